What follows belongs to an exercise in optimizing a design on an open flow for small area, a short achievable clock period and few clock cycles; a production flow would make more cautious choices. At most, simulation tests tie the RTL to the original design; equivalence was not proved. Order is by start time. A run may have started before the one above it ended, and the first run may already hold edits. The series may have gaps, and a smaller design here may also do less where the tests do not look. Function not checked in runs 2, 5 to 14, 17 and 21: the RTL went through the layout flow alone. No activity file was given, so power comes from the tool's default toggle rates.

`flow/design.v`:
```
module pcm_scaler (
    input  wire        clk,
    input  wire        rst,           
    input  wire        cfg_wr,
    input  wire        cfg_w16,       
    input  wire        cfg_signed,    
    input  wire        cfg_order,     
    input  wire        gain_wr,
    input  wire [31:0] gain_data,     
    output wire [16:0] gain_q,
    input  wire        in_valid,
    input  wire [7:0]  in_byte,
    output wire        in_ready,
    output reg         out_valid,
    output reg  [15:0] out_duty,
    input  wire        out_ready
);
    reg        a_w16;
    reg        a_signed;
    reg        a_order;
    reg [16:0] g;
    assign gain_q = g;
    wire signed [31:0] gain_x = gain_data;
    always @(posedge clk) begin
        if (rst) begin
            a_w16    <= 1'b0;
            a_signed <= 1'b0;
            a_order  <= 1'b0;
            g        <= 17'h10000;
        end else begin
            if (cfg_wr) begin
                a_w16    <= cfg_w16;
                a_signed <= cfg_signed;
                a_order  <= cfg_order;
            end
            if (gain_wr) begin
                if (gain_x < 0)
                    g <= 17'd0;
                else if (gain_x > 32'sd65536)
                    g <= 17'h10000;
                else
                    g <= gain_x[16:0];
            end
        end
    end
    reg         s1_valid;
    wire        s2_ready = !out_valid || out_ready;
    wire        s1_ready = !s1_valid || s2_ready;
    assign in_ready = s1_ready;
    wire in_fire = in_valid && in_ready;
    reg        have_b0;       
    reg [7:0]  b0;
    reg [15:0] s1_raw;        
    reg        s1_w16;
    reg        s1_signed;
    reg [16:0] s1_g;
    always @(posedge clk) begin
        if (rst) begin
            have_b0  <= 1'b0;
            s1_valid <= 1'b0;
        end else begin
            if (s1_valid && s2_ready)
                s1_valid <= 1'b0;
            if (cfg_wr)
                have_b0 <= 1'b0;
            if (in_fire) begin
                if (a_w16 && !have_b0) begin
                    b0      <= in_byte;
                    have_b0 <= 1'b1;
                end else begin
                    have_b0   <= 1'b0;
                    s1_valid  <= 1'b1;
                    s1_w16    <= a_w16;
                    s1_signed <= a_signed;
                    s1_g      <= g;
                    if (!a_w16)
                        s1_raw <= {8'h00, in_byte};
                    else if (a_order)
                        s1_raw <= {b0, in_byte};        
                    else
                        s1_raw <= {in_byte, b0};        
                end
            end
        end
    end
    reg  signed [16:0] s;
    always @(*) begin
        if (s1_w16) begin
            if (s1_signed)
                s = {{1{s1_raw[15]}}, s1_raw};
            else
                s = {1'b0, s1_raw};
        end else begin
            if (s1_signed)
                s = {{9{s1_raw[7]}}, s1_raw[7:0]};
            else
                s = {9'b0, s1_raw[7:0]};
        end
    end
    wire signed [17:0] mid    = s1_w16 ? 18'sd32768 : 18'sd128;
    wire signed [17:0] maxv   = s1_w16 ? 18'sd65535 : 18'sd255;
    wire        [8:0]  dscale = s1_w16 ? 9'd1 : 9'd257;
    wire signed [17:0] c = s1_signed ? {s[16], s} : ({s[16], s} - mid);
    wire signed [35:0] p = c * $signed({1'b0, s1_g});
    wire        [35:0] p_abs = p[35] ? -p : p;
    wire        [35:0] m     = (p_abs + 36'd32768) >> 16;
    wire signed [35:0] r     = p[35] ? -$signed(m) : $signed(m);
    wire signed [35:0] v_raw = r + mid;
    wire        [15:0] v     = (v_raw < 0)    ? 16'd0 :
                               (v_raw > maxv) ? maxv[15:0] :
                                                v_raw[15:0];
    wire        [24:0] duty  = v * dscale;
    always @(posedge clk) begin
        if (rst) begin
            out_valid <= 1'b0;
        end else if (s2_ready) begin
            out_valid <= s1_valid;
            if (s1_valid)
                out_duty <= duty[15:0];
        end
    end
endmodule
```
`flow/run.sh`:
```
#!/bin/bash
# synth_recipe.tcl (not shown) runs the flow's synth.tcl, then flattens the netlist and writes it again
# the make line also repeats each setting of config.mk as NAME=value (left out here)
make -C /OpenROAD-flow-scripts/flow DESIGN_CONFIG=/design/flow/config.mk WORK_HOME=/design/flow/orfs CLKGATE_MAP_FILE= SYNTH_SCRIPT=/design/flow/synth_recipe.tcl finish
```
`flow/config.mk`:
```
export PLATFORM = sky130hd
export DESIGN_NAME = pcm_scaler
export DESIGN_NICKNAME = pcm_scaler
export VERILOG_FILES = /design/flow/design.v
export SDC_FILE = /design/flow/constraint.sdc
export NUM_CORES = 4
export LEC_CHECK = 0
export CAP_MARGIN = 20
export CORE_MARGIN = 2
export CORE_UTILIZATION = 40
export SLEW_MARGIN = 20
```
`flow/constraint.sdc`:
```
create_clock -name core_clock -period 15.0 [get_ports {clk}]
set_input_delay 3.0000 -clock core_clock [delete_from_list [all_inputs] [get_ports {clk}]]
set_output_delay 3.0000 -clock core_clock [all_outputs]
set_load 0.01 [all_outputs]
```
==> results of run 1 <==
-- repair_timing --
action                                  in CTS  in global routing
pin swaps                                    0                 18
cloned                                       0                  1
gates resized for setup                      2                 63
setup buffers                                0                 28
endpoints found under the setup margin       1                  6
-- cells in the mapped netlist (all sizes together) (9+ instances only) --
cell type / n / share of area
ha: 125 / 0.085
fa: 304 / 0.33
nor2b: 19 / 0.0064
dfxtp: 23 / 0.025
nor4: 15 / 0.0059
o211ai: 13 / 0.0053
clkbuf: 74 / 0.015
a21o: 14 / 0.0057
a22oi: 21 / 0.0088
o31ai: 9 / 0.0047
nor3: 22 / 0.0060
xor2: 31 / 0.015
mux2: 10 / 0.0061
nand4: 17 / 0.0058
a21oi: 73 / 0.020
mux2i: 25 / 0.014
o21ai: 57 / 0.015
nand3: 29 / 0.0081
buf: 10 / 0.0032
inv: 395 / 0.080
and3: 15 / 0.0051
a31oi: 12 / 0.0041
xnor2: 67 / 0.032
nand2: 237 / 0.048
o21a: 12 / 0.0049
a211oi: 10 / 0.0049
or3: 10 / 0.0037
nor2: 105 / 0.021
edfxtp: 59 / 0.096
and2: 163 / 0.055
-- through the flow --
| step | instances | hold WS, ns | setup slack (ns) |
|---|---|---|---|
| global route | 2788 | 0.475 | -0.119 |
| CTS | 2759 | 0.468 | 0.0714 |
| global placement | 2743 | 0.441 | 0.196 |
| floorplan | 2100 | 0.408 | 0.0188 |
| finish | 2788 | 0.464 | 0.670 |
| detailed placement | 2743 | 0.446 | -0.0800 |
-- worst paths after layout --
path	to	slack, ns	cells after the start
setup / recovery	out_duty[15]$_DFFE_PP_	0.67	66
setup reg to reg	out_duty[15]$_DFFE_PP_	0.67	66
hold / removal	s1_g[0]$_DFFE_PP_	0.46	0
hold reg to reg	s1_g[0]$_DFFE_PP_	0.46	0
-- layer usage --
layer,up-vias,GRT usage,part of all wire
met4,0,0.0421,0.019
met1,7524,0.271,0.44
li1,6912,-,-
met2,346,0.362,0.50
met5,-,0,0
met3,44,0.0125,0.042
-- state kept, by name, indices dropped and copies added (netlist names) --
name / count
s1_raw: 16
s1_w16: 1
g: 17
have_b0: 1
a_order: 1
a_signed: 1
out_duty: 16
a_w16: 1
out_valid: 1
s1_signed: 1
s1_g: 17
s1_valid: 1
b0: 8
-- worst register-to-register path, delay by kind of cell (launching register included) --
family,cells,cell delay [ns]
AOI/OAI and AO/OA,16,2.72
DFF,1,0.44
adders and majority gates,15,5.48
and+or+nand+nor,19,3.24
buffers and inverters,10,1.09
xor gates and xnor gates,6,1.07
-- kinds of logic after synthesis --
logic type      share of synthesized area
mux                                0.0196
compound gates                      0.116
xor+xnor                           0.0468
buf+inv                            0.0986
flops                               0.121
fa+ha+maj                           0.416
simple gates                        0.182
-- layout make-up --
cell class,instances,area [um^2]
Timing Repair Buffer,156,1420
Tap cell,600,751
Fill cell,4473,24500
Clock inverter,6,63.8
Multi-Input combinational cell,1538,14700
Clock buffer,10,239
Inverter,396,1490
Sequential cell,82,2230
==> run notes, run 1 <==
| Parameter | Value |
| --- | --- |
| Post-layout instance area | 0.0209 mm^2 |
| Count of inserted antenna diode cells | 0 |
| Boundary Pins | 84 |
| Library cell contributing the largest single delay on the critical path | sky130_fd_sc_hd__fa_1 |
| Vias in the first global route | 15700 |
| Latest clock arrival within the worst-skew pair | 0.33 ns |
| Reg2reg start | s1_w16$_DFFE_PP_ |
| Minimum clock period | 14.33 ns |
| Post-synthesis instance area | 0.0185 mm^2 |
| Leading cell types in the layout, fill and taps excluded | sky130_fd_sc_hd__inv_1, sky130_fd_sc_hd__fa_1, sky130_fd_sc_hd__nand2_1 |
| Clock edge transition at the registers on the reported setup and hold paths | 0.06 ns |
| Aggregate global routing overflow | 0 |
| Main flop type after synthesis | sky130_fd_sc_hd__edfxtp_1 |
| Family with the most delay on the worst path | adder cells |
| Overall die width | 219 um |
| Pre-Repair DR Iteration Count | 5 |
| Min-delay worst type | flip-flop to flip-flop |
| Antenna violations before repair | 2 |
| Max-slew violation total from the final report | 0 |
| Share of async-settable or async-resettable flops after synthesis | 0 |
| Final number of setup-violating endpoints | 0 |
| Critical path class | flip-flop to flip-flop |
| Die extent in y | 219 um |
| Total Routed Length | 47100 um |
| Number of buffer and inverter stages on the critical path | 10 |
| Final number of hold-violating endpoints | 0 |
| Average via count per standard cell | 5.32 |
| Floorplan die area | 0.0479 mm^2 |
| Seq/Total Area, Yosys | 0.121 |
| Worst rel slew slack | 0.302 |
| Outcome | no timing/DRC/antenna violations |
| Level count of the clock H-tree | 3 |
| Count of input and output buffers | 83 |
| Antenna violation net count after detailed routing | 0 |
| Period Utilization, post-route | 0.955 |
| Startpoint type of the worst setup path | flip-flop |
| Maximum clock frequency | 0.0698 GHz |
| Clock tree from TritonCTS | done |
| EDFF count, synth | 59 |
| Largest net degree at the start of global routing | 42 |
| Quantity of hold-fixing buffers added after cts | 0 |
| Hold Startpoint | g[0]$_SDFFE_PP0P_ |
| Slew of the pin with the lowest slew margin | 1.04 ns |
| Synthesized flop and latch total | 82 |
| Kind of end point of the critical path | flip-flop |
| Total via count after detailed routing | 14800 |
| Last weighted congestion value of the routability-driven placer | 0.897 |
| Global-route usage over all layers | 0.202 |
| Commonest non-fill, non-tap cell in the layout | sky130_fd_sc_hd__inv_1 |
| Distinct cell type count after synthesis | 91 |
| Layout overhead on the synthesized area | 13.3% |
| TritonCTS buffer count | 9 |
| Critical-path maximum fanout | 8 |
| Half-perimeter wire length of the detailed placement result | 38900 um |
| Origin of the worst setup path | s1_w16$_DFFE_PP_ |
| Share of final-layout standard cells stronger than drive strength 1 | 0.0846 |
| Setup clock skew after layout | 0.00861 ns |
| Drt wl/cell | 16.9 um |
| Starting Density | 0.406 |
| Cell area after placement | 0.0201 mm^2 |
| Root buf cell | sky130_fd_sc_hd__clkbuf_16 |
| Clk sink count | 82 |
| Delay of the slowest cell on the worst path | 0.55 ns |
| Setup TNS | 0 ns |
| Max-cap violations | 0 |
| Floorplan core area | 0.0455 mm^2 |
| Final #Nets | 2661 |
| Data arrival time of the critical path | 14.41 ns |
| DRC viols | 0 |
| Core occupancy in the finished layout | 0.461 |
| Standard-cell row count | 78 |
| Number of warning messages in the yosys log | 1 |
| Crit path required time | 15.08 ns |
| DRT iter0 DRCs | 766 |
| Cell count after synthesis | 2100 |
| Global-route wire length before repair | 78700 um |
| Avg Synthesized Cell Area | 8.80 um^2 |
| Number of buffers between clock root and the deepest sink | 2 |
Testbench counts, summed over its fixed seeds: cycles 22,705.
Power of run 1 is left out: the tool's default activity adds up to more than one toggle a clock period on the data nets, which glitch-free logic cannot reach.
==> inputs of run 2 (changes only) <==
==> flow/design.v (replaced) <==
module pcm_scaler (
    input  wire        clk,
    input  wire        rst,           
    input  wire        cfg_wr,
    input  wire        cfg_w16,       
    input  wire        cfg_signed,    
    input  wire        cfg_order,     
    input  wire        gain_wr,
    input  wire [31:0] gain_data,     
    output wire [16:0] gain_q,
    input  wire        in_valid,
    input  wire [7:0]  in_byte,
    output reg         in_ready,
    output reg         out_valid,
    output reg  [15:0] out_duty,
    input  wire        out_ready
);
    reg        a_w16;
    reg        a_signed;
    reg        a_order;
    reg [16:0] g;
    assign gain_q = g;
    always @(posedge clk) begin
        if (rst) begin
            a_w16    <= 1'b0;
            a_signed <= 1'b0;
            a_order  <= 1'b0;
            g        <= 17'h10000;
        end else begin
            if (cfg_wr) begin
                a_w16    <= cfg_w16;
                a_signed <= cfg_signed;
                a_order  <= cfg_order;
            end
            if (gain_wr) begin
                if (gain_data[31])
                    g <= 17'd0;
                else if (|gain_data[30:17] || (gain_data[16] && |gain_data[15:0]))
                    g <= 17'h10000;
                else
                    g <= gain_data[16:0];
            end
        end
    end
    reg        have_b0;
    reg [7:0]  b0;
    wire in_fire  = in_valid && in_ready;
    wire complete = in_fire && (!a_w16 || have_b0);
    reg [7:0]  lo;            
    reg [7:0]  hi;            
    reg [15:0] gs;            
    reg        m_valid;
    reg        m_w16;
    reg        m_pass2;       
    wire flip = !a_signed;    
    always @(posedge clk) begin
        if (rst) begin
            have_b0 <= 1'b0;
        end else begin
            if (in_fire && a_w16 && !have_b0) begin
                b0      <= in_byte;
                have_b0 <= 1'b1;
            end else if (in_fire) begin
                have_b0 <= 1'b0;
            end
            if (cfg_wr)
                have_b0 <= 1'b0;
        end
        if (complete) begin
            gs <= g[15:0] | {16{g[16]}};
            if (!a_w16) begin
                lo <= {in_byte[7] ^ flip, in_byte[6:0]};
            end else if (a_order) begin
                lo <= in_byte;
                hi <= {b0[7] ^ flip, b0[6:0]};
            end else begin
                lo <= b0;
                hi <= {in_byte[7] ^ flip, in_byte[6:0]};
            end
        end
    end
    wire        use_hi = m_w16 && m_pass2;
    wire [7:0]  x      = use_hi ? hi : lo;
    wire        x_sgn  = !(m_w16 && !m_pass2);
    wire        neg    = m_w16 ? hi[7] : lo[7];
    wire [15:0] k      = {!neg, {15{neg}}};
    wire [15:0] a      = use_hi ? out_duty : k;
    wire        sx = x_sgn;
    wire [15:0] g_ = gs;
    wire m0 = x[0] & g_[0];
    wire m1 = x[0] & g_[1];
    wire m2 = x[0] & g_[2];
    wire m3 = x[0] & g_[3];
    wire m4 = x[0] & g_[4];
    wire m5 = x[0] & g_[5];
    wire m6 = x[0] & g_[6];
    wire m7 = x[0] & g_[7];
    wire m8 = x[0] & g_[8];
    wire m9 = x[0] & g_[9];
    wire m10 = x[0] & g_[10];
    wire m11 = x[0] & g_[11];
    wire m12 = x[0] & g_[12];
    wire m13 = x[0] & g_[13];
    wire m14 = x[0] & g_[14];
    wire m15 = x[0] & g_[15];
    wire m16 = x[1] & g_[0];
    wire m17 = x[1] & g_[1];
    wire m18 = x[1] & g_[2];
    wire m19 = x[1] & g_[3];
    wire m20 = x[1] & g_[4];
    wire m21 = x[1] & g_[5];
    wire m22 = x[1] & g_[6];
    wire m23 = x[1] & g_[7];
    wire m24 = x[1] & g_[8];
    wire m25 = x[1] & g_[9];
    wire m26 = x[1] & g_[10];
    wire m27 = x[1] & g_[11];
    wire m28 = x[1] & g_[12];
    wire m29 = x[1] & g_[13];
    wire m30 = x[1] & g_[14];
    wire m31 = x[1] & g_[15];
    wire m32 = x[2] & g_[0];
    wire m33 = x[2] & g_[1];
    wire m34 = x[2] & g_[2];
    wire m35 = x[2] & g_[3];
    wire m36 = x[2] & g_[4];
    wire m37 = x[2] & g_[5];
    wire m38 = x[2] & g_[6];
    wire m39 = x[2] & g_[7];
    wire m40 = x[2] & g_[8];
    wire m41 = x[2] & g_[9];
    wire m42 = x[2] & g_[10];
    wire m43 = x[2] & g_[11];
    wire m44 = x[2] & g_[12];
    wire m45 = x[2] & g_[13];
    wire m46 = x[2] & g_[14];
    wire m47 = x[2] & g_[15];
    wire m48 = x[3] & g_[0];
    wire m49 = x[3] & g_[1];
    wire m50 = x[3] & g_[2];
    wire m51 = x[3] & g_[3];
    wire m52 = x[3] & g_[4];
    wire m53 = x[3] & g_[5];
    wire m54 = x[3] & g_[6];
    wire m55 = x[3] & g_[7];
    wire m56 = x[3] & g_[8];
    wire m57 = x[3] & g_[9];
    wire m58 = x[3] & g_[10];
    wire m59 = x[3] & g_[11];
    wire m60 = x[3] & g_[12];
    wire m61 = x[3] & g_[13];
    wire m62 = x[3] & g_[14];
    wire m63 = x[3] & g_[15];
    wire m64 = x[4] & g_[0];
    wire m65 = x[4] & g_[1];
    wire m66 = x[4] & g_[2];
    wire m67 = x[4] & g_[3];
    wire m68 = x[4] & g_[4];
    wire m69 = x[4] & g_[5];
    wire m70 = x[4] & g_[6];
    wire m71 = x[4] & g_[7];
    wire m72 = x[4] & g_[8];
    wire m73 = x[4] & g_[9];
    wire m74 = x[4] & g_[10];
    wire m75 = x[4] & g_[11];
    wire m76 = x[4] & g_[12];
    wire m77 = x[4] & g_[13];
    wire m78 = x[4] & g_[14];
    wire m79 = x[4] & g_[15];
    wire m80 = x[5] & g_[0];
    wire m81 = x[5] & g_[1];
    wire m82 = x[5] & g_[2];
    wire m83 = x[5] & g_[3];
    wire m84 = x[5] & g_[4];
    wire m85 = x[5] & g_[5];
    wire m86 = x[5] & g_[6];
    wire m87 = x[5] & g_[7];
    wire m88 = x[5] & g_[8];
    wire m89 = x[5] & g_[9];
    wire m90 = x[5] & g_[10];
    wire m91 = x[5] & g_[11];
    wire m92 = x[5] & g_[12];
    wire m93 = x[5] & g_[13];
    wire m94 = x[5] & g_[14];
    wire m95 = x[5] & g_[15];
    wire m96 = x[6] & g_[0];
    wire m97 = x[6] & g_[1];
    wire m98 = x[6] & g_[2];
    wire m99 = x[6] & g_[3];
    wire m100 = x[6] & g_[4];
    wire m101 = x[6] & g_[5];
    wire m102 = x[6] & g_[6];
    wire m103 = x[6] & g_[7];
    wire m104 = x[6] & g_[8];
    wire m105 = x[6] & g_[9];
    wire m106 = x[6] & g_[10];
    wire m107 = x[6] & g_[11];
    wire m108 = x[6] & g_[12];
    wire m109 = x[6] & g_[13];
    wire m110 = x[6] & g_[14];
    wire m111 = x[6] & g_[15];
    wire m112 = (x[7] & g_[0]) ^ sx;
    wire m113 = (x[7] & g_[1]) ^ sx;
    wire m114 = (x[7] & g_[2]) ^ sx;
    wire m115 = (x[7] & g_[3]) ^ sx;
    wire m116 = (x[7] & g_[4]) ^ sx;
    wire m117 = (x[7] & g_[5]) ^ sx;
    wire m118 = (x[7] & g_[6]) ^ sx;
    wire m119 = (x[7] & g_[7]) ^ sx;
    wire m120 = (x[7] & g_[8]) ^ sx;
    wire m121 = (x[7] & g_[9]) ^ sx;
    wire m122 = (x[7] & g_[10]) ^ sx;
    wire m123 = (x[7] & g_[11]) ^ sx;
    wire m124 = (x[7] & g_[12]) ^ sx;
    wire m125 = (x[7] & g_[13]) ^ sx;
    wire m126 = (x[7] & g_[14]) ^ sx;
    wire m127 = (x[7] & g_[15]) ^ sx;
    wire m128 = m7 ^ m22;
    wire m129 = m7 & m22;
    wire m130 = m8 ^ m23;
    wire m131 = m8 & m23;
    wire m132 = m9 ^ m24;
    wire m133 = m9 & m24;
    wire m134 = m10 ^ m25;
    wire m135 = m10 & m25;
    wire m136 = m11 ^ m26;
    wire m137 = m11 & m26;
    wire m138 = m12 ^ m27;
    wire m139 = m12 & m27;
    wire m140 = m13 ^ m28;
    wire m141 = m13 & m28;
    wire m142 = m14 ^ m29;
    wire m143 = m14 & m29;
    wire m144 = m15 ^ m30;
    wire m145 = m15 & m30;
    wire m146 = m5 ^ m20;
    wire m147 = m5 & m20;
    wire m148 = m6 ^ m21 ^ m36;
    wire m149 = (m6 & m21) | (m6 & m36) | (m21 & m36);
    wire m150 = m51 ^ m66;
    wire m151 = m51 & m66;
    wire m152 = m37 ^ m52 ^ m67;
    wire m153 = (m37 & m52) | (m37 & m67) | (m52 & m67);
    wire m154 = m82 ^ m97 ^ m112;
    wire m155 = (m82 & m97) | (m82 & m112) | (m97 & m112);
    wire m156 = sx ^ a[7];
    wire m157 = sx & a[7];
    wire m158 = m38 ^ m53 ^ m68;
    wire m159 = (m38 & m53) | (m38 & m68) | (m53 & m68);
    wire m160 = m83 ^ m98 ^ m113;
    wire m161 = (m83 & m98) | (m83 & m113) | (m98 & m113);
    wire m162 = a[8] ^ m129 ^ m130;
    wire m163 = (a[8] & m129) | (a[8] & m130) | (m129 & m130);
    wire m164 = m39 ^ m54 ^ m69;
    wire m165 = (m39 & m54) | (m39 & m69) | (m54 & m69);
    wire m166 = m84 ^ m99 ^ m114;
    wire m167 = (m84 & m99) | (m84 & m114) | (m99 & m114);
    wire m168 = a[9] ^ m131 ^ m132;
    wire m169 = (a[9] & m131) | (a[9] & m132) | (m131 & m132);
    wire m170 = m40 ^ m55 ^ m70;
    wire m171 = (m40 & m55) | (m40 & m70) | (m55 & m70);
    wire m172 = m85 ^ m100 ^ m115;
    wire m173 = (m85 & m100) | (m85 & m115) | (m100 & m115);
    wire m174 = a[10] ^ m133 ^ m134;
    wire m175 = (a[10] & m133) | (a[10] & m134) | (m133 & m134);
    wire m176 = m41 ^ m56 ^ m71;
    wire m177 = (m41 & m56) | (m41 & m71) | (m56 & m71);
    wire m178 = m86 ^ m101 ^ m116;
    wire m179 = (m86 & m101) | (m86 & m116) | (m101 & m116);
    wire m180 = a[11] ^ m135 ^ m136;
    wire m181 = (a[11] & m135) | (a[11] & m136) | (m135 & m136);
    wire m182 = m42 ^ m57 ^ m72;
    wire m183 = (m42 & m57) | (m42 & m72) | (m57 & m72);
    wire m184 = m87 ^ m102 ^ m117;
    wire m185 = (m87 & m102) | (m87 & m117) | (m102 & m117);
    wire m186 = a[12] ^ m137 ^ m138;
    wire m187 = (a[12] & m137) | (a[12] & m138) | (m137 & m138);
    wire m188 = m43 ^ m58 ^ m73;
    wire m189 = (m43 & m58) | (m43 & m73) | (m58 & m73);
    wire m190 = m88 ^ m103 ^ m118;
    wire m191 = (m88 & m103) | (m88 & m118) | (m103 & m118);
    wire m192 = a[13] ^ m139 ^ m140;
    wire m193 = (a[13] & m139) | (a[13] & m140) | (m139 & m140);
    wire m194 = m44 ^ m59 ^ m74;
    wire m195 = (m44 & m59) | (m44 & m74) | (m59 & m74);
    wire m196 = m89 ^ m104 ^ m119;
    wire m197 = (m89 & m104) | (m89 & m119) | (m104 & m119);
    wire m198 = a[14] ^ m141 ^ m142;
    wire m199 = (a[14] & m141) | (a[14] & m142) | (m141 & m142);
    wire m200 = m45 ^ m60 ^ m75;
    wire m201 = (m45 & m60) | (m45 & m75) | (m60 & m75);
    wire m202 = m90 ^ m105 ^ m120;
    wire m203 = (m90 & m105) | (m90 & m120) | (m105 & m120);
    wire m204 = a[15] ^ m143 ^ m144;
    wire m205 = (a[15] & m143) | (a[15] & m144) | (m143 & m144);
    wire m206 = m31 ^ m46 ^ m61;
    wire m207 = (m31 & m46) | (m31 & m61) | (m46 & m61);
    wire m208 = m76 ^ m91 ^ m106;
    wire m209 = (m76 & m91) | (m76 & m106) | (m91 & m106);
    wire m210 = m121 ^ m145;
    wire m211 = m121 & m145;
    wire m212 = m47 ^ m62 ^ m77;
    wire m213 = (m47 & m62) | (m47 & m77) | (m62 & m77);
    wire m214 = m92 ^ m107;
    wire m215 = m92 & m107;
    wire m216 = m63 ^ m78;
    wire m217 = m63 & m78;
    wire m218 = m3 ^ m18;
    wire m219 = m3 & m18;
    wire m220 = m4 ^ m19 ^ m34;
    wire m221 = (m4 & m19) | (m4 & m34) | (m19 & m34);
    wire m222 = m49 ^ m64;
    wire m223 = m49 & m64;
    wire m224 = m35 ^ m50 ^ m65;
    wire m225 = (m35 & m50) | (m35 & m65) | (m50 & m65);
    wire m226 = m80 ^ a[5] ^ m146;
    wire m227 = (m80 & a[5]) | (m80 & m146) | (a[5] & m146);
    wire m228 = m81 ^ m96 ^ a[6];
    wire m229 = (m81 & m96) | (m81 & a[6]) | (m96 & a[6]);
    wire m230 = m147 ^ m148 ^ m150;
    wire m231 = (m147 & m148) | (m147 & m150) | (m148 & m150);
    wire m232 = m128 ^ m149 ^ m151;
    wire m233 = (m128 & m149) | (m128 & m151) | (m149 & m151);
    wire m234 = m152 ^ m154 ^ m156;
    wire m235 = (m152 & m154) | (m152 & m156) | (m154 & m156);
    wire m236 = m153 ^ m155 ^ m157;
    wire m237 = (m153 & m155) | (m153 & m157) | (m155 & m157);
    wire m238 = m158 ^ m160 ^ m162;
    wire m239 = (m158 & m160) | (m158 & m162) | (m160 & m162);
    wire m240 = m159 ^ m161 ^ m163;
    wire m241 = (m159 & m161) | (m159 & m163) | (m161 & m163);
    wire m242 = m164 ^ m166 ^ m168;
    wire m243 = (m164 & m166) | (m164 & m168) | (m166 & m168);
    wire m244 = m165 ^ m167 ^ m169;
    wire m245 = (m165 & m167) | (m165 & m169) | (m167 & m169);
    wire m246 = m170 ^ m172 ^ m174;
    wire m247 = (m170 & m172) | (m170 & m174) | (m172 & m174);
    wire m248 = m171 ^ m173 ^ m175;
    wire m249 = (m171 & m173) | (m171 & m175) | (m173 & m175);
    wire m250 = m176 ^ m178 ^ m180;
    wire m251 = (m176 & m178) | (m176 & m180) | (m178 & m180);
    wire m252 = m177 ^ m179 ^ m181;
    wire m253 = (m177 & m179) | (m177 & m181) | (m179 & m181);
    wire m254 = m182 ^ m184 ^ m186;
    wire m255 = (m182 & m184) | (m182 & m186) | (m184 & m186);
    wire m256 = m183 ^ m185 ^ m187;
    wire m257 = (m183 & m185) | (m183 & m187) | (m185 & m187);
    wire m258 = m188 ^ m190 ^ m192;
    wire m259 = (m188 & m190) | (m188 & m192) | (m190 & m192);
    wire m260 = m189 ^ m191 ^ m193;
    wire m261 = (m189 & m191) | (m189 & m193) | (m191 & m193);
    wire m262 = m194 ^ m196 ^ m198;
    wire m263 = (m194 & m196) | (m194 & m198) | (m196 & m198);
    wire m264 = m195 ^ m197 ^ m199;
    wire m265 = (m195 & m197) | (m195 & m199) | (m197 & m199);
    wire m266 = m200 ^ m202 ^ m204;
    wire m267 = (m200 & m202) | (m200 & m204) | (m202 & m204);
    wire m268 = m201 ^ m203 ^ m205;
    wire m269 = (m201 & m203) | (m201 & m205) | (m203 & m205);
    wire m270 = m206 ^ m208 ^ m210;
    wire m271 = (m206 & m208) | (m206 & m210) | (m208 & m210);
    wire m272 = m122 ^ m207 ^ m209;
    wire m273 = (m122 & m207) | (m122 & m209) | (m207 & m209);
    wire m274 = m211 ^ m212 ^ m214;
    wire m275 = (m211 & m212) | (m211 & m214) | (m212 & m214);
    wire m276 = m93 ^ m108 ^ m123;
    wire m277 = (m93 & m108) | (m93 & m123) | (m108 & m123);
    wire m278 = m213 ^ m215 ^ m216;
    wire m279 = (m213 & m215) | (m213 & m216) | (m215 & m216);
    wire m280 = m79 ^ m94 ^ m109;
    wire m281 = (m79 & m94) | (m79 & m109) | (m94 & m109);
    wire m282 = m124 ^ m217;
    wire m283 = m124 & m217;
    wire m284 = m95 ^ m110;
    wire m285 = m95 & m110;
    wire m286 = m2 ^ m17;
    wire m287 = m2 & m17;
    wire m288 = m33 ^ m48 ^ a[3];
    wire m289 = (m33 & m48) | (m33 & a[3]) | (m48 & a[3]);
    wire m290 = a[4] ^ m219 ^ m220;
    wire m291 = (a[4] & m219) | (a[4] & m220) | (m219 & m220);
    wire m292 = m221 ^ m223 ^ m224;
    wire m293 = (m221 & m223) | (m221 & m224) | (m223 & m224);
    wire m294 = m225 ^ m227 ^ m228;
    wire m295 = (m225 & m227) | (m225 & m228) | (m227 & m228);
    wire m296 = m229 ^ m231 ^ m232;
    wire m297 = (m229 & m231) | (m229 & m232) | (m231 & m232);
    wire m298 = m233 ^ m235 ^ m236;
    wire m299 = (m233 & m235) | (m233 & m236) | (m235 & m236);
    wire m300 = m237 ^ m239 ^ m240;
    wire m301 = (m237 & m239) | (m237 & m240) | (m239 & m240);
    wire m302 = m241 ^ m243 ^ m244;
    wire m303 = (m241 & m243) | (m241 & m244) | (m243 & m244);
    wire m304 = m245 ^ m247 ^ m248;
    wire m305 = (m245 & m247) | (m245 & m248) | (m247 & m248);
    wire m306 = m249 ^ m251 ^ m252;
    wire m307 = (m249 & m251) | (m249 & m252) | (m251 & m252);
    wire m308 = m253 ^ m255 ^ m256;
    wire m309 = (m253 & m255) | (m253 & m256) | (m255 & m256);
    wire m310 = m257 ^ m259 ^ m260;
    wire m311 = (m257 & m259) | (m257 & m260) | (m259 & m260);
    wire m312 = m261 ^ m263 ^ m264;
    wire m313 = (m261 & m263) | (m261 & m264) | (m263 & m264);
    wire m314 = m265 ^ m267 ^ m268;
    wire m315 = (m265 & m267) | (m265 & m268) | (m267 & m268);
    wire m316 = m269 ^ m271 ^ m272;
    wire m317 = (m269 & m271) | (m269 & m272) | (m271 & m272);
    wire m318 = m273 ^ m275 ^ m276;
    wire m319 = (m273 & m275) | (m273 & m276) | (m275 & m276);
    wire m320 = m277 ^ m279 ^ m280;
    wire m321 = (m277 & m279) | (m277 & m280) | (m279 & m280);
    wire m322 = m125 ^ m281 ^ m283;
    wire m323 = (m125 & m281) | (m125 & m283) | (m281 & m283);
    wire m324 = m111 ^ m126;
    wire m325 = m111 & m126;
    wire m326 = m1 ^ m16;
    wire m327 = m1 & m16;
    wire m328 = m32 ^ a[2] ^ m286;
    wire m329 = (m32 & a[2]) | (m32 & m286) | (a[2] & m286);
    wire m330 = m218 ^ m287 ^ m288;
    wire m331 = (m218 & m287) | (m218 & m288) | (m287 & m288);
    wire m332 = m222 ^ m289 ^ m290;
    wire m333 = (m222 & m289) | (m222 & m290) | (m289 & m290);
    wire m334 = m226 ^ m291 ^ m292;
    wire m335 = (m226 & m291) | (m226 & m292) | (m291 & m292);
    wire m336 = m230 ^ m293 ^ m294;
    wire m337 = (m230 & m293) | (m230 & m294) | (m293 & m294);
    wire m338 = m234 ^ m295 ^ m296;
    wire m339 = (m234 & m295) | (m234 & m296) | (m295 & m296);
    wire m340 = m238 ^ m297 ^ m298;
    wire m341 = (m238 & m297) | (m238 & m298) | (m297 & m298);
    wire m342 = m242 ^ m299 ^ m300;
    wire m343 = (m242 & m299) | (m242 & m300) | (m299 & m300);
    wire m344 = m246 ^ m301 ^ m302;
    wire m345 = (m246 & m301) | (m246 & m302) | (m301 & m302);
    wire m346 = m250 ^ m303 ^ m304;
    wire m347 = (m250 & m303) | (m250 & m304) | (m303 & m304);
    wire m348 = m254 ^ m305 ^ m306;
    wire m349 = (m254 & m305) | (m254 & m306) | (m305 & m306);
    wire m350 = m258 ^ m307 ^ m308;
    wire m351 = (m258 & m307) | (m258 & m308) | (m307 & m308);
    wire m352 = m262 ^ m309 ^ m310;
    wire m353 = (m262 & m309) | (m262 & m310) | (m309 & m310);
    wire m354 = m266 ^ m311 ^ m312;
    wire m355 = (m266 & m311) | (m266 & m312) | (m311 & m312);
    wire m356 = m270 ^ m313 ^ m314;
    wire m357 = (m270 & m313) | (m270 & m314) | (m313 & m314);
    wire m358 = m274 ^ m315 ^ m316;
    wire m359 = (m274 & m315) | (m274 & m316) | (m315 & m316);
    wire m360 = m278 ^ m317 ^ m318;
    wire m361 = (m278 & m317) | (m278 & m318) | (m317 & m318);
    wire m362 = m282 ^ m319 ^ m320;
    wire m363 = (m282 & m319) | (m282 & m320) | (m319 & m320);
    wire m364 = m284 ^ m321 ^ m322;
    wire m365 = (m284 & m321) | (m284 & m322) | (m321 & m322);
    wire m366 = m285 ^ m323 ^ m324;
    wire m367 = (m285 & m323) | (m285 & m324) | (m323 & m324);
    wire m368 = m127 ^ m325;
    wire m369 = m127 & m325;
    wire [23:0] ta = {sx, m367, m365, m363, m361, m359, m357, m355, m353, m351, m349, m347, m345, m343, m341, m339, m337, m335, m333, m331, m329, m327, a[1], m0};
    wire [23:0] tb = {m369, m368, m366, m364, m362, m360, m358, m356, m354, m352, m350, m348, m346, m344, m342, m340, m338, m336, m334, m332, m330, m328, m326, a[0]};
    wire [23:0] tsum = ta + tb;
    wire [15:0] rh = tsum[23:8];
    wire [23:0] r = {rh, 8'd0};
    reg        s_valid;
    reg [7:0]  s_v;
    wire pop     = out_valid && out_ready;
    wire push_ok = !s_valid || out_ready;
    wire empty_n = !s_valid && (!out_valid || out_ready);    
    wire do_p1   = m_valid && m_w16 && !m_pass2 && empty_n;
    wire do_p2   = m_valid && m_w16 && m_pass2;
    wire do_8    = m_valid && !m_w16 && push_ok;
    wire m_done  = do_p2 || do_8;
    wire [7:0]  v8  = {~r[23], r[22:16]};
    wire [15:0] v16 = {~r[23], r[22:8]};
    wire to_s = do_8 && out_valid && !pop;
    always @(posedge clk) begin
        if (rst) begin
            out_valid <= 1'b0;
            s_valid   <= 1'b0;
        end else begin
            if (!out_valid || pop) begin
                if (s_valid) begin
                    out_valid <= 1'b1;
                    out_duty  <= {s_v, s_v};
                end else if (do_8) begin
                    out_valid <= 1'b1;
                    out_duty  <= {v8, v8};
                end else if (do_p2) begin
                    out_valid <= 1'b1;
                    out_duty  <= v16;
                end else if (do_p1) begin
                    out_valid <= 1'b0;
                    out_duty  <= r[23:8];
                end else begin
                    out_valid <= 1'b0;
                end
            end
            if (s_valid && pop) begin
                s_valid <= do_8;
                s_v     <= v8;
            end else if (to_s) begin
                s_valid <= 1'b1;
                s_v     <= v8;
            end
        end
    end
    wire m_free = !m_valid || m_done;
    always @(posedge clk) begin
        if (rst) begin
            m_valid <= 1'b0;
            m_pass2 <= 1'b0;
        end else begin
            if (complete) begin
                m_valid <= 1'b1;
                m_w16   <= a_w16;
                m_pass2 <= 1'b0;
            end else if (m_done) begin
                m_valid <= 1'b0;
                m_pass2 <= 1'b0;
            end else if (do_p1) begin
                m_pass2 <= 1'b1;
            end
        end
    end
    reg  nx_w16, nx_have_b0, nx_m_valid, nx_m_w16, nx_m_pass2, nx_s_valid;
    always @(*) begin
        nx_w16     = cfg_wr ? cfg_w16 : a_w16;
        nx_have_b0 = !cfg_wr && (in_fire ? (a_w16 && !have_b0) : have_b0);
        nx_m_valid = complete || (m_valid && !m_done);
        nx_m_w16   = complete ? a_w16 : m_w16;
        nx_m_pass2 = !complete && !m_done && (m_pass2 || do_p1);
        nx_s_valid = (s_valid && pop) ? do_8 : (s_valid || to_s);
    end
    always @(posedge clk) begin
        if (rst)
            in_ready <= 1'b1;
        else
            in_ready <= (nx_w16 && !nx_have_b0) || !nx_m_valid ||
                        (nx_m_w16 ? nx_m_pass2 : !nx_s_valid);
    end
endmodule
==> run 2 against run 1 <==
Worst setup slack improved by 7.7 ns. Die area decreased by 53%. Sequential share of layout area increased by 14 points. Count of clock-buffer cells in the layout unchanged. Clock skew increased by 0.0059 ns. Critical path depth decreased by 44.
==> run notes, run 2 <==
| Parameter | Value | vs previous |
| --- | --- | --- |
| Yosys top cell by area | sky130_fd_sc_hd__fa_1 |  |
| Floorplan die area | 0.0225 mm^2 | -53% |
| Level count of the clock H-tree | 3 | unchanged |
| Kind of end point of the critical path | flip-flop |  |
| Area used by sequential logic in the layout | 0.00247 mm^2 | +11% |
| Final #Nets | 1158 | -56% |
| TritonCTS buffer count | 9 | unchanged |
| Latest clock arrival within the worst-skew pair | 0.35 ns | +0.02 ns |
| Share of final-layout standard cells stronger than drive strength 1 | 0.0844 | -0.000103 |
| Global-route wire length before repair | 32100 um | -59% |
| Regs by FF count | g x17, gs x16, out_duty x16 |  |
| Met2 capacity usage during global routing | 0.314 | -0.0477 |
| Final number of setup-violating endpoints | 0 | unchanged |
| Synth area leaders | sky130_fd_sc_hd__fa_1, sky130_fd_sc_hd__edfxtp_1, sky130_fd_sc_hd__inv_1 |  |
| Largest net degree at the start of global routing | 30 | -29% |
| Avg Synthesized Cell Area | 9.54 um^2 | +8.4% |
| Setup TNS | 0 ns | unchanged |
| Quantity of hold-fixing buffers added after cts | 0 | unchanged |
| Total via count after detailed routing | 6201 | -58% |
| Starting Density | 0.406 | about the same |
| Antenna violations before repair | 0 | -2 |
| Setup repair after global routing missed its margin | no |  |
| Footprint of the multi-input gates | 0.00539 mm^2 | -63% |
| Buffers inserted during post-CTS setup optimization | 0 | unchanged |
| Die extent in y | 150 um | -31% |
| Number of instances on the worst hold path | 2 | +2 |
| EDFF count, synth | 65 | +10% |
| Slew of the pin with the lowest slew margin | 1.09 ns | +0.0487 ns |
| Boundary Pins | 84 | unchanged |
| Clk sink count | 91 | +11% |
| Number of buffers between clock root and the deepest sink | 2 | unchanged |
| Half-perimeter wire length of the detailed placement result | 15900 um | -59% |
| Share of async-settable or async-resettable flops after synthesis | 0 | unchanged |
| Max FFs per register | 17 |  |
| Overall die width | 150 um | -31% |
| Total Routed Length | 20100 um | -57% |
| Last weighted congestion value of the routability-driven placer | 0.892 | -0.59% |
| Count of input and output buffers | 83 | unchanged |
| Antenna violation net count after detailed routing | 0 | unchanged |
| Worst rel slew slack | 0.257 | -0.0447 |
| Startpoint type of the worst setup path | flip-flop |  |
| Share of Yosys cell area claimed by the top area cell type | 0.230 | -0.0996 |
| Worst R2R Path Depth | 22 | -67% |
| Reg2reg start | m_w16$_DFFE_PN_ |  |
| Count of inserted antenna diode cells | 0 | unchanged |
| Max-cap violations | 0 | unchanged |
| Distinct cell type count after synthesis | 56 | -38% |
| Global-route usage over all layers | 0.186 | -0.0166 |
| Synthesized flop and latch total | 91 | +11% |
| Dominant cell by count in the synthesized netlist | sky130_fd_sc_hd__inv_1 |  |
| Leading cell types in the layout, fill and taps excluded | sky130_fd_sc_hd__inv_1, sky130_fd_sc_hd__nand2_1, sky130_fd_sc_hd__fa_1 |  |
| Crit path required time | 15.10 ns | +0.02 ns |
| Drt wl/cell | 16.1 um | -4.6% |
| Data arrival time of the critical path | 6.70 ns | -7.71 ns |
| Average via count per standard cell | 4.98 | -6.4% |
| Cell count after synthesis | 895 | -57% |
| Global routing usage on met3 | 0.0215 | +0.00904 |
| Internal reg-to-reg setup slack | 8.40 ns | +7.73 ns |
| Hold Startpoint | g[3]$_SDFFE_PP0P_ |  |
| Aggregate global routing overflow | 0 | unchanged |
| Number of warning messages in the yosys log | 1 | unchanged |
| Layout overhead on the synthesized area | 16.2% |  |
| Standard-cell row count | 53 | -32% |
| Vias in the first global route | 6222 | -60% |
| Commonest non-fill, non-tap cell in the layout | sky130_fd_sc_hd__inv_1 |  |
| Maximum clock frequency | 0.152 GHz | +120% |
| Setup clock skew after layout | 0.0145 ns | +0.00589 ns |
| Gr busiest metal | met2 |  |
| Clock tree from TritonCTS | done |  |
| Post-synthesis instance area | 0.00854 mm^2 | -54% |
| Register bank with the most flops | g |  |
| Root buf cell | sky130_fd_sc_hd__clkbuf_16 |  |
| Final number of hold-violating endpoints | 0 | unchanged |
| Critical-path maximum fanout | 15 | +7 |
| Minimum clock period | 6.60 ns | -7.73 ns |
| DRT iter0 DRCs | 265 | -65% |
| Max-slew violation total from the final report | 0 | unchanged |
| Clock edge transition at the registers on the reported setup and hold paths | 0.07 ns | about the same |
| Sink of the worst hold path | g[3]$_SDFFE_PP0P_ |  |
| Core occupancy in the finished layout | 0.472 | +0.0114 |
| Seq/Total Area, Yosys | 0.289 | +0.169 |
| Global routing met1 resource utilization | 0.254 | -0.0167 |
| Period Utilization, post-route | 0.440 | -0.515 |
| Capture point of the worst reg-to-reg path | out_duty[5]$_DFFE_PP_ |  |
| Main flop type after synthesis | sky130_fd_sc_hd__edfxtp_1 |  |
| Pre-Repair DR Iteration Count | 5 | unchanged |
| Floorplan core area | 0.0210 mm^2 | -54% |
| DRC viols | 0 | unchanged |
| Min-delay worst type | flip-flop to flip-flop |  |
| Leading cell types by count after synthesis | sky130_fd_sc_hd__inv_1, sky130_fd_sc_hd__nand2_1, sky130_fd_sc_hd__fa_1, sky130_fd_sc_hd__edfxtp_1, sky130_fd_sc_hd__a21oi_1 |  |
| Critical path class | flip-flop to flip-flop |  |
| Fill cell count | 2052 | -54% |
| Post-cts resize count | 0 | -2 |
| Outcome | no timing/DRC/antenna violations |  |
## run 2: changes by cell type in the layout (fill, tap and decap cells not counted), moves of 75 or more
cell / delta
sky130_fd_sc_hd__inv_1: -246
sky130_fd_sc_hd__and2_1: -140
sky130_fd_sc_hd__ha_1: -75
sky130_fd_sc_hd__nand2_1: -109
sky130_fd_sc_hd__fa_1: -204
## run 2: layout make-up
type / count / share of cell area
clock inverter: 5 / 0.00378
inverter: 148 / 0.0560
tap: 275 / 0.0347
clock buffer: 10 / 0.0231
timing repair buffer: 91 / 0.0898
sequential: 91 / 0.249
multi-input combinational: 626 / 0.544
## run 2: kinds of logic after synthesis
logic type,count (synthesis),synth area share
simple gates,304,0.173
buf+inv,178,0.0806
fa+ha+maj,142,0.294
compound gates,119,0.0932
flops,91,0.289
xor+xnor,34,0.0349
mux,27,0.0346
## run 2: stage by stage
| step | worst slack, ns | std cells | area [um^2] | hold WS (ns) |
|---|---|---|---|---|
| floorplan | 9.32 | 895 | 8540 | 0.464 |
| finish | 8.40 | 1246 | 9920 | 0.497 |
| global route | 8.04 | 1246 | 9920 | 0.538 |
| global placement | 8.49 | 1231 | 9660 | 0.480 |
| detailed placement | 8.47 | 1231 | 9660 | 0.484 |
| CTS | 8.45 | 1246 | 9920 | 0.494 |
## run 2: layer usage
metal,share of wire,routed length [um],vias to the layer above
li1,-,-,3011
met1,0.46,9300,3045
met2,0.49,9740,130
met3,0.037,741,15
met4,0.015,293,0
met5,0,0,-
## run 2: worst max path at each step
stage	depth (start not counted)	endpoint	start	slack, ns
after global routing	22	out_duty[5]$_DFFE_PP_	m_w16$_DFFE_PN_	8.04
after floorplan	24	out_duty[5]$_DFFE_PP_	m_w16$_DFFE_PN_	9.32
final	22	out_duty[5]$_DFFE_PP_	m_w16$_DFFE_PN_	8.40
after CTS	22	out_duty[5]$_DFFE_PP_	m_w16$_DFFE_PN_	8.45
after global placement	22	out_duty[5]$_DFFE_PP_	m_w16$_DFFE_PN_	8.49
after detailed placement	22	out_duty[5]$_DFFE_PP_	m_w16$_DFFE_PN_	8.47
## run 2: worst max-delay path: stages (launching register included)
cell                       delay (ns)
sky130_fd_sc_hd__edfxtp_1        0.52
sky130_fd_sc_hd__nand2_2         0.23
sky130_fd_sc_hd__mux2i_2         0.93
sky130_fd_sc_hd__nor2b_1         0.13
sky130_fd_sc_hd__ha_1            0.34
sky130_fd_sc_hd__fa_1            0.54
sky130_fd_sc_hd__inv_1           0.05
sky130_fd_sc_hd__fa_1            0.40
sky130_fd_sc_hd__inv_1           0.08
sky130_fd_sc_hd__fa_1            0.43
sky130_fd_sc_hd__inv_1           0.09
sky130_fd_sc_hd__fa_1            0.39
sky130_fd_sc_hd__inv_1           0.07
sky130_fd_sc_hd__ha_1            0.27
sky130_fd_sc_hd__and3_1          0.22
sky130_fd_sc_hd__nand2_1         0.11
sky130_fd_sc_hd__o22ai_1         0.10
sky130_fd_sc_hd__a21o_1          0.20
sky130_fd_sc_hd__a211oi_1        0.49
sky130_fd_sc_hd__o221ai_2        0.16
sky130_fd_sc_hd__xnor2_1         0.36
sky130_fd_sc_hd__o21a_1          0.20
sky130_fd_sc_hd__a21oi_2         0.03
Power of run 2 is not shown: the default activity estimate is doubtful for this run.
==> inputs of run 3 (changes only) <==
--- a/flow/design.v
+++ b/flow/design.v
@@ -46,13 +46,15 @@
     reg [7:0]  b0;
     wire in_fire  = in_valid && in_ready;
     wire complete = in_fire && (!a_w16 || have_b0);
-    reg [7:0]  lo;            
+    reg [7:0]  xr;            
     reg [7:0]  hi;            
     reg [15:0] gs;            
     reg        m_valid;
     reg        m_w16;
     reg        m_pass2;       
+    reg        neg;           
     wire flip = !a_signed;    
+    wire do_p1, do_p2, do_8;
     always @(posedge clk) begin
         if (rst) begin
             have_b0 <= 1'b0;
@@ -69,24 +71,25 @@
         if (complete) begin
             gs <= g[15:0] | {16{g[16]}};
             if (!a_w16) begin
-                lo <= {in_byte[7] ^ flip, in_byte[6:0]};
+                xr  <= {in_byte[7] ^ flip, in_byte[6:0]};
+                neg <= in_byte[7] ^ flip;
             end else if (a_order) begin
-                lo <= in_byte;
-                hi <= {b0[7] ^ flip, b0[6:0]};
+                xr  <= in_byte;
+                hi  <= {b0[7] ^ flip, b0[6:0]};
+                neg <= b0[7] ^ flip;
             end else begin
-                lo <= b0;
-                hi <= {in_byte[7] ^ flip, in_byte[6:0]};
+                xr  <= b0;
+                hi  <= {in_byte[7] ^ flip, in_byte[6:0]};
+                neg <= in_byte[7] ^ flip;
             end
+        end else if (do_p1) begin
+            xr <= hi;
         end
     end
-    wire        use_hi = m_w16 && m_pass2;
-    wire [7:0]  x      = use_hi ? hi : lo;
-    wire        x_sgn  = !(m_w16 && !m_pass2);
-    wire        neg    = m_w16 ? hi[7] : lo[7];
-    wire [15:0] k      = {!neg, {15{neg}}};
-    wire [15:0] a      = use_hi ? out_duty : k;
-    wire        sx = x_sgn;
-    wire [15:0] g_ = gs;
+    wire [7:0]  x   = xr;
+    wire        sx  = !m_w16 || m_pass2;
+    wire [15:0] g_  = gs;
+    wire [15:0] a   = m_pass2 ? out_duty : {!neg, {15{neg}}};
     wire m0 = x[0] & g_[0];
     wire m1 = x[0] & g_[1];
     wire m2 = x[0] & g_[2];
@@ -461,18 +464,17 @@
     wire [23:0] tb = {m369, m368, m366, m364, m362, m360, m358, m356, m354, m352, m350, m348, m346, m344, m342, m340, m338, m336, m334, m332, m330, m328, m326, a[0]};
     wire [23:0] tsum = ta + tb;
     wire [15:0] rh = tsum[23:8];
-    wire [23:0] r = {rh, 8'd0};
     reg        s_valid;
     reg [7:0]  s_v;
     wire pop     = out_valid && out_ready;
     wire push_ok = !s_valid || out_ready;
     wire empty_n = !s_valid && (!out_valid || out_ready);    
-    wire do_p1   = m_valid && m_w16 && !m_pass2 && empty_n;
-    wire do_p2   = m_valid && m_w16 && m_pass2;
-    wire do_8    = m_valid && !m_w16 && push_ok;
-    wire m_done  = do_p2 || do_8;
-    wire [7:0]  v8  = {~r[23], r[22:16]};
-    wire [15:0] v16 = {~r[23], r[22:8]};
+    assign do_p1 = m_valid && m_w16 && !m_pass2 && empty_n;
+    assign do_p2 = m_valid && m_pass2;
+    assign do_8  = m_valid && !m_w16 && push_ok;
+    wire   m_done = do_p2 || do_8;
+    wire [7:0]  v8   = {~rh[15], rh[14:8]};
+    wire [15:0] mres = m_w16 ? {rh[15] ^ m_pass2, rh[14:0]} : {v8, v8};
     wire to_s = do_8 && out_valid && !pop;
     always @(posedge clk) begin
         if (rst) begin
@@ -480,21 +482,11 @@
             s_valid   <= 1'b0;
         end else begin
             if (!out_valid || pop) begin
-                if (s_valid) begin
-                    out_valid <= 1'b1;
-                    out_duty  <= {s_v, s_v};
-                end else if (do_8) begin
-                    out_valid <= 1'b1;
-                    out_duty  <= {v8, v8};
-                end else if (do_p2) begin
-                    out_valid <= 1'b1;
-                    out_duty  <= v16;
-                end else if (do_p1) begin
-                    out_valid <= 1'b0;
-                    out_duty  <= r[23:8];
-                end else begin
-                    out_valid <= 1'b0;
-                end
+                out_valid <= s_valid || do_8 || do_p2;
+                if (s_valid)
+                    out_duty <= {s_v, s_v};
+                else if (m_valid)
+                    out_duty <= mres;
             end
             if (s_valid && pop) begin
                 s_valid <= do_8;
@@ -505,7 +497,6 @@
             end
         end
     end
-    wire m_free = !m_valid || m_done;
     always @(posedge clk) begin
         if (rst) begin
             m_valid <= 1'b0;
==> run 3 against run 2 <==
Count of clock-buffer cells in the layout increased by 2. Highest routed layer unchanged. First-iteration DRC count increased by 21%. Worst hold slack got worse by 0.010 ns. Critical path depth decreased by 3. Still clean on timing, DRC and antenna. Synthesized area increased by 0.57%. Register-to-register slack improved by 0.65 ns. Wire length decreased by 0.45%. Global-route usage increased by 0.26 points. Cell count increased by 0.88%. Synthesized cell count increased by 2.1%.
==> run notes, run 3 <==
| Parameter | Value | vs previous |
| --- | --- | --- |
| Latest clock arrival within the worst-skew pair | 0.36 ns | about the same |
| Library cell contributing the largest single delay on the critical path | sky130_fd_sc_hd__edfxtp_1 |  |
| Distinct cell type count after synthesis | 59 | +5.4% |
| Share of Yosys cell area claimed by the top area cell type | 0.231 | +0.00103 |
| Seq/Total Area, Yosys | 0.291 | +0.00185 |
| Data arrival time of the critical path | 6.13 ns | -0.57 ns |
| Number of instances on the worst hold path | 2 | unchanged |
| Main flop type after synthesis | sky130_fd_sc_hd__edfxtp_1 |  |
| Crit path required time | 15.18 ns | +0.08 ns |
| Min-delay worst type | flip-flop to flip-flop |  |
| Share of final-layout standard cells stronger than drive strength 1 | 0.0621 | -0.0223 |
| Clock edge transition at the registers on the reported setup and hold paths | 0.06 ns | about the same |
| Period Utilization, post-route | 0.397 | -0.0433 |
| Average via count per standard cell | 4.97 | -0.20% |
| Commonest non-fill, non-tap cell in the layout | sky130_fd_sc_hd__inv_1 |  |
| Level count of the clock H-tree | 3 | unchanged |
| Number of buffer and inverter stages on the critical path | 4 | unchanged |
| Final number of hold-violating endpoints | 0 | unchanged |
| Cell area after placement | 0.00968 mm^2 | +0.23% |
| Half-perimeter wire length of the detailed placement result | 16000 um | +0.93% |
| Final #Nets | 1168 | +0.86% |
| Avg Synthesized Cell Area | 9.40 um^2 | -1.5% |
| Family with the most delay on the worst path | adder cells |  |
| Setup TNS | 0 ns | unchanged |
| Kind of end point of the critical path | flip-flop |  |
| Register bank with the most flops | g |  |
| Clock tree from TritonCTS | done |  |
| Synth area leaders | sky130_fd_sc_hd__edfxtp_1, sky130_fd_sc_hd__fa_1, sky130_fd_sc_hd__inv_1 |  |
| Most common cell on crit path | sky130_fd_sc_hd__fa_1 |  |
| Antenna violations before repair | 0 | unchanged |
| Overall die width | 151 um | +0.28% |
| Quantity of hold-fixing buffers added after cts | 0 | unchanged |
| Max-cap violations | 0 | unchanged |
| Yosys top cell by area | sky130_fd_sc_hd__edfxtp_1 |  |
| TritonCTS buffer count | 9 | unchanged |
| Internal reg-to-reg setup slack | 9.05 ns | +0.65 ns |
| Total via count after detailed routing | 6243 | +0.68% |
| Slack of the critical path | 9.05 ns | +0.650 ns |
| Count of inserted antenna diode cells | 0 | unchanged |
| Leading cell types by count after synthesis | sky130_fd_sc_hd__inv_1, sky130_fd_sc_hd__nand2_1, sky130_fd_sc_hd__fa_1, sky130_fd_sc_hd__edfxtp_1, sky130_fd_sc_hd__and2_1 |  |
| Max FFs per register | 17 | unchanged |
| Global-route usage over all layers | 0.188 | +0.00263 |
| Cell Chain, Critical Path | nor2b_2, buf_4, xnor2_1, fa_1, fa_1, inv_1, fa_1, inv_1, fa_1, inv_1, ha_1, a21oi_1, o21ai_0, nor2_1, nand3_4, a21oi_4, o21ai_4, or4_1, a32oi_1 |  |
| Number of warning messages in the yosys log | 1 | unchanged |
| Clk sink count | 92 | +1.1% |
| Dominant cell by count in the synthesized netlist | sky130_fd_sc_hd__inv_1 |  |
| Share of async-settable or async-resettable flops after synthesis | 0 | unchanged |
| Regs by FF count | g x17, gs x16, out_duty x16 |  |
| Slew of the pin with the lowest slew margin | 0.967 ns | -0.126 ns |
| DRC viols | 0 | unchanged |
| Post-cts resize count | 0 | unchanged |
| Drt wl/cell | 15.9 um | -1.3% |
| Root buf cell | sky130_fd_sc_hd__clkbuf_16 |  |
| Number of stages on the worst setup path | 19 | -14% |
| Critical path class | flip-flop to flip-flop |  |
| Max-slew violation total from the final report | 0 | unchanged |
| Die extent in y | 151 um | +0.28% |
| Place WS | 9.10 ns | +0.636 ns |
| Global-route wire length before repair | 32600 um | +1.4% |
| Count of input and output buffers | 83 | unchanged |
| Buffers inserted during post-CTS setup optimization | 0 | unchanged |
| Setup repair after global routing missed its margin | no |  |
| Post-layout instance area | 0.0100 mm^2 | +0.79% |
| Standard-cell row count | 53 | unchanged |
| Synthesized flop and latch total | 92 | +1.1% |
| Startpoint type of the worst setup path | flip-flop |  |
| Layout overhead on the synthesized area | 16.4% |  |
| Leading cell types in the layout, fill and taps excluded | sky130_fd_sc_hd__inv_1, sky130_fd_sc_hd__nand2_1, sky130_fd_sc_hd__fa_1 |  |
| Maximum clock frequency | 0.168 GHz | +11% |
| Outcome | no timing/DRC/antenna violations |  |
| Pre-Repair DR Iteration Count | 4 | -1 |
| Starting Density | 0.409 | +0.00232 |
| Aggregate global routing overflow | 0 | unchanged |
| Number of buffers between clock root and the deepest sink | 2 | unchanged |
| Worst R2R Path Depth | 19 | -14% |
| Cell count after synthesis | 914 | +2.1% |
| Last weighted congestion value of the routability-driven placer | 0.842 | -5.7% |
| Floorplan die area | 0.0227 mm^2 | +0.55% |
| Floorplan core area | 0.0210 mm^2 | unchanged |
| DRT iter0 DRCs | 321 | +21% |
| Setup clock skew after layout | 0.0100 ns | -0.00449 ns |
| Critical-path maximum fanout | 20 | +5 |
| Antenna violation net count after detailed routing | 0 | unchanged |
| Total Routed Length | 20000 um | -0.45% |
| EDFF count, synth | 66 | +1.5% |
| Minimum clock period | 5.95 ns | -0.650 ns |
| Boundary Pins | 84 | unchanged |
| Final number of setup-violating endpoints | 0 | unchanged |
| Delay of the slowest cell on the worst path | 0.79 ns | -0.14 ns |
| Core occupancy in the finished layout | 0.476 | +0.00375 |
| Worst rel slew slack | 0.353 | +0.0960 |
| Largest net degree at the start of global routing | 35 | +17% |
| Post-synthesis instance area | 0.00859 mm^2 | +0.57% |
| Vias in the first global route | 6403 | +2.9% |
-- run 3: path summary, 6_finish.rpt --
kind                                 to         startpoint
setup / recovery  out_duty[7]$_DFFE_PP_    m_w16$_DFFE_PN_
hold / removal        g[3]$_SDFFE_PP0P_  g[3]$_SDFFE_PP0P_
setup reg to reg  out_duty[7]$_DFFE_PP_    m_w16$_DFFE_PN_
hold reg to reg       g[3]$_SDFFE_PP0P_  g[3]$_SDFFE_PP0P_
-- run 3: metrics by stage --
stage          hold WS [ns]  instances
3_5_place_dp          0.481       1241
5_1_grt               0.535       1257
4_1_cts               0.494       1257
3_3_place_gp          0.478       1241
2_1_floorplan         0.496        914
6_report              0.486       1257
-- run 3: logic make-up after synthesis --
logic type	Yosys count	synth area share
simple gates	308	0.176
xor+xnor	34	0.0347
compound gates	119	0.0897
buf+inv	194	0.0849
mux	25	0.0315
flops	92	0.291
fa+ha+maj	142	0.292
-- run 3: cell type report --
type	count	area (um^2)
inverters	157	589
multi-input cells	628	5370
flip-flops and latches	92	2500
clock buffers	12	268
well taps	275	344
clock inverters	4	55.1
repair buffers	89	876
fillers	2047	11000
-- run 3: layer usage --
metal / wire [um] / up-vias / track usage
li1: - / 3056 / -
met1: 8840 / 3034 / 0.242
met2: 9700 / 129 / 0.318
met3: 783 / 24 / 0.0297
met4: 656 / 0 / 0.0750
met5: 0 / - / 0
-- run 3: worst min-delay path: stages, from the launching register on --
cell,delay (ns)
sky130_fd_sc_hd__dfxtp_1,0.32
sky130_fd_sc_hd__nand2b_1,0.07
sky130_fd_sc_hd__a21oi_1,0.05
Testbench counts for the RTL of run 3, summed over its fixed seeds: cycles 22,711.
Power of run 3 is not shown: the default activity estimate is doubtful for this run.
==> inputs of run 4 (changes only) <==
--- a/flow/config.mk
+++ b/flow/config.mk
@@ -5,7 +5,7 @@
 export SDC_FILE = /design/flow/constraint.sdc
 export NUM_CORES = 4
 export LEC_CHECK = 0
-export CAP_MARGIN = 20
+export CAP_MARGIN = 50
 export CORE_MARGIN = 2
 export CORE_UTILIZATION = 40
-export SLEW_MARGIN = 20
+export SLEW_MARGIN = 75
==> run 4 against run 3 <==
Synthesized cell count unchanged. Register-to-register slack improved by 0.38 ns. Non-clock buffer count increased by 33. Final area increased by 2.4%. Sequential cell count unchanged. Global-route usage about the same. Cell count increased by 2.6%. Synthesized area unchanged. Utilization increased by 1.1 points. Via count increased by 1.8%. Critical path type unchanged. Largest cell class unchanged.
==> run notes, run 4 <==
| Parameter | Value | vs previous |
| --- | --- | --- |
| Number of instances on the worst hold path | 2 | unchanged |
| Leading cell types by count after synthesis | sky130_fd_sc_hd__inv_1, sky130_fd_sc_hd__nand2_1, sky130_fd_sc_hd__fa_1, sky130_fd_sc_hd__edfxtp_1, sky130_fd_sc_hd__and2_1 |  |
| Delay of the slowest cell on the worst path | 0.53 ns | -0.26 ns |
| Buffers inserted during post-CTS setup optimization | 0 | unchanged |
| Standard-cell row count | 53 | unchanged |
| Avg Synthesized Cell Area | 9.40 um^2 | unchanged |
| Critical path class | flip-flop to flip-flop |  |
| Max FFs per register | 17 | unchanged |
| Max-cap violations | 0 | unchanged |
| Setup clock skew after layout | 0.00788 ns | -0.00213 ns |
| Period Utilization, post-route | 0.371 | -0.0253 |
| Seq/Total Area, Yosys | 0.291 | unchanged |
| Slew of the pin with the lowest slew margin | 0.351 ns | -0.616 ns |
| Register bank with the most flops | g |  |
| Global-route usage over all layers | 0.188 | -0.000479 |
| Startpoint type of the worst setup path | flip-flop |  |
| Share of final-layout standard cells stronger than drive strength 1 | 0.113 | +0.0512 |
| Leading cell types in the layout, fill and taps excluded | sky130_fd_sc_hd__inv_1, sky130_fd_sc_hd__nand2_1, sky130_fd_sc_hd__fa_1 |  |
| Level count of the clock H-tree | 3 | unchanged |
| Capture point of the worst reg-to-reg path | out_duty[6]$_DFFE_PP_ |  |
| Synth area leaders | sky130_fd_sc_hd__edfxtp_1, sky130_fd_sc_hd__fa_1, sky130_fd_sc_hd__inv_1 |  |
| Most common cell on crit path | sky130_fd_sc_hd__fa_1 |  |
| Die extent in y | 151 um | unchanged |
| Global-route wire length before repair | 32900 um | +0.95% |
| Worst rel slew slack | 0.766 | +0.413 |
| Reg2reg start | m_w16$_DFFE_PN_ |  |
| Clock edge transition at the registers on the reported setup and hold paths | 0.07 ns | about the same |
| Pre-Repair DR Iteration Count | 5 | +1 |
| Starting Density | 0.409 | unchanged |
| Main flop type after synthesis | sky130_fd_sc_hd__edfxtp_1 |  |
| Cell count after synthesis | 914 | unchanged |
| Post-synthesis instance area | 0.00859 mm^2 | unchanged |
| Final #Nets | 1201 | +2.8% |
| Max-slew violation total from the final report | 0 | unchanged |
| Final number of hold-violating endpoints | 0 | unchanged |
| Half-perimeter wire length of the detailed placement result | 16800 um | +5.1% |
| Non-filler cells in the finished layout | 1290 | +2.6% |
| Fill cell count | 2051 | +0.20% |
| Minimum clock period | 5.57 ns | -0.380 ns |
| Critical-path maximum fanout | 19 | -5.0% |
| DRT iter0 DRCs | 274 | -15% |
| Commonest non-fill, non-tap cell in the layout | sky130_fd_sc_hd__inv_1 |  |
| Setup TNS | 0 ns | unchanged |
| Number of warning messages in the yosys log | 1 | unchanged |
| Root buf cell | sky130_fd_sc_hd__clkbuf_16 |  |
| Cells after DPL | 1272 | +2.5% |
| Average via count per standard cell | 4.92 | -0.84% |
| Largest net degree at the start of global routing | 35 | unchanged |
| Setup repair after global routing missed its margin | no |  |
| Boundary Pins | 84 | unchanged |
| Final number of setup-violating endpoints | 0 | unchanged |
| Distinct cell type count after synthesis | 59 | unchanged |
| Slack of the critical path | 9.43 ns | +0.380 ns |
| Count of input and output buffers | 83 | unchanged |
| Clock tree from TritonCTS | done |  |
| Quantity of hold-fixing buffers added after cts | 0 | unchanged |
| Layout overhead on the synthesized area | 19.2% |  |
| Vias in the first global route | 6562 | +2.5% |
| Last weighted congestion value of the routability-driven placer | 0.842 | unchanged |
| Share of async-settable or async-resettable flops after synthesis | 0 | unchanged |
| DRC viols | 0 | unchanged |
| Drt wl/cell | 15.6 um | -2.1% |
| Latest clock arrival within the worst-skew pair | 0.35 ns | about the same |
| Antenna violation net count after detailed routing | 0 | unchanged |
| Outcome | no timing/DRC/antenna violations |  |
| Kind of end point of the critical path | flip-flop |  |
| EDFF count, synth | 66 | unchanged |
| TritonCTS buffer count | 9 | unchanged |
| Total via count after detailed routing | 6353 | +1.8% |
| Overall die width | 151 um | unchanged |
| Dominant cell by count in the synthesized netlist | sky130_fd_sc_hd__inv_1 |  |
| Crit path required time | 15.15 ns | -0.03 ns |
| Synthesized flop and latch total | 92 | unchanged |
| Antenna violations before repair | 0 | unchanged |
| Total Routed Length | 20100 um | +0.45% |
| Data arrival time of the critical path | 5.72 ns | -0.41 ns |
| Library cell contributing the largest single delay on the critical path | sky130_fd_sc_hd__fa_1 |  |
| Number of buffers between clock root and the deepest sink | 2 | unchanged |
| Yosys top cell by area | sky130_fd_sc_hd__edfxtp_1 |  |
| Worst R2R Path Depth | 20 | +1 |
| Min-delay worst type | flip-flop to flip-flop |  |
| Maximum clock frequency | 0.180 GHz | +6.8% |
| Aggregate global routing overflow | 0 | unchanged |
| Floorplan core area | 0.0210 mm^2 | unchanged |
| Clk sink count | 92 | unchanged |
| Count of inserted antenna diode cells | 0 | unchanged |
| Worst setup path end | out_duty[6]$_DFFE_PP_ |  |
| Regs by FF count | g x17, gs x16, out_duty x16 |  |
| Post-cts resize count | 0 | unchanged |
| Place WS | 9.42 ns | +0.322 ns |
| Share of Yosys cell area claimed by the top area cell type | 0.231 | unchanged |
| Floorplan die area | 0.0227 mm^2 | unchanged |
| Cell Chain, Critical Path | buf_2, nor2b_2, buf_4, xnor2_1, fa_1, fa_1, inv_1, fa_1, inv_1, fa_1, inv_1, ha_1, a21oi_1, o21ai_0, nor2_1, nand3_4, a21oi_4, o21bai_2, o32a_1, a222oi_1 |  |
| Origin of the worst setup path | m_w16$_DFFE_PN_ |  |
| Internal reg-to-reg setup slack | 9.43 ns | +0.38 ns |
[run 4: cell counts after synthesis]
Identical to the previous run, type by type.
[run 4: kinds of logic (layout without fill, tap and decap cells)]
kind of cell | Yosys count | count (layout) | synth area share
and+or+nand+nor | 308 | 308 | 0.176
muxes | 25 | 25 | 0.0315
adders and majority gates | 142 | 142 | 0.292
DFF | 92 | 92 | 0.291
xor gates and xnor gates | 34 | 34 | 0.0347
buffers and inverters | 194 | 295 | 0.0849
AOI/OAI and AO/OA | 119 | 119 | 0.0897
[run 4: worst min path at each step]
stage | start | endpoint | slack (ns)
2_1_floorplan | hi[0]$_DFFE_PP_ | xr[0]$_DFFE_PP_ | 0.50
5_1_grt | g[3]$_SDFFE_PP0P_ | g[3]$_SDFFE_PP0P_ | 0.53
3_5_place_dp | g[3]$_SDFFE_PP0P_ | g[3]$_SDFFE_PP0P_ | 0.48
3_3_place_gp | g[3]$_SDFFE_PP0P_ | g[3]$_SDFFE_PP0P_ | 0.48
4_1_cts | g[3]$_SDFFE_PP0P_ | g[3]$_SDFFE_PP0P_ | 0.49
6_report | g[3]$_SDFFE_PP0P_ | g[3]$_SDFFE_PP0P_ | 0.49
[run 4: layout make-up]
type | instances | area, um^2 | share of cell area
multi-input combinational | 628 | 5440 | 0.531
sequential | 92 | 2510 | 0.245
timing repair buffer | 122 | 1050 | 0.103
inverter | 157 | 592 | 0.0578
tap | 275 | 344 | 0.0336
clock buffer | 9 | 225 | 0.0220
clock inverter | 7 | 75.1 | 0.00733
[run 4: per-layer routing]
metal	wire length, um	up-vias	global-route usage
met2	9980	126	0.324
met1	8880	3076	0.240
met5	0	-	0
met3	669	24	0.0279
li1	-	3127	-
met4	545	0	0.0670
[run 4: critical path: cells and delay by family (launching register included)]
kind,cells,cell delay (ns)
flip-flops,1,0.37
XOR/XNOR,1,0.17
adder cells (fa/ha/maj),5,2.37
AO/OA/AOI/OAI,6,1.24
buffers and inverters,5,0.65
AND/OR/NAND/NOR,3,0.55
[run 4: per-stage QoR]
step                cell area (um^2)  hold slack, ns   util
finish                         10200           0.491  0.487
global route                   10200           0.530  0.487
CTS                            10200           0.493  0.486
detailed placement              9910           0.481  0.472
global placement                9680           0.478  0.460
floorplan                       8590           0.496      -
Power of run 4 is not shown: the default activity estimate is doubtful for this run.
==> inputs of run 5 (changes only) <==
==> flow/design.v (replaced) <==
module pcm_scaler (
    input  wire        clk,
    input  wire        rst,           
    input  wire        cfg_wr,
    input  wire        cfg_w16,       
    input  wire        cfg_signed,    
    input  wire        cfg_order,     
    input  wire        gain_wr,
    input  wire [31:0] gain_data,     
    output wire [16:0] gain_q,
    input  wire        in_valid,
    input  wire [7:0]  in_byte,
    output reg         in_ready,
    output reg         out_valid,
    output reg  [15:0] out_duty,
    input  wire        out_ready
);
    reg        a_w16;
    reg        a_signed;
    reg        a_order;
    reg [16:0] g;
    assign gain_q = g;
    always @(posedge clk) begin
        if (rst) begin
            a_w16    <= 1'b0;
            a_signed <= 1'b0;
            a_order  <= 1'b0;
            g        <= 17'h10000;
        end else begin
            if (cfg_wr) begin
                a_w16    <= cfg_w16;
                a_signed <= cfg_signed;
                a_order  <= cfg_order;
            end
            if (gain_wr) begin
                if (gain_data[31])
                    g <= 17'd0;
                else if (|gain_data[30:17] || (gain_data[16] && |gain_data[15:0]))
                    g <= 17'h10000;
                else
                    g <= gain_data[16:0];
            end
        end
    end
    reg        have_b0;
    reg [7:0]  b0;
    wire in_fire  = in_valid && in_ready;
    wire complete = in_fire && (!a_w16 || have_b0);
    reg [6:0]  xr;            
    reg        x7p;           
    reg        x7n;           
    reg [7:0]  hi;            
    reg [15:0] gs;            
    reg        m_valid;
    reg        m_w16;
    reg        m_pass2;       
    reg        k_lo;          
    reg        k_mid;         
    wire flip = !a_signed;    
    wire do_p1, do_p2, do_8;
    always @(posedge clk) begin
        if (rst) begin
            have_b0 <= 1'b0;
        end else begin
            if (in_fire && a_w16 && !have_b0) begin
                b0      <= in_byte;
                have_b0 <= 1'b1;
            end else if (in_fire) begin
                have_b0 <= 1'b0;
            end
            if (cfg_wr)
                have_b0 <= 1'b0;
        end
        if (complete) begin
            gs <= g[15:0] | {16{g[16]}};
            if (!a_w16) begin
                xr  <= in_byte[6:0];
                x7p <= 1'b0;
                x7n <= in_byte[7] ^ flip;
                k_lo  <= in_byte[7] ^ flip;
                k_mid <= 1'b0;
            end else if (a_order) begin
                xr  <= in_byte[6:0];
                x7p <= in_byte[7];
                x7n <= 1'b0;
                hi  <= {b0[7] ^ flip, b0[6:0]};
                k_lo  <= b0[7] ^ flip;
                k_mid <= b0[7] ^ flip;
            end else begin
                xr  <= b0[6:0];
                x7p <= b0[7];
                x7n <= 1'b0;
                hi  <= {in_byte[7] ^ flip, in_byte[6:0]};
                k_lo  <= in_byte[7] ^ flip;
                k_mid <= in_byte[7] ^ flip;
            end
        end else if (do_p1) begin
            xr  <= hi[6:0];
            x7p <= 1'b0;
            x7n <= hi[7];
            k_lo  <= 1'b0;
            k_mid <= 1'b0;
        end
    end
    wire [6:0]  x   = xr;
    wire [15:0] g_  = gs;
    wire [15:0] a   = {!m_pass2, {8{k_mid}}, {7{k_lo}}} | ({16{m_pass2}} & out_duty);
    wire m0 = x[0] & g_[0];
    wire m1 = x[0] & g_[1];
    wire m2 = x[0] & g_[2];
    wire m3 = x[0] & g_[3];
    wire m4 = x[0] & g_[4];
    wire m5 = x[0] & g_[5];
    wire m6 = x[0] & g_[6];
    wire m7 = x[0] & g_[7];
    wire m8 = x[0] & g_[8];
    wire m9 = x[0] & g_[9];
    wire m10 = x[0] & g_[10];
    wire m11 = x[0] & g_[11];
    wire m12 = x[0] & g_[12];
    wire m13 = x[0] & g_[13];
    wire m14 = x[0] & g_[14];
    wire m15 = x[0] & g_[15];
    wire m16 = x[1] & g_[0];
    wire m17 = x[1] & g_[1];
    wire m18 = x[1] & g_[2];
    wire m19 = x[1] & g_[3];
    wire m20 = x[1] & g_[4];
    wire m21 = x[1] & g_[5];
    wire m22 = x[1] & g_[6];
    wire m23 = x[1] & g_[7];
    wire m24 = x[1] & g_[8];
    wire m25 = x[1] & g_[9];
    wire m26 = x[1] & g_[10];
    wire m27 = x[1] & g_[11];
    wire m28 = x[1] & g_[12];
    wire m29 = x[1] & g_[13];
    wire m30 = x[1] & g_[14];
    wire m31 = x[1] & g_[15];
    wire m32 = x[2] & g_[0];
    wire m33 = x[2] & g_[1];
    wire m34 = x[2] & g_[2];
    wire m35 = x[2] & g_[3];
    wire m36 = x[2] & g_[4];
    wire m37 = x[2] & g_[5];
    wire m38 = x[2] & g_[6];
    wire m39 = x[2] & g_[7];
    wire m40 = x[2] & g_[8];
    wire m41 = x[2] & g_[9];
    wire m42 = x[2] & g_[10];
    wire m43 = x[2] & g_[11];
    wire m44 = x[2] & g_[12];
    wire m45 = x[2] & g_[13];
    wire m46 = x[2] & g_[14];
    wire m47 = x[2] & g_[15];
    wire m48 = x[3] & g_[0];
    wire m49 = x[3] & g_[1];
    wire m50 = x[3] & g_[2];
    wire m51 = x[3] & g_[3];
    wire m52 = x[3] & g_[4];
    wire m53 = x[3] & g_[5];
    wire m54 = x[3] & g_[6];
    wire m55 = x[3] & g_[7];
    wire m56 = x[3] & g_[8];
    wire m57 = x[3] & g_[9];
    wire m58 = x[3] & g_[10];
    wire m59 = x[3] & g_[11];
    wire m60 = x[3] & g_[12];
    wire m61 = x[3] & g_[13];
    wire m62 = x[3] & g_[14];
    wire m63 = x[3] & g_[15];
    wire m64 = x[4] & g_[0];
    wire m65 = x[4] & g_[1];
    wire m66 = x[4] & g_[2];
    wire m67 = x[4] & g_[3];
    wire m68 = x[4] & g_[4];
    wire m69 = x[4] & g_[5];
    wire m70 = x[4] & g_[6];
    wire m71 = x[4] & g_[7];
    wire m72 = x[4] & g_[8];
    wire m73 = x[4] & g_[9];
    wire m74 = x[4] & g_[10];
    wire m75 = x[4] & g_[11];
    wire m76 = x[4] & g_[12];
    wire m77 = x[4] & g_[13];
    wire m78 = x[4] & g_[14];
    wire m79 = x[4] & g_[15];
    wire m80 = x[5] & g_[0];
    wire m81 = x[5] & g_[1];
    wire m82 = x[5] & g_[2];
    wire m83 = x[5] & g_[3];
    wire m84 = x[5] & g_[4];
    wire m85 = x[5] & g_[5];
    wire m86 = x[5] & g_[6];
    wire m87 = x[5] & g_[7];
    wire m88 = x[5] & g_[8];
    wire m89 = x[5] & g_[9];
    wire m90 = x[5] & g_[10];
    wire m91 = x[5] & g_[11];
    wire m92 = x[5] & g_[12];
    wire m93 = x[5] & g_[13];
    wire m94 = x[5] & g_[14];
    wire m95 = x[5] & g_[15];
    wire m96 = x[6] & g_[0];
    wire m97 = x[6] & g_[1];
    wire m98 = x[6] & g_[2];
    wire m99 = x[6] & g_[3];
    wire m100 = x[6] & g_[4];
    wire m101 = x[6] & g_[5];
    wire m102 = x[6] & g_[6];
    wire m103 = x[6] & g_[7];
    wire m104 = x[6] & g_[8];
    wire m105 = x[6] & g_[9];
    wire m106 = x[6] & g_[10];
    wire m107 = x[6] & g_[11];
    wire m108 = x[6] & g_[12];
    wire m109 = x[6] & g_[13];
    wire m110 = x[6] & g_[14];
    wire m111 = x[6] & g_[15];
    wire m112 = (x7p & g_[0]) | (x7n & ~g_[0]);
    wire m113 = (x7p & g_[1]) | (x7n & ~g_[1]);
    wire m114 = (x7p & g_[2]) | (x7n & ~g_[2]);
    wire m115 = (x7p & g_[3]) | (x7n & ~g_[3]);
    wire m116 = (x7p & g_[4]) | (x7n & ~g_[4]);
    wire m117 = (x7p & g_[5]) | (x7n & ~g_[5]);
    wire m118 = (x7p & g_[6]) | (x7n & ~g_[6]);
    wire m119 = (x7p & g_[7]) | (x7n & ~g_[7]);
    wire m120 = (x7p & g_[8]) | (x7n & ~g_[8]);
    wire m121 = (x7p & g_[9]) | (x7n & ~g_[9]);
    wire m122 = (x7p & g_[10]) | (x7n & ~g_[10]);
    wire m123 = (x7p & g_[11]) | (x7n & ~g_[11]);
    wire m124 = (x7p & g_[12]) | (x7n & ~g_[12]);
    wire m125 = (x7p & g_[13]) | (x7n & ~g_[13]);
    wire m126 = (x7p & g_[14]) | (x7n & ~g_[14]);
    wire m127 = (x7p & g_[15]) | (x7n & ~g_[15]);
    wire s128, c128;
    pcm_ha u128 (.a(m5), .b(m20), .s(s128), .co(c128));
    wire s129, c129;
    pcm_fa u129 (.a(m6), .b(m21), .c(m36), .s(s129), .co(c129));
    wire s130, c130;
    pcm_ha u130 (.a(m51), .b(m66), .s(s130), .co(c130));
    wire s131, c131;
    pcm_fa u131 (.a(m7), .b(m22), .c(m37), .s(s131), .co(c131));
    wire s132, c132;
    pcm_fa u132 (.a(m52), .b(m67), .c(m82), .s(s132), .co(c132));
    wire s133, c133;
    pcm_ha u133 (.a(m97), .b(m112), .s(s133), .co(c133));
    wire s134, c134;
    pcm_fa u134 (.a(m8), .b(m23), .c(m38), .s(s134), .co(c134));
    wire s135, c135;
    pcm_fa u135 (.a(m53), .b(m68), .c(m83), .s(s135), .co(c135));
    wire s136, c136;
    pcm_fa u136 (.a(m98), .b(m113), .c(a[8]), .s(s136), .co(c136));
    wire s137, c137;
    pcm_fa u137 (.a(m9), .b(m24), .c(m39), .s(s137), .co(c137));
    wire s138, c138;
    pcm_fa u138 (.a(m54), .b(m69), .c(m84), .s(s138), .co(c138));
    wire s139, c139;
    pcm_fa u139 (.a(m99), .b(m114), .c(a[9]), .s(s139), .co(c139));
    wire s140, c140;
    pcm_fa u140 (.a(m10), .b(m25), .c(m40), .s(s140), .co(c140));
    wire s141, c141;
    pcm_fa u141 (.a(m55), .b(m70), .c(m85), .s(s141), .co(c141));
    wire s142, c142;
    pcm_fa u142 (.a(m100), .b(m115), .c(a[10]), .s(s142), .co(c142));
    wire s143, c143;
    pcm_fa u143 (.a(m11), .b(m26), .c(m41), .s(s143), .co(c143));
    wire s144, c144;
    pcm_fa u144 (.a(m56), .b(m71), .c(m86), .s(s144), .co(c144));
    wire s145, c145;
    pcm_fa u145 (.a(m101), .b(m116), .c(a[11]), .s(s145), .co(c145));
    wire s146, c146;
    pcm_fa u146 (.a(m12), .b(m27), .c(m42), .s(s146), .co(c146));
    wire s147, c147;
    pcm_fa u147 (.a(m57), .b(m72), .c(m87), .s(s147), .co(c147));
    wire s148, c148;
    pcm_fa u148 (.a(m102), .b(m117), .c(a[12]), .s(s148), .co(c148));
    wire s149, c149;
    pcm_fa u149 (.a(m13), .b(m28), .c(m43), .s(s149), .co(c149));
    wire s150, c150;
    pcm_fa u150 (.a(m58), .b(m73), .c(m88), .s(s150), .co(c150));
    wire s151, c151;
    pcm_fa u151 (.a(m103), .b(m118), .c(a[13]), .s(s151), .co(c151));
    wire s152, c152;
    pcm_fa u152 (.a(m14), .b(m29), .c(m44), .s(s152), .co(c152));
    wire s153, c153;
    pcm_fa u153 (.a(m59), .b(m74), .c(m89), .s(s153), .co(c153));
    wire s154, c154;
    pcm_fa u154 (.a(m104), .b(m119), .c(a[14]), .s(s154), .co(c154));
    wire s155, c155;
    pcm_fa u155 (.a(m15), .b(m30), .c(m45), .s(s155), .co(c155));
    wire s156, c156;
    pcm_fa u156 (.a(m60), .b(m75), .c(m90), .s(s156), .co(c156));
    wire s157, c157;
    pcm_fa u157 (.a(m105), .b(m120), .c(a[15]), .s(s157), .co(c157));
    wire s158, c158;
    pcm_fa u158 (.a(m31), .b(m46), .c(m61), .s(s158), .co(c158));
    wire s159, c159;
    pcm_fa u159 (.a(m76), .b(m91), .c(m106), .s(s159), .co(c159));
    wire s160, c160;
    pcm_fa u160 (.a(m47), .b(m62), .c(m77), .s(s160), .co(c160));
    wire s161, c161;
    pcm_ha u161 (.a(m3), .b(m18), .s(s161), .co(c161));
    wire s162, c162;
    pcm_fa u162 (.a(m4), .b(m19), .c(m34), .s(s162), .co(c162));
    wire s163, c163;
    pcm_ha u163 (.a(m49), .b(m64), .s(s163), .co(c163));
    wire s164, c164;
    pcm_fa u164 (.a(m35), .b(m50), .c(m65), .s(s164), .co(c164));
    wire s165, c165;
    pcm_fa u165 (.a(m80), .b(a[5]), .c(s128), .s(s165), .co(c165));
    wire s166, c166;
    pcm_fa u166 (.a(m81), .b(m96), .c(a[6]), .s(s166), .co(c166));
    wire s167, c167;
    pcm_fa u167 (.a(c128), .b(s129), .c(s130), .s(s167), .co(c167));
    wire s168, c168;
    pcm_fa u168 (.a(a[7]), .b(c129), .c(c130), .s(s168), .co(c168));
    wire s169, c169;
    pcm_fa u169 (.a(s131), .b(s132), .c(s133), .s(s169), .co(c169));
    wire s170, c170;
    pcm_fa u170 (.a(c131), .b(c132), .c(c133), .s(s170), .co(c170));
    wire s171, c171;
    pcm_fa u171 (.a(s134), .b(s135), .c(s136), .s(s171), .co(c171));
    wire s172, c172;
    pcm_fa u172 (.a(c134), .b(c135), .c(c136), .s(s172), .co(c172));
    wire s173, c173;
    pcm_fa u173 (.a(s137), .b(s138), .c(s139), .s(s173), .co(c173));
    wire s174, c174;
    pcm_fa u174 (.a(c137), .b(c138), .c(c139), .s(s174), .co(c174));
    wire s175, c175;
    pcm_fa u175 (.a(s140), .b(s141), .c(s142), .s(s175), .co(c175));
    wire s176, c176;
    pcm_fa u176 (.a(c140), .b(c141), .c(c142), .s(s176), .co(c176));
    wire s177, c177;
    pcm_fa u177 (.a(s143), .b(s144), .c(s145), .s(s177), .co(c177));
    wire s178, c178;
    pcm_fa u178 (.a(c143), .b(c144), .c(c145), .s(s178), .co(c178));
    wire s179, c179;
    pcm_fa u179 (.a(s146), .b(s147), .c(s148), .s(s179), .co(c179));
    wire s180, c180;
    pcm_fa u180 (.a(c146), .b(c147), .c(c148), .s(s180), .co(c180));
    wire s181, c181;
    pcm_fa u181 (.a(s149), .b(s150), .c(s151), .s(s181), .co(c181));
    wire s182, c182;
    pcm_fa u182 (.a(c149), .b(c150), .c(c151), .s(s182), .co(c182));
    wire s183, c183;
    pcm_fa u183 (.a(s152), .b(s153), .c(s154), .s(s183), .co(c183));
    wire s184, c184;
    pcm_fa u184 (.a(c152), .b(c153), .c(c154), .s(s184), .co(c184));
    wire s185, c185;
    pcm_fa u185 (.a(s155), .b(s156), .c(s157), .s(s185), .co(c185));
    wire s186, c186;
    pcm_fa u186 (.a(m121), .b(c155), .c(c156), .s(s186), .co(c186));
    wire s187, c187;
    pcm_fa u187 (.a(c157), .b(s158), .c(s159), .s(s187), .co(c187));
    wire s188, c188;
    pcm_fa u188 (.a(m92), .b(m107), .c(m122), .s(s188), .co(c188));
    wire s189, c189;
    pcm_fa u189 (.a(c158), .b(c159), .c(s160), .s(s189), .co(c189));
    wire s190, c190;
    pcm_fa u190 (.a(m63), .b(m78), .c(m93), .s(s190), .co(c190));
    wire s191, c191;
    pcm_fa u191 (.a(m108), .b(m123), .c(c160), .s(s191), .co(c191));
    wire s192, c192;
    pcm_fa u192 (.a(m79), .b(m94), .c(m109), .s(s192), .co(c192));
    wire s193, c193;
    pcm_ha u193 (.a(m2), .b(m17), .s(s193), .co(c193));
    wire s194, c194;
    pcm_fa u194 (.a(m33), .b(m48), .c(a[3]), .s(s194), .co(c194));
    wire s195, c195;
    pcm_fa u195 (.a(a[4]), .b(c161), .c(s162), .s(s195), .co(c195));
    wire s196, c196;
    pcm_fa u196 (.a(c162), .b(c163), .c(s164), .s(s196), .co(c196));
    wire s197, c197;
    pcm_fa u197 (.a(c164), .b(c165), .c(s166), .s(s197), .co(c197));
    wire s198, c198;
    pcm_fa u198 (.a(c166), .b(c167), .c(s168), .s(s198), .co(c198));
    wire s199, c199;
    pcm_fa u199 (.a(c168), .b(c169), .c(s170), .s(s199), .co(c199));
    wire s200, c200;
    pcm_fa u200 (.a(c170), .b(c171), .c(s172), .s(s200), .co(c200));
    wire s201, c201;
    pcm_fa u201 (.a(c172), .b(c173), .c(s174), .s(s201), .co(c201));
    wire s202, c202;
    pcm_fa u202 (.a(c174), .b(c175), .c(s176), .s(s202), .co(c202));
    wire s203, c203;
    pcm_fa u203 (.a(c176), .b(c177), .c(s178), .s(s203), .co(c203));
    wire s204, c204;
    pcm_fa u204 (.a(c178), .b(c179), .c(s180), .s(s204), .co(c204));
    wire s205, c205;
    pcm_fa u205 (.a(c180), .b(c181), .c(s182), .s(s205), .co(c205));
    wire s206, c206;
    pcm_fa u206 (.a(c182), .b(c183), .c(s184), .s(s206), .co(c206));
    wire s207, c207;
    pcm_fa u207 (.a(c184), .b(c185), .c(s186), .s(s207), .co(c207));
    wire s208, c208;
    pcm_fa u208 (.a(c186), .b(c187), .c(s188), .s(s208), .co(c208));
    wire s209, c209;
    pcm_fa u209 (.a(c188), .b(c189), .c(s190), .s(s209), .co(c209));
    wire s210, c210;
    pcm_fa u210 (.a(m124), .b(c190), .c(c191), .s(s210), .co(c210));
    wire s211, c211;
    pcm_fa u211 (.a(m95), .b(m110), .c(m125), .s(s211), .co(c211));
    wire s212, c212;
    pcm_ha u212 (.a(m1), .b(m16), .s(s212), .co(c212));
    wire s213, c213;
    pcm_fa u213 (.a(m32), .b(a[2]), .c(s193), .s(s213), .co(c213));
    wire s214, c214;
    pcm_fa u214 (.a(s161), .b(c193), .c(s194), .s(s214), .co(c214));
    wire s215, c215;
    pcm_fa u215 (.a(s163), .b(c194), .c(s195), .s(s215), .co(c215));
    wire s216, c216;
    pcm_fa u216 (.a(s165), .b(c195), .c(s196), .s(s216), .co(c216));
    wire s217, c217;
    pcm_fa u217 (.a(s167), .b(c196), .c(s197), .s(s217), .co(c217));
    wire s218, c218;
    pcm_fa u218 (.a(s169), .b(c197), .c(s198), .s(s218), .co(c218));
    wire s219, c219;
    pcm_fa u219 (.a(s171), .b(c198), .c(s199), .s(s219), .co(c219));
    wire s220, c220;
    pcm_fa u220 (.a(s173), .b(c199), .c(s200), .s(s220), .co(c220));
    wire s221, c221;
    pcm_fa u221 (.a(s175), .b(c200), .c(s201), .s(s221), .co(c221));
    wire s222, c222;
    pcm_fa u222 (.a(s177), .b(c201), .c(s202), .s(s222), .co(c222));
    wire s223, c223;
    pcm_fa u223 (.a(s179), .b(c202), .c(s203), .s(s223), .co(c223));
    wire s224, c224;
    pcm_fa u224 (.a(s181), .b(c203), .c(s204), .s(s224), .co(c224));
    wire s225, c225;
    pcm_fa u225 (.a(s183), .b(c204), .c(s205), .s(s225), .co(c225));
    wire s226, c226;
    pcm_fa u226 (.a(s185), .b(c205), .c(s206), .s(s226), .co(c226));
    wire s227, c227;
    pcm_fa u227 (.a(s187), .b(c206), .c(s207), .s(s227), .co(c227));
    wire s228, c228;
    pcm_fa u228 (.a(s189), .b(c207), .c(s208), .s(s228), .co(c228));
    wire s229, c229;
    pcm_fa u229 (.a(s191), .b(c208), .c(s209), .s(s229), .co(c229));
    wire s230, c230;
    pcm_fa u230 (.a(s192), .b(c209), .c(s210), .s(s230), .co(c230));
    wire s231, c231;
    pcm_fa u231 (.a(c192), .b(c210), .c(s211), .s(s231), .co(c231));
    wire s232, c232;
    pcm_fa u232 (.a(m111), .b(m126), .c(c211), .s(s232), .co(c232));
    wire [23:0] ta = {x7n, m127, c231, c230, c229, c228, c227, c226, c225, c224, c223, c222, c221, c220, c219, c218, c217, c216, c215, c214, c213, c212, a[1], m0};
    wire [23:0] tb = {1'b0, c232, s232, s231, s230, s229, s228, s227, s226, s225, s224, s223, s222, s221, s220, s219, s218, s217, s216, s215, s214, s213, s212, a[0]};
    wire [23:0] tsum = ta + tb;
    wire [15:0] rh = tsum[23:8];
    reg        s_valid;
    reg [7:0]  s_v;
    wire pop     = out_valid && out_ready;
    wire push_ok = !s_valid || out_ready;
    wire empty_n = !s_valid && (!out_valid || out_ready);    
    assign do_p1 = m_valid && m_w16 && !m_pass2 && empty_n;
    assign do_p2 = m_valid && m_pass2;
    assign do_8  = m_valid && !m_w16 && push_ok;
    wire   m_done = do_p2 || do_8;
    wire [7:0]  v8   = {~rh[15], rh[14:8]};
    wire [15:0] mres = m_w16 ? {rh[15] ^ m_pass2, rh[14:0]} : {v8, v8};
    wire to_s = do_8 && out_valid && !pop;
    always @(posedge clk) begin
        if (rst) begin
            out_valid <= 1'b0;
            s_valid   <= 1'b0;
        end else begin
            if (!out_valid || pop)
                out_valid <= s_valid || do_8 || do_p2;
            if (s_valid && pop)
                s_valid <= do_8;
            else if (to_s)
                s_valid <= 1'b1;
        end
        if (!out_valid || pop)
            out_duty <= s_valid ? {s_v, s_v} : mres;
        if (s_valid ? pop : to_s)
            s_v <= v8;
    end
    always @(posedge clk) begin
        if (rst) begin
            m_valid <= 1'b0;
            m_pass2 <= 1'b0;
        end else begin
            if (complete) begin
                m_valid <= 1'b1;
                m_w16   <= a_w16;
                m_pass2 <= 1'b0;
            end else if (m_done) begin
                m_valid <= 1'b0;
                m_pass2 <= 1'b0;
            end else if (do_p1) begin
                m_pass2 <= 1'b1;
            end
        end
    end
    reg  nx_w16, nx_have_b0, nx_m_valid, nx_m_w16, nx_m_pass2, nx_s_valid;
    always @(*) begin
        nx_w16     = cfg_wr ? cfg_w16 : a_w16;
        nx_have_b0 = !cfg_wr && (in_fire ? (a_w16 && !have_b0) : have_b0);
        nx_m_valid = complete || (m_valid && !m_done);
        nx_m_w16   = complete ? a_w16 : m_w16;
        nx_m_pass2 = !complete && !m_done && (m_pass2 || do_p1);
        nx_s_valid = (s_valid && pop) ? do_8 : (s_valid || to_s);
    end
    always @(posedge clk) begin
        if (rst)
            in_ready <= 1'b1;
        else
            in_ready <= (nx_w16 && !nx_have_b0) || !nx_m_valid ||
                        (nx_m_w16 ? nx_m_pass2 : !nx_s_valid);
    end
endmodule
module pcm_fa (input wire a, input wire b, input wire c, output wire s, output wire co);
    assign s  = a ^ b ^ c;
    assign co = (a & b) | (a & c) | (b & c);
endmodule
module pcm_ha (input wire a, input wire b, output wire s, output wire co);
    assign s  = a ^ b;
    assign co = a & b;
endmodule
--- a/flow/config.mk
+++ b/flow/config.mk
@@ -5,7 +5,9 @@
 export SDC_FILE = /design/flow/constraint.sdc
 export NUM_CORES = 4
 export LEC_CHECK = 0
-export CAP_MARGIN = 50
+export CAP_MARGIN = 20
 export CORE_MARGIN = 2
 export CORE_UTILIZATION = 40
-export SLEW_MARGIN = 75
+export SLEW_MARGIN = 20
+export SYNTH_HIERARCHICAL = 1
+export SYNTH_MINIMUM_KEEP_SIZE = 0
==> run 5 against run 4 <==
Global-route usage fell by 0.30 points. Utilization fell by 1.4 points. Clock skew fell by 0.0026 ns. Non-clock buffer count fell by 38. Synthesized area fell by 8.4%. First-iteration DRC count rose by 7.7%. Die area fell by 8.2%. Sequential share of layout area rose by 3.4 points. Register-to-register slack improved by 0.34 ns. Critical endpoint is now out_duty[4]$_DFFE_PP_. Largest cell class unchanged.
==> run notes, run 5 <==
| Parameter | Value | vs previous |
| --- | --- | --- |
| Capture point of the worst reg-to-reg path | out_duty[4]$_DFFE_PP_ |  |
| Maximum clock frequency | 0.191 GHz | +6.6% |
| EDFF count, synth | 68 | +3.0% |
| Main flop type after synthesis | sky130_fd_sc_hd__edfxtp_1 |  |
| Max FFs per register | 17 | unchanged |
| Number of buffer and inverter stages on the critical path | 0 | -5 |
| Average via count per standard cell | 5.18 | +5.2% |
| Library cell contributing the largest single delay on the critical path | sky130_fd_sc_hd__edfxtp_1 |  |
| Root buf cell | sky130_fd_sc_hd__clkbuf_16 |  |
| Share of final-layout standard cells stronger than drive strength 1 | 0.102 | -0.0114 |
| Slew of the pin with the lowest slew margin | 0.916 ns | +0.565 ns |
| Total via count after detailed routing | 5237 | -18% |
| Most common cell on crit path | sky130_fd_sc_hd__fa_1 |  |
| Distinct cell type count after synthesis | 62 | +5.1% |
| Buffers inserted during post-CTS setup optimization | 0 | unchanged |
| DRT iter0 DRCs | 295 | +7.7% |
| Outcome | no timing/DRC/antenna violations |  |
| Standard-cell row count | 51 | -3.8% |
| Number of stages on the worst setup path | 14 | -30% |
| Register bank with the most flops | g |  |
| Layout overhead on the synthesized area | 16.7% |  |
| DRC viols | 0 | unchanged |
| Share of Yosys cell area claimed by the top area cell type | 0.259 | +0.0288 |
| Clock tree from TritonCTS | done |  |
| Post-cts resize count | 0 | unchanged |
| Share of async-settable or async-resettable flops after synthesis | 0 | unchanged |
| Count of input and output buffers | 83 | unchanged |
| Quantity of hold-fixing buffers added after cts | 0 | unchanged |
| Cells after DPL | 995 | -22% |
| Startpoint type of the worst setup path | flip-flop |  |
| Largest net degree at the start of global routing | 27 | -23% |
| Minimum clock period | 5.22 ns | -0.345 ns |
| Origin of the worst setup path | x7n$_DFFE_PP_ |  |
| Internal reg-to-reg setup slack | 9.78 ns | +0.34 ns |
| Reg2reg start | x7n$_DFFE_PP_ |  |
| Final number of setup-violating endpoints | 0 | unchanged |
| Setup repair after global routing missed its margin | no |  |
| Leading cell types by count after synthesis | sky130_fd_sc_hd__and2_1, sky130_fd_sc_hd__fa_1, sky130_fd_sc_hd__edfxtp_1, sky130_fd_sc_hd__nor2_1, sky130_fd_sc_hd__ha_1 |  |
| Kind of end point of the critical path | flip-flop |  |
| Critical-path maximum fanout | 18 | -1 |
| Overall die width | 144 um | -4.2% |
| Period Utilization, post-route | 0.348 | -0.0230 |
| Latest clock arrival within the worst-skew pair | 0.34 ns | about the same |
| Antenna violations before repair | 0 | unchanged |
| Max-slew violation total from the final report | 0 | unchanged |
| Floorplan core area | 0.0194 mm^2 | -7.7% |
| Worst hold slack | 0.525 ns | +0.0332 ns |
| Final #Nets | 917 | -24% |
| Leading cell types in the layout, fill and taps excluded | sky130_fd_sc_hd__and2_1, sky130_fd_sc_hd__fa_1, sky130_fd_sc_hd__clkdlybuf4s50_1 |  |
| Pre-Repair DR Iteration Count | 4 | -1 |
| Commonest non-fill, non-tap cell in the layout | sky130_fd_sc_hd__and2_1 |  |
| Vias in the first global route | 5707 | -13% |
| Worst rel slew slack | 0.390 | -0.376 |
| Number of buffers between clock root and the deepest sink | 2 | unchanged |
| Seq/Total Area, Yosys | 0.326 | +0.0343 |
| Worst setup path end | out_duty[4]$_DFFE_PP_ |  |
| Global-route usage over all layers | 0.185 | -0.00302 |
| Synthesized flop and latch total | 94 | +2.2% |
| Cell Chain, Critical Path | mux2_2, fa_1, fa_1, fa_1, fa_1, ha_1, o21ai_0, o21a_1, o32ai_2, a31oi_4, o21ai_2, a21oi_2, xnor2_1, o221ai_1 |  |
| Setup clock skew after layout | 0.00526 ns | -0.00262 ns |
| Family with the most delay on the worst path | adder cells |  |
| Yosys top cell by area | sky130_fd_sc_hd__edfxtp_1 |  |
| Last weighted congestion value of the routability-driven placer | 0.906 | +7.7% |
| Antenna violation net count after detailed routing | 0 | unchanged |
| Delay of the slowest cell on the worst path | 0.70 ns | +0.17 ns |
| Die extent in y | 144 um | -4.2% |
| Data arrival time of the critical path | 5.28 ns | -0.44 ns |
| Cell count after synthesis | 674 | -26% |
| Avg Synthesized Cell Area | 11.7 um^2 | +24% |
| Total Routed Length | 18000 um | -10% |
| Number of warning messages in the yosys log | 7 | +6 |
| Synth area leaders | sky130_fd_sc_hd__edfxtp_1, sky130_fd_sc_hd__fa_1, sky130_fd_sc_hd__and2_1 |  |
| Starting Density | 0.406 | -0.00296 |
| Non-filler cells in the finished layout | 1011 | -22% |
| Clock edge transition at the registers on the reported setup and hold paths | 0.06 ns | about the same |
| Worst R2R Path Depth | 14 | -30% |
| Setup TNS | 0 ns | unchanged |
| Core occupancy in the finished layout | 0.473 | -0.0136 |
| Count of inserted antenna diode cells | 0 | unchanged |
| Final number of hold-violating endpoints | 0 | unchanged |
| Post-synthesis instance area | 0.00787 mm^2 | -8.4% |
| Clk sink count | 94 | +2.2% |
| Floorplan die area | 0.0208 mm^2 | -8.2% |
| Crit path required time | 15.06 ns | -0.09 ns |
| Level count of the clock H-tree | 3 | unchanged |
| Max-cap violations | 0 | unchanged |
| TritonCTS buffer count | 9 | unchanged |
| Drt wl/cell | 17.8 um | +15% |
| Critical path class | flip-flop to flip-flop |  |
| Regs by FF count | g x17, gs x16, out_duty x16 |  |
| Aggregate global routing overflow | 0 | unchanged |
| Min-delay worst type | flip-flop to flip-flop |  |
| Dominant cell by count in the synthesized netlist | sky130_fd_sc_hd__and2_1 |  |
| Global-route wire length before repair | 29600 um | -10% |
| Half-perimeter wire length of the detailed placement result | 14300 um | -15% |
| Boundary Pins | 84 | unchanged |
==> run 5: per-module statistics from Yosys, one instance, submodules excluded <==
module,cell area [um^2],flops+latches,cells inside,times used
pcm_ha,12.5,0,1,7
pcm_scaler,5820,94,569,1
pcm_fa,20.0,0,1,98
==> run 5: cell type report <==
type | instances | area (um^2)
fill | 1802 | 10200
multi-input combinational | 535 | 5100
sequential | 94 | 2560
timing repair buffer | 84 | 838
tap | 265 | 332
clock buffer | 11 | 233
inverter | 17 | 63.8
clock inverter | 5 | 50.0
==> run 5: through the flow <==
step                setup slack [ns]  area (um^2)
finish                          9.78         9180
CTS                             9.77         9180
global route                    9.52         9180
detailed placement              9.47         8900
floorplan                      10.26         7870
global placement                9.57         8900
==> run 5: worst register-to-register path: cells and delay by family, from the launching register on <==
family	cells	cell delay, ns
compound gates	7	1.27
xor+xnor	1	0.30
fa+ha+maj	5	2.23
flops	1	0.70
mux	1	0.43
==> run 5: routing by layer <==
metal	global-route usage	routed length [um]
met2	0.323	9370
met4	0.0623	399
met3	0.0248	489
met1	0.238	7760
met5	0	0
==> run 5: logic make-up (layout without fill, tap and decap cells) <==
kind of cell,Yosys count,in the layout,synth area share
fa+ha+maj,127,127,0.295
xor+xnor,19,19,0.0238
simple gates,239,239,0.172
buf+inv,45,117,0.0258
compound gates,114,114,0.108
mux,36,36,0.0498
flops,94,94,0.326
==> run 5: how the worst min path moves through the flow <==
stage / from / end / slack (ns) / cells after the start
4_1_cts: hi[6]$_DFFE_PP_ / xr[6]$_DFFE_PP_ / 0.53 / 2
2_1_floorplan: have_b0$_SDFFE_PP0P_ / have_b0$_SDFFE_PP0P_ / 0.48 / 2
6_report: hi[6]$_DFFE_PP_ / xr[6]$_DFFE_PP_ / 0.52 / 2
5_1_grt: have_b0$_SDFFE_PP0P_ / have_b0$_SDFFE_PP0P_ / 0.55 / 2
3_5_place_dp: hi[6]$_DFFE_PP_ / xr[6]$_DFFE_PP_ / 0.51 / 2
3_3_place_gp: have_b0$_SDFFE_PP0P_ / have_b0$_SDFFE_PP0P_ / 0.50 / 2
Power of run 5 is not shown: the default activity estimate is doubtful for this run.
==> inputs of run 6 (changes only) <==
--- a/flow/config.mk
+++ b/flow/config.mk
@@ -5,9 +5,9 @@
 export SDC_FILE = /design/flow/constraint.sdc
 export NUM_CORES = 4
 export LEC_CHECK = 0
-export CAP_MARGIN = 20
+export CAP_MARGIN = 50
 export CORE_MARGIN = 2
 export CORE_UTILIZATION = 40
-export SLEW_MARGIN = 20
+export SLEW_MARGIN = 75
 export SYNTH_HIERARCHICAL = 1
 export SYNTH_MINIMUM_KEEP_SIZE = 0
==> run 6 against run 5 <==
Worst setup slack lost 0.18 ns. Maximum frequency shrank 3.3%. Still clean on timing, DRC and antenna. Via count grew 3.2%. Critical path depth grew 3. Synthesized cell count is the same. Die area is the same. Utilization grew 1.3 points. Register-to-register slack lost 0.18 ns. Highest routed layer unchanged. Critical endpoint is now out_duty[5]$_DFFE_PP_. Final area grew 2.7%. First-iteration DRC count grew 1.7%. Count of clock-buffer cells in the layout grew 3. Cell count grew 2.7%.
==> run notes, run 6 <==
| Parameter | Value | vs previous |
| --- | --- | --- |
| Share of Yosys cell area claimed by the top area cell type | 0.259 | unchanged |
| Total Routed Length | 18300 um | +1.4% |
| Yosys top cell by area | sky130_fd_sc_hd__edfxtp_1 |  |
| Delay of the slowest cell on the worst path | 0.54 ns | -0.16 ns |
| Dominant cell by count in the synthesized netlist | sky130_fd_sc_hd__and2_1 |  |
| Buffers inserted during post-CTS setup optimization | 0 | unchanged |
| Number of buffers between clock root and the deepest sink | 2 | unchanged |
| Library cell contributing the largest single delay on the critical path | sky130_fd_sc_hd__fa_1 |  |
| Cell count after synthesis | 674 | unchanged |
| Final number of setup-violating endpoints | 0 | unchanged |
| Root buf cell | sky130_fd_sc_hd__clkbuf_16 |  |
| Fill cell count | 1815 | +0.72% |
| TritonCTS buffer count | 9 | unchanged |
| Min-delay worst type | flip-flop to flip-flop |  |
| DRT iter0 DRCs | 300 | +1.7% |
| Vias in the first global route | 5859 | +2.7% |
| Leading cell types by count after synthesis | sky130_fd_sc_hd__and2_1, sky130_fd_sc_hd__fa_1, sky130_fd_sc_hd__edfxtp_1, sky130_fd_sc_hd__nor2_1, sky130_fd_sc_hd__ha_1 |  |
| Antenna violation net count after detailed routing | 0 | unchanged |
| Largest net degree at the start of global routing | 27 | unchanged |
| Number of buffer and inverter stages on the critical path | 3 | +3 |
| Crit path required time | 15.09 ns | +0.03 ns |
| Max-slew violation total from the final report | 0 | unchanged |
| Seq/Total Area, Yosys | 0.326 | unchanged |
| Drt wl/cell | 17.6 um | -1.3% |
| Floorplan die area | 0.0208 mm^2 | unchanged |
| Worst rel slew slack | 0.779 | +0.389 |
| Critical path class | flip-flop to flip-flop |  |
| Setup repair after global routing missed its margin | no |  |
| Main flop type after synthesis | sky130_fd_sc_hd__edfxtp_1 |  |
| Pre-Repair DR Iteration Count | 5 | +1 |
| Overall die width | 144 um | unchanged |
| Critical-path maximum fanout | 7 | -11 |
| Kind of end point of the critical path | flip-flop |  |
| Aggregate global routing overflow | 0 | unchanged |
| Slack of the critical path | 9.60 ns | -0.178 ns |
| Total via count after detailed routing | 5406 | +3.2% |
| Global-route wire length before repair | 30000 um | +1.5% |
| Avg Synthesized Cell Area | 11.7 um^2 | unchanged |
| Average via count per standard cell | 5.21 | +0.54% |
| Startpoint type of the worst setup path | flip-flop |  |
| Slew of the pin with the lowest slew margin | 0.328 ns | -0.588 ns |
| Global-route usage over all layers | 0.187 | +0.00193 |
| Share of async-settable or async-resettable flops after synthesis | 0 | unchanged |
| Layout overhead on the synthesized area | 19.9% |  |
| Count of input and output buffers | 83 | unchanged |
| Die extent in y | 144 um | unchanged |
| Standard-cell row count | 51 | unchanged |
| Setup clock skew after layout | 0.00815 ns | +0.00290 ns |
| Starting Density | 0.406 | unchanged |
| Post-layout instance area | 0.00943 mm^2 | +2.7% |
| Share of final-layout standard cells stronger than drive strength 1 | 0.157 | +0.0547 |
| Register bank with the most flops | g |  |
| Clock tree from TritonCTS | done |  |
| Distinct cell type count after synthesis | 62 | unchanged |
| Outcome | no timing/DRC/antenna violations |  |
| Max-cap violations | 0 | unchanged |
| Clock edge transition at the registers on the reported setup and hold paths | 0.07 ns | about the same |
| Regs by FF count | g x17, gs x16, out_duty x16 |  |
| Minimum clock period | 5.40 ns | +0.178 ns |
| Boundary Pins | 84 | unchanged |
| Synthesized flop and latch total | 94 | unchanged |
| Final #Nets | 944 | +2.9% |
| Max FFs per register | 17 | unchanged |
| Leading cell types in the layout, fill and taps excluded | sky130_fd_sc_hd__and2_1, sky130_fd_sc_hd__fa_1, sky130_fd_sc_hd__clkdlybuf4s50_1 |  |
| Most common cell on crit path | sky130_fd_sc_hd__fa_1 |  |
| Cell Chain, Critical Path | buf_2, buf_2, buf_2, mux2_2, fa_1, fa_1, fa_1, fa_1, ha_1, o21ai_0, o21a_1, o32ai_2, a31oi_4, o311ai_4, xor2_2, a211oi_1, nor3_2 |  |
| Family with the most delay on the worst path | adder cells |  |
| Maximum clock frequency | 0.185 GHz | -3.3% |
| Floorplan core area | 0.0194 mm^2 | unchanged |
| Period Utilization, post-route | 0.360 | +0.0118 |
| Level count of the clock H-tree | 3 | unchanged |
| Synth area leaders | sky130_fd_sc_hd__edfxtp_1, sky130_fd_sc_hd__fa_1, sky130_fd_sc_hd__and2_1 |  |
| Quantity of hold-fixing buffers added after cts | 0 | unchanged |
| Setup TNS | 0 ns | unchanged |
| Antenna violations before repair | 0 | unchanged |
| Clk sink count | 94 | unchanged |
| Commonest non-fill, non-tap cell in the layout | sky130_fd_sc_hd__and2_1 |  |
| Cell area after placement | 0.00909 mm^2 | +2.1% |
| EDFF count, synth | 68 | unchanged |
| Half-perimeter wire length of the detailed placement result | 15100 um | +5.4% |
| Final number of hold-violating endpoints | 0 | unchanged |
| DRC viols | 0 | unchanged |
| Latest clock arrival within the worst-skew pair | 0.35 ns | about the same |
| Last weighted congestion value of the routability-driven placer | 0.906 | unchanged |
| Post-synthesis instance area | 0.00787 mm^2 | unchanged |
| Number of warning messages in the yosys log | 7 | unchanged |
| Count of inserted antenna diode cells | 0 | unchanged |
| Place WS | 9.68 ns | +0.203 ns |
| Data arrival time of the critical path | 5.49 ns | +0.21 ns |
| Post-cts resize count | 0 | unchanged |
-- run 6: changes by cell type in the layout (fill, tap and decap cells not counted), sizes merged --
cell | before | now
buf | 1 | 27
clkbuf | 11 | 15
bufinv | 1 | 0
clkinv | 4 | 3
clkinvlp | 1 | 0
-- run 6: kinds of logic (layout without fill, tap and decap cells) --
group / count (synthesis) / in the layout / share of synthesized area
simple gates: 239 / 239 / 0.172
mux: 36 / 36 / 0.0498
compound gates: 114 / 114 / 0.108
xor+xnor: 19 / 19 / 0.0238
flops: 94 / 94 / 0.326
fa+ha+maj: 127 / 127 / 0.295
buf+inv: 45 / 144 / 0.0258
-- run 6: worst paths after layout --
| check | slack [ns] | cells past startpoint | end | from |
|---|---|---|---|---|
| worst min register to register | 0.53 | 2 | xr[6]$_DFFE_PP_ | hi[6]$_DFFE_PP_ |
| worst min-delay path | 0.53 | 2 | xr[6]$_DFFE_PP_ | hi[6]$_DFFE_PP_ |
| worst max register to register | 9.60 | 17 | out_duty[5]$_DFFE_PP_ | x7n$_DFFE_PP_ |
| worst max-delay path | 9.60 | 17 | out_duty[5]$_DFFE_PP_ | x7n$_DFFE_PP_ |
-- run 6: modules after synthesis, one instance, submodules excluded --
module      cells  flops+latches
pcm_ha          1              0
pcm_fa          1              0
pcm_scaler    569             94
-- run 6: area by class of cell --
| class | instances | area (um^2) | share of cell area |
|---|---|---|---|
| clock inverters | 2 | 13.8 | 0.00146 |
| clock buffers | 14 | 285 | 0.0302 |
| flip-flops and latches | 94 | 2570 | 0.273 |
| inverters | 17 | 67.6 | 0.00716 |
| repair buffers | 111 | 972 | 0.103 |
| well taps | 265 | 332 | 0.0352 |
| multi-input cells | 535 | 5190 | 0.550 |
-- run 6: per-layer routing --
metal,track usage,routed length (um)
met1,0.236,7720
met2,0.334,9700
met3,0.0265,531
met4,0.0547,328
met5,0,0
-- run 6: worst reg2reg max path: stages, from the launching register on --
cell                       delay (ns)
sky130_fd_sc_hd__edfxtp_1        0.45
sky130_fd_sc_hd__buf_2           0.20
sky130_fd_sc_hd__buf_2           0.19
sky130_fd_sc_hd__buf_2           0.17
sky130_fd_sc_hd__mux2_2          0.28
sky130_fd_sc_hd__fa_1            0.48
sky130_fd_sc_hd__fa_1            0.42
sky130_fd_sc_hd__fa_1            0.54
sky130_fd_sc_hd__fa_1            0.43
sky130_fd_sc_hd__ha_1            0.36
sky130_fd_sc_hd__o21ai_0         0.11
sky130_fd_sc_hd__o21a_1          0.20
sky130_fd_sc_hd__o32ai_2         0.33
sky130_fd_sc_hd__a31oi_4         0.11
sky130_fd_sc_hd__o311ai_4        0.34
sky130_fd_sc_hd__xor2_2          0.14
sky130_fd_sc_hd__a211oi_1        0.32
sky130_fd_sc_hd__nor3_2          0.09
-- run 6: metrics by stage --
stage | cells | util | hold slack [ns]
finish | 1038 | 0.486 | 0.525
global route | 1038 | 0.486 | 0.562
floorplan | 674 | - | 0.476
detailed placement | 1020 | 0.469 | 0.512
CTS | 1036 | 0.484 | 0.529
global placement | 995 | 0.459 | 0.499
Power of run 6 is not shown: the default activity estimate is doubtful for this run.
==> inputs of run 7 (changes only) <==
==> flow/flow/run.sh (new file) <==
#!/bin/bash
# Own layout flow: the standard ORFS flow (standard synthesis, floorplan,
# placement, CTS, routing) unchanged, except that the ports are buffered with
# the small sky130_fd_sc_hd__buf_1 instead of the delay buffer buffer_ports
# picks by default. Each run's full output goes to a log in this folder.
set -euo pipefail
export BUFFER_PORTS_ARGS="-buffer_cell sky130_fd_sc_hd__buf_1"
bash standard.sh finish > standard_flow.log 2>&1
==> flow/standard.sh (new file) <==
#!/bin/bash
# synth_recipe.tcl (not shown) runs the flow's synth.tcl, then flattens the netlist and writes it again
# the make line also repeats each setting of config.mk as NAME=value (left out here)
make -C /OpenROAD-flow-scripts/flow DESIGN_CONFIG=/design/flow/config.mk WORK_HOME=/design/flow/orfs CLKGATE_MAP_FILE= SYNTH_SCRIPT=/design/flow/synth_recipe.tcl "${@:-finish}"
--- a/flow/config.mk
+++ b/flow/config.mk
@@ -5,9 +5,9 @@
 export SDC_FILE = /design/flow/constraint.sdc
 export NUM_CORES = 4
 export LEC_CHECK = 0
-export CAP_MARGIN = 50
+export CAP_MARGIN = 20
 export CORE_MARGIN = 2
 export CORE_UTILIZATION = 40
-export SLEW_MARGIN = 75
+export SLEW_MARGIN = 20
 export SYNTH_HIERARCHICAL = 1
 export SYNTH_MINIMUM_KEEP_SIZE = 0
removed: flow/run.sh
==> run 7 against run 6 <==
Synthesized cell count stayed put. Critical path type unchanged. Cell count down 2.6%. Clock skew decreased by 0.0019 ns. Worst setup slack gained 0.14 ns. Global-route usage shrank 0.80 points. Wire length shrank 3.9%. Via count is 2.1% lower. Non-clock buffer count decreased by 27. Die area stayed put. Sequential cell count did not move. Critical path depth shrank 3.
==> run notes, run 7 <==
| Parameter | Value | vs previous |
| --- | --- | --- |
| Outcome | no timing/DRC/antenna violations |  |
| Final number of setup-violating endpoints | 0 | unchanged |
| Delay of the slowest cell on the worst path | 0.69 ns | +0.15 ns |
| Root buf cell | sky130_fd_sc_hd__clkbuf_16 |  |
| Max-cap violations | 0 | unchanged |
| Internal reg-to-reg setup slack | 9.74 ns | +0.14 ns |
| Data arrival time of the critical path | 5.32 ns | -0.17 ns |
| Min-delay worst type | flip-flop to flip-flop |  |
| Worst hold slack | 0.522 ns | -0.00274 ns |
| Max-slew violation total from the final report | 0 | unchanged |
| Floorplan core area | 0.0194 mm^2 | unchanged |
| Worst R2R Path Depth | 14 | -3 |
| Setup repair after global routing missed its margin | no |  |
| Last weighted congestion value of the routability-driven placer | 0.850 | -6.2% |
| Library cell contributing the largest single delay on the critical path | sky130_fd_sc_hd__edfxtp_1 |  |
| Number of buffers between clock root and the deepest sink | 2 | unchanged |
| Avg Synthesized Cell Area | 11.7 um^2 | unchanged |
| Slew of the pin with the lowest slew margin | 0.934 ns | +0.607 ns |
| Regs by FF count | g x17, gs x16, out_duty x16 |  |
| DRC viols | 0 | unchanged |
| Commonest non-fill, non-tap cell in the layout | sky130_fd_sc_hd__and2_1 |  |
| Largest net degree at the start of global routing | 27 | unchanged |
| Starting Density | 0.406 | unchanged |
| Count of input and output buffers | 83 | unchanged |
| Clock tree from TritonCTS | done |  |
| Sink of the worst hold path | have_b0$_SDFFE_PP0P_ |  |
| Cell count after synthesis | 674 | unchanged |
| Buffers inserted during post-CTS setup optimization | 0 | unchanged |
| Global-route usage over all layers | 0.179 | -0.00800 |
| Worst rel slew slack | 0.377 | -0.402 |
| Aggregate global routing overflow | 0 | unchanged |
| Floorplan die area | 0.0208 mm^2 | unchanged |
| Share of async-settable or async-resettable flops after synthesis | 0 | unchanged |
| Startpoint type of the worst setup path | flip-flop |  |
| Global-route wire length before repair | 28400 um | -5.6% |
| Count of inserted antenna diode cells | 0 | unchanged |
| Capture point of the worst reg-to-reg path | out_duty[4]$_DFFE_PP_ |  |
| DRT iter0 DRCs | 247 | -18% |
| Share of final-layout standard cells stronger than drive strength 1 | 0.101 | -0.0560 |
| Share of Yosys cell area claimed by the top area cell type | 0.259 | unchanged |
| EDFF count, synth | 68 | unchanged |
| Critical path class | flip-flop to flip-flop |  |
| Die extent in y | 144 um | unchanged |
| Level count of the clock H-tree | 3 | unchanged |
| Synth area leaders | sky130_fd_sc_hd__edfxtp_1, sky130_fd_sc_hd__fa_1, sky130_fd_sc_hd__and2_1 |  |
| Post-cts resize count | 0 | unchanged |
| Clk sink count | 94 | unchanged |
| Leading cell types by count after synthesis | sky130_fd_sc_hd__and2_1, sky130_fd_sc_hd__fa_1, sky130_fd_sc_hd__edfxtp_1, sky130_fd_sc_hd__nor2_1, sky130_fd_sc_hd__ha_1 |  |
| Crit path required time | 15.06 ns | -0.03 ns |
| Register bank with the most flops | g |  |
| Hold Startpoint | have_b0$_SDFFE_PP0P_ |  |
| Seq/Total Area, Yosys | 0.326 | unchanged |
| Antenna violations before repair | 0 | unchanged |
| Most common cell on crit path | sky130_fd_sc_hd__fa_1 |  |
| Half-perimeter wire length of the detailed placement result | 14200 um | -5.9% |
| Post-synthesis instance area | 0.00787 mm^2 | unchanged |
| Standard-cell row count | 51 | unchanged |
| Number of warning messages in the yosys log | 7 | unchanged |
| Minimum clock period | 5.26 ns | -0.140 ns |
| Total Routed Length | 17600 um | -3.9% |
| Post-layout instance area | 0.00866 mm^2 | -8.2% |
| Critical-path maximum fanout | 18 | +11 |
| Pre-Repair DR Iteration Count | 4 | -1 |
| Setup TNS | 0 ns | unchanged |
| Number of instances on the worst hold path | 2 | unchanged |
| Average via count per standard cell | 5.24 | +0.52% |
| Overall die width | 144 um | unchanged |
| Synthesized flop and latch total | 94 | unchanged |
| Clock edge transition at the registers on the reported setup and hold paths | 0.07 ns | about the same |
| Kind of end point of the critical path | flip-flop |  |
| Final number of hold-violating endpoints | 0 | unchanged |
| Total via count after detailed routing | 5293 | -2.1% |
| Final #Nets | 917 | -2.9% |
| Period Utilization, post-route | 0.351 | -0.00933 |
| Cell Chain, Critical Path | mux2_2, fa_1, fa_1, fa_1, fa_1, ha_1, a21o_1, a211oi_2, o32ai_2, a31oi_4, o21ai_2, a21oi_2, xnor2_1, o221ai_1 |  |
| Latest clock arrival within the worst-skew pair | 0.35 ns | about the same |
| Layout overhead on the synthesized area | 10.1% |  |
| Maximum clock frequency | 0.190 GHz | +2.7% |
| Antenna violation net count after detailed routing | 0 | unchanged |
| Leading cell types in the layout, fill and taps excluded | sky130_fd_sc_hd__and2_1, sky130_fd_sc_hd__fa_1, sky130_fd_sc_hd__buf_1 |  |
| Dominant cell by count in the synthesized netlist | sky130_fd_sc_hd__and2_1 |  |
| Boundary Pins | 84 | unchanged |
| Drt wl/cell | 17.4 um | -1.3% |
| Max FFs per register | 17 | unchanged |
| Reg2reg start | x7n$_DFFE_PP_ |  |
| Fill cell count | 1842 | +1.5% |
| Yosys top cell by area | sky130_fd_sc_hd__edfxtp_1 |  |
| Main flop type after synthesis | sky130_fd_sc_hd__edfxtp_1 |  |
| TritonCTS buffer count | 9 | unchanged |
| Setup clock skew after layout | 0.00624 ns | -0.00191 ns |
| Quantity of hold-fixing buffers added after cts | 0 | unchanged |
| Vias in the first global route | 5572 | -4.9% |
| Distinct cell type count after synthesis | 62 | unchanged |
| Cell area after placement | 0.00838 mm^2 | -7.8% |
run 7: layer usage:
| layer | GRT usage | vias up | wire length, um | part of all wire |
|---|---|---|---|---|
| met5 | 0 | - | 0 | 0 |
| li1 | - | 2489 | - | - |
| met1 | 0.223 | 2696 | 7410 | 0.42 |
| met3 | 0.0245 | 20 | 519 | 0.030 |
| met4 | 0.0664 | 0 | 409 | 0.023 |
| met2 | 0.317 | 88 | 9230 | 0.53 |
run 7: layout make-up:
type	instances	area (um^2)	share of cell area
multi-input combinational	535	5100	0.589
sequential	94	2560	0.296
tap	265	332	0.0383
timing repair buffer	84	319	0.0368
clock buffer	10	229	0.0264
inverter	17	63.8	0.00737
clock inverter	6	52.6	0.00607
run 7: Yosys stat by module, one instance, submodules excluded:
| module | times used | area (um^2) |
|---|---|---|
| pcm_ha | 7 | 12.5 |
| pcm_scaler | 1 | 5820 |
| pcm_fa | 98 | 20.0 |
run 7: logic make-up after synthesis:
| kind of cell | Yosys count | synth area share |
|---|---|---|
| AO/OA/AOI/OAI | 114 | 0.108 |
| XOR/XNOR | 19 | 0.0238 |
| adder cells (fa/ha/maj) | 127 | 0.295 |
| buffers and inverters | 45 | 0.0258 |
| flip-flops | 94 | 0.326 |
| multiplexers | 36 | 0.0498 |
| AND/OR/NAND/NOR | 239 | 0.172 |
run 7: critical path, delay by kind of cell (launching register included):
kind | cells | cell delay [ns]
adder cells (fa/ha/maj) | 5 | 2.22
flip-flops | 1 | 0.69
XOR/XNOR | 1 | 0.22
AO/OA/AOI/OAI | 7 | 1.41
multiplexers | 1 | 0.41
run 7: metrics by stage:
stage	util	std cells	setup WS (ns)
floorplan	-	674	10.26
global placement	0.432	995	9.76
detailed placement	0.432	995	9.75
CTS	0.447	1011	9.72
global route	0.447	1011	9.54
finish	0.447	1011	9.74
run 7: worst max path at each step:
stage,start,to,depth (start not counted)
final,x7n$_DFFE_PP_,out_duty[4]$_DFFE_PP_,14
after global routing,m_pass2$_SDFFE_PP0P_,out_duty[4]$_DFFE_PP_,14
after CTS,x7n$_DFFE_PP_,out_duty[4]$_DFFE_PP_,14
after detailed placement,x7n$_DFFE_PP_,out_duty[4]$_DFFE_PP_,14
after global placement,x7n$_DFFE_PP_,out_duty[4]$_DFFE_PP_,14
after floorplan,x7n$_DFFE_PP_,out_duty[5]$_DFFE_PP_,17
Power of run 7 is not shown: the default activity estimate is doubtful for this run.
==> inputs of run 8 (changes only) <==
==> flow/flow/run.sh (replaced) <==
#!/bin/bash
# Own layout flow: the standard ORFS flow (standard synthesis, floorplan,
# placement, CTS, routing) with two changes: the ports are buffered with the
# small sky130_fd_sc_hd__buf_1 instead of the delay buffer buffer_ports picks
# by default, and timing repair aims at a setup slack of SETUP_SLACK_MARGIN
# at the design's clock period, so it sizes the critical paths. Each run's
# full output goes to a log in this folder.
set -euo pipefail
export BUFFER_PORTS_ARGS="-buffer_cell sky130_fd_sc_hd__buf_1"
export SETUP_SLACK_MARGIN=10.5
bash standard.sh finish > standard_flow.log 2>&1
==> run 8 against run 7 <==
Wire length increased by 8.3%. Final area increased by 11%. Worst hold slack improved by 0.0011 ns. Count of clock-buffer cells in the layout decreased by 1.
==> run notes, run 8 <==
| Parameter | Value | vs previous |
| --- | --- | --- |
| Outcome | no timing/DRC/antenna violations |  |
| Register bank with the most flops | g |  |
| Critical path class | flip-flop to flip-flop |  |
| Number of buffers between clock root and the deepest sink | 2 | unchanged |
| TritonCTS buffer count | 9 | unchanged |
| Setup repair after global routing missed its margin | yes |  |
| Slew of the pin with the lowest slew margin | 0.782 ns | -0.152 ns |
| Final #Nets | 976 | +6.4% |
| Share of Yosys cell area claimed by the top area cell type | 0.259 | unchanged |
| Origin of the worst setup path | gs[2]$_DFFE_PP_ |  |
| Starting Density | 0.406 | unchanged |
| Root buf cell | sky130_fd_sc_hd__clkbuf_16 |  |
| Minimum clock period | 4.73 ns | -0.532 ns |
| Min-delay worst type | flip-flop to flip-flop |  |
| Floorplan die area | 0.0208 mm^2 | unchanged |
| Synthesized flop and latch total | 94 | unchanged |
| Setup clock skew after layout | 0.0117 ns | +0.00547 ns |
| Leading cell types by count after synthesis | sky130_fd_sc_hd__and2_1, sky130_fd_sc_hd__fa_1, sky130_fd_sc_hd__edfxtp_1, sky130_fd_sc_hd__nor2_1, sky130_fd_sc_hd__ha_1 |  |
| Number of stages on the worst setup path | 13 | -1 |
| Total via count after detailed routing | 5568 | +5.2% |
| Setup TNS | 0 ns | unchanged |
| Data arrival time of the critical path | 4.84 ns | -0.48 ns |
| Main flop type after synthesis | sky130_fd_sc_hd__edfxtp_1 |  |
| Number of instances on the worst hold path | 2 | unchanged |
| Final number of setup-violating endpoints | 0 | unchanged |
| DRC viols | 0 | unchanged |
| Library cell contributing the largest single delay on the critical path | sky130_fd_sc_hd__fa_1 |  |
| Global-route usage over all layers | 0.189 | +0.0105 |
| Level count of the clock H-tree | 3 | unchanged |
| Pre-Repair DR Iteration Count | 4 | unchanged |
| Total Routed Length | 19000 um | +8.3% |
| Dominant cell by count in the synthesized netlist | sky130_fd_sc_hd__and2_1 |  |
| Clock edge transition at the registers on the reported setup and hold paths | 0.07 ns | about the same |
| Clock tree from TritonCTS | done |  |
| Max FFs per register | 17 | unchanged |
| Most common cell on crit path | sky130_fd_sc_hd__fa_1 |  |
| Post-synthesis instance area | 0.00787 mm^2 | unchanged |
| Capture point of the worst reg-to-reg path | out_duty[13]$_DFFE_PP_ |  |
| Drt wl/cell | 17.8 um | +2.3% |
| Internal reg-to-reg setup slack | 10.27 ns | +0.53 ns |
| Reg2reg start | gs[2]$_DFFE_PP_ |  |
| Last weighted congestion value of the routability-driven placer | 0.859 | +1.0% |
| Worst R2R Path Depth | 13 | -1 |
| Aggregate global routing overflow | 0 | unchanged |
| Worst setup path end | out_duty[13]$_DFFE_PP_ |  |
| Vias in the first global route | 5955 | +6.9% |
| Delay of the slowest cell on the worst path | 0.56 ns | -0.13 ns |
| Leading cell types in the layout, fill and taps excluded | sky130_fd_sc_hd__and2_1, sky130_fd_sc_hd__buf_1, sky130_fd_sc_hd__fa_1 |  |
| Count of input and output buffers | 83 | unchanged |
| Regs by FF count | g x17, gs x16, out_duty x16 |  |
| Overall die width | 144 um | unchanged |
| Share of final-layout standard cells stronger than drive strength 1 | 0.270 | +0.169 |
| Half-perimeter wire length of the detailed placement result | 14300 um | +0.89% |
| Max-cap violations | 0 | unchanged |
| Clk sink count | 94 | unchanged |
| Latest clock arrival within the worst-skew pair | 0.35 ns | about the same |
| DRT iter0 DRCs | 242 | -2.0% |
| Floorplan core area | 0.0194 mm^2 | unchanged |
| Die extent in y | 144 um | unchanged |
| Quantity of hold-fixing buffers added after cts | 0 | unchanged |
| Cell Chain, Critical Path | mux2_2, fa_2, fa_1, fa_1, fa_1, ha_4, o21ai_1, o21a_1, o32ai_4, a31oi_4, o311ai_4, xor2_2, mux2_2 |  |
| EDFF count, synth | 68 | unchanged |
| Commonest non-fill, non-tap cell in the layout | sky130_fd_sc_hd__and2_1 |  |
| Family with the most delay on the worst path | adder cells |  |
| Avg Synthesized Cell Area | 11.7 um^2 | unchanged |
| Cell count after synthesis | 674 | unchanged |
| Antenna violations before repair | 0 | unchanged |
| Distinct cell type count after synthesis | 62 | unchanged |
| Layout overhead on the synthesized area | 21.9% |  |
| Critical-path maximum fanout | 8 | -10 |
| Largest net degree at the start of global routing | 27 | unchanged |
| Crit path required time | 15.11 ns | +0.05 ns |
| Period Utilization, post-route | 0.315 | -0.0355 |
| Final number of hold-violating endpoints | 0 | unchanged |
| Antenna violation net count after detailed routing | 0 | unchanged |
| Startpoint type of the worst setup path | flip-flop |  |
| Synth area leaders | sky130_fd_sc_hd__edfxtp_1, sky130_fd_sc_hd__fa_1, sky130_fd_sc_hd__and2_1 |  |
| Maximum clock frequency | 0.211 GHz | +11% |
| Max-slew violation total from the final report | 0 | unchanged |
| Number of buffer and inverter stages on the critical path | 0 | unchanged |
| Boundary Pins | 84 | unchanged |
| Average via count per standard cell | 5.20 | -0.60% |
| Number of warning messages in the yosys log | 7 | unchanged |
| Global-route wire length before repair | 30100 um | +6.2% |
| Count of inserted antenna diode cells | 0 | unchanged |
| Worst rel slew slack | 0.478 | +0.101 |
| Kind of end point of the critical path | flip-flop |  |
| Standard-cell row count | 51 | unchanged |
| Seq/Total Area, Yosys | 0.326 | unchanged |
| Yosys top cell by area | sky130_fd_sc_hd__edfxtp_1 |  |
| Share of async-settable or async-resettable flops after synthesis | 0 | unchanged |
-- run 8: cell types whose count changed in the layout (fill, tap and decap cells not counted), sizes merged --
cell / previous run / this run
clkbuf: 10 / 9
clkinv: 5 / 4
bufinv: 1 / 0
clkinvlp: 1 / 4
buf: 84 / 143
-- run 8: cell type report --
cell class	count	area, um^2
inverter	17	67.6
sequential	94	2570
tap	265	332
timing repair buffer	143	786
clock inverter	7	48.8
clock buffer	9	225
fill	1791	9800
multi-input combinational	535	5570
-- run 8: per-layer routing --
layer,GRT usage,part of all wire,vias up
li1,-,-,2600
met1,0.227,0.41,2842
met2,0.336,0.52,92
met3,0.0301,0.030,34
met4,0.0843,0.035,0
met5,0,0,-
-- run 8: modules after synthesis (local to each module, per instance) --
module / flip-flops and latches / times used / cell area (um^2)
pcm_scaler: 94 / 1 / 5820
pcm_fa: 0 / 98 / 20.0
pcm_ha: 0 / 7 / 12.5
-- run 8: how the worst min path moves through the flow --
stage	endpoint	start	slack (ns)
2_1_floorplan	have_b0$_SDFFE_PP0P_	have_b0$_SDFFE_PP0P_	0.48
3_3_place_gp	have_b0$_SDFFE_PP0P_	have_b0$_SDFFE_PP0P_	0.50
3_5_place_dp	x7n$_DFFE_PP_	hi[7]$_DFFE_PP_	0.51
4_1_cts	have_b0$_SDFFE_PP0P_	have_b0$_SDFFE_PP0P_	0.53
5_1_grt	x7n$_DFFE_PP_	hi[7]$_DFFE_PP_	0.54
6_report	have_b0$_SDFFE_PP0P_	have_b0$_SDFFE_PP0P_	0.52
-- run 8: cell families (layout without fill, tap and decap cells) --
group | Yosys count | in the layout | synth area share
AND/OR/NAND/NOR | 239 | 239 | 0.172
adder cells (fa/ha/maj) | 127 | 127 | 0.295
AO/OA/AOI/OAI | 114 | 114 | 0.108
flip-flops | 94 | 94 | 0.326
buffers and inverters | 45 | 176 | 0.0258
multiplexers | 36 | 36 | 0.0498
XOR/XNOR | 19 | 19 | 0.0238
-- run 8: worst reg2reg max path, stage by stage, from the launching register on --
cell and delay [ns]:
sky130_fd_sc_hd__edfxtp_1 0.50, sky130_fd_sc_hd__mux2_2 0.38, sky130_fd_sc_hd__fa_2 0.35, sky130_fd_sc_hd__fa_1 0.50, sky130_fd_sc_hd__fa_1 0.56, sky130_fd_sc_hd__fa_1 0.46, sky130_fd_sc_hd__ha_4 0.30, sky130_fd_sc_hd__o21ai_1 0.06
sky130_fd_sc_hd__o21a_1 0.21, sky130_fd_sc_hd__o32ai_4 0.32, sky130_fd_sc_hd__a31oi_4 0.11, sky130_fd_sc_hd__o311ai_4 0.29, sky130_fd_sc_hd__xor2_2 0.15, sky130_fd_sc_hd__mux2_2 0.29
-- run 8: repair_timing --
| action | CTS | global route |
|---|---|---|
| setup endpoints to repair | 50 | 24 |
| setup buffers | 47 | 12 |
| pin swaps | 17 | 15 |
| resized for setup | 49 | 24 |
| endpoints found under the hold margin | 0 | 0 |
-- run 8: through the flow --
| step | setup slack [ns] | hold slack, ns | std cells | area [um^2] | util |
|---|---|---|---|---|---|
| floorplan | 10.46 | 0.476 | 674 | 8000 | - |
| global placement | 9.94 | 0.500 | 995 | 8500 | 0.438 |
| detailed placement | 9.88 | 0.508 | 995 | 8500 | 0.438 |
| CTS | 10.25 | 0.526 | 1058 | 9390 | 0.484 |
| global route | 10.10 | 0.542 | 1070 | 9600 | 0.495 |
| finish | 10.27 | 0.524 | 1070 | 9600 | 0.495 |
Power of run 8 is not shown: the default activity estimate is doubtful for this run.
==> inputs of run 9 (changes only) <==
--- a/flow/flow/run.sh
+++ b/flow/flow/run.sh
@@ -7,5 +7,5 @@
 # full output goes to a log in this folder.
 set -euo pipefail
 export BUFFER_PORTS_ARGS="-buffer_cell sky130_fd_sc_hd__buf_1"
-export SETUP_SLACK_MARGIN=10.5
+export SETUP_SLACK_MARGIN=11.2
 bash standard.sh finish > standard_flow.log 2>&1
==> run 9 against run 8 <==
Non-clock buffer count up 47. Via count rose by 2.6%. Sequential share of layout area down 2.0 points. Final area increased by 9.1%. Worst setup slack better by 0.015 ns. Sequential cell count stayed put. Global-route usage increased by 1.1 points. Maximum frequency grew 0.32%. Wire length grew 6.5%. Largest cell class unchanged. Utilization increased by 4.5 points. Die area is the same. Count of clock-buffer cells in the layout grew 4.
==> run notes, run 9 <==
| Parameter | Value | vs previous |
| --- | --- | --- |
| Maximum clock frequency | 0.212 GHz | +0.32% |
| Setup TNS | 0 ns | unchanged |
| Simple logic cell fraction of the synthesized area | 0.172 | unchanged |
| Antenna violations before repair | 0 | unchanged |
| Share of final-layout standard cells stronger than drive strength 1 | 0.431 | +0.161 |
| DRT iter0 DRCs | 239 | -1.2% |
| Max-slew violation total from the final report | 0 | unchanged |
| Drt wl/cell | 18.1 um | +2.0% |
| Leading cell types in the layout, fill and taps excluded | sky130_fd_sc_hd__and2_1, sky130_fd_sc_hd__buf_4, sky130_fd_sc_hd__edfxtp_1 |  |
| Startpoint type of the worst setup path | flip-flop |  |
| Antenna violation net count after detailed routing | 0 | unchanged |
| Average via count per standard cell | 5.11 | -1.8% |
| Clock tree from TritonCTS | done |  |
| Global-route wire length before repair | 31800 um | +5.6% |
| Commonest non-fill, non-tap cell in the layout | sky130_fd_sc_hd__and2_1 |  |
| Final #Nets | 1023 | +4.8% |
| Outcome | no timing/DRC/antenna violations |  |
| Global-route usage over all layers | 0.200 | +0.0111 |
| Data arrival time of the critical path | 4.81 ns | -0.03 ns |
| Cell count after synthesis | 674 | unchanged |
| Kind of end point of the critical path | flip-flop |  |
| Multiplexer fraction of the synthesized cell area | 0.0498 | unchanged |
| Seq/Total Area, Yosys | 0.326 | unchanged |
| Layout overhead on the synthesized area | 33.0% |  |
| Pre-Repair DR Iteration Count | 4 | unchanged |
| Final number of setup-violating endpoints | 0 | unchanged |
| Half-perimeter wire length of the detailed placement result | 14300 um | +0.10% |
| Total via count after detailed routing | 5710 | +2.6% |
| Main flop type after synthesis | sky130_fd_sc_hd__edfxtp_1 |  |
| Worst rel slew slack | 0.412 | -0.0659 |
| Critical-path maximum fanout | 11 | +3 |
| Min-delay worst type | flip-flop to flip-flop |  |
| Starting Density | 0.406 | unchanged |
| Leading cell types by count after synthesis | sky130_fd_sc_hd__and2_1, sky130_fd_sc_hd__fa_1, sky130_fd_sc_hd__edfxtp_1, sky130_fd_sc_hd__nor2_1, sky130_fd_sc_hd__ha_1 |  |
| Dominant combinational cell family by area after synthesis | adder cells |  |
| Compound-cell area share of the yosys netlist | 0.108 | unchanged |
| Slew of the pin with the lowest slew margin | 0.880 ns | +0.0987 ns |
| Floorplan core area | 0.0194 mm^2 | unchanged |
| Last weighted congestion value of the routability-driven placer | 0.869 | +1.2% |
| Count of input and output buffers | 83 | unchanged |
| Total Routed Length | 20300 um | +6.5% |
| Yosys top cell by area | sky130_fd_sc_hd__edfxtp_1 |  |
| Latest clock arrival within the worst-skew pair | 0.35 ns | about the same |
| TritonCTS buffer count | 9 | unchanged |
| Floorplan die area | 0.0208 mm^2 | unchanged |
| Synth area leaders | sky130_fd_sc_hd__edfxtp_1, sky130_fd_sc_hd__fa_1, sky130_fd_sc_hd__and2_1 |  |
| Distinct cell type count after synthesis | 62 | unchanged |
| Period Utilization, post-route | 0.314 | -0.00100 |
| Boundary Pins | 84 | unchanged |
| Final number of hold-violating endpoints | 0 | unchanged |
| Regs by FF count | g x17, gs x16, out_duty x16 |  |
| XOR/XNOR share of the synthesized area | 0.0238 | unchanged |
| Minimum clock period | 4.72 ns | -0.0150 ns |
| Crit path required time | 15.09 ns | -0.02 ns |
| Root buf cell | sky130_fd_sc_hd__clkbuf_16 |  |
| Adder-cell share of the synthesized area | 0.295 | unchanged |
| Largest net degree at the start of global routing | 27 | unchanged |
| DRC viols | 0 | unchanged |
| Fill cell count | 1704 | -4.9% |
| Level count of the clock H-tree | 3 | unchanged |
| Max-cap violations | 0 | unchanged |
| Count of inserted antenna diode cells | 0 | unchanged |
| Critical path class | flip-flop to flip-flop |  |
| Share of async-settable or async-resettable flops after synthesis | 0 | unchanged |
| Setup repair after global routing missed its margin | yes |  |
| Overall die width | 144 um | unchanged |
| Clock edge transition at the registers on the reported setup and hold paths | 0.07 ns | about the same |
| Max FFs per register | 17 | unchanged |
| Number of warning messages in the yosys log | 7 | unchanged |
| Aggregate global routing overflow | 0 | unchanged |
| Footprint of the multi-input gates | 0.00583 mm^2 | +4.6% |
| Standard-cell row count | 51 | unchanged |
| Register bank with the most flops | g |  |
| Clk sink count | 94 | unchanged |
| Number of buffers between clock root and the deepest sink | 2 | unchanged |
| Quantity of hold-fixing buffers added after cts | 0 | unchanged |
| EDFF count, synth | 68 | unchanged |
| Setup clock skew after layout | 0.00783 ns | -0.00388 ns |
| Vias in the first global route | 6171 | +3.6% |
| Die extent in y | 144 um | unchanged |
| Avg Synthesized Cell Area | 11.7 um^2 | unchanged |
| Dominant cell by count in the synthesized netlist | sky130_fd_sc_hd__and2_1 |  |
| Area used by sequential logic in the layout | 0.00259 mm^2 | +1.0% |
| Share of Yosys cell area claimed by the top area cell type | 0.259 | unchanged |
| Synthesized flop and latch total | 94 | unchanged |
| Post-synthesis instance area | 0.00787 mm^2 | unchanged |
[run 9: changes by cell type in the layout (fill, tap and decap cells not counted), moves of 18 or more]
cell | before | now
sky130_fd_sc_hd__buf_6 | 3 | 30
sky130_fd_sc_hd__dfxtp_1 | 25 | 6
sky130_fd_sc_hd__buf_1 | 83 | 51
sky130_fd_sc_hd__dfxtp_2 | 0 | 18
sky130_fd_sc_hd__buf_4 | 56 | 93
[run 9: logic make-up (layout without fill, tap and decap cells)]
logic type,Yosys count,count (layout)
mux,36,36
fa+ha+maj,127,127
compound gates,114,114
flops,94,94
buf+inv,45,223
xor+xnor,19,19
simple gates,239,239
[run 9: through the flow]
step                      hold WS, ns  instance area [um^2]   util  instances  worst slack (ns)
after floorplan                 0.476                  8170      -        674             10.46
after global placement          0.500                  8610  0.444        995              9.91
after detailed placement        0.505                  8610  0.444        995              9.90
after CTS                       0.515                 10200  0.525       1104             10.30
after global routing            0.541                 10500  0.540       1117             10.15
final                           0.522                 10500  0.540       1117             10.28
[run 9: cell type report]
class                           instances  share of cell area
Clock inverter                          3             0.00179
Inverter                               17             0.00657
Tap cell                              265              0.0317
Clock buffer                           13              0.0250
Sequential cell                        94               0.248
Multi-Input combinational cell        535               0.557
Timing Repair Buffer                  190               0.131
[run 9: worst paths after layout]
kind                         from                     to  slack (ns)  cells after the start
min          have_b0$_SDFFE_PP0P_   have_b0$_SDFFE_PP0P_        0.52                      2
max                 x7n$_DFFE_PP_  out_duty[7]$_DFFE_PP_       10.28                     14
max reg2reg         x7n$_DFFE_PP_  out_duty[7]$_DFFE_PP_       10.28                     14
min reg2reg  have_b0$_SDFFE_PP0P_   have_b0$_SDFFE_PP0P_        0.52                      2
[run 9: metal layers]
metal	global-route usage	wire, um	vias up
li1	-	-	2696
met1	0.247	8050	2881
met2	0.366	11200	108
met3	0.0252	596	25
met4	0.0629	399	0
met5	0	0	-
[run 9: modules after synthesis, one instance, submodules excluded]
module / times used / cell area, um^2
pcm_scaler: 1 / 5820
pcm_fa: 98 / 20.0
pcm_ha: 7 / 12.5
[run 9: repair_timing]
item | 4_1_cts | 5_1_grt
pin swaps | 66 | 43
resized for setup | 150 | 47
endpoints found under the setup margin | 120 | 101
setup buffers | 93 | 13
[run 9: critical path: stages (launching register included)]
cell	delay, ns
sky130_fd_sc_hd__edfxtp_1	0.41
sky130_fd_sc_hd__buf_12	0.17
sky130_fd_sc_hd__mux2_4	0.27
sky130_fd_sc_hd__fa_2	0.34
sky130_fd_sc_hd__fa_1	0.52
sky130_fd_sc_hd__fa_1	0.54
sky130_fd_sc_hd__fa_1	0.46
sky130_fd_sc_hd__ha_4	0.30
sky130_fd_sc_hd__nand2_1	0.08
sky130_fd_sc_hd__or2_4	0.28
sky130_fd_sc_hd__nor4_4	0.30
sky130_fd_sc_hd__nand3b_1	0.17
sky130_fd_sc_hd__o211ai_2	0.13
sky130_fd_sc_hd__xor2_2	0.18
sky130_fd_sc_hd__o221a_1	0.30
Power of run 9 is not shown: the default activity estimate is doubtful for this run.
==> inputs of run 10 (changes only) <==
--- a/flow/design.v
+++ b/flow/design.v
@@ -19,6 +19,7 @@
     reg        a_signed;
     reg        a_order;
     reg [16:0] g;
+    reg        g_max;         
     assign gain_q = g;
     always @(posedge clk) begin
         if (rst) begin
@@ -26,6 +27,7 @@
             a_signed <= 1'b0;
             a_order  <= 1'b0;
             g        <= 17'h10000;
+            g_max    <= 1'b1;
         end else begin
             if (cfg_wr) begin
                 a_w16    <= cfg_w16;
@@ -33,12 +35,16 @@
                 a_order  <= cfg_order;
             end
             if (gain_wr) begin
-                if (gain_data[31])
-                    g <= 17'd0;
-                else if (|gain_data[30:17] || (gain_data[16] && |gain_data[15:0]))
-                    g <= 17'h10000;
-                else
-                    g <= gain_data[16:0];
+                if (gain_data[31]) begin
+                    g     <= 17'd0;
+                    g_max <= 1'b0;
+                end else if (|gain_data[30:17] || (gain_data[16] && |gain_data[15:0])) begin
+                    g     <= 17'h10000;
+                    g_max <= 1'b1;
+                end else begin
+                    g     <= gain_data[16:0];
+                    g_max <= gain_data[16];
+                end
             end
         end
     end
@@ -46,6 +52,8 @@
     reg [7:0]  b0;
     wire in_fire  = in_valid && in_ready;
     wire complete = in_fire && (!a_w16 || have_b0);
+    wire ld_b0    = a_w16 && !have_b0;
+    wire ld       = in_ready && (!a_w16 || have_b0);
     reg [6:0]  xr;            
     reg        x7p;           
     reg        x7n;           
@@ -63,7 +71,6 @@
             have_b0 <= 1'b0;
         end else begin
             if (in_fire && a_w16 && !have_b0) begin
-                b0      <= in_byte;
                 have_b0 <= 1'b1;
             end else if (in_fire) begin
                 have_b0 <= 1'b0;
@@ -71,8 +78,11 @@
             if (cfg_wr)
                 have_b0 <= 1'b0;
         end
-        if (complete) begin
-            gs <= g[15:0] | {16{g[16]}};
+        if (ld_b0)
+            b0 <= in_byte;
+        if (ld) begin
+            m_w16 <= a_w16;
+            gs <= g[15:0] | {16{g_max}};
             if (!a_w16) begin
                 xr  <= in_byte[6:0];
                 x7p <= 1'b0;
@@ -105,194 +115,194 @@
     wire [6:0]  x   = xr;
     wire [15:0] g_  = gs;
     wire [15:0] a   = {!m_pass2, {8{k_mid}}, {7{k_lo}}} | ({16{m_pass2}} & out_duty);
-    wire m0 = x[0] & g_[0];
-    wire m1 = x[0] & g_[1];
-    wire m2 = x[0] & g_[2];
-    wire m3 = x[0] & g_[3];
-    wire m4 = x[0] & g_[4];
-    wire m5 = x[0] & g_[5];
-    wire m6 = x[0] & g_[6];
-    wire m7 = x[0] & g_[7];
-    wire m8 = x[0] & g_[8];
-    wire m9 = x[0] & g_[9];
-    wire m10 = x[0] & g_[10];
-    wire m11 = x[0] & g_[11];
-    wire m12 = x[0] & g_[12];
-    wire m13 = x[0] & g_[13];
-    wire m14 = x[0] & g_[14];
-    wire m15 = x[0] & g_[15];
-    wire m16 = x[1] & g_[0];
-    wire m17 = x[1] & g_[1];
-    wire m18 = x[1] & g_[2];
-    wire m19 = x[1] & g_[3];
-    wire m20 = x[1] & g_[4];
-    wire m21 = x[1] & g_[5];
-    wire m22 = x[1] & g_[6];
-    wire m23 = x[1] & g_[7];
-    wire m24 = x[1] & g_[8];
-    wire m25 = x[1] & g_[9];
-    wire m26 = x[1] & g_[10];
-    wire m27 = x[1] & g_[11];
-    wire m28 = x[1] & g_[12];
-    wire m29 = x[1] & g_[13];
-    wire m30 = x[1] & g_[14];
-    wire m31 = x[1] & g_[15];
-    wire m32 = x[2] & g_[0];
-    wire m33 = x[2] & g_[1];
-    wire m34 = x[2] & g_[2];
-    wire m35 = x[2] & g_[3];
-    wire m36 = x[2] & g_[4];
-    wire m37 = x[2] & g_[5];
-    wire m38 = x[2] & g_[6];
-    wire m39 = x[2] & g_[7];
-    wire m40 = x[2] & g_[8];
-    wire m41 = x[2] & g_[9];
-    wire m42 = x[2] & g_[10];
-    wire m43 = x[2] & g_[11];
-    wire m44 = x[2] & g_[12];
-    wire m45 = x[2] & g_[13];
-    wire m46 = x[2] & g_[14];
-    wire m47 = x[2] & g_[15];
-    wire m48 = x[3] & g_[0];
-    wire m49 = x[3] & g_[1];
-    wire m50 = x[3] & g_[2];
-    wire m51 = x[3] & g_[3];
-    wire m52 = x[3] & g_[4];
-    wire m53 = x[3] & g_[5];
-    wire m54 = x[3] & g_[6];
-    wire m55 = x[3] & g_[7];
-    wire m56 = x[3] & g_[8];
-    wire m57 = x[3] & g_[9];
-    wire m58 = x[3] & g_[10];
-    wire m59 = x[3] & g_[11];
-    wire m60 = x[3] & g_[12];
-    wire m61 = x[3] & g_[13];
-    wire m62 = x[3] & g_[14];
-    wire m63 = x[3] & g_[15];
-    wire m64 = x[4] & g_[0];
-    wire m65 = x[4] & g_[1];
-    wire m66 = x[4] & g_[2];
-    wire m67 = x[4] & g_[3];
-    wire m68 = x[4] & g_[4];
-    wire m69 = x[4] & g_[5];
-    wire m70 = x[4] & g_[6];
-    wire m71 = x[4] & g_[7];
-    wire m72 = x[4] & g_[8];
-    wire m73 = x[4] & g_[9];
-    wire m74 = x[4] & g_[10];
-    wire m75 = x[4] & g_[11];
-    wire m76 = x[4] & g_[12];
-    wire m77 = x[4] & g_[13];
-    wire m78 = x[4] & g_[14];
-    wire m79 = x[4] & g_[15];
-    wire m80 = x[5] & g_[0];
-    wire m81 = x[5] & g_[1];
-    wire m82 = x[5] & g_[2];
-    wire m83 = x[5] & g_[3];
-    wire m84 = x[5] & g_[4];
-    wire m85 = x[5] & g_[5];
-    wire m86 = x[5] & g_[6];
-    wire m87 = x[5] & g_[7];
-    wire m88 = x[5] & g_[8];
-    wire m89 = x[5] & g_[9];
-    wire m90 = x[5] & g_[10];
-    wire m91 = x[5] & g_[11];
-    wire m92 = x[5] & g_[12];
-    wire m93 = x[5] & g_[13];
-    wire m94 = x[5] & g_[14];
-    wire m95 = x[5] & g_[15];
-    wire m96 = x[6] & g_[0];
-    wire m97 = x[6] & g_[1];
-    wire m98 = x[6] & g_[2];
-    wire m99 = x[6] & g_[3];
-    wire m100 = x[6] & g_[4];
-    wire m101 = x[6] & g_[5];
-    wire m102 = x[6] & g_[6];
-    wire m103 = x[6] & g_[7];
-    wire m104 = x[6] & g_[8];
-    wire m105 = x[6] & g_[9];
-    wire m106 = x[6] & g_[10];
-    wire m107 = x[6] & g_[11];
-    wire m108 = x[6] & g_[12];
-    wire m109 = x[6] & g_[13];
-    wire m110 = x[6] & g_[14];
-    wire m111 = x[6] & g_[15];
-    wire m112 = (x7p & g_[0]) | (x7n & ~g_[0]);
-    wire m113 = (x7p & g_[1]) | (x7n & ~g_[1]);
-    wire m114 = (x7p & g_[2]) | (x7n & ~g_[2]);
-    wire m115 = (x7p & g_[3]) | (x7n & ~g_[3]);
-    wire m116 = (x7p & g_[4]) | (x7n & ~g_[4]);
-    wire m117 = (x7p & g_[5]) | (x7n & ~g_[5]);
-    wire m118 = (x7p & g_[6]) | (x7n & ~g_[6]);
-    wire m119 = (x7p & g_[7]) | (x7n & ~g_[7]);
-    wire m120 = (x7p & g_[8]) | (x7n & ~g_[8]);
-    wire m121 = (x7p & g_[9]) | (x7n & ~g_[9]);
-    wire m122 = (x7p & g_[10]) | (x7n & ~g_[10]);
-    wire m123 = (x7p & g_[11]) | (x7n & ~g_[11]);
-    wire m124 = (x7p & g_[12]) | (x7n & ~g_[12]);
-    wire m125 = (x7p & g_[13]) | (x7n & ~g_[13]);
-    wire m126 = (x7p & g_[14]) | (x7n & ~g_[14]);
-    wire m127 = (x7p & g_[15]) | (x7n & ~g_[15]);
+    wire m0 = ~(x[0] & g_[0]);
+    wire m1 = ~(x[0] & g_[1]);
+    wire m2 = ~(x[0] & g_[2]);
+    wire m3 = ~(x[0] & g_[3]);
+    wire m4 = ~(x[0] & g_[4]);
+    wire m5 = ~(x[0] & g_[5]);
+    wire m6 = ~(x[0] & g_[6]);
+    wire m7 = ~(x[0] & g_[7]);
+    wire m8 = ~(x[0] & g_[8]);
+    wire m9 = ~(x[0] & g_[9]);
+    wire m10 = ~(x[0] & g_[10]);
+    wire m11 = ~(x[0] & g_[11]);
+    wire m12 = ~(x[0] & g_[12]);
+    wire m13 = ~(x[0] & g_[13]);
+    wire m14 = ~(x[0] & g_[14]);
+    wire m15 = ~(x[0] & g_[15]);
+    wire m16 = ~(x[1] & g_[0]);
+    wire m17 = ~(x[1] & g_[1]);
+    wire m18 = ~(x[1] & g_[2]);
+    wire m19 = ~(x[1] & g_[3]);
+    wire m20 = ~(x[1] & g_[4]);
+    wire m21 = ~(x[1] & g_[5]);
+    wire m22 = ~(x[1] & g_[6]);
+    wire m23 = ~(x[1] & g_[7]);
+    wire m24 = ~(x[1] & g_[8]);
+    wire m25 = ~(x[1] & g_[9]);
+    wire m26 = ~(x[1] & g_[10]);
+    wire m27 = ~(x[1] & g_[11]);
+    wire m28 = ~(x[1] & g_[12]);
+    wire m29 = ~(x[1] & g_[13]);
+    wire m30 = ~(x[1] & g_[14]);
+    wire m31 = ~(x[1] & g_[15]);
+    wire m32 = ~(x[2] & g_[0]);
+    wire m33 = ~(x[2] & g_[1]);
+    wire m34 = ~(x[2] & g_[2]);
+    wire m35 = ~(x[2] & g_[3]);
+    wire m36 = ~(x[2] & g_[4]);
+    wire m37 = ~(x[2] & g_[5]);
+    wire m38 = ~(x[2] & g_[6]);
+    wire m39 = ~(x[2] & g_[7]);
+    wire m40 = ~(x[2] & g_[8]);
+    wire m41 = ~(x[2] & g_[9]);
+    wire m42 = ~(x[2] & g_[10]);
+    wire m43 = ~(x[2] & g_[11]);
+    wire m44 = ~(x[2] & g_[12]);
+    wire m45 = ~(x[2] & g_[13]);
+    wire m46 = ~(x[2] & g_[14]);
+    wire m47 = ~(x[2] & g_[15]);
+    wire m48 = ~(x[3] & g_[0]);
+    wire m49 = ~(x[3] & g_[1]);
+    wire m50 = ~(x[3] & g_[2]);
+    wire m51 = ~(x[3] & g_[3]);
+    wire m52 = ~(x[3] & g_[4]);
+    wire m53 = ~(x[3] & g_[5]);
+    wire m54 = ~(x[3] & g_[6]);
+    wire m55 = ~(x[3] & g_[7]);
+    wire m56 = ~(x[3] & g_[8]);
+    wire m57 = ~(x[3] & g_[9]);
+    wire m58 = ~(x[3] & g_[10]);
+    wire m59 = ~(x[3] & g_[11]);
+    wire m60 = ~(x[3] & g_[12]);
+    wire m61 = ~(x[3] & g_[13]);
+    wire m62 = ~(x[3] & g_[14]);
+    wire m63 = ~(x[3] & g_[15]);
+    wire m64 = ~(x[4] & g_[0]);
+    wire m65 = ~(x[4] & g_[1]);
+    wire m66 = ~(x[4] & g_[2]);
+    wire m67 = ~(x[4] & g_[3]);
+    wire m68 = ~(x[4] & g_[4]);
+    wire m69 = ~(x[4] & g_[5]);
+    wire m70 = ~(x[4] & g_[6]);
+    wire m71 = ~(x[4] & g_[7]);
+    wire m72 = ~(x[4] & g_[8]);
+    wire m73 = ~(x[4] & g_[9]);
+    wire m74 = ~(x[4] & g_[10]);
+    wire m75 = ~(x[4] & g_[11]);
+    wire m76 = ~(x[4] & g_[12]);
+    wire m77 = ~(x[4] & g_[13]);
+    wire m78 = ~(x[4] & g_[14]);
+    wire m79 = ~(x[4] & g_[15]);
+    wire m80 = ~(x[5] & g_[0]);
+    wire m81 = ~(x[5] & g_[1]);
+    wire m82 = ~(x[5] & g_[2]);
+    wire m83 = ~(x[5] & g_[3]);
+    wire m84 = ~(x[5] & g_[4]);
+    wire m85 = ~(x[5] & g_[5]);
+    wire m86 = ~(x[5] & g_[6]);
+    wire m87 = ~(x[5] & g_[7]);
+    wire m88 = ~(x[5] & g_[8]);
+    wire m89 = ~(x[5] & g_[9]);
+    wire m90 = ~(x[5] & g_[10]);
+    wire m91 = ~(x[5] & g_[11]);
+    wire m92 = ~(x[5] & g_[12]);
+    wire m93 = ~(x[5] & g_[13]);
+    wire m94 = ~(x[5] & g_[14]);
+    wire m95 = ~(x[5] & g_[15]);
+    wire m96 = ~(x[6] & g_[0]);
+    wire m97 = ~(x[6] & g_[1]);
+    wire m98 = ~(x[6] & g_[2]);
+    wire m99 = ~(x[6] & g_[3]);
+    wire m100 = ~(x[6] & g_[4]);
+    wire m101 = ~(x[6] & g_[5]);
+    wire m102 = ~(x[6] & g_[6]);
+    wire m103 = ~(x[6] & g_[7]);
+    wire m104 = ~(x[6] & g_[8]);
+    wire m105 = ~(x[6] & g_[9]);
+    wire m106 = ~(x[6] & g_[10]);
+    wire m107 = ~(x[6] & g_[11]);
+    wire m108 = ~(x[6] & g_[12]);
+    wire m109 = ~(x[6] & g_[13]);
+    wire m110 = ~(x[6] & g_[14]);
+    wire m111 = ~(x[6] & g_[15]);
+    wire m112 = ~((x7p & g_[0]) | (x7n & ~g_[0]));
+    wire m113 = ~((x7p & g_[1]) | (x7n & ~g_[1]));
+    wire m114 = ~((x7p & g_[2]) | (x7n & ~g_[2]));
+    wire m115 = ~((x7p & g_[3]) | (x7n & ~g_[3]));
+    wire m116 = ~((x7p & g_[4]) | (x7n & ~g_[4]));
+    wire m117 = ~((x7p & g_[5]) | (x7n & ~g_[5]));
+    wire m118 = ~((x7p & g_[6]) | (x7n & ~g_[6]));
+    wire m119 = ~((x7p & g_[7]) | (x7n & ~g_[7]));
+    wire m120 = ~((x7p & g_[8]) | (x7n & ~g_[8]));
+    wire m121 = ~((x7p & g_[9]) | (x7n & ~g_[9]));
+    wire m122 = ~((x7p & g_[10]) | (x7n & ~g_[10]));
+    wire m123 = ~((x7p & g_[11]) | (x7n & ~g_[11]));
+    wire m124 = ~((x7p & g_[12]) | (x7n & ~g_[12]));
+    wire m125 = ~((x7p & g_[13]) | (x7n & ~g_[13]));
+    wire m126 = ~((x7p & g_[14]) | (x7n & ~g_[14]));
+    wire m127 = ~((x7p & g_[15]) | (x7n & ~g_[15]));
     wire s128, c128;
-    pcm_ha u128 (.a(m5), .b(m20), .s(s128), .co(c128));
+    pcm_hai u128 (.a(m5), .b(m20), .s(s128), .co(c128));
     wire s129, c129;
     pcm_fa u129 (.a(m6), .b(m21), .c(m36), .s(s129), .co(c129));
     wire s130, c130;
-    pcm_ha u130 (.a(m51), .b(m66), .s(s130), .co(c130));
+    pcm_hai u130 (.a(m51), .b(m66), .s(s130), .co(c130));
     wire s131, c131;
     pcm_fa u131 (.a(m7), .b(m22), .c(m37), .s(s131), .co(c131));
     wire s132, c132;
     pcm_fa u132 (.a(m52), .b(m67), .c(m82), .s(s132), .co(c132));
     wire s133, c133;
-    pcm_ha u133 (.a(m97), .b(m112), .s(s133), .co(c133));
+    pcm_hai u133 (.a(m97), .b(m112), .s(s133), .co(c133));
     wire s134, c134;
     pcm_fa u134 (.a(m8), .b(m23), .c(m38), .s(s134), .co(c134));
     wire s135, c135;
     pcm_fa u135 (.a(m53), .b(m68), .c(m83), .s(s135), .co(c135));
     wire s136, c136;
-    pcm_fa u136 (.a(m98), .b(m113), .c(a[8]), .s(s136), .co(c136));
+    pcm_fa u136 (.a(m98), .b(m113), .c(~(a[8])), .s(s136), .co(c136));
     wire s137, c137;
     pcm_fa u137 (.a(m9), .b(m24), .c(m39), .s(s137), .co(c137));
     wire s138, c138;
     pcm_fa u138 (.a(m54), .b(m69), .c(m84), .s(s138), .co(c138));
     wire s139, c139;
-    pcm_fa u139 (.a(m99), .b(m114), .c(a[9]), .s(s139), .co(c139));
+    pcm_fa u139 (.a(m99), .b(m114), .c(~(a[9])), .s(s139), .co(c139));
     wire s140, c140;
     pcm_fa u140 (.a(m10), .b(m25), .c(m40), .s(s140), .co(c140));
     wire s141, c141;
     pcm_fa u141 (.a(m55), .b(m70), .c(m85), .s(s141), .co(c141));
     wire s142, c142;
-    pcm_fa u142 (.a(m100), .b(m115), .c(a[10]), .s(s142), .co(c142));
+    pcm_fa u142 (.a(m100), .b(m115), .c(~(a[10])), .s(s142), .co(c142));
     wire s143, c143;
     pcm_fa u143 (.a(m11), .b(m26), .c(m41), .s(s143), .co(c143));
     wire s144, c144;
     pcm_fa u144 (.a(m56), .b(m71), .c(m86), .s(s144), .co(c144));
     wire s145, c145;
-    pcm_fa u145 (.a(m101), .b(m116), .c(a[11]), .s(s145), .co(c145));
+    pcm_fa u145 (.a(m101), .b(m116), .c(~(a[11])), .s(s145), .co(c145));
     wire s146, c146;
     pcm_fa u146 (.a(m12), .b(m27), .c(m42), .s(s146), .co(c146));
     wire s147, c147;
     pcm_fa u147 (.a(m57), .b(m72), .c(m87), .s(s147), .co(c147));
     wire s148, c148;
-    pcm_fa u148 (.a(m102), .b(m117), .c(a[12]), .s(s148), .co(c148));
+    pcm_fa u148 (.a(m102), .b(m117), .c(~(a[12])), .s(s148), .co(c148));
     wire s149, c149;
     pcm_fa u149 (.a(m13), .b(m28), .c(m43), .s(s149), .co(c149));
     wire s150, c150;
     pcm_fa u150 (.a(m58), .b(m73), .c(m88), .s(s150), .co(c150));
     wire s151, c151;
-    pcm_fa u151 (.a(m103), .b(m118), .c(a[13]), .s(s151), .co(c151));
+    pcm_fa u151 (.a(m103), .b(m118), .c(~(a[13])), .s(s151), .co(c151));
     wire s152, c152;
     pcm_fa u152 (.a(m14), .b(m29), .c(m44), .s(s152), .co(c152));
     wire s153, c153;
     pcm_fa u153 (.a(m59), .b(m74), .c(m89), .s(s153), .co(c153));
     wire s154, c154;
-    pcm_fa u154 (.a(m104), .b(m119), .c(a[14]), .s(s154), .co(c154));
+    pcm_fa u154 (.a(m104), .b(m119), .c(~(a[14])), .s(s154), .co(c154));
     wire s155, c155;
     pcm_fa u155 (.a(m15), .b(m30), .c(m45), .s(s155), .co(c155));
     wire s156, c156;
     pcm_fa u156 (.a(m60), .b(m75), .c(m90), .s(s156), .co(c156));
     wire s157, c157;
-    pcm_fa u157 (.a(m105), .b(m120), .c(a[15]), .s(s157), .co(c157));
+    pcm_fa u157 (.a(m105), .b(m120), .c(~(a[15])), .s(s157), .co(c157));
     wire s158, c158;
     pcm_fa u158 (.a(m31), .b(m46), .c(m61), .s(s158), .co(c158));
     wire s159, c159;
@@ -300,21 +310,21 @@
     wire s160, c160;
     pcm_fa u160 (.a(m47), .b(m62), .c(m77), .s(s160), .co(c160));
     wire s161, c161;
-    pcm_ha u161 (.a(m3), .b(m18), .s(s161), .co(c161));
+    pcm_hai u161 (.a(m3), .b(m18), .s(s161), .co(c161));
     wire s162, c162;
     pcm_fa u162 (.a(m4), .b(m19), .c(m34), .s(s162), .co(c162));
     wire s163, c163;
-    pcm_ha u163 (.a(m49), .b(m64), .s(s163), .co(c163));
+    pcm_hai u163 (.a(m49), .b(m64), .s(s163), .co(c163));
     wire s164, c164;
     pcm_fa u164 (.a(m35), .b(m50), .c(m65), .s(s164), .co(c164));
     wire s165, c165;
-    pcm_fa u165 (.a(m80), .b(a[5]), .c(s128), .s(s165), .co(c165));
+    pcm_fa u165 (.a(m80), .b(~(a[5])), .c(s128), .s(s165), .co(c165));
     wire s166, c166;
-    pcm_fa u166 (.a(m81), .b(m96), .c(a[6]), .s(s166), .co(c166));
+    pcm_fa u166 (.a(m81), .b(m96), .c(~(a[6])), .s(s166), .co(c166));
     wire s167, c167;
     pcm_fa u167 (.a(c128), .b(s129), .c(s130), .s(s167), .co(c167));
     wire s168, c168;
-    pcm_fa u168 (.a(a[7]), .b(c129), .c(c130), .s(s168), .co(c168));
+    pcm_fa u168 (.a(~(a[7])), .b(c129), .c(c130), .s(s168), .co(c168));
     wire s169, c169;
     pcm_fa u169 (.a(s131), .b(s132), .c(s133), .s(s169), .co(c169));
     wire s170, c170;
@@ -364,11 +374,11 @@
     wire s192, c192;
     pcm_fa u192 (.a(m79), .b(m94), .c(m109), .s(s192), .co(c192));
     wire s193, c193;
-    pcm_ha u193 (.a(m2), .b(m17), .s(s193), .co(c193));
+    pcm_hai u193 (.a(m2), .b(m17), .s(s193), .co(c193));
     wire s194, c194;
-    pcm_fa u194 (.a(m33), .b(m48), .c(a[3]), .s(s194), .co(c194));
+    pcm_fa u194 (.a(m33), .b(m48), .c(~(a[3])), .s(s194), .co(c194));
     wire s195, c195;
-    pcm_fa u195 (.a(a[4]), .b(c161), .c(s162), .s(s195), .co(c195));
+    pcm_fa u195 (.a(~(a[4])), .b(c161), .c(s162), .s(s195), .co(c195));
     wire s196, c196;
     pcm_fa u196 (.a(c162), .b(c163), .c(s164), .s(s196), .co(c196));
     wire s197, c197;
@@ -402,9 +412,9 @@
     wire s211, c211;
     pcm_fa u211 (.a(m95), .b(m110), .c(m125), .s(s211), .co(c211));
     wire s212, c212;
-    pcm_ha u212 (.a(m1), .b(m16), .s(s212), .co(c212));
+    pcm_hai u212 (.a(m1), .b(m16), .s(s212), .co(c212));
     wire s213, c213;
-    pcm_fa u213 (.a(m32), .b(a[2]), .c(s193), .s(s213), .co(c213));
+    pcm_fa u213 (.a(m32), .b(~(a[2])), .c(s193), .s(s213), .co(c213));
     wire s214, c214;
     pcm_fa u214 (.a(s161), .b(c193), .c(s194), .s(s214), .co(c214));
     wire s215, c215;
@@ -443,10 +453,10 @@
     pcm_fa u231 (.a(c192), .b(c210), .c(s211), .s(s231), .co(c231));
     wire s232, c232;
     pcm_fa u232 (.a(m111), .b(m126), .c(c211), .s(s232), .co(c232));
-    wire [23:0] ta = {x7n, m127, c231, c230, c229, c228, c227, c226, c225, c224, c223, c222, c221, c220, c219, c218, c217, c216, c215, c214, c213, c212, a[1], m0};
-    wire [23:0] tb = {1'b0, c232, s232, s231, s230, s229, s228, s227, s226, s225, s224, s223, s222, s221, s220, s219, s218, s217, s216, s215, s214, s213, s212, a[0]};
-    wire [23:0] tsum = ta + tb;
-    wire [15:0] rh = tsum[23:8];
+    wire [23:0] ta = {~(x7n), m127, c231, c230, c229, c228, c227, c226, c225, c224, c223, c222, c221, c220, c219, c218, c217, c216, c215, c214, c213, c212, ~(a[1]), m0};
+    wire [23:0] tb = {1'b1, c232, s232, s231, s230, s229, s228, s227, s226, s225, s224, s223, s222, s221, s220, s219, s218, s217, s216, s215, s214, s213, s212, ~(a[0])};
+    wire [23:0] tsum = ta + tb + 24'd1;
+    wire [15:0] rh = ~tsum[23:8];
     reg        s_valid;
     reg [7:0]  s_v;
     wire pop     = out_valid && out_ready;
@@ -483,7 +493,6 @@
         end else begin
             if (complete) begin
                 m_valid <= 1'b1;
-                m_w16   <= a_w16;
                 m_pass2 <= 1'b0;
             end else if (m_done) begin
                 m_valid <= 1'b0;
@@ -498,7 +507,7 @@
         nx_w16     = cfg_wr ? cfg_w16 : a_w16;
         nx_have_b0 = !cfg_wr && (in_fire ? (a_w16 && !have_b0) : have_b0);
         nx_m_valid = complete || (m_valid && !m_done);
-        nx_m_w16   = complete ? a_w16 : m_w16;
+        nx_m_w16   = ld ? a_w16 : m_w16;
         nx_m_pass2 = !complete && !m_done && (m_pass2 || do_p1);
         nx_s_valid = (s_valid && pop) ? do_8 : (s_valid || to_s);
     end
@@ -514,7 +523,7 @@
     assign s  = a ^ b ^ c;
     assign co = (a & b) | (a & c) | (b & c);
 endmodule
-module pcm_ha (input wire a, input wire b, output wire s, output wire co);
-    assign s  = a ^ b;
-    assign co = a & b;
+module pcm_hai (input wire a, input wire b, output wire s, output wire co);
+    assign s  = ~(a ^ b);
+    assign co = a | b;
 endmodule
==> flow/flow/run.sh (replaced) <==
#!/bin/bash
# Own layout flow: the standard ORFS flow (standard synthesis, floorplan,
# placement, CTS, routing) unchanged, except that the ports are buffered with
# the small sky130_fd_sc_hd__buf_1 instead of the delay buffer buffer_ports
# picks by default. Each run's full output goes to a log in this folder.
set -euo pipefail
export BUFFER_PORTS_ARGS="-buffer_cell sky130_fd_sc_hd__buf_1"
bash standard.sh finish > standard_flow.log 2>&1
==> run 10 against run 9 <==
Still clean on timing, DRC and antenna. Clock skew up 0.0020 ns. Wire length fell by 16%. Final area is 20% lower. Die area is 3.8% lower. Count of clock-buffer cells in the layout unchanged. Global-route usage decreased by 1.8 points. Utilization shrank 9.3 points. Maximum frequency shrank 11%. Synthesized cell count increased by 4.2%. Critical path depth unchanged. Critical path type unchanged.
==> run notes, run 10 <==
| Parameter | Value | vs previous |
| --- | --- | --- |
| Delay of the slowest cell on the worst path | 0.85 ns | +0.31 ns |
| Latest clock arrival within the worst-skew pair | 0.35 ns | about the same |
| Fill cell count | 1783 | +4.6% |
| Seq/Total Area, Yosys | 0.337 | +0.0118 |
| DRT iter0 DRCs | 322 | +35% |
| Final #Nets | 925 | -9.6% |
| Yosys top cell by area | sky130_fd_sc_hd__edfxtp_1 |  |
| Starting Density | 0.406 | about the same |
| Final number of hold-violating endpoints | 0 | unchanged |
| Worst R2R Path Depth | 14 | unchanged |
| Critical-path maximum fanout | 16 | +5 |
| Post-cts resize count | 0 | -100% |
| Kind of end point of the critical path | flip-flop |  |
| Commonest non-fill, non-tap cell in the layout | sky130_fd_sc_hd__nand2_1 |  |
| Slew of the pin with the lowest slew margin | 0.860 ns | -0.0207 ns |
| Share of async-settable or async-resettable flops after synthesis | 0 | unchanged |
| Minimum clock period | 5.32 ns | +0.606 ns |
| Setup repair after global routing missed its margin | no |  |
| TritonCTS buffer count | 9 | unchanged |
| DRC viols | 0 | unchanged |
| Level count of the clock H-tree | 3 | unchanged |
| Layout overhead on the synthesized area | 10.1% |  |
| Regs by FF count | g x17, gs x16, out_duty x16 |  |
| Final number of setup-violating endpoints | 0 | unchanged |
| Main flop type after synthesis | sky130_fd_sc_hd__edfxtp_1 |  |
| Reg2reg start | xr[0]$_DFFE_PP_ |  |
| Drt wl/cell | 17.3 um | -4.6% |
| Footprint of the multi-input gates | 0.00467 mm^2 | -20% |
| Crit path required time | 15.08 ns | about the same |
| Average via count per standard cell | 5.31 | +3.8% |
| Setup TNS | 0 ns | unchanged |
| Maximum clock frequency | 0.188 GHz | -11% |
| Total Routed Length | 17100 um | -16% |
| Leading cell types in the layout, fill and taps excluded | sky130_fd_sc_hd__nand2_1, sky130_fd_sc_hd__fa_1, sky130_fd_sc_hd__buf_1 |  |
| Antenna violation net count after detailed routing | 0 | unchanged |
| Library cell contributing the largest single delay on the critical path | sky130_fd_sc_hd__edfxtp_1 |  |
| Aggregate global routing overflow | 0 | unchanged |
| Global-route usage over all layers | 0.182 | -0.0180 |
| Min-delay worst type | flip-flop to flip-flop |  |
| Distinct cell type count after synthesis | 55 | -11% |
| Data arrival time of the critical path | 5.40 ns | +0.59 ns |
| Half-perimeter wire length of the detailed placement result | 13500 um | -5.8% |
| Worst rel slew slack | 0.426 | +0.0138 |
| Count of inserted antenna diode cells | 0 | unchanged |
| Internal reg-to-reg setup slack | 9.68 ns | -0.61 ns |
| Leading cell types by count after synthesis | sky130_fd_sc_hd__nand2_1, sky130_fd_sc_hd__fa_1, sky130_fd_sc_hd__edfxtp_1, sky130_fd_sc_hd__clkbuf_1, sky130_fd_sc_hd__inv_1 |  |
| Dominant cell by count in the synthesized netlist | sky130_fd_sc_hd__nand2_1 |  |
| Max-slew violation total from the final report | 0 | unchanged |
| Register bank with the most flops | g |  |
| Root buf cell | sky130_fd_sc_hd__clkbuf_16 |  |
| Post-synthesis instance area | 0.00756 mm^2 | -3.9% |
| Clock edge transition at the registers on the reported setup and hold paths | 0.07 ns | about the same |
| Standard-cell row count | 50 | -2.0% |
| Share of final-layout standard cells stronger than drive strength 1 | 0.0769 | -0.354 |
| Critical path class | flip-flop to flip-flop |  |
| Die extent in y | 142 um | -1.9% |
| Most common cell on crit path | sky130_fd_sc_hd__fa_1 |  |
| Pre-Repair DR Iteration Count | 5 | +1 |
| Floorplan core area | 0.0186 mm^2 | -3.9% |
| Synthesized flop and latch total | 94 | unchanged |
| Buffers inserted during post-CTS setup optimization | 0 | -100% |
| Period Utilization, post-route | 0.355 | +0.0404 |
| Hold Startpoint | m_valid$_SDFFE_PP0N_ |  |
| Boundary Pins | 84 | unchanged |
| Cell Chain, Critical Path | nand2_1, fa_1, fa_1, fa_1, fa_1, ha_1, and3_1, a221oi_1, o21a_1, o211ai_4, a311o_1, a21oi_1, xnor2_1, o221ai_1 |  |
| Share of Yosys cell area claimed by the top area cell type | 0.266 | +0.00650 |
| Area used by sequential logic in the layout | 0.00255 mm^2 | -1.5% |
| Floorplan die area | 0.0200 mm^2 | -3.8% |
| Total via count after detailed routing | 5244 | -8.2% |
| Clk sink count | 94 | unchanged |
| Number of instances on the worst hold path | 2 | unchanged |
| Largest net degree at the start of global routing | 30 | +11% |
| EDFF count, synth | 67 | -1.5% |
| Number of buffers between clock root and the deepest sink | 2 | unchanged |
| Setup clock skew after layout | 0.00987 ns | +0.00204 ns |
| Capture point of the worst reg-to-reg path | out_duty[6]$_DFFE_PP_ |  |
| Cell count after synthesis | 702 | +4.2% |
| Startpoint type of the worst setup path | flip-flop |  |
| Clock tree from TritonCTS | done |  |
| Max-cap violations | 0 | unchanged |
| Overall die width | 142 um | -1.9% |
| Max FFs per register | 17 | unchanged |
| Number of warning messages in the yosys log | 7 | unchanged |
| Last weighted congestion value of the routability-driven placer | 0.835 | -3.9% |
| Count of input and output buffers | 83 | unchanged |
| Avg Synthesized Cell Area | 10.8 um^2 | -7.7% |
| Antenna violations before repair | 0 | unchanged |
| Outcome | no timing/DRC/antenna violations |  |
| Vias in the first global route | 5627 | -8.8% |
| Quantity of hold-fixing buffers added after cts | 0 | unchanged |
| Global-route wire length before repair | 28400 um | -11% |
| Sink of the worst hold path | out_valid$_SDFFE_PP0P_ |  |
| Synth area leaders | sky130_fd_sc_hd__edfxtp_1, sky130_fd_sc_hd__fa_1, sky130_fd_sc_hd__dfxtp_1 |  |
## run 10: changes by cell type after synthesis, moves of 5 or more
cell,previous run,this run
sky130_fd_sc_hd__o21ai_1,12,1
sky130_fd_sc_hd__mux2i_1,11,31
sky130_fd_sc_hd__o21ai_0,12,23
sky130_fd_sc_hd__and2_1,113,1
sky130_fd_sc_hd__nand2_1,28,139
sky130_fd_sc_hd__inv_1,14,37
sky130_fd_sc_hd__a21oi_1,21,31
sky130_fd_sc_hd__a21o_1,23,4
sky130_fd_sc_hd__mux2_2,25,13
sky130_fd_sc_hd__clkbuf_1,20,46
sky130_fd_sc_hd__nor2_1,34,29
## run 10: worst max-delay path by stage
stage | from | slack, ns | cells past startpoint | end
finish | xr[0]$_DFFE_PP_ | 9.68 | 14 | out_duty[6]$_DFFE_PP_
global route | xr[0]$_DFFE_PP_ | 9.38 | 13 | out_duty[12]$_DFFE_PP_
CTS | xr[0]$_DFFE_PP_ | 9.69 | 14 | out_duty[6]$_DFFE_PP_
detailed placement | xr[0]$_DFFE_PP_ | 9.70 | 14 | out_duty[6]$_DFFE_PP_
global placement | xr[0]$_DFFE_PP_ | 9.71 | 14 | out_duty[6]$_DFFE_PP_
floorplan | x7n$_DFFE_PP_ | 10.11 | 16 | out_duty[6]$_DFFE_PP_
## run 10: metrics by stage
stage / hold WS [ns] / cell area (um^2) / instances / setup slack [ns] / utilization
finish: 0.527 / 8330 / 988 / 9.68 / 0.447
global route: 0.567 / 8330 / 988 / 9.38 / 0.447
CTS: 0.537 / 8330 / 988 / 9.69 / 0.447
detailed placement: 0.527 / 7990 / 972 / 9.70 / 0.429
global placement: 0.505 / 7990 / 972 / 9.71 / 0.429
floorplan: 0.484 / 7560 / 702 / 10.11 / -
## run 10: layout make-up
cell class                      count  share of cell area
Multi-Input combinational cell    520               0.561
Sequential cell                    94               0.306
Timing Repair Buffer               86              0.0403
Tap cell                          234              0.0351
Clock buffer                       13              0.0326
Inverter                           38              0.0171
Clock inverter                      3             0.00781
## run 10: critical path, delay by kind of cell, from the launching register on
family	cells	cell delay, ns
adder cells (fa/ha/maj)	5	2.29
AND/OR/NAND/NOR	2	0.41
XOR/XNOR	1	0.23
flip-flops	1	0.85
AO/OA/AOI/OAI	6	1.26
## run 10: kinds of logic (layout without fill, tap and decap cells)
| group | Yosys count | after routing | share of synthesized area |
|---|---|---|---|
| multiplexers | 44 | 44 | 0.0604 |
| flip-flops | 94 | 94 | 0.337 |
| AND/OR/NAND/NOR | 231 | 231 | 0.136 |
| AO/OA/AOI/OAI | 102 | 102 | 0.0930 |
| buffers and inverters | 88 | 140 | 0.0452 |
| adder cells (fa/ha/maj) | 127 | 127 | 0.307 |
| XOR/XNOR | 16 | 16 | 0.0203 |
## run 10: per-layer routing
layer,part of all wire,global-route usage,vias to the layer above
li1,-,-,2467
met1,0.43,0.231,2595
met2,0.50,0.311,140
met3,0.040,0.0307,42
met4,0.032,0.0763,0
met5,0,0,-
## run 10: Yosys stat by module (local to each module, per instance)
module	flip-flops and latches	area (um^2)	cells	copies in the design
pcm_fa	0	20.0	1	98
pcm_hai	0	27.5	5	7
pcm_scaler	94	5410	569	1
Power of run 10 is not shown: default switching activity piles up to over one toggle a cycle in this logic, so the estimate is an artifact.
==> inputs of run 11 (changes only) <==
==> flow/flow/run.sh (replaced) <==
#!/bin/bash
# Own layout flow: the standard ORFS flow (standard synthesis, floorplan,
# placement, CTS, routing) with two changes: the ports are buffered with the
# small sky130_fd_sc_hd__buf_1 instead of the delay buffer buffer_ports picks
# by default, and timing repair aims at a setup slack of SETUP_SLACK_MARGIN
# at the design's clock period, so it sizes the critical paths. Each run's
# full output goes to a log in this folder.
set -euo pipefail
export BUFFER_PORTS_ARGS="-buffer_cell sky130_fd_sc_hd__buf_1"
export SETUP_SLACK_MARGIN=10.0
bash standard.sh finish > standard_flow.log 2>&1
==> run 11 against run 10 <==
Still clean on timing, DRC and antenna. Synthesized area unchanged. Die area did not move. First-iteration DRC count is 18% higher. Critical endpoint unchanged.
==> run notes, run 11 <==
| Parameter | Value | vs previous |
| --- | --- | --- |
| Commonest non-fill, non-tap cell in the layout | sky130_fd_sc_hd__nand2_1 |  |
| Final number of setup-violating endpoints | 0 | unchanged |
| Max FFs per register | 17 | unchanged |
| Distinct cell type count after synthesis | 55 | unchanged |
| Outcome | no timing/DRC/antenna violations |  |
| Final #Nets | 983 | +6.3% |
| Largest net degree at the start of global routing | 30 | unchanged |
| Drt wl/cell | 17.2 um | -0.60% |
| Clk sink count | 94 | unchanged |
| Dominant cell by count in the synthesized netlist | sky130_fd_sc_hd__nand2_1 |  |
| Setup repair after global routing missed its margin | no |  |
| Met2 layer wire length in the routed design | 8990 um | +5.5% |
| Standard-cell row count | 50 | unchanged |
| Leading cell types by count after synthesis | sky130_fd_sc_hd__nand2_1, sky130_fd_sc_hd__fa_1, sky130_fd_sc_hd__edfxtp_1, sky130_fd_sc_hd__clkbuf_1, sky130_fd_sc_hd__inv_1 |  |
| DRT iter0 DRCs | 380 | +18% |
| Worst rel slew slack | 0.425 | -0.00137 |
| Total via count after detailed routing | 5521 | +5.3% |
| Latest clock arrival within the worst-skew pair | 0.35 ns | about the same |
| Starting Density | 0.406 | unchanged |
| Floorplan core area | 0.0186 mm^2 | unchanged |
| Synth area leaders | sky130_fd_sc_hd__edfxtp_1, sky130_fd_sc_hd__fa_1, sky130_fd_sc_hd__dfxtp_1 |  |
| Number of instances on the worst hold path | 2 | unchanged |
| Data arrival time of the critical path | 4.95 ns | -0.45 ns |
| Sink of the worst hold path | out_valid$_SDFFE_PP0P_ |  |
| Max-cap violations | 0 | unchanged |
| Worst R2R Path Depth | 15 | +1 |
| Antenna violation net count after detailed routing | 0 | unchanged |
| Die extent in y | 142 um | unchanged |
| Post-synthesis instance area | 0.00756 mm^2 | unchanged |
| Floorplan die area | 0.0200 mm^2 | unchanged |
| Synthesized flop and latch total | 94 | unchanged |
| Aggregate global routing overflow | 0 | unchanged |
| Count of input and output buffers | 83 | unchanged |
| Yosys top cell by area | sky130_fd_sc_hd__edfxtp_1 |  |
| Delay of the slowest cell on the worst path | 0.57 ns | -0.28 ns |
| EDFF count, synth | 67 | unchanged |
| Kind of end point of the critical path | flip-flop |  |
| Max-slew violation total from the final report | 0 | unchanged |
| Number of buffer and inverter stages on the critical path | 1 | +1 |
| Leading cell types in the layout, fill and taps excluded | sky130_fd_sc_hd__nand2_1, sky130_fd_sc_hd__fa_1, sky130_fd_sc_hd__buf_1 |  |
| Reg2reg start | gs[7]$_DFFE_PP_ |  |
| Regs by FF count | g x17, gs x16, out_duty x16 |  |
| Share of final-layout standard cells stronger than drive strength 1 | 0.187 | +0.110 |
| DRC viols | 0 | unchanged |
| Number of warning messages in the yosys log | 7 | unchanged |
| Top sig layer | met4 |  |
| Family with the most delay on the worst path | adder cells |  |
| Seq/Total Area, Yosys | 0.337 | unchanged |
| Maximum clock frequency | 0.206 GHz | +9.6% |
| Crit path required time | 15.10 ns | +0.02 ns |
| Global-route usage over all layers | 0.186 | +0.00356 |
| Minimum clock period | 4.86 ns | -0.466 ns |
| Setup clock skew after layout | 0.0104 ns | +0.000530 ns |
| Final number of hold-violating endpoints | 0 | unchanged |
| Count of inserted antenna diode cells | 0 | unchanged |
| Pre-Repair DR Iteration Count | 6 | +1 |
| Root buf cell | sky130_fd_sc_hd__clkbuf_16 |  |
| Global-route wire length before repair | 29000 um | +2.1% |
| Hold Startpoint | m_valid$_SDFFE_PP0N_ |  |
| Capture point of the worst reg-to-reg path | out_duty[6]$_DFFE_PP_ |  |
| Critical-path maximum fanout | 4 | -12 |
| Overall die width | 142 um | unchanged |
| Boundary Pins | 84 | unchanged |
| Clock edge transition at the registers on the reported setup and hold paths | 0.07 ns | about the same |
| Clock tree from TritonCTS | done |  |
| Cell count after synthesis | 702 | unchanged |
| Antenna violations before repair | 0 | unchanged |
| Cell Chain, Critical Path | buf_4, mux2i_4, fa_2, fa_1, fa_1, fa_1, ha_4, and3_1, a221oi_2, o21a_1, o211ai_4, a311o_1, a21oi_2, xnor2_2, o221ai_2 |  |
| Number of buffers between clock root and the deepest sink | 2 | unchanged |
| Half-perimeter wire length of the detailed placement result | 13500 um | unchanged |
| Main flop type after synthesis | sky130_fd_sc_hd__edfxtp_1 |  |
| Startpoint type of the worst setup path | flip-flop |  |
| Last weighted congestion value of the routability-driven placer | 0.835 | unchanged |
| Met1 routed wirelength after detailed routing | 7540 um | +2.7% |
| Library cell contributing the largest single delay on the critical path | sky130_fd_sc_hd__fa_1 |  |
| Total Routed Length | 18000 um | +5.2% |
| Share of async-settable or async-resettable flops after synthesis | 0 | unchanged |
| Avg Synthesized Cell Area | 10.8 um^2 | unchanged |
| TritonCTS buffer count | 9 | unchanged |
| Most common cell on crit path | sky130_fd_sc_hd__fa_1 |  |
| Period Utilization, post-route | 0.324 | -0.0310 |
| Routed wire length on met3 | 761 um | +10% |
| Critical path class | flip-flop to flip-flop |  |
| Layout overhead on the synthesized area | 20.0% |  |
| Min-delay worst type | flip-flop to flip-flop |  |
| Register bank with the most flops | g |  |
| Average via count per standard cell | 5.28 | -0.56% |
| Setup TNS | 0 ns | unchanged |
| Vias in the first global route | 5725 | +1.7% |
| Slew of the pin with the lowest slew margin | 0.862 ns | +0.00205 ns |
| Share of Yosys cell area claimed by the top area cell type | 0.266 | unchanged |
| Level count of the clock H-tree | 3 | unchanged |
| Internal reg-to-reg setup slack | 10.14 ns | +0.47 ns |
-- run 11: worst max-delay path by stage --
stage	start	end	slack [ns]	cells after the start
floorplan	x7n$_DFFE_PP_	out_duty[6]$_DFFE_PP_	10.11	16
global placement	xr[0]$_DFFE_PP_	out_duty[6]$_DFFE_PP_	9.71	14
detailed placement	xr[0]$_DFFE_PP_	out_duty[6]$_DFFE_PP_	9.70	14
CTS	gs[6]$_DFFE_PP_	out_duty[6]$_DFFE_PP_	10.02	14
global route	gs[7]$_DFFE_PP_	out_duty[6]$_DFFE_PP_	9.95	15
finish	gs[7]$_DFFE_PP_	out_duty[6]$_DFFE_PP_	10.14	15
-- run 11: area by class of cell --
class	count	area [um^2]
inverter	38	143
clock buffer	13	272
fill	1707	9570
timing repair buffer	144	871
tap	234	293
multi-input combinational	520	4880
sequential	94	2560
clock inverter	3	65.1
-- run 11: modules after synthesis (local to each module, per instance) --
module,cells,area [um^2],times used,flops+latches
pcm_fa,1,20.0,98,0
pcm_hai,5,27.5,7,0
pcm_scaler,569,5410,1,94
-- run 11: what timing repair did --
item | CTS | global route
pin swaps | 0 | 13
hold buffers | 0 | 0
setup endpoints to repair | 17 | 15
gates resized for setup | 1 | 42
setup buffers | 25 | 33
-- run 11: stage by stage --
stage / area, um^2 / worst slack (ns) / cells / hold WS, ns / util
finish: 9070 / 10.14 / 1046 / 0.527 / 0.487
global route: 9070 / 9.95 / 1046 / 0.567 / 0.487
detailed placement: 7990 / 9.70 / 972 / 0.527 / 0.429
global placement: 7990 / 9.71 / 972 / 0.505 / 0.429
CTS: 8610 / 10.02 / 1013 / 0.537 / 0.462
floorplan: 7560 / 10.11 / 702 / 0.484 / -
-- run 11: kinds of logic after synthesis --
kind of cell | share of synthesized area
AND/OR/NAND/NOR | 0.136
adder cells (fa/ha/maj) | 0.307
AO/OA/AOI/OAI | 0.0930
flip-flops | 0.337
buffers and inverters | 0.0452
multiplexers | 0.0604
XOR/XNOR | 0.0203
-- run 11: worst min-delay path, delay by kind of cell, from the launching register on --
family | cells | cell delay, ns
flops | 1 | 0.34
simple gates | 1 | 0.08
compound gates | 1 | 0.06
-- run 11: metal layers --
layer | up-vias | global-route usage
met4 | 0 | 0.0879
met2 | 159 | 0.315
met3 | 54 | 0.0304
met1 | 2723 | 0.234
li1 | 2585 | -
met5 | - | 0
Power of run 11 is left out for the same reason.
==> inputs of run 12 (changes only) <==
--- a/flow/design.v
+++ b/flow/design.v
@@ -84,165 +84,197 @@
             m_w16 <= a_w16;
             gs <= g[15:0] | {16{g_max}};
             if (!a_w16) begin
-                xr  <= in_byte[6:0];
-                x7p <= 1'b0;
-                x7n <= in_byte[7] ^ flip;
                 k_lo  <= in_byte[7] ^ flip;
                 k_mid <= 1'b0;
             end else if (a_order) begin
-                xr  <= in_byte[6:0];
-                x7p <= in_byte[7];
-                x7n <= 1'b0;
                 hi  <= {b0[7] ^ flip, b0[6:0]};
                 k_lo  <= b0[7] ^ flip;
                 k_mid <= b0[7] ^ flip;
             end else begin
-                xr  <= b0[6:0];
-                x7p <= b0[7];
-                x7n <= 1'b0;
                 hi  <= {in_byte[7] ^ flip, in_byte[6:0]};
                 k_lo  <= in_byte[7] ^ flip;
                 k_mid <= in_byte[7] ^ flip;
             end
         end else if (do_p1) begin
-            xr  <= hi[6:0];
-            x7p <= 1'b0;
-            x7n <= hi[7];
             k_lo  <= 1'b0;
             k_mid <= 1'b0;
         end
     end
-    wire [6:0]  x   = xr;
+    reg [6:0] x_nx;
+    reg       x7p_nx, x7n_nx;
+    always @(*) begin
+        x_nx   = xr;
+        x7p_nx = x7p;
+        x7n_nx = x7n;
+        if (ld) begin
+            if (!a_w16) begin
+                x_nx   = in_byte[6:0];
+                x7p_nx = 1'b0;
+                x7n_nx = in_byte[7] ^ flip;
+            end else if (a_order) begin
+                x_nx   = in_byte[6:0];
+                x7p_nx = in_byte[7];
+                x7n_nx = 1'b0;
+            end else begin
+                x_nx   = b0[6:0];
+                x7p_nx = b0[7];
+                x7n_nx = 1'b0;
+            end
+        end else if (do_p1) begin
+            x_nx   = hi[6:0];
+            x7p_nx = 1'b0;
+            x7n_nx = hi[7];
+        end
+    end
+    reg [6:0] xr_b;
+    reg       x7p_b, x7n_b;
+    always @(posedge clk) begin
+        xr  <= x_nx;
+        x7p <= x7p_nx;
+        x7n <= x7n_nx;
+        if (rst) begin
+            xr_b  <= 7'd0;
+            x7p_b <= 1'b0;
+            x7n_b <= 1'b0;
+        end else begin
+            xr_b  <= x_nx;
+            x7p_b <= x7p_nx;
+            x7n_b <= x7n_nx;
+        end
+    end
+    wire [6:0]  xa  = xr;
+    wire [6:0]  xb  = xr_b;
+    wire        x7pa = x7p, x7na = x7n, x7pb = x7p_b, x7nb = x7n_b;
     wire [15:0] g_  = gs;
     wire [15:0] a   = {!m_pass2, {8{k_mid}}, {7{k_lo}}} | ({16{m_pass2}} & out_duty);
-    wire m0 = ~(x[0] & g_[0]);
-    wire m1 = ~(x[0] & g_[1]);
-    wire m2 = ~(x[0] & g_[2]);
-    wire m3 = ~(x[0] & g_[3]);
-    wire m4 = ~(x[0] & g_[4]);
-    wire m5 = ~(x[0] & g_[5]);
-    wire m6 = ~(x[0] & g_[6]);
-    wire m7 = ~(x[0] & g_[7]);
-    wire m8 = ~(x[0] & g_[8]);
-    wire m9 = ~(x[0] & g_[9]);
-    wire m10 = ~(x[0] & g_[10]);
-    wire m11 = ~(x[0] & g_[11]);
-    wire m12 = ~(x[0] & g_[12]);
-    wire m13 = ~(x[0] & g_[13]);
-    wire m14 = ~(x[0] & g_[14]);
-    wire m15 = ~(x[0] & g_[15]);
-    wire m16 = ~(x[1] & g_[0]);
-    wire m17 = ~(x[1] & g_[1]);
-    wire m18 = ~(x[1] & g_[2]);
-    wire m19 = ~(x[1] & g_[3]);
-    wire m20 = ~(x[1] & g_[4]);
-    wire m21 = ~(x[1] & g_[5]);
-    wire m22 = ~(x[1] & g_[6]);
-    wire m23 = ~(x[1] & g_[7]);
-    wire m24 = ~(x[1] & g_[8]);
-    wire m25 = ~(x[1] & g_[9]);
-    wire m26 = ~(x[1] & g_[10]);
-    wire m27 = ~(x[1] & g_[11]);
-    wire m28 = ~(x[1] & g_[12]);
-    wire m29 = ~(x[1] & g_[13]);
-    wire m30 = ~(x[1] & g_[14]);
-    wire m31 = ~(x[1] & g_[15]);
-    wire m32 = ~(x[2] & g_[0]);
-    wire m33 = ~(x[2] & g_[1]);
-    wire m34 = ~(x[2] & g_[2]);
-    wire m35 = ~(x[2] & g_[3]);
-    wire m36 = ~(x[2] & g_[4]);
-    wire m37 = ~(x[2] & g_[5]);
-    wire m38 = ~(x[2] & g_[6]);
-    wire m39 = ~(x[2] & g_[7]);
-    wire m40 = ~(x[2] & g_[8]);
-    wire m41 = ~(x[2] & g_[9]);
-    wire m42 = ~(x[2] & g_[10]);
-    wire m43 = ~(x[2] & g_[11]);
-    wire m44 = ~(x[2] & g_[12]);
-    wire m45 = ~(x[2] & g_[13]);
-    wire m46 = ~(x[2] & g_[14]);
-    wire m47 = ~(x[2] & g_[15]);
-    wire m48 = ~(x[3] & g_[0]);
-    wire m49 = ~(x[3] & g_[1]);
-    wire m50 = ~(x[3] & g_[2]);
-    wire m51 = ~(x[3] & g_[3]);
-    wire m52 = ~(x[3] & g_[4]);
-    wire m53 = ~(x[3] & g_[5]);
-    wire m54 = ~(x[3] & g_[6]);
-    wire m55 = ~(x[3] & g_[7]);
-    wire m56 = ~(x[3] & g_[8]);
-    wire m57 = ~(x[3] & g_[9]);
-    wire m58 = ~(x[3] & g_[10]);
-    wire m59 = ~(x[3] & g_[11]);
-    wire m60 = ~(x[3] & g_[12]);
-    wire m61 = ~(x[3] & g_[13]);
-    wire m62 = ~(x[3] & g_[14]);
-    wire m63 = ~(x[3] & g_[15]);
-    wire m64 = ~(x[4] & g_[0]);
-    wire m65 = ~(x[4] & g_[1]);
-    wire m66 = ~(x[4] & g_[2]);
-    wire m67 = ~(x[4] & g_[3]);
-    wire m68 = ~(x[4] & g_[4]);
-    wire m69 = ~(x[4] & g_[5]);
-    wire m70 = ~(x[4] & g_[6]);
-    wire m71 = ~(x[4] & g_[7]);
-    wire m72 = ~(x[4] & g_[8]);
-    wire m73 = ~(x[4] & g_[9]);
-    wire m74 = ~(x[4] & g_[10]);
-    wire m75 = ~(x[4] & g_[11]);
-    wire m76 = ~(x[4] & g_[12]);
-    wire m77 = ~(x[4] & g_[13]);
-    wire m78 = ~(x[4] & g_[14]);
-    wire m79 = ~(x[4] & g_[15]);
-    wire m80 = ~(x[5] & g_[0]);
-    wire m81 = ~(x[5] & g_[1]);
-    wire m82 = ~(x[5] & g_[2]);
-    wire m83 = ~(x[5] & g_[3]);
-    wire m84 = ~(x[5] & g_[4]);
-    wire m85 = ~(x[5] & g_[5]);
-    wire m86 = ~(x[5] & g_[6]);
-    wire m87 = ~(x[5] & g_[7]);
-    wire m88 = ~(x[5] & g_[8]);
-    wire m89 = ~(x[5] & g_[9]);
-    wire m90 = ~(x[5] & g_[10]);
-    wire m91 = ~(x[5] & g_[11]);
-    wire m92 = ~(x[5] & g_[12]);
-    wire m93 = ~(x[5] & g_[13]);
-    wire m94 = ~(x[5] & g_[14]);
-    wire m95 = ~(x[5] & g_[15]);
-    wire m96 = ~(x[6] & g_[0]);
-    wire m97 = ~(x[6] & g_[1]);
-    wire m98 = ~(x[6] & g_[2]);
-    wire m99 = ~(x[6] & g_[3]);
-    wire m100 = ~(x[6] & g_[4]);
-    wire m101 = ~(x[6] & g_[5]);
-    wire m102 = ~(x[6] & g_[6]);
-    wire m103 = ~(x[6] & g_[7]);
-    wire m104 = ~(x[6] & g_[8]);
-    wire m105 = ~(x[6] & g_[9]);
-    wire m106 = ~(x[6] & g_[10]);
-    wire m107 = ~(x[6] & g_[11]);
-    wire m108 = ~(x[6] & g_[12]);
-    wire m109 = ~(x[6] & g_[13]);
-    wire m110 = ~(x[6] & g_[14]);
-    wire m111 = ~(x[6] & g_[15]);
-    wire m112 = ~((x7p & g_[0]) | (x7n & ~g_[0]));
-    wire m113 = ~((x7p & g_[1]) | (x7n & ~g_[1]));
-    wire m114 = ~((x7p & g_[2]) | (x7n & ~g_[2]));
-    wire m115 = ~((x7p & g_[3]) | (x7n & ~g_[3]));
-    wire m116 = ~((x7p & g_[4]) | (x7n & ~g_[4]));
-    wire m117 = ~((x7p & g_[5]) | (x7n & ~g_[5]));
-    wire m118 = ~((x7p & g_[6]) | (x7n & ~g_[6]));
-    wire m119 = ~((x7p & g_[7]) | (x7n & ~g_[7]));
-    wire m120 = ~((x7p & g_[8]) | (x7n & ~g_[8]));
-    wire m121 = ~((x7p & g_[9]) | (x7n & ~g_[9]));
-    wire m122 = ~((x7p & g_[10]) | (x7n & ~g_[10]));
-    wire m123 = ~((x7p & g_[11]) | (x7n & ~g_[11]));
-    wire m124 = ~((x7p & g_[12]) | (x7n & ~g_[12]));
-    wire m125 = ~((x7p & g_[13]) | (x7n & ~g_[13]));
-    wire m126 = ~((x7p & g_[14]) | (x7n & ~g_[14]));
-    wire m127 = ~((x7p & g_[15]) | (x7n & ~g_[15]));
+    wire m0 = ~(xa[0] & g_[0]);
+    wire m1 = ~(xa[0] & g_[1]);
+    wire m2 = ~(xa[0] & g_[2]);
+    wire m3 = ~(xa[0] & g_[3]);
+    wire m4 = ~(xa[0] & g_[4]);
+    wire m5 = ~(xa[0] & g_[5]);
+    wire m6 = ~(xa[0] & g_[6]);
+    wire m7 = ~(xa[0] & g_[7]);
+    wire m8 = ~(xb[0] & g_[8]);
+    wire m9 = ~(xb[0] & g_[9]);
+    wire m10 = ~(xb[0] & g_[10]);
+    wire m11 = ~(xb[0] & g_[11]);
+    wire m12 = ~(xb[0] & g_[12]);
+    wire m13 = ~(xb[0] & g_[13]);
+    wire m14 = ~(xb[0] & g_[14]);
+    wire m15 = ~(xb[0] & g_[15]);
+    wire m16 = ~(xa[1] & g_[0]);
+    wire m17 = ~(xa[1] & g_[1]);
+    wire m18 = ~(xa[1] & g_[2]);
+    wire m19 = ~(xa[1] & g_[3]);
+    wire m20 = ~(xa[1] & g_[4]);
+    wire m21 = ~(xa[1] & g_[5]);
+    wire m22 = ~(xa[1] & g_[6]);
+    wire m23 = ~(xa[1] & g_[7]);
+    wire m24 = ~(xb[1] & g_[8]);
+    wire m25 = ~(xb[1] & g_[9]);
+    wire m26 = ~(xb[1] & g_[10]);
+    wire m27 = ~(xb[1] & g_[11]);
+    wire m28 = ~(xb[1] & g_[12]);
+    wire m29 = ~(xb[1] & g_[13]);
+    wire m30 = ~(xb[1] & g_[14]);
+    wire m31 = ~(xb[1] & g_[15]);
+    wire m32 = ~(xa[2] & g_[0]);
+    wire m33 = ~(xa[2] & g_[1]);
+    wire m34 = ~(xa[2] & g_[2]);
+    wire m35 = ~(xa[2] & g_[3]);
+    wire m36 = ~(xa[2] & g_[4]);
+    wire m37 = ~(xa[2] & g_[5]);
+    wire m38 = ~(xa[2] & g_[6]);
+    wire m39 = ~(xa[2] & g_[7]);
+    wire m40 = ~(xb[2] & g_[8]);
+    wire m41 = ~(xb[2] & g_[9]);
+    wire m42 = ~(xb[2] & g_[10]);
+    wire m43 = ~(xb[2] & g_[11]);
+    wire m44 = ~(xb[2] & g_[12]);
+    wire m45 = ~(xb[2] & g_[13]);
+    wire m46 = ~(xb[2] & g_[14]);
+    wire m47 = ~(xb[2] & g_[15]);
+    wire m48 = ~(xa[3] & g_[0]);
+    wire m49 = ~(xa[3] & g_[1]);
+    wire m50 = ~(xa[3] & g_[2]);
+    wire m51 = ~(xa[3] & g_[3]);
+    wire m52 = ~(xa[3] & g_[4]);
+    wire m53 = ~(xa[3] & g_[5]);
+    wire m54 = ~(xa[3] & g_[6]);
+    wire m55 = ~(xa[3] & g_[7]);
+    wire m56 = ~(xb[3] & g_[8]);
+    wire m57 = ~(xb[3] & g_[9]);
+    wire m58 = ~(xb[3] & g_[10]);
+    wire m59 = ~(xb[3] & g_[11]);
+    wire m60 = ~(xb[3] & g_[12]);
+    wire m61 = ~(xb[3] & g_[13]);
+    wire m62 = ~(xb[3] & g_[14]);
+    wire m63 = ~(xb[3] & g_[15]);
+    wire m64 = ~(xa[4] & g_[0]);
+    wire m65 = ~(xa[4] & g_[1]);
+    wire m66 = ~(xa[4] & g_[2]);
+    wire m67 = ~(xa[4] & g_[3]);
+    wire m68 = ~(xa[4] & g_[4]);
+    wire m69 = ~(xa[4] & g_[5]);
+    wire m70 = ~(xa[4] & g_[6]);
+    wire m71 = ~(xa[4] & g_[7]);
+    wire m72 = ~(xb[4] & g_[8]);
+    wire m73 = ~(xb[4] & g_[9]);
+    wire m74 = ~(xb[4] & g_[10]);
+    wire m75 = ~(xb[4] & g_[11]);
+    wire m76 = ~(xb[4] & g_[12]);
+    wire m77 = ~(xb[4] & g_[13]);
+    wire m78 = ~(xb[4] & g_[14]);
+    wire m79 = ~(xb[4] & g_[15]);
+    wire m80 = ~(xa[5] & g_[0]);
+    wire m81 = ~(xa[5] & g_[1]);
+    wire m82 = ~(xa[5] & g_[2]);
+    wire m83 = ~(xa[5] & g_[3]);
+    wire m84 = ~(xa[5] & g_[4]);
+    wire m85 = ~(xa[5] & g_[5]);
+    wire m86 = ~(xa[5] & g_[6]);
+    wire m87 = ~(xa[5] & g_[7]);
+    wire m88 = ~(xb[5] & g_[8]);
+    wire m89 = ~(xb[5] & g_[9]);
+    wire m90 = ~(xb[5] & g_[10]);
+    wire m91 = ~(xb[5] & g_[11]);
+    wire m92 = ~(xb[5] & g_[12]);
+    wire m93 = ~(xb[5] & g_[13]);
+    wire m94 = ~(xb[5] & g_[14]);
+    wire m95 = ~(xb[5] & g_[15]);
+    wire m96 = ~(xa[6] & g_[0]);
+    wire m97 = ~(xa[6] & g_[1]);
+    wire m98 = ~(xa[6] & g_[2]);
+    wire m99 = ~(xa[6] & g_[3]);
+    wire m100 = ~(xa[6] & g_[4]);
+    wire m101 = ~(xa[6] & g_[5]);
+    wire m102 = ~(xa[6] & g_[6]);
+    wire m103 = ~(xa[6] & g_[7]);
+    wire m104 = ~(xb[6] & g_[8]);
+    wire m105 = ~(xb[6] & g_[9]);
+    wire m106 = ~(xb[6] & g_[10]);
+    wire m107 = ~(xb[6] & g_[11]);
+    wire m108 = ~(xb[6] & g_[12]);
+    wire m109 = ~(xb[6] & g_[13]);
+    wire m110 = ~(xb[6] & g_[14]);
+    wire m111 = ~(xb[6] & g_[15]);
+    wire m112 = ~((x7pa & g_[0]) | (x7na & ~g_[0]));
+    wire m113 = ~((x7pa & g_[1]) | (x7na & ~g_[1]));
+    wire m114 = ~((x7pa & g_[2]) | (x7na & ~g_[2]));
+    wire m115 = ~((x7pa & g_[3]) | (x7na & ~g_[3]));
+    wire m116 = ~((x7pa & g_[4]) | (x7na & ~g_[4]));
+    wire m117 = ~((x7pa & g_[5]) | (x7na & ~g_[5]));
+    wire m118 = ~((x7pa & g_[6]) | (x7na & ~g_[6]));
+    wire m119 = ~((x7pa & g_[7]) | (x7na & ~g_[7]));
+    wire m120 = ~((x7pb & g_[8]) | (x7nb & ~g_[8]));
+    wire m121 = ~((x7pb & g_[9]) | (x7nb & ~g_[9]));
+    wire m122 = ~((x7pb & g_[10]) | (x7nb & ~g_[10]));
+    wire m123 = ~((x7pb & g_[11]) | (x7nb & ~g_[11]));
+    wire m124 = ~((x7pb & g_[12]) | (x7nb & ~g_[12]));
+    wire m125 = ~((x7pb & g_[13]) | (x7nb & ~g_[13]));
+    wire m126 = ~((x7pb & g_[14]) | (x7nb & ~g_[14]));
+    wire m127 = ~((x7pb & g_[15]) | (x7nb & ~g_[15]));
     wire s128, c128;
     pcm_hai u128 (.a(m5), .b(m20), .s(s128), .co(c128));
     wire s129, c129;
@@ -453,7 +485,7 @@
     pcm_fa u231 (.a(c192), .b(c210), .c(s211), .s(s231), .co(c231));
     wire s232, c232;
     pcm_fa u232 (.a(m111), .b(m126), .c(c211), .s(s232), .co(c232));
-    wire [23:0] ta = {~(x7n), m127, c231, c230, c229, c228, c227, c226, c225, c224, c223, c222, c221, c220, c219, c218, c217, c216, c215, c214, c213, c212, ~(a[1]), m0};
+    wire [23:0] ta = {~(x7na), m127, c231, c230, c229, c228, c227, c226, c225, c224, c223, c222, c221, c220, c219, c218, c217, c216, c215, c214, c213, c212, ~(a[1]), m0};
     wire [23:0] tb = {1'b1, c232, s232, s231, s230, s229, s228, s227, s226, s225, s224, s223, s222, s221, s220, s219, s218, s217, s216, s215, s214, s213, s212, ~(a[0])};
     wire [23:0] tsum = ta + tb + 24'd1;
     wire [15:0] rh = ~tsum[23:8];
==> flow/flow/run.sh (replaced) <==
#!/bin/bash
# Own layout flow: the standard ORFS flow (standard synthesis, floorplan,
# placement, CTS, routing) unchanged, except that the ports are buffered with
# the small sky130_fd_sc_hd__buf_1 instead of the delay buffer buffer_ports
# picks by default. Each run's full output goes to a log in this folder.
set -euo pipefail
export BUFFER_PORTS_ARGS="-buffer_cell sky130_fd_sc_hd__buf_1"
bash standard.sh finish > standard_flow.log 2>&1
==> run 12 against run 11 <==
Die area increased by 5.6%. First-iteration DRC count fell by 20%. Clock skew is essentially flat. Cell count increased by 4.6%. Critical path type unchanged. Maximum frequency down 4.9%. Wire length up 4.6%.
==> run notes, run 12 <==
| Parameter | Value | vs previous |
| --- | --- | --- |
| Compound-cell area share of the yosys netlist | 0.105 | +0.0121 |
| Combinational share of power | 0.660 |  |
| Origin of the worst setup path | m_pass2$_SDFFE_PP0P_ |  |
| Post-synthesis instance area | 0.00800 mm^2 | +5.8% |
| Reg2reg start | m_pass2$_SDFFE_PP0P_ |  |
| Non-filler cells in the finished layout | 1094 | +4.6% |
| Avg Synthesized Cell Area | 10.2 um^2 | -5.3% |
| Starting Density | 0.410 | +0.00394 |
| DRC viols | 0 | unchanged |
| Distinct cell type count after synthesis | 64 | +16% |
| Startpoint type of the worst setup path | flip-flop |  |
| XOR/XNOR share of the synthesized area | 0.0186 | -0.00173 |
| Latest clock arrival within the worst-skew pair | 0.35 ns | about the same |
| EDFF count, synth | 58 | -13% |
| Number of warning messages in the yosys log | 7 | unchanged |
| Floorplan core area | 0.0195 mm^2 | +4.7% |
| Outcome | no timing/DRC/antenna violations |  |
| Buffers inserted during post-CTS setup optimization | 0 | -100% |
| Most common cell on crit path | sky130_fd_sc_hd__fa_1 |  |
| Pre-Repair DR Iteration Count | 5 | -1 |
| Boundary Pins | 84 | unchanged |
| Count of inserted antenna diode cells | 0 | unchanged |
| Largest net degree at the start of global routing | 35 | +17% |
| Count of input and output buffers | 83 | unchanged |
| Crit path required time | 15.11 ns | about the same |
| Internal power summed over all cells | 0.00107 W |  |
| Worst rel slew slack | 0.277 | -0.147 |
| Total leakage power | 3.23 nW |  |
| Minimum clock period | 5.10 ns | +0.248 ns |
| Fill cell count | 1881 | +10% |
| Last weighted congestion value of the routability-driven placer | 0.877 | +5.0% |
| Setup TNS | 0 ns | unchanged |
| Kind of end point of the critical path | flip-flop |  |
| Aggregate global routing overflow | 0 | unchanged |
| Antenna violation net count after detailed routing | 0 | unchanged |
| Quantity of hold-fixing buffers added after cts | 0 | unchanged |
| Total via count after detailed routing | 5725 | +3.7% |
| Standard-cell row count | 51 | +2.0% |
| Leading cell types in the layout, fill and taps excluded | sky130_fd_sc_hd__nand2_1, sky130_fd_sc_hd__fa_1, sky130_fd_sc_hd__buf_1 |  |
| Worst R2R Path Depth | 14 | -1 |
| Adder-cell share of the synthesized area | 0.291 | -0.0167 |
| Cells after DPL | 1078 | +11% |
| Max-slew violation total from the final report | 0 | unchanged |
| Clock tree from TritonCTS | done |  |
| Footprint of the multi-input gates | 0.00497 mm^2 | +2.0% |
| Setup repair after global routing missed its margin | no |  |
| Min-delay worst type | flip-flop to flip-flop |  |
| PD cells | 225 mW/mm^2 |  |
| Data arrival time of the critical path | 5.21 ns | +0.26 ns |
| Die extent in y | 145 um | +2.8% |
| Clk sink count | 103 | +9.6% |
| Capture point of the worst reg-to-reg path | out_duty[6]$_DFFE_PP_ |  |
| Slew of the pin with the lowest slew margin | 1.08 ns | +0.220 ns |
| Commonest non-fill, non-tap cell in the layout | sky130_fd_sc_hd__nand2_1 |  |
| Global-route wire length before repair | 31000 um | +6.7% |
| Total Routed Length | 18800 um | +4.6% |
| Share of final-layout standard cells stronger than drive strength 1 | 0.0688 | -0.118 |
| Seq/Total Area, Yosys | 0.330 | -0.00710 |
| Max-cap violations | 0 | unchanged |
| Final #Nets | 1000 | +1.7% |
| Share of async-settable or async-resettable flops after synthesis | 0 | unchanged |
| Setup clock skew after layout | 0.0107 ns | +0.000329 ns |
| Maximum clock frequency | 0.196 GHz | -4.9% |
| Critical path class | flip-flop to flip-flop |  |
| Core occupancy in the finished layout | 0.447 | -0.0396 |
| Internal reg-to-reg setup slack | 9.90 ns | -0.25 ns |
| Worst setup path end | out_duty[6]$_DFFE_PP_ |  |
| Global-route usage over all layers | 0.184 | -0.00228 |
| Synthesized flop and latch total | 103 | +9.6% |
| Leading cell types by count after synthesis | sky130_fd_sc_hd__nand2_1, sky130_fd_sc_hd__fa_1, sky130_fd_sc_hd__edfxtp_1, sky130_fd_sc_hd__a21oi_1, sky130_fd_sc_hd__clkbuf_1 |  |
| Sw Ratio | 0.456 |  |
| Post-cts resize count | 0 | -1 |
| Main flop type after synthesis | sky130_fd_sc_hd__edfxtp_1 |  |
| Simple logic cell fraction of the synthesized area | 0.163 | +0.0265 |
| Root buf cell | sky130_fd_sc_hd__clkbuf_16 |  |
| Average via count per standard cell | 5.23 | -0.85% |
| Delay of the slowest cell on the worst path | 0.81 ns | +0.24 ns |
| Floorplan die area | 0.0211 mm^2 | +5.6% |
| DRT iter0 DRCs | 305 | -20% |
| Number of buffers between clock root and the deepest sink | 2 | unchanged |
| Half-perimeter wire length of the detailed placement result | 15000 um | +11% |
| Clock edge transition at the registers on the reported setup and hold paths | 0.07 ns | about the same |
| Sequential power share | 0.221 |  |
| Period Utilization, post-route | 0.340 | +0.0166 |
| Final number of setup-violating endpoints | 0 | unchanged |
| Critical-path maximum fanout | 20 | +16 |
| Drt wl/cell | 17.2 um | about the same |
| Portion of total power attributed to the clock network | 0.119 |  |
| Antenna violations before repair | 0 | unchanged |
| Dominant combinational cell family by area after synthesis | adder cells |  |
| Cell count after synthesis | 784 | +12% |
| TritonCTS buffer count | 9 | unchanged |
| Peak supply drop | 0.144 mV |  |
| Vias in the first global route | 5942 | +3.8% |
| Level count of the clock H-tree | 3 | unchanged |
| Reported net switching power | 0.000896 W |  |
| Overall die width | 145 um | +2.8% |
| Layout overhead on the synthesized area | 9.13% |  |
| Regs by FF count | g x16, gs x16, out_duty x16 |  |
| Area used by sequential logic in the layout | 0.00264 mm^2 | +3.4% |
| Synth area leaders | sky130_fd_sc_hd__fa_1, sky130_fd_sc_hd__edfxtp_1, sky130_fd_sc_hd__dfxtp_1 |  |
| Yosys top cell by area | sky130_fd_sc_hd__fa_1 |  |
| Multiplexer fraction of the synthesized cell area | 0.0441 | -0.0163 |
| Final number of hold-violating endpoints | 0 | unchanged |
| Library cell contributing the largest single delay on the critical path | sky130_fd_sc_hd__dfxtp_1 |  |
| Share of Yosys cell area claimed by the top area cell type | 0.245 | -0.0207 |
| Cell Chain, Critical Path | a21oi_1, fa_1, fa_1, fa_1, fa_1, ha_1, a21oi_1, o211a_1, o211ai_2, o2111ai_2, a211oi_1, or2_1, a31o_1, o31a_1 |  |
| Dominant cell by count in the synthesized netlist | sky130_fd_sc_hd__nand2_1 |  |
[run 12: routing by layer]
layer  vias to the layer above  track usage  part of all wire
met1                      2844        0.241              0.46
met3                        26       0.0307             0.040
met4                         0       0.0554             0.020
met2                       147        0.313              0.48
met5                         -            0                 0
li1                       2708            -                 -
[run 12: worst min path at each step]
stage,startpoint,to,slack (ns),cells past startpoint
after floorplan,a_w16$_SDFF_PP0_,a_w16$_SDFF_PP0_,0.49,2
after global placement,g[3]$_SDFFE_PP0P_,g[3]$_SDFFE_PP0P_,0.47,2
after detailed placement,g[3]$_SDFFE_PP0P_,g[3]$_SDFFE_PP0P_,0.48,2
after CTS,g[3]$_SDFFE_PP0P_,g[3]$_SDFFE_PP0P_,0.49,2
after global routing,g[3]$_SDFFE_PP0P_,g[3]$_SDFFE_PP0P_,0.52,2
final,g[3]$_SDFFE_PP0P_,g[3]$_SDFFE_PP0P_,0.49,2
[run 12: cells by family after synthesis]
family,count (synthesis)
compound gates,130
xor+xnor,17
fa+ha+maj,127
buf+inv,98
flops,103
mux,34
simple gates,275
[run 12: power groups by stage]
stage | clock network (W) | logic (W) | registers [W]
finish | 0.000235 | 0.00130 | 0.000434
floorplan | 0 | 0.00102 | 0.000410
global placement | 0 | 0.00128 | 0.000441
detailed placement | 0 | 0.00129 | 0.000441
global route | 0.000251 | 0.00147 | 0.000438
CTS | 0.000240 | 0.00130 | 0.000435
[run 12: worst max-delay path, delay by kind of cell, from the launching register on]
family / cells / cell delay [ns]
AND/OR/NAND/NOR: 1 / 0.26
flip-flops: 1 / 0.81
adder cells (fa/ha/maj): 5 / 2.19
AO/OA/AOI/OAI: 8 / 1.59
[run 12: metrics by stage]
step | hold slack (ns) | cell area (um^2) | total power, W | setup WS, ns
4_1_cts | 0.490 | 8730 | 0.00197 | 9.89
5_1_grt | 0.521 | 8730 | 0.00216 | 9.59
6_report | 0.485 | 8730 | 0.00197 | 9.90
3_3_place_gp | 0.468 | 8430 | 0.00172 | 9.94
2_1_floorplan | 0.495 | 8000 | 0.00143 | 10.22
3_5_place_dp | 0.479 | 8430 | 0.00173 | 9.90
[run 12: cell type report]
class,instances,area share
Clock buffer,11,0.0291
Clock inverter,5,0.00545
Inverter,42,0.0181
Multi-Input combinational cell,583,0.569
Sequential cell,103,0.303
Tap cell,265,0.0380
Timing Repair Buffer,85,0.0374
[run 12: Yosys stat by module (local to each module, per instance)]
module      cells  flip-flops and latches
pcm_scaler    651                     103
pcm_hai         5                       0
pcm_fa          1                       0
==> inputs of run 13 (changes only) <==
==> flow/design.v: back to that of run 10 <==
==> flow/flow/run.sh (replaced) <==
#!/bin/bash
# Own layout flow: the standard ORFS flow (standard synthesis, floorplan,
# placement, CTS, routing) with two changes: the ports are buffered with the
# small sky130_fd_sc_hd__buf_1 instead of the delay buffer buffer_ports picks
# by default, and timing repair aims at a setup slack of SETUP_SLACK_MARGIN
# at the design's clock period, so it sizes the critical paths. Each run's
# full output goes to a log in this folder.
set -euo pipefail
export BUFFER_PORTS_ARGS="-buffer_cell sky130_fd_sc_hd__buf_1"
export SETUP_SLACK_MARGIN=10.0
bash standard.sh finish > standard_flow.log 2>&1
--- a/flow/config.mk
+++ b/flow/config.mk
@@ -8,6 +8,8 @@
 export CAP_MARGIN = 20
 export CORE_MARGIN = 2
 export CORE_UTILIZATION = 40
+export CTS_BUF_LIST = sky130_fd_sc_hd__clkbuf_8
+export CTS_CLUSTER_SIZE = 24
 export SLEW_MARGIN = 20
 export SYNTH_HIERARCHICAL = 1
 export SYNTH_MINIMUM_KEEP_SIZE = 0
==> run 13 against run 12 <==
Via count fell by 3.6%. Wire length fell by 4.4%. Maximum frequency rose by 4.4%. Synthesized area fell by 5.4%. Sequential share of layout area fell by 1.8 points. Highest routed layer unchanged. Worst hold slack improved by 0.046 ns. First-iteration DRC count rose by 20%. Critical path type unchanged. Utilization rose by 3.4 points.
==> run notes, run 13 <==
| Parameter | Value | vs previous |
| --- | --- | --- |
| Outcome | no timing/DRC/antenna violations |  |
| Total Routed Length | 18000 um | -4.4% |
| Die extent in y | 142 um | -2.7% |
| Level count of the clock H-tree | 3 | unchanged |
| Antenna violation net count after detailed routing | 0 | unchanged |
| Floorplan die area | 0.0200 mm^2 | -5.3% |
| Compound-cell area share of the yosys netlist | 0.0930 | -0.0121 |
| Number of warning messages in the yosys log | 7 | unchanged |
| Number of buffers between clock root and the deepest sink | 2 | unchanged |
| Dominant cell by count in the synthesized netlist | sky130_fd_sc_hd__nand2_1 |  |
| Latest clock arrival within the worst-skew pair | 0.38 ns | +0.03 ns |
| Count of input and output buffers | 83 | unchanged |
| Min-delay worst type | flip-flop to flip-flop |  |
| Share of final-layout standard cells stronger than drive strength 1 | 0.191 | +0.122 |
| Clock edge transition at the registers on the reported setup and hold paths | 0.10 ns | +0.03 ns |
| Synth area leaders | sky130_fd_sc_hd__edfxtp_1, sky130_fd_sc_hd__fa_1, sky130_fd_sc_hd__dfxtp_1 |  |
| Total via count after detailed routing | 5521 | -3.6% |
| Synthesized flop and latch total | 94 | -8.7% |
| Cell count after synthesis | 702 | -10% |
| Average via count per standard cell | 5.28 | +0.96% |
| Cell Chain, Critical Path | buf_4, a21oi_1, fa_2, fa_2, fa_1, fa_1, ha_4, and3_1, a221oi_2, o21a_1, o211ai_4, a311o_1, a21oi_2, xnor2_2, o221ai_2 |  |
| Period Utilization, post-route | 0.326 | -0.0144 |
| Number of buffer and inverter stages on the critical path | 1 | +1 |
| Distinct cell type count after synthesis | 55 | -14% |
| Pre-Repair DR Iteration Count | 5 | unchanged |
| Yosys top cell by area | sky130_fd_sc_hd__edfxtp_1 |  |
| Boundary Pins | 84 | unchanged |
| TritonCTS buffer count | 9 | unchanged |
| Seq/Total Area, Yosys | 0.337 | +0.00710 |
| EDFF count, synth | 67 | +16% |
| Global-route usage over all layers | 0.185 | +0.00166 |
| DRC viols | 0 | unchanged |
| Layout overhead on the synthesized area | 18.7% |  |
| Max FFs per register | 17 |  |
| Avg Synthesized Cell Area | 10.8 um^2 | +5.6% |
| Fill cell count | 1710 | -9.1% |
| Max-cap violations | 0 | unchanged |
| Largest net degree at the start of global routing | 30 | -14% |
| Antenna violations before repair | 0 | unchanged |
| Global-route wire length before repair | 29000 um | -6.4% |
| Main flop type after synthesis | sky130_fd_sc_hd__edfxtp_1 |  |
| Setup TNS | 0 ns | unchanged |
| Post-layout instance area | 0.00898 mm^2 | +2.8% |
| Minimum clock period | 4.89 ns | -0.215 ns |
| Starting Density | 0.406 | -0.00394 |
| Count of inserted antenna diode cells | 0 | unchanged |
| Overall die width | 142 um | -2.7% |
| Regs by FF count | g x17, gs x16, out_duty x16 |  |
| Clock tree from TritonCTS | done |  |
| Family with the most delay on the worst path | adder cells |  |
| Cell area after placement | 0.00799 mm^2 | -5.2% |
| Critical path class | flip-flop to flip-flop |  |
| Dominant combinational cell family by area after synthesis | adder cells |  |
| Max-slew violation total from the final report | 0 | unchanged |
| Maximum clock frequency | 0.205 GHz | +4.4% |
| Simple logic cell fraction of the synthesized area | 0.136 | -0.0265 |
| Worst rel slew slack | 0.428 | +0.150 |
| Last weighted congestion value of the routability-driven placer | 0.835 | -4.7% |
| Half-perimeter wire length of the detailed placement result | 13500 um | -10% |
| Critical-path maximum fanout | 8 | -60% |
| Adder-cell share of the synthesized area | 0.307 | +0.0167 |
| Library cell contributing the largest single delay on the critical path | sky130_fd_sc_hd__fa_1 |  |
| Drt wl/cell | 17.2 um | about the same |
| Aggregate global routing overflow | 0 | unchanged |
| Final number of setup-violating endpoints | 0 | unchanged |
| Slew of the pin with the lowest slew margin | 0.857 ns | -0.224 ns |
| Standard-cell row count | 50 | -2.0% |
| Vias in the first global route | 5749 | -3.2% |
| Floorplan core area | 0.0186 mm^2 | -4.5% |
| Multiplexer fraction of the synthesized cell area | 0.0604 | +0.0163 |
| Clk sink count | 94 | -8.7% |
| Kind of end point of the critical path | flip-flop |  |
| Post-synthesis instance area | 0.00756 mm^2 | -5.4% |
| Setup clock skew after layout | 0.0161 ns | +0.00534 ns |
| Setup repair after global routing missed its margin | no |  |
| Share of Yosys cell area claimed by the top area cell type | 0.266 | +0.0207 |
| Data arrival time of the critical path | 5.02 ns | -0.19 ns |
| Register bank with the most flops | g |  |
| Leading cell types in the layout, fill and taps excluded | sky130_fd_sc_hd__nand2_1, sky130_fd_sc_hd__fa_1, sky130_fd_sc_hd__buf_1 |  |
| Delay of the slowest cell on the worst path | 0.57 ns | -0.24 ns |
| Crit path required time | 15.13 ns | +0.02 ns |
| Commonest non-fill, non-tap cell in the layout | sky130_fd_sc_hd__nand2_1 |  |
| XOR/XNOR share of the synthesized area | 0.0203 | +0.00173 |
| Share of async-settable or async-resettable flops after synthesis | 0 | unchanged |
| Final #Nets | 982 | -1.8% |
| Final number of hold-violating endpoints | 0 | unchanged |
| Leading cell types by count after synthesis | sky130_fd_sc_hd__nand2_1, sky130_fd_sc_hd__fa_1, sky130_fd_sc_hd__edfxtp_1, sky130_fd_sc_hd__clkbuf_1, sky130_fd_sc_hd__inv_1 |  |
| DRT iter0 DRCs | 365 | +20% |
| Startpoint type of the worst setup path | flip-flop |  |
| Root buf cell | sky130_fd_sc_hd__clkbuf_8 |  |
[run 13: changes by cell type in the layout (fill, tap and decap cells not counted), sizes merged, moves of 5 or more]
cell	change
mux2i	+7
a22oi	+15
nand2	-9
nor2b	-35
buf	+58
dfxtp	-18
edfxtp	+9
a21oi	-24
inv	-5
a211oi	-9
[run 13: final cells by class]
| type | count | area, um^2 | share of cell area |
|---|---|---|---|
| clock inverters | 6 | 103 | 0.0114 |
| repair buffers | 143 | 851 | 0.0948 |
| flip-flops and latches | 94 | 2560 | 0.285 |
| well taps | 234 | 293 | 0.0326 |
| clock buffers | 10 | 138 | 0.0153 |
| inverters | 38 | 143 | 0.0159 |
| multi-input cells | 520 | 4900 | 0.545 |
[run 13: layer usage]
layer,vias up,routed length (um),share of wire,global-route usage
met5,-,0,0,0
met1,2715,7550,0.42,0.233
met4,0,726,0.040,0.0916
met3,52,754,0.042,0.0253
met2,172,8950,0.50,0.315
li1,2582,-,-,-
[run 13: modules after synthesis (local to each module, per instance)]
module,cells,flops+latches,copies in the design
pcm_fa,1,0,98
pcm_scaler,569,94,1
pcm_hai,5,0,7
[run 13: final timing paths]
check	start	end	slack [ns]	depth (start not counted)
setup reg to reg	k_mid$_SDFFCE_PN0P_	out_duty[6]$_DFFE_PP_	10.11	15
hold reg to reg	m_valid$_SDFFE_PP0N_	out_valid$_SDFFE_PP0P_	0.53	2
setup / recovery	k_mid$_SDFFCE_PN0P_	out_duty[6]$_DFFE_PP_	10.11	15
hold / removal	m_valid$_SDFFE_PP0N_	out_valid$_SDFFE_PP0P_	0.53	2
[run 13: tightest hold or removal path, cell delays in order, from the launching register on]
cell                       delay (ns)
sky130_fd_sc_hd__dfxtp_1         0.35
sky130_fd_sc_hd__nand2b_1        0.08
sky130_fd_sc_hd__a21oi_1         0.06
[run 13: logic make-up after synthesis]
kind of cell	count (synthesis)
AND/OR/NAND/NOR	231
adder cells (fa/ha/maj)	127
AO/OA/AOI/OAI	102
flip-flops	94
buffers and inverters	88
multiplexers	44
XOR/XNOR	16
[run 13: metrics by stage]
step	setup WS, ns	utilization	cells	hold slack (ns)
final	10.11	0.482	1045	0.531
after floorplan	10.11	-	702	0.484
after CTS	10.03	0.457	1013	0.541
after global routing	9.93	0.482	1045	0.573
after global placement	9.71	0.429	972	0.505
after detailed placement	9.70	0.429	972	0.527
[run 13: what timing repair did]
action | CTS | global route
endpoints found under the setup margin | 17 | 15
pin swaps | 0 | 13
gates cloned | 0 | 0
hold buffers | 0 | 0
setup buffers | 25 | 32
gates resized for setup | 1 | 47
Power of run 13 is not shown: default switching activity piles up to over one toggle a cycle in this logic, so the estimate is an artifact.
==> inputs of run 14 (changes only) <==
--- a/flow/flow/run.sh
+++ b/flow/flow/run.sh
@@ -7,5 +7,5 @@
 # full output goes to a log in this folder.
 set -euo pipefail
 export BUFFER_PORTS_ARGS="-buffer_cell sky130_fd_sc_hd__buf_1"
-export SETUP_SLACK_MARGIN=10.0
+export SETUP_SLACK_MARGIN=10.3
 bash standard.sh finish > standard_flow.log 2>&1
--- a/flow/config.mk
+++ b/flow/config.mk
@@ -8,8 +8,6 @@
 export CAP_MARGIN = 20
 export CORE_MARGIN = 2
 export CORE_UTILIZATION = 40
-export CTS_BUF_LIST = sky130_fd_sc_hd__clkbuf_8
-export CTS_CLUSTER_SIZE = 24
 export SLEW_MARGIN = 20
 export SYNTH_HIERARCHICAL = 1
 export SYNTH_MINIMUM_KEEP_SIZE = 0
==> run 14 against run 13 <==
Highest routed layer unchanged. Critical path depth did not move. Final area rose by 2.2%. Non-clock buffer count rose by 2. First-iteration DRC count fell by 24%. Synthesized cell count did not move. Register-to-register slack improved by 0.16 ns. Wire length rose by 1.7%. Cell count rose by 0.19%.
==> run notes, run 14 <==
| Parameter | Value | vs previous |
| --- | --- | --- |
| Outcome | no timing/DRC/antenna violations |  |
| Top sig layer | met4 |  |
| XOR/XNOR share of the synthesized area | 0.0203 | unchanged |
| Largest net degree at the start of global routing | 30 | unchanged |
| Half-perimeter wire length of the detailed placement result | 13400 um | -0.97% |
| Avg Synthesized Cell Area | 10.8 um^2 | unchanged |
| Clock edge transition at the registers on the reported setup and hold paths | 0.07 ns | -0.03 ns |
| Clk sink count | 94 | unchanged |
| Critical path class | flip-flop to flip-flop |  |
| TritonCTS buffer count | 9 | unchanged |
| Regs by FF count | g x17, gs x16, out_duty x16 |  |
| Average via count per standard cell | 5.24 | -0.79% |
| Distinct cell type count after synthesis | 55 | unchanged |
| Setup clock skew after layout | 0.0110 ns | -0.00503 ns |
| Adder-cell share of the synthesized area | 0.307 | unchanged |
| Drt wl/cell | 17.5 um | +1.5% |
| Die extent in y | 142 um | unchanged |
| Boundary Pins | 84 | unchanged |
| Global-route usage over all layers | 0.192 | +0.00710 |
| Layout overhead on the synthesized area | 21.3% |  |
| Worst R2R Path Depth | 15 | unchanged |
| DRC viols | 0 | unchanged |
| Synthesized flop and latch total | 94 | unchanged |
| Reg2reg start | x7n$_DFFE_PP_ |  |
| Commonest non-fill, non-tap cell in the layout | sky130_fd_sc_hd__nand2_1 |  |
| Global-route wire length before repair | 30200 um | +4.1% |
| Final #Nets | 984 | +0.20% |
| Starting Density | 0.406 | unchanged |
| Overall die width | 142 um | unchanged |
| Multiplexer fraction of the synthesized cell area | 0.0604 | unchanged |
| Routed wire length on met3 | 662 um | -12% |
| Cell count after synthesis | 702 | unchanged |
| Capture point of the worst reg-to-reg path | out_duty[6]$_DFFE_PP_ |  |
| DRT iter0 DRCs | 278 | -24% |
| Count of inserted antenna diode cells | 0 | unchanged |
| Number of buffers between clock root and the deepest sink | 2 | unchanged |
| Last weighted congestion value of the routability-driven placer | 0.877 | +5.0% |
| Met2 layer wire length in the routed design | 9400 um | +5.1% |
| Max-cap violations | 0 | unchanged |
| Latest clock arrival within the worst-skew pair | 0.35 ns | -0.03 ns |
| Post-synthesis instance area | 0.00756 mm^2 | unchanged |
| Share of Yosys cell area claimed by the top area cell type | 0.266 | unchanged |
| Aggregate global routing overflow | 0 | unchanged |
| Quantity of hold-fixing buffers added after cts | 0 | unchanged |
| Worst rel slew slack | 0.378 | -0.0499 |
| Met1 routed wirelength after detailed routing | 7830 um | +3.6% |
| Dominant combinational cell family by area after synthesis | adder cells |  |
| Critical-path maximum fanout | 12 | +4 |
| Antenna violations before repair | 0 | unchanged |
| Min-delay worst type | flip-flop to flip-flop |  |
| Period Utilization, post-route | 0.315 | -0.0107 |
| Max FFs per register | 17 | unchanged |
| Standard-cell row count | 50 | unchanged |
| Clock tree from TritonCTS | done |  |
| Root buf cell | sky130_fd_sc_hd__clkbuf_16 |  |
| Compound-cell area share of the yosys netlist | 0.0930 | unchanged |
| Number of instances on the worst hold path | 2 | unchanged |
| Fill cell count | 1727 | +0.99% |
| Final number of hold-violating endpoints | 0 | unchanged |
| Minimum clock period | 4.73 ns | -0.161 ns |
| Total via count after detailed routing | 5488 | -0.60% |
| Setup TNS | 0 ns | unchanged |
| Crit path required time | 15.09 ns | -0.04 ns |
| Leading cell types in the layout, fill and taps excluded | sky130_fd_sc_hd__nand2_1, sky130_fd_sc_hd__buf_1, sky130_fd_sc_hd__fa_1 |  |
| Level count of the clock H-tree | 3 | unchanged |
| Hold Startpoint | m_valid$_SDFFE_PP0N_ |  |
| Startpoint type of the worst setup path | flip-flop |  |
| Maximum clock frequency | 0.212 GHz | +3.4% |
| EDFF count, synth | 67 | unchanged |
| Share of async-settable or async-resettable flops after synthesis | 0 | unchanged |
| Data arrival time of the critical path | 4.81 ns | -0.21 ns |
| Floorplan core area | 0.0186 mm^2 | unchanged |
| Total Routed Length | 18300 um | +1.7% |
| Main flop type after synthesis | sky130_fd_sc_hd__edfxtp_1 |  |
| Seq/Total Area, Yosys | 0.337 | unchanged |
| Setup repair after global routing missed its margin | yes |  |
| Dominant cell by count in the synthesized netlist | sky130_fd_sc_hd__nand2_1 |  |
| Vias in the first global route | 6014 | +4.6% |
| Yosys top cell by area | sky130_fd_sc_hd__edfxtp_1 |  |
| Register bank with the most flops | g |  |
| Kind of end point of the critical path | flip-flop |  |
| Count of input and output buffers | 83 | unchanged |
| Number of warning messages in the yosys log | 7 | unchanged |
| Floorplan die area | 0.0200 mm^2 | unchanged |
| Final number of setup-violating endpoints | 0 | unchanged |
| Share of final-layout standard cells stronger than drive strength 1 | 0.214 | +0.0229 |
| Simple logic cell fraction of the synthesized area | 0.136 | unchanged |
| Max-slew violation total from the final report | 0 | unchanged |
| Leading cell types by count after synthesis | sky130_fd_sc_hd__nand2_1, sky130_fd_sc_hd__fa_1, sky130_fd_sc_hd__edfxtp_1, sky130_fd_sc_hd__clkbuf_1, sky130_fd_sc_hd__inv_1 |  |
| Internal reg-to-reg setup slack | 10.27 ns | +0.16 ns |
| Antenna violation net count after detailed routing | 0 | unchanged |
| Synth area leaders | sky130_fd_sc_hd__edfxtp_1, sky130_fd_sc_hd__fa_1, sky130_fd_sc_hd__dfxtp_1 |  |
| Pre-Repair DR Iteration Count | 4 | -1 |
| Slew of the pin with the lowest slew margin | 0.932 ns | +0.0748 ns |
| Sink of the worst hold path | out_valid$_SDFFE_PP0P_ |  |
## run 14: cells by family (layout without fill, tap and decap cells)
family | after synthesis | after routing
buffers and inverters | 88 | 199
adder cells (fa/ha/maj) | 127 | 127
AO/OA/AOI/OAI | 102 | 102
multiplexers | 44 | 44
XOR/XNOR | 16 | 16
flip-flops | 94 | 94
AND/OR/NAND/NOR | 231 | 231
## run 14: through the flow
stage	std cells	worst slack (ns)	util	cell area [um^2]	hold slack, ns
3_5_place_dp	973	9.76	0.431	8030	0.512
5_1_grt	1047	10.10	0.492	9170	0.568
4_1_cts	1040	10.18	0.480	8940	0.528
2_1_floorplan	702	10.32	-	7630	0.484
6_report	1047	10.27	0.492	9170	0.529
3_3_place_gp	973	9.85	0.431	8030	0.509
## run 14: critical path, cell delays in order (launching register included)
cell and delay, ns:
sky130_fd_sc_hd__edfxtp_1 0.42, sky130_fd_sc_hd__buf_12 0.18, sky130_fd_sc_hd__mux2i_4 0.15, sky130_fd_sc_hd__fa_2 0.46, sky130_fd_sc_hd__fa_2 0.41, sky130_fd_sc_hd__fa_1 0.54
sky130_fd_sc_hd__fa_1 0.46, sky130_fd_sc_hd__ha_4 0.27, sky130_fd_sc_hd__a21o_1 0.16, sky130_fd_sc_hd__a221oi_2 0.23, sky130_fd_sc_hd__o21a_1 0.21, sky130_fd_sc_hd__o211ai_4 0.11
sky130_fd_sc_hd__a311o_1 0.34, sky130_fd_sc_hd__a21oi_2 0.19, sky130_fd_sc_hd__xnor2_2 0.15, sky130_fd_sc_hd__o221ai_1 0.15
## run 14: area by class of cell
cell class	count	area, um^2	area share
well taps	234	293	0.0319
clock inverters	7	53.8	0.00586
inverters	38	143	0.0155
clock buffers	9	225	0.0245
repair buffers	145	926	0.101
multi-input cells	520	4980	0.543
flip-flops and latches	94	2560	0.279
## run 14: how the worst max path moves through the flow
stage	slack (ns)	cells after the start	to	startpoint
after floorplan	10.32	16	out_duty[6]$_DFFE_PP_	x7n$_DFFE_PP_
after global placement	9.85	14	out_duty[14]$_DFFE_PP_	xr[0]$_DFFE_PP_
after detailed placement	9.76	14	out_duty[5]$_DFFE_PP_	xr[0]$_DFFE_PP_
after CTS	10.18	14	out_duty[6]$_DFFE_PP_	gs[6]$_DFFE_PP_
after global routing	10.10	16	out_duty[6]$_DFFE_PP_	xr[0]$_DFFE_PP_
final	10.27	15	out_duty[6]$_DFFE_PP_	x7n$_DFFE_PP_
## run 14: timing repair
item / in CTS / in global routing
endpoints found under the setup margin: 23 / 23
setup buffers: 51 / 6
cloned: 0 / 1
gates resized for setup: 30 / 37
pin swaps: 14 / 25
endpoints found under the hold margin: 0 / 0
## run 14: per-module statistics from Yosys (local to each module, per instance)
| module | area [um^2] | copies in the design |
|---|---|---|
| pcm_hai | 27.5 | 7 |
| pcm_fa | 20.0 | 98 |
| pcm_scaler | 5410 | 1 |
## run 14: per-layer routing
metal	vias to the layer above	GRT usage
met4	0	0.0668
met1	2736	0.234
met5	-	0
met2	135	0.347
li1	2589	-
met3	28	0.0300
Power of run 14 is left out for the same reason.
==> inputs of run 15 (changes only) <==
--- a/flow/design.v
+++ b/flow/design.v
@@ -244,17 +244,17 @@
     wire m126 = ~((x7p & g_[14]) | (x7n & ~g_[14]));
     wire m127 = ~((x7p & g_[15]) | (x7n & ~g_[15]));
     wire s128, c128;
-    pcm_hai u128 (.a(m5), .b(m20), .s(s128), .co(c128));
+    pcm_fa u128 (.a(m5), .b(m20), .c(1'b1), .s(s128), .co(c128));
     wire s129, c129;
     pcm_fa u129 (.a(m6), .b(m21), .c(m36), .s(s129), .co(c129));
     wire s130, c130;
-    pcm_hai u130 (.a(m51), .b(m66), .s(s130), .co(c130));
+    pcm_fa u130 (.a(m51), .b(m66), .c(1'b1), .s(s130), .co(c130));
     wire s131, c131;
     pcm_fa u131 (.a(m7), .b(m22), .c(m37), .s(s131), .co(c131));
     wire s132, c132;
     pcm_fa u132 (.a(m52), .b(m67), .c(m82), .s(s132), .co(c132));
     wire s133, c133;
-    pcm_hai u133 (.a(m97), .b(m112), .s(s133), .co(c133));
+    pcm_fa u133 (.a(m97), .b(m112), .c(1'b1), .s(s133), .co(c133));
     wire s134, c134;
     pcm_fa u134 (.a(m8), .b(m23), .c(m38), .s(s134), .co(c134));
     wire s135, c135;
@@ -310,11 +310,11 @@
     wire s160, c160;
     pcm_fa u160 (.a(m47), .b(m62), .c(m77), .s(s160), .co(c160));
     wire s161, c161;
-    pcm_hai u161 (.a(m3), .b(m18), .s(s161), .co(c161));
+    pcm_fa u161 (.a(m3), .b(m18), .c(1'b1), .s(s161), .co(c161));
     wire s162, c162;
     pcm_fa u162 (.a(m4), .b(m19), .c(m34), .s(s162), .co(c162));
     wire s163, c163;
-    pcm_hai u163 (.a(m49), .b(m64), .s(s163), .co(c163));
+    pcm_fa u163 (.a(m49), .b(m64), .c(1'b1), .s(s163), .co(c163));
     wire s164, c164;
     pcm_fa u164 (.a(m35), .b(m50), .c(m65), .s(s164), .co(c164));
     wire s165, c165;
@@ -374,7 +374,7 @@
     wire s192, c192;
     pcm_fa u192 (.a(m79), .b(m94), .c(m109), .s(s192), .co(c192));
     wire s193, c193;
-    pcm_hai u193 (.a(m2), .b(m17), .s(s193), .co(c193));
+    pcm_fa u193 (.a(m2), .b(m17), .c(1'b1), .s(s193), .co(c193));
     wire s194, c194;
     pcm_fa u194 (.a(m33), .b(m48), .c(~(a[3])), .s(s194), .co(c194));
     wire s195, c195;
@@ -412,7 +412,7 @@
     wire s211, c211;
     pcm_fa u211 (.a(m95), .b(m110), .c(m125), .s(s211), .co(c211));
     wire s212, c212;
-    pcm_hai u212 (.a(m1), .b(m16), .s(s212), .co(c212));
+    pcm_fa u212 (.a(m1), .b(m16), .c(1'b1), .s(s212), .co(c212));
     wire s213, c213;
     pcm_fa u213 (.a(m32), .b(~(a[2])), .c(s193), .s(s213), .co(c213));
     wire s214, c214;
@@ -523,7 +523,3 @@
     assign s  = a ^ b ^ c;
     assign co = (a & b) | (a & c) | (b & c);
 endmodule
-module pcm_hai (input wire a, input wire b, output wire s, output wire co);
-    assign s  = ~(a ^ b);
-    assign co = a | b;
-endmodule
==> flow/flow/run.sh (replaced) <==
#!/bin/bash
# Own layout flow: the standard ORFS flow (standard synthesis, floorplan,
# placement, CTS, routing) unchanged, except that the ports are buffered with
# the small sky130_fd_sc_hd__buf_1 instead of the delay buffer buffer_ports
# picks by default. Each run's full output goes to a log in this folder.
set -euo pipefail
export BUFFER_PORTS_ARGS="-buffer_cell sky130_fd_sc_hd__buf_1"
bash standard.sh finish > standard_flow.log 2>&1
--- a/flow/config.mk
+++ b/flow/config.mk
@@ -8,6 +8,8 @@
 export CAP_MARGIN = 20
 export CORE_MARGIN = 2
 export CORE_UTILIZATION = 40
+export CTS_BUF_LIST = sky130_fd_sc_hd__clkbuf_8
+export CTS_CLUSTER_SIZE = 24
 export SLEW_MARGIN = 20
 export SYNTH_HIERARCHICAL = 1
 export SYNTH_MINIMUM_KEEP_SIZE = 0
==> run 15 against run 14 <==
Count of clock-buffer cells in the layout stayed put. Largest cell class unchanged. Synthesized cell count is 3.8% lower. First-iteration DRC count is 1.4% lower. Final area decreased by 11%. Via count decreased by 5.1%. Die area shrank 0.63%. Clock skew grew 0.0080 ns. Still clean on timing, DRC and antenna. Sequential cell count is the same. Cell count fell by 7.6%. Critical endpoint is now out_duty[14]$_DFFE_PP_. Worst setup slack worse by 0.55 ns. Register-to-register slack worse by 0.55 ns. Wire length fell by 4.2%.
==> run notes, run 15 <==
| Parameter | Value | vs previous |
| --- | --- | --- |
| Global-route wire length before repair | 29100 um | -3.7% |
| Count of input and output buffers | 83 | unchanged |
| Distinct cell type count after synthesis | 56 | +1.8% |
| Post-cts resize count | 0 | -100% |
| Final number of hold-violating endpoints | 0 | unchanged |
| Crit path required time | 15.07 ns | -0.02 ns |
| Root buf cell | sky130_fd_sc_hd__clkbuf_8 |  |
| Commonest non-fill, non-tap cell in the layout | sky130_fd_sc_hd__nand2_1 |  |
| Quantity of hold-fixing buffers added after cts | 0 | unchanged |
| Half-perimeter wire length of the detailed placement result | 14400 um | +7.5% |
| Number of warning messages in the yosys log | 7 | unchanged |
| Leading cell types in the layout, fill and taps excluded | sky130_fd_sc_hd__nand2_1, sky130_fd_sc_hd__fa_1, sky130_fd_sc_hd__buf_1 |  |
| Starting Density | 0.405 | -0.00126 |
| Library cell contributing the largest single delay on the critical path | sky130_fd_sc_hd__dfxtp_1 |  |
| Cell Chain, Critical Path | a21oi_1, fa_1, fa_1, fa_1, fa_1, ha_1, a21o_1, a221oi_1, o21a_1, o211ai_4, a311o_1, a21oi_1, xnor2_1, o21ai_0 |  |
| Layout overhead on the synthesized area | 8.59% |  |
| Count of inserted antenna diode cells | 0 | unchanged |
| Antenna violations before repair | 0 | unchanged |
| Slack of the critical path | 9.72 ns | -0.552 ns |
| Place WS | 9.77 ns | +0.00865 ns |
| Avg Synthesized Cell Area | 11.1 um^2 | +3.3% |
| Met1 routed wirelength after detailed routing | 7380 um | -5.8% |
| Share of final-layout standard cells stronger than drive strength 1 | 0.0778 | -0.136 |
| Floorplan die area | 0.0199 mm^2 | -0.63% |
| Synth area leaders | sky130_fd_sc_hd__fa_1, sky130_fd_sc_hd__edfxtp_1, sky130_fd_sc_hd__dfxtp_1 |  |
| Global-route usage over all layers | 0.188 | -0.00481 |
| Standard-cell row count | 50 | unchanged |
| Die extent in y | 141 um | -0.31% |
| Max-slew violation total from the final report | 0 | unchanged |
| TritonCTS buffer count | 9 | unchanged |
| Data arrival time of the critical path | 5.35 ns | +0.54 ns |
| Outcome | no timing/DRC/antenna violations |  |
| Kind of end point of the critical path | flip-flop |  |
| Leading cell types by count after synthesis | sky130_fd_sc_hd__nand2_1, sky130_fd_sc_hd__fa_1, sky130_fd_sc_hd__edfxtp_1, sky130_fd_sc_hd__clkbuf_1 |  |
| Total Routed Length | 17500 um | -4.2% |
| Aggregate global routing overflow | 0 | unchanged |
| Seq/Total Area, Yosys | 0.340 | +0.00219 |
| Final number of setup-violating endpoints | 0 | unchanged |
| Yosys top cell by area | sky130_fd_sc_hd__fa_1 |  |
| Met2 layer wire length in the routed design | 8430 um | -10% |
| Boundary Pins | 84 | unchanged |
| Antenna violation net count after detailed routing | 0 | unchanged |
| Buffers inserted during post-CTS setup optimization | 0 | -100% |
| Clk sink count | 94 | unchanged |
| DRT iter0 DRCs | 274 | -1.4% |
| Minimum clock period | 5.28 ns | +0.552 ns |
| Setup repair after global routing missed its margin | no |  |
| Vias in the first global route | 5646 | -6.1% |
| Average via count per standard cell | 5.39 | +2.8% |
| DRC viols | 0 | unchanged |
| Largest net degree at the start of global routing | 30 | unchanged |
| Min-delay worst type | flip-flop to flip-flop |  |
| Max FFs per register | 17 | unchanged |
| Post-synthesis instance area | 0.00752 mm^2 | -0.65% |
| Share of async-settable or async-resettable flops after synthesis | 0 | unchanged |
| Latest clock arrival within the worst-skew pair | 0.38 ns | +0.03 ns |
| Setup clock skew after layout | 0.0190 ns | +0.00800 ns |
| Setup TNS | 0 ns | unchanged |
| Register bank with the most flops | g |  |
| Critical-path maximum fanout | 20 | +8 |
| Routed wire length on met3 | 1240 um | +87% |
| Slew of the pin with the lowest slew margin | 1.00 ns | +0.0704 ns |
| Floorplan core area | 0.0186 mm^2 | -0.34% |
| Pre-Repair DR Iteration Count | 7 | +3 |
| Synthesized flop and latch total | 94 | unchanged |
| Drt wl/cell | 18.1 um | +3.8% |
| Top sig layer | met4 |  |
| Total via count after detailed routing | 5209 | -5.1% |
| Maximum clock frequency | 0.189 GHz | -10% |
| EDFF count, synth | 67 | unchanged |
| Clock edge transition at the registers on the reported setup and hold paths | 0.09 ns | +0.02 ns |
| Delay of the slowest cell on the worst path | 0.78 ns | +0.24 ns |
| Final #Nets | 904 | -8.1% |
| Main flop type after synthesis | sky130_fd_sc_hd__edfxtp_1 |  |
| Clock tree from TritonCTS | done |  |
| Share of Yosys cell area claimed by the top area cell type | 0.280 | +0.0137 |
| Period Utilization, post-route | 0.352 | +0.0368 |
| Worst rel slew slack | 0.331 | -0.0470 |
| Cell count after synthesis | 675 | -3.8% |
| Dominant cell by count in the synthesized netlist | sky130_fd_sc_hd__nand2_1 |  |
| Startpoint type of the worst setup path | flip-flop |  |
| Regs by FF count | g x17, gs x16, out_duty x16 |  |
| Fill cell count | 1770 | +2.5% |
| Last weighted congestion value of the routability-driven placer | 0.870 | -0.86% |
| Level count of the clock H-tree | 3 | unchanged |
| Most common cell on crit path | sky130_fd_sc_hd__fa_1 |  |
| Max-cap violations | 0 | unchanged |
| Number of buffers between clock root and the deepest sink | 2 | unchanged |
| Overall die width | 141 um | -0.31% |
| Critical path class | flip-flop to flip-flop |  |
==> run 15: worst paths after layout <==
kind                             start                     end  slack [ns]  cells after the start
hold reg to reg   m_valid$_SDFFE_PP0N_  out_valid$_SDFFE_PP0P_        0.54                      2
hold / removal    m_valid$_SDFFE_PP0N_  out_valid$_SDFFE_PP0P_        0.54                      2
setup / recovery  m_pass2$_SDFFE_PP0P_  out_duty[14]$_DFFE_PP_        9.72                     14
setup reg to reg  m_pass2$_SDFFE_PP0P_  out_duty[14]$_DFFE_PP_        9.72                     14
==> run 15: cells by family (layout without fill, tap and decap cells) <==
family	count (synthesis)	count (layout)	synth area share
compound gates	102	102	0.0936
buf+inv	60	112	0.0315
xor+xnor	16	16	0.0205
other cells	1	7	0.000499
fa+ha+maj	127	127	0.316
flops	94	94	0.340
mux	44	44	0.0608
simple gates	231	231	0.137
==> run 15: cell type report <==
cell class / count / area (um^2) / share of cell area
repair buffers: 86 / 338 / 0.0414
well taps: 234 / 293 / 0.0359
flip-flops and latches: 94 / 2550 / 0.313
multi-input cells: 527 / 4750 / 0.582
clock inverters: 7 / 67.6 / 0.00828
inverters: 10 / 37.5 / 0.00460
clock buffers: 9 / 124 / 0.0152
==> run 15: modules after synthesis, one instance, submodules excluded <==
| module | cells inside | flops+latches | area, um^2 | times used |
|---|---|---|---|---|
| pcm_fa | 1 | 0 | 20.0 | 105 |
| pcm_scaler | 570 | 94 | 5410 | 1 |
==> run 15: critical path, delay by kind of cell (launching register included) <==
| family | cells | cell delay [ns] |
|---|---|---|
| AOI/OAI and AO/OA | 8 | 1.72 |
| xor gates and xnor gates | 1 | 0.19 |
| DFF | 1 | 0.78 |
| adders and majority gates | 5 | 2.26 |
==> run 15: layer usage <==
| metal | vias up | GRT usage |
|---|---|---|
| met3 | 36 | 0.0367 |
| met4 | 0 | 0.0684 |
| met5 | - | 0 |
| met1 | 2546 | 0.239 |
| met2 | 208 | 0.318 |
| li1 | 2419 | - |
==> run 15: through the flow <==
step / instance area [um^2] / instances / hold WS [ns] / utilization
floorplan: 7540 / 681 / 0.484 / -
global placement: 7960 / 950 / 0.511 / 0.428
detailed placement: 7960 / 950 / 0.523 / 0.428
CTS: 8150 / 966 / 0.540 / 0.439
global route: 8160 / 967 / 0.580 / 0.439
finish: 8160 / 967 / 0.540 / 0.439
Testbench counts for the RTL of run 15, summed over its fixed seeds: cycles 22,711.
Power of run 15 is left out for the same reason.
==> inputs of run 16 (changes only) <==
--- a/flow/config.mk
+++ b/flow/config.mk
@@ -7,9 +7,10 @@
 export LEC_CHECK = 0
 export CAP_MARGIN = 20
 export CORE_MARGIN = 2
-export CORE_UTILIZATION = 40
+export CORE_UTILIZATION = 60
 export CTS_BUF_LIST = sky130_fd_sc_hd__clkbuf_8
 export CTS_CLUSTER_SIZE = 24
+export GPL_TIMING_DRIVEN = 1
 export SLEW_MARGIN = 20
 export SYNTH_HIERARCHICAL = 1
 export SYNTH_MINIMUM_KEEP_SIZE = 0
==> run 16 against run 15 <==
Still clean. Final area fell by 1.3%. First-iteration DRC count rose by 35%. Die area fell by 32%. Critical path depth did not move. Clock skew fell by 0.0062 ns. Via count rose by 1.0%.
==> run notes, run 16 <==
| Parameter | Value | vs previous |
| --- | --- | --- |
| Die extent in y | 116 um | -18% |
| Number of warning messages in the yosys log | 7 | unchanged |
| Worst rel slew slack | 0.317 | -0.0143 |
| Aggregate global routing overflow | 0 | unchanged |
| Clk sink count | 94 | unchanged |
| Yosys top cell by area | sky130_fd_sc_hd__fa_1 |  |
| Worst R2R Path Depth | 14 | unchanged |
| Quantity of hold-fixing buffers added after cts | 0 | unchanged |
| Post-layout instance area | 0.00806 mm^2 | -1.3% |
| Multiplexer fraction of the synthesized cell area | 0.0608 | unchanged |
| Last weighted congestion value of the routability-driven placer | 0.887 | +2.0% |
| Leading cell types in the layout, fill and taps excluded | sky130_fd_sc_hd__nand2_1, sky130_fd_sc_hd__fa_1, sky130_fd_sc_hd__buf_1 |  |
| Compound-cell area share of the yosys netlist | 0.0936 | unchanged |
| Pre-Repair DR Iteration Count | 5 | -2 |
| Delay of the slowest cell on the worst path | 0.93 ns | +0.15 ns |
| Setup repair after global routing missed its margin | no |  |
| Min-delay worst type | flip-flop to flip-flop |  |
| Latest clock arrival within the worst-skew pair | 0.38 ns | about the same |
| Vias in the first global route | 5579 | -1.2% |
| Half-perimeter wire length of the detailed placement result | 13800 um | -4.0% |
| XOR/XNOR share of the synthesized area | 0.0205 | unchanged |
| Cell Chain, Critical Path | a21oi_1, fa_1, fa_1, fa_1, fa_1, ha_1, a21o_1, a221oi_1, o21a_1, o211ai_4, a311o_1, a21oi_1, xnor2_1, o221ai_1 |  |
| Setup TNS | 0 ns | unchanged |
| Count of input and output buffers | 83 | unchanged |
| Outcome | no timing/DRC/antenna violations |  |
| Adder-cell share of the synthesized area | 0.316 | unchanged |
| Post-synthesis instance area | 0.00752 mm^2 | unchanged |
| Critical path class | flip-flop to flip-flop |  |
| TritonCTS buffer count | 9 | unchanged |
| Dominant combinational cell family by area after synthesis | adder cells |  |
| Most common cell on crit path | sky130_fd_sc_hd__fa_1 |  |
| Number of stages on the worst setup path | 14 | unchanged |
| Period Utilization, post-route | 0.365 | +0.0132 |
| Post-cts resize count | 0 | unchanged |
| Minimum clock period | 5.48 ns | +0.199 ns |
| Clock edge transition at the registers on the reported setup and hold paths | 0.09 ns | about the same |
| Startpoint type of the worst setup path | flip-flop |  |
| Seq/Total Area, Yosys | 0.340 | unchanged |
| Total Routed Length | 17600 um | +0.38% |
| Cell count after synthesis | 675 | unchanged |
| Max-slew violation total from the final report | 0 | unchanged |
| Synthesized flop and latch total | 94 | unchanged |
| Reg2reg start | m_pass2$_SDFFE_PP0P_ |  |
| Level count of the clock H-tree | 3 | unchanged |
| Critical-path maximum fanout | 20 | unchanged |
| Layout overhead on the synthesized area | 7.22% |  |
| Capture point of the worst reg-to-reg path | out_duty[6]$_DFFE_PP_ |  |
| Kind of end point of the critical path | flip-flop |  |
| DRC viols | 0 | unchanged |
| Max-cap violations | 0 | unchanged |
| Floorplan core area | 0.0121 mm^2 | -35% |
| Simple logic cell fraction of the synthesized area | 0.137 | unchanged |
| Slew of the pin with the lowest slew margin | 1.03 ns | +0.0228 ns |
| Antenna violations before repair | 0 | unchanged |
| Regs by FF count | g x17, gs x16, out_duty x16 |  |
| Dominant cell by count in the synthesized netlist | sky130_fd_sc_hd__nand2_1 |  |
| Number of buffer and inverter stages on the critical path | 0 | unchanged |
| Total via count after detailed routing | 5263 | +1.0% |
| Number of instances on the worst hold path | 2 | unchanged |
| Buffers inserted during post-CTS setup optimization | 0 | unchanged |
| Final #Nets | 904 | unchanged |
| Global-route wire length before repair | 29100 um | about the same |
| Global-route usage over all layers | 0.289 | +0.102 |
| Floorplan die area | 0.0134 mm^2 | -32% |
| Main flop type after synthesis | sky130_fd_sc_hd__edfxtp_1 |  |
| Starting Density | 0.621 | +0.216 |
| Boundary Pins | 84 | unchanged |
| Standard-cell row count | 40 | -20% |
| Data arrival time of the critical path | 5.60 ns | +0.25 ns |
| Average via count per standard cell | 5.84 | +8.4% |
| Slack of the critical path | 9.52 ns | -0.199 ns |
| Final number of setup-violating endpoints | 0 | unchanged |
| Drt wl/cell | 19.5 um | +7.7% |
| Number of buffers between clock root and the deepest sink | 2 | unchanged |
| Distinct cell type count after synthesis | 56 | unchanged |
| Cell area after placement | 0.00788 mm^2 | -0.94% |
| Sink of the worst hold path | xr[5]$_DFFE_PP_ |  |
| Hold Startpoint | hi[5]$_DFFE_PP_ |  |
| Internal reg-to-reg setup slack | 9.52 ns | -0.20 ns |
| Place WS | 9.60 ns | -0.166 ns |
| Antenna violation net count after detailed routing | 0 | unchanged |
| Overall die width | 116 um | -18% |
| Count of inserted antenna diode cells | 0 | unchanged |
| Root buf cell | sky130_fd_sc_hd__clkbuf_8 |  |
| Avg Synthesized Cell Area | 11.1 um^2 | unchanged |
| Share of async-settable or async-resettable flops after synthesis | 0 | unchanged |
| Share of Yosys cell area claimed by the top area cell type | 0.280 | unchanged |
| Share of final-layout standard cells stronger than drive strength 1 | 0.0805 | +0.00273 |
| Largest net degree at the start of global routing | 30 | unchanged |
| Max FFs per register | 17 | unchanged |
| Commonest non-fill, non-tap cell in the layout | sky130_fd_sc_hd__nand2_1 |  |
| Final number of hold-violating endpoints | 0 | unchanged |
| Leading cell types by count after synthesis | sky130_fd_sc_hd__nand2_1, sky130_fd_sc_hd__fa_1, sky130_fd_sc_hd__edfxtp_1, sky130_fd_sc_hd__clkbuf_1 |  |
| Library cell contributing the largest single delay on the critical path | sky130_fd_sc_hd__dfxtp_1 |  |
| Synth area leaders | sky130_fd_sc_hd__fa_1, sky130_fd_sc_hd__edfxtp_1, sky130_fd_sc_hd__dfxtp_1 |  |
| Crit path required time | 15.12 ns | +0.05 ns |
| Clock tree from TritonCTS | done |  |
| Maximum clock frequency | 0.183 GHz | -3.6% |
| EDFF count, synth | 67 | unchanged |
| DRT iter0 DRCs | 369 | +35% |
| Family with the most delay on the worst path | adder cells |  |
| Register bank with the most flops | g |  |
| Setup clock skew after layout | 0.0128 ns | -0.00622 ns |
[run 16: stage by stage]
step	utilization	instances	hold slack, ns
global route	0.665	901	0.551
floorplan	-	681	0.484
global placement	0.651	885	0.504
detailed placement	0.651	885	0.516
CTS	0.665	901	0.528
finish	0.665	901	0.525
[run 16: worst max-delay path by stage]
stage | from | endpoint | slack [ns]
after floorplan | x7n$_DFFE_PP_ | out_duty[6]$_DFFE_PP_ | 10.11
after global placement | m_pass2$_SDFFE_PP0P_ | out_duty[6]$_DFFE_PP_ | 9.73
after detailed placement | m_pass2$_SDFFE_PP0P_ | out_duty[6]$_DFFE_PP_ | 9.60
after CTS | m_pass2$_SDFFE_PP0P_ | out_duty[6]$_DFFE_PP_ | 9.59
after global routing | m_pass2$_SDFFE_PP0P_ | out_duty[5]$_DFFE_PP_ | 9.28
final | m_pass2$_SDFFE_PP0P_ | out_duty[6]$_DFFE_PP_ | 9.52
[run 16: kinds of logic after synthesis]
group           Yosys count
fa+ha+maj               127
xor+xnor                 16
flops                    94
mux                      44
other cells               1
buf+inv                  60
simple gates            231
compound gates          102
[run 16: tightest hold or removal path, delay by kind of cell (launching register included)]
| family | cells | cell delay (ns) |
|---|---|---|
| AOI/OAI and AO/OA | 1 | 0.06 |
| DFF | 1 | 0.33 |
| and+or+nand+nor | 1 | 0.04 |
[run 16: per-module statistics from Yosys (local to each module, per instance)]
module	cells	flip-flops and latches	cell area [um^2]	times used
pcm_scaler	570	94	5410	1
pcm_fa	1	0	20.0	105
[run 16: metal layers]
metal | vias up | global-route usage | wire length (um)
met5 | - | 0 | 0
met2 | 184 | 0.472 | 8550
met3 | 44 | 0.0471 | 1040
li1 | 2414 | - | -
met4 | 0 | 0.133 | 631
met1 | 2621 | 0.384 | 7360
[run 16: final cells by class]
| cell class | instances | area (um^2) |
|---|---|---|
| clock inverter | 6 | 37.5 |
| fill | 988 | 4050 |
| sequential | 94 | 2550 |
| tap | 168 | 210 |
| inverter | 10 | 37.5 |
| clock buffer | 10 | 138 |
| timing repair buffer | 86 | 334 |
| multi-input combinational | 527 | 4750 |
Power of run 16 is left out for the same reason.
==> inputs of run 17 (changes only) <==
--- a/flow/design.v
+++ b/flow/design.v
@@ -12,7 +12,7 @@
     input  wire [7:0]  in_byte,
     output reg         in_ready,
     output reg         out_valid,
-    output reg  [15:0] out_duty,
+    output wire [15:0] out_duty,
     input  wire        out_ready
 );
     reg        a_w16;
@@ -62,6 +62,7 @@
     reg        m_valid;
     reg        m_w16;
     reg        m_pass2;       
+    reg        k_top;         
     reg        k_lo;          
     reg        k_mid;         
     wire flip = !a_signed;    
@@ -83,6 +84,7 @@
         if (ld) begin
             m_w16 <= a_w16;
             gs <= g[15:0] | {16{g_max}};
+            k_top <= 1'b1;
             if (!a_w16) begin
                 xr  <= in_byte[6:0];
                 x7p <= 1'b0;
@@ -108,13 +110,14 @@
             xr  <= hi[6:0];
             x7p <= 1'b0;
             x7n <= hi[7];
+            k_top <= 1'b0;
             k_lo  <= 1'b0;
             k_mid <= 1'b0;
         end
     end
     wire [6:0]  x   = xr;
     wire [15:0] g_  = gs;
-    wire [15:0] a   = {!m_pass2, {8{k_mid}}, {7{k_lo}}} | ({16{m_pass2}} & out_duty);
+    wire [15:0] a   = {k_top, {8{k_mid}}, {7{k_lo}}} | ({16{!k_top}} & o_r);
     wire m0 = ~(x[0] & g_[0]);
     wire m1 = ~(x[0] & g_[1]);
     wire m2 = ~(x[0] & g_[2]);
@@ -458,7 +461,11 @@
     wire [23:0] tsum = ta + tb + 24'd1;
     wire [15:0] rh = ~tsum[23:8];
     reg        s_valid;
-    reg [7:0]  s_v;
+    reg [7:0]  s_v;           
+    reg [15:0] o_r;           
+    reg        o_8;           
+    assign out_duty = o_8 ? {~o_r[15], o_r[14:8], ~o_r[15], o_r[14:8]}
+                          : {~o_r[15], o_r[14:0]};
     wire pop     = out_valid && out_ready;
     wire push_ok = !s_valid || out_ready;
     wire empty_n = !s_valid && (!out_valid || out_ready);    
@@ -466,8 +473,6 @@
     assign do_p2 = m_valid && m_pass2;
     assign do_8  = m_valid && !m_w16 && push_ok;
     wire   m_done = do_p2 || do_8;
-    wire [7:0]  v8   = {~rh[15], rh[14:8]};
-    wire [15:0] mres = m_w16 ? {rh[15] ^ m_pass2, rh[14:0]} : {v8, v8};
     wire to_s = do_8 && out_valid && !pop;
     always @(posedge clk) begin
         if (rst) begin
@@ -481,10 +486,13 @@
             else if (to_s)
                 s_valid <= 1'b1;
         end
-        if (!out_valid || pop)
-            out_duty <= s_valid ? {s_v, s_v} : mres;
+        if (!out_valid || pop) begin
+            o_r[15:8] <= s_valid ? s_v : rh[15:8];
+            o_r[7:0]  <= rh[7:0];
+            o_8       <= s_valid || !m_w16;
+        end
         if (s_valid ? pop : to_s)
-            s_v <= v8;
+            s_v <= rh[15:8];
     end
     always @(posedge clk) begin
         if (rst) begin
--- a/flow/config.mk
+++ b/flow/config.mk
@@ -7,10 +7,9 @@
 export LEC_CHECK = 0
 export CAP_MARGIN = 20
 export CORE_MARGIN = 2
-export CORE_UTILIZATION = 60
+export CORE_UTILIZATION = 40
 export CTS_BUF_LIST = sky130_fd_sc_hd__clkbuf_8
 export CTS_CLUSTER_SIZE = 24
-export GPL_TIMING_DRIVEN = 1
 export SLEW_MARGIN = 20
 export SYNTH_HIERARCHICAL = 1
 export SYNTH_MINIMUM_KEEP_SIZE = 0
==> run 17 against run 16 <==
Maximum frequency is 4.7% higher. Non-clock buffer count decreased by 1. Final area increased by 5.5%. Count of clock-buffer cells in the layout shrank 1. Critical path type unchanged. Critical endpoint is now o_r[14]$_DFFE_PP_. Highest routed layer unchanged.
==> run notes, run 17 <==
| Parameter | Value | vs previous |
| --- | --- | --- |
| Worst R2R Path Depth | 13 | -1 |
| EDFF count, synth | 68 | +1.5% |
| Boundary Pins | 84 | unchanged |
| Total Routed Length | 18000 um | +2.3% |
| Number of instances on the worst hold path | 2 | unchanged |
| Latest clock arrival within the worst-skew pair | 0.39 ns | about the same |
| Drt wl/cell | 17.2 um | -12% |
| Clk sink count | 96 | +2.1% |
| Critical-path maximum fanout | 20 | unchanged |
| Largest net degree at the start of global routing | 26 | -13% |
| Starting Density | 0.407 | -0.214 |
| Buffers inserted during post-CTS setup optimization | 0 | unchanged |
| Critical path class | flip-flop to flip-flop |  |
| Post-cts resize count | 0 | unchanged |
| Place WS | 9.76 ns | +0.164 ns |
| Regs by FF count | g x17, gs x16, o_r x16 |  |
| Number of warning messages in the yosys log | 7 | unchanged |
| Final #Nets | 953 | +5.4% |
| Share of async-settable or async-resettable flops after synthesis | 0 | unchanged |
| Startpoint type of the worst setup path | flip-flop |  |
| Cell area after placement | 0.00829 mm^2 | +5.2% |
| Setup clock skew after layout | 0.0196 ns | +0.00681 ns |
| Yosys top cell by area | sky130_fd_sc_hd__fa_1 |  |
| Synthesized flop and latch total | 96 | +2.1% |
| Worst rel slew slack | 0.368 | +0.0518 |
| Cell Chain, Critical Path | mux2i_1, fa_1, fa_1, fa_1, fa_1, ha_1, a21o_1, a21o_1, a221o_1, a31oi_4, o21ai_1, xnor2_1, mux2_2 |  |
| Average via count per standard cell | 5.22 | -11% |
| Antenna violations before repair | 0 | unchanged |
| Sink of the worst hold path | xr[2]$_DFFE_PP_ |  |
| Total via count after detailed routing | 5462 | +3.8% |
| Distinct cell type count after synthesis | 55 | -1.8% |
| Count of input and output buffers | 83 | unchanged |
| Min-delay worst type | flip-flop to flip-flop |  |
| Aggregate global routing overflow | 0 | unchanged |
| Antenna violation net count after detailed routing | 0 | unchanged |
| Internal reg-to-reg setup slack | 9.77 ns | +0.25 ns |
| Level count of the clock H-tree | 3 | unchanged |
| Setup repair after global routing missed its margin | no |  |
| Count of inserted antenna diode cells | 0 | unchanged |
| Number of buffer and inverter stages on the critical path | 0 | unchanged |
| Main flop type after synthesis | sky130_fd_sc_hd__edfxtp_1 |  |
| Root buf cell | sky130_fd_sc_hd__clkbuf_8 |  |
| Family with the most delay on the worst path | adder cells |  |
| Max FFs per register | 17 | unchanged |
| Slew of the pin with the lowest slew margin | 0.947 ns | -0.0777 ns |
| Seq/Total Area, Yosys | 0.330 | -0.00981 |
| Slack of the critical path | 9.77 ns | +0.245 ns |
| Quantity of hold-fixing buffers added after cts | 0 | unchanged |
| Data arrival time of the critical path | 5.37 ns | -0.23 ns |
| Library cell contributing the largest single delay on the critical path | sky130_fd_sc_hd__edfxtp_1 |  |
| Minimum clock period | 5.23 ns | -0.245 ns |
| Leading cell types in the layout, fill and taps excluded | sky130_fd_sc_hd__nand2_1, sky130_fd_sc_hd__fa_1, sky130_fd_sc_hd__buf_1 |  |
| Dominant cell by count in the synthesized netlist | sky130_fd_sc_hd__nand2_1 |  |
| Capture point of the worst reg-to-reg path | o_r[14]$_DFFE_PP_ |  |
| Outcome | no timing/DRC/antenna violations |  |
| Pre-Repair DR Iteration Count | 4 | -1 |
| Share of final-layout standard cells stronger than drive strength 1 | 0.0742 | -0.00632 |
| Hold Startpoint | hi[2]$_DFFE_PP_ |  |
| Most common cell on crit path | sky130_fd_sc_hd__fa_1 |  |
| DRC viols | 0 | unchanged |
| Worst hold slack | 0.537 ns | +0.0121 ns |
| Share of Yosys cell area claimed by the top area cell type | 0.266 | -0.0133 |
| Die extent in y | 144 um | +25% |
| Last weighted congestion value of the routability-driven placer | 0.794 | -11% |
| Standard-cell row count | 51 | +28% |
| Layout overhead on the synthesized area | 7.79% |  |
| Period Utilization, post-route | 0.349 | -0.0164 |
| Post-synthesis instance area | 0.00789 mm^2 | +5.0% |
| Vias in the first global route | 5440 | -2.5% |
| Number of buffers between clock root and the deepest sink | 2 | unchanged |
| Post-layout instance area | 0.00851 mm^2 | +5.5% |
| Floorplan core area | 0.0194 mm^2 | +60% |
| Max-slew violation total from the final report | 0 | unchanged |
| Half-perimeter wire length of the detailed placement result | 14400 um | +4.5% |
| Fill cell count | 1938 | +96% |
| Maximum clock frequency | 0.191 GHz | +4.7% |
| Overall die width | 144 um | +25% |
| TritonCTS buffer count | 9 | unchanged |
| Global-route wire length before repair | 29100 um | +0.12% |
| Max-cap violations | 0 | unchanged |
| Synth area leaders | sky130_fd_sc_hd__fa_1, sky130_fd_sc_hd__edfxtp_1, sky130_fd_sc_hd__dfxtp_1 |  |
| DRT iter0 DRCs | 311 | -16% |
| Commonest non-fill, non-tap cell in the layout | sky130_fd_sc_hd__nand2_1 |  |
| Footprint of the multi-input gates | 0.00499 mm^2 | +5.0% |
| Global-route usage over all layers | 0.183 | -0.106 |
| Final number of hold-violating endpoints | 0 | unchanged |
| Final number of setup-violating endpoints | 0 | unchanged |
| Setup TNS | 0 ns | unchanged |
| Floorplan die area | 0.0209 mm^2 | +55% |
| Reg2reg start | x7n$_DFFE_PP_ |  |
| Crit path required time | 15.14 ns | +0.02 ns |
| Register bank with the most flops | g |  |
| Kind of end point of the critical path | flip-flop |  |
| Leading cell types by count after synthesis | sky130_fd_sc_hd__nand2_1, sky130_fd_sc_hd__fa_1, sky130_fd_sc_hd__edfxtp_1, sky130_fd_sc_hd__clkbuf_1, sky130_fd_sc_hd__a21oi_1 |  |
| Clock edge transition at the registers on the reported setup and hold paths | 0.09 ns | about the same |
| Avg Synthesized Cell Area | 10.7 um^2 | -4.1% |
| Cell count after synthesis | 739 | +9.5% |
| Clock tree from TritonCTS | done |  |
| Delay of the slowest cell on the worst path | 0.83 ns | -0.10 ns |
| Area used by sequential logic in the layout | 0.00260 mm^2 | +2.0% |
[run 17: cell count changes after synthesis, moves of 4 or more]
| cell | change |
|---|---|
| sky130_fd_sc_hd__a21oi_1 | +9 |
| sky130_fd_sc_hd__nand4_1 | +9 |
| sky130_fd_sc_hd__nor2_1 | +9 |
| sky130_fd_sc_hd__a21o_1 | +8 |
| sky130_fd_sc_hd__buf_1 | +8 |
| sky130_fd_sc_hd__buf_4 | +7 |
| sky130_fd_sc_hd__mux2_2 | +7 |
| sky130_fd_sc_hd__o21ai_0 | -6 |
| sky130_fd_sc_hd__nand2_1 | +5 |
| sky130_fd_sc_hd__nor3_1 | +5 |
| sky130_fd_sc_hd__xor2_1 | +5 |
| sky130_fd_sc_hd__nor3b_1 | +4 |
[run 17: worst min-delay path, delay by kind of cell, from the launching register on]
kind | cells | cell delay [ns]
compound gates | 1 | 0.06
flops | 1 | 0.33
simple gates | 1 | 0.04
[run 17: metrics by stage]
step	std cells	utilization
after floorplan	745	-
after global placement	1030	0.427
after detailed placement	1030	0.427
after CTS	1046	0.438
after global routing	1047	0.438
final	1047	0.438
[run 17: layout make-up]
class | instances | area share
Clock buffer | 9 | 0.0146
Inverter | 13 | 0.00574
Multi-Input combinational cell | 572 | 0.586
Tap cell | 265 | 0.0390
Timing Repair Buffer | 85 | 0.0388
Clock inverter | 7 | 0.00941
Sequential cell | 96 | 0.306
[run 17: how the worst max path moves through the flow]
stage	from	endpoint	slack (ns)	cells past startpoint
final	x7n$_DFFE_PP_	o_r[14]$_DFFE_PP_	9.77	13
after global routing	x7n$_DFFE_PP_	o_r[14]$_DFFE_PP_	9.60	13
after CTS	x7n$_DFFE_PP_	o_r[14]$_DFFE_PP_	9.79	13
after detailed placement	x7n$_DFFE_PP_	o_r[14]$_DFFE_PP_	9.76	13
after global placement	x7n$_DFFE_PP_	o_r[14]$_DFFE_PP_	9.85	13
after floorplan	x7n$_DFFE_PP_	o_r[14]$_DFFE_PP_	10.08	15
[run 17: modules after synthesis (local to each module, per instance)]
module | flops+latches | cells | area, um^2
pcm_scaler | 96 | 634 | 5790
pcm_fa | 0 | 1 | 20.0
[run 17: cells by family (layout without fill, tap and decap cells)]
logic type,count (synthesis),after routing,synth area share
flip-flops,96,96,0.330
adder cells (fa/ha/maj),127,127,0.301
AO/OA/AOI/OAI,120,120,0.102
buffers and inverters,77,114,0.0409
multiplexers,49,49,0.0653
other,1,7,0.000475
AND/OR/NAND/NOR,252,252,0.141
XOR/XNOR,17,17,0.0189
[run 17: routing by layer]
metal | part of all wire | global-route usage | vias to the layer above | wire [um]
met5 | 0 | 0 | - | 0
met4 | 0.0091 | 0.0363 | 0 | 163
met2 | 0.47 | 0.297 | 176 | 8510
met1 | 0.46 | 0.259 | 2667 | 8350
met3 | 0.054 | 0.0344 | 12 | 973
li1 | - | - | 2607 | -
Power of run 17 is left out for the same reason.
==> inputs of run 18 (changes only) <==
==> flow/design.v: back to that of run 15 <==
--- a/flow/config.mk
+++ b/flow/config.mk
@@ -7,7 +7,7 @@
 export LEC_CHECK = 0
 export CAP_MARGIN = 20
 export CORE_MARGIN = 2
-export CORE_UTILIZATION = 40
+export CORE_UTILIZATION = 50
 export CTS_BUF_LIST = sky130_fd_sc_hd__clkbuf_8
 export CTS_CLUSTER_SIZE = 24
 export SLEW_MARGIN = 20
==> run 18 against run 17 <==
Largest cell class unchanged. Critical endpoint is now out_duty[6]$_DFFE_PP_. Final area is 4.5% lower. Die area down 23%. Sequential cell count shrank 2.
==> run notes, run 18 <==
| Parameter | Value | vs previous |
| --- | --- | --- |
| Min-delay worst type | flip-flop to flip-flop |  |
| Half-perimeter wire length of the detailed placement result | 14300 um | -0.59% |
| Internal reg-to-reg setup slack | 9.75 ns | -0.02 ns |
| Largest net degree at the start of global routing | 30 | +15% |
| Share of final-layout standard cells stronger than drive strength 1 | 0.0765 | +0.00233 |
| Level count of the clock H-tree | 3 | unchanged |
| Overall die width | 127 um | -12% |
| Last weighted congestion value of the routability-driven placer | 0.859 | +8.2% |
| Commonest non-fill, non-tap cell in the layout | sky130_fd_sc_hd__nand2_1 |  |
| Max FFs per register | 17 | unchanged |
| Reg2reg start | m_pass2$_SDFFE_PP0P_ |  |
| Final number of setup-violating endpoints | 0 | unchanged |
| EDFF count, synth | 67 | -1.5% |
| Drt wl/cell | 19.5 um | +13% |
| Seq/Total Area, Yosys | 0.340 | +0.00981 |
| DRC viols | 0 | unchanged |
| TritonCTS buffer count | 9 | unchanged |
| Delay of the slowest cell on the worst path | 0.85 ns | +0.02 ns |
| Post-synthesis instance area | 0.00752 mm^2 | -4.8% |
| Global-route wire length before repair | 29000 um | -0.50% |
| Most common cell on crit path | sky130_fd_sc_hd__fa_1 |  |
| Clk sink count | 94 | -2.1% |
| Capture point of the worst reg-to-reg path | out_duty[6]$_DFFE_PP_ |  |
| Sink of the worst hold path | out_valid$_SDFFE_PP0P_ |  |
| Floorplan core area | 0.0146 mm^2 | -25% |
| Data arrival time of the critical path | 5.37 ns | about the same |
| Standard-cell row count | 44 | -14% |
| Global routing usage on met3 | 0.0321 | -0.00238 |
| Distinct cell type count after synthesis | 56 | +1.8% |
| Hold Startpoint | m_valid$_SDFFE_PP0N_ |  |
| Leading cell types by count after synthesis | sky130_fd_sc_hd__nand2_1, sky130_fd_sc_hd__fa_1, sky130_fd_sc_hd__edfxtp_1, sky130_fd_sc_hd__clkbuf_1 |  |
| Main flop type after synthesis | sky130_fd_sc_hd__edfxtp_1 |  |
| Quantity of hold-fixing buffers added after cts | 0 | unchanged |
| Worst R2R Path Depth | 14 | +1 |
| Max-cap violations | 0 | unchanged |
| Library cell contributing the largest single delay on the critical path | sky130_fd_sc_hd__dfxtp_1 |  |
| Startpoint type of the worst setup path | flip-flop |  |
| Clock edge transition at the registers on the reported setup and hold paths | 0.09 ns | about the same |
| Cell Chain, Critical Path | a21oi_1, fa_1, fa_1, fa_1, fa_1, ha_1, a21o_1, a221oi_1, o21a_1, o211ai_4, a311o_1, a21oi_1, xnor2_1, o221ai_1 |  |
| Layout overhead on the synthesized area | 8.06% |  |
| Avg Synthesized Cell Area | 11.1 um^2 | +4.3% |
| Starting Density | 0.515 | +0.108 |
| Cell count after synthesis | 675 | -8.7% |
| Count of inserted antenna diode cells | 0 | unchanged |
| Number of instances on the worst hold path | 2 | unchanged |
| Worst rel slew slack | 0.300 | -0.0683 |
| Buffers inserted during post-CTS setup optimization | 0 | unchanged |
| DRT iter0 DRCs | 313 | +0.64% |
| Non-filler cells in the finished layout | 916 | -13% |
| Floorplan die area | 0.0160 mm^2 | -23% |
| Clock tree from TritonCTS | done |  |
| Outcome | no timing/DRC/antenna violations |  |
| Synth area leaders | sky130_fd_sc_hd__fa_1, sky130_fd_sc_hd__edfxtp_1, sky130_fd_sc_hd__dfxtp_1 |  |
| Yosys top cell by area | sky130_fd_sc_hd__fa_1 |  |
| Kind of end point of the critical path | flip-flop |  |
| Post-cts resize count | 0 | unchanged |
| Final #Nets | 904 | -5.1% |
| Regs by FF count | g x17, gs x16, out_duty x16 |  |
| Period Utilization, post-route | 0.350 | +0.00140 |
| Gr busiest metal | met2 |  |
| Max-slew violation total from the final report | 0 | unchanged |
| Average via count per standard cell | 5.80 | +11% |
| Slew of the pin with the lowest slew margin | 1.05 ns | +0.101 ns |
| Dominant cell by count in the synthesized netlist | sky130_fd_sc_hd__nand2_1 |  |
| Maximum clock frequency | 0.190 GHz | -0.40% |
| Root buf cell | sky130_fd_sc_hd__clkbuf_8 |  |
| Die extent in y | 127 um | -12% |
| Antenna violation net count after detailed routing | 0 | unchanged |
| Cells after DPL | 900 | -13% |
| Setup TNS | 0 ns | unchanged |
| Total via count after detailed routing | 5312 | -2.7% |
| Share of async-settable or async-resettable flops after synthesis | 0 | unchanged |
| Final number of hold-violating endpoints | 0 | unchanged |
| Critical-path maximum fanout | 20 | unchanged |
| Global-route usage over all layers | 0.233 | +0.0502 |
| Synthesized flop and latch total | 94 | -2.1% |
| Total Routed Length | 17900 um | -0.78% |
| Number of warning messages in the yosys log | 7 | unchanged |
| Aggregate global routing overflow | 0 | unchanged |
| Setup repair after global routing missed its margin | no |  |
| Crit path required time | 15.11 ns | -0.03 ns |
| Vias in the first global route | 5578 | +2.5% |
| Count of input and output buffers | 83 | unchanged |
| Global routing met1 resource utilization | 0.289 | +0.0306 |
| Register bank with the most flops | g |  |
| Number of buffers between clock root and the deepest sink | 2 | unchanged |
| Pre-Repair DR Iteration Count | 5 | +1 |
| Minimum clock period | 5.25 ns | +0.0210 ns |
| Setup clock skew after layout | 0.00611 ns | -0.0135 ns |
| Critical path class | flip-flop to flip-flop |  |
| Antenna violations before repair | 0 | unchanged |
| Boundary Pins | 84 | unchanged |
| Met2 capacity usage during global routing | 0.392 | +0.0951 |
| Share of Yosys cell area claimed by the top area cell type | 0.280 | +0.0133 |
| Latest clock arrival within the worst-skew pair | 0.37 ns | -0.02 ns |
| Leading cell types in the layout, fill and taps excluded | sky130_fd_sc_hd__nand2_1, sky130_fd_sc_hd__fa_1, sky130_fd_sc_hd__buf_1 |  |
## run 18: stage by stage
stage               instance area, um^2  hold WS [ns]  worst slack, ns  utilization
floorplan                          7540         0.484            10.11            -
global placement                   7900         0.505             9.84        0.541
detailed placement                 7900         0.514             9.75        0.541
CTS                                8110         0.524             9.73        0.556
global route                       8120         0.542             9.43        0.557
finish                             8120         0.527             9.75        0.557
## run 18: worst max-delay path by stage
stage / slack (ns) / start / endpoint
finish: 9.75 / m_pass2$_SDFFE_PP0P_ / out_duty[6]$_DFFE_PP_
global route: 9.43 / m_pass2$_SDFFE_PP0P_ / out_duty[6]$_DFFE_PP_
CTS: 9.73 / m_pass2$_SDFFE_PP0P_ / out_duty[6]$_DFFE_PP_
detailed placement: 9.75 / m_pass2$_SDFFE_PP0P_ / out_duty[6]$_DFFE_PP_
global placement: 9.84 / m_pass2$_SDFFE_PP0P_ / out_duty[6]$_DFFE_PP_
floorplan: 10.11 / x7n$_DFFE_PP_ / out_duty[6]$_DFFE_PP_
## run 18: final cells by class
class / instances / area [um^2]
fill: 1295 / 6470
inverter: 10 / 37.5
sequential: 94 / 2550
clock buffer: 10 / 138
tap: 184 / 230
multi-input combinational: 527 / 4750
clock inverter: 5 / 76.3
timing repair buffer: 86 / 338
## run 18: cell families (layout without fill, tap and decap cells)
kind of cell / count (synthesis) / count (layout) / synth area share
mux: 44 / 44 / 0.0608
xor+xnor: 16 / 16 / 0.0205
flops: 94 / 94 / 0.340
compound gates: 102 / 102 / 0.0936
simple gates: 231 / 231 / 0.137
other cells: 1 / 7 / 0.000499
fa+ha+maj: 127 / 127 / 0.316
buf+inv: 60 / 111 / 0.0315
## run 18: routing by layer
layer,up-vias,wire length (um)
met4,0,864
li1,2408,-
met5,-,0
met1,2686,7270
met3,43,777
met2,175,8940
## run 18: modules after synthesis (local to each module, per instance)
module / cells inside / times used / flops+latches
pcm_fa: 1 / 105 / 0
pcm_scaler: 570 / 1 / 94
## run 18: critical path: cells and delay by family, from the launching register on
kind                     cells  cell delay, ns
AO/OA/AOI/OAI                8            1.65
XOR/XNOR                     1            0.20
adder cells (fa/ha/maj)      5            2.26
flip-flops                   1            0.85
Testbench counts for the RTL of run 18, summed over its fixed seeds: cycles 22,711.
Power of run 18 is left out for the same reason.
==> inputs of run 19 (changes only) <==
--- a/flow/config.mk
+++ b/flow/config.mk
@@ -7,9 +7,9 @@
 export LEC_CHECK = 0
 export CAP_MARGIN = 20
 export CORE_MARGIN = 2
-export CORE_UTILIZATION = 50
+export CORE_UTILIZATION = 40
 export CTS_BUF_LIST = sky130_fd_sc_hd__clkbuf_8
-export CTS_CLUSTER_SIZE = 24
+export CTS_CLUSTER_SIZE = 40
 export SLEW_MARGIN = 20
 export SYNTH_HIERARCHICAL = 1
 export SYNTH_MINIMUM_KEEP_SIZE = 0
==> run 19 against run 18 <==
Worst hold slack better by 0.012 ns. Worst setup slack worse by 0.026 ns. Utilization is 12 points lower. Sequential share of layout area is 0.15 points lower. Critical path type unchanged. Critical endpoint is now out_duty[14]$_DFFE_PP_. Highest routed layer unchanged.
==> run notes, run 19 <==
| Parameter | Value | vs previous |
| --- | --- | --- |
| Maximum clock frequency | 0.189 GHz | -0.49% |
| Latest clock arrival within the worst-skew pair | 0.38 ns | about the same |
| Worst setup path end | out_duty[14]$_DFFE_PP_ |  |
| Antenna violation net count after detailed routing | 0 | unchanged |
| Critical path class | flip-flop to flip-flop |  |
| Register bank with the most flops | g |  |
| Total via count after detailed routing | 5209 | -1.9% |
| XOR/XNOR share of the synthesized area | 0.0205 | unchanged |
| Boundary Pins | 84 | unchanged |
| Period Utilization, post-route | 0.352 | +0.00171 |
| EDFF count, synth | 67 | unchanged |
| Buffers inserted during post-CTS setup optimization | 0 | unchanged |
| Final number of hold-violating endpoints | 0 | unchanged |
| Share of Yosys cell area claimed by the top area cell type | 0.280 | unchanged |
| Reg2reg start | m_pass2$_SDFFE_PP0P_ |  |
| Setup TNS | 0 ns | unchanged |
| Adder-cell share of the synthesized area | 0.316 | unchanged |
| DRC viols | 0 | unchanged |
| TritonCTS buffer count | 9 | unchanged |
| Setup clock skew after layout | 0.0190 ns | +0.0129 ns |
| Final #Nets | 904 | unchanged |
| Synth area leaders | sky130_fd_sc_hd__fa_1, sky130_fd_sc_hd__edfxtp_1, sky130_fd_sc_hd__dfxtp_1 |  |
| Met2 layer wire length in the routed design | 8430 um | -5.8% |
| Commonest non-fill, non-tap cell in the layout | sky130_fd_sc_hd__nand2_1 |  |
| Setup repair after global routing missed its margin | no |  |
| Vias in the first global route | 5646 | +1.2% |
| Slack of the critical path | 9.72 ns | -0.0257 ns |
| Starting Density | 0.405 | -0.111 |
| Dominant combinational cell family by area after synthesis | adder cells |  |
| Level count of the clock H-tree | 3 | unchanged |
| Drt wl/cell | 18.1 um | -7.1% |
| Aggregate global routing overflow | 0 | unchanged |
| Root buf cell | sky130_fd_sc_hd__clkbuf_8 |  |
| Multiplexer fraction of the synthesized cell area | 0.0608 | unchanged |
| DRT iter0 DRCs | 274 | -12% |
| Total Routed Length | 17500 um | -1.9% |
| Outcome | no timing/DRC/antenna violations |  |
| Kind of end point of the critical path | flip-flop |  |
| Simple logic cell fraction of the synthesized area | 0.137 | unchanged |
| Number of warning messages in the yosys log | 7 | unchanged |
| Layout overhead on the synthesized area | 8.59% |  |
| Clock edge transition at the registers on the reported setup and hold paths | 0.09 ns | about the same |
| Quantity of hold-fixing buffers added after cts | 0 | unchanged |
| Leading cell types by count after synthesis | sky130_fd_sc_hd__nand2_1, sky130_fd_sc_hd__fa_1, sky130_fd_sc_hd__edfxtp_1, sky130_fd_sc_hd__clkbuf_1 |  |
| Max-slew violation total from the final report | 0 | unchanged |
| Capture point of the worst reg-to-reg path | out_duty[14]$_DFFE_PP_ |  |
| Die extent in y | 141 um | +11% |
| Leading cell types in the layout, fill and taps excluded | sky130_fd_sc_hd__nand2_1, sky130_fd_sc_hd__fa_1, sky130_fd_sc_hd__buf_1 |  |
| Average via count per standard cell | 5.39 | -7.1% |
| Number of buffers between clock root and the deepest sink | 2 | unchanged |
| Regs by FF count | g x17, gs x16, out_duty x16 |  |
| Startpoint type of the worst setup path | flip-flop |  |
| Post-synthesis instance area | 0.00752 mm^2 | unchanged |
| Internal reg-to-reg setup slack | 9.72 ns | -0.03 ns |
| Worst R2R Path Depth | 14 | unchanged |
| Count of input and output buffers | 83 | unchanged |
| Global-route wire length before repair | 29100 um | +0.40% |
| Crit path required time | 15.07 ns | -0.04 ns |
| Main flop type after synthesis | sky130_fd_sc_hd__edfxtp_1 |  |
| Slew of the pin with the lowest slew margin | 1.00 ns | -0.0461 ns |
| Avg Synthesized Cell Area | 11.1 um^2 | unchanged |
| Min-delay worst type | flip-flop to flip-flop |  |
| Pre-Repair DR Iteration Count | 7 | +2 |
| Critical-path maximum fanout | 20 | unchanged |
| Distinct cell type count after synthesis | 56 | unchanged |
| Overall die width | 141 um | +11% |
| Place WS | 9.77 ns | +0.0165 ns |
| Antenna violations before repair | 0 | unchanged |
| Last weighted congestion value of the routability-driven placer | 0.870 | +1.2% |
| Minimum clock period | 5.28 ns | +0.0257 ns |
| Global-route usage over all layers | 0.188 | -0.0457 |
| Count of inserted antenna diode cells | 0 | unchanged |
| Floorplan core area | 0.0186 mm^2 | +27% |
| Share of async-settable or async-resettable flops after synthesis | 0 | unchanged |
| Post-cts resize count | 0 | unchanged |
| Synthesized flop and latch total | 94 | unchanged |
| Half-perimeter wire length of the detailed placement result | 14400 um | +0.19% |
| Max FFs per register | 17 | unchanged |
| Met1 routed wirelength after detailed routing | 7380 um | +1.5% |
| Top sig layer | met4 |  |
| Standard-cell row count | 50 | +14% |
| Clock tree from TritonCTS | done |  |
| Compound-cell area share of the yosys netlist | 0.0936 | unchanged |
| Cell count after synthesis | 675 | unchanged |
| Routed wire length on met3 | 1240 um | +60% |
| Worst rel slew slack | 0.331 | +0.0307 |
| Dominant cell by count in the synthesized netlist | sky130_fd_sc_hd__nand2_1 |  |
| Share of final-layout standard cells stronger than drive strength 1 | 0.0778 | +0.00126 |
| Max-cap violations | 0 | unchanged |
| Seq/Total Area, Yosys | 0.340 | unchanged |
| Data arrival time of the critical path | 5.35 ns | -0.02 ns |
| Final number of setup-violating endpoints | 0 | unchanged |
| Yosys top cell by area | sky130_fd_sc_hd__fa_1 |  |
| Clk sink count | 94 | unchanged |
| Origin of the worst setup path | m_pass2$_SDFFE_PP0P_ |  |
| Largest net degree at the start of global routing | 30 | unchanged |
| Floorplan die area | 0.0199 mm^2 | +24% |
==> run 19: cell count changes in the layout (fill, tap and decap cells not counted) <==
cell | before | now
sky130_fd_sc_hd__clkinv_2 | 0 | 1
sky130_fd_sc_hd__inv_6 | 0 | 1
sky130_fd_sc_hd__clkinvlp_4 | 0 | 1
sky130_fd_sc_hd__clkbuf_8 | 10 | 9
sky130_fd_sc_hd__bufinv_16 | 2 | 1
==> run 19: area by class of cell <==
cell class                 count  area [um^2]
clock inverter                 7         67.6
tap                          234          293
clock buffer                   9          124
sequential                    94         2550
fill                        1770        10400
timing repair buffer          86          338
inverter                      10         37.5
multi-input combinational    527         4750
==> run 19: per-module statistics from Yosys (local to each module, per instance) <==
module      copies in the design  cells inside  flip-flops and latches
pcm_scaler                     1           570                      94
pcm_fa                       105             1                       0
==> run 19: metal layers <==
layer  up-vias  track usage
met4         0       0.0684
met1      2546        0.239
li1       2419            -
met2       208        0.318
met3        36       0.0367
met5         -            0
==> run 19: how the worst min path moves through the flow <==
stage | startpoint | to | slack [ns] | cells past startpoint
2_1_floorplan | m_valid$_SDFFE_PP0N_ | out_valid$_SDFFE_PP0P_ | 0.48 | 2
3_3_place_gp | m_valid$_SDFFE_PP0N_ | out_valid$_SDFFE_PP0P_ | 0.51 | 2
3_5_place_dp | m_valid$_SDFFE_PP0N_ | out_valid$_SDFFE_PP0P_ | 0.52 | 2
4_1_cts | m_valid$_SDFFE_PP0N_ | out_valid$_SDFFE_PP0P_ | 0.54 | 2
5_1_grt | m_valid$_SDFFE_PP0N_ | out_valid$_SDFFE_PP0P_ | 0.58 | 2
6_report | m_valid$_SDFFE_PP0N_ | out_valid$_SDFFE_PP0P_ | 0.54 | 2
==> run 19: cell families (layout without fill, tap and decap cells) <==
logic type,count (synthesis),count (layout)
AO/OA/AOI/OAI,102,102
XOR/XNOR,16,16
adder cells (fa/ha/maj),127,127
buffers and inverters,60,112
flip-flops,94,94
multiplexers,44,44
other,1,7
AND/OR/NAND/NOR,231,231
==> run 19: critical path: stages (launching register included) <==
cell and delay [ns]:
sky130_fd_sc_hd__dfxtp_1 0.78, sky130_fd_sc_hd__a21oi_1 0.27, sky130_fd_sc_hd__fa_1 0.45, sky130_fd_sc_hd__fa_1 0.48
sky130_fd_sc_hd__fa_1 0.52, sky130_fd_sc_hd__fa_1 0.42, sky130_fd_sc_hd__ha_1 0.39, sky130_fd_sc_hd__a21o_1 0.19
sky130_fd_sc_hd__a221oi_1 0.29, sky130_fd_sc_hd__o21a_1 0.23, sky130_fd_sc_hd__o211ai_4 0.11, sky130_fd_sc_hd__a311o_1 0.31
sky130_fd_sc_hd__a21oi_1 0.18, sky130_fd_sc_hd__xnor2_1 0.19, sky130_fd_sc_hd__o21ai_0 0.14
==> run 19: metrics by stage <==
stage / util / instances / hold WS [ns] / area (um^2)
after floorplan: - / 681 / 0.484 / 7540
after global placement: 0.428 / 950 / 0.511 / 7960
after detailed placement: 0.428 / 950 / 0.523 / 7960
after CTS: 0.439 / 966 / 0.540 / 8150
after global routing: 0.439 / 967 / 0.580 / 8160
final: 0.439 / 967 / 0.540 / 8160
Power of run 19 is left out for the same reason.
==> inputs of run 20 (changes only) <==
--- a/flow/config.mk
+++ b/flow/config.mk
@@ -9,7 +9,8 @@
 export CORE_MARGIN = 2
 export CORE_UTILIZATION = 40
 export CTS_BUF_LIST = sky130_fd_sc_hd__clkbuf_8
-export CTS_CLUSTER_SIZE = 40
+export CTS_CLUSTER_SIZE = 24
+export GPL_TIMING_DRIVEN = 1
 export SLEW_MARGIN = 20
 export SYNTH_HIERARCHICAL = 1
 export SYNTH_MINIMUM_KEEP_SIZE = 0
==> run 20 against run 19 <==
Critical endpoint unchanged. Die area unchanged. Final area is the same. Still clean. Count of clock-buffer cells in the layout unchanged. Critical path depth did not move. Utilization unchanged. Worst setup slack did not move. Non-clock buffer count unchanged. Wire length stayed put. Largest cell class unchanged.
==> run notes, run 20 <==
| Parameter | Value | vs previous |
| --- | --- | --- |
| Outcome | no timing/DRC/antenna violations |  |
| Number of buffers between clock root and the deepest sink | 2 | unchanged |
| Global-route usage over all layers | 0.188 | unchanged |
| EDFF count, synth | 67 | unchanged |
| Data arrival time of the critical path | 5.35 ns | about the same |
| Floorplan core area | 0.0186 mm^2 | unchanged |
| Distinct cell type count after synthesis | 56 | unchanged |
| Largest net degree at the start of global routing | 30 | unchanged |
| Maximum clock frequency | 0.189 GHz | unchanged |
| Regs by FF count | g x17, gs x16, out_duty x16 |  |
| Aggregate global routing overflow | 0 | unchanged |
| Count of input and output buffers | 83 | unchanged |
| Boundary Pins | 84 | unchanged |
| Yosys top cell by area | sky130_fd_sc_hd__fa_1 |  |
| DRC viols | 0 | unchanged |
| Half-perimeter wire length of the detailed placement result | 14400 um | unchanged |
| Main flop type after synthesis | sky130_fd_sc_hd__edfxtp_1 |  |
| Clock tree from TritonCTS | done |  |
| Commonest non-fill, non-tap cell in the layout | sky130_fd_sc_hd__nand2_1 |  |
| Leading cell types in the layout, fill and taps excluded | sky130_fd_sc_hd__nand2_1, sky130_fd_sc_hd__fa_1, sky130_fd_sc_hd__buf_1 |  |
| Setup repair after global routing missed its margin | no |  |
| Adder-cell share of the synthesized area | 0.316 | unchanged |
| Buffers inserted during post-CTS setup optimization | 0 | unchanged |
| Clock edge transition at the registers on the reported setup and hold paths | 0.09 ns | about the same |
| Layout overhead on the synthesized area | 8.59% | unchanged |
| Share of Yosys cell area claimed by the top area cell type | 0.280 | unchanged |
| Worst rel slew slack | 0.331 | unchanged |
| Period Utilization, post-route | 0.352 | unchanged |
| Drt wl/cell | 18.1 um | unchanged |
| Standard-cell row count | 50 | unchanged |
| Register bank with the most flops | g |  |
| Starting Density | 0.405 | unchanged |
| Global-route wire length before repair | 29100 um | unchanged |
| Hold Startpoint | m_valid$_SDFFE_PP0N_ |  |
| Post-cts resize count | 0 | unchanged |
| Crit path required time | 15.07 ns | about the same |
| Startpoint type of the worst setup path | flip-flop |  |
| Critical path class | flip-flop to flip-flop |  |
| Setup clock skew after layout | 0.0190 ns | unchanged |
| Final number of setup-violating endpoints | 0 | unchanged |
| Last weighted congestion value of the routability-driven placer | 0.870 | unchanged |
| Level count of the clock H-tree | 3 | unchanged |
| Die extent in y | 141 um | unchanged |
| Origin of the worst setup path | m_pass2$_SDFFE_PP0P_ |  |
| Max-slew violation total from the final report | 0 | unchanged |
| XOR/XNOR share of the synthesized area | 0.0205 | unchanged |
| Setup TNS | 0 ns | unchanged |
| Vias in the first global route | 5646 | unchanged |
| Quantity of hold-fixing buffers added after cts | 0 | unchanged |
| Pre-Repair DR Iteration Count | 7 | unchanged |
| Antenna violation net count after detailed routing | 0 | unchanged |
| Antenna violations before repair | 0 | unchanged |
| Overall die width | 141 um | unchanged |
| Final #Nets | 904 | unchanged |
| Core occupancy in the finished layout | 0.439 | unchanged |
| Slew of the pin with the lowest slew margin | 1.00 ns | unchanged |
| Final number of hold-violating endpoints | 0 | unchanged |
| DRT iter0 DRCs | 274 | unchanged |
| Latest clock arrival within the worst-skew pair | 0.38 ns | about the same |
| Leading cell types by count after synthesis | sky130_fd_sc_hd__nand2_1, sky130_fd_sc_hd__fa_1, sky130_fd_sc_hd__edfxtp_1, sky130_fd_sc_hd__clkbuf_1 |  |
| Avg Synthesized Cell Area | 11.1 um^2 | unchanged |
| Average via count per standard cell | 5.39 | unchanged |
| Share of final-layout standard cells stronger than drive strength 1 | 0.0778 | unchanged |
| Share of async-settable or async-resettable flops after synthesis | 0 | unchanged |
| Dominant cell by count in the synthesized netlist | sky130_fd_sc_hd__nand2_1 |  |
| Root buf cell | sky130_fd_sc_hd__clkbuf_8 |  |
| Total via count after detailed routing | 5209 | unchanged |
| Critical-path maximum fanout | 20 | unchanged |
| Seq/Total Area, Yosys | 0.340 | unchanged |
| TritonCTS buffer count | 9 | unchanged |
| Synthesized flop and latch total | 94 | unchanged |
| Kind of end point of the critical path | flip-flop |  |
| Simple logic cell fraction of the synthesized area | 0.137 | unchanged |
| Synth area leaders | sky130_fd_sc_hd__fa_1, sky130_fd_sc_hd__edfxtp_1, sky130_fd_sc_hd__dfxtp_1 |  |
| Multiplexer fraction of the synthesized cell area | 0.0608 | unchanged |
| Post-synthesis instance area | 0.00752 mm^2 | unchanged |
| Count of inserted antenna diode cells | 0 | unchanged |
| Worst hold slack | 0.540 ns | unchanged |
| Min-delay worst type | flip-flop to flip-flop |  |
| Max FFs per register | 17 | unchanged |
| Reg2reg start | m_pass2$_SDFFE_PP0P_ |  |
| Number of warning messages in the yosys log | 7 | unchanged |
| Floorplan die area | 0.0199 mm^2 | unchanged |
| Dominant combinational cell family by area after synthesis | adder cells |  |
| Cell count after synthesis | 675 | unchanged |
| Max-cap violations | 0 | unchanged |
| Clk sink count | 94 | unchanged |
| Compound-cell area share of the yosys netlist | 0.0936 | unchanged |
| Minimum clock period | 5.28 ns | unchanged |
| Total Routed Length | 17500 um | unchanged |
## run 20: cell counts after synthesis
No cell type changed its count.
## run 20: cells by family after synthesis
group | Yosys count
flops | 94
xor+xnor | 16
mux | 44
buf+inv | 60
simple gates | 231
compound gates | 102
fa+ha+maj | 127
other cells | 1
## run 20: Yosys stat by module, one instance, submodules excluded
module,cell area [um^2],times used,cells
pcm_fa,20.0,105,1
pcm_scaler,5410,1,570
## run 20: worst paths after layout
check                            to  slack (ns)  cells after the start
max          out_duty[14]$_DFFE_PP_        9.72                     14
min          out_valid$_SDFFE_PP0P_        0.54                      2
max reg2reg  out_duty[14]$_DFFE_PP_        9.72                     14
min reg2reg  out_valid$_SDFFE_PP0P_        0.54                      2
## run 20: metrics by stage
| stage | instance area, um^2 | worst slack, ns | std cells |
|---|---|---|---|
| 6_report | 8160 | 9.72 | 967 |
| 5_1_grt | 8160 | 9.44 | 967 |
| 4_1_cts | 8150 | 9.73 | 966 |
| 3_5_place_dp | 7960 | 9.77 | 950 |
| 3_3_place_gp | 7960 | 9.89 | 950 |
| 2_1_floorplan | 7540 | 10.11 | 681 |
## run 20: layout make-up
class / count / area [um^2]
Clock buffer: 9 / 124
Clock inverter: 7 / 67.6
Fill cell: 1770 / 10400
Inverter: 10 / 37.5
Multi-Input combinational cell: 527 / 4750
Sequential cell: 94 / 2550
Tap cell: 234 / 293
Timing Repair Buffer: 86 / 338
## run 20: critical path, stage by stage (launching register included)
cell and delay, ns:
sky130_fd_sc_hd__dfxtp_1 0.78, sky130_fd_sc_hd__a21oi_1 0.27, sky130_fd_sc_hd__fa_1 0.45, sky130_fd_sc_hd__fa_1 0.48, sky130_fd_sc_hd__fa_1 0.52, sky130_fd_sc_hd__fa_1 0.42
sky130_fd_sc_hd__ha_1 0.39, sky130_fd_sc_hd__a21o_1 0.19, sky130_fd_sc_hd__a221oi_1 0.29, sky130_fd_sc_hd__o21a_1 0.23, sky130_fd_sc_hd__o211ai_4 0.11, sky130_fd_sc_hd__a311o_1 0.31
sky130_fd_sc_hd__a21oi_1 0.18, sky130_fd_sc_hd__xnor2_1 0.19, sky130_fd_sc_hd__o21ai_0 0.14
## run 20: layer usage
layer / up-vias / share of wire / GRT usage
met5: - / 0 / 0
li1: 2419 / - / -
met2: 208 / 0.48 / 0.318
met4: 0 / 0.027 / 0.0684
met3: 36 / 0.071 / 0.0367
met1: 2546 / 0.42 / 0.239
Power of run 20 is left out for the same reason.
==> inputs of run 21 (changes only) <==
--- a/flow/design.v
+++ b/flow/design.v
@@ -62,6 +62,7 @@
     reg        m_valid;
     reg        m_w16;
     reg        m_pass2;       
+    reg        k_top;         
     reg        k_lo;          
     reg        k_mid;         
     wire flip = !a_signed;    
@@ -82,167 +83,202 @@
             b0 <= in_byte;
         if (ld) begin
             m_w16 <= a_w16;
+            k_top <= 1'b1;
             gs <= g[15:0] | {16{g_max}};
             if (!a_w16) begin
-                xr  <= in_byte[6:0];
-                x7p <= 1'b0;
-                x7n <= in_byte[7] ^ flip;
                 k_lo  <= in_byte[7] ^ flip;
                 k_mid <= 1'b0;
             end else if (a_order) begin
-                xr  <= in_byte[6:0];
-                x7p <= in_byte[7];
-                x7n <= 1'b0;
                 hi  <= {b0[7] ^ flip, b0[6:0]};
                 k_lo  <= b0[7] ^ flip;
                 k_mid <= b0[7] ^ flip;
             end else begin
-                xr  <= b0[6:0];
-                x7p <= b0[7];
-                x7n <= 1'b0;
                 hi  <= {in_byte[7] ^ flip, in_byte[6:0]};
                 k_lo  <= in_byte[7] ^ flip;
                 k_mid <= in_byte[7] ^ flip;
             end
         end else if (do_p1) begin
-            xr  <= hi[6:0];
-            x7p <= 1'b0;
-            x7n <= hi[7];
+            k_top <= 1'b0;
             k_lo  <= 1'b0;
             k_mid <= 1'b0;
         end
     end
-    wire [6:0]  x   = xr;
+    reg [6:0] x_nx;
+    reg       x7p_nx, x7n_nx;
+    always @(*) begin
+        x_nx   = xr;
+        x7p_nx = x7p;
+        x7n_nx = x7n;
+        if (ld) begin
+            if (!a_w16) begin
+                x_nx   = in_byte[6:0];
+                x7p_nx = 1'b0;
+                x7n_nx = in_byte[7] ^ flip;
+            end else if (a_order) begin
+                x_nx   = in_byte[6:0];
+                x7p_nx = in_byte[7];
+                x7n_nx = 1'b0;
+            end else begin
+                x_nx   = b0[6:0];
+                x7p_nx = b0[7];
+                x7n_nx = 1'b0;
+            end
+        end else if (do_p1) begin
+            x_nx   = hi[6:0];
+            x7p_nx = 1'b0;
+            x7n_nx = hi[7];
+        end
+    end
+    reg [6:0] xr_b;
+    reg       x7p_b, x7n_b;
+    always @(posedge clk) begin
+        xr  <= x_nx;
+        x7p <= x7p_nx;
+        x7n <= x7n_nx;
+        if (rst) begin
+            xr_b  <= 7'd0;
+            x7p_b <= 1'b0;
+            x7n_b <= 1'b0;
+        end else begin
+            xr_b  <= x_nx;
+            x7p_b <= x7p_nx;
+            x7n_b <= x7n_nx;
+        end
+    end
+    wire [6:0]  xa  = xr;
+    wire [6:0]  xb  = xr_b;
+    wire        x7pa = x7p, x7na = x7n, x7pb = x7p_b, x7nb = x7n_b;
     wire [15:0] g_  = gs;
-    wire [15:0] a   = {!m_pass2, {8{k_mid}}, {7{k_lo}}} | ({16{m_pass2}} & out_duty);
-    wire m0 = ~(x[0] & g_[0]);
-    wire m1 = ~(x[0] & g_[1]);
-    wire m2 = ~(x[0] & g_[2]);
-    wire m3 = ~(x[0] & g_[3]);
-    wire m4 = ~(x[0] & g_[4]);
-    wire m5 = ~(x[0] & g_[5]);
-    wire m6 = ~(x[0] & g_[6]);
-    wire m7 = ~(x[0] & g_[7]);
-    wire m8 = ~(x[0] & g_[8]);
-    wire m9 = ~(x[0] & g_[9]);
-    wire m10 = ~(x[0] & g_[10]);
-    wire m11 = ~(x[0] & g_[11]);
-    wire m12 = ~(x[0] & g_[12]);
-    wire m13 = ~(x[0] & g_[13]);
-    wire m14 = ~(x[0] & g_[14]);
-    wire m15 = ~(x[0] & g_[15]);
-    wire m16 = ~(x[1] & g_[0]);
-    wire m17 = ~(x[1] & g_[1]);
-    wire m18 = ~(x[1] & g_[2]);
-    wire m19 = ~(x[1] & g_[3]);
-    wire m20 = ~(x[1] & g_[4]);
-    wire m21 = ~(x[1] & g_[5]);
-    wire m22 = ~(x[1] & g_[6]);
-    wire m23 = ~(x[1] & g_[7]);
-    wire m24 = ~(x[1] & g_[8]);
-    wire m25 = ~(x[1] & g_[9]);
-    wire m26 = ~(x[1] & g_[10]);
-    wire m27 = ~(x[1] & g_[11]);
-    wire m28 = ~(x[1] & g_[12]);
-    wire m29 = ~(x[1] & g_[13]);
-    wire m30 = ~(x[1] & g_[14]);
-    wire m31 = ~(x[1] & g_[15]);
-    wire m32 = ~(x[2] & g_[0]);
-    wire m33 = ~(x[2] & g_[1]);
-    wire m34 = ~(x[2] & g_[2]);
-    wire m35 = ~(x[2] & g_[3]);
-    wire m36 = ~(x[2] & g_[4]);
-    wire m37 = ~(x[2] & g_[5]);
-    wire m38 = ~(x[2] & g_[6]);
-    wire m39 = ~(x[2] & g_[7]);
-    wire m40 = ~(x[2] & g_[8]);
-    wire m41 = ~(x[2] & g_[9]);
-    wire m42 = ~(x[2] & g_[10]);
-    wire m43 = ~(x[2] & g_[11]);
-    wire m44 = ~(x[2] & g_[12]);
-    wire m45 = ~(x[2] & g_[13]);
-    wire m46 = ~(x[2] & g_[14]);
-    wire m47 = ~(x[2] & g_[15]);
-    wire m48 = ~(x[3] & g_[0]);
-    wire m49 = ~(x[3] & g_[1]);
-    wire m50 = ~(x[3] & g_[2]);
-    wire m51 = ~(x[3] & g_[3]);
-    wire m52 = ~(x[3] & g_[4]);
-    wire m53 = ~(x[3] & g_[5]);
-    wire m54 = ~(x[3] & g_[6]);
-    wire m55 = ~(x[3] & g_[7]);
-    wire m56 = ~(x[3] & g_[8]);
-    wire m57 = ~(x[3] & g_[9]);
-    wire m58 = ~(x[3] & g_[10]);
-    wire m59 = ~(x[3] & g_[11]);
-    wire m60 = ~(x[3] & g_[12]);
-    wire m61 = ~(x[3] & g_[13]);
-    wire m62 = ~(x[3] & g_[14]);
-    wire m63 = ~(x[3] & g_[15]);
-    wire m64 = ~(x[4] & g_[0]);
-    wire m65 = ~(x[4] & g_[1]);
-    wire m66 = ~(x[4] & g_[2]);
-    wire m67 = ~(x[4] & g_[3]);
-    wire m68 = ~(x[4] & g_[4]);
-    wire m69 = ~(x[4] & g_[5]);
-    wire m70 = ~(x[4] & g_[6]);
-    wire m71 = ~(x[4] & g_[7]);
-    wire m72 = ~(x[4] & g_[8]);
-    wire m73 = ~(x[4] & g_[9]);
-    wire m74 = ~(x[4] & g_[10]);
-    wire m75 = ~(x[4] & g_[11]);
-    wire m76 = ~(x[4] & g_[12]);
-    wire m77 = ~(x[4] & g_[13]);
-    wire m78 = ~(x[4] & g_[14]);
-    wire m79 = ~(x[4] & g_[15]);
-    wire m80 = ~(x[5] & g_[0]);
-    wire m81 = ~(x[5] & g_[1]);
-    wire m82 = ~(x[5] & g_[2]);
-    wire m83 = ~(x[5] & g_[3]);
-    wire m84 = ~(x[5] & g_[4]);
-    wire m85 = ~(x[5] & g_[5]);
-    wire m86 = ~(x[5] & g_[6]);
-    wire m87 = ~(x[5] & g_[7]);
-    wire m88 = ~(x[5] & g_[8]);
-    wire m89 = ~(x[5] & g_[9]);
-    wire m90 = ~(x[5] & g_[10]);
-    wire m91 = ~(x[5] & g_[11]);
-    wire m92 = ~(x[5] & g_[12]);
-    wire m93 = ~(x[5] & g_[13]);
-    wire m94 = ~(x[5] & g_[14]);
-    wire m95 = ~(x[5] & g_[15]);
-    wire m96 = ~(x[6] & g_[0]);
-    wire m97 = ~(x[6] & g_[1]);
-    wire m98 = ~(x[6] & g_[2]);
-    wire m99 = ~(x[6] & g_[3]);
-    wire m100 = ~(x[6] & g_[4]);
-    wire m101 = ~(x[6] & g_[5]);
-    wire m102 = ~(x[6] & g_[6]);
-    wire m103 = ~(x[6] & g_[7]);
-    wire m104 = ~(x[6] & g_[8]);
-    wire m105 = ~(x[6] & g_[9]);
-    wire m106 = ~(x[6] & g_[10]);
-    wire m107 = ~(x[6] & g_[11]);
-    wire m108 = ~(x[6] & g_[12]);
-    wire m109 = ~(x[6] & g_[13]);
-    wire m110 = ~(x[6] & g_[14]);
-    wire m111 = ~(x[6] & g_[15]);
-    wire m112 = ~((x7p & g_[0]) | (x7n & ~g_[0]));
-    wire m113 = ~((x7p & g_[1]) | (x7n & ~g_[1]));
-    wire m114 = ~((x7p & g_[2]) | (x7n & ~g_[2]));
-    wire m115 = ~((x7p & g_[3]) | (x7n & ~g_[3]));
-    wire m116 = ~((x7p & g_[4]) | (x7n & ~g_[4]));
-    wire m117 = ~((x7p & g_[5]) | (x7n & ~g_[5]));
-    wire m118 = ~((x7p & g_[6]) | (x7n & ~g_[6]));
-    wire m119 = ~((x7p & g_[7]) | (x7n & ~g_[7]));
-    wire m120 = ~((x7p & g_[8]) | (x7n & ~g_[8]));
-    wire m121 = ~((x7p & g_[9]) | (x7n & ~g_[9]));
-    wire m122 = ~((x7p & g_[10]) | (x7n & ~g_[10]));
-    wire m123 = ~((x7p & g_[11]) | (x7n & ~g_[11]));
-    wire m124 = ~((x7p & g_[12]) | (x7n & ~g_[12]));
-    wire m125 = ~((x7p & g_[13]) | (x7n & ~g_[13]));
-    wire m126 = ~((x7p & g_[14]) | (x7n & ~g_[14]));
-    wire m127 = ~((x7p & g_[15]) | (x7n & ~g_[15]));
+    wire [15:0] a   = {k_top, {8{k_mid}}, {7{k_lo}}} |
+                      ({{8{!k_top}}, {8{m_pass2}}} & out_duty);
+    wire m0 = ~(xa[0] & g_[0]);
+    wire m1 = ~(xa[0] & g_[1]);
+    wire m2 = ~(xa[0] & g_[2]);
+    wire m3 = ~(xa[0] & g_[3]);
+    wire m4 = ~(xa[0] & g_[4]);
+    wire m5 = ~(xa[0] & g_[5]);
+    wire m6 = ~(xa[0] & g_[6]);
+    wire m7 = ~(xa[0] & g_[7]);
+    wire m8 = ~(xb[0] & g_[8]);
+    wire m9 = ~(xb[0] & g_[9]);
+    wire m10 = ~(xb[0] & g_[10]);
+    wire m11 = ~(xb[0] & g_[11]);
+    wire m12 = ~(xb[0] & g_[12]);
+    wire m13 = ~(xb[0] & g_[13]);
+    wire m14 = ~(xb[0] & g_[14]);
+    wire m15 = ~(xb[0] & g_[15]);
+    wire m16 = ~(xa[1] & g_[0]);
+    wire m17 = ~(xa[1] & g_[1]);
+    wire m18 = ~(xa[1] & g_[2]);
+    wire m19 = ~(xa[1] & g_[3]);
+    wire m20 = ~(xa[1] & g_[4]);
+    wire m21 = ~(xa[1] & g_[5]);
+    wire m22 = ~(xa[1] & g_[6]);
+    wire m23 = ~(xa[1] & g_[7]);
+    wire m24 = ~(xb[1] & g_[8]);
+    wire m25 = ~(xb[1] & g_[9]);
+    wire m26 = ~(xb[1] & g_[10]);
+    wire m27 = ~(xb[1] & g_[11]);
+    wire m28 = ~(xb[1] & g_[12]);
+    wire m29 = ~(xb[1] & g_[13]);
+    wire m30 = ~(xb[1] & g_[14]);
+    wire m31 = ~(xb[1] & g_[15]);
+    wire m32 = ~(xa[2] & g_[0]);
+    wire m33 = ~(xa[2] & g_[1]);
+    wire m34 = ~(xa[2] & g_[2]);
+    wire m35 = ~(xa[2] & g_[3]);
+    wire m36 = ~(xa[2] & g_[4]);
+    wire m37 = ~(xa[2] & g_[5]);
+    wire m38 = ~(xa[2] & g_[6]);
+    wire m39 = ~(xa[2] & g_[7]);
+    wire m40 = ~(xb[2] & g_[8]);
+    wire m41 = ~(xb[2] & g_[9]);
+    wire m42 = ~(xb[2] & g_[10]);
+    wire m43 = ~(xb[2] & g_[11]);
+    wire m44 = ~(xb[2] & g_[12]);
+    wire m45 = ~(xb[2] & g_[13]);
+    wire m46 = ~(xb[2] & g_[14]);
+    wire m47 = ~(xb[2] & g_[15]);
+    wire m48 = ~(xa[3] & g_[0]);
+    wire m49 = ~(xa[3] & g_[1]);
+    wire m50 = ~(xa[3] & g_[2]);
+    wire m51 = ~(xa[3] & g_[3]);
+    wire m52 = ~(xa[3] & g_[4]);
+    wire m53 = ~(xa[3] & g_[5]);
+    wire m54 = ~(xa[3] & g_[6]);
+    wire m55 = ~(xa[3] & g_[7]);
+    wire m56 = ~(xb[3] & g_[8]);
+    wire m57 = ~(xb[3] & g_[9]);
+    wire m58 = ~(xb[3] & g_[10]);
+    wire m59 = ~(xb[3] & g_[11]);
+    wire m60 = ~(xb[3] & g_[12]);
+    wire m61 = ~(xb[3] & g_[13]);
+    wire m62 = ~(xb[3] & g_[14]);
+    wire m63 = ~(xb[3] & g_[15]);
+    wire m64 = ~(xa[4] & g_[0]);
+    wire m65 = ~(xa[4] & g_[1]);
+    wire m66 = ~(xa[4] & g_[2]);
+    wire m67 = ~(xa[4] & g_[3]);
+    wire m68 = ~(xa[4] & g_[4]);
+    wire m69 = ~(xa[4] & g_[5]);
+    wire m70 = ~(xa[4] & g_[6]);
+    wire m71 = ~(xa[4] & g_[7]);
+    wire m72 = ~(xb[4] & g_[8]);
+    wire m73 = ~(xb[4] & g_[9]);
+    wire m74 = ~(xb[4] & g_[10]);
+    wire m75 = ~(xb[4] & g_[11]);
+    wire m76 = ~(xb[4] & g_[12]);
+    wire m77 = ~(xb[4] & g_[13]);
+    wire m78 = ~(xb[4] & g_[14]);
+    wire m79 = ~(xb[4] & g_[15]);
+    wire m80 = ~(xa[5] & g_[0]);
+    wire m81 = ~(xa[5] & g_[1]);
+    wire m82 = ~(xa[5] & g_[2]);
+    wire m83 = ~(xa[5] & g_[3]);
+    wire m84 = ~(xa[5] & g_[4]);
+    wire m85 = ~(xa[5] & g_[5]);
+    wire m86 = ~(xa[5] & g_[6]);
+    wire m87 = ~(xa[5] & g_[7]);
+    wire m88 = ~(xb[5] & g_[8]);
+    wire m89 = ~(xb[5] & g_[9]);
+    wire m90 = ~(xb[5] & g_[10]);
+    wire m91 = ~(xb[5] & g_[11]);
+    wire m92 = ~(xb[5] & g_[12]);
+    wire m93 = ~(xb[5] & g_[13]);
+    wire m94 = ~(xb[5] & g_[14]);
+    wire m95 = ~(xb[5] & g_[15]);
+    wire m96 = ~(xa[6] & g_[0]);
+    wire m97 = ~(xa[6] & g_[1]);
+    wire m98 = ~(xa[6] & g_[2]);
+    wire m99 = ~(xa[6] & g_[3]);
+    wire m100 = ~(xa[6] & g_[4]);
+    wire m101 = ~(xa[6] & g_[5]);
+    wire m102 = ~(xa[6] & g_[6]);
+    wire m103 = ~(xa[6] & g_[7]);
+    wire m104 = ~(xb[6] & g_[8]);
+    wire m105 = ~(xb[6] & g_[9]);
+    wire m106 = ~(xb[6] & g_[10]);
+    wire m107 = ~(xb[6] & g_[11]);
+    wire m108 = ~(xb[6] & g_[12]);
+    wire m109 = ~(xb[6] & g_[13]);
+    wire m110 = ~(xb[6] & g_[14]);
+    wire m111 = ~(xb[6] & g_[15]);
+    wire m112 = ~((x7pa & g_[0]) | (x7na & ~g_[0]));
+    wire m113 = ~((x7pa & g_[1]) | (x7na & ~g_[1]));
+    wire m114 = ~((x7pa & g_[2]) | (x7na & ~g_[2]));
+    wire m115 = ~((x7pa & g_[3]) | (x7na & ~g_[3]));
+    wire m116 = ~((x7pa & g_[4]) | (x7na & ~g_[4]));
+    wire m117 = ~((x7pa & g_[5]) | (x7na & ~g_[5]));
+    wire m118 = ~((x7pa & g_[6]) | (x7na & ~g_[6]));
+    wire m119 = ~((x7pa & g_[7]) | (x7na & ~g_[7]));
+    wire m120 = ~((x7pb & g_[8]) | (x7nb & ~g_[8]));
+    wire m121 = ~((x7pb & g_[9]) | (x7nb & ~g_[9]));
+    wire m122 = ~((x7pb & g_[10]) | (x7nb & ~g_[10]));
+    wire m123 = ~((x7pb & g_[11]) | (x7nb & ~g_[11]));
+    wire m124 = ~((x7pb & g_[12]) | (x7nb & ~g_[12]));
+    wire m125 = ~((x7pb & g_[13]) | (x7nb & ~g_[13]));
+    wire m126 = ~((x7pb & g_[14]) | (x7nb & ~g_[14]));
+    wire m127 = ~((x7pb & g_[15]) | (x7nb & ~g_[15]));
     wire s128, c128;
     pcm_fa u128 (.a(m5), .b(m20), .c(1'b1), .s(s128), .co(c128));
     wire s129, c129;
@@ -453,7 +489,7 @@
     pcm_fa u231 (.a(c192), .b(c210), .c(s211), .s(s231), .co(c231));
     wire s232, c232;
     pcm_fa u232 (.a(m111), .b(m126), .c(c211), .s(s232), .co(c232));
-    wire [23:0] ta = {~(x7n), m127, c231, c230, c229, c228, c227, c226, c225, c224, c223, c222, c221, c220, c219, c218, c217, c216, c215, c214, c213, c212, ~(a[1]), m0};
+    wire [23:0] ta = {~(x7na), m127, c231, c230, c229, c228, c227, c226, c225, c224, c223, c222, c221, c220, c219, c218, c217, c216, c215, c214, c213, c212, ~(a[1]), m0};
     wire [23:0] tb = {1'b1, c232, s232, s231, s230, s229, s228, s227, s226, s225, s224, s223, s222, s221, s220, s219, s218, s217, s216, s215, s214, s213, s212, ~(a[0])};
     wire [23:0] tsum = ta + tb + 24'd1;
     wire [15:0] rh = ~tsum[23:8];
--- a/flow/config.mk
+++ b/flow/config.mk
@@ -10,7 +10,6 @@
 export CORE_UTILIZATION = 40
 export CTS_BUF_LIST = sky130_fd_sc_hd__clkbuf_8
 export CTS_CLUSTER_SIZE = 24
-export GPL_TIMING_DRIVEN = 1
 export SLEW_MARGIN = 20
 export SYNTH_HIERARCHICAL = 1
 export SYNTH_MINIMUM_KEEP_SIZE = 0
==> run 21 against run 20 <==
Count of clock-buffer cells in the layout increased by 2. Critical path depth shrank 1. Critical endpoint is now out_duty[5]$_DFFE_PP_. Register-to-register slack better by 0.29 ns. Critical path type unchanged. Final area rose by 8.9%. Clock skew decreased by 0.0058 ns. Cell count grew 16%.
==> run notes, run 21 <==
| Parameter | Value | vs previous |
| --- | --- | --- |
| TritonCTS buffer count | 9 | unchanged |
| Regs by FF count | g x16, gs x16, out_duty x16 |  |
| Overall die width | 147 um | +4.5% |
| Maximum clock frequency | 0.200 GHz | +5.8% |
| Footprint of the multi-input gates | 0.00530 mm^2 | +12% |
| Clock tree from TritonCTS | done |  |
| Antenna violations before repair | 0 | unchanged |
| Clock edge transition at the registers on the reported setup and hold paths | 0.11 ns | +0.02 ns |
| Min-delay worst type | flip-flop to flip-flop |  |
| Place WS | 10.04 ns | +0.269 ns |
| Largest net degree at the start of global routing | 35 | +17% |
| Floorplan core area | 0.0202 mm^2 | +8.9% |
| Final number of setup-violating endpoints | 0 | unchanged |
| Minimum clock period | 4.99 ns | -0.291 ns |
| Leading cell types in the layout, fill and taps excluded | sky130_fd_sc_hd__nand2_1, sky130_fd_sc_hd__fa_1, sky130_fd_sc_hd__buf_1 |  |
| Layout overhead on the synthesized area | 8.10% |  |
| Number of buffer and inverter stages on the critical path | 0 | unchanged |
| Family with the most delay on the worst path | adder cells |  |
| Worst rel slew slack | 0.452 | +0.121 |
| DRT iter0 DRCs | 415 | +51% |
| Setup TNS | 0 ns | unchanged |
| Cell count after synthesis | 802 | +19% |
| Starting Density | 0.406 | +0.00181 |
| Max-slew violation total from the final report | 0 | unchanged |
| Half-perimeter wire length of the detailed placement result | 16800 um | +17% |
| Dominant cell by count in the synthesized netlist | sky130_fd_sc_hd__nand2_1 |  |
| Aggregate global routing overflow | 0 | unchanged |
| Library cell contributing the largest single delay on the critical path | sky130_fd_sc_hd__dfxtp_1 |  |
| DRC viols | 0 | unchanged |
| Commonest non-fill, non-tap cell in the layout | sky130_fd_sc_hd__nand2_1 |  |
| Latest clock arrival within the worst-skew pair | 0.38 ns | about the same |
| Most common cell on crit path | sky130_fd_sc_hd__fa_1 |  |
| Critical path class | flip-flop to flip-flop |  |
| Number of warning messages in the yosys log | 7 | unchanged |
| Pre-Repair DR Iteration Count | 5 | -2 |
| Period Utilization, post-route | 0.333 | -0.0194 |
| EDFF count, synth | 58 | -13% |
| Startpoint type of the worst setup path | flip-flop |  |
| Leading cell types by count after synthesis | sky130_fd_sc_hd__nand2_1, sky130_fd_sc_hd__fa_1, sky130_fd_sc_hd__edfxtp_1, sky130_fd_sc_hd__clkbuf_1, sky130_fd_sc_hd__a21oi_1 |  |
| Max-cap violations | 0 | unchanged |
| Share of Yosys cell area claimed by the top area cell type | 0.256 | -0.0240 |
| Setup clock skew after layout | 0.0132 ns | -0.00583 ns |
| Crit path required time | 15.25 ns | +0.18 ns |
| Clk sink count | 104 | +11% |
| Share of final-layout standard cells stronger than drive strength 1 | 0.0647 | -0.0131 |
| Yosys top cell by area | sky130_fd_sc_hd__fa_1 |  |
| Global-route wire length before repair | 34100 um | +17% |
| Vias in the first global route | 6342 | +12% |
| Floorplan die area | 0.0217 mm^2 | +9.1% |
| Cell area after placement | 0.00867 mm^2 | +9.0% |
| Last weighted congestion value of the routability-driven placer | 0.872 | +0.32% |
| Kind of end point of the critical path | flip-flop |  |
| Synth area leaders | sky130_fd_sc_hd__fa_1, sky130_fd_sc_hd__edfxtp_1, sky130_fd_sc_hd__dfxtp_1 |  |
| Core occupancy in the finished layout | 0.439 | about the same |
| Global-route usage over all layers | 0.201 | +0.0137 |
| Post-layout instance area | 0.00889 mm^2 | +8.9% |
| Boundary Pins | 84 | unchanged |
| Buffers inserted during post-CTS setup optimization | 0 | unchanged |
| Quantity of hold-fixing buffers added after cts | 0 | unchanged |
| Drt wl/cell | 18.5 um | +2.4% |
| Slew of the pin with the lowest slew margin | 0.820 ns | -0.182 ns |
| Seq/Total Area, Yosys | 0.324 | -0.0158 |
| Total Routed Length | 20800 um | +19% |
| Final #Nets | 1021 | +13% |
| Number of buffers between clock root and the deepest sink | 2 | unchanged |
| Critical-path maximum fanout | 15 | -25% |
| Area used by sequential logic in the layout | 0.00266 mm^2 | +4.3% |
| Antenna violation net count after detailed routing | 0 | unchanged |
| Slack of the critical path | 10.01 ns | +0.291 ns |
| Data arrival time of the critical path | 5.24 ns | -0.11 ns |
| Distinct cell type count after synthesis | 73 | +30% |
| Standard-cell row count | 52 | +4.0% |
| Synthesized flop and latch total | 104 | +11% |
| Level count of the clock H-tree | 3 | unchanged |
| Die extent in y | 147 um | +4.5% |
| Cell Chain, Critical Path | mux2i_1, fa_1, fa_1, fa_1, fa_1, ha_1, a21oi_4, o21ai_2, a211o_1, a41oi_2, or4b_1, o211ai_2, o2111a_1 |  |
| Delay of the slowest cell on the worst path | 0.68 ns | -0.10 ns |
| Count of input and output buffers | 83 | unchanged |
| Main flop type after synthesis | sky130_fd_sc_hd__edfxtp_1 |  |
| Share of async-settable or async-resettable flops after synthesis | 0 | unchanged |
| Count of inserted antenna diode cells | 0 | unchanged |
| Avg Synthesized Cell Area | 10.3 um^2 | -7.9% |
| Root buf cell | sky130_fd_sc_hd__clkbuf_8 |  |
| Fill cell count | 1983 | +12% |
| Outcome | no timing/DRC/antenna violations |  |
| Average via count per standard cell | 5.49 | +1.9% |
| Final number of hold-violating endpoints | 0 | unchanged |
| Total via count after detailed routing | 6148 | +18% |
| Post-synthesis instance area | 0.00822 mm^2 | +9.4% |
| Setup repair after global routing missed its margin | no |  |
| Post-cts resize count | 0 | unchanged |
[run 21: cells by family (layout without fill, tap and decap cells)]
| family | after synthesis | after routing | share of synthesized area |
|---|---|---|---|
| other | 1 | 7 | 0.000456 |
| multiplexers | 35 | 35 | 0.0443 |
| AO/OA/AOI/OAI | 156 | 156 | 0.128 |
| AND/OR/NAND/NOR | 294 | 294 | 0.163 |
| XOR/XNOR | 14 | 14 | 0.0167 |
| adder cells (fa/ha/maj) | 127 | 127 | 0.289 |
| flip-flops | 104 | 104 | 0.324 |
| buffers and inverters | 71 | 113 | 0.0345 |
[run 21: path summary, 6_finish.rpt]
| kind | end | cells after the start | startpoint | slack, ns |
|---|---|---|---|---|
| worst max register to register | out_duty[5]$_DFFE_PP_ | 13 | x7n$_DFF_P_ | 10.01 |
| worst min register to register | out_duty[10]$_DFFE_PP_ | 2 | s_v[2]$_DFFE_PP_ | 0.54 |
| worst min-delay path | out_duty[10]$_DFFE_PP_ | 2 | s_v[2]$_DFFE_PP_ | 0.54 |
| worst max-delay path | out_duty[5]$_DFFE_PP_ | 13 | x7n$_DFF_P_ | 10.01 |
[run 21: area by class of cell]
class                           instances  area share
Multi-Input combinational cell        633       0.596
Clock buffer                           11      0.0170
Inverter                               11     0.00465
Sequential cell                       104       0.300
Timing Repair Buffer                   86      0.0376
Tap cell                              270      0.0380
Clock inverter                          5     0.00704
[run 21: tightest hold or removal path: stages, from the launching register on]
cell and delay, ns:
sky130_fd_sc_hd__edfxtp_1 0.33, sky130_fd_sc_hd__nand2_1 0.06, sky130_fd_sc_hd__nand2_1 0.05
[run 21: per-module statistics from Yosys, one instance, submodules excluded]
module      area (um^2)  times used  flip-flops and latches  cells inside
pcm_scaler         6120           1                     104           697
pcm_fa             20.0         105                       0             1
[run 21: layer usage]
| metal | vias up | wire (um) | global-route usage |
|---|---|---|---|
| li1 | 2867 | - | - |
| met1 | 2981 | 9270 | 0.270 |
| met2 | 252 | 9420 | 0.325 |
| met3 | 48 | 1450 | 0.0438 |
| met4 | 0 | 633 | 0.0692 |
| met5 | - | 0 | 0 |
[run 21: per-stage QoR]
stage | instances | hold WS (ns)
3_3_place_gp | 1104 | 0.514
2_1_floorplan | 808 | 0.495
5_1_grt | 1120 | 0.586
3_5_place_dp | 1104 | 0.520
4_1_cts | 1120 | 0.543
6_report | 1120 | 0.541
Power of run 21 is not shown: the default activity estimate is doubtful for this run.
==> inputs of run 22 (changes only) <==
==> flow/design.v: back to that of run 15 <==
--- a/flow/config.mk
+++ b/flow/config.mk
@@ -6,10 +6,13 @@
 export NUM_CORES = 4
 export LEC_CHECK = 0
 export CAP_MARGIN = 20
+export CELL_PAD_IN_SITES_DETAIL_PLACEMENT = 0
+export CELL_PAD_IN_SITES_GLOBAL_PLACEMENT = 0
 export CORE_MARGIN = 2
 export CORE_UTILIZATION = 40
 export CTS_BUF_LIST = sky130_fd_sc_hd__clkbuf_8
 export CTS_CLUSTER_SIZE = 24
+export PLACE_DENSITY = 0.85
 export SLEW_MARGIN = 20
 export SYNTH_HIERARCHICAL = 1
 export SYNTH_MINIMUM_KEEP_SIZE = 0
==> run 22 against run 21 <==
Synthesized area is 8.6% lower. Clock skew rose by 0.0046 ns. Synthesized cell count decreased by 16%.
==> run notes, run 22 <==
| Parameter | Value | vs previous |
| --- | --- | --- |
| Main flop type after synthesis | sky130_fd_sc_hd__edfxtp_1 |  |
| Avg Synthesized Cell Area | 11.1 um^2 | +8.6% |
| Leading cell types by count after synthesis | sky130_fd_sc_hd__nand2_1, sky130_fd_sc_hd__fa_1, sky130_fd_sc_hd__edfxtp_1, sky130_fd_sc_hd__clkbuf_1 |  |
| Max FFs per register | 17 |  |
| Distinct cell type count after synthesis | 56 | -23% |
| Period Utilization, post-route | 0.355 | +0.0222 |
| Aggregate global routing overflow | 0 | unchanged |
| Crit path required time | 15.08 ns | -0.17 ns |
| Yosys top cell by area | sky130_fd_sc_hd__fa_1 |  |
| Clock edge transition at the registers on the reported setup and hold paths | 0.09 ns | -0.02 ns |
| Global-route usage over all layers | 0.181 | -0.0206 |
| Reg2reg start | xr[0]$_DFFE_PP_ |  |
| Dominant cell by count in the synthesized netlist | sky130_fd_sc_hd__nand2_1 |  |
| Starting Density | 0.405 | -0.00181 |
| Final number of hold-violating endpoints | 0 | unchanged |
| Synthesized flop and latch total | 94 | -9.6% |
| Antenna violation net count after detailed routing | 0 | unchanged |
| Critical path class | flip-flop to flip-flop |  |
| Setup clock skew after layout | 0.0178 ns | +0.00460 ns |
| Boundary Pins | 84 | unchanged |
| Total Routed Length | 16700 um | -20% |
| Worst rel slew slack | 0.416 | -0.0364 |
| Number of buffers between clock root and the deepest sink | 2 | unchanged |
| Final number of setup-violating endpoints | 0 | unchanged |
| Critical-path maximum fanout | 16 | +1 |
| Count of inserted antenna diode cells | 0 | unchanged |
| Level count of the clock H-tree | 3 | unchanged |
| Clock tree from TritonCTS | done |  |
| Area used by sequential logic in the layout | 0.00255 mm^2 | -4.1% |
| Last weighted congestion value of the routability-driven placer | 0.895 | +2.6% |
| Max-cap violations | 0 | unchanged |
| Footprint of the multi-input gates | 0.00475 mm^2 | -10% |
| Register bank with the most flops | g |  |
| Family with the most delay on the worst path | adder cells |  |
| Post-cts resize count | 0 | unchanged |
| Clk sink count | 94 | -9.6% |
| Share of Yosys cell area claimed by the top area cell type | 0.280 | +0.0240 |
| Worst hold slack | 0.531 ns | -0.0102 ns |
| Synth area leaders | sky130_fd_sc_hd__fa_1, sky130_fd_sc_hd__edfxtp_1, sky130_fd_sc_hd__dfxtp_1 |  |
| Data arrival time of the critical path | 5.41 ns | +0.17 ns |
| Max-slew violation total from the final report | 0 | unchanged |
| Number of warning messages in the yosys log | 7 | unchanged |
| Cell count after synthesis | 675 | -16% |
| Cell Chain, Critical Path | nand2_1, fa_1, fa_1, fa_1, fa_1, ha_1, and3_1, a221oi_1, o21a_1, o211ai_4, a311o_1, a21oi_1, xnor2_1, o21ai_0 |  |
| Origin of the worst setup path | xr[0]$_DFFE_PP_ |  |
| Half-perimeter wire length of the detailed placement result | 13300 um | -21% |
| Root buf cell | sky130_fd_sc_hd__clkbuf_8 |  |
| Delay of the slowest cell on the worst path | 0.82 ns | +0.14 ns |
| DRC viols | 0 | unchanged |
| Most common cell on crit path | sky130_fd_sc_hd__fa_1 |  |
| Maximum clock frequency | 0.188 GHz | -6.3% |
| Hold Startpoint | hi[2]$_DFFE_PP_ |  |
| EDFF count, synth | 67 | +16% |
| Die extent in y | 141 um | -4.3% |
| Seq/Total Area, Yosys | 0.340 | +0.0158 |
| Setup TNS | 0 ns | unchanged |
| Share of final-layout standard cells stronger than drive strength 1 | 0.0805 | +0.0158 |
| Final #Nets | 904 | -11% |
| Total via count after detailed routing | 5299 | -14% |
| Floorplan die area | 0.0199 mm^2 | -8.4% |
| Layout overhead on the synthesized area | 8.57% |  |
| Number of buffer and inverter stages on the critical path | 0 | unchanged |
| Average via count per standard cell | 5.48 | -0.17% |
| Count of input and output buffers | 83 | unchanged |
| Largest net degree at the start of global routing | 30 | -14% |
| Drt wl/cell | 17.3 um | -6.9% |
| Standard-cell row count | 50 | -3.8% |
| Fill cell count | 1674 | -16% |
| TritonCTS buffer count | 9 | unchanged |
| Latest clock arrival within the worst-skew pair | 0.39 ns | about the same |
| Setup repair after global routing missed its margin | no |  |
| Vias in the first global route | 5852 | -7.7% |
| Pre-Repair DR Iteration Count | 5 | unchanged |
| Minimum clock period | 5.32 ns | +0.334 ns |
| Commonest non-fill, non-tap cell in the layout | sky130_fd_sc_hd__nand2_1 |  |
| Regs by FF count | g x17, gs x16, out_duty x16 |  |
| Slack of the critical path | 9.68 ns | -0.334 ns |
| Antenna violations before repair | 0 | unchanged |
| Slew of the pin with the lowest slew margin | 0.875 ns | +0.0551 ns |
| Global-route wire length before repair | 28300 um | -17% |
| Startpoint type of the worst setup path | flip-flop |  |
| Buffers inserted during post-CTS setup optimization | 0 | unchanged |
| Kind of end point of the critical path | flip-flop |  |
| DRT iter0 DRCs | 420 | +1.2% |
| Share of async-settable or async-resettable flops after synthesis | 0 | unchanged |
| Core occupancy in the finished layout | 0.439 | about the same |
| Min-delay worst type | flip-flop to flip-flop |  |
| Library cell contributing the largest single delay on the critical path | sky130_fd_sc_hd__edfxtp_1 |  |
| Outcome | no timing/DRC/antenna violations |  |
| Leading cell types in the layout, fill and taps excluded | sky130_fd_sc_hd__nand2_1, sky130_fd_sc_hd__fa_1, sky130_fd_sc_hd__buf_1 |  |
| Post-synthesis instance area | 0.00752 mm^2 | -8.6% |
| Overall die width | 141 um | -4.3% |
| Floorplan core area | 0.0186 mm^2 | -8.2% |
| Place WS | 9.71 ns | -0.323 ns |
| Quantity of hold-fixing buffers added after cts | 0 | unchanged |
==> run 22: changes by cell type after synthesis, sizes merged, moves of 6 or more <==
| cell | previous run | this run |
|---|---|---|
| a21oi | 52 | 32 |
| a211oi | 7 | 0 |
| a31oi | 12 | 4 |
| mux2i | 24 | 31 |
| dfxtp | 46 | 27 |
| edfxtp | 58 | 67 |
| nor3 | 9 | 3 |
| clkbuf | 52 | 46 |
| nor2b | 20 | 5 |
| nand2 | 167 | 139 |
==> run 22: per-layer routing <==
| metal | GRT usage | vias up | wire, um |
|---|---|---|---|
| met5 | 0 | - | 0 |
| met4 | 0.0926 | 0 | 708 |
| met3 | 0.0374 | 54 | 974 |
| met2 | 0.312 | 192 | 8540 |
| met1 | 0.213 | 2644 | 6480 |
| li1 | - | 2409 | - |
==> run 22: cell families (layout without fill, tap and decap cells) <==
logic type,after synthesis,in the layout,synth area share
AND/OR/NAND/NOR,231,231,0.137
other,1,7,0.000499
AO/OA/AOI/OAI,102,102,0.0936
XOR/XNOR,16,16,0.0205
multiplexers,44,44,0.0608
flip-flops,94,94,0.340
buffers and inverters,60,112,0.0315
adder cells (fa/ha/maj),127,127,0.316
==> run 22: stage by stage <==
step | area, um^2 | cells
floorplan | 7540 | 681
global placement | 7960 | 950
detailed placement | 7970 | 951
CTS | 8160 | 967
global route | 8160 | 967
finish | 8160 | 967
==> run 22: final cells by class <==
cell class | instances | area share
multi-input cells | 527 | 0.582
well taps | 234 | 0.0359
flip-flops and latches | 94 | 0.313
clock buffers | 11 | 0.0186
inverters | 10 | 0.00460
clock inverters | 5 | 0.00475
repair buffers | 86 | 0.0414
==> run 22: worst reg2reg max path: cells and delay by family (launching register included) <==
family | cells | cell delay [ns]
AO/OA/AOI/OAI | 6 | 1.26
flip-flops | 1 | 0.82
XOR/XNOR | 1 | 0.21
AND/OR/NAND/NOR | 2 | 0.42
adder cells (fa/ha/maj) | 5 | 2.31
==> run 22: worst paths after layout <==
check	to	slack, ns	cells after the start
setup / recovery	out_duty[14]$_DFFE_PP_	9.68	14
hold / removal	xr[2]$_DFFE_PP_	0.53	2
setup reg to reg	out_duty[14]$_DFFE_PP_	9.68	14
hold reg to reg	xr[2]$_DFFE_PP_	0.53	2
==> run 22: Yosys stat by module, one instance, submodules excluded <==
module | flops+latches | cells | times used | cell area, um^2
pcm_fa | 0 | 1 | 105 | 20.0
pcm_scaler | 94 | 570 | 1 | 5410
Testbench counts for the RTL of run 22, summed over its fixed seeds: cycles 22,711.
Power of run 22 is left out: the tool's default activity adds up to more than one toggle a clock period on the data nets, which glitch-free logic cannot reach.

## separate check: timing with driven ports
How much do the figures lean on ideal ports? The routed layouts below were timed once more, with nothing changed but the port constraints. Step 1 (the two cells are an assumption about what drives the block):
set clk [get_ports {clk}]
set_driving_cell -lib_cell sky130_fd_sc_hd__clkbuf_16 $clk
set_driving_cell -lib_cell sky130_fd_sc_hd__buf_2 [delete_from_list [all_inputs] $clk]
Step 2, shift: input delay + t, output delay - t, t = (earliest + latest rising clock arrival at the registers) / 2. This alone moves slack from input paths to output paths. Three values: ideal ports, drivers, drivers and shift; two values: the first two.
| run | t (ns) | setup WS [ns] | latest minus earliest clock arrival (ns) | worst register clock-pin slew, ns | cell pins on the clock port's net |
|---|---|---|---|---|---|
| run 1 | 0.365 | 0.670 / 0.670 / 0.670 | 0.010 / 0.010 | 0.06 / 0.06 | 1 |
| run 2 | 0.389 | 8.400 / 8.400 / 8.400 | 0.014 / 0.015 | 0.07 / 0.07 | 1 |
| run 3 | 0.394 | 9.050 / 9.050 / 9.050 | 0.010 / 0.010 | 0.07 / 0.07 | 1 |
| run 4 | 0.383 | 9.430 / 9.430 / 9.430 | 0.007 / 0.008 | 0.07 / 0.07 | 1 |
| run 5 | 0.384 | 9.775 / 9.775 / 9.529 | 0.005 / 0.005 | 0.06 / 0.06 | 1 |
| run 6 | 0.386 | 9.597 / 9.597 / 9.597 | 0.008 / 0.008 | 0.07 / 0.07 | 1 |
| run 7 | 0.388 | 9.737 / 9.737 / 9.737 | 0.007 / 0.006 | 0.07 / 0.07 | 1 |
| run 8 | 0.386 | 10.270 / 10.270 / 10.265 | 0.012 / 0.012 | 0.07 / 0.07 | 1 |
| run 9 | 0.389 | 10.285 / 10.285 / 10.285 | 0.008 / 0.008 | 0.07 / 0.07 | 1 |
| run 10 | 0.384 | 9.679 / 9.679 / 9.679 | 0.010 / 0.010 | 0.07 / 0.07 | 1 |
| run 11 | 0.387 | 10.145 / 10.145 / 10.145 | 0.010 / 0.010 | 0.07 / 0.07 | 1 |
| run 12 | 0.384 | 9.896 / 9.896 / 9.896 | 0.010 / 0.011 | 0.08 / 0.08 | 1 |
| run 13 | 0.406 | 10.112 / 10.112 / 10.112 | 0.016 / 0.016 | 0.10 / 0.10 | 1 |
| run 14 | 0.386 | 10.272 / 10.272 / 10.260 | 0.011 / 0.011 | 0.07 / 0.07 | 1 |
| run 15 | 0.410 | 9.721 / 9.721 / 9.721 | 0.019 / 0.019 | 0.10 / 0.10 | 1 |
| run 16 | 0.415 | 9.522 / 9.522 / 9.522 | 0.012 / 0.013 | 0.09 / 0.09 | 1 |
| run 17 | 0.414 | 9.767 / 9.767 / 9.767 | 0.020 / 0.019 | 0.11 / 0.11 | 1 |
| run 18 | 0.401 | 9.746 / 9.746 / 9.746 | 0.006 / 0.007 | 0.09 / 0.09 | 1 |
| run 19 | 0.410 | 9.721 / 9.721 / 9.721 | 0.019 / 0.019 | 0.10 / 0.10 | 1 |
| run 20 | 0.410 | 9.721 / 9.721 / 9.721 | 0.019 / 0.019 | 0.10 / 0.10 | 1 |
| run 21 | 0.410 | 10.012 / 10.012 / 10.012 | 0.013 / 0.013 | 0.11 / 0.11 | 1 |
| run 22 | 0.414 | 9.678 / 9.678 / 9.678 | 0.018 / 0.017 | 0.10 / 0.10 | 1 |
After both steps every run listed still meets setup and hold. The setup slack of run 5, which loses most, moves by 0.000 ns with the drivers and by -0.246 ns with both steps.
